Context: an optimization exercise on an open-source flow, tuned for small area, a short achievable clock period and few clock cycles. The choices shown serve that exercise and are no tape-out recipe.
Where RTL was checked, it was by simulation tests only, not by an equivalence proof against the original.
The runs stand in the order in which they began. Some may have run side by side, so a run need not build on the results above it, and the first need not be the original design.
Not every run is shown, and edits may drop behaviour that the tests do not exercise.
Only the layout flow was run in runs 3 to 6, 13, 14, 16, 17, 23, 27, 29, 30 and 40; the RTL was not checked for function there.
The clock cells of runs 22 to 25, 27 to 31 and 33 to 40 come from the design's own scripts or RTL, not from TritonCTS.
No driver is modelled on the clock port, so clock power and skew are understated where the tree is cut down; a real chip needs a root buffer or a tree.
Power is estimated from default activity; no workload was simulated.

==> flow/design.v <==
module pyfpga_codec (
    input  wire        clk,
    input  wire        rst,           
    input  wire        cmd_valid,
    input  wire [49:0] cmd_word,      
    output wire        cmd_ready,
    output wire        rsp_valid,
    output wire [2:0]  rsp_status,
    output wire [31:0] rsp_data,
    output wire        tx_valid,
    output wire [7:0]  tx_data,
    output wire        link_poll,
    input  wire [7:0]  link_avail,
    output wire        rx_pop,
    input  wire [7:0]  rx_byte
);
    localparam [3:0] POLL_BUDGET = 4'd10;
    localparam [1:0] OP_READ  = 2'b01;
    localparam [1:0] OP_WRITE = 2'b10;
    localparam [1:0] OP_WV    = 2'b11;
    localparam [2:0] ST_OK      = 3'd0;
    localparam [2:0] ST_SEQ     = 3'd2;
    localparam [2:0] ST_TIMEOUT = 3'd3;
    localparam [2:0] ST_VERIFY  = 3'd4;
    localparam [2:0] S_IDLE  = 3'd0;   
    localparam [2:0] S_LOAD  = 3'd1;   
    localparam [2:0] S_TX    = 3'd2;   
    localparam [2:0] S_SENT  = 3'd3;   
    localparam [2:0] S_POLL  = 3'd4;   
    localparam [2:0] S_RX    = 3'd5;   
    localparam [2:0] S_CHECK = 3'd6;   
    function [55:0] pack;
        input [15:0] a;
        input        w;
        input [31:0] d;
        begin
            pack = {1'b0, w,    a[15:10],
                    1'b1,       a[9:3],
                    1'b0,       a[2:0], d[31:28],
                    1'b1,       d[27:21],
                    1'b0,       d[20:14],
                    1'b1,       d[13:7],
                    1'b0,       d[6:0]};
        end
    endfunction
    reg  [2:0]  state;
    reg         busy;
    reg         vphase;        
    reg  [1:0]  op;
    reg  [15:0] addr;
    reg  [31:0] wdata;
    reg  [31:0] rdata;
    reg  [2:0]  status;
    reg         rsp_valid_r;
    reg  [55:0] tx_frame;
    reg  [2:0]  tx_idx;
    reg  [3:0]  poll_count;
    reg  [2:0]  rx_idx;
    reg         rx_prev;
    reg         rx_err;
    reg  [31:0] rx_acc;
    wire        cmd_op_ok   = cmd_word[49:48] != 2'b00;
    wire        accept      = cmd_valid && !busy && cmd_op_ok;
    wire        tx_is_write = (op != OP_READ) && !vphase;
    wire        avail_ok    = link_avail >= 8'd7;
    reg  [7:0]  tx_byte;
    always @(*) begin
        case (tx_idx)
            3'd0:    tx_byte = tx_frame[55:48];
            3'd1:    tx_byte = tx_frame[47:40];
            3'd2:    tx_byte = tx_frame[39:32];
            3'd3:    tx_byte = tx_frame[31:24];
            3'd4:    tx_byte = tx_frame[23:16];
            3'd5:    tx_byte = tx_frame[15:8];
            default: tx_byte = tx_frame[7:0];
        endcase
    end
    always @(posedge clk) begin
        if (rst) begin
            state       <= S_IDLE;
            busy        <= 1'b0;
            vphase      <= 1'b0;
            status      <= ST_OK;
            rsp_valid_r <= 1'b0;
            tx_idx      <= 3'd7;
            poll_count  <= 4'd0;
            rx_idx      <= 3'd0;
            rx_prev     <= 1'b1;
            rx_err      <= 1'b0;
        end else begin
            rsp_valid_r <= 1'b0;
            case (state)
                S_IDLE: begin
                    if (accept) begin
                        op     <= cmd_word[49:48];
                        addr   <= cmd_word[47:32];
                        wdata  <= cmd_word[31:0];
                        busy   <= 1'b1;
                        vphase <= 1'b0;
                        state  <= S_LOAD;
                    end
                end
                S_LOAD: begin
                    tx_frame <= pack(addr, tx_is_write, tx_is_write ? wdata : 32'h0);
                    tx_idx   <= 3'd0;
                    state    <= S_TX;
                end
                S_TX: begin
                    tx_idx <= tx_idx + 3'd1;
                    if (tx_idx == 3'd6)
                        state <= S_SENT;
                end
                S_SENT: begin
                    poll_count <= 4'd0;
                    state      <= S_POLL;
                end
                S_POLL: begin
                    poll_count <= poll_count + 4'd1;
                    if (avail_ok) begin
                        rx_idx  <= 3'd0;
                        rx_prev <= 1'b1;
                        rx_err  <= 1'b0;
                        state   <= S_RX;
                    end else if (poll_count + 4'd1 == POLL_BUDGET) begin
                        status      <= ST_TIMEOUT;
                        busy        <= 1'b0;
                        rsp_valid_r <= 1'b1;
                        state       <= S_IDLE;
                    end
                end
                S_RX: begin
                    if (rx_byte[7] == rx_prev)
                        rx_err <= 1'b1;
                    rx_prev <= rx_byte[7];
                    case (rx_idx)
                        3'd2: rx_acc[31:28] <= rx_byte[3:0];
                        3'd3: rx_acc[27:21] <= rx_byte[6:0];
                        3'd4: rx_acc[20:14] <= rx_byte[6:0];
                        3'd5: rx_acc[13:7]  <= rx_byte[6:0];
                        3'd6: rx_acc[6:0]   <= rx_byte[6:0];
                        default: ;
                    endcase
                    rx_idx <= rx_idx + 3'd1;
                    if (rx_idx == 3'd6)
                        state <= S_CHECK;
                end
                S_CHECK: begin
                    if (rx_err) begin
                        status      <= ST_SEQ;
                        busy        <= 1'b0;
                        rsp_valid_r <= 1'b1;
                        state       <= S_IDLE;
                    end else begin
                        rdata <= rx_acc;
                        if (op == OP_WV && !vphase) begin
                            vphase <= 1'b1;
                            state  <= S_LOAD;
                        end else begin
                            status      <= (op == OP_WV && rx_acc != wdata) ? ST_VERIFY : ST_OK;
                            busy        <= 1'b0;
                            rsp_valid_r <= 1'b1;
                            state       <= S_IDLE;
                        end
                    end
                end
                default: state <= S_IDLE;
            endcase
        end
    end
    assign cmd_ready  = !busy;
    assign rsp_valid  = rsp_valid_r;
    assign rsp_status = status;
    assign rsp_data   = rdata;
    assign tx_valid   = (state == S_TX);
    assign tx_data    = tx_byte;
    assign link_poll  = (state == S_POLL);
    assign rx_pop     = (state == S_RX);
endmodule
==> flow/run.sh <==
#!/bin/bash
# synth_recipe.tcl (not shown) runs the flow's synth.tcl, then flattens the netlist and writes it again
# the make line also repeats each setting of config.mk as NAME=value (left out here)
make -C /OpenROAD-flow-scripts/flow DESIGN_CONFIG=/design/flow/config.mk WORK_HOME=/design/flow/orfs CLKGATE_MAP_FILE= SYNTH_SCRIPT=/design/flow/synth_recipe.tcl finish
==> flow/config.mk <==
export PLATFORM = sky130hd
export DESIGN_NAME = pyfpga_codec
export DESIGN_NICKNAME = pyfpga_codec
export VERILOG_FILES = /design/flow/design.v
export SDC_FILE = /design/flow/constraint.sdc
export NUM_CORES = 4
export LEC_CHECK = 0
export CAP_MARGIN = 20
export CORE_MARGIN = 2
export CORE_UTILIZATION = 40
export PLACE_DENSITY = 0.6
export SLEW_MARGIN = 20
==> flow/constraint.sdc <==
create_clock -name core_clock -period 4.5 [get_ports {clk}]
set_input_delay 0.9000 -clock core_clock [delete_from_list [all_inputs] [get_ports {clk}]]
set_output_delay 0.9000 -clock core_clock [all_outputs]
set_load 0.01 [all_outputs]
==> out/qor.csv, run 1 <==
metric,value,unit
final_common_cell,edfxtp_1,
endpoint_kind,primary output,
synthFlopType,edfxtp_1,
insertion_delay,0.43,ns
yosysWarnings,1,
io_pins,117,
seq_area_frac_synth,75.5,%
swShare,22.3,%
drt-total-wl,15900,um
dp_hpwl,11300,um
ant_nets,0,
synthesis.area,7040,sq um
status,no timing/DRC/antenna violations,
powerDensity,421,nW/um^2
initial_core_util,40.9,%
diodes,0,
area_growth,29.5,%
switchingPower,0.000855,W
setup_viol,0,
min_path_type,flop to flop,
die_area,18700,sq um
period_needed,4.08,ns
maxCapViolCount,0,
critPathKind,flop to primary output,
relSlewSlack,43.3,%
postSynth.asyncResetShare,0,%
synthDistinctLibCells,46,
leakage,3.07,nW
tns,0,ns
die_h,137,um
period_share,90.7,%
tritoncts.num_buffers,17,
intPower,0.00298,W
worst_pin_slew,0.847,ns
cts.clk_slew.worst_paths,0.06,ns
cts_tree,done,
cp_data_required_time,3.60,ns
fmax,245,MHz
layout.nets,651,
drtIter0Drc,411,
grt_overflow,0,
drc,0,
hold_buffers,0,
cts-resized-gates,0,
placed_area,8510,sq um
p_clk_share,40.1,%
yosys_register_bits,184,
final_max_slew_viol_count,0,
die-width,137,um
fin_worst_skew,0.0122,ns
vias_per_cell,5.19,
drive_above_1_share,9.26,%
gp_congestion,0.835,
cp_max_fo,12,
cp-start-kind,flop,
pwr-share-comb,8.9,%
rows,48,
clockBufferDepth,2,
clockRootBuffer,clkbuf_16,
dr_total_vias,4195,
hold_viol_final,0,
rsz0062_at_grt,no,
postCtsSetupBuffers,0,
avgSynthCellArea,15.9,sq um
htree_levels,4,
seqPwrFrac,51.0,%
grt_pass1_wl,23900,um
grt_pass1_vias,4086,
synth_edf_count,163,
cp.arrival,3.18,ns
grt_usage,17.7,%
routedWlPerCell,19.7,um
antenna_found_initial,0,
synthCells,443,
grt_max_degree,50,
fp.coreArea,17200,sq um
synthesis.nets,524,
cts_sinks,184,
portBuffers,116,
layout_common_cells,"edfxtp_1, clkdlybuf4s50_1, and2_1, xor2_1",
first_pass_iters,5,
ir_drop,281,uV
design_area,9120,sq um
worst paths after layout:
kind | from | slack, ns | cells after the start | end
worst min-delay path | addr[7] | 0.42 | 0 | tx_frame[44]
worst min register to register | addr[7] | 0.42 | 0 | tx_frame[44]
worst max-delay path | tx_idx[2] | 0.42 | 6 | tx_data[2]
worst max register to register | state[1] | 2.12 | 5 | addr[5]
cell families (layout without fill, tap and decap cells):
kind of cell | after synthesis | in the layout | share of synthesized area, %
flip-flops | 184 | 184 | 75.5
AND/OR/NAND/NOR | 112 | 112 | 8.76
AO/OA/AOI/OAI | 67 | 67 | 7.05
XOR/XNOR | 34 | 34 | 4.23
buffers and inverters | 29 | 169 | 1.56
adder cells (fa/ha/maj) | 12 | 12 | 2.13
multiplexers | 5 | 5 | 0.817
synth_stat cells, types with 2 or more instances:
master | n | area, sq um
inv_2 | 2 | 7.51
or3_1 | 2 | 12.5
xor2_1 | 33 | 289
nor3_1 | 5 | 25.0
nand4_1 | 2 | 12.5
nand3_1 | 5 | 25.0
inv_1 | 11 | 41.3
a2111oi_0 | 2 | 17.5
edfxtp_1 | 163 | 4890
and2_1 | 35 | 219
a22oi_1 | 3 | 22.5
ha_1 | 12 | 150
nand2b_1 | 3 | 18.8
nand2_1 | 17 | 63.8
a221o_1 | 7 | 70.1
nor2b_1 | 2 | 12.5
a32oi_1 | 3 | 26.3
and3_1 | 4 | 25.0
a31oi_1 | 3 | 18.8
mux2_2 | 3 | 33.8
a21oi_1 | 21 | 105
o21ai_0 | 6 | 30.0
a222oi_1 | 6 | 60.1
nor4_1 | 8 | 50.1
o211ai_1 | 3 | 22.5
nor2_1 | 22 | 82.6
clkbuf_1 | 13 | 48.8
or2_1 | 2 | 12.5
o22ai_1 | 3 | 18.8
a221oi_1 | 5 | 43.8
dfxtp_1 | 21 | 420
nor2_4 | 2 | 22.5
registers in the layout, indices dropped and copies added, names as in the netlist, 4 cells and up:
name	cells
addr	16
poll_count	4
rdata	32
wdata	32
tx_frame	49
rx_acc	32
through the flow:
stage | instances | util, % | total power (W) | hold WS, ns | setup slack [ns]
floorplan | 443 | - | 0.00215 | 0.400 | 0.493
global placement | 776 | 49.3 | 0.00233 | 0.412 | 1.00
finish | 808 | 52.9 | 0.00384 | 0.420 | 0.417
global route | 808 | 52.9 | 0.00397 | 0.422 | 0.261
detailed placement | 776 | 49.3 | 0.00233 | 0.405 | 0.893
CTS | 808 | 52.9 | 0.00387 | 0.422 | 0.435
layer usage:
metal / track usage (%) / routed length, um
met3: 4.19 / 979
met2: 27.6 / 7600
met5: 0 / 0
met1: 24.6 / 7210
met4: 5.67 / 156
worst max-delay path: stages, from the launching register on:
cell and delay [ns]:
dfxtp_1 0.60, clkinv_1 0.39, ha_1 0.42, nor4_2 0.42, buf_4 0.22, a221o_1 0.16, clkdlybuf4s50_1 0.54
power by group through the flow:
stage	Sequential (W)	Combinational (W)	Clock, W
after floorplan	0.00197	0.000182	0
after global placement	0.00199	0.000335	0
after detailed placement	0.00199	0.000343	0
after CTS	0.00195	0.000344	0.00157
after global routing	0.00196	0.000368	0.00164
final	0.00196	0.000342	0.00154
cell type report:
cell class              instances  area (sq um)
fillers                      1414          8120
flip-flops and latches        184          5320
multi-input cells             230          1640
repair buffers                123          1210
clock buffers                  18           429
well taps                     225           282
clock inverters                14           185
inverters                      14          52.6
Testbench counts, summed over its fixed seeds: cycles 80,537.
==> run 2, diff against run 1 <==
==> flow/design.v (replaced) <==
module pyfpga_codec (
    input  wire        clk,
    input  wire        rst,           
    input  wire        cmd_valid,
    input  wire [49:0] cmd_word,      
    output wire        cmd_ready,
    output wire        rsp_valid,
    output wire [2:0]  rsp_status,
    output wire [31:0] rsp_data,
    output wire        tx_valid,
    output wire [7:0]  tx_data,
    output wire        link_poll,
    input  wire [7:0]  link_avail,
    output wire        rx_pop,
    input  wire [7:0]  rx_byte
);
    localparam [3:0] POLL_LAST = 4'd9;    
    reg         ready;        
    reg         txv;          
    reg         poll;         
    reg         pop;          
    reg         rspv;         
    reg  [3:0]  cnt;          
    reg         vphase;       
    reg  [1:0]  op;
    reg  [47:0] cmd;          
    reg  [7:0]  txq;
    reg         err;          
    reg         mism;         
    reg  [2:0]  status;
    reg  [31:0] racc;
    wire        op_ok    = cmd_word[49] | cmd_word[48];
    wire        accept   = cmd_valid & ready & op_ok;
    wire        is_wv    = op[1] & op[0];
    wire        zd       = ~op[1] | vphase;       
    wire        avail_ok = (|link_avail[7:3]) | (&link_avail[2:0]);
    wire        last     = (cnt[2:0] == 3'd6);
    wire [6:0]  b0 = {1'b0, cmd[47:42]};
    wire [6:0]  b1 = cmd[41:35];
    wire [6:0]  b2 = cmd[34:28];
    wire [6:0]  b3 = cmd[27:21];
    wire [6:0]  b4 = cmd[20:14];
    wire [6:0]  b5 = cmd[13:7];
    wire [6:0]  b6 = cmd[6:0];
    wire [2:0]  nidx = txv ? (cnt[2:0] + 3'd1) : 3'd0;
    reg  [6:0]  nbyte;
    always @(*) begin
        case (nidx)
            3'd0:    nbyte = b0;
            3'd1:    nbyte = b1;
            3'd2:    nbyte = zd ? {b2[6:4], 4'b0000} : b2;
            3'd3:    nbyte = zd ? 7'd0 : b3;
            3'd4:    nbyte = zd ? 7'd0 : b4;
            3'd5:    nbyte = zd ? 7'd0 : b5;
            default: nbyte = zd ? 7'd0 : b6;
        endcase
    end
    reg  [6:0]  wexp, wmask;
    always @(*) begin
        case (cnt[2:0])
            3'd2:    begin wexp = b2; wmask = 7'b0001111; end
            3'd3:    begin wexp = b3; wmask = 7'b1111111; end
            3'd4:    begin wexp = b4; wmask = 7'b1111111; end
            3'd5:    begin wexp = b5; wmask = 7'b1111111; end
            3'd6:    begin wexp = b6; wmask = 7'b1111111; end
            default: begin wexp = b6; wmask = 7'b0000000; end
        endcase
    end
    wire        err_n  = err | (rx_byte[7] ^ cnt[0]);
    wire        mism_n = mism | (|((rx_byte[6:0] ^ wexp) & wmask));
    wire        rx_end   = pop & last;
    wire        rb_start = rx_end & is_wv & ~vphase & ~err_n;
    wire        timeout  = poll & ~avail_ok & (cnt == POLL_LAST);
    wire        finish   = timeout | (rx_end & ~rb_start);
    always @(posedge clk) begin
        if (rst) begin
            ready <= 1'b1;
            txv   <= 1'b0;
            poll  <= 1'b0;
            pop   <= 1'b0;
            rspv  <= 1'b0;
        end else begin
            ready <= ready ? ~accept : finish;
            txv   <= accept | (txv & ~last) | rb_start;
            poll  <= (txv & last) | (poll & ~avail_ok & ~(cnt == POLL_LAST));
            pop   <= (poll & avail_ok) | (pop & ~last);
            rspv  <= finish;
        end
    end
    always @(posedge clk) begin
        if (ready | ((txv | pop) & last) | (poll & avail_ok))
            cnt <= 4'd0;
        else
            cnt <= cnt + 4'd1;
        if (ready)
            vphase <= 1'b0;
        else if (rb_start)
            vphase <= 1'b1;
        if (ready) begin
            op  <= cmd_word[49:48];
            cmd <= cmd_word[47:0];
            txq <= {1'b0, cmd_word[49], cmd_word[47:42]};
        end else begin
            txq <= {nidx[0], nbyte};
        end
        if (poll) begin
            err    <= 1'b0;
            mism   <= 1'b0;
            status <= 3'd3;
        end else if (pop) begin
            err    <= err_n;
            mism   <= mism_n;
            status <= {vphase & ~err_n & mism_n, err_n, 1'b0};
        end
        if (pop)
            racc <= {racc[24:0], rx_byte[6:0]};
    end
    assign cmd_ready  = ready;
    assign rsp_valid  = rspv;
    assign rsp_status = status;
    assign rsp_data   = racc;
    assign tx_valid   = txv;
    assign tx_data    = txq;
    assign link_poll  = poll;
    assign rx_pop     = pop;
endmodule
==> out/qor.csv, run 2 <==
metric,value,unit
timing.hold.ws,0.447,ns
cp_data_required_time,3.60,ns
cpPeakStageDelay,0.91,ns
period_needed,2.85,ns
diodes,0,
area_growth,33.8,%
hold_viol_final,0,
ant_nets,0,
die_h,107,um
slowest_stage,dfxtp_2,
hold_start,racc[3],
layout_common_cells,"clkdlybuf4s50_1, edfxtp_1, nand2_1, dfxtp_1, nand3_1",
cp_max_fo,40,
yosysWarnings,1,
cts_sinks,105,
synthesis.area,4280,sq um
synthCells,326,
crit_family,flip-flops,
cts-resized-gates,0,
powerDensity,327,nW/um^2
fin_worst_skew,0.0131,ns
yosys-top-cells-area,"edfxtp_1, dfxtp_1, nand2_1",
crit_cells,1,
status,no timing/DRC/antenna violations,
holdPathEnd,racc[10],
leakage,1.99,nW
fp.coreArea,10400,sq um
clockBufferDepth,2,
htree_levels,3,
drc,0,
postSynth.asyncResetShare,0,%
routedWlPerCell,16.5,um
critPathKind,flop to primary output,
final_common_cell,clkdlybuf4s50_1,
clockRootBuffer,clkbuf_8,
dr_total_vias,3011,
die-width,107,um
drive_above_1_share,5.64,%
vias_per_cell,5.20,
grt_overflow,0,
seq_area_frac_synth,68.3,%
reg_top3,"cmd x48, racc x32, txq x8",
tns,0,ns
portBuffers,116,
endpoint_kind,primary output,
power,0.00187,W
min_path_type,flop to flop,
postCtsSetupBuffers,0,
rr_startpoint,cnt[2],
drtIter0Drc,131,
r2r-end,status[2],
yosysMostFrequentCell,edfxtp_1,
hold_buffers,0,
period_share,63.4,%
yosys_register_bits,105,
die_area,11500,sq um
drt-total-wl,9580,um
yosysTopAreaCell,edfxtp_1,
setup_viol,0,
first_pass_iters,4,
cts_tree,done,
ir_drop,179,uV
avgSynthCellArea,13.1,sq um
synthesis.nets,401,
grt_pass1_wl,15100,um
grt_pass1_vias,2955,
rr_worst_depth,8,
relSlewSlack,42.1,%
grt_max_degree,66,
critPathBufInv,1,
synthDistinctLibCells,48,
synthFlopType,edfxtp_1,
maxCapViolCount,0,
largest-register,cmd,
largest_reg_flops,48,
worst_pin_slew,0.868,ns
layout.nets,513,
placed_area,5550,sq um
antenna_found_initial,0,
rsz0062_at_grt,no,
final_max_slew_viol_count,0,
initial_core_util,41.3,%
place_ws,1.50,ns
synth.top_cell.area_share,57.6,%
rows,37,
gp_congestion,0.841,
tritoncts.num_buffers,9,
rrSetupSlack,1.79,ns
timing.final.ws_setup,1.65,ns
cp.arrival,1.95,ns
grt_usage,17.0,%
cts.clk_slew.worst_paths,0.09,ns
crit_chain,clkdlybuf4s50_1,
fmax,351,MHz
design_area,5720,sq um
dp_hpwl,7080,um
insertion_delay,0.36,ns
synth_edf_count,82,
io_pins,117,
ys_top_cells_by_count,"edfxtp_1, nand2_1, dfxtp_1, nand3_1, nor2_1",
worstHoldPathCells,0,
cp-start-kind,flop,
## run 2: cell types whose count changed after synthesis, moves of 7 or more
cell / delta
edfxtp_1: -81
and2_1: -33
xor2_1: -27
nand2_1: +15
nand3_1: +12
a21oi_1: -11
mux2i_1: +9
nor2_1: -7
nor4_1: -7
## run 2: cell type report
class / count / area, sq um
clock buffers: 11 / 131
clock inverters: 5 / 38.8
fillers: 914 / 4650
inverters: 15 / 56.3
multi-input cells: 189 / 1230
flip-flops and latches: 105 / 2930
well taps: 136 / 170
repair buffers: 118 / 1180
## run 2: power breakdown
group	switching (W)	total (W)	internal, W
clock network	0.000312	0.000518	0.000206
logic	0.0000973	0.000217	0.000120
registers	0.0000338	0.00114	0.00110
total	0.000443	0.00187	0.00143
## run 2: per-stage QoR
stage,instances,util [%]
floorplan,326,-
global placement,563,53.6
detailed placement,563,53.6
CTS,579,55.2
global route,579,55.2
finish,579,55.2
## run 2: logic make-up (layout without fill, tap and decap cells)
| group | after synthesis | count (layout) | share of synthesized area, % |
|---|---|---|---|
| XOR/XNOR | 6 | 6 | 1.23 |
| flip-flops | 105 | 105 | 68.3 |
| multiplexers | 15 | 15 | 3.66 |
| adder cells (fa/ha/maj) | 6 | 6 | 1.75 |
| buffers and inverters | 32 | 149 | 3.01 |
| AND/OR/NAND/NOR | 95 | 95 | 10.7 |
| AO/OA/AOI/OAI | 67 | 67 | 11.3 |
## run 2: worst max-delay path by stage
stage	end	from	slack [ns]
after floorplan	cmd_ready	ready	2.07
after global placement	status[2]	rx_byte[1]	1.55
after detailed placement	status[2]	rx_byte[1]	1.50
after CTS	rx_pop	pop	1.59
after global routing	rx_pop	pop	1.51
final	rx_pop	pop	1.65
## run 2: per-layer routing
metal  track usage (%)  share of wire [%]
met4              5.59               0.68
met5                 0                  0
met3              3.57                5.4
met1              22.9                 46
met2              27.4                 47
Testbench counts for the RTL of run 2, summed over its fixed seeds: cycles 68,159.
==> run 3, diff against run 2 <==
--- a/flow/design.v
+++ b/flow/design.v
@@ -23,51 +23,36 @@
     reg  [3:0]  cnt;          
     reg         vphase;       
     reg  [1:0]  op;
-    reg  [47:0] cmd;          
+    reg  [12:0] ahi;          
+    reg  [34:0] pl;           
     reg  [7:0]  txq;
     reg         err;          
     reg         mism;         
     reg  [2:0]  status;
-    reg  [31:0] racc;
     wire        op_ok    = cmd_word[49] | cmd_word[48];
     wire        accept   = cmd_valid & ready & op_ok;
     wire        is_wv    = op[1] & op[0];
     wire        zd       = ~op[1] | vphase;       
     wire        avail_ok = (|link_avail[7:3]) | (&link_avail[2:0]);
     wire        last     = (cnt[2:0] == 3'd6);
-    wire [6:0]  b0 = {1'b0, cmd[47:42]};
-    wire [6:0]  b1 = cmd[41:35];
-    wire [6:0]  b2 = cmd[34:28];
-    wire [6:0]  b3 = cmd[27:21];
-    wire [6:0]  b4 = cmd[20:14];
-    wire [6:0]  b5 = cmd[13:7];
-    wire [6:0]  b6 = cmd[6:0];
     wire [2:0]  nidx = txv ? (cnt[2:0] + 3'd1) : 3'd0;
     reg  [6:0]  nbyte;
     always @(*) begin
         case (nidx)
-            3'd0:    nbyte = b0;
-            3'd1:    nbyte = b1;
-            3'd2:    nbyte = zd ? {b2[6:4], 4'b0000} : b2;
-            3'd3:    nbyte = zd ? 7'd0 : b3;
-            3'd4:    nbyte = zd ? 7'd0 : b4;
-            3'd5:    nbyte = zd ? 7'd0 : b5;
-            default: nbyte = zd ? 7'd0 : b6;
+            3'd0:    nbyte = {1'b0, ahi[12:7]};
+            3'd1:    nbyte = ahi[6:0];
+            3'd2:    nbyte = zd ? {pl[34:32], 4'b0000} : pl[34:28];
+            default: nbyte = zd ? 7'd0 : pl[34:28];
         endcase
     end
-    reg  [6:0]  wexp, wmask;
-    always @(*) begin
-        case (cnt[2:0])
-            3'd2:    begin wexp = b2; wmask = 7'b0001111; end
-            3'd3:    begin wexp = b3; wmask = 7'b1111111; end
-            3'd4:    begin wexp = b4; wmask = 7'b1111111; end
-            3'd5:    begin wexp = b5; wmask = 7'b1111111; end
-            3'd6:    begin wexp = b6; wmask = 7'b1111111; end
-            default: begin wexp = b6; wmask = 7'b0000000; end
-        endcase
-    end
+    wire [2:0]  sidx   = txv ? nidx : cnt[2:0];
+    wire        pl_mv  = (txv | pop) & (sidx >= 3'd2) & (sidx <= 3'd6);
+    wire        pl_in  = pop & zd;                 
+    wire [6:0]  pl_low = pl_in ? rx_byte[6:0] : pl[34:28];
+    wire [6:0]  wmask  = (cnt[2:0] == 3'd2) ? 7'b0001111 : 7'b1111111;
+    wire        cmp    = vphase & (cnt[2:0] >= 3'd2);
     wire        err_n  = err | (rx_byte[7] ^ cnt[0]);
-    wire        mism_n = mism | (|((rx_byte[6:0] ^ wexp) & wmask));
+    wire        mism_n = mism | (cmp & (|((rx_byte[6:0] ^ pl[34:28]) & wmask)));
     wire        rx_end   = pop & last;
     wire        rb_start = rx_end & is_wv & ~vphase & ~err_n;
     wire        timeout  = poll & ~avail_ok & (cnt == POLL_LAST);
@@ -98,9 +83,12 @@
             vphase <= 1'b1;
         if (ready) begin
             op  <= cmd_word[49:48];
-            cmd <= cmd_word[47:0];
+            ahi <= cmd_word[47:35];
+            pl  <= cmd_word[34:0];
             txq <= {1'b0, cmd_word[49], cmd_word[47:42]};
         end else begin
+            if (pl_mv)
+                pl <= {pl[27:0], pl_low};
             txq <= {nidx[0], nbyte};
         end
         if (poll) begin
@@ -110,15 +98,13 @@
         end else if (pop) begin
             err    <= err_n;
             mism   <= mism_n;
-            status <= {vphase & ~err_n & mism_n, err_n, 1'b0};
+            status <= {~err_n & mism_n, err_n, 1'b0};
         end
-        if (pop)
-            racc <= {racc[24:0], rx_byte[6:0]};
     end
     assign cmd_ready  = ready;
     assign rsp_valid  = rspv;
     assign rsp_status = status;
-    assign rsp_data   = racc;
+    assign rsp_data   = pl[31:0];
     assign tx_valid   = txv;
     assign tx_data    = txq;
     assign link_poll  = poll;
==> out/qor.csv, run 3 <==
metric,value,unit
yosysMostFrequentCell,edfxtp_1,
critPathKind,flop to primary output,
synthFlopType,edfxtp_1,
synthesis.nets,353,
grt_usage,16.4,%
largest-register,pl,
fillers,787,
ir_drop,168,uV
synthDistinctLibCells,39,
htree_levels,3,
dp_hpwl,5390,um
worst_pin_slew,0.775,ns
clockRootBuffer,clkbuf_8,
die_h,97.2,um
portBuffers,116,
gp_congestion,0.797,
cp_data_required_time,3.60,ns
antenna_found_initial,0,
yosys_register_bits,73,
yosysWarnings,1,
cp-start-kind,flop,
insertion_delay,0.34,ns
dr_total_vias,2364,
grt_pass1_vias,2483,
hold_viol_final,0,
postSynth.asyncResetShare,0,%
cts_tree,done,
worstHoldPathCells,1,
synth-simple-area-share,7.67,%
area_growth,34.4,%
tns,0,ns
rr_worst_depth,5,
synth.top_cell.area_share,43.2,%
period_share,54.6,%
slowest_stage,clkdlybuf4s50_1,
rows,34,
synthesis.area,3470,sq um
leakage,1.75,nW
period_needed,2.46,ns
drtIter0Drc,63,
reg_top3,"pl x35, ahi x13, txq x8",
layout.nets,439,
crit_cells,1,
drive_above_1_share,15.1,%
avgSynthCellArea,12.4,sq um
postCtsSetupBuffers,0,
fin_worst_skew,0.0107,ns
cts_sinks,73,
initial_core_util,40.6,%
layout_common_cells,"clkdlybuf4s50_1, edfxtp_1, mux2_2, dfxtp_1",
yosys-top-cells-area,"edfxtp_1, dfxtp_1, mux2_2",
drt-total-wl,7480,um
grt_max_degree,69,
crit_chain,clkdlybuf4s50_1,
ys_top_cells_by_count,"edfxtp_1, buf_4, mux2_2, dfxtp_1",
final_max_slew_viol_count,0,
cp.arrival,1.56,ns
hold_start,status[0],
relSlewSlack,48.4,%
crit_family,buffers and inverters,
cts-resized-gates,0,
synth_compound_area_share,7.60,%
rr_startpoint,cnt[1],
layoutNonFillerInstCount,479,
first_pass_iters,4,
cpPeakStageDelay,0.63,ns
die_area,9450,sq um
clockBufferDepth,2,
final_common_cell,clkdlybuf4s50_1,
cp_max_fo,12,
place_inst,463,
endpoint_kind,primary output,
maxCapViolCount,0,
io_pins,117,
diodes,0,
routedWlPerCell,15.6,um
synthCells,280,
grt_pass1_wl,12200,um
cts.clk_slew.worst_paths,0.07,ns
die-width,97.2,um
min_path_type,flop to flop,
powerDensity,365,nW/um^2
status,no timing/DRC/antenna violations,
ant_nets,0,
largest_reg_flops,35,
rsz0062_at_grt,no,
fmax,407,MHz
synth_mux_area_share,15.3,%
grt_overflow,0,
setup_viol,0,
yosysTopAreaCell,edfxtp_1,
synth_xor_area_share,2.77,%
seq_area_frac_synth,56.5,%
tritoncts.num_buffers,9,
drc,0,
synth_fa_ha_area_share,1.44,%
vias_per_cell,4.94,
critPathBufInv,1,
synth_comb_area_leader,multiplexers,
hold_buffers,0,
worstSetupStartpoint,txv,
synth_edf_count,50,
fp.coreArea,8550,sq um
==> run 3: cell types whose count changed in the layout (fill, tap and decap cells not counted), sizes merged, moves of 8 or more <==
| cell | change |
|---|---|
| inv | -11 |
| nand2 | -15 |
| edfxtp | -32 |
| nand3 | -13 |
| xnor2 | +8 |
| mux2 | +27 |
==> run 3: stage by stage <==
step	util (%)	hold WS [ns]	setup WS, ns	instance area, sq um	total power, W
6_report	54.6	0.457	2.04	4670	0.00170
5_1_grt	54.6	0.485	1.95	4670	0.00179
4_1_cts	54.6	0.465	2.02	4670	0.00173
3_5_place_dp	52.7	0.447	1.74	4500	0.00128
3_3_place_gp	52.7	0.436	1.76	4500	0.00128
2_1_floorplan	-	0.433	1.22	3470	0.00112
==> run 3: logic make-up (layout without fill, tap and decap cells) <==
family / count (synthesis) / after routing
AND/OR/NAND/NOR: 55 / 55
AO/OA/AOI/OAI: 39 / 39
buffers and inverters: 49 / 140
multiplexers: 49 / 49
XOR/XNOR: 11 / 11
flip-flops: 73 / 73
adder cells (fa/ha/maj): 4 / 4
==> run 3: layer usage <==
metal | GRT usage, % | vias up | share of wire [%]
met5 | 0 | - | 0
met2 | 24.9 | 75 | 46
met4 | 6.93 | 0 | 1.7
li1 | - | 1162 | -
met3 | 7.34 | 9 | 8.2
met1 | 20.4 | 1118 | 44
==> run 3: power breakdown <==
group / leakage [nW] / internal [W] / switching (W) / total [W]
clock network: 0.0858 / 0.000197 / 0.000243 / 0.000440
logic: 0.964 / 0.000234 / 0.000156 / 0.000390
registers: 0.702 / 0.000821 / 0.0000525 / 0.000874
==> run 3: cell type report <==
| type | instances | area [sq um] | area share [%] |
|---|---|---|---|
| timing repair buffer | 118 | 1180 | 25.2 |
| multi-input combinational | 158 | 1210 | 25.9 |
| tap | 108 | 135 | 2.89 |
| clock buffer | 10 | 128 | 2.73 |
| sequential | 73 | 1960 | 42.1 |
| clock inverter | 6 | 36.3 | 0.777 |
| inverter | 6 | 22.5 | 0.482 |
==> run 3: path summary, 6_finish.rpt <==
check,slack (ns),end
worst max-delay path,2.04,tx_valid
worst min-delay path,0.46,status[0]
worst min register to register,0.46,status[0]
worst max register to register,2.22,pl[5]
==> run 4, diff against run 3 <==
--- a/flow/config.mk
+++ b/flow/config.mk
@@ -9,4 +9,5 @@
 export CORE_MARGIN = 2
 export CORE_UTILIZATION = 40
 export PLACE_DENSITY = 0.6
+export SETUP_SLACK_MARGIN = 2.9
 export SLEW_MARGIN = 20
==> out/qor.csv, run 4 <==
metric,value,unit
yosys_register_bits,73,
synth_edf_count,50,
cp_data_required_time,4.77,ns
cts_sinks,73,
synthesis.area,3470,sq um
fp.coreArea,8550,sq um
grt_overflow,0,
cp-start-kind,input port,
tritoncts.num_buffers,9,
hold_viol_final,0,
clockBufferDepth,2,
grt_pass1_vias,2554,
rsz0062_at_grt,yes,
postSynth.asyncResetShare,0,%
status,no timing/DRC/antenna violations,
reg_top3,"pl x35, ahi x13, txq x8",
setup_viol,0,
insertion_delay,0.35,ns
grt_pass1_wl,12800,um
grt_max_degree,40,
largest-register,pl,
layout.nets,468,
powerDensity,352,nW/um^2
die_h,97.2,um
place_inst,464,
design_area,4920,sq um
routedWlPerCell,16.5,um
maxCapViolCount,0,
grt_util_met2,27.7,%
drtIter0Drc,44,
placed_area,4580,sq um
endpoint_kind,flop,
min_path_type,flop to flop,
rrSetupSlack,2.72,ns
layout_common_cells,"clkdlybuf4s50_1, edfxtp_1, buf_2, mux2_2, buf_4",
antenna_found_initial,0,
cp.arrival,2.28,ns
htree_levels,3,
final_max_slew_viol_count,0,
relSlewSlack,66.1,%
vias_per_cell,4.98,
met1_usage,21.4,%
rows,34,
largest_reg_flops,35,
fin_worst_skew,0.00827,ns
diodes,0,
fillers,741,
die-width,97.2,um
synthCells,280,
drc,0,
initial_core_util,40.6,%
yosysMostFrequentCell,edfxtp_1,
use_met3,6.04,%
ys_top_cells_by_count,"edfxtp_1, buf_4, mux2_2, dfxtp_1",
period_share,44.5,%
power,0.00173,W
cts.clk_slew.worst_paths,0.08,ns
first_pass_iters,4,
yosysWarnings,1,
dr_total_vias,2531,
hold_buffers,0,
drt-total-wl,8400,um
tns,0,ns
dp_hpwl,5580,um
synth.top_cell.area_share,43.2,%
cts_tree,done,
cp_max_fo,3,
synthDistinctLibCells,39,
leakage,1.98,nW
final_common_cell,clkdlybuf4s50_1,
clockRootBuffer,clkbuf_8,
synthesis.nets,353,
grt.busiest_layer,met2,
period_needed,2.00,ns
synthFlopType,edfxtp_1,
worstSetupStartpoint,link_avail[7],
gp_congestion,0.785,
rr_startpoint,ready,
avgSynthCellArea,12.4,sq um
fmax,499,MHz
worst_pin_slew,0.507,ns
ir_drop,188,uV
portBuffers,116,
yosysTopAreaCell,edfxtp_1,
r2r-end,pl[8],
grt_usage,17.5,%
area_growth,41.7,%
seq_area_frac_synth,56.5,%
yosys-top-cells-area,"edfxtp_1, dfxtp_1, mux2_2",
critPathKind,input port to flop,
fin_util,57.6,%
die_area,9450,sq um
io_pins,117,
layoutNonFillerInstCount,508,
rr_worst_depth,6,
crit_path_end,rspv,
drive_above_1_share,43.3,%
ant_nets,0,
-- run 4: cell counts after synthesis --
Identical to the previous run, type by type.
-- run 4: area by class of cell --
class | instances | area [sq um] | share of cell area [%]
Timing Repair Buffer | 147 | 1250 | 25.4
Clock buffer | 12 | 135 | 2.75
Multi-Input combinational cell | 158 | 1360 | 27.6
Inverter | 6 | 25.0 | 0.508
Sequential cell | 73 | 2000 | 40.6
Tap cell | 108 | 135 | 2.75
Clock inverter | 4 | 21.3 | 0.432
-- run 4: power breakdown --
| group | internal (W) | switching (W) | leakage (nW) |
|---|---|---|---|
| sequential | 0.000821 | 0.0000513 | 0.707 |
| clock | 0.000198 | 0.000240 | 0.0844 |
| combinational | 0.000235 | 0.000185 | 1.19 |
-- run 4: worst min path at each step --
stage	cells after the start	slack [ns]	end	startpoint
5_1_grt	1	0.47	status[0]	status[0]
2_1_floorplan	2	0.43	mism	mism
4_1_cts	1	0.47	status[0]	status[0]
3_5_place_dp	1	0.45	status[0]	status[0]
6_report	1	0.46	status[0]	status[0]
3_3_place_gp	1	0.43	status[0]	status[0]
-- run 4: cells by family (layout without fill, tap and decap cells) --
kind of cell | count (synthesis) | after routing | share of synthesized area (%)
DFF | 73 | 73 | 56.5
and+or+nand+nor | 55 | 55 | 7.67
muxes | 49 | 49 | 15.3
buffers and inverters | 49 | 169 | 8.79
AOI/OAI and AO/OA | 39 | 39 | 7.60
xor gates and xnor gates | 11 | 11 | 2.77
adders and majority gates | 4 | 4 | 1.44
-- run 4: routing by layer --
metal  vias up  share of wire (%)
li1       1214                  -
met5         -                  0
met2        79                 48
met3        16                7.2
met4         0                2.7
met1      1222                 42
-- run 4: timing repair --
| item | CTS | global route |
|---|---|---|
| gates resized for setup | 230 | 49 |
| setup endpoints to repair | 116 | 101 |
| gates cloned | 0 | 1 |
| pin swaps | 10 | 16 |
| setup buffers | 21 | 6 |
-- run 4: per-stage QoR --
step                hold WS [ns]  setup slack (ns)
floorplan                  0.433              1.47
global placement           0.435              1.86
detailed placement         0.445              1.82
CTS                        0.466              2.45
global route               0.475              2.50
finish                     0.464              2.50
-- run 4: critical path, stage by stage --
cell	delay, ns
buf_6	0.08
or4_1	0.50
a311o_1	0.32
buf_4	0.17
o22a_4	0.19
nor2_1	0.11
==> run 5, diff against run 4 <==
==> flow/design.v (replaced) <==
module pyfpga_codec (
    input  wire        clk,
    input  wire        rst,           
    input  wire        cmd_valid,
    input  wire [49:0] cmd_word,      
    output wire        cmd_ready,
    output wire        rsp_valid,
    output wire [2:0]  rsp_status,
    output wire [31:0] rsp_data,
    output wire        tx_valid,
    output wire [7:0]  tx_data,
    output wire        link_poll,
    input  wire [7:0]  link_avail,
    output wire        rx_pop,
    input  wire [7:0]  rx_byte
);
    reg         ready;        
    reg         txv;          
    reg         poll;         
    reg         pop;          
    reg         rspv;         
    reg  [3:0]  cnt;          
    reg         vphase;       
    reg         plst;         
    reg         rxl;          
    reg         cml, cmh;     
    reg  [1:0]  op;
    reg  [12:0] ahi;          
    reg  [34:0] pl;           
    reg  [7:0]  txq;
    reg  [2:0]  st;
    wire        op_ok    = cmd_word[49] | cmd_word[48];
    wire        accept   = cmd_valid & ready & op_ok;
    wire        wvw      = op[1] & op[0] & ~vphase;   
    wire        zd       = ~op[1] | vphase;           
    wire        avail_ok = (|link_avail[7:3]) | (&link_avail[2:0]);
    wire        last     = (cnt[2:0] == 3'd6);
    wire [2:0]  nidx = txv ? (cnt[2:0] + 3'd1) : 3'd0;
    reg  [6:0]  nbyte;
    always @(*) begin
        case (nidx)
            3'd0:    nbyte = {1'b0, ahi[12:7]};
            3'd1:    nbyte = ahi[6:0];
            3'd2:    nbyte = zd ? {pl[34:32], 4'b0000} : pl[34:28];
            default: nbyte = zd ? 7'd0 : pl[34:28];
        endcase
    end
    wire [2:0]  sidx   = txv ? nidx : cnt[2:0];
    wire        pl_mv  = (txv | pop) & (sidx >= 3'd2) & (sidx <= 3'd6);
    wire        pl_in  = pop & zd;                 
    wire [6:0]  pl_low = pl_in ? rx_byte[6:0] : pl[34:28];
    wire        bad    = rx_byte[7] ^ cnt[0];      
    wire        err_n  = st[1] | bad;
    wire [6:0]  dx     = rx_byte[6:0] ^ pl[34:28];
    wire        diff   = (cmh & (|dx[6:4])) | (cml & (|dx[3:0]));
    wire        rb_ok    = rxl & wvw & ~st[1] & ~rx_byte[7];    
    wire        finish   = (plst & ~avail_ok) | (rxl & ~rb_ok);
    always @(posedge clk) begin
        if (rst) begin
            ready <= 1'b1;
            txv   <= 1'b0;
            poll  <= 1'b0;
            pop   <= 1'b0;
            rspv  <= 1'b0;
            plst  <= 1'b0;
            rxl   <= 1'b0;
        end else begin
            ready <= ready ? ~accept : finish;
            txv   <= accept | (txv & ~last) | rb_ok;
            poll  <= (txv & last) | (poll & ~plst & ~avail_ok);
            pop   <= (poll & avail_ok) | (pop & ~last);
            rspv  <= finish;
            plst  <= poll & (cnt == 4'd8);
            rxl   <= pop & (cnt[2:0] == 3'd5);
        end
    end
    always @(posedge clk) begin
        if (ready | ((txv | pop) & last) | (poll & avail_ok))
            cnt <= 4'd0;
        else
            cnt <= cnt + 4'd1;
        cml  <= vphase & pop & (cnt[2:0] >= 3'd1) & (cnt[2:0] <= 3'd5);
        cmh  <= vphase & pop & (cnt[2:0] >= 3'd2) & (cnt[2:0] <= 3'd5);
        if (ready)
            vphase <= 1'b0;
        else if (rb_ok)
            vphase <= 1'b1;
        if (ready) begin
            op  <= cmd_word[49:48];
            ahi <= cmd_word[47:35];
            pl  <= cmd_word[34:0];
            txq <= {1'b0, cmd_word[49], cmd_word[47:42]};
        end else begin
            if (pl_mv)
                pl <= {pl[27:0], pl_low};
            txq <= {nidx[0], nbyte};
        end
        if (poll) begin
            st <= {1'b0, ~avail_ok, ~avail_ok};
        end else if (pop) begin
            st <= {(st[2] | diff) & ~err_n, err_n, 1'b0};
        end
    end
    assign cmd_ready  = ready;
    assign rsp_valid  = rspv;
    assign rsp_status = st;
    assign rsp_data   = pl[31:0];
    assign tx_valid   = txv;
    assign tx_data    = txq;
    assign link_poll  = poll;
    assign rx_pop     = pop;
endmodule
==> out/qor.csv, run 5 <==
metric,value,unit
synthDistinctLibCells,37,
ir_drop,139,uV
yosys_register_bits,75,
period_needed,2.02,ns
cts_tree,done,
rows,34,
antenna_found_initial,0,
relSlewSlack,61.2,%
grt_usage,19.2,%
first_pass_iters,4,
crit_family,simple AND/OR/NAND/NOR gates,
drt-total-wl,9060,um
seq_area_frac_synth,57.9,%
gp_congestion,0.777,
cp.arrival,2.28,ns
setup_viol,0,
endpoint_kind,flop,
postSynth.asyncResetShare,0,%
design_area,5120,sq um
yosysWarnings,1,
dr_total_vias,2689,
drive_above_1_share,40.8,%
avgSynthCellArea,12.3,sq um
timing.hold.ws,0.475,ns
critPathKind,input port to flop,
tritoncts.num_buffers,9,
final_max_slew_viol_count,0,
yosysMostFrequentCell,edfxtp_1,
worst_pin_slew,0.581,ns
fin_worst_skew,0.0107,ns
tns,0,ns
critPathBufInv,1,
layout.nets,486,
cp_max_fo,4,
reg_top3,"pl x35, ahi x13, txq x8",
cpPeakStageDelay,0.50,ns
hold_viol_final,0,
maxCapViolCount,0,
multi_input_area,1390,sq um
placed_area,4570,sq um
initial_core_util,40.7,%
yosysTopAreaCell,edfxtp_1,
largest_reg_flops,35,
grt_pass1_vias,2640,
cts_sinks,75,
clockBufferDepth,2,
crit_chain,"buf_6, or4_1, a311o_1, or3_1, a21oi_1",
layout_common_cells,"clkdlybuf4s50_1, edfxtp_1, buf_2, buf_4, mux2_2",
drc,0,
cts.clk_slew.worst_paths,0.08,ns
portBuffers,116,
grt_overflow,0,
seq_area,2050,sq um
synthesis.nets,357,
cp-start-kind,input port,
leakage,2.04,nW
synthCells,283,
synth.top_cell.area_share,44.7,%
clockRootBuffer,clkbuf_8,
rsz0062_at_grt,yes,
status,no timing/DRC/antenna violations,
ant_nets,0,
powerDensity,365,nW/um^2
cp_data_required_time,4.77,ns
insertion_delay,0.35,ns
synth_edf_count,52,
die-width,97.5,um
fmax,496,MHz
vias_per_cell,5.11,
drtIter0Drc,132,
die_h,97.5,um
grt_max_degree,91,
fillers,739,
io_pins,117,
place_ws,1.78,ns
ys_top_cells_by_count,"edfxtp_1, buf_4, mux2_2, dfxtp_1, nand2_1",
dp_hpwl,5450,um
min_path_type,flop to flop,
routedWlPerCell,17.2,um
htree_levels,3,
power,0.00187,W
largest-register,pl,
yosys-top-cells-area,"edfxtp_1, dfxtp_1, mux2_2",
synthFlopType,edfxtp_1,
synthesis.area,3490,sq um
grt_pass1_wl,14100,um
die_area,9500,sq um
slowest_stage,or4_1,
fp.coreArea,8590,sq um
period_share,44.8,%
timing.final.ws_setup,2.48,ns
area_growth,46.5,%
final_common_cell,clkdlybuf4s50_1,
==> run 5: changes by cell type after synthesis, sizes merged, moves of 3 or more <==
cell,previous run,this run
mux2i,17,14
o21ai,13,8
o31ai,4,0
o311ai,0,6
or3,0,4
nand2,17,21
nand4b,1,6
nor2,15,19
mux2,32,28
==> run 5: layout make-up <==
class	count	share of cell area, %
Clock inverter	3	0.831
Antenna cell	1	0.0489
Tap cell	108	2.64
Clock buffer	13	3.52
Timing Repair Buffer	156	25.0
Sequential cell	75	40.1
Inverter	8	0.636
Multi-Input combinational cell	162	27.2
==> run 5: per-stage QoR <==
step	std cells	utilization, %
finish	526	59.6
global route	525	59.5
CTS	514	58.2
detailed placement	463	53.2
global placement	463	53.2
floorplan	283	-
==> run 5: path summary, 6_finish.rpt <==
kind	startpoint	endpoint	slack, ns	cells past startpoint
hold / removal	vphase	vphase	0.48	2
setup reg to reg	cnt[0]	pl[5]	2.77	6
hold reg to reg	vphase	vphase	0.48	2
setup / recovery	link_avail[5]	poll	2.48	5
==> run 5: timing repair <==
item                                    CTS  global route
hold buffers                              0             0
endpoints found under the setup margin  131           102
cloned                                    7             0
setup buffers                            28            11
resized for setup                       247            16
pin swaps                                22            16
==> run 5: worst reg2reg max path, delay by kind of cell, from the launching register on <==
kind,cells,cell delay (ns)
flip-flops,1,0.39
buffers and inverters,2,0.27
adder cells (fa/ha/maj),1,0.26
AO/OA/AOI/OAI,1,0.17
AND/OR/NAND/NOR,2,0.36
==> run 5: routing by layer <==
metal	vias up	GRT usage, %	wire [um]
li1	1269	-	-
met1	1310	25.6	3980
met2	94	31.1	4400
met3	16	3.88	518
met4	0	7.05	156
met5	-	0	0
==> run 5: logic make-up (layout without fill, tap and decap cells) <==
family          Yosys count  in the layout  share of synthesized area [%]
compound gates           28             35                           5.55
xor+xnor                 11             11                           2.76
fa+ha+maj                 5              5                           1.79
buf+inv                  53            180                           9.13
flops                    75             75                           57.9
mux                      42             42                           13.0
other cells               0              1                              0
simple gates             69             69                           9.88
==> run 5: report_power, final <==
group          total, W  switching [W]  internal [W]  leakage, nW
clock          0.000571       0.000251      0.000320        0.111
sequential     0.000877      0.0000399      0.000837        0.725
combinational  0.000420       0.000188      0.000232         1.20
==> run 6, diff against run 5 <==
--- a/flow/design.v
+++ b/flow/design.v
@@ -33,7 +33,11 @@
     wire        accept   = cmd_valid & ready & op_ok;
     wire        wvw      = op[1] & op[0] & ~vphase;   
     wire        zd       = ~op[1] | vphase;           
-    wire        avail_ok = (|link_avail[7:3]) | (&link_avail[2:0]);
+    wire        av_hi0, av_mid0, av_lo0, avail_ok;
+    pyfpga_codec_nor3  u_av_hi  (.a(link_avail[7]), .b(link_avail[6]), .c(link_avail[5]), .y(av_hi0));
+    pyfpga_codec_nor2  u_av_mid (.a(link_avail[4]), .b(link_avail[3]), .y(av_mid0));
+    pyfpga_codec_nand3 u_av_lo  (.a(link_avail[2]), .b(link_avail[1]), .c(link_avail[0]), .y(av_lo0));
+    pyfpga_codec_nand3 u_av     (.a(av_hi0), .b(av_mid0), .c(av_lo0), .y(avail_ok));
     wire        last     = (cnt[2:0] == 3'd6);
     wire [2:0]  nidx = txv ? (cnt[2:0] + 3'd1) : 3'd0;
     reg  [6:0]  nbyte;
@@ -110,3 +114,12 @@
     assign link_poll  = poll;
     assign rx_pop     = pop;
 endmodule
+module pyfpga_codec_nor2 (input wire a, input wire b, output wire y);
+    assign y = ~(a | b);
+endmodule
+module pyfpga_codec_nor3 (input wire a, input wire b, input wire c, output wire y);
+    assign y = ~(a | b | c);
+endmodule
+module pyfpga_codec_nand3 (input wire a, input wire b, input wire c, output wire y);
+    assign y = ~(a & b & c);
+endmodule
--- a/flow/config.mk
+++ b/flow/config.mk
@@ -11,3 +11,5 @@
 export PLACE_DENSITY = 0.6
 export SETUP_SLACK_MARGIN = 2.9
 export SLEW_MARGIN = 20
+export SYNTH_HIERARCHICAL = 1
+export SYNTH_MINIMUM_KEEP_SIZE = 0
==> out/qor.csv, run 6 <==
metric,value,unit
grt_pass1_vias,2585,
synth_compound_area_share,6.15,%
synth_xor_area_share,2.97,%
largest-register,pl,
rsz0062_at_grt,yes,
cp.arrival,1.97,ns
seqPwrFrac,47.4,%
insertion_delay,0.35,ns
routedWlPerCell,17.1,um
endpoint_kind,flop,
tns,0,ns
drtIter0Drc,106,
cp-start-kind,flop,
rr_startpoint,cnt[0],
synth_edf_count,52,
clockBufferDepth,2,
yosysMostFrequentCell,edfxtp_1,
vias_per_cell,5.06,
fin_worst_skew,0.0123,ns
switchingPower,0.000488,W
pwr-share-comb,22.8,%
status,no timing/DRC/antenna violations,
timing.hold.ws,0.492,ns
grt_overflow,0,
antenna_found_initial,0,
period_share,41.7,%
drc,0,
worst_pin_slew,0.622,ns
cp_data_required_time,4.60,ns
gp_congestion,0.785,
ir_drop,174,uV
p_clk_share,29.8,%
ys_top_cells_by_count,"edfxtp_1, buf_4, mux2_2, dfxtp_1, nor2_1",
synthDistinctLibCells,43,
grt_usage,18.1,%
grt_max_degree,88,
swShare,26.4,%
dp_hpwl,5270,um
critPathKind,flop to flop,
synthCells,275,
yosysTopAreaCell,edfxtp_1,
drt-total-wl,8690,um
largest_reg_flops,35,
rows,34,
slowest_stage,or3_4,
synthFlopType,edfxtp_1,
intPower,0.00136,W
synth.top_cell.area_share,44.6,%
cts.clk_slew.worst_paths,0.08,ns
initial_core_util,40.7,%
area_growth,45.1,%
ant_nets,0,
htree_levels,3,
tritoncts.num_buffers,9,
yosys-top-cells-area,"edfxtp_1, dfxtp_1, mux2_2",
crit_chain,"inv_4, buf_12, ha_4, or3_4, a211o_4",
die-width,97.5,um
cp_max_fo,7,
fmax,533,MHz
hold_buffers,0,
diodes,0,
hold_viol_final,0,
seq_area_frac_synth,57.8,%
yosys_register_bits,75,
synthesis.nets,349,
final_max_slew_viol_count,0,
die_h,97.5,um
reg_top3,"pl x35, ahi x13, txq x8",
synth_mux_area_share,13.0,%
synth_fa_ha_area_share,1.79,%
rrSetupSlack,2.63,ns
io_pins,117,
postSynth.asyncResetShare,0,%
die_area,9510,sq um
setup_viol,0,
layout_common_cells,"edfxtp_1, clkdlybuf4s50_1, buf_2, mux2_2, buf_4",
synth-simple-area-share,8.94,%
drive_above_1_share,42.0,%
first_pass_iters,4,
maxCapViolCount,0,
cts_sinks,75,
cts_tree,done,
dr_total_vias,2573,
leakage,2.00,nW
period_needed,1.87,ns
min_path_type,flop to flop,
fp.coreArea,8590,sq um
powerDensity,364,nW/um^2
rr_worst_depth,5,
fin_util,59.1,%
avgSynthCellArea,12.7,sq um
layout.nets,469,
relSlewSlack,58.5,%
grt_pass1_wl,13400,um
worstSetupStartpoint,cnt[0],
yosysWarnings,7,
cpPeakStageDelay,0.45,ns
portBuffers,116,
clockRootBuffer,clkbuf_8,
crit_path_end,pl[4],
r2r-end,pl[4],
synthesis.area,3500,sq um
synth_comb_area_leader,multiplexers,
power,0.00185,W
run 6: cell count changes in the layout (fill, tap and decap cells not counted), moves of 3 or more:
| cell | previous run | this run |
|---|---|---|
| a221o_1 | 0 | 3 |
| dlygate4sd2_1 | 5 | 9 |
| o311ai_0 | 4 | 0 |
| nor3_4 | 0 | 3 |
| clkbuf_2 | 1 | 4 |
| nor2_1 | 18 | 21 |
| inv_1 | 6 | 3 |
| buf_6 | 12 | 15 |
| buf_2 | 40 | 37 |
| buf_4 | 37 | 23 |
| or3_1 | 4 | 0 |
| clkdlybuf4s50_1 | 56 | 52 |
| o311ai_1 | 1 | 4 |
| nand2_1 | 21 | 15 |
run 6: area by class of cell:
cell class,count,area (sq um)
Fill cell,732,3520
Sequential cell,75,2050
Multi-Input combinational cell,156,1390
Timing Repair Buffer,147,1260
Clock buffer,11,153
Tap cell,108,135
Clock inverter,5,60.1
Inverter,6,27.5
run 6: cells by family (layout without fill, tap and decap cells):
family	after synthesis	in the layout
flip-flops	75	75
AO/OA/AOI/OAI	30	36
buffers and inverters	50	169
XOR/XNOR	11	11
AND/OR/NAND/NOR	62	62
multiplexers	42	42
adder cells (fa/ha/maj)	5	5
run 6: worst max-delay path, delay by kind of cell (launching register included):
kind | cells | cell delay, ns
AND/OR/NAND/NOR | 1 | 0.45
AO/OA/AOI/OAI | 1 | 0.42
flip-flops | 1 | 0.39
adder cells (fa/ha/maj) | 1 | 0.20
buffers and inverters | 2 | 0.17
run 6: power groups by stage:
stage	clock (W)	combinational [W]	sequential [W]
after floorplan	0	0.000228	0.000896
after global placement	0	0.000379	0.000902
after detailed placement	0	0.000381	0.000903
after CTS	0.000560	0.000391	0.000876
after global routing	0.000602	0.000453	0.000885
final	0.000550	0.000421	0.000876
run 6: worst min-delay path by stage:
stage          startpoint  endpoint  slack [ns]  cells after the start
6_report           cnt[3]      plst        0.49                      2
5_1_grt            cnt[3]      plst        0.52                      2
4_1_cts            cnt[3]      plst        0.49                      2
3_5_place_dp       vphase    vphase        0.47                      2
3_3_place_gp       cnt[3]      plst        0.47                      2
2_1_floorplan      vphase    vphase        0.44                      2
run 6: Yosys stat by module (local to each module, per instance):
module,cells inside,flops+latches,copies in the design
pyfpga_codec,271,75,1
pyfpga_codec_nor3,1,0,1
pyfpga_codec_nand3,1,0,2
pyfpga_codec_nor2,1,0,1
run 6: layer usage:
layer / global-route usage, % / share of wire (%) / vias to the layer above
li1: - / - / 1229
met3: 4.53 / 6.0 / 4
met5: 0 / 0 / -
met1: 24.6 / 44 / 1257
met4: 6.62 / 0.52 / 0
met2: 28.0 / 49 / 83
run 6: metrics by stage:
| step | instances | area [sq um] | setup slack, ns |
|---|---|---|---|
| 6_report | 508 | 5080 | 2.63 |
| 5_1_grt | 508 | 5080 | 2.60 |
| 2_1_floorplan | 275 | 3550 | 2.66 |
| 4_1_cts | 498 | 4930 | 2.64 |
| 3_5_place_dp | 456 | 4550 | 2.25 |
| 3_3_place_gp | 456 | 4550 | 2.34 |
run 6: repair_timing:
action,4_1_cts,5_1_grt
gates cloned,6,1
setup endpoints to repair,137,104
endpoints found under the hold margin,0,0
resized for setup,247,30
setup buffers,20,9
pin swaps,19,22
==> run 7, diff against run 6 <==
--- a/flow/design.v
+++ b/flow/design.v
@@ -24,6 +24,7 @@
     reg         plst;         
     reg         rxl;          
     reg         cml, cmh;     
+    reg         mv;           
     reg  [1:0]  op;
     reg  [12:0] ahi;          
     reg  [34:0] pl;           
@@ -49,14 +50,20 @@
             default: nbyte = zd ? 7'd0 : pl[34:28];
         endcase
     end
-    wire [2:0]  sidx   = txv ? nidx : cnt[2:0];
-    wire        pl_mv  = (txv | pop) & (sidx >= 3'd2) & (sidx <= 3'd6);
-    wire        pl_in  = pop & zd;                 
+    wire        pl_in  = pop & zd;
     wire [6:0]  pl_low = pl_in ? rx_byte[6:0] : pl[34:28];
+    wire [34:0] pl_nx  = ready ? cmd_word[34:0] : {pl[27:0], pl_low};
+    wire [34:0] pl_d;
+    wire        pl_ld  = ready | mv;
+    assign pl_d = (pl & {35{~pl_ld}}) | (pl_nx & {35{pl_ld}});
     wire        bad    = rx_byte[7] ^ cnt[0];      
     wire        err_n  = st[1] | bad;
     wire [6:0]  dx     = rx_byte[6:0] ^ pl[34:28];
     wire        diff   = (cmh & (|dx[6:4])) | (cml & (|dx[3:0]));
+    wire [2:0]  st_nx = poll ? {1'b0, ~avail_ok, ~avail_ok} : {(st[2] | diff) & ~err_n, err_n, 1'b0};
+    wire [2:0]  st_d;
+    wire        st_ld  = poll | pop;
+    assign st_d = (st & {3{~st_ld}}) | (st_nx & {3{st_ld}});
     wire        rb_ok    = rxl & wvw & ~st[1] & ~rx_byte[7];    
     wire        finish   = (plst & ~avail_ok) | (rxl & ~rb_ok);
     always @(posedge clk) begin
@@ -83,27 +90,22 @@
             cnt <= 4'd0;
         else
             cnt <= cnt + 4'd1;
+        mv   <= (txv & (cnt[2:0] <= 3'd4)) | (pop & (cnt[2:0] >= 3'd1) & (cnt[2:0] <= 3'd5));
         cml  <= vphase & pop & (cnt[2:0] >= 3'd1) & (cnt[2:0] <= 3'd5);
         cmh  <= vphase & pop & (cnt[2:0] >= 3'd2) & (cnt[2:0] <= 3'd5);
         if (ready)
             vphase <= 1'b0;
         else if (rb_ok)
             vphase <= 1'b1;
+        pl <= pl_d;
         if (ready) begin
             op  <= cmd_word[49:48];
             ahi <= cmd_word[47:35];
-            pl  <= cmd_word[34:0];
             txq <= {1'b0, cmd_word[49], cmd_word[47:42]};
         end else begin
-            if (pl_mv)
-                pl <= {pl[27:0], pl_low};
             txq <= {nidx[0], nbyte};
         end
-        if (poll) begin
-            st <= {1'b0, ~avail_ok, ~avail_ok};
-        end else if (pop) begin
-            st <= {(st[2] | diff) & ~err_n, err_n, 1'b0};
-        end
+        st <= st_d;
     end
     assign cmd_ready  = ready;
     assign rsp_valid  = rspv;
--- a/flow/config.mk
+++ b/flow/config.mk
@@ -8,6 +8,9 @@
 export CAP_MARGIN = 20
 export CORE_MARGIN = 2
 export CORE_UTILIZATION = 40
+export CTS_BUF_LIST = sky130_fd_sc_hd__clkbuf_16
+export CTS_CLUSTER_DIAMETER = 100
+export CTS_CLUSTER_SIZE = 40
 export PLACE_DENSITY = 0.6
 export SETUP_SLACK_MARGIN = 2.9
 export SLEW_MARGIN = 20
==> out/qor.csv, run 7 <==
metric,value,unit
rows,34,
ir_drop,210,uV
layout.nets,466,
slowest_stage,edfxtp_1,
worstHoldPathCells,2,
vias_per_cell,4.85,
critPathKind,flop to primary output,
synth_edf_count,53,
synthesis.nets,355,
die_h,98.3,um
yosysTopAreaCell,edfxtp_1,
dr_total_vias,2453,
period_share,40.2,%
yosys_register_bits,76,
insertion_delay,0.32,ns
yosysWarnings,7,
drt-total-wl,8530,um
seq_area_frac_synth,57.7,%
multi_input_area,1320,sq um
gp_congestion,0.756,
fp.coreArea,8680,sq um
final_common_cell,edfxtp_1,
endpoint_kind,primary output,
cp_max_fo,2,
status,no timing/DRC/antenna violations,
drc,0,
cts_tree,done,
cts.clk_slew.worst_paths,0.06,ns
cp_data_required_time,3.60,ns
timing.hold.ws,0.506,ns
relSlewSlack,68.5,%
dr.max_layer_used,met4,
routedWlPerCell,16.9,um
wirelength_met1,3730,um
grt_pass1_wl,13300,um
avgSynthCellArea,12.6,sq um
ant_nets,0,
period_needed,1.81,ns
powerDensity,400,nW/um^2
hold_buffers,0,
drtIter0Drc,50,
cp-start-kind,flop,
critPathBufInv,1,
dp_hpwl,5510,um
holdPathEnd,plst,
tritoncts.num_buffers,9,
cp.arrival,0.91,ns
die-width,98.3,um
wl_met2,4220,um
ys_top_cells_by_count,"edfxtp_1, buf_4, mux2_2, dfxtp_1",
final_max_slew_viol_count,0,
layout_common_cells,"edfxtp_1, clkdlybuf4s50_1, buf_2, mux2_2, buf_4",
grt_usage,18.2,%
fmax,553,MHz
first_pass_iters,4,
die_area,9660,sq um
met3RoutedLength,535,um
grt_overflow,0,
place_ws,2.18,ns
area_growth,43.6,%
rr_worst_depth,6,
maxCapViolCount,0,
rsz0062_at_grt,yes,
rrSetupSlack,2.91,ns
seq_area,2080,sq um
diodes,0,
initial_core_util,41.0,%
clockBufferDepth,2,
timing.final.ws_setup,2.69,ns
yosys-top-cells-area,"edfxtp_1, dfxtp_1, mux2_2",
synth.top_cell.area_share,44.8,%
min_path_type,flop to flop,
hold_viol_final,0,
tns,0,ns
fillers,769,
crit_chain,buf_2,
synthDistinctLibCells,42,
clockRootBuffer,clkbuf_16,
r2r-end,txq[5],
grt_pass1_vias,2515,
rr_startpoint,cnt[0],
grt_max_degree,49,
synthesis.area,3550,sq um
htree_levels,3,
io_pins,117,
cts_sinks,76,
cpPeakStageDelay,0.42,ns
synthCells,282,
crit_family,flip-flops,
postSynth.asyncResetShare,0,%
synthFlopType,edfxtp_1,
setup_viol,0,
drive_above_1_share,42.7,%
portBuffers,116,
antenna_found_initial,0,
yosysMostFrequentCell,edfxtp_1,
fin_worst_skew,0.00679,ns
leakage,2.05,nW
hold_start,cnt[3],
worst_pin_slew,0.472,ns
## run 7: changes by cell type after synthesis, moves of 4 or more
| cell | delta |
|---|---|
| o221ai_1 | +4 |
| xor2_1 | +4 |
| nor2_1 | -4 |
| nand2b_1 | +5 |
| a32oi_1 | +4 |
| mux2i_1 | -7 |
| nand4b_1 | -5 |
| o21ai_0 | +4 |
| nor3_1 | -4 |
| xnor2_1 | -4 |
## run 7: where the power goes
group | switching, W | total [W] | internal [W]
registers | 0.0000466 | 0.000896 | 0.000849
logic | 0.000190 | 0.000409 | 0.000219
clock network | 0.000262 | 0.000739 | 0.000477
total | 0.000498 | 0.00204 | 0.00155
## run 7: worst max path at each step
stage                    to  slack [ns]  cells past startpoint
2_1_floorplan          flop        2.79                      3
3_3_place_gp           flop        2.26                      4
3_5_place_dp           flop        2.18                      4
4_1_cts        rsp_data[30]        2.67                      1
5_1_grt        rsp_data[30]        2.65                      1
6_report       rsp_data[30]        2.69                      1
## run 7: metal layers
metal | up-vias | global-route usage [%]
met3 | 5 | 4.80
met2 | 76 | 29.8
met5 | - | 0
li1 | 1211 | -
met1 | 1161 | 24.4
met4 | 0 | 4.11
## run 7: cells by family (layout without fill, tap and decap cells)
group                    after synthesis  in the layout  share of synthesized area, %
AO/OA/AOI/OAI                         44             44                          9.01
XOR/XNOR                              11             11                          3.24
adder cells (fa/ha/maj)                4              4                          1.41
buffers and inverters                 55            171                          9.61
flip-flops                            76             76                          57.7
multiplexers                          35             35                          10.8
AND/OR/NAND/NOR                       57             57                          8.17
## run 7: cell type report
type / count / area share (%)
Multi-Input combinational cell: 151 / 25.9
Clock buffer: 9 / 4.41
Inverter: 9 / 0.711
Clock inverter: 7 / 1.59
Timing Repair Buffer: 146 / 24.0
Tap cell: 108 / 2.65
Sequential cell: 76 / 40.8
## run 7: per-module statistics from Yosys, one instance, submodules excluded
module	flip-flops and latches	area, sq um
pyfpga_codec	76	3530
pyfpga_codec_nand3	0	5.00
pyfpga_codec_nor2	0	3.75
pyfpga_codec_nor3	0	10.0
## run 7: stage by stage
stage	area, sq um	power (W)	util (%)	std cells
final	5100	0.00204	58.8	506
after global routing	5100	0.00214	58.8	506
after CTS	4980	0.00203	57.4	500
after detailed placement	4590	0.00130	52.9	461
after global placement	4590	0.00130	52.9	461
after floorplan	3620	0.00115	-	282
## run 7: what timing repair did
| item | in CTS | in global routing |
|---|---|---|
| pin swaps | 20 | 16 |
| setup endpoints to repair | 80 | 74 |
| setup buffers | 23 | 6 |
| gates resized for setup | 255 | 33 |
| endpoints found under the hold margin | 0 | 0 |
Testbench counts for the RTL of run 7, summed over its fixed seeds: cycles 68,159.
==> run 8, diff against run 7 <==
--- a/flow/config.mk
+++ b/flow/config.mk
@@ -8,9 +8,6 @@
 export CAP_MARGIN = 20
 export CORE_MARGIN = 2
 export CORE_UTILIZATION = 40
-export CTS_BUF_LIST = sky130_fd_sc_hd__clkbuf_16
-export CTS_CLUSTER_DIAMETER = 100
-export CTS_CLUSTER_SIZE = 40
 export PLACE_DENSITY = 0.6
 export SETUP_SLACK_MARGIN = 2.9
 export SLEW_MARGIN = 20
==> out/qor.csv, run 8 <==
metric,value,unit
switchingPower,0.000474,W
first_pass_iters,4,
antenna_found_initial,0,
grt_usage,17.9,%
yosys-top-cells-area,"edfxtp_1, dfxtp_1, mux2_2",
die-width,98.3,um
avgSynthCellArea,12.6,sq um
ant_nets,0,
p_clk_share,29.4,%
drtIter0Drc,52,
layout_common_cells,"edfxtp_1, clkdlybuf4s50_1, buf_2, mux2_2, buf_4",
cp_data_required_time,3.60,ns
grt_pass1_vias,2500,
endpoint_kind,primary output,
vias_per_cell,4.85,
synthDistinctLibCells,42,
yosysMostFrequentCell,edfxtp_1,
yosysWarnings,7,
critPathBufInv,1,
yosys_register_bits,76,
grt_pass1_wl,13200,um
initial_core_util,41.0,%
postSynth.asyncResetShare,0,%
leakage,1.99,nW
cts_sinks,76,
cp_max_fo,2,
fmax,547,MHz
crit_family,flip-flops,
fin_util,57.7,%
diodes,0,
seqPwrFrac,48.4,%
io_pins,117,
layoutNonFillerInstCount,507,
seq_area_frac_synth,57.7,%
cpPeakStageDelay,0.43,ns
tritoncts.num_buffers,9,
dp_hpwl,5510,um
intPower,0.00137,W
tns,0,ns
placed_area,4590,sq um
design_area,5000,sq um
cp.arrival,0.93,ns
layout.nets,467,
swShare,25.7,%
slowest_stage,edfxtp_1,
ir_drop,275,uV
clockBufferDepth,2,
synthCells,282,
setup_viol,0,
crit_chain,buf_2,
htree_levels,3,
relSlewSlack,68.4,%
cp-start-kind,flop,
maxCapViolCount,0,
insertion_delay,0.34,ns
place_ws,2.18,ns
grt_overflow,0,
place_inst,461,
ys_top_cells_by_count,"edfxtp_1, buf_4, mux2_2, dfxtp_1",
rr_worst_depth,6,
worst_pin_slew,0.473,ns
min_path_type,flop to flop,
worstHoldPathCells,2,
rows,34,
period_needed,1.83,ns
hold_buffers,0,
status,no timing/DRC/antenna violations,
area_growth,40.8,%
powerDensity,369,nW/um^2
synthFlopType,edfxtp_1,
crit_cells,1,
grt_max_degree,49,
final_max_slew_viol_count,0,
synthesis.area,3550,sq um
cts_tree,done,
die_h,98.3,um
synth.top_cell.area_share,44.8,%
timing.final.ws_setup,2.67,ns
synth_edf_count,53,
routedWlPerCell,16.5,um
yosysTopAreaCell,edfxtp_1,
die_area,9660,sq um
fillers,767,
period_share,40.6,%
drive_above_1_share,41.6,%
dr_total_vias,2459,
hold_viol_final,0,
portBuffers,116,
clockRootBuffer,clkbuf_8,
fp.coreArea,8680,sq um
pwr-share-comb,22.2,%
cts.clk_slew.worst_paths,0.08,ns
drt-total-wl,8350,um
gp_congestion,0.756,
critPathKind,flop to primary output,
rsz0062_at_grt,yes,
drc,0,
synthesis.nets,355,
fin_worst_skew,0.00817,ns
final_common_cell,edfxtp_1,
## run 8: cell counts after synthesis
No cell type changed its count.
## run 8: final cells by class
| type | instances | area [sq um] | share of cell area [%] |
|---|---|---|---|
| Sequential cell | 76 | 2080 | 41.6 |
| Clock buffer | 9 | 124 | 2.48 |
| Clock inverter | 7 | 81.3 | 1.63 |
| Timing Repair Buffer | 147 | 1240 | 24.7 |
| Tap cell | 108 | 135 | 2.70 |
| Inverter | 9 | 36.3 | 0.725 |
| Multi-Input combinational cell | 151 | 1310 | 26.1 |
## run 8: worst reg2reg max path, stage by stage, from the launching register on
cell and delay (ns):
dfxtp_4 0.37, ha_4 0.18, xor2_4 0.20, nor4b_4 0.28
buf_6 0.17, a221oi_2 0.07, a221oi_2 0.23
## run 8: worst paths after layout
path / endpoint / from / slack [ns]
max: rsp_data[30] / flop / 2.67
min: plst / cnt[3] / 0.48
max reg2reg: txq[5] / cnt[0] / 2.92
min reg2reg: plst / cnt[3] / 0.48
## run 8: modules after synthesis (local to each module, per instance)
module	cell area [sq um]	flops+latches
pyfpga_codec	3530	76
pyfpga_codec_nand3	5.00	0
pyfpga_codec_nor2	3.75	0
pyfpga_codec_nor3	10.0	0
## run 8: cell families (layout without fill, tap and decap cells)
kind of cell	after synthesis	after routing	share of synthesized area, %
compound gates	44	44	9.01
flops	76	76	57.7
buf+inv	55	172	9.61
mux	35	35	10.8
xor+xnor	11	11	3.24
simple gates	57	57	8.17
fa+ha+maj	4	4	1.41
## run 8: timing repair
action	in CTS	in global routing
setup buffers	22	8
gates resized for setup	248	31
setup endpoints to repair	80	75
pin swaps	16	13
## run 8: power by group through the flow
stage               registers, W  clock network, W  logic [W]
finish                  0.000894          0.000544   0.000410
global route            0.000905          0.000597   0.000445
CTS                     0.000892          0.000556   0.000388
detailed placement      0.000934                 0   0.000369
global placement        0.000933                 0   0.000367
floorplan               0.000904                 0   0.000243
## run 8: through the flow
step | hold WS, ns | total power (W)
final | 0.481 | 0.00185
after global routing | 0.495 | 0.00195
after CTS | 0.483 | 0.00184
after detailed placement | 0.476 | 0.00130
after global placement | 0.480 | 0.00130
after floorplan | 0.439 | 0.00115
## run 8: metal layers
layer  global-route usage, %  vias to the layer above  share of wire, %
met2                    29.2                       75                48
met3                    5.65                        9               6.5
met4                    3.79                        0              0.93
li1                        -                     1211                 -
met1                    23.6                     1164                44
met5                       0                        -                 0
==> run 9, diff against run 8 <==
--- a/flow/design.v
+++ b/flow/design.v
@@ -52,10 +52,18 @@
     end
     wire        pl_in  = pop & zd;
     wire [6:0]  pl_low = pl_in ? rx_byte[6:0] : pl[34:28];
-    wire [34:0] pl_nx  = ready ? cmd_word[34:0] : {pl[27:0], pl_low};
+    wire [34:0] pl_sh  = {pl[27:0], pl_low};
+    wire [34:0] pl_nx  = ready ? cmd_word[34:0] : pl_sh;
     wire [34:0] pl_d;
     wire        pl_ld  = ready | mv;
-    assign pl_d = (pl & {35{~pl_ld}}) | (pl_nx & {35{pl_ld}});
+    assign pl_d[34:32] = pl_ld ? pl_nx[34:32] : pl[34:32];
+    genvar i;
+    generate
+        for (i = 0; i < 32; i = i + 1) begin : g_pl
+            pyfpga_codec_mux3 u_next (.q(pl[i]), .sh(pl_sh[i]), .ld(cmd_word[i]),
+                                      .mv(pl_ld), .sel_ld(ready), .y(pl_d[i]));
+        end
+    endgenerate
     wire        bad    = rx_byte[7] ^ cnt[0];      
     wire        err_n  = st[1] | bad;
     wire [6:0]  dx     = rx_byte[6:0] ^ pl[34:28];
@@ -63,7 +71,11 @@
     wire [2:0]  st_nx = poll ? {1'b0, ~avail_ok, ~avail_ok} : {(st[2] | diff) & ~err_n, err_n, 1'b0};
     wire [2:0]  st_d;
     wire        st_ld  = poll | pop;
-    assign st_d = (st & {3{~st_ld}}) | (st_nx & {3{st_ld}});
+    generate
+        for (i = 0; i < 3; i = i + 1) begin : g_st
+            pyfpga_codec_mux2 u_hold (.a(st[i]), .b(st_nx[i]), .s(st_ld), .y(st_d[i]));
+        end
+    endgenerate
     wire        rb_ok    = rxl & wvw & ~st[1] & ~rx_byte[7];    
     wire        finish   = (plst & ~avail_ok) | (rxl & ~rb_ok);
     always @(posedge clk) begin
@@ -125,3 +137,16 @@
 module pyfpga_codec_nand3 (input wire a, input wire b, input wire c, output wire y);
     assign y = ~(a & b & c);
 endmodule
+module pyfpga_codec_mux3 (
+    input  wire q,        
+    input  wire sh,       
+    input  wire ld,       
+    input  wire mv,       
+    input  wire sel_ld,   
+    output wire y
+);
+    assign y = mv ? (sel_ld ? ld : sh) : q;
+endmodule
+module pyfpga_codec_mux2 (input wire a, input wire b, input wire s, output wire y);
+    assign y = s ? b : a;
+endmodule
==> out/qor.csv, run 9 <==
metric,value,unit
status,no timing/DRC/antenna violations,
yosysMostFrequentCell,dfxtp_1,
die-width,97.7,um
fmax,583,MHz
critPathKind,flop to primary output,
dp_hpwl,5670,um
cts.clk_slew.worst_paths,0.08,ns
final_common_cell,clkdlybuf4s50_1,
crit_cells,1,
cp.arrival,0.82,ns
layout_common_cells,"clkdlybuf4s50_1, nor2_1, buf_6, buf_4, a21oi_1",
diodes,0,
insertion_delay,0.35,ns
fp.coreArea,8640,sq um
synthFlopType,dfxtp_1,
fillers,731,
crit_family,flip-flops,
yosysWarnings,7,
period_needed,1.72,ns
relSlewSlack,72.4,%
synthesis.nets,415,
die_area,9540,sq um
ys_top_cells_by_count,"dfxtp_1, nor2_1, a21oi_1, buf_4, mux2i_1",
tritoncts.num_buffers,9,
grt_pass1_vias,2973,
yosys_register_bits,76,
fin_worst_skew,0.00903,ns
largest_reg_flops,35,
vias_per_cell,5.05,
synth_edf_count,18,
cts_tree,done,
drt-total-wl,9510,um
synthDistinctLibCells,47,
area_growth,54.7,%
rsz0062_at_grt,yes,
period_share,38.1,%
drtIter0Drc,85,
cpPeakStageDelay,0.36,ns
yosysTopAreaCell,dfxtp_1,
portBuffers,116,
layout.nets,554,
worstHoldPathCells,2,
antenna_found_initial,0,
htree_levels,3,
yosys-top-cells-area,"dfxtp_1, edfxtp_1, mux2i_1",
hold_viol_final,0,
synthesis.area,3510,sq um
rr_worst_depth,6,
routedWlPerCell,16.0,um
tns,0,ns
grt_overflow,0,
reg_top3,"pl x35, ahi x13, txq x8",
final_max_slew_viol_count,0,
initial_core_util,40.7,%
timing.final.ws_setup,2.78,ns
cp_data_required_time,3.60,ns
slowest_stage,dfxtp_4,
clockRootBuffer,clkbuf_8,
postSynth.asyncResetShare,0,%
cp-start-kind,flop,
ant_nets,0,
synth.top_cell.area_share,33.1,%
place_ws,1.93,ns
clockBufferDepth,2,
rows,34,
crit_chain,buf_6,
dr_total_vias,2999,
leakage,2.37,nW
avgSynthCellArea,10.3,sq um
first_pass_iters,4,
grt_max_degree,34,
cts_sinks,76,
setup_viol,0,
drc,0,
cp_max_fo,2,
die_h,97.7,um
io_pins,117,
worst_pin_slew,0.412,ns
endpoint_kind,primary output,
seq_area_frac_synth,48.5,%
grt_pass1_wl,15200,um
maxCapViolCount,0,
largest-register,pl,
min_path_type,flop to flop,
synthCells,342,
drive_above_1_share,42.4,%
critPathBufInv,1,
grt_usage,20.1,%
powerDensity,390,nW/um^2
ir_drop,241,uV
hold_buffers,0,
gp_congestion,0.822,
## run 9: changes by cell type after synthesis, moves of 5 or more
cell	delta
mux2_2	-19
buf_2	-5
mux2i_1	+25
a32oi_1	-5
nand2_1	-10
dfxtp_1	+35
nor2_1	+34
edfxtp_1	-35
a31oi_1	+5
a21oi_1	+35
o21ai_0	-9
## run 9: layout make-up
cell class                      instances  area (sq um)  share of cell area [%]
Sequential cell                        76          1780                    32.9
Timing Repair Buffer                  165          1600                    29.5
Clock buffer                            9           124                    2.28
Clock inverter                          7          91.3                    1.68
Multi-Input combinational cell        221          1660                    30.5
Tap cell                              108           135                    2.49
Inverter                                8          35.0                   0.645
## run 9: metrics by stage
step	total power, W	hold WS [ns]	std cells	util, %	instance area [sq um]
after CTS	0.00210	0.480	587	61.4	5300
after global placement	0.00139	0.461	528	52.8	4560
after floorplan	0.00121	0.443	342	-	3570
after detailed placement	0.00139	0.461	528	52.8	4560
final	0.00212	0.476	594	62.9	5430
after global routing	0.00222	0.506	594	62.9	5430
## run 9: per-module statistics from Yosys (local to each module, per instance)
module              cells  times used  flops+latches  area (sq um)
pyfpga_codec_nand3      1           2              0          5.00
pyfpga_codec          239           1             76          2840
pyfpga_codec_nor3       1           1              0          10.0
pyfpga_codec_nor2       1           1              0          3.75
pyfpga_codec_mux3       3          32              0          18.8
pyfpga_codec_mux2       1           3              0          15.0
## run 9: worst paths after layout
kind	from	endpoint	slack (ns)
setup / recovery	ready	cmd_ready	2.78
hold / removal	ahi[7]	txq[0]	0.48
setup reg to reg	ready	txq[4]	2.89
hold reg to reg	ahi[7]	txq[0]	0.48
## run 9: timing repair
action | 4_1_cts | 5_1_grt
gates cloned | 3 | 0
setup buffers | 40 | 7
endpoints found under the setup margin | 104 | 66
pin swaps | 19 | 14
resized for setup | 336 | 22
endpoints found under the hold margin | 0 | 0
## run 9: cells by family (layout without fill, tap and decap cells)
kind of cell	count (synthesis)	count (layout)	synth area share, %
flops	76	76	48.5
buf+inv	47	189	8.84
mux	45	45	13.6
fa+ha+maj	4	4	1.43
simple gates	81	83	10.7
compound gates	77	77	13.7
xor+xnor	12	12	3.21
## run 9: power by group
part	switching [W]	internal, W	total, W
Sequential	0.0000683	0.000815	0.000884
Combinational	0.000279	0.000392	0.000670
Clock	0.000254	0.000310	0.000564
## run 9: per-layer routing
layer	track usage [%]	part of all wire (%)	up-vias
li1	-	-	1471
met1	25.4	44	1429
met2	33.5	48	86
met3	5.47	6.1	13
met4	6.52	1.4	0
met5	0	0	-
## run 9: worst register-to-register path, delay by kind of cell, from the launching register on
family	cells	cell delay (ns)
compound gates	2	0.22
buf+inv	2	0.31
simple gates	2	0.60
flops	1	0.36
Testbench counts for the RTL of run 9, summed over its fixed seeds: cycles 68,159.
==> run 10, diff against run 9 <==
==> flow/flow/run.sh (new file) <==
#!/bin/bash
set -euo pipefail
bash standard.sh "BUFFER_PORTS_ARGS=-buffer_cell sky130_fd_sc_hd__buf_1" finish > standard_flow.log 2>&1
==> flow/standard.sh (new file) <==
#!/bin/bash
# synth_recipe.tcl (not shown) runs the flow's synth.tcl, then flattens the netlist and writes it again
# the make line also repeats each setting of config.mk as NAME=value (left out here)
make -C /OpenROAD-flow-scripts/flow DESIGN_CONFIG=/design/flow/config.mk WORK_HOME=/design/flow/orfs CLKGATE_MAP_FILE= SYNTH_SCRIPT=/design/flow/synth_recipe.tcl "${@:-finish}"
removed: flow/run.sh
==> out/qor.csv, run 10 <==
metric,value,unit
hold_viol_final,0,
cts.clk_slew.worst_paths,0.07,ns
rows,34,
synth_xor_area_share,3.21,%
synthFlopType,dfxtp_1,
pwr-share-comb,30.7,%
fp.coreArea,8640,sq um
hold_buffers,0,
cp.arrival,0.82,ns
place_inst,527,
clockBufferDepth,2,
rr_startpoint,cnt[0],
final_common_cell,buf_1,
rrSetupSlack,2.89,ns
worstHoldPathCells,2,
yosys-top-cells-area,"dfxtp_1, edfxtp_1, mux2i_1",
critPathKind,flop to primary output,
initial_core_util,40.7,%
synth.top_cell.area_share,33.1,%
status,no timing/DRC/antenna violations,
fin_worst_skew,0.00764,ns
rsz0062_at_grt,yes,
avgSynthCellArea,10.3,sq um
rr_worst_depth,6,
dr_total_vias,2948,
seq_area_frac_synth,48.5,%
layoutNonFillerInstCount,589,
synthesis.nets,415,
drc,0,
layout.nets,549,
synth_comb_area_leader,compound AO/OA/AOI/OAI gates,
area_growth,39.3,%
synth_mux_area_share,13.6,%
worst_pin_slew,0.610,ns
portBuffers,116,
final_max_slew_viol_count,0,
setup_viol,0,
drtIter0Drc,85,
insertion_delay,0.34,ns
timing.final.ws_setup,2.78,ns
cts_tree,done,
layout_common_cells,"buf_1, nor2_1, buf_6, a21oi_1, buf_4",
p_clk_share,26.0,%
tns,0,ns
grt_max_degree,68,
synth_compound_area_share,13.7,%
grt_pass1_vias,2926,
die_area,9540,sq um
synth-simple-area-share,10.7,%
postSynth.asyncResetShare,0,%
dp_hpwl,5380,um
synthCells,342,
cp_data_required_time,3.60,ns
crit_chain,buf_6,
yosys_register_bits,76,
crit_family,flip-flops,
synth_fa_ha_area_share,1.43,%
ant_nets,0,
tritoncts.num_buffers,9,
powerDensity,417,nW/um^2
relSlewSlack,59.3,%
synthDistinctLibCells,47,
leakage,2.12,nW
r2r-end,txq[4],
grt_usage,19.2,%
holdPathEnd,txq[0],
htree_levels,3,
die_h,97.7,um
synth_edf_count,18,
first_pass_iters,4,
reg_top3,"pl x35, ahi x13, txq x8",
clockRootBuffer,clkbuf_8,
routedWlPerCell,15.7,um
largest_reg_flops,35,
switchingPower,0.000589,W
period_needed,1.72,ns
diodes,0,
cpPeakStageDelay,0.36,ns
timing.hold.ws,0.478,ns
cp-start-kind,flop,
min_path_type,flop to flop,
place_ws,2.38,ns
synthesis.area,3510,sq um
yosysWarnings,7,
maxCapViolCount,0,
fmax,583,MHz
ir_drop,228,uV
swShare,28.9,%
yosysMostFrequentCell,dfxtp_1,
cp_max_fo,2,
intPower,0.00145,W
seqPwrFrac,43.3,%
slowest_stage,dfxtp_4,
vias_per_cell,5.01,
hold_start,ahi[7],
drt-total-wl,9270,um
grt_overflow,0,
antenna_found_initial,0,
die-width,97.7,um
largest-register,pl,
period_share,38.1,%
io_pins,117,
placed_area,3830,sq um
endpoint_kind,primary output,
drive_above_1_share,38.5,%
cts_sinks,76,
ys_top_cells_by_count,"dfxtp_1, nor2_1, a21oi_1, buf_4, mux2i_1",
design_area,4890,sq um
grt_pass1_wl,14400,um
critPathBufInv,1,
gp_congestion,0.796,
yosysTopAreaCell,dfxtp_1,
run 10: timing repair:
action	in CTS	in global routing
setup buffers	43	2
endpoints found under the hold margin	0	0
pin swaps	3	2
cloned	0	1
setup endpoints to repair	94	93
gates resized for setup	145	13
run 10: worst min-delay path, cell delays in order (launching register included):
cell      delay [ns]
edfxtp_1        0.33
a22oi_1         0.05
o21ai_1         0.07
run 10: modules after synthesis (local to each module, per instance):
module / area, sq um / times used / flip-flops and latches
pyfpga_codec_mux2: 15.0 / 3 / 0
pyfpga_codec: 2840 / 1 / 76
pyfpga_codec_nor3: 10.0 / 1 / 0
pyfpga_codec_mux3: 18.8 / 32 / 0
pyfpga_codec_nor2: 3.75 / 1 / 0
pyfpga_codec_nand3: 5.00 / 2 / 0
run 10: final cells by class:
class                      count  area (sq um)
clock buffer                  12           155
inverter                       8          35.0
clock inverter                 4          48.8
tap                          108           135
multi-input combinational    220          1590
sequential                    76          1780
timing repair buffer         161          1140
fill                         798          3740
run 10: stage by stage:
| step | total power [W] | utilization, % |
|---|---|---|
| floorplan | 0.00121 | - |
| global placement | 0.00125 | 44.3 |
| detailed placement | 0.00126 | 44.3 |
| CTS | 0.00203 | 55.8 |
| global route | 0.00215 | 56.6 |
| finish | 0.00204 | 56.6 |
run 10: how the worst max path moves through the flow:
stage | start | endpoint | slack [ns] | cells past startpoint
floorplan | ready | pl[32] | 2.60 | 3
global placement | rx_byte[1] | st[2] | 2.37 | 5
detailed placement | rx_byte[1] | st[2] | 2.38 | 5
CTS | ready | cmd_ready | 2.77 | 1
global route | ready | cmd_ready | 2.75 | 1
finish | ready | cmd_ready | 2.78 | 1
run 10: cells by family (layout without fill, tap and decap cells):
kind of cell,Yosys count,count (layout)
AND/OR/NAND/NOR,81,82
AO/OA/AOI/OAI,77,77
flip-flops,76,76
buffers and inverters,47,185
multiplexers,45,45
XOR/XNOR,12,12
adder cells (fa/ha/maj),4,4
run 10: power groups by stage:
stage / Sequential (W) / Clock [W] / Combinational, W
3_3_place_gp: 0.000916 / 0 / 0.000333
4_1_cts: 0.000880 / 0.000542 / 0.000604
3_5_place_dp: 0.000920 / 0 / 0.000340
2_1_floorplan: 0.000890 / 0 / 0.000320
6_report: 0.000885 / 0.000530 / 0.000626
5_1_grt: 0.000898 / 0.000574 / 0.000676
run 10: layer usage:
| metal | routed length (um) | track usage (%) | up-vias |
|---|---|---|---|
| met4 | 68 | 4.81 | 0 |
| met2 | 4590 | 33.2 | 92 |
| met3 | 637 | 6.33 | 8 |
| met5 | 0 | 0 | - |
| li1 | - | - | 1465 |
| met1 | 3970 | 22.9 | 1383 |
==> run 11, diff against run 10 <==
==> flow/run.sh (new file) <==
#!/bin/bash
# synth_recipe.tcl (not shown) runs the flow's synth.tcl, then flattens the netlist and writes it again
# the make line also repeats each setting of config.mk as NAME=value (left out here)
make -C /OpenROAD-flow-scripts/flow DESIGN_CONFIG=/design/flow/config.mk WORK_HOME=/design/flow/orfs CLKGATE_MAP_FILE= SYNTH_SCRIPT=/design/flow/synth_recipe.tcl finish
--- a/flow/config.mk
+++ b/flow/config.mk
@@ -9,7 +9,7 @@
 export CORE_MARGIN = 2
 export CORE_UTILIZATION = 40
 export PLACE_DENSITY = 0.6
-export SETUP_SLACK_MARGIN = 2.9
+export SETUP_SLACK_MARGIN = 2.72
 export SLEW_MARGIN = 20
 export SYNTH_HIERARCHICAL = 1
 export SYNTH_MINIMUM_KEEP_SIZE = 0
removed: flow/flow/run.sh
removed: flow/standard.sh
==> out/qor.csv, run 11 <==
metric,value,unit
status,no timing/DRC/antenna violations,
critPathKind,flop to primary output,
die_area,9540,sq um
setup_viol,0,
gp_congestion,0.823,
drive_above_1_share,36.7,%
cts.clk_slew.worst_paths,0.08,ns
area_growth,38.8,%
grt_pass1_wl,14100,um
die_h,97.7,um
htree_levels,3,
relSlewSlack,56.8,%
synth.top_cell.area_share,33.1,%
synthDistinctLibCells,47,
initial_core_util,40.7,%
layout.nets,534,
yosysTopAreaCell,dfxtp_1,
synthesis.area,3510,sq um
crit_family,flip-flops,
grt_overflow,0,
synthCells,342,
layout_common_cells,"clkdlybuf4s50_1, nor2_1, buf_2, a21oi_1, dfxtp_2",
cpPeakStageDelay,0.35,ns
final_max_slew_viol_count,0,
synthesis.nets,415,
largest_reg_flops,35,
fillers,791,
clockRootBuffer,clkbuf_8,
powerDensity,386,nW/um^2
slowest_stage,dfxtp_4,
vias_per_cell,4.99,
io_pins,117,
first_pass_iters,4,
drtIter0Drc,101,
rsz0062_at_grt,no,
cp_data_required_time,3.60,ns
worst_pin_slew,0.647,ns
avgSynthCellArea,10.3,sq um
reg_top3,"pl x35, ahi x13, txq x8",
cts_sinks,76,
postSynth.asyncResetShare,0,%
design_area,4870,sq um
yosysWarnings,7,
yosys-top-cells-area,"dfxtp_1, edfxtp_1, mux2i_1",
cp_max_fo,2,
clockBufferDepth,2,
synthFlopType,dfxtp_1,
drc,0,
rows,34,
ant_nets,0,
die-width,97.7,um
seq_area_frac_synth,48.5,%
fin_worst_skew,0.0102,ns
cp.arrival,0.83,ns
ir_drop,193,uV
grt_usage,18.6,%
synth_edf_count,18,
fin_util,56.4,%
portBuffers,116,
ys_top_cells_by_count,"dfxtp_1, nor2_1, a21oi_1, buf_4, mux2i_1",
cts_tree,done,
hold_viol_final,0,
fp.coreArea,8640,sq um
diodes,0,
dp_hpwl,5910,um
maxCapViolCount,0,
fmax,578,MHz
tns,0,ns
routedWlPerCell,15.7,um
drt-total-wl,9020,um
placed_area,4540,sq um
endpoint_kind,primary output,
tritoncts.num_buffers,9,
yosys_register_bits,76,
largest-register,pl,
period_needed,1.73,ns
leakage,2.15,nW
min_path_type,flop to flop,
final_common_cell,clkdlybuf4s50_1,
insertion_delay,0.34,ns
critPathBufInv,1,
dr_total_vias,2863,
grt_pass1_vias,2823,
period_share,38.5,%
antenna_found_initial,0,
grt_max_degree,68,
cp-start-kind,flop,
yosysMostFrequentCell,dfxtp_1,
crit_chain,buf_2,
-- run 11: cell counts after synthesis --
No cell type changed its count.
-- run 11: final cells by class --
type                       count  area (sq um)  area share, %
clock buffer                  11           153           3.13
clock inverter                 5          33.8          0.693
inverter                       8          30.0          0.616
multi-input combinational    220          1590           32.7
sequential                    76          1780           36.5
tap                          108           135           2.77
timing repair buffer         146          1150           23.7
-- run 11: final timing paths --
kind	from	end	slack (ns)	cells past startpoint
max	ready	cmd_ready	2.77	1
min	ahi[9]	txq[2]	0.48	2
max reg2reg	cnt[0]	txq[0]	2.84	7
min reg2reg	ahi[9]	txq[2]	0.48	2
-- run 11: where the power goes --
part	internal, W	switching [W]	total [W]
Clock	0.000234	0.000250	0.000484
Combinational	0.000271	0.000258	0.000529
Sequential	0.000814	0.0000558	0.000869
-- run 11: what timing repair did --
item                       in CTS  in global routing
hold buffers                    0                  0
setup endpoints to repair      64                 21
gates resized for setup       256                 20
pin swaps                       8                  7
setup buffers                  29                  0
gates cloned                    0                  1
-- run 11: layer usage --
metal | up-vias | wire, um | global-route usage (%)
met3 | 7 | 620 | 6.04
met2 | 93 | 4330 | 30.5
li1 | 1427 | - | -
met5 | - | 0 | 0
met4 | 0 | 79 | 4.91
met1 | 1336 | 3990 | 23.6
-- run 11: per-module statistics from Yosys (local to each module, per instance) --
| module | copies in the design | cells inside | cell area, sq um |
|---|---|---|---|
| pyfpga_codec | 1 | 239 | 2840 |
| pyfpga_codec_nand3 | 2 | 1 | 5.00 |
| pyfpga_codec_nor3 | 1 | 1 | 10.0 |
| pyfpga_codec_mux2 | 3 | 1 | 15.0 |
| pyfpga_codec_nor2 | 1 | 1 | 3.75 |
| pyfpga_codec_mux3 | 32 | 3 | 18.8 |
-- run 11: cell families (layout without fill, tap and decap cells) --
family                     after synthesis  count (layout)  synth area share (%)
AOI/OAI and AO/OA                       77              77                  13.7
muxes                                   45              45                  13.6
and+or+nand+nor                         81              82                  10.7
buffers and inverters                   47             170                  8.84
adders and majority gates                4               4                  1.43
xor gates and xnor gates                12              12                  3.21
DFF                                     76              76                  48.5
-- run 11: per-stage QoR --
| step | cells | total power [W] | setup slack (ns) | hold WS [ns] |
|---|---|---|---|---|
| 6_report | 574 | 0.00188 | 2.77 | 0.482 |
| 3_5_place_dp | 528 | 0.00139 | 1.99 | 0.464 |
| 3_3_place_gp | 528 | 0.00138 | 1.98 | 0.467 |
| 2_1_floorplan | 342 | 0.00120 | 2.60 | 0.447 |
| 4_1_cts | 573 | 0.00189 | 2.65 | 0.479 |
| 5_1_grt | 574 | 0.00199 | 2.73 | 0.503 |
==> run 12, diff against run 11 <==
==> flow/flow/run.sh (new file) <==
#!/bin/bash
set -euo pipefail
bash standard.sh "BUFFER_PORTS_ARGS=-buffer_cell sky130_fd_sc_hd__buf_1" finish > standard_flow.log 2>&1
==> flow/standard.sh (new file) <==
#!/bin/bash
# synth_recipe.tcl (not shown) runs the flow's synth.tcl, then flattens the netlist and writes it again
# the make line also repeats each setting of config.mk as NAME=value (left out here)
make -C /OpenROAD-flow-scripts/flow DESIGN_CONFIG=/design/flow/config.mk WORK_HOME=/design/flow/orfs CLKGATE_MAP_FILE= SYNTH_SCRIPT=/design/flow/synth_recipe.tcl "${@:-finish}"
--- a/flow/config.mk
+++ b/flow/config.mk
@@ -9,7 +9,7 @@
 export CORE_MARGIN = 2
 export CORE_UTILIZATION = 40
 export PLACE_DENSITY = 0.6
-export SETUP_SLACK_MARGIN = 2.72
+export SETUP_SLACK_MARGIN = 2.6
 export SLEW_MARGIN = 20
 export SYNTH_HIERARCHICAL = 1
 export SYNTH_MINIMUM_KEEP_SIZE = 0
removed: flow/run.sh
==> out/qor.csv, run 12 <==
metric,value,unit
status,no timing/DRC/antenna violations,
die_area,9540,sq um
tns,0,ns
placed_area,3810,sq um
holdPathEnd,txq[1],
synthCells,342,
synthDistinctLibCells,47,
fillers,852,
yosys_register_bits,76,
worstHoldPathCells,2,
power,0.00169,W
critPathKind,flop to primary output,
insertion_delay,0.35,ns
maxCapViolCount,0,
clockBufferDepth,2,
yosysWarnings,7,
ir_drop,203,uV
dr_total_vias,2708,
hold_start,ahi[8],
reg_top3,"pl x35, ahi x13, txq x8",
drtIter0Drc,126,
timing.hold.ws,0.481,ns
crit_chain,buf_1,
layout_common_cells,"buf_1, nor2_1, dfxtp_1, a21oi_1, mux2i_1",
ant_nets,0,
cts.clk_slew.worst_paths,0.08,ns
area_growth,15.5,%
routedWlPerCell,14.6,um
gp_congestion,0.793,
rows,34,
grt_pass1_wl,12700,um
worst_pin_slew,0.711,ns
r2r-end,txq[4],
seq_area,1720,sq um
dp_hpwl,5350,um
initial_core_util,40.7,%
vias_per_cell,4.95,
largest-register,pl,
multi_input_area,1520,sq um
postSynth.asyncResetShare,0,%
cp_data_required_time,3.60,ns
powerDensity,418,nW/um^2
portBuffers,116,
slowest_stage,dfxtp_1,
synthesis.area,3510,sq um
antenna_found_initial,0,
rr_worst_depth,6,
cp-start-kind,flop,
layout.nets,507,
largest_reg_flops,35,
min_path_type,flop to flop,
synthFlopType,dfxtp_1,
fin_worst_skew,0.0111,ns
hold_viol_final,0,
rr_startpoint,cnt[0],
yosysTopAreaCell,dfxtp_1,
yosys-top-cells-area,"dfxtp_1, edfxtp_1, mux2i_1",
synth_edf_count,18,
first_pass_iters,5,
ys_top_cells_by_count,"dfxtp_1, nor2_1, a21oi_1, buf_4, mux2i_1",
drc,0,
leakage,1.65,nW
die_h,97.7,um
fmax,537,MHz
clockRootBuffer,clkbuf_8,
final_common_cell,buf_1,
drt-total-wl,7970,um
cts_tree,done,
die-width,97.7,um
critPathBufInv,1,
avgSynthCellArea,10.3,sq um
tritoncts.num_buffers,9,
drive_above_1_share,11.2,%
relSlewSlack,52.6,%
yosysMostFrequentCell,dfxtp_1,
period_needed,1.86,ns
seq_area_frac_synth,48.5,%
crit_cells,1,
cp_max_fo,5,
grt_pass1_vias,2475,
htree_levels,3,
diodes,0,
crit_family,flip-flops,
cts_sinks,76,
synth.top_cell.area_share,33.1,%
design_area,4050,sq um
period_share,41.3,%
cpPeakStageDelay,0.44,ns
io_pins,117,
grt_overflow,0,
grt_usage,17.0,%
endpoint_kind,primary output,
setup_viol,0,
fp.coreArea,8640,sq um
cp.arrival,0.96,ns
hold_buffers,0,
final_max_slew_viol_count,0,
synthesis.nets,415,
rsz0062_at_grt,yes,
rrSetupSlack,2.65,ns
grt_max_degree,68,
## run 12: cell count changes in the layout (fill, tap and decap cells not counted), sizes merged
cell / previous run / this run
clkdlybuf4s50: 58 / 0
buf: 79 / 120
dlygate4sd2: 4 / 0
clkbuf: 12 / 10
clkdlybuf4s15: 2 / 0
dlymetal6s2s: 2 / 0
clkinv: 4 / 5
or2: 3 / 2
## run 12: power by group
part	internal [W]	total (W)	leakage [nW]	switching, W
registers	0.000802	0.000876	0.670	0.0000746
clock network	0.000196	0.000441	0.0899	0.000245
logic	0.000164	0.000377	0.890	0.000213
## run 12: how the worst max path moves through the flow
stage,end,from
after global placement,txq[4],cnt[0]
after CTS,txq[4],cnt[0]
after floorplan,pl[32],ready
after global routing,txq[4],cnt[0]
after detailed placement,txq[4],cnt[0]
final,rsp_data[31],pl[31]
## run 12: final cells by class
| cell class | count | area share, % |
|---|---|---|
| clock buffers | 10 | 3.15 |
| clock inverters | 6 | 0.772 |
| inverters | 8 | 0.741 |
| multi-input cells | 219 | 37.5 |
| flip-flops and latches | 76 | 42.4 |
| well taps | 108 | 3.33 |
| repair buffers | 120 | 12.1 |
## run 12: modules after synthesis, one instance, submodules excluded
module | cell area (sq um) | cells inside | times used
pyfpga_codec | 2840 | 239 | 1
pyfpga_codec_mux2 | 15.0 | 1 | 3
pyfpga_codec_mux3 | 18.8 | 3 | 32
pyfpga_codec_nand3 | 5.00 | 1 | 2
pyfpga_codec_nor2 | 3.75 | 1 | 1
pyfpga_codec_nor3 | 10.0 | 1 | 1
## run 12: cells by family (layout without fill, tap and decap cells)
kind of cell	count (synthesis)	in the layout	synth area share (%)
AND/OR/NAND/NOR	81	81	10.7
flip-flops	76	76	48.5
XOR/XNOR	12	12	3.21
adder cells (fa/ha/maj)	4	4	1.43
AO/OA/AOI/OAI	77	77	13.7
multiplexers	45	45	13.6
buffers and inverters	47	144	8.84
## run 12: routing by layer
layer	up-vias	global-route usage [%]	share of wire (%)
met5	-	0	0
met4	0	5.56	0.67
met3	4	6.19	8.9
met2	92	25.9	46
met1	1233	22.6	44
li1	1379	-	-
## run 12: stage by stage
step                setup WS, ns  utilization, %  instances
detailed placement          2.30            44.1        527
CTS                         2.57            46.7        547
floorplan                   2.60               -        342
finish                      2.64            46.9        547
global placement            2.37            44.1        527
global route                2.58            46.9        547
## run 12: what timing repair did
action,4_1_cts,5_1_grt
resized for setup,6,5
setup buffers,4,0
endpoints found under the setup margin,47,8
==> run 13, diff against run 12 <==
--- a/flow/design.v
+++ b/flow/design.v
@@ -27,7 +27,8 @@
     reg         mv;           
     reg  [1:0]  op;
     reg  [12:0] ahi;          
-    reg  [34:0] pl;           
+    reg  [2:0]  pa;           
+    reg  [31:0] pd;           
     reg  [7:0]  txq;
     reg  [2:0]  st;
     wire        op_ok    = cmd_word[49] | cmd_word[48];
@@ -46,27 +47,27 @@
         case (nidx)
             3'd0:    nbyte = {1'b0, ahi[12:7]};
             3'd1:    nbyte = ahi[6:0];
-            3'd2:    nbyte = zd ? {pl[34:32], 4'b0000} : pl[34:28];
-            default: nbyte = zd ? 7'd0 : pl[34:28];
+            3'd2:    nbyte = zd ? {pa, 4'b0000} : {pa, pd[31:28]};
+            default: nbyte = zd ? 7'd0 : {pa, pd[31:28]};
         endcase
     end
     wire        pl_in  = pop & zd;
-    wire [6:0]  pl_low = pl_in ? rx_byte[6:0] : pl[34:28];
-    wire [34:0] pl_sh  = {pl[27:0], pl_low};
+    wire [6:0]  pl_low = pl_in ? rx_byte[6:0] : {pa, pd[31:28]};
+    wire [34:0] pl_sh  = {pd[27:0], pl_low};
     wire [34:0] pl_nx  = ready ? cmd_word[34:0] : pl_sh;
     wire [34:0] pl_d;
     wire        pl_ld  = ready | mv;
-    assign pl_d[34:32] = pl_ld ? pl_nx[34:32] : pl[34:32];
+    assign pl_d[34:32] = pl_ld ? pl_nx[34:32] : pa;
     genvar i;
     generate
         for (i = 0; i < 32; i = i + 1) begin : g_pl
-            pyfpga_codec_mux3 u_next (.q(pl[i]), .sh(pl_sh[i]), .ld(cmd_word[i]),
+            pyfpga_codec_mux3 u_next (.q(pd[i]), .sh(pl_sh[i]), .ld(cmd_word[i]),
                                       .mv(pl_ld), .sel_ld(ready), .y(pl_d[i]));
         end
     endgenerate
     wire        bad    = rx_byte[7] ^ cnt[0];      
     wire        err_n  = st[1] | bad;
-    wire [6:0]  dx     = rx_byte[6:0] ^ pl[34:28];
+    wire [6:0]  dx     = rx_byte[6:0] ^ {pa, pd[31:28]};
     wire        diff   = (cmh & (|dx[6:4])) | (cml & (|dx[3:0]));
     wire [2:0]  st_nx = poll ? {1'b0, ~avail_ok, ~avail_ok} : {(st[2] | diff) & ~err_n, err_n, 1'b0};
     wire [2:0]  st_d;
@@ -109,7 +110,8 @@
             vphase <= 1'b0;
         else if (rb_ok)
             vphase <= 1'b1;
-        pl <= pl_d;
+        pa <= pl_d[34:32];
+        pd <= pl_d[31:0];
         if (ready) begin
             op  <= cmd_word[49:48];
             ahi <= cmd_word[47:35];
@@ -122,7 +124,7 @@
     assign cmd_ready  = ready;
     assign rsp_valid  = rspv;
     assign rsp_status = st;
-    assign rsp_data   = pl[31:0];
+    assign rsp_data   = pd;
     assign tx_valid   = txv;
     assign tx_data    = txq;
     assign link_poll  = poll;
--- a/flow/config.mk
+++ b/flow/config.mk
@@ -9,7 +9,7 @@
 export CORE_MARGIN = 2
 export CORE_UTILIZATION = 40
 export PLACE_DENSITY = 0.6
-export SETUP_SLACK_MARGIN = 2.6
+export SETUP_SLACK_MARGIN = 2.65
 export SLEW_MARGIN = 20
 export SYNTH_HIERARCHICAL = 1
 export SYNTH_MINIMUM_KEEP_SIZE = 0
==> out/qor.csv, run 13 <==
metric,value,unit
status,no timing/DRC/antenna violations,
ir_drop,271,uV
antenna_found_initial,0,
hold_buffers,0,
synthesis.nets,390,
drive_above_1_share,13.4,%
drc,0,
grt_usage,18.4,%
grt_max_degree,68,
ant_nets,0,
dr_total_vias,2766,
worst_pin_slew,0.690,ns
period_needed,1.82,ns
initial_core_util,40.9,%
avgSynthCellArea,10.5,sq um
cpPeakStageDelay,0.42,ns
tritoncts.num_buffers,9,
synth_edf_count,18,
largest-register,pd,
relSlewSlack,54.0,%
diodes,0,
layout_common_cells,"buf_1, nor2_1, dfxtp_1, a21oi_1, mux2i_1",
synthesis.area,3340,sq um
clockBufferDepth,2,
reg_top3,"pd x32, ahi x13, txq x8",
min_path_type,flop to flop,
grt_pass1_wl,12800,um
critPathBufInv,1,
endpoint_kind,primary output,
drtIter0Drc,110,
rows,33,
grt_pass1_vias,2641,
hold_viol_final,0,
die-width,95.4,um
area_growth,28.5,%
postSynth.asyncResetShare,0,%
synth.top_cell.area_share,34.7,%
leakage,1.77,nW
seq_area_frac_synth,50.9,%
portBuffers,116,
io_pins,117,
cts_sinks,76,
vias_per_cell,5.01,
powerDensity,465,nW/um^2
cp_data_required_time,3.60,ns
fin_worst_skew,0.00876,ns
layoutNonFillerInstCount,552,
clockRootBuffer,clkbuf_8,
place_inst,529,
first_pass_iters,4,
setup_viol,0,
critPathKind,flop to primary output,
yosysWarnings,7,
largest_reg_flops,32,
design_area,4300,sq um
yosysTopAreaCell,dfxtp_1,
fmax,551,MHz
crit_chain,clkbuf_2,
die_h,95.4,um
yosysMostFrequentCell,dfxtp_1,
cp.arrival,0.92,ns
yosys_register_bits,76,
period_share,40.4,%
grt_overflow,0,
cts.clk_slew.worst_paths,0.08,ns
cts_tree,done,
drt-total-wl,8030,um
power,0.00200,W
layout.nets,515,
cp-start-kind,flop,
synthDistinctLibCells,49,
routedWlPerCell,14.5,um
ys_top_cells_by_count,"dfxtp_1, nor2_1, a21oi_1, mux2i_1, edfxtp_1",
final_common_cell,buf_1,
placed_area,3860,sq um
gp_congestion,0.774,
final_max_slew_viol_count,0,
slowest_stage,dfxtp_4,
maxCapViolCount,0,
htree_levels,3,
cp_max_fo,10,
rsz0062_at_grt,no,
dp_hpwl,5400,um
yosys-top-cells-area,"dfxtp_1, edfxtp_1, mux2i_1",
tns,0,ns
fp.coreArea,8180,sq um
synthCells,317,
crit_family,flip-flops,
die_area,9100,sq um
fillers,781,
synthFlopType,dfxtp_1,
insertion_delay,0.35,ns
run 13: timing repair:
item                                    in CTS  in global routing
setup buffers                                4                  3
resized for setup                           15                 10
endpoints found under the setup margin      26                 11
run 13: where the power goes:
| part | internal, W | switching (W) | total, W | leakage [nW] |
|---|---|---|---|---|
| Sequential | 0.000800 | 0.0000720 | 0.000872 | 0.670 |
| Combinational | 0.000172 | 0.000218 | 0.000390 | 0.955 |
| Clock | 0.000480 | 0.000256 | 0.000735 | 0.141 |
run 13: kinds of logic after synthesis:
family / Yosys count / share of synthesized area (%)
simple gates: 85 / 13.0
compound gates: 79 / 14.7
flops: 76 / 50.9
mux: 45 / 14.3
buf+inv: 17 / 2.66
xor+xnor: 11 / 2.88
fa+ha+maj: 4 / 1.50
run 13: worst paths after layout:
| check | endpoint | slack [ns] | cells past startpoint | startpoint |
|---|---|---|---|---|
| setup reg to reg | txq[4] | 2.83 | 5 | cnt[1] |
| hold reg to reg | cnt[0] | 0.48 | 1 | cnt[0] |
| setup / recovery | rx_pop | 2.68 | 1 | pop |
| hold / removal | cnt[0] | 0.48 | 1 | cnt[0] |
run 13: layer usage:
layer | wire length [um] | vias up | share of wire [%] | global-route usage (%)
li1 | - | 1402 | - | -
met1 | 3590 | 1257 | 45 | 24.5
met2 | 3740 | 95 | 47 | 28.2
met3 | 589 | 12 | 7.3 | 6.17
met4 | 108 | 0 | 1.3 | 5.95
met5 | 0 | - | 0 | 0
run 13: area by class of cell:
cell class / count / area, sq um / area share (%)
Clock buffer: 9 / 124 / 2.88
Timing Repair Buffer: 124 / 531 / 12.4
Clock inverter: 7 / 163 / 3.79
Inverter: 7 / 26.3 / 0.612
Sequential cell: 76 / 1730 / 40.2
Multi-Input combinational cell: 224 / 1600 / 37.1
Tap cell: 105 / 131 / 3.06
run 13: modules after synthesis, one instance, submodules excluded:
module	cells inside	flip-flops and latches	area, sq um	times used
pyfpga_codec_mux2	1	0	15.0	3
pyfpga_codec_nor2	1	0	3.75	1
pyfpga_codec_nand3	1	0	5.00	2
pyfpga_codec_nor3	1	0	10.0	1
pyfpga_codec	214	76	2670	1
pyfpga_codec_mux3	3	0	18.8	32
run 13: stage by stage:
| step | hold WS, ns | worst slack [ns] | util [%] |
|---|---|---|---|
| 3_5_place_dp | 0.476 | 2.06 | 47.2 |
| 5_1_grt | 0.499 | 2.65 | 52.5 |
| 4_1_cts | 0.496 | 2.66 | 51.9 |
| 3_3_place_gp | 0.471 | 2.12 | 47.2 |
| 2_1_floorplan | 0.451 | 2.58 | - |
| 6_report | 0.485 | 2.68 | 52.5 |
==> run 14, diff against run 13 <==
--- a/flow/config.mk
+++ b/flow/config.mk
@@ -9,7 +9,7 @@
 export CORE_MARGIN = 2
 export CORE_UTILIZATION = 40
 export PLACE_DENSITY = 0.6
-export SETUP_SLACK_MARGIN = 2.65
+export SETUP_SLACK_MARGIN = 2.72
 export SLEW_MARGIN = 20
 export SYNTH_HIERARCHICAL = 1
 export SYNTH_MINIMUM_KEEP_SIZE = 0
==> out/qor.csv, run 14 <==
metric,value,unit
status,no timing/DRC/antenna violations,
timing.hold.ws,0.494,ns
tns,0,ns
routedWlPerCell,14.6,um
drc,0,
clockRootBuffer,clkbuf_8,
grt_pass1_vias,2711,
synthDistinctLibCells,49,
yosysMostFrequentCell,dfxtp_1,
grt_overflow,0,
placed_area,3860,sq um
drive_above_1_share,29.6,%
largest-register,pd,
ant_nets,0,
antenna_found_initial,0,
fin_worst_skew,0.00873,ns
period_share,38.8,%
portBuffers,116,
cp_max_fo,4,
crit_family,flip-flops,
hold_buffers,0,
fp.coreArea,8180,sq um
die-width,95.4,um
critPathBufInv,1,
layoutNonFillerInstCount,558,
synthFlopType,dfxtp_1,
design_area,4440,sq um
dp_hpwl,5400,um
yosys_register_bits,76,
yosys-top-cells-area,"dfxtp_1, edfxtp_1, mux2i_1",
slowest_stage,dfxtp_2,
dr.max_layer_used,met4,
cpPeakStageDelay,0.36,ns
drtIter0Drc,101,
yosysTopAreaCell,dfxtp_1,
cp_data_required_time,3.60,ns
fmax,573,MHz
final_common_cell,buf_1,
wl_met2,3810,um
tritoncts.num_buffers,9,
leakage,1.91,nW
initial_core_util,40.9,%
min_path_type,flop to flop,
endpoint_kind,primary output,
setup_viol,0,
synth.top_cell.area_share,34.7,%
avgSynthCellArea,10.5,sq um
rows,33,
layout.nets,521,
worst_pin_slew,0.693,ns
htree_levels,3,
powerDensity,459,nW/um^2
place_inst,529,
relSlewSlack,53.8,%
grt_pass1_wl,13100,um
synthesis.nets,390,
cts.clk_slew.worst_paths,0.08,ns
hold_viol_final,0,
final_max_slew_viol_count,0,
first_pass_iters,4,
ys_top_cells_by_count,"dfxtp_1, nor2_1, a21oi_1, mux2i_1, edfxtp_1",
dr_total_vias,2783,
cp-start-kind,flop,
synthesis.area,3340,sq um
reg_top3,"pd x32, ahi x13, txq x8",
cts_sinks,76,
crit_chain,clkbuf_2,
drt-total-wl,8170,um
synthCells,317,
cp.arrival,0.85,ns
fin_util,54.3,%
rsz0062_at_grt,no,
seq_area_frac_synth,50.9,%
grt_usage,18.8,%
grt_max_degree,68,
insertion_delay,0.35,ns
vias_per_cell,4.99,
diodes,0,
ir_drop,270,uV
io_pins,117,
area_growth,32.9,%
layout_common_cells,"buf_1, nor2_1, a21oi_1, mux2i_1, dfxtp_2",
critPathKind,flop to primary output,
met3RoutedLength,644,um
die_h,95.4,um
maxCapViolCount,0,
postSynth.asyncResetShare,0,%
yosysWarnings,7,
gp_congestion,0.774,
largest_reg_flops,32,
synth_edf_count,18,
cts_tree,done,
clockBufferDepth,2,
wirelength_met1,3570,um
period_needed,1.75,ns
die_area,9100,sq um
==> run 14: cell counts after synthesis <==
Identical to the previous run, type by type.
==> run 14: final timing paths <==
kind | startpoint | end | slack, ns | cells past startpoint
max | st[1] | rsp_status[1] | 2.75 | 1
min | st[0] | st[0] | 0.49 | 1
max reg2reg | ready | pa[1] | 2.85 | 2
min reg2reg | st[0] | st[0] | 0.49 | 1
==> run 14: area by class of cell <==
| cell class | instances | area [sq um] |
|---|---|---|
| timing repair buffer | 130 | 622 |
| multi-input combinational | 224 | 1600 |
| clock buffer | 9 | 124 |
| sequential | 76 | 1770 |
| clock inverter | 7 | 163 |
| tap | 105 | 131 |
| inverter | 7 | 26.3 |
| fill | 777 | 3730 |
==> run 14: per-layer routing <==
metal / GRT usage, % / up-vias
met2: 29.3 / 109
met3: 6.17 / 15
met4: 5.95 / 0
met5: 0 / -
met1: 24.9 / 1252
li1: - / 1407
==> run 14: power by group <==
group	total (W)	switching, W	leakage (nW)	internal, W
combinational	0.000427	0.000230	1.09	0.000197
sequential	0.000875	0.0000631	0.672	0.000812
clock	0.000737	0.000258	0.141	0.000480
==> run 14: logic make-up after synthesis <==
group,after synthesis,synth area share [%]
fa+ha+maj,4,1.50
simple gates,85,13.0
xor+xnor,11,2.88
flops,76,50.9
buf+inv,17,2.66
mux,45,14.3
compound gates,79,14.7
==> run 14: repair_timing <==
action | CTS | global route
endpoints found under the setup margin | 68 | 51
gates cloned | 0 | 0
setup buffers | 11 | 2
gates resized for setup | 43 | 54
==> run 14: metrics by stage <==
step	worst slack (ns)	power [W]
2_1_floorplan	2.58	0.00112
5_1_grt	2.72	0.00214
3_5_place_dp	2.06	0.00125
3_3_place_gp	2.12	0.00124
6_report	2.75	0.00204
4_1_cts	2.72	0.00202
==> run 14: modules after synthesis, one instance, submodules excluded <==
module / flip-flops and latches / copies in the design
pyfpga_codec_mux3: 0 / 32
pyfpga_codec_mux2: 0 / 3
pyfpga_codec: 76 / 1
pyfpga_codec_nor2: 0 / 1
pyfpga_codec_nor3: 0 / 1
pyfpga_codec_nand3: 0 / 2
==> run 15, diff against run 14 <==
==> flow/design.v: back to that of run 9 <==
==> out/qor.csv, run 15 <==
metric,value,unit
layout_common_cells,"buf_1, nor2_1, a21oi_1, mux2i_1, dfxtp_2",
synth_edf_count,18,
synth-simple-area-share,10.7,%
postSynth.asyncResetShare,0,%
slowest_stage,dfxtp_4,
rsz0062_at_grt,yes,
worst_pin_slew,0.701,ns
largest-register,pl,
synthesis.nets,415,
grt_util_met2,28.2,%
io_pins,117,
tns,0,ns
period_needed,1.73,ns
seq_area,1780,sq um
rr_startpoint,cnt[0],
fmax,578,MHz
clockBufferDepth,2,
fin_worst_skew,0.0125,ns
cpPeakStageDelay,0.36,ns
synthFlopType,dfxtp_1,
initial_core_util,40.7,%
grt_overflow,0,
crit_family,flip-flops,
vias_per_cell,4.95,
synth_xor_area_share,3.21,%
yosysWarnings,7,
dp_hpwl,5410,um
die-width,97.7,um
hold_viol_final,0,
crit_chain,clkbuf_2,
worstSetupStartpoint,ready,
placed_area,3810,sq um
drc,0,
synth_comb_area_leader,compound AO/OA/AOI/OAI gates,
die_area,9540,sq um
area_growth,23.2,%
grt.busiest_layer,met2,
final_common_cell,buf_1,
gp_congestion,0.809,
synth.top_cell.area_share,33.1,%
timing.final.ws_setup,2.77,ns
maxCapViolCount,0,
yosysMostFrequentCell,dfxtp_1,
largest_reg_flops,35,
status,no timing/DRC/antenna violations,
cp_max_fo,2,
grt_pass1_vias,2621,
antenna_found_initial,0,
clockRootBuffer,clkbuf_8,
grt_max_degree,68,
final_max_slew_viol_count,0,
place_ws,2.38,ns
diodes,0,
insertion_delay,0.35,ns
endpoint_kind,primary output,
dr_total_vias,2773,
synth_fa_ha_area_share,1.43,%
critPathBufInv,1,
synth_compound_area_share,13.7,%
setup_viol,0,
met1_usage,23.0,%
synthesis.area,3510,sq um
rows,34,
yosysTopAreaCell,dfxtp_1,
synth_mux_area_share,13.6,%
crit_cells,1,
use_met3,6.26,%
relSlewSlack,53.3,%
timing.hold.ws,0.479,ns
ys_top_cells_by_count,"dfxtp_1, nor2_1, a21oi_1, buf_4, mux2i_1",
hold_buffers,0,
portBuffers,116,
powerDensity,424,nW/um^2
hold_start,ahi[10],
ir_drop,190,uV
drt-total-wl,8390,um
grt_usage,17.7,%
period_share,38.5,%
avgSynthCellArea,10.3,sq um
ant_nets,0,
leakage,1.85,nW
r2r-end,txq[4],
htree_levels,3,
cts_tree,done,
die_h,97.7,um
min_path_type,flop to flop,
yosys_register_bits,76,
layout.nets,520,
cts_sinks,76,
routedWlPerCell,15.0,um
cp-start-kind,flop,
fp.coreArea,8640,sq um
power,0.00183,W
reg_top3,"pl x35, ahi x13, txq x8",
holdPathEnd,txq[3],
synthDistinctLibCells,47,
first_pass_iters,4,
cts.clk_slew.worst_paths,0.08,ns
fillers,855,
rr_worst_depth,6,
synthCells,342,
seq_area_frac_synth,48.5,%
rrSetupSlack,2.77,ns
cp_data_required_time,3.60,ns
worstHoldPathCells,2,
cp.arrival,0.83,ns
multi_input_area,1530,sq um
grt_pass1_wl,13200,um
drive_above_1_share,30.3,%
critPathKind,flop to primary output,
tritoncts.num_buffers,9,
drtIter0Drc,90,
yosys-top-cells-area,"dfxtp_1, edfxtp_1, mux2i_1",
design_area,4320,sq um
[run 15: worst max-delay path by stage]
stage                      to  slack (ns)
floorplan              pl[32]        2.60
global placement    cmd_ready        2.39
detailed placement  cmd_ready        2.38
CTS                    txq[4]        2.63
global route           txq[4]        2.69
finish              cmd_ready        2.77
[run 15: final cells by class]
| type | instances | share of cell area (%) |
|---|---|---|
| inverters | 8 | 0.752 |
| clock buffers | 12 | 4.11 |
| clock inverters | 4 | 0.666 |
| multi-input cells | 219 | 35.4 |
| flip-flops and latches | 76 | 41.1 |
| well taps | 108 | 3.13 |
| repair buffers | 133 | 14.9 |
[run 15: metal layers]
layer	vias to the layer above	part of all wire [%]
li1	1402	-
met5	-	0
met1	1271	44
met4	0	0.73
met3	5	8.7
met2	95	46
[run 15: what timing repair did]
action	4_1_cts	5_1_grt
gates resized for setup	45	48
cloned	0	0
endpoints found under the setup margin	65	38
pin swaps	0	1
setup buffers	9	8
[run 15: logic make-up after synthesis]
logic type               after synthesis
AO/OA/AOI/OAI                         77
XOR/XNOR                              12
adder cells (fa/ha/maj)                4
buffers and inverters                 47
flip-flops                            76
multiplexers                          45
AND/OR/NAND/NOR                       81
[run 15: tightest hold or removal path: stages (launching register included)]
cell,delay (ns)
edfxtp_1,0.32
a22oi_1,0.06
o21ai_1,0.06
[run 15: power by group]
part / switching, W / leakage, nW / internal, W
clock network: 0.000251 / 0.107 / 0.000269
logic: 0.000235 / 1.07 / 0.000199
registers: 0.0000643 / 0.672 / 0.000815
total: 0.000550 / 1.85 / 0.00128
[run 15: Yosys stat by module, one instance, submodules excluded]
module | cells inside | area, sq um | flip-flops and latches | times used
pyfpga_codec_nor2 | 1 | 3.75 | 0 | 1
pyfpga_codec | 239 | 2840 | 76 | 1
pyfpga_codec_nand3 | 1 | 5.00 | 0 | 2
pyfpga_codec_nor3 | 1 | 10.0 | 0 | 1
pyfpga_codec_mux2 | 1 | 15.0 | 0 | 3
pyfpga_codec_mux3 | 3 | 18.8 | 0 | 32
[run 15: per-stage QoR]
step	util, %	std cells
5_1_grt	50.1	560
3_5_place_dp	44.1	527
6_report	50.1	560
4_1_cts	48.5	552
2_1_floorplan	-	342
3_3_place_gp	44.1	527
Testbench counts for the RTL of run 15, summed over its fixed seeds: cycles 68,159.
==> run 16, diff against run 15 <==
--- a/flow/design.v
+++ b/flow/design.v
@@ -27,7 +27,8 @@
     reg         mv;           
     reg  [1:0]  op;
     reg  [12:0] ahi;          
-    reg  [34:0] pl;           
+    reg  [2:0]  pa;           
+    reg  [31:0] pd;           
     reg  [7:0]  txq;
     reg  [2:0]  st;
     wire        op_ok    = cmd_word[49] | cmd_word[48];
@@ -39,34 +40,35 @@
     pyfpga_codec_nor2  u_av_mid (.a(link_avail[4]), .b(link_avail[3]), .y(av_mid0));
     pyfpga_codec_nand3 u_av_lo  (.a(link_avail[2]), .b(link_avail[1]), .c(link_avail[0]), .y(av_lo0));
     pyfpga_codec_nand3 u_av     (.a(av_hi0), .b(av_mid0), .c(av_lo0), .y(avail_ok));
-    wire        last     = (cnt[2:0] == 3'd6);
-    wire [2:0]  nidx = txv ? (cnt[2:0] + 3'd1) : 3'd0;
+    wire        tx_last  = (cnt[2:0] == 3'd7);
+    wire        rx_last  = (cnt[2:0] == 3'd6);
+    wire [2:0]  nidx = cnt[2:0] & {3{txv}};
     reg  [6:0]  nbyte;
     always @(*) begin
         case (nidx)
             3'd0:    nbyte = {1'b0, ahi[12:7]};
             3'd1:    nbyte = ahi[6:0];
-            3'd2:    nbyte = zd ? {pl[34:32], 4'b0000} : pl[34:28];
-            default: nbyte = zd ? 7'd0 : pl[34:28];
+            3'd2:    nbyte = zd ? {pa, 4'b0000} : {pa, pd[31:28]};
+            default: nbyte = zd ? 7'd0 : {pa, pd[31:28]};
         endcase
     end
     wire        pl_in  = pop & zd;
-    wire [6:0]  pl_low = pl_in ? rx_byte[6:0] : pl[34:28];
-    wire [34:0] pl_sh  = {pl[27:0], pl_low};
+    wire [6:0]  pl_low = pl_in ? rx_byte[6:0] : {pa, pd[31:28]};
+    wire [34:0] pl_sh  = {pd[27:0], pl_low};
     wire [34:0] pl_nx  = ready ? cmd_word[34:0] : pl_sh;
     wire [34:0] pl_d;
     wire        pl_ld  = ready | mv;
-    assign pl_d[34:32] = pl_ld ? pl_nx[34:32] : pl[34:32];
+    assign pl_d[34:32] = pl_ld ? pl_nx[34:32] : pa;
     genvar i;
     generate
         for (i = 0; i < 32; i = i + 1) begin : g_pl
-            pyfpga_codec_mux3 u_next (.q(pl[i]), .sh(pl_sh[i]), .ld(cmd_word[i]),
+            pyfpga_codec_mux3 u_next (.q(pd[i]), .sh(pl_sh[i]), .ld(cmd_word[i]),
                                       .mv(pl_ld), .sel_ld(ready), .y(pl_d[i]));
         end
     endgenerate
     wire        bad    = rx_byte[7] ^ cnt[0];      
     wire        err_n  = st[1] | bad;
-    wire [6:0]  dx     = rx_byte[6:0] ^ pl[34:28];
+    wire [6:0]  dx     = rx_byte[6:0] ^ {pa, pd[31:28]};
     wire        diff   = (cmh & (|dx[6:4])) | (cml & (|dx[3:0]));
     wire [2:0]  st_nx = poll ? {1'b0, ~avail_ok, ~avail_ok} : {(st[2] | diff) & ~err_n, err_n, 1'b0};
     wire [2:0]  st_d;
@@ -89,27 +91,30 @@
             rxl   <= 1'b0;
         end else begin
             ready <= ready ? ~accept : finish;
-            txv   <= accept | (txv & ~last) | rb_ok;
-            poll  <= (txv & last) | (poll & ~plst & ~avail_ok);
-            pop   <= (poll & avail_ok) | (pop & ~last);
+            txv   <= accept | (txv & ~tx_last) | rb_ok;
+            poll  <= (txv & tx_last) | (poll & ~plst & ~avail_ok);
+            pop   <= (poll & avail_ok) | (pop & ~rx_last);
             rspv  <= finish;
             plst  <= poll & (cnt == 4'd8);
             rxl   <= pop & (cnt[2:0] == 3'd5);
         end
     end
     always @(posedge clk) begin
-        if (ready | ((txv | pop) & last) | (poll & avail_ok))
+        if (ready | (pop & rx_last))
+            cnt <= 4'd1;
+        else if ((txv & tx_last) | (poll & avail_ok))
             cnt <= 4'd0;
         else
             cnt <= cnt + 4'd1;
-        mv   <= (txv & (cnt[2:0] <= 3'd4)) | (pop & (cnt[2:0] >= 3'd1) & (cnt[2:0] <= 3'd5));
+        mv   <= (txv | pop) & (cnt[2:0] >= 3'd1) & (cnt[2:0] <= 3'd5);
         cml  <= vphase & pop & (cnt[2:0] >= 3'd1) & (cnt[2:0] <= 3'd5);
         cmh  <= vphase & pop & (cnt[2:0] >= 3'd2) & (cnt[2:0] <= 3'd5);
         if (ready)
             vphase <= 1'b0;
         else if (rb_ok)
             vphase <= 1'b1;
-        pl <= pl_d;
+        pa <= pl_d[34:32];
+        pd <= pl_d[31:0];
         if (ready) begin
             op  <= cmd_word[49:48];
             ahi <= cmd_word[47:35];
@@ -122,7 +127,7 @@
     assign cmd_ready  = ready;
     assign rsp_valid  = rspv;
     assign rsp_status = st;
-    assign rsp_data   = pl[31:0];
+    assign rsp_data   = pd;
     assign tx_valid   = txv;
     assign tx_data    = txq;
     assign link_poll  = poll;
==> out/qor.csv, run 16 <==
metric,value,unit
grt_overflow,0,
leakage,1.80,nW
maxCapViolCount,0,
seqPwrFrac,49.3,%
largest_reg_flops,32,
first_pass_iters,4,
cp_max_fo,2,
switchingPower,0.000540,W
fmax,554,MHz
synthCells,291,
routedWlPerCell,14.7,um
status,no timing/DRC/antenna violations,
pwr-share-comb,22.2,%
diodes,0,
portBuffers,116,
cts.clk_slew.worst_paths,0.08,ns
dr_total_vias,2589,
yosysMostFrequentCell,dfxtp_1,
intPower,0.00127,W
postSynth.asyncResetShare,0,%
seq_area_frac_synth,53.2,%
swShare,29.8,%
cp-start-kind,input port,
grt_pass1_wl,12300,um
endpoint_kind,flop,
die_area,8720,sq um
synth.top_cell.area_share,36.3,%
yosysWarnings,7,
grt_util_met2,29.9,%
cts_tree,done,
clockRootBuffer,clkbuf_8,
synthesis.area,3200,sq um
reg_top3,"pd x32, ahi x13, txq x8",
p_clk_share,28.5,%
rows,32,
drt-total-wl,7860,um
cp.arrival,2.04,ns
largest-register,pd,
cp_data_required_time,4.73,ns
fp.coreArea,7730,sq um
dp_hpwl,5190,um
period_needed,1.81,ns
drc,0,
die-width,93.4,um
ir_drop,199,uV
layout.nets,501,
ys_top_cells_by_count,"dfxtp_1, nor2_1, a21oi_1, mux2i_1, edfxtp_1",
hold_buffers,0,
met1_usage,24.7,%
tritoncts.num_buffers,9,
synthesis.nets,365,
yosysTopAreaCell,dfxtp_1,
cpPeakStageDelay,0.42,ns
layout_common_cells,"buf_1, nor2_1, mux2i_1, a21oi_1, dfxtp_2",
setup_viol,0,
htree_levels,3,
crit_chain,"buf_1, xor2_1, o41a_1, o31a_1, mux2_4",
final_max_slew_viol_count,0,
avgSynthCellArea,11.0,sq um
slowest_stage,o41a_1,
antenna_found_initial,0,
critPathBufInv,1,
period_share,40.1,%
final_common_cell,buf_1,
crit_family,compound AO/OA/AOI/OAI gates,
synthFlopType,dfxtp_1,
initial_core_util,41.4,%
hold_viol_final,0,
fin_worst_skew,0.00993,ns
synth_edf_count,18,
ant_nets,0,
place_ws,2.30,ns
critPathKind,input port to flop,
vias_per_cell,4.85,
insertion_delay,0.34,ns
clockBufferDepth,2,
grt_usage,18.5,%
synthDistinctLibCells,45,
io_pins,117,
tns,0,ns
min_path_type,flop to flop,
timing.final.ws_setup,2.69,ns
multi_input_area,1500,sq um
relSlewSlack,48.9,%
seq_area,1770,sq um
gp_congestion,0.767,
die_h,93.4,um
worst_pin_slew,0.766,ns
yosys_register_bits,76,
cts_sinks,76,
powerDensity,423,nW/um^2
use_met3,5.00,%
drtIter0Drc,123,
fillers,729,
grt_pass1_vias,2459,
area_growth,33.7,%
rsz0062_at_grt,yes,
yosys-top-cells-area,"dfxtp_1, edfxtp_1, mux2i_1",
drive_above_1_share,33.6,%
grt_max_degree,68,
grt.busiest_layer,met2,
[run 16: cell types whose count changed in the layout (fill, tap and decap cells not counted), sizes merged, moves of 4 or more]
| cell | previous run | this run |
|---|---|---|
| and4 | 4 | 0 |
| a221oi | 2 | 6 |
| a21oi | 41 | 37 |
| nor2 | 51 | 44 |
| clkbuf | 28 | 21 |
| o21ai | 7 | 2 |
| a22oi | 6 | 2 |
| xnor2 | 5 | 1 |
| nand2 | 7 | 3 |
| a2bb2oi | 2 | 6 |
[run 16: final timing paths]
check	startpoint	endpoint	slack, ns	cells after the start
setup / recovery	rx_byte[3]	st[2]	2.69	5
hold / removal	pd[26]	pd[26]	0.49	2
setup reg to reg	pd[31]	st[2]	2.83	5
hold reg to reg	pd[26]	pd[26]	0.49	2
[run 16: kinds of logic (layout without fill, tap and decap cells)]
group	Yosys count	count (layout)	share of synthesized area (%)
AOI/OAI and AO/OA	70	70	14.8
xor gates and xnor gates	9	9	2.47
adders and majority gates	5	5	1.96
buffers and inverters	13	154	1.80
DFF	76	76	53.2
muxes	45	45	15.0
and+or+nand+nor	73	73	10.8
[run 16: stage by stage]
step | cells | utilization (%) | hold slack (ns) | instance area, sq um | total power, W
after floorplan | 291 | - | 0.437 | 3260 | 0.00111
after global placement | 503 | 48.9 | 0.455 | 3780 | 0.00123
after detailed placement | 503 | 48.9 | 0.461 | 3780 | 0.00124
after CTS | 526 | 53.6 | 0.494 | 4140 | 0.00179
after global routing | 534 | 55.3 | 0.510 | 4270 | 0.00192
final | 534 | 55.3 | 0.494 | 4270 | 0.00181
[run 16: modules after synthesis, one instance, submodules excluded]
| module | flip-flops and latches | area (sq um) |
|---|---|---|
| pyfpga_codec | 76 | 2530 |
| pyfpga_codec_mux2 | 0 | 15.0 |
| pyfpga_codec_mux3 | 0 | 18.8 |
| pyfpga_codec_nand3 | 0 | 5.00 |
| pyfpga_codec_nor2 | 0 | 3.75 |
| pyfpga_codec_nor3 | 0 | 10.0 |
[run 16: worst reg2reg max path, stage by stage (launching register included)]
cell	delay, ns
dfxtp_4	0.37
buf_4	0.14
xor2_1	0.15
o41a_1	0.42
o31a_1	0.24
mux2_4	0.25
[run 16: layout make-up]
| class | instances | share of cell area (%) |
|---|---|---|
| multi-input cells | 202 | 35.1 |
| repair buffers | 132 | 15.4 |
| clock buffers | 9 | 2.90 |
| clock inverters | 7 | 1.76 |
| flip-flops and latches | 76 | 41.4 |
| inverters | 6 | 0.527 |
| well taps | 102 | 2.99 |
[run 16: metal layers]
metal / up-vias / routed length [um]
met5: - / 0
met4: 0 / 70
met3: 5 / 406
met2: 70 / 3740
met1: 1169 / 3650
li1: 1345 / -
[run 16: timing repair]
action                                  4_1_cts  5_1_grt
pin swaps                                     1        8
setup buffers                                 7        8
resized for setup                            48       42
endpoints found under the setup margin       73       37
[run 16: power by group through the flow]
stage          sequential [W]  combinational, W  clock (W)
2_1_floorplan        0.000929          0.000180          0
3_3_place_gp         0.000921          0.000309          0
3_5_place_dp         0.000923          0.000313          0
4_1_cts              0.000884          0.000373   0.000536
5_1_grt              0.000908          0.000444   0.000571
6_report             0.000891          0.000401   0.000516
==> run 17, diff against run 16 <==
--- a/flow/design.v
+++ b/flow/design.v
@@ -23,7 +23,6 @@
     reg         vphase;       
     reg         plst;         
     reg         rxl;          
-    reg         cml, cmh;     
     reg         mv;           
     reg  [1:0]  op;
     reg  [12:0] ahi;          
@@ -69,6 +68,8 @@
     wire        bad    = rx_byte[7] ^ cnt[0];      
     wire        err_n  = st[1] | bad;
     wire [6:0]  dx     = rx_byte[6:0] ^ {pa, pd[31:28]};
+    wire        cml    = vphase & (cnt[2] | cnt[1]);                
+    wire        cmh    = vphase & (cnt[2] | (cnt[1] & cnt[0]));     
     wire        diff   = (cmh & (|dx[6:4])) | (cml & (|dx[3:0]));
     wire [2:0]  st_nx = poll ? {1'b0, ~avail_ok, ~avail_ok} : {(st[2] | diff) & ~err_n, err_n, 1'b0};
     wire [2:0]  st_d;
@@ -107,8 +108,6 @@
         else
             cnt <= cnt + 4'd1;
         mv   <= (txv | pop) & (cnt[2:0] >= 3'd1) & (cnt[2:0] <= 3'd5);
-        cml  <= vphase & pop & (cnt[2:0] >= 3'd1) & (cnt[2:0] <= 3'd5);
-        cmh  <= vphase & pop & (cnt[2:0] >= 3'd2) & (cnt[2:0] <= 3'd5);
         if (ready)
             vphase <= 1'b0;
         else if (rb_ok)
==> out/qor.csv, run 17 <==
metric,value,unit
status,no timing/DRC/antenna violations,
htree_levels,3,
postSynth.asyncResetShare,0,%
area_growth,34.2,%
worst_pin_slew,0.697,ns
holdPathEnd,plst,
grt_overflow,0,
fmax,562,MHz
ant_nets,0,
synthesis.nets,367,
yosysWarnings,7,
drc,0,
period_share,39.5,%
grt_max_degree,68,
period_needed,1.78,ns
synthDistinctLibCells,38,
die-width,92.7,um
crit_family,flip-flops,
maxCapViolCount,0,
largest_reg_flops,32,
layout_common_cells,"buf_1, a21oi_1, nor2_1, mux2i_1, dfxtp_2",
die_h,92.7,um
rows,32,
crit_chain,buf_6,
insertion_delay,0.34,ns
vias_per_cell,4.84,
yosysMostFrequentCell,dfxtp_1,
cp_max_fo,7,
drt-total-wl,7440,um
hold_start,cnt[3],
hold_viol_final,0,
cp.arrival,0.88,ns
gp_congestion,0.829,
cp_data_required_time,3.60,ns
synth_edf_count,18,
ys_top_cells_by_count,"dfxtp_1, a21oi_1, nor2_1, mux2i_1, edfxtp_1",
portBuffers,116,
clockRootBuffer,clkbuf_8,
reg_top3,"pd x32, ahi x13, txq x8",
yosys-top-cells-area,"dfxtp_1, edfxtp_1, mux2i_1",
ir_drop,265,uV
tns,0,ns
slowest_stage,dfxtp_4,
rrSetupSlack,2.90,ns
endpoint_kind,primary output,
cts.clk_slew.worst_paths,0.07,ns
routedWlPerCell,13.7,um
drive_above_1_share,30.1,%
cpPeakStageDelay,0.42,ns
r2r-end,pd[6],
rr_worst_depth,5,
fp.coreArea,7690,sq um
relSlewSlack,53.5,%
grt_usage,17.2,%
hold_buffers,0,
yosysTopAreaCell,dfxtp_1,
rsz0062_at_grt,yes,
final_common_cell,buf_1,
grt_pass1_wl,11500,um
layoutNonFillerInstCount,541,
grt_pass1_vias,2397,
antenna_found_initial,0,
min_path_type,flop to flop,
diodes,0,
synthesis.area,3150,sq um
synthCells,292,
initial_core_util,41.0,%
cts_sinks,74,
worstHoldPathCells,2,
timing.final.ws_setup,2.72,ns
powerDensity,433,nW/um^2
power,0.00183,W
leakage,1.85,nW
setup_viol,0,
fin_worst_skew,0.00231,ns
critPathKind,flop to primary output,
avgSynthCellArea,10.8,sq um
layout.nets,509,
yosys_register_bits,74,
clockBufferDepth,2,
dr_total_vias,2621,
cp-start-kind,flop,
largest-register,pd,
final_max_slew_viol_count,0,
io_pins,117,
first_pass_iters,4,
critPathBufInv,1,
synth.top_cell.area_share,35.6,%
die_area,8600,sq um
cts_tree,done,
seq_area_frac_synth,52.8,%
place_inst,505,
rr_startpoint,vphase,
tritoncts.num_buffers,9,
place_ws,2.46,ns
synthFlopType,dfxtp_1,
dp_hpwl,4930,um
drtIter0Drc,85,
## run 17: changes by cell type after synthesis, moves of 3 or more
cell / previous run / this run
nand2_1: 3 / 6
a221o_1: 0 / 6
a221oi_1: 4 / 0
o211ai_1: 4 / 1
a21oi_1: 37 / 51
inv_1: 5 / 12
nor2_1: 44 / 40
xnor2_1: 1 / 9
xor2_1: 8 / 1
nand3_1: 7 / 3
a2bb2oi_1: 6 / 0
## run 17: per-module statistics from Yosys, one instance, submodules excluded
module | cells inside | flops+latches | copies in the design
pyfpga_codec_nor2 | 1 | 0 | 1
pyfpga_codec_mux3 | 3 | 0 | 32
pyfpga_codec_nor3 | 1 | 0 | 1
pyfpga_codec | 189 | 74 | 1
pyfpga_codec_nand3 | 1 | 0 | 2
pyfpga_codec_mux2 | 1 | 0 | 3
## run 17: worst max-delay path by stage
stage / end / depth (start not counted) / slack (ns) / start
detailed placement: st[2] / 6 / 2.46 / rx_byte[0]
global placement: st[2] / 6 / 2.49 / rx_byte[2]
global route: cmd_ready / 1 / 2.69 / ready
floorplan: pa[0] / 2 / 2.70 / ready
finish: cmd_ready / 1 / 2.72 / ready
CTS: cmd_ready / 1 / 2.53 / ready
## run 17: power breakdown
part	internal [W]	switching (W)
sequential	0.000797	0.0000771
combinational	0.000193	0.000200
clock	0.000330	0.000236
## run 17: per-layer routing
layer	global-route usage, %	up-vias	routed length (um)
met5	0	-	0
met2	26.4	92	3450
met4	8.58	0	163
met1	22.2	1185	3320
met3	5.13	11	508
li1	-	1333	-
## run 17: layout make-up
| cell class | instances | area (sq um) |
|---|---|---|
| fillers | 757 | 3460 |
| flip-flops and latches | 74 | 1730 |
| multi-input cells | 200 | 1440 |
| repair buffers | 137 | 654 |
| clock buffers | 14 | 226 |
| well taps | 102 | 128 |
| inverters | 12 | 45.0 |
| clock inverters | 2 | 10.0 |
## run 17: timing repair
action	in CTS	in global routing
resized for setup	36	52
setup endpoints to repair	37	49
setup buffers	2	18
## run 17: cells by family after synthesis
family	share of synthesized area, %
XOR/XNOR	2.78
AND/OR/NAND/NOR	11.1
adder cells (fa/ha/maj)	2.38
buffers and inverters	2.74
AO/OA/AOI/OAI	13.1
flip-flops	52.8
multiplexers	15.2
## run 17: through the flow
step                utilization, %  hold WS (ns)  instance area [sq um]
floorplan                        -         0.460                   3160
global placement              48.0         0.476                   3690
detailed placement            48.0         0.487                   3690
CTS                           52.1         0.493                   4010
global route                  55.0         0.512                   4230
finish                        55.0         0.489                   4230
## run 17: worst register-to-register path: cells and delay by family (launching register included)
family | cells | cell delay [ns]
mux | 2 | 0.49
simple gates | 2 | 0.54
flops | 1 | 0.34
compound gates | 1 | 0.09
==> run 18, diff against run 17 <==
--- a/flow/design.v
+++ b/flow/design.v
@@ -72,13 +72,6 @@
     wire        cmh    = vphase & (cnt[2] | (cnt[1] & cnt[0]));     
     wire        diff   = (cmh & (|dx[6:4])) | (cml & (|dx[3:0]));
     wire [2:0]  st_nx = poll ? {1'b0, ~avail_ok, ~avail_ok} : {(st[2] | diff) & ~err_n, err_n, 1'b0};
-    wire [2:0]  st_d;
-    wire        st_ld  = poll | pop;
-    generate
-        for (i = 0; i < 3; i = i + 1) begin : g_st
-            pyfpga_codec_mux2 u_hold (.a(st[i]), .b(st_nx[i]), .s(st_ld), .y(st_d[i]));
-        end
-    endgenerate
     wire        rb_ok    = rxl & wvw & ~st[1] & ~rx_byte[7];    
     wire        finish   = (plst & ~avail_ok) | (rxl & ~rb_ok);
     always @(posedge clk) begin
@@ -121,7 +114,7 @@
         end else begin
             txq <= {nidx[0], nbyte};
         end
-        st <= st_d;
+        st <= st_nx;
     end
     assign cmd_ready  = ready;
     assign rsp_valid  = rspv;
@@ -151,6 +144,3 @@
 );
     assign y = mv ? (sel_ld ? ld : sh) : q;
 endmodule
-module pyfpga_codec_mux2 (input wire a, input wire b, input wire s, output wire y);
-    assign y = s ? b : a;
-endmodule
==> out/qor.csv, run 18 <==
metric,value,unit
status,no timing/DRC/antenna violations,
routedWlPerCell,13.7,um
grt_pass1_vias,2332,
ys_top_cells_by_count,"dfxtp_1, a21oi_1, nor2_1, mux2i_1, edfxtp_1",
area_growth,27.7,%
initial_core_util,40.7,%
cp.arrival,0.88,ns
drt-total-wl,7200,um
yosysTopAreaCell,dfxtp_1,
synthCells,288,
setup_viol,0,
worst_pin_slew,0.698,ns
synth_compound_area_share,13.3,%
yosys-top-cells-area,"dfxtp_1, edfxtp_1, mux2i_1",
rows,32,
synth_comb_area_leader,multiplexers,
insertion_delay,0.33,ns
die_h,92.0,um
first_pass_iters,4,
min_path_type,flop to flop,
hold_viol_final,0,
synthDistinctLibCells,37,
largest_reg_flops,32,
crit_family,flip-flops,
grt_max_degree,68,
drtIter0Drc,80,
yosysWarnings,7,
period_needed,1.78,ns
grt_overflow,0,
switchingPower,0.000491,W
leakage,1.70,nW
drive_above_1_share,19.6,%
synth_fa_ha_area_share,2.42,%
gp_congestion,0.770,
dp_hpwl,4860,um
clockBufferDepth,2,
grt_usage,16.7,%
cts.clk_slew.worst_paths,0.08,ns
die_area,8460,sq um
dr.max_layer_used,met4,
critPathKind,flop to primary output,
cts_tree,done,
postSynth.asyncResetShare,0,%
seq_area_frac_synth,53.6,%
io_pins,117,
intPower,0.00117,W
die-width,92.0,um
antenna_found_initial,0,
endpoint_kind,primary output,
hold_buffers,0,
crit_chain,buf_1,
swShare,29.5,%
synth.top_cell.area_share,36.2,%
ir_drop,203,uV
synth_edf_count,18,
maxCapViolCount,0,
wirelength_met1,3380,um
cpPeakStageDelay,0.39,ns
cp_data_required_time,3.60,ns
wl_met2,3320,um
seqPwrFrac,51.9,%
layout_common_cells,"buf_1, a21oi_1, dfxtp_1, nor2_1, mux2i_1",
synth-simple-area-share,11.1,%
dr_total_vias,2482,
final_common_cell,buf_1,
fin_worst_skew,0.00977,ns
grt_pass1_wl,11200,um
powerDensity,420,nW/um^2
cts_sinks,74,
rsz0062_at_grt,yes,
synthFlopType,dfxtp_1,
htree_levels,3,
clockRootBuffer,clkbuf_8,
tritoncts.num_buffers,9,
met3RoutedLength,447,um
synthesis.nets,363,
critPathBufInv,1,
fp.coreArea,7610,sq um
place_inst,501,
yosys_register_bits,74,
cp_max_fo,7,
pwr-share-comb,21.5,%
diodes,0,
tns,0,ns
fmax,562,MHz
avgSynthCellArea,10.8,sq um
synthesis.area,3100,sq um
slowest_stage,dfxtp_4,
layout.nets,493,
cp-start-kind,flop,
p_clk_share,26.5,%
portBuffers,116,
largest-register,pd,
yosysMostFrequentCell,dfxtp_1,
ant_nets,0,
vias_per_cell,4.73,
final_max_slew_viol_count,0,
drc,0,
relSlewSlack,53.5,%
synth_mux_area_share,14.0,%
synth_xor_area_share,2.83,%
reg_top3,"pd x32, ahi x13, txq x8",
period_share,39.5,%
layoutNonFillerInstCount,525,
[run 18: worst paths after layout]
check,start,to,slack [ns],cells past startpoint
hold reg to reg,poll,st[1],0.48,1
hold / removal,poll,st[1],0.48,1
setup reg to reg,ready,pa[1],2.82,3
setup / recovery,txv,tx_valid,2.72,1
[run 18: repair_timing]
item                       CTS  global route
setup buffers                4             4
setup endpoints to repair   29            41
resized for setup           17            37
pin swaps                    0             1
[run 18: logic make-up after synthesis]
kind of cell    Yosys count
xor+xnor                 10
flops                    74
mux                      42
fa+ha+maj                 6
buf+inv                  18
compound gates           67
simple gates             71
[run 18: routing by layer]
metal,GRT usage [%],vias up
met1,23.3,1111
met5,0,-
met4,5.60,0
li1,-,1292
met2,24.9,73
met3,4.68,6
[run 18: modules after synthesis (local to each module, per instance)]
module,cells,flops+latches,cell area (sq um),copies in the design
pyfpga_codec,188,74,2470,1
pyfpga_codec_mux3,3,0,18.8,32
pyfpga_codec_nor3,1,0,10.0,1
pyfpga_codec_nand3,1,0,5.00,2
pyfpga_codec_nor2,1,0,3.75,1
[run 18: area by class of cell]
cell class,instances,area (sq um)
Multi-Input combinational cell,196,1380
Fill cell,771,3650
Tap cell,102,128
Clock inverter,3,15.0
Timing Repair Buffer,125,544
Inverter,12,45.0
Sequential cell,74,1700
Clock buffer,13,149
[run 18: through the flow]
step	cell area, sq um	utilization, %	hold slack (ns)	power, W	setup slack [ns]
2_1_floorplan	3110	-	0.460	0.00108	2.70
3_5_place_dp	3640	47.8	0.484	0.00120	2.56
3_3_place_gp	3640	47.8	0.473	0.00119	2.64
6_report	3960	52.0	0.478	0.00166	2.72
5_1_grt	3960	52.0	0.506	0.00176	2.69
4_1_cts	3870	50.9	0.492	0.00165	2.61
[run 18: power groups by stage]
stage | registers, W | logic (W) | clock network (W)
after global placement | 0.000880 | 0.000312 | 0
after detailed placement | 0.000883 | 0.000316 | 0
final | 0.000863 | 0.000358 | 0.000441
after CTS | 0.000863 | 0.000339 | 0.000452
after floorplan | 0.000908 | 0.000169 | 0
after global routing | 0.000878 | 0.000394 | 0.000484
Testbench counts for the RTL of run 18, summed over its fixed seeds: cycles 68,159.
==> run 19, diff against run 18 <==
--- a/flow/config.mk
+++ b/flow/config.mk
@@ -7,8 +7,8 @@
 export LEC_CHECK = 0
 export CAP_MARGIN = 20
 export CORE_MARGIN = 2
-export CORE_UTILIZATION = 40
-export PLACE_DENSITY = 0.6
+export CORE_UTILIZATION = 65
+export PLACE_DENSITY = 0.75
 export SETUP_SLACK_MARGIN = 2.72
 export SLEW_MARGIN = 20
 export SYNTH_HIERARCHICAL = 1
==> out/qor.csv, run 19 <==
metric,value,unit
rsz0062_at_grt,no,
layout.nets,490,
antenna_found_initial,0,
crit_family,flip-flops,
cp_data_required_time,3.60,ns
area_growth,24.8,%
crit_chain,buf_1,
rows,25,
synthesis.area,3100,sq um
yosys_register_bits,74,
cts_sinks,74,
cts.clk_slew.worst_paths,0.07,ns
largest_reg_flops,32,
slowest_stage,dfxtp_1,
portBuffers,116,
hold_viol_final,0,
cpPeakStageDelay,0.36,ns
grt_usage,28.6,%
fmax,569,MHz
dp_hpwl,4520,um
period_needed,1.76,ns
cp_max_fo,3,
die_area,5330,sq um
final_common_cell,buf_1,
synthesis.nets,363,
layout_common_cells,"buf_1, a21oi_1, dfxtp_1, nor2_1, mux2i_1",
largest-register,pd,
timing.final.ws_setup,2.74,ns
min_path_type,flop to flop,
period_share,39.1,%
drtIter0Drc,167,
relSlewSlack,53.4,%
tritoncts.num_buffers,9,
first_pass_iters,4,
dr_total_vias,2622,
grt_pass1_vias,2513,
critPathKind,flop to primary output,
ir_drop,266,uV
yosysWarnings,7,
drt-total-wl,7540,um
place_ws,2.40,ns
diodes,0,
tns,0,ns
synthCells,288,
grt_max_degree,68,
synthFlopType,dfxtp_1,
seq_area_frac_synth,53.6,%
maxCapViolCount,0,
die-width,73.0,um
grt_overflow,0,
cp.arrival,0.86,ns
endpoint_kind,primary output,
initial_core_util,66.5,%
reg_top3,"pd x32, ahi x13, txq x8",
ys_top_cells_by_count,"dfxtp_1, a21oi_1, nor2_1, mux2i_1, edfxtp_1",
powerDensity,430,nW/um^2
insertion_delay,0.34,ns
ant_nets,0,
synth.top_cell.area_share,36.2,%
worst_pin_slew,0.699,ns
die_h,73.0,um
clockRootBuffer,clkbuf_8,
gp_congestion,0.781,
power,0.00166,W
setup_viol,0,
synthDistinctLibCells,37,
io_pins,117,
routedWlPerCell,15.9,um
cts_tree,done,
drive_above_1_share,17.1,%
drc,0,
clockBufferDepth,2,
fin_worst_skew,0.00751,ns
avgSynthCellArea,10.8,sq um
cp-start-kind,flop,
grt_pass1_wl,11300,um
yosysMostFrequentCell,dfxtp_1,
postSynth.asyncResetShare,0,%
fin_util,82.9,%
status,no timing/DRC/antenna violations,
synth_edf_count,18,
final_max_slew_viol_count,0,
fp.coreArea,4660,sq um
yosysTopAreaCell,dfxtp_1,
critPathBufInv,1,
leakage,1.66,nW
htree_levels,3,
vias_per_cell,5.53,
yosys-top-cells-area,"dfxtp_1, edfxtp_1, mux2i_1",
[run 19: changes by cell type in the layout (fill, tap and decap cells not counted), moves of 3 or more]
cell      change
clkbuf_1      +3
buf_1         +4
buf_4         -5
clkinv_2      -3
clkbuf_2      -4
[run 19: cell type report]
type                       count  area [sq um]
clock buffer                  16           160
tap                           54          67.6
sequential                    74          1700
fill                         277           796
timing repair buffer         122           542
multi-input combinational    196          1360
inverter                      12          45.0
[run 19: where the power goes]
group / switching, W / internal (W) / total (W)
Clock: 0.000224 / 0.000217 / 0.000442
Combinational: 0.000196 / 0.000164 / 0.000360
Sequential: 0.0000749 / 0.000786 / 0.000861
[run 19: logic make-up (layout without fill, tap and decap cells)]
| logic type | count (synthesis) | count (layout) | share of synthesized area [%] |
|---|---|---|---|
| XOR/XNOR | 10 | 10 | 2.83 |
| buffers and inverters | 18 | 150 | 2.79 |
| flip-flops | 74 | 74 | 53.6 |
| AO/OA/AOI/OAI | 67 | 67 | 13.3 |
| multiplexers | 42 | 42 | 14.0 |
| AND/OR/NAND/NOR | 71 | 71 | 11.1 |
| adder cells (fa/ha/maj) | 6 | 6 | 2.42 |
[run 19: metrics by stage]
step	std cells	area, sq um	hold slack, ns
2_1_floorplan	288	3110	0.460
3_3_place_gp	453	3570	0.474
3_5_place_dp	453	3570	0.485
4_1_cts	474	3820	0.498
5_1_grt	474	3860	0.494
6_report	474	3860	0.498
[run 19: per-layer routing]
| metal | track usage, % | vias up | wire, um |
|---|---|---|---|
| met2 | 48.8 | 105 | 3810 |
| li1 | - | 1293 | - |
| met5 | 0 | - | 0 |
| met4 | 14.6 | 0 | 165 |
| met3 | 5.25 | 15 | 430 |
| met1 | 34.1 | 1209 | 3140 |
[run 19: per-module statistics from Yosys (local to each module, per instance)]
module | cell area, sq um | copies in the design
pyfpga_codec_nor2 | 3.75 | 1
pyfpga_codec | 2470 | 1
pyfpga_codec_nand3 | 5.00 | 2
pyfpga_codec_mux3 | 18.8 | 32
pyfpga_codec_nor3 | 10.0 | 1
[run 19: worst paths after layout]
| kind | start | endpoint | slack (ns) | cells past startpoint |
|---|---|---|---|---|
| min reg2reg | cnt[3] | plst | 0.50 | 2 |
| max reg2reg | vphase | pd[2] | 2.87 | 5 |
| min | cnt[3] | plst | 0.50 | 2 |
| max | pd[5] | rsp_data[5] | 2.74 | 1 |
[run 19: timing repair]
action                                  in CTS  in global routing
hold buffers                                 0                  0
pin swaps                                    0                  0
gates resized for setup                     15                 31
setup buffers                                5                  0
endpoints found under the setup margin      46                 33
==> run 20, diff against run 19 <==
--- a/flow/config.mk
+++ b/flow/config.mk
@@ -7,8 +7,8 @@
 export LEC_CHECK = 0
 export CAP_MARGIN = 20
 export CORE_MARGIN = 2
-export CORE_UTILIZATION = 65
-export PLACE_DENSITY = 0.75
+export CORE_UTILIZATION = 80
+export PLACE_DENSITY = 0.88
 export SETUP_SLACK_MARGIN = 2.72
 export SLEW_MARGIN = 20
 export SYNTH_HIERARCHICAL = 1
==> out/qor.csv, run 20 <==
metric,value,unit
lastStage,global placement (3_3_place_gp),
yosys_register_bits,74,
synthCells,288,
seq_area_frac_synth,53.6,%
initial_core_util,84.0,%
yosysMostFrequentCell,dfxtp_1,
tool.error,[ERROR GPL-0301] Utilization 101.035 % exceeds 100%.,
avgSynthCellArea,10.8,sq um
die-width,66.2,um
rows,22,
die_h,66.2,um
synth.top_cell.area_share,36.2,%
synthesis.area,3100,sq um
status,aborted with a tool error,
ys_top_cells_by_count,"dfxtp_1, a21oi_1, nor2_1, mux2i_1, edfxtp_1",
yosysWarnings,7,
postSynth.asyncResetShare,0,%
synthDistinctLibCells,37,
synth_edf_count,18,
synthFlopType,dfxtp_1,
yosys-top-cells-area,"dfxtp_1, edfxtp_1, mux2i_1",
io_pins,117,
synthesis.nets,363,
portBuffers,116,
yosysTopAreaCell,dfxtp_1,
## run 20: cell families after synthesis
family | synth area share, %
AOI/OAI and AO/OA | 13.3
xor gates and xnor gates | 2.83
adders and majority gates | 2.42
buffers and inverters | 2.79
DFF | 53.6
muxes | 14.0
and+or+nand+nor | 11.1
## run 20: Yosys stat by module (local to each module, per instance)
module	flip-flops and latches	cells inside	area, sq um
pyfpga_codec_nor3	0	1	10.0
pyfpga_codec_nand3	0	1	5.00
pyfpga_codec_nor2	0	1	3.75
pyfpga_codec	74	188	2470
pyfpga_codec_mux3	0	3	18.8
==> run 21, diff against run 20 <==
--- a/flow/config.mk
+++ b/flow/config.mk
@@ -7,8 +7,11 @@
 export LEC_CHECK = 0
 export CAP_MARGIN = 20
 export CORE_MARGIN = 2
-export CORE_UTILIZATION = 80
-export PLACE_DENSITY = 0.88
+export CORE_UTILIZATION = 65
+export CTS_BUF_LIST = sky130_fd_sc_hd__clkbuf_16
+export CTS_CLUSTER_DIAMETER = 500
+export CTS_CLUSTER_SIZE = 100
+export PLACE_DENSITY = 0.75
 export SETUP_SLACK_MARGIN = 2.72
 export SLEW_MARGIN = 20
 export SYNTH_HIERARCHICAL = 1
==> out/qor.csv, run 21 <==
metric,value,unit
portBuffers,116,
dr_total_vias,2606,
clockBufferDepth,2,
antenna_found_initial,0,
ant_nets,0,
grt_pass1_wl,11000,um
endpoint_kind,primary output,
crit_chain,buf_1,
synth_edf_count,18,
largest_reg_flops,32,
crit_path_end,rsp_status[1],
seq_area_frac_synth,53.6,%
fp.coreArea,4660,sq um
leakage,1.69,nW
cts_tree,done,
rsz0062_at_grt,no,
first_pass_iters,4,
drt-total-wl,7230,um
status,no timing/DRC/antenna violations,
gp_congestion,0.781,
cts_sinks,74,
worstSetupStartpoint,st[1],
rrSetupSlack,2.90,ns
fmax,569,MHz
grt_usage,27.4,%
maxCapViolCount,0,
period_needed,1.76,ns
cp-start-kind,flop,
avgSynthCellArea,10.8,sq um
layout.nets,491,
diodes,0,
tns,0,ns
timing.hold.ws,0.490,ns
cp.arrival,0.86,ns
initial_core_util,66.5,%
fin_worst_skew,0.00815,ns
synthFlopType,dfxtp_1,
timing.final.ws_setup,2.74,ns
die-width,73.0,um
routedWlPerCell,15.2,um
yosys-top-cells-area,"dfxtp_1, edfxtp_1, mux2i_1",
vias_per_cell,5.49,
critPathBufInv,1,
final_max_slew_viol_count,0,
dp_hpwl,4520,um
drc,0,
yosysMostFrequentCell,dfxtp_1,
die_h,73.0,um
drtIter0Drc,151,
synthDistinctLibCells,37,
rr_startpoint,vphase,
htree_levels,3,
area_growth,26.8,%
cp_max_fo,3,
tritoncts.num_buffers,9,
grt_pass1_vias,2492,
min_path_type,flop to flop,
slowest_stage,dfxtp_1,
yosysTopAreaCell,dfxtp_1,
ys_top_cells_by_count,"dfxtp_1, a21oi_1, nor2_1, mux2i_1, edfxtp_1",
cp_data_required_time,3.60,ns
ir_drop,282,uV
powerDensity,459,nW/um^2
die_area,5330,sq um
setup_viol,0,
crit_cells,1,
synthCells,288,
grt_max_degree,68,
yosysWarnings,7,
worst_pin_slew,0.683,ns
hold_buffers,0,
synthesis.area,3100,sq um
layout_common_cells,"buf_1, a21oi_1, dfxtp_1, nor2_1, mux2i_1",
period_share,39.0,%
io_pins,117,
largest-register,pd,
rr_worst_depth,5,
critPathKind,flop to primary output,
grt_overflow,0,
clockRootBuffer,clkbuf_16,
yosys_register_bits,74,
final_common_cell,buf_1,
synthesis.nets,363,
fin_util,84.3,%
cts.clk_slew.worst_paths,0.05,ns
crit_family,flip-flops,
reg_top3,"pd x32, ahi x13, txq x8",
r2r-end,pd[6],
place_ws,2.40,ns
insertion_delay,0.32,ns
drive_above_1_share,11.6,%
rows,25,
synth.top_cell.area_share,36.2,%
hold_viol_final,0,
postSynth.asyncResetShare,0,%
relSlewSlack,54.5,%
cpPeakStageDelay,0.37,ns
[run 21: cell counts after synthesis]
Identical to the previous run, type by type.
[run 21: area by class of cell]
class,count,area [sq um]
Fill cell,262,733
Sequential cell,74,1680
Timing Repair Buffer,123,528
Clock inverter,7,26.3
Tap cell,54,67.6
Clock buffer,9,225
Multi-Input combinational cell,196,1360
Inverter,12,45.0
[run 21: worst min path at each step]
stage	startpoint	cells after the start	endpoint	slack, ns
2_1_floorplan	vphase	2	vphase	0.46
3_3_place_gp	cnt[3]	2	plst	0.47
3_5_place_dp	cnt[3]	2	plst	0.48
4_1_cts	cnt[3]	2	plst	0.49
5_1_grt	poll	1	st[1]	0.50
6_report	poll	1	st[1]	0.49
[run 21: metal layers]
metal	vias to the layer above	wire [um]	share of wire, %	track usage (%)
li1	1302	-	-	-
met5	-	0	0	0
met1	1187	2850	39	32.3
met4	0	216	3.0	14.2
met3	19	477	6.6	5.94
met2	98	3690	51	46.7
[run 21: kinds of logic (layout without fill, tap and decap cells)]
kind of cell,count (synthesis),in the layout,synth area share (%)
AOI/OAI and AO/OA,67,67,13.3
xor gates and xnor gates,10,10,2.83
adders and majority gates,6,6,2.42
buffers and inverters,18,151,2.79
DFF,74,74,53.6
muxes,42,42,14.0
and+or+nand+nor,71,71,11.1
[run 21: report_power, final]
part | switching, W | internal [W] | total, W
logic | 0.000193 | 0.000157 | 0.000350
registers | 0.0000745 | 0.000786 | 0.000860
clock network | 0.000234 | 0.000358 | 0.000592
total | 0.000501 | 0.00130 | 0.00180
[run 21: per-stage QoR]
stage | total power, W | area, sq um | std cells
final | 0.00180 | 3930 | 475
after global routing | 0.00189 | 3930 | 475
after CTS | 0.00181 | 3900 | 473
after detailed placement | 0.00120 | 3570 | 453
after global placement | 0.00118 | 3570 | 453
after floorplan | 0.00108 | 3110 | 288
[run 21: Yosys stat by module, one instance, submodules excluded]
module,copies in the design,cells
pyfpga_codec_mux3,32,3
pyfpga_codec_nor3,1,1
pyfpga_codec,1,188
pyfpga_codec_nor2,1,1
pyfpga_codec_nand3,2,1
[run 21: timing repair]
item                       in CTS  in global routing
setup buffers                   4                  2
gates resized for setup         9                 11
setup endpoints to repair      43                 22
==> run 22, diff against run 21 <==
==> flow/flow/run.sh (replaced) <==
#!/bin/bash
set -euo pipefail
here=$(pwd)
bash standard.sh "BUFFER_PORTS_ARGS=-buffer_cell sky130_fd_sc_hd__buf_1" \
  "PRE_CTS_TCL=$here/flow/flat_cts.tcl" finish > standard_flow.log 2>&1
==> flow/flow/flat_cts.tcl (new file) <==
set nbuf 3
if {[info exists ::env(CTS_FLAT_BUFS)]} { set nbuf $::env(CTS_FLAT_BUFS) }
set block [ord::get_db_block]
set db [ord::get_db]
set clk_port [lindex [all_clocks] 0]
set clk_name [get_property [lindex [get_property $clk_port sources] 0] name]
set clk_net [$block findNet $clk_name]
set master [$db findMaster sky130_fd_sc_hd__clkbuf_16]

# the clock pins the port drives, sorted by x
set sinks {}
foreach it [$clk_net getITerms] {
  set inst [$it getInst]
  set loc [$inst getLocation]
  lappend sinks [list [lindex $loc 0] [lindex $loc 1] $it]
}
set sinks [lsort -integer -index 0 $sinks]
set n [llength $sinks]
puts "flat_cts: $n clock pins, $nbuf buffers"

for {set k 0} {$k < $nbuf} {incr k} {
  set lo [expr {$k * $n / $nbuf}]
  set hi [expr {($k + 1) * $n / $nbuf - 1}]
  set grp [lrange $sinks $lo $hi]
  set sx 0; set sy 0
  foreach s $grp { incr sx [lindex $s 0]; incr sy [lindex $s 1] }
  set cx [expr {$sx / [llength $grp]}]
  set cy [expr {$sy / [llength $grp]}]
  set buf [odb::dbInst_create $block $master "clkbuf_flat_$k"]
  set net [odb::dbNet_create $block "clknet_flat_$k"]
  $net setSigType CLOCK
  [$buf findITerm A] connect $clk_net
  [$buf findITerm X] connect $net
  foreach s $grp {
    set it [lindex $s 2]
    $it disconnect
    $it connect $net
  }
  $buf setLocation $cx $cy
  $buf setPlacementStatus PLACED
  puts "flat_cts: clkbuf_flat_$k drives [llength $grp] pins from ($cx, $cy)"
}
$clk_net setSigType CLOCK

# TritonCTS is not run: the tree above is the clock tree
proc clock_tree_synthesis {args} { puts "flat_cts: clock_tree_synthesis skipped" }
set_propagated_clock [all_clocks]
--- a/flow/config.mk
+++ b/flow/config.mk
@@ -8,9 +8,6 @@
 export CAP_MARGIN = 20
 export CORE_MARGIN = 2
 export CORE_UTILIZATION = 65
-export CTS_BUF_LIST = sky130_fd_sc_hd__clkbuf_16
-export CTS_CLUSTER_DIAMETER = 500
-export CTS_CLUSTER_SIZE = 100
 export PLACE_DENSITY = 0.75
 export SETUP_SLACK_MARGIN = 2.72
 export SLEW_MARGIN = 20
==> out/qor.csv, run 22 <==
metric,value,unit
yosysWarnings,7,
cp.arrival,1.83,ns
yosysMostFrequentCell,dfxtp_1,
drt-total-wl,6630,um
fillers,322,
final_common_cell,buf_1,
synthFlopType,dfxtp_1,
routedWlPerCell,14.4,um
rr_startpoint,vphase,
tns,0,ns
dr_total_vias,2489,
synthCells,288,
grt_max_degree,68,
layout_common_cells,"buf_1, dfxtp_1, a21oi_1, nor2_1, mux2i_1",
hold_buffers,0,
ant_nets,0,
fin_util,79.7,%
die-width,73.0,um
portBuffers,116,
first_pass_iters,4,
gp_congestion,0.781,
status,no timing/DRC/antenna violations,
seq_area,1670,sq um
die_area,5330,sq um
largest-register,pd,
die_h,73.0,um
swShare,28.3,%
worstHoldPathCells,2,
insertion_delay,0.15,ns
seqPwrFrac,58.5,%
hold_start,cnt[3],
period_needed,1.72,ns
yosysTopAreaCell,dfxtp_1,
synthesis.area,3100,sq um
reg_top3,"pd x32, ahi x13, txq x8",
synth.top_cell.area_share,36.2,%
endpoint_kind,flop,
fin_worst_skew,0.00760,ns
drc,0,
rr_worst_depth,5,
worst_pin_slew,0.679,ns
io_pins,117,
cp-start-kind,input port,
postSynth.asyncResetShare,0,%
fmax,580,MHz
grt_overflow,0,
relSlewSlack,54.7,%
area_growth,19.9,%
antenna_found_initial,0,
hold_viol_final,0,
r2r-end,pd[2],
initial_core_util,66.5,%
cts.clk_slew.worst_paths,0.09,ns
powerDensity,396,nW/um^2
diodes,0,
ir_drop,534,uV
setup_viol,0,
critPathKind,input port to flop,
seq_area_frac_synth,53.6,%
layout.nets,482,
switchingPower,0.000416,W
largest_reg_flops,32,
yosys-top-cells-area,"dfxtp_1, edfxtp_1, mux2i_1",
fp.coreArea,4660,sq um
grt_pass1_wl,10300,um
pwr-share-comb,22.6,%
p_clk_share,18.9,%
synthDistinctLibCells,37,
yosys_register_bits,74,
holdPathEnd,plst,
ys_top_cells_by_count,"dfxtp_1, a21oi_1, nor2_1, mux2i_1, edfxtp_1",
intPower,0.00106,W
rows,25,
vias_per_cell,5.42,
grt_usage,23.9,%
rrSetupSlack,2.86,ns
cp_data_required_time,4.61,ns
synth_edf_count,18,
cp_max_fo,4,
multi_input_area,1360,sq um
min_path_type,flop to flop,
period_share,38.3,%
avgSynthCellArea,10.8,sq um
drtIter0Drc,117,
drive_above_1_share,6.67,%
grt_pass1_vias,2316,
final_max_slew_viol_count,0,
dp_hpwl,4520,um
leakage,1.54,nW
rsz0062_at_grt,no,
synthesis.nets,363,
maxCapViolCount,0,
==> run 22: cell counts after synthesis <==
No cell type changed its count.
==> run 22: worst max-delay path, cell delays in order <==
cell and delay [ns]:
buf_1 0.09, nor3_2 0.24, nand3_2 0.15, nand2_1 0.11, and3_1 0.20, and2_1 0.14
==> run 22: layout make-up <==
| cell class | count | area share [%] |
|---|---|---|
| multi-input cells | 196 | 36.7 |
| repair buffers | 120 | 13.3 |
| well taps | 54 | 1.82 |
| flip-flops and latches | 74 | 44.9 |
| inverters | 12 | 1.21 |
| plain buffers | 3 | 2.02 |
==> run 22: how the worst max path moves through the flow <==
stage                  start         to  slack [ns]
2_1_floorplan          ready      pa[0]        2.70
3_3_place_gp           ready  cmd_ready        2.40
3_5_place_dp           ready  cmd_ready        2.40
4_1_cts               vphase      pd[6]        2.74
5_1_grt        link_avail[6]     cnt[3]        2.68
6_report       link_avail[6]     cnt[3]        2.78
==> run 22: power by group through the flow <==
stage / Sequential, W / Clock, W / Combinational, W
2_1_floorplan: 0.000908 / 0 / 0.000169
3_3_place_gp: 0.000893 / 0 / 0.000289
3_5_place_dp: 0.000897 / 0 / 0.000300
4_1_cts: 0.000862 / 0.000284 / 0.000335
5_1_grt: 0.000875 / 0.000306 / 0.000370
6_report: 0.000861 / 0.000278 / 0.000332
==> run 22: modules after synthesis, one instance, submodules excluded <==
module / cells / times used / flops+latches / cell area (sq um)
pyfpga_codec_nor3: 1 / 1 / 0 / 10.0
pyfpga_codec: 188 / 1 / 74 / 2470
pyfpga_codec_nor2: 1 / 1 / 0 / 3.75
pyfpga_codec_nand3: 1 / 2 / 0 / 5.00
pyfpga_codec_mux3: 3 / 32 / 0 / 18.8
==> run 22: cell families (layout without fill, tap and decap cells) <==
group,after synthesis,after routing,share of synthesized area [%]
mux,42,42,14.0
xor+xnor,10,10,2.83
simple gates,71,71,11.1
fa+ha+maj,6,6,2.42
buf+inv,18,135,2.79
flops,74,74,53.6
compound gates,67,67,13.3
==> run 22: metal layers <==
layer	vias up	part of all wire (%)	GRT usage, %
li1	1272	-	-
met4	0	2.1	4.12
met3	12	5.3	1.93
met5	-	0	0
met2	89	50	43.1
met1	1116	43	31.7
==> run 22: repair_timing <==
action,in CTS,in global routing
setup buffers,3,0
endpoints found under the setup margin,37,14
hold endpoints to repair,0,0
gates resized for setup,1,4
==> run 22: stage by stage <==
stage	total power [W]	hold WS [ns]	instances	cell area [sq um]	setup slack [ns]
floorplan	0.00108	0.460	288	3110	2.70
global placement	0.00118	0.474	453	3570	2.40
detailed placement	0.00120	0.485	453	3570	2.40
CTS	0.00148	0.503	459	3700	2.74
global route	0.00155	0.520	459	3710	2.68
finish	0.00147	0.504	459	3710	2.78
==> run 23, diff against run 22 <==
==> flow/design.v (replaced) <==
module pyfpga_codec (
    input  wire        clk,
    input  wire        rst,           
    input  wire        cmd_valid,
    input  wire [49:0] cmd_word,      
    output wire        cmd_ready,
    output wire        rsp_valid,
    output wire [2:0]  rsp_status,
    output wire [31:0] rsp_data,
    output wire        tx_valid,
    output wire [7:0]  tx_data,
    output wire        link_poll,
    input  wire [7:0]  link_avail,
    output wire        rx_pop,
    input  wire [7:0]  rx_byte
);
    reg         ready, busy;      
    reg         txv, ntx;         
    reg         poll, npoll;      
    reg         pop, npop;        
    reg         rspv;             
    reg  [2:0]  cnt;              
    reg  [3:0]  pcnt;             
    reg         vphase;           
    reg         plst;             
    reg         rxl;              
    reg         mv;               
    reg  [1:0]  op;
    reg  [12:0] ahi;          
    reg  [2:0]  pa;           
    reg  [31:0] pd;           
    reg  [7:0]  txq;
    reg  [2:0]  st;
    wire        rdy_i  = ~busy;
    wire        txv_i  = ~ntx;
    wire        poll_i = ~npoll;
    wire        pop_i  = ~npop;
    wire        op_ok    = cmd_word[49] | cmd_word[48];
    wire        accept   = cmd_valid & rdy_i & op_ok;
    wire        wvw      = op[1] & op[0] & ~vphase;   
    wire        zd       = ~op[1] | vphase;           
    wire        av_hi0, av_mid0, av_lo0, ok, nok;
    pyfpga_codec_nor3  u_av_hi  (.a(link_avail[7]), .b(link_avail[6]), .c(link_avail[5]), .y(av_hi0));
    pyfpga_codec_nor2  u_av_mid (.a(link_avail[4]), .b(link_avail[3]), .y(av_mid0));
    pyfpga_codec_nand3 u_av_lo  (.a(link_avail[2]), .b(link_avail[1]), .c(link_avail[0]), .y(av_lo0));
    pyfpga_codec_nand3 u_av_ok  (.a(av_hi0), .b(av_mid0), .c(av_lo0), .y(ok));
    pyfpga_codec_and3  u_av_nok (.a(av_hi0), .b(av_mid0), .c(av_lo0), .y(nok));
    wire        tx_last  = (cnt == 3'd7);
    wire        rx_last  = (cnt == 3'd6);
    wire [2:0]  nidx = cnt & {3{txv_i}};
    reg  [6:0]  nbyte;
    always @(*) begin
        case (nidx)
            3'd0:    nbyte = {1'b0, ahi[12:7]};
            3'd1:    nbyte = ahi[6:0];
            3'd2:    nbyte = zd ? {pa, 4'b0000} : {pa, pd[31:28]};
            default: nbyte = zd ? 7'd0 : {pa, pd[31:28]};
        endcase
    end
    wire        pl_in  = pop_i & zd;
    wire [6:0]  pl_low = pl_in ? rx_byte[6:0] : {pa, pd[31:28]};
    wire [34:0] pl_sh  = {pd[27:0], pl_low};
    wire [34:0] pl_nx  = rdy_i ? cmd_word[34:0] : pl_sh;
    wire [34:0] pl_d;
    wire        pl_ld  = rdy_i | mv;
    assign pl_d[34:32] = pl_ld ? pl_nx[34:32] : pa;
    genvar i;
    generate
        for (i = 0; i < 32; i = i + 1) begin : g_pl
            pyfpga_codec_mux3 u_next (.q(pd[i]), .sh(pl_sh[i]), .ld(cmd_word[i]),
                                      .mv(pl_ld), .sel_ld(rdy_i), .y(pl_d[i]));
        end
    endgenerate
    wire        bad    = rx_byte[7] ^ cnt[0];      
    wire        err_n  = st[1] | bad;
    wire [6:0]  dx     = rx_byte[6:0] ^ {pa, pd[31:28]};
    wire        cml    = vphase & (cnt[2] | cnt[1]);                
    wire        cmh    = vphase & (cnt[2] | (cnt[1] & cnt[0]));     
    wire        diff   = (cmh & (|dx[6:4])) | (cml & (|dx[3:0]));
    wire        rb_ok  = rxl & wvw & ~st[1] & ~rx_byte[7];
    wire        rx_fin = ~rst & rxl & ~rb_ok;
    wire        t_poll = ~rst & txv_i & tx_last;               
    wire        c_poll = ~rst & poll_i & ~plst;                
    wire        s_pop  = ~rst & poll_i;                        
    wire        c_pop  = ~rst & pop_i & ~rx_last;              
    wire        t_out  = ~rst & plst & poll_i;                 
    wire        h_rdy  = rst | (rdy_i & ~accept) | rx_fin;     
    wire        poll_d, pop_d, rspv_d, ready_d;
    pyfpga_codec_a21o  u_poll (.a(c_poll), .b(nok), .c(t_poll), .y(poll_d));
    pyfpga_codec_a21o  u_pop  (.a(s_pop),  .b(ok),  .c(c_pop),  .y(pop_d));
    pyfpga_codec_a21o  u_rspv (.a(t_out),  .b(nok), .c(rx_fin), .y(rspv_d));
    pyfpga_codec_a21o  u_rdy  (.a(t_out),  .b(nok), .c(h_rdy),  .y(ready_d));
    wire        txv_d  = ~rst & (accept | (txv_i & ~tx_last) | rb_ok);
    wire [2:0]  st_nx  = poll_i ? {1'b0, nok, nok} : {(st[2] | diff) & ~err_n, err_n, 1'b0};
    always @(posedge clk) begin
        ready <= ready_d;
        busy  <= ~ready_d;
        txv   <= txv_d;
        ntx   <= ~txv_d;
        poll  <= poll_d;
        npoll <= ~poll_d;
        pop   <= pop_d;
        npop  <= ~pop_d;
        rspv  <= rspv_d;
        if (rst) begin
            plst  <= 1'b0;
            rxl   <= 1'b0;
        end else begin
            plst  <= poll_i & (pcnt == 4'd8);
            rxl   <= pop_i & (cnt == 3'd5);
        end
        if (rdy_i | (pop_i & rx_last))
            cnt <= 3'd1;
        else if (txv_i | pop_i)
            cnt <= cnt + 3'd1;
        else
            cnt <= 3'd0;
        pcnt <= poll_i ? pcnt + 4'd1 : 4'd0;
        mv   <= (txv_i | pop_i) & (cnt >= 3'd1) & (cnt <= 3'd5);
        if (rdy_i)
            vphase <= 1'b0;
        else if (rb_ok)
            vphase <= 1'b1;
        pa <= pl_d[34:32];
        pd <= pl_d[31:0];
        if (rdy_i) begin
            op  <= cmd_word[49:48];
            ahi <= cmd_word[47:35];
            txq <= {1'b0, cmd_word[49], cmd_word[47:42]};
        end else begin
            txq <= {nidx[0], nbyte};
        end
        st <= st_nx;
    end
    assign cmd_ready  = ready;
    assign rsp_valid  = rspv;
    assign rsp_status = st;
    assign rsp_data   = pd;
    assign tx_valid   = txv;
    assign tx_data    = txq;
    assign link_poll  = poll;
    assign rx_pop     = pop;
endmodule
module pyfpga_codec_nor2 (input wire a, input wire b, output wire y);
    assign y = ~(a | b);
endmodule
module pyfpga_codec_nor3 (input wire a, input wire b, input wire c, output wire y);
    assign y = ~(a | b | c);
endmodule
module pyfpga_codec_and3 (input wire a, input wire b, input wire c, output wire y);
    assign y = a & b & c;
endmodule
module pyfpga_codec_a21o (input wire a, input wire b, input wire c, output wire y);
    assign y = (a & b) | c;
endmodule
module pyfpga_codec_nand3 (input wire a, input wire b, input wire c, output wire y);
    assign y = ~(a & b & c);
endmodule
module pyfpga_codec_mux3 (
    input  wire q,        
    input  wire sh,       
    input  wire ld,       
    input  wire mv,       
    input  wire sel_ld,   
    output wire y
);
    assign y = mv ? (sel_ld ? ld : sh) : q;
endmodule
==> out/qor.csv, run 23 <==
metric,value,unit
drive_above_1_share,6.19,%
gp_congestion,0.770,
first_pass_iters,5,
die_area,5730,sq um
die-width,75.7,um
grt_max_degree,68,
yosysMostFrequentCell,dfxtp_1,
synth.top_cell.area_share,37.8,%
layout.nets,514,
powerDensity,363,nW/um^2
period_needed,1.76,ns
rsz0062_at_grt,yes,
diodes,0,
fillers,386,
drtIter0Drc,122,
tns,0,ns
cp_max_fo,2,
relSlewSlack,55.7,%
yosys_register_bits,81,
drt-total-wl,6720,um
synthCells,323,
io_pins,117,
period_share,39.1,%
fp.coreArea,5040,sq um
rrSetupSlack,2.91,ns
hold_buffers,0,
grt_pass1_wl,10200,um
grt_overflow,0,
yosysTopAreaCell,dfxtp_1,
yosysWarnings,7,
endpoint_kind,flop,
postCtsSetupBuffers,0,
cp_data_required_time,4.56,ns
worst_pin_slew,0.664,ns
ant_nets,0,
setup_viol,0,
maxCapViolCount,0,
routedWlPerCell,13.3,um
cp-start-kind,input port,
vias_per_cell,5.25,
seq_area_frac_synth,54.0,%
synthesis.area,3340,sq um
fin_worst_skew,0.00725,ns
leakage,1.60,nW
p_clk_share,20.5,%
initial_core_util,66.2,%
pwr-share-comb,17.6,%
largest_reg_flops,32,
critPathKind,input port to flop,
cp.arrival,1.82,ns
synthFlopType,dfxtp_1,
layoutNonFillerInstCount,506,
postSynth.asyncResetShare,0,%
antenna_found_initial,0,
status,no timing/DRC/antenna violations,
intPower,0.00105,W
reg_top3,"pd x32, ahi x13, txq x8",
dp_hpwl,5020,um
grt_usage,22.1,%
min_path_type,flop to flop,
portBuffers,116,
cts.clk_slew.worst_paths,0.10,ns
insertion_delay,0.16,ns
rows,26,
grt_pass1_vias,2360,
switchingPower,0.000373,W
r2r-end,pd[25],
dr_total_vias,2656,
seqPwrFrac,61.9,%
largest-register,pd,
yosys-top-cells-area,"dfxtp_1, edfxtp_1, mux2i_1",
final_common_cell,buf_1,
die_h,75.7,um
layout_common_cells,"buf_1, dfxtp_1, nor2_1, a21oi_1, mux2i_1",
drc,0,
ys_top_cells_by_count,"dfxtp_1, nor2_1, a21oi_1, mux2i_1, nand2_1",
rr_worst_depth,4,
synth_edf_count,18,
fmax,568,MHz
crit_path_end,st[2],
worstSetupStartpoint,rx_byte[2],
area_growth,17.9,%
rr_startpoint,busy,
ir_drop,365,uV
swShare,26.1,%
hold_viol_final,0,
synthesis.nets,399,
final_max_slew_viol_count,0,
place_inst,503,
synthDistinctLibCells,40,
avgSynthCellArea,10.3,sq um
-- run 23: changes by cell type after synthesis, moves of 4 or more --
cell      previous run  this run
xor2_1               1         6
a21oi_1             51        41
nor2_1              40        55
xnor2_1              9         4
clkbuf_1             0         4
a221o_1              6         0
nand2_1              6        19
a31oi_1              2         6
dfxtp_1             56        63
nor3_1               1         7
a21o_1               0         4
-- run 23: metrics by stage --
| step | total power (W) | util (%) | area [sq um] | hold slack, ns | setup WS [ns] |
|---|---|---|---|---|---|
| 5_1_grt | 0.00150 | 78.0 | 3940 | 0.484 | 2.70 |
| 2_1_floorplan | 0.00105 | - | 3340 | 0.425 | 2.77 |
| 3_5_place_dp | 0.00115 | 76.0 | 3830 | 0.460 | 2.36 |
| 6_report | 0.00143 | 78.0 | 3940 | 0.465 | 2.74 |
| 3_3_place_gp | 0.00114 | 76.0 | 3830 | 0.447 | 2.37 |
| 4_1_cts | 0.00143 | 77.7 | 3920 | 0.468 | 2.72 |
-- run 23: power by group through the flow --
stage / Combinational (W) / Clock [W] / Sequential, W
CTS: 0.000252 / 0.000299 / 0.000883
finish: 0.000251 / 0.000293 / 0.000883
global route: 0.000281 / 0.000321 / 0.000894
global placement: 0.000241 / 0 / 0.000896
detailed placement: 0.000250 / 0 / 0.000898
floorplan: 0.000136 / 0 / 0.000911
-- run 23: how the worst min path moves through the flow --
stage / startpoint / end / slack, ns / depth (start not counted)
floorplan: pcnt[2] / plst / 0.43 / 1
global placement: pcnt[0] / pcnt[0] / 0.45 / 1
detailed placement: pcnt[3] / plst / 0.46 / 2
CTS: pcnt[3] / plst / 0.47 / 2
global route: pcnt[3] / plst / 0.48 / 2
finish: pcnt[3] / plst / 0.47 / 2
-- run 23: per-module statistics from Yosys, one instance, submodules excluded, excerpt --
| module | cells inside | area, sq um | times used | flip-flops and latches |
|---|---|---|---|---|
| pyfpga_codec | 218 | 2680 | 1 | 81 |
| pyfpga_codec_and3 | 1 | 6.26 | 1 | 0 |
| pyfpga_codec_nand3 | 1 | 5.00 | 2 | 0 |
| pyfpga_codec_nor2 | 1 | 3.75 | 1 | 0 |
| pyfpga_codec_a21o | 1 | 7.51 | 4 | 0 |
| pyfpga_codec_nor3 | 1 | 10.0 | 1 | 0 |
-- run 23: cell type report --
type	count	area (sq um)	area share, %
flip-flops and latches	81	1810	45.9
multi-input cells	222	1470	37.3
repair buffers	117	447	11.4
well taps	70	87.6	2.23
plain buffers	3	75.1	1.91
inverters	13	51.3	1.30
-- run 23: kinds of logic (layout without fill, tap and decap cells) --
group,count (synthesis),after routing,share of synthesized area (%)
AOI/OAI and AO/OA,63,63,11.3
xor gates and xnor gates,10,10,2.62
adders and majority gates,7,7,2.62
buffers and inverters,20,133,2.70
DFF,81,81,54.0
muxes,42,42,13.0
and+or+nand+nor,100,100,13.8
-- run 23: timing repair --
item / in CTS / in global routing
pin swaps: 1 / 0
setup endpoints to repair: 42 / 25
resized for setup: 4 / 3
hold endpoints to repair: 0 / 0
-- run 23: critical path: stages --
cell and delay, ns:
buf_1 0.09, xor2_1 0.15, nor4_2 0.33, nor3_1 0.07
o31a_1 0.28
-- run 23: per-layer routing --
| metal | global-route usage, % | share of wire, % | wire (um) | vias to the layer above |
|---|---|---|---|---|
| met4 | 2.73 | 1.0 | 70 | 0 |
| met5 | 0 | 0 | 0 | - |
| met1 | 29.6 | 44 | 2980 | 1205 |
| met2 | 39.7 | 49 | 3270 | 88 |
| li1 | - | - | - | 1358 |
| met3 | 2.65 | 6.0 | 401 | 5 |
==> run 24, diff against run 23 <==
==> flow/design.v: back to that of run 18 <==
--- a/flow/config.mk
+++ b/flow/config.mk
@@ -9,7 +9,7 @@
 export CORE_MARGIN = 2
 export CORE_UTILIZATION = 65
 export PLACE_DENSITY = 0.75
-export SETUP_SLACK_MARGIN = 2.72
+export SETUP_SLACK_MARGIN = 2.8
 export SLEW_MARGIN = 20
 export SYNTH_HIERARCHICAL = 1
 export SYNTH_MINIMUM_KEEP_SIZE = 0
==> out/qor.csv, run 24 <==
metric,value,unit
crit_chain,"buf_1, nor3_2, nand3_2, nand2_2, and3_4, and2_1",
swShare,28.3,%
yosysWarnings,7,
min_path_type,flop to flop,
yosysTopAreaCell,dfxtp_1,
cp_max_fo,4,
gp_congestion,0.781,
largest-register,pd,
fmax,587,MHz
cpPeakStageDelay,0.24,ns
relSlewSlack,53.9,%
r2r-end,pd[6],
final_max_slew_viol_count,0,
grt_pass1_vias,2316,
ys_top_cells_by_count,"dfxtp_1, a21oi_1, nor2_1, mux2i_1, edfxtp_1",
cp.arrival,1.81,ns
first_pass_iters,4,
period_needed,1.70,ns
seq_area,1670,sq um
rows,25,
vias_per_cell,5.48,
synth.top_cell.area_share,36.2,%
pwr-share-comb,23.2,%
critPathKind,input port to flop,
leakage,1.56,nW
portBuffers,116,
synthCells,288,
setup_viol,0,
period_share,37.8,%
grt_overflow,0,
slowest_stage,nor3_2,
reg_top3,"pd x32, ahi x13, txq x8",
layout.nets,486,
p_clk_share,18.7,%
die_h,73.0,um
fin_util,80.7,%
endpoint_kind,flop,
worst_pin_slew,0.692,ns
power,0.00148,W
hold_buffers,0,
die-width,73.0,um
hold_start,cnt[3],
drc,0,
fin_worst_skew,0.00759,ns
synthFlopType,dfxtp_1,
rr_worst_depth,5,
fp.coreArea,4660,sq um
avgSynthCellArea,10.8,sq um
antenna_found_initial,0,
grt_max_degree,68,
tns,0,ns
rr_startpoint,vphase,
rsz0062_at_grt,yes,
drtIter0Drc,108,
ir_drop,534,uV
layout_common_cells,"buf_1, a21oi_1, dfxtp_1, nor2_1, mux2i_1",
yosys_register_bits,74,
seq_area_frac_synth,53.6,%
postSynth.asyncResetShare,0,%
routedWlPerCell,14.7,um
switchingPower,0.000419,W
maxCapViolCount,0,
seqPwrFrac,58.0,%
powerDensity,393,nW/um^2
io_pins,117,
dp_hpwl,4520,um
die_area,5330,sq um
largest_reg_flops,32,
placed_area,3570,sq um
drt-total-wl,6790,um
intPower,0.00106,W
synthesis.area,3100,sq um
hold_viol_final,0,
cp-start-kind,input port,
final_common_cell,buf_1,
cp_data_required_time,4.61,ns
status,no timing/DRC/antenna violations,
multi_input_area,1380,sq um
ant_nets,0,
worstHoldPathCells,2,
initial_core_util,66.5,%
area_growth,21.4,%
yosysMostFrequentCell,dfxtp_1,
dr_total_vias,2538,
cts.clk_slew.worst_paths,0.09,ns
drive_above_1_share,8.80,%
fillers,308,
synth_edf_count,18,
grt_pass1_wl,10300,um
holdPathEnd,plst,
rrSetupSlack,2.92,ns
grt_usage,23.9,%
diodes,0,
design_area,3760,sq um
synthesis.nets,363,
insertion_delay,0.15,ns
yosys-top-cells-area,"dfxtp_1, edfxtp_1, mux2i_1",
synthDistinctLibCells,37,
-- run 24: repair_timing --
item / in CTS / in global routing
endpoints found under the setup margin: 37 / 26
pin swaps: 0 / 2
setup buffers: 3 / 4
gates resized for setup: 2 / 10
-- run 24: how the worst max path moves through the flow --
stage / from / to / slack, ns
floorplan: ready / pa[0] / 2.70
global placement: ready / cmd_ready / 2.40
detailed placement: ready / cmd_ready / 2.40
CTS: ready / cmd_ready / 2.79
global route: link_avail[6] / poll / 2.72
finish: link_avail[6] / cnt[3] / 2.80
-- run 24: power by group through the flow --
stage / registers (W) / logic, W / clock network (W)
floorplan: 0.000908 / 0.000169 / 0
global route: 0.000871 / 0.000380 / 0.000306
finish: 0.000858 / 0.000344 / 0.000277
global placement: 0.000893 / 0.000289 / 0
CTS: 0.000862 / 0.000335 / 0.000284
detailed placement: 0.000897 / 0.000300 / 0
-- run 24: critical path, delay by kind of cell --
family,cells,cell delay [ns]
simple gates,5,0.82
buf+inv,1,0.08
-- run 24: modules after synthesis, one instance, submodules excluded --
module	flip-flops and latches	copies in the design	area, sq um
pyfpga_codec_nor3	0	1	10.0
pyfpga_codec	74	1	2470
pyfpga_codec_mux3	0	32	18.8
pyfpga_codec_nor2	0	1	3.75
pyfpga_codec_nand3	0	2	5.00
-- run 24: layer usage --
layer,vias to the layer above,global-route usage (%),wire length (um)
li1,1281,-,-
met1,1152,31.7,2910
met2,93,43.1,3360
met3,12,1.93,381
met4,0,4.12,138
met5,-,0,0
-- run 24: cells by family (layout without fill, tap and decap cells) --
logic type | count (synthesis) | after routing | synth area share (%)
buffers and inverters | 18 | 139 | 2.79
AO/OA/AOI/OAI | 67 | 67 | 13.3
XOR/XNOR | 10 | 10 | 2.83
AND/OR/NAND/NOR | 71 | 71 | 11.1
flip-flops | 74 | 74 | 53.6
multiplexers | 42 | 42 | 14.0
adder cells (fa/ha/maj) | 6 | 6 | 2.42
-- run 24: final cells by class --
| type | count | share of cell area, % |
|---|---|---|
| timing repair buffer | 124 | 13.9 |
| buffer | 3 | 2.00 |
| multi-input combinational | 196 | 36.6 |
| tap | 54 | 1.80 |
| sequential | 74 | 44.5 |
| inverter | 12 | 1.20 |
-- run 24: stage by stage --
stage	hold WS (ns)	instances	setup WS, ns
final	0.502	463	2.80
after global routing	0.520	463	2.72
after CTS	0.503	459	2.79
after detailed placement	0.485	453	2.40
after global placement	0.474	453	2.40
after floorplan	0.460	288	2.70
Testbench counts for the RTL of run 24, summed over its fixed seeds: cycles 68,159.
==> run 25, diff against run 24 <==
--- a/flow/config.mk
+++ b/flow/config.mk
@@ -9,7 +9,7 @@
 export CORE_MARGIN = 2
 export CORE_UTILIZATION = 65
 export PLACE_DENSITY = 0.75
-export SETUP_SLACK_MARGIN = 2.8
+export SETUP_SLACK_MARGIN = 2.95
 export SLEW_MARGIN = 20
 export SYNTH_HIERARCHICAL = 1
 export SYNTH_MINIMUM_KEEP_SIZE = 0
==> out/qor.csv, run 25 <==
metric,value,unit
critPathKind,input port to flop,
grt_max_degree,68,
synthFlopType,dfxtp_1,
first_pass_iters,4,
yosys_register_bits,74,
rr_worst_depth,3,
period_share,37.3,%
ir_drop,466,uV
leakage,1.81,nW
antenna_found_initial,0,
drtIter0Drc,146,
rsz0062_at_grt,yes,
yosysMostFrequentCell,dfxtp_1,
met1_usage,30.6,%
grt_pass1_wl,10400,um
avgSynthCellArea,10.8,sq um
endpoint_kind,flop,
grt_usage,24.0,%
grt.busiest_layer,met2,
grt_pass1_vias,2378,
slowest_stage,a311oi_2,
synthesis.nets,363,
cp_data_required_time,4.54,ns
layout_common_cells,"buf_1, a21oi_1, nor2_1, dfxtp_2, mux2i_1",
worst_pin_slew,0.642,ns
io_pins,117,
maxCapViolCount,0,
rrSetupSlack,2.97,ns
fmax,595,MHz
largest_reg_flops,32,
status,no timing/DRC/antenna violations,
synthCells,288,
dr_total_vias,2742,
drive_above_1_share,32.9,%
crit_chain,"buf_6, xnor2_2, nand4_1, a311oi_2, nor2b_1",
ant_nets,0,
synth.top_cell.area_share,36.2,%
insertion_delay,0.16,ns
period_needed,1.68,ns
synthDistinctLibCells,37,
dp_hpwl,4680,um
cp-start-kind,input port,
initial_core_util,66.5,%
final_common_cell,buf_1,
die-width,73.0,um
cp.arrival,1.73,ns
largest-register,pd,
holdPathEnd,pd[18],
cts.clk_slew.worst_paths,0.09,ns
multi_input_area,1420,sq um
diodes,0,
grt_util_met2,44.0,%
fillers,216,
vias_per_cell,5.75,
cp_max_fo,2,
yosys-top-cells-area,"dfxtp_1, edfxtp_1, mux2i_1",
fp.coreArea,4660,sq um
routedWlPerCell,16.8,um
yosysWarnings,7,
fin_util,88.8,%
yosysTopAreaCell,dfxtp_1,
drc,0,
seq_area,1730,sq um
synthesis.area,3100,sq um
min_path_type,flop to flop,
hold_buffers,0,
tns,0,ns
die_area,5330,sq um
layoutNonFillerInstCount,477,
r2r-end,pa[1],
area_growth,33.6,%
seq_area_frac_synth,53.6,%
hold_start,pd[18],
hold_viol_final,0,
postSynth.asyncResetShare,0,%
rows,25,
die_h,73.0,um
cpPeakStageDelay,0.29,ns
powerDensity,385,nW/um^2
synth_edf_count,18,
ys_top_cells_by_count,"dfxtp_1, a21oi_1, nor2_1, mux2i_1, edfxtp_1",
grt_overflow,0,
portBuffers,116,
use_met3,2.62,%
layout.nets,500,
fin_worst_skew,0.0104,ns
relSlewSlack,57.2,%
rr_startpoint,ready,
final_max_slew_viol_count,0,
setup_viol,0,
drt-total-wl,8000,um
worstHoldPathCells,2,
reg_top3,"pd x32, ahi x13, txq x8",
gp_congestion,0.746,
place_inst,454,
==> run 25: cell types whose count changed in the layout (fill, tap and decap cells not counted), moves of 2 or more <==
cell	change
dfxtp_2	+29
buf_2	+19
buf_1	-48
dfxtp_1	-35
buf_12	-2
dfxtp_4	+6
a311oi_2	+2
buf_4	+13
clkbuf_2	+7
buf_6	+24
a311oi_1	-2
nor2b_1	-2
==> run 25: cells by family after synthesis <==
| kind of cell | synth area share [%] |
|---|---|
| flip-flops | 53.6 |
| AND/OR/NAND/NOR | 11.1 |
| AO/OA/AOI/OAI | 13.3 |
| multiplexers | 14.0 |
| buffers and inverters | 2.79 |
| XOR/XNOR | 2.83 |
| adder cells (fa/ha/maj) | 2.42 |
==> run 25: per-stage QoR <==
step | cell area, sq um | setup slack (ns) | hold slack (ns) | power [W]
6_report | 4140 | 2.82 | 0.496 | 0.00159
5_1_grt | 4140 | 2.79 | 0.518 | 0.00166
4_1_cts | 3900 | 2.88 | 0.500 | 0.00152
3_5_place_dp | 3580 | 2.64 | 0.481 | 0.00120
3_3_place_gp | 3580 | 2.71 | 0.480 | 0.00119
2_1_floorplan | 3110 | 2.70 | 0.460 | 0.00108
==> run 25: per-module statistics from Yosys, one instance, submodules excluded <==
module,times used,cell area (sq um)
pyfpga_codec,1,2470
pyfpga_codec_mux3,32,18.8
pyfpga_codec_nand3,2,5.00
pyfpga_codec_nor2,1,3.75
pyfpga_codec_nor3,1,10.0
==> run 25: worst max path at each step <==
stage	startpoint	endpoint	slack, ns	cells after the start
floorplan	ready	pa[0]	2.70	2
global placement	ready	pa[1]	2.71	2
detailed placement	rx_byte[3]	st[2]	2.64	5
CTS	ready	cmd_ready	2.88	1
global route	link_avail[6]	cnt[1]	2.79	6
finish	rx_byte[3]	st[2]	2.82	5
==> run 25: area by class of cell <==
class	instances	area share, %
multi-input cells	197	34.2
well taps	54	1.63
plain buffers	3	1.81
repair buffers	137	19.4
flip-flops and latches	74	41.9
inverters	12	1.09
==> run 25: where the power goes <==
group	internal (W)	switching (W)
Combinational	0.000225	0.000214
Clock	0.000122	0.000157
Sequential	0.000797	0.0000778
==> run 25: layer usage <==
metal	up-vias	part of all wire (%)
li1	1305	-
met1	1286	40
met2	127	52
met3	24	5.7
met4	0	2.6
met5	-	0
==> run 25: what timing repair did <==
action,in CTS,in global routing
pin swaps,3,2
cloned,0,1
resized for setup,82,53
setup buffers,13,6
endpoints found under the setup margin,83,73
==> run 25: critical path: cells and delay by family <==
kind                      cells  cell delay [ns]
xor gates and xnor gates      1             0.17
and+or+nand+nor               2             0.26
buffers and inverters         1             0.10
AOI/OAI and AO/OA             1             0.29
==> run 26, diff against run 25 <==
--- a/flow/config.mk
+++ b/flow/config.mk
@@ -9,7 +9,7 @@
 export CORE_MARGIN = 2
 export CORE_UTILIZATION = 65
 export PLACE_DENSITY = 0.75
-export SETUP_SLACK_MARGIN = 2.95
+export SETUP_SLACK_MARGIN = 3.05
 export SLEW_MARGIN = 20
 export SYNTH_HIERARCHICAL = 1
 export SYNTH_MINIMUM_KEEP_SIZE = 0
==> out/qor.csv, run 26 <==
metric,value,unit
status,aborted with a tool error,
lastStage,global routing (5_1_grt),
tool.error,"[ERROR DPL-0038] Utilization greater than 100%, impossible to legalize",
synth_comb_area_leader,multiplexers,
yosysTopAreaCell,dfxtp_1,
synthesis.nets,363,
dp_hpwl,4400,um
place_inst,453,
synthFlopType,dfxtp_1,
synth.top_cell.area_share,36.2,%
synthDistinctLibCells,37,
die-width,73.0,um
grt_max_degree,68,
synth_edf_count,18,
ys_top_cells_by_count,"dfxtp_1, a21oi_1, nor2_1, mux2i_1, edfxtp_1",
synthCells,288,
worst_endpoint,cnt[2]$_SDFF_PP0_/D,
seq_area_frac_synth,53.6,%
yosys_register_bits,74,
worstEpCategory,sequential cell input,
synth_compound_area_share,13.3,%
yosysMostFrequentCell,dfxtp_1,
hold_buffers,0,
io_pins,117,
yosys-top-cells-area,"dfxtp_1, edfxtp_1, mux2i_1",
rows,25,
avgSynthCellArea,10.8,sq um
synth-simple-area-share,11.1,%
gp_congestion,0.808,
die_h,73.0,um
synthesis.area,3100,sq um
postSynth.asyncResetShare,0,%
synth_fa_ha_area_share,2.42,%
yosysWarnings,7,
portBuffers,116,
initial_core_util,66.5,%
synth_xor_area_share,2.83,%
synth_mux_area_share,14.0,%
[run 26: cell counts after synthesis]
No cell type changed its count.
[run 26: worst max-delay path by stage]
| stage | to | depth (start not counted) |
|---|---|---|
| after floorplan | pa[0] | 2 |
| after global placement | cmd_ready | 1 |
| after detailed placement | cmd_ready | 1 |
| after CTS | st[2] | 5 |
[run 26: power groups by stage]
stage	Clock, W	Sequential [W]	Combinational [W]
after floorplan	0	0.000910	0.000173
after global placement	0	0.000893	0.000295
after detailed placement	0	0.000898	0.000304
after CTS	0.000285	0.000865	0.000548
[run 26: what timing repair did]
item                                    in CTS
endpoints found under the hold margin        0
resized for setup                          144
endpoints found under the setup margin     104
setup buffers                               38
pin swaps                                    6
[run 26: cell families after synthesis]
kind of cell / Yosys count
AOI/OAI and AO/OA: 67
xor gates and xnor gates: 10
adders and majority gates: 6
buffers and inverters: 18
DFF: 74
muxes: 42
and+or+nand+nor: 71
[run 26: metrics by stage]
step | setup WS (ns) | utilization, % | area [sq um]
4_1_cts | 2.82 | 94.5 | 4410
3_5_place_dp | 2.40 | 77.2 | 3600
3_3_place_gp | 2.41 | 77.2 | 3600
2_1_floorplan | 2.70 | - | 3130
[run 26: Yosys stat by module (local to each module, per instance)]
module,flip-flops and latches,cells inside
pyfpga_codec_nor2,0,1
pyfpga_codec,74,188
pyfpga_codec_nand3,0,1
pyfpga_codec_mux3,0,3
pyfpga_codec_nor3,0,1
==> run 27, diff against run 26 <==
--- a/flow/design.v
+++ b/flow/design.v
@@ -34,11 +34,12 @@
     wire        accept   = cmd_valid & ready & op_ok;
     wire        wvw      = op[1] & op[0] & ~vphase;   
     wire        zd       = ~op[1] | vphase;           
-    wire        av_hi0, av_mid0, av_lo0, avail_ok;
+    wire        av_hi0, av_mid0, av_lo0, avail_ok, nok;
     pyfpga_codec_nor3  u_av_hi  (.a(link_avail[7]), .b(link_avail[6]), .c(link_avail[5]), .y(av_hi0));
     pyfpga_codec_nor2  u_av_mid (.a(link_avail[4]), .b(link_avail[3]), .y(av_mid0));
     pyfpga_codec_nand3 u_av_lo  (.a(link_avail[2]), .b(link_avail[1]), .c(link_avail[0]), .y(av_lo0));
     pyfpga_codec_nand3 u_av     (.a(av_hi0), .b(av_mid0), .c(av_lo0), .y(avail_ok));
+    pyfpga_codec_and3  u_av_n   (.a(av_hi0), .b(av_mid0), .c(av_lo0), .y(nok));
     wire        tx_last  = (cnt[2:0] == 3'd7);
     wire        rx_last  = (cnt[2:0] == 3'd6);
     wire [2:0]  nidx = cnt[2:0] & {3{txv}};
@@ -71,35 +72,41 @@
     wire        cml    = vphase & (cnt[2] | cnt[1]);                
     wire        cmh    = vphase & (cnt[2] | (cnt[1] & cnt[0]));     
     wire        diff   = (cmh & (|dx[6:4])) | (cml & (|dx[3:0]));
-    wire [2:0]  st_nx = poll ? {1'b0, ~avail_ok, ~avail_ok} : {(st[2] | diff) & ~err_n, err_n, 1'b0};
+    wire [2:0]  st_nx = poll ? {1'b0, nok, nok} : {(st[2] | diff) & ~err_n, err_n, 1'b0};
     wire        rb_ok    = rxl & wvw & ~st[1] & ~rx_byte[7];    
-    wire        finish   = (plst & ~avail_ok) | (rxl & ~rb_ok);
+    wire        rx_fin   = rxl & ~rb_ok;
+    wire        poll_d, pop_d, rspv_d, ready_d;
+    pyfpga_codec_a21o u_poll (.a(~rst & poll & ~plst), .b(nok), .c(~rst & txv & tx_last), .y(poll_d));
+    pyfpga_codec_a21o u_pop  (.a(~rst & poll), .b(avail_ok), .c(~rst & pop & ~rx_last), .y(pop_d));
+    pyfpga_codec_a21o u_rspv (.a(~rst & plst), .b(nok), .c(~rst & rx_fin), .y(rspv_d));
+    pyfpga_codec_a21o u_rdy  (.a(~rst & plst), .b(nok),
+                              .c(rst | (ready ? ~accept : rx_fin)), .y(ready_d));
+    wire [3:0]  cnt_inc  = cnt + 4'd1;
+    wire [3:0]  cnt_oth  = (ready | (pop & rx_last)) ? 4'd1 : (txv & tx_last) ? 4'd0 : cnt_inc;
+    wire [3:0]  cnt_d;
+    generate
+        for (i = 0; i < 4; i = i + 1) begin : g_cnt
+            pyfpga_codec_a21o u_cnt (.a(poll & cnt_inc[i]), .b(nok), .c(~poll & cnt_oth[i]),
+                                     .y(cnt_d[i]));
+        end
+    endgenerate
     always @(posedge clk) begin
+        ready <= ready_d;
+        poll  <= poll_d;
+        pop   <= pop_d;
+        rspv  <= rspv_d;
         if (rst) begin
-            ready <= 1'b1;
             txv   <= 1'b0;
-            poll  <= 1'b0;
-            pop   <= 1'b0;
-            rspv  <= 1'b0;
             plst  <= 1'b0;
             rxl   <= 1'b0;
         end else begin
-            ready <= ready ? ~accept : finish;
             txv   <= accept | (txv & ~tx_last) | rb_ok;
-            poll  <= (txv & tx_last) | (poll & ~plst & ~avail_ok);
-            pop   <= (poll & avail_ok) | (pop & ~rx_last);
-            rspv  <= finish;
             plst  <= poll & (cnt == 4'd8);
             rxl   <= pop & (cnt[2:0] == 3'd5);
         end
     end
     always @(posedge clk) begin
-        if (ready | (pop & rx_last))
-            cnt <= 4'd1;
-        else if ((txv & tx_last) | (poll & avail_ok))
-            cnt <= 4'd0;
-        else
-            cnt <= cnt + 4'd1;
+        cnt <= cnt_d;
         mv   <= (txv | pop) & (cnt[2:0] >= 3'd1) & (cnt[2:0] <= 3'd5);
         if (ready)
             vphase <= 1'b0;
@@ -131,6 +138,12 @@
 module pyfpga_codec_nor3 (input wire a, input wire b, input wire c, output wire y);
     assign y = ~(a | b | c);
 endmodule
+module pyfpga_codec_and3 (input wire a, input wire b, input wire c, output wire y);
+    assign y = a & b & c;
+endmodule
+module pyfpga_codec_a21o (input wire a, input wire b, input wire c, output wire y);
+    assign y = (a & b) | c;
+endmodule
 module pyfpga_codec_nand3 (input wire a, input wire b, input wire c, output wire y);
     assign y = ~(a & b & c);
 endmodule
--- a/flow/config.mk
+++ b/flow/config.mk
@@ -9,7 +9,7 @@
 export CORE_MARGIN = 2
 export CORE_UTILIZATION = 65
 export PLACE_DENSITY = 0.75
-export SETUP_SLACK_MARGIN = 3.05
+export SETUP_SLACK_MARGIN = 2.88
 export SLEW_MARGIN = 20
 export SYNTH_HIERARCHICAL = 1
 export SYNTH_MINIMUM_KEEP_SIZE = 0
==> out/qor.csv, run 27 <==
metric,value,unit
grt_pass1_wl,11000,um
die_h,74.2,um
p_clk_share,19.9,%
grt_usage,25.0,%
cpPeakStageDelay,0.21,ns
synthDistinctLibCells,36,
largest_reg_flops,32,
die-width,74.2,um
initial_core_util,67.8,%
cts.clk_slew.worst_paths,0.09,ns
slowest_stage,a21o_1,
grt_max_degree,68,
fillers,299,
worstHoldPathCells,2,
drtIter0Drc,174,
swShare,27.1,%
postSynth.asyncResetShare,0,%
place_ws,2.38,ns
switchingPower,0.000381,W
antenna_found_initial,0,
die_area,5500,sq um
portBuffers,116,
rr_worst_depth,6,
grt_overflow,0,
fmax,612,MHz
leakage,1.75,nW
io_pins,117,
period_needed,1.63,ns
dp_hpwl,4640,um
worst_pin_slew,0.695,ns
reg_top3,"pd x32, ahi x13, txq x8",
cp.arrival,1.69,ns
ys_top_cells_by_count,"dfxtp_1, a21oi_1, nor2_1, mux2i_1, edfxtp_1",
cp_max_fo,2,
drt-total-wl,7410,um
synthesis.area,3200,sq um
hold_viol_final,0,
setup_viol,0,
seq_area_frac_synth,51.9,%
yosys-top-cells-area,"dfxtp_1, edfxtp_1, mux2i_1",
timing.final.ws_setup,2.87,ns
power,0.00141,W
avgSynthCellArea,10.5,sq um
crit_chain,"buf_6, nor2_4, nand4_1, a21o_1, a21o_1, a21o_1",
seqPwrFrac,58.8,%
drc,0,
largest-register,pd,
yosysTopAreaCell,dfxtp_1,
synth.top_cell.area_share,35.0,%
routedWlPerCell,15.0,um
status,no timing/DRC/antenna violations,
powerDensity,354,nW/um^2
tns,0,ns
rsz0062_at_grt,yes,
vias_per_cell,5.45,
cp_common_cell,a21o_1,
synth_edf_count,18,
gp_congestion,0.817,
drive_above_1_share,14.7,%
cp-start-kind,input port,
cp_data_required_time,4.56,ns
ant_nets,0,
rows,25,
placed_area,3690,sq um
layout_common_cells,"buf_1, a21oi_1, dfxtp_1, nor2_1, mux2i_1",
endpoint_kind,flop,
synthesis.nets,380,
rrSetupSlack,2.93,ns
yosysMostFrequentCell,dfxtp_1,
relSlewSlack,53.7,%
ir_drop,456,uV
grt_pass1_vias,2509,
pwr-share-comb,21.3,%
maxCapViolCount,0,
min_path_type,flop to flop,
insertion_delay,0.15,ns
critPathKind,input port to flop,
diodes,0,
synthFlopType,dfxtp_1,
synthCells,305,
final_common_cell,buf_1,
design_area,3970,sq um
layout.nets,505,
yosys_register_bits,74,
yosysWarnings,7,
intPower,0.00102,W
crit_cells,6,
fin_worst_skew,0.00590,ns
fp.coreArea,4720,sq um
final_max_slew_viol_count,0,
area_growth,23.8,%
first_pass_iters,4,
crit_family,compound AO/OA/AOI/OAI gates,
critPathBufInv,1,
dr_total_vias,2699,
period_share,36.3,%
[run 27: cell count changes after synthesis, moves of 2 or more]
cell	delta
a21o_1	+10
and3_1	+2
clkbuf_1	+2
inv_1	+2
nand2b_1	+2
[run 27: cell type report]
type	instances	area, sq um	share of cell area [%]
repair buffers	128	594	15.0
well taps	67	83.8	2.11
flip-flops and latches	74	1690	42.7
plain buffers	3	75.1	1.89
multi-input cells	209	1470	37.0
inverters	14	52.6	1.33
[run 27: logic make-up after synthesis]
group	Yosys count	synth area share [%]
AOI/OAI and AO/OA	75	14.9
xor gates and xnor gates	10	2.74
adders and majority gates	6	2.34
buffers and inverters	22	3.28
DFF	74	51.9
muxes	42	13.5
and+or+nand+nor	76	11.3
[run 27: worst register-to-register path, stage by stage, from the launching register on]
cell and delay, ns:
dfxtp_2 0.49, ha_1 0.25, inv_1 0.06, ha_1 0.19, a311oi_1 0.32, a311oi_2 0.09
nor2b_1 0.12
[run 27: worst paths after layout]
path              start     to
max          rx_byte[7]  ready
min              cnt[3]   plst
max reg2reg      cnt[0]  st[2]
min reg2reg      cnt[3]   plst
[run 27: through the flow]
| stage | hold WS [ns] | instances | util (%) |
|---|---|---|---|
| 3_3_place_gp | 0.453 | 481 | 78.1 |
| 6_report | 0.468 | 495 | 83.9 |
| 2_1_floorplan | 0.433 | 305 | - |
| 3_5_place_dp | 0.460 | 481 | 78.1 |
| 4_1_cts | 0.469 | 492 | 82.3 |
| 5_1_grt | 0.490 | 495 | 83.9 |
[run 27: power groups by stage]
stage	combinational (W)	clock, W	sequential (W)
floorplan	0.000145	0	0.000867
global placement	0.000245	0	0.000857
detailed placement	0.000250	0	0.000862
CTS	0.000291	0.000290	0.000825
global route	0.000331	0.000307	0.000836
finish	0.000299	0.000280	0.000826
[run 27: per-layer routing]
layer / up-vias / global-route usage [%] / share of wire (%)
met5: - / 0 / 0
met4: 0 / 5.05 / 1.6
met3: 12 / 2.71 / 5.2
met2: 88 / 46.1 / 51
met1: 1269 / 31.7 / 42
li1: 1330 / - / -
[run 27: timing repair]
action	in CTS	in global routing
hold buffers	0	0
endpoints found under the setup margin	54	28
setup buffers	8	3
gates resized for setup	18	24
pin swaps	2	2
[run 27: modules after synthesis (local to each module, per instance)]
| module | area, sq um | copies in the design | cells | flip-flops and latches |
|---|---|---|---|---|
| pyfpga_codec_nor3 | 10.0 | 1 | 1 | 0 |
| pyfpga_codec | 2510 | 1 | 196 | 74 |
| pyfpga_codec_nor2 | 3.75 | 1 | 1 | 0 |
| pyfpga_codec_and3 | 6.26 | 1 | 1 | 0 |
| pyfpga_codec_nand3 | 5.00 | 2 | 1 | 0 |
| pyfpga_codec_mux3 | 18.8 | 32 | 3 | 0 |
| pyfpga_codec_a21o | 7.51 | 8 | 1 | 0 |
==> run 28, diff against run 27 <==
==> flow/design.v: back to that of run 18 <==
==> out/qor.csv, run 28 <==
metric,value,unit
tns,0,ns
place_ws,2.39,ns
reg_top3,"pd x32, ahi x13, txq x8",
synthesis.nets,363,
rows,25,
period_share,36.2,%
fin_util,81.7,%
die_area,5330,sq um
largest_reg_flops,32,
postSynth.asyncResetShare,0,%
period_needed,1.63,ns
critPathKind,input port to flop,
synthFlopType,dfxtp_1,
grt_pass1_vias,2186,
yosysTopAreaCell,dfxtp_1,
yosys_register_bits,74,
ant_nets,0,
powerDensity,391,nW/um^2
status,no timing/DRC/antenna violations,
largest-register,pd,
hold_viol_final,0,
initial_core_util,66.5,%
die_h,73.0,um
leakage,1.61,nW
relSlewSlack,53.7,%
synthesis.area,3100,sq um
grt_pass1_wl,10100,um
synth_edf_count,18,
layout.nets,486,
fillers,308,
yosysWarnings,7,
power,0.00149,W
io_pins,117,
portBuffers,116,
timing.hold.ws,0.497,ns
insertion_delay,0.15,ns
final_max_slew_viol_count,0,
cts.clk_slew.worst_paths,0.09,ns
setup_viol,0,
fp.coreArea,4660,sq um
area_growth,22.9,%
worst_pin_slew,0.695,ns
routedWlPerCell,14.2,um
avgSynthCellArea,10.8,sq um
drc,0,
synthDistinctLibCells,37,
gp_congestion,0.778,
yosys-top-cells-area,"dfxtp_1, edfxtp_1, mux2i_1",
antenna_found_initial,0,
endpoint_kind,flop,
grt_usage,23.4,%
seq_area,1690,sq um
cp.arrival,1.74,ns
rsz0062_at_grt,yes,
seq_area_frac_synth,53.6,%
ys_top_cells_by_count,"dfxtp_1, a21oi_1, nor2_1, mux2i_1, edfxtp_1",
diodes,0,
fin_worst_skew,0.00591,ns
fmax,614,MHz
drive_above_1_share,14.4,%
final_common_cell,buf_1,
ir_drop,464,uV
dp_hpwl,4170,um
cp_max_fo,4,
drt-total-wl,6570,um
min_path_type,flop to flop,
cp-start-kind,input port,
grt_overflow,0,
yosysMostFrequentCell,dfxtp_1,
vias_per_cell,5.37,
cp_data_required_time,4.61,ns
die-width,73.0,um
synthCells,288,
timing.final.ws_setup,2.87,ns
dr_total_vias,2488,
first_pass_iters,4,
synth.top_cell.area_share,36.2,%
maxCapViolCount,0,
drtIter0Drc,122,
grt_max_degree,68,
multi_input_area,1390,sq um
hold_buffers,0,
layout_common_cells,"buf_1, a21oi_1, dfxtp_1, nor2_1, mux2i_1",
==> run 28: final timing paths <==
kind	from	end	slack, ns	depth (start not counted)
setup / recovery	link_avail[6]	cnt[2]	2.87	6
hold / removal	poll	st[1]	0.50	1
setup reg to reg	cnt[1]	st[2]	2.97	6
hold reg to reg	poll	st[1]	0.50	1
==> run 28: metrics by stage <==
stage	std cells	instance area, sq um
floorplan	288	3110
CTS	462	3750
global route	463	3810
finish	463	3810
detailed placement	453	3570
global placement	453	3570
==> run 28: timing repair <==
| action | 4_1_cts | 5_1_grt |
|---|---|---|
| resized for setup | 12 | 26 |
| hold endpoints to repair | 0 | 0 |
| pin swaps | 2 | 4 |
| gates cloned | 0 | 0 |
| setup buffers | 6 | 1 |
| setup endpoints to repair | 50 | 32 |
==> run 28: cell type report <==
class | count | area share [%]
Inverter | 12 | 1.18
Multi-Input combinational cell | 196 | 36.5
Sequential cell | 74 | 44.3
Timing Repair Buffer | 124 | 14.3
Buffer | 3 | 1.97
Tap cell | 54 | 1.77
==> run 28: logic make-up after synthesis <==
| group | synth area share [%] |
|---|---|
| DFF | 53.6 |
| xor gates and xnor gates | 2.83 |
| and+or+nand+nor | 11.1 |
| muxes | 14.0 |
| buffers and inverters | 2.79 |
| AOI/OAI and AO/OA | 13.3 |
| adders and majority gates | 2.42 |
==> run 28: per-layer routing <==
layer	GRT usage, %	share of wire [%]	up-vias
met5	0	0	-
met4	2.47	1.2	0
met3	2.62	6.7	6
met2	40.5	48	86
met1	32.7	44	1119
li1	-	-	1277
==> run 28: power breakdown <==
part	switching [W]	leakage, nW	internal, W
sequential	0.0000728	0.653	0.000783
combinational	0.000190	0.919	0.000162
clock	0.000156	0.0370	0.000122
total	0.000420	1.61	0.00107
==> run 28: per-module statistics from Yosys, one instance, submodules excluded <==
module / cells inside / copies in the design / flops+latches / area [sq um]
pyfpga_codec_nor2: 1 / 1 / 0 / 3.75
pyfpga_codec_nand3: 1 / 2 / 0 / 5.00
pyfpga_codec_nor3: 1 / 1 / 0 / 10.0
pyfpga_codec: 188 / 1 / 74 / 2470
pyfpga_codec_mux3: 3 / 32 / 0 / 18.8
==> run 28: critical path, stage by stage <==
cell	delay, ns
buf_1	0.08
nor3_2	0.20
nand3_2	0.15
nand2_2	0.11
and3_4	0.19
and2_1	0.11
Testbench counts for the RTL of run 28, summed over its fixed seeds: cycles 68,159.
==> run 29, diff against run 28 <==
--- a/flow/design.v
+++ b/flow/design.v
@@ -54,15 +54,15 @@
     wire        pl_in  = pop & zd;
     wire [6:0]  pl_low = pl_in ? rx_byte[6:0] : {pa, pd[31:28]};
     wire [34:0] pl_sh  = {pd[27:0], pl_low};
-    wire [34:0] pl_nx  = ready ? cmd_word[34:0] : pl_sh;
+    wire [34:0] pl_q   = {pa, pd};
     wire [34:0] pl_d;
-    wire        pl_ld  = ready | mv;
-    assign pl_d[34:32] = pl_ld ? pl_nx[34:32] : pa;
+    wire        pl_hold  = ~ready & ~mv;
+    wire        pl_shift = ~ready & mv;
     genvar i;
     generate
-        for (i = 0; i < 32; i = i + 1) begin : g_pl
-            pyfpga_codec_mux3 u_next (.q(pd[i]), .sh(pl_sh[i]), .ld(cmd_word[i]),
-                                      .mv(pl_ld), .sel_ld(ready), .y(pl_d[i]));
+        for (i = 0; i < 35; i = i + 1) begin : g_pl
+            pyfpga_codec_sel3 u_next (.q(pl_q[i]), .sh(pl_sh[i]), .ld(cmd_word[i]),
+                                      .h(pl_hold), .s(pl_shift), .l(ready), .y(pl_d[i]));
         end
     endgenerate
     wire        bad    = rx_byte[7] ^ cnt[0];      
@@ -134,13 +134,14 @@
 module pyfpga_codec_nand3 (input wire a, input wire b, input wire c, output wire y);
     assign y = ~(a & b & c);
 endmodule
-module pyfpga_codec_mux3 (
+module pyfpga_codec_sel3 (
     input  wire q,        
     input  wire sh,       
     input  wire ld,       
-    input  wire mv,       
-    input  wire sel_ld,   
+    input  wire h,
+    input  wire s,
+    input  wire l,
     output wire y
 );
-    assign y = mv ? (sel_ld ? ld : sh) : q;
+    assign y = (q & h) | (sh & s) | (ld & l);
 endmodule
==> out/qor.csv, run 29 <==
metric,value,unit
grt_max_degree,37,
portBuffers,116,
first_pass_iters,9,
dr_total_vias,2621,
diodes,0,
rows,24,
crit_path_end,st[2],
powerDensity,381,nW/um^2
critPathKind,input port to flop,
setup_viol,0,
fin_worst_skew,0.0104,ns
crit_cells,5,
fillers,271,
hold_viol_final,0,
status,no timing/DRC/antenna violations,
worstSetupStartpoint,rx_byte[2],
cp-start-kind,input port,
reg_top3,"pd x32, ahi x13, txq x8",
yosys-top-cells-area,"dfxtp_1, edfxtp_1, a222oi_1",
layout.nets,469,
yosysMostFrequentCell,dfxtp_1,
synth_edf_count,15,
synthCells,271,
hold_buffers,0,
p_clk_share,20.1,%
slowest_stage,nor4_1,
pwr-share-comb,21.4,%
ant_nets,0,
die_area,5080,sq um
final_common_cell,buf_1,
postSynth.asyncResetShare,0,%
largest_reg_flops,32,
grt_usage,27.2,%
ir_drop,471,uV
r2r-end,txq[5],
gp_congestion,0.819,
hold_start,pd[0],
seqPwrFrac,58.5,%
worst_pin_slew,0.785,ns
seq_area_frac_synth,55.5,%
cpPeakStageDelay,0.28,ns
initial_core_util,67.5,%
cp_max_fo,2,
rr_startpoint,cnt[2],
area_growth,25.2,%
yosys_register_bits,74,
tns,0,ns
routedWlPerCell,16.1,um
rsz0062_at_grt,yes,
maxCapViolCount,0,
drtIter0Drc,298,
rrSetupSlack,2.87,ns
avgSynthCellArea,10.8,sq um
dp_hpwl,4570,um
io_pins,117,
critPathBufInv,1,
synthFlopType,dfxtp_1,
drc,0,
ys_top_cells_by_count,"dfxtp_1, inv_1, a222oi_1, a21oi_1, edfxtp_1",
cts.clk_slew.worst_paths,0.10,ns
vias_per_cell,5.90,
antenna_found_initial,0,
yosysTopAreaCell,dfxtp_1,
synth.top_cell.area_share,40.2,%
cp_data_required_time,4.56,ns
grt_overflow,0,
multi_input_area,1180,sq um
synthesis.nets,346,
insertion_delay,0.16,ns
synthDistinctLibCells,37,
switchingPower,0.000389,W
fmax,590,MHz
drive_above_1_share,14.3,%
rr_worst_depth,4,
synthesis.area,2940,sq um
fp.coreArea,4350,sq um
swShare,27.7,%
period_share,37.6,%
largest-register,pd,
period_needed,1.69,ns
relSlewSlack,47.5,%
cp.arrival,1.75,ns
seq_area,1660,sq um
yosysWarnings,7,
fin_util,84.5,%
min_path_type,flop to flop,
crit_family,simple AND/OR/NAND/NOR gates,
intPower,0.00102,W
die-width,71.3,um
leakage,1.52,nW
drt-total-wl,7150,um
final_max_slew_viol_count,0,
layout_common_cells,"buf_1, dfxtp_1, inv_1, a222oi_1, edfxtp_1",
crit_chain,"buf_1, xor2_1, nor4_1, nor3_1, o31a_1",
die_h,71.3,um
grt_pass1_vias,2463,
endpoint_kind,flop,
grt_pass1_wl,11400,um
-- run 29: how the worst min path moves through the flow --
| stage | end | slack (ns) | cells past startpoint |
|---|---|---|---|
| floorplan | plst | 0.46 | 2 |
| global placement | pd[15] | 0.47 | 2 |
| detailed placement | pd[20] | 0.47 | 2 |
| CTS | pd[20] | 0.49 | 2 |
| global route | plst | 0.51 | 2 |
| finish | pd[7] | 0.49 | 2 |
-- run 29: power by group through the flow --
stage / sequential, W / combinational, W / clock, W
after floorplan: 0.000855 / 0.000141 / 0
final: 0.000821 / 0.000301 / 0.000282
after CTS: 0.000819 / 0.000286 / 0.000284
after global placement: 0.000852 / 0.000237 / 0
after detailed placement: 0.000855 / 0.000244 / 0
after global routing: 0.000832 / 0.000332 / 0.000302
-- run 29: metal layers --
metal / global-route usage, % / share of wire (%) / wire [um]
met1: 37.0 / 40 / 2870
met2: 47.9 / 50 / 3560
met3: 3.94 / 9.1 / 653
met4: 3.35 / 0.91 / 65
met5: 0 / 0 / 0
-- run 29: cell families after synthesis --
group	Yosys count	share of synthesized area, %
mux	7	2.68
fa+ha+maj	6	2.55
compound gates	69	19.2
xor+xnor	9	2.68
simple gates	58	10.7
buf+inv	48	6.68
flops	74	55.5
-- run 29: what timing repair did --
action                     CTS  global route
setup endpoints to repair   48            32
setup buffers                6             3
gates resized for setup     17            28
pin swaps                    0            11
-- run 29: worst min-delay path: stages (launching register included) --
cell and delay (ns):
dfxtp_2 0.36, a222oi_1 0.06, inv_1 0.05
-- run 29: final cells by class --
| type | instances | share of cell area (%) |
|---|---|---|
| sequential | 74 | 45.1 |
| multi-input combinational | 149 | 32.1 |
| timing repair buffer | 125 | 14.8 |
| inverter | 41 | 4.18 |
| buffer | 3 | 2.04 |
| tap | 52 | 1.77 |
-- run 29: per-module statistics from Yosys, one instance, submodules excluded --
module / cells inside / copies in the design / flip-flops and latches / area [sq um]
pyfpga_codec: 197 / 1 / 74 / 2430
pyfpga_codec_nor2: 1 / 1 / 0 / 3.75
pyfpga_codec_nand3: 1 / 2 / 0 / 5.00
pyfpga_codec_sel3: 2 / 35 / 0 / 13.8
pyfpga_codec_nor3: 1 / 1 / 0 / 10.0
-- run 29: stage by stage --
stage               area [sq um]  instances  hold slack (ns)  total power [W]  setup slack, ns
finish                      3680        444            0.491          0.00140             2.81
global placement            3420        432            0.469          0.00109             2.55
detailed placement          3420        432            0.471          0.00110             2.55
global route                3680        444            0.510          0.00147             2.74
floorplan                   2960        271            0.461         0.000996             2.82
CTS                         3590        441            0.493          0.00139             2.82
==> run 30, diff against run 29 <==
--- a/flow/config.mk
+++ b/flow/config.mk
@@ -9,7 +9,7 @@
 export CORE_MARGIN = 2
 export CORE_UTILIZATION = 65
 export PLACE_DENSITY = 0.75
-export SETUP_SLACK_MARGIN = 2.88
+export SETUP_SLACK_MARGIN = 2.8
 export SLEW_MARGIN = 20
 export SYNTH_HIERARCHICAL = 1
 export SYNTH_MINIMUM_KEEP_SIZE = 0
==> out/qor.csv, run 30 <==
metric,value,unit
crit_chain,buf_1,
grt_pass1_wl,11000,um
yosysWarnings,7,
swShare,28.0,%
crit_family,flip-flops,
ant_nets,0,
drt-total-wl,7200,um
timing.final.ws_setup,2.83,ns
ys_top_cells_by_count,"dfxtp_1, inv_1, a222oi_1, a21oi_1, edfxtp_1",
die_h,71.3,um
fmax,599,MHz
hold_viol_final,0,
slowest_stage,dfxtp_1,
die-width,71.3,um
first_pass_iters,9,
holdPathEnd,pd[19],
synthDistinctLibCells,37,
cp.arrival,0.77,ns
cp-start-kind,flop,
yosys_register_bits,74,
diodes,0,
place_ws,2.55,ns
tns,0,ns
fillers,271,
synth_edf_count,15,
seq_area,1650,sq um
antenna_found_initial,0,
cp_data_required_time,3.60,ns
critPathKind,flop to primary output,
worstHoldPathCells,2,
postSynth.asyncResetShare,0,%
period_needed,1.67,ns
fin_worst_skew,0.00838,ns
status,no timing/DRC/antenna violations,
fp.coreArea,4350,sq um
ir_drop,495,uV
cts.clk_slew.worst_paths,0.09,ns
min_path_type,flop to flop,
worst_pin_slew,0.748,ns
grt_max_degree,37,
drtIter0Drc,367,
cpPeakStageDelay,0.44,ns
r2r-end,pd[5],
maxCapViolCount,0,
setup_viol,0,
layout_common_cells,"buf_1, dfxtp_1, inv_1, a222oi_1, a21oi_1",
area_growth,22.8,%
synthesis.nets,346,
rr_startpoint,op[1],
rsz0062_at_grt,yes,
intPower,0.00101,W
hold_start,pd[12],
yosys-top-cells-area,"dfxtp_1, edfxtp_1, a222oi_1",
gp_congestion,0.772,
grt_overflow,0,
leakage,1.46,nW
final_common_cell,buf_1,
rows,24,
relSlewSlack,50.0,%
insertion_delay,0.16,ns
drive_above_1_share,7.97,%
pwr-share-comb,20.7,%
largest_reg_flops,32,
vias_per_cell,5.96,
multi_input_area,1160,sq um
grt_pass1_vias,2377,
routedWlPerCell,16.3,um
avgSynthCellArea,10.8,sq um
drc,0,
critPathBufInv,1,
dr_total_vias,2627,
io_pins,117,
seqPwrFrac,59.0,%
portBuffers,116,
seq_area_frac_synth,55.5,%
yosysTopAreaCell,dfxtp_1,
final_max_slew_viol_count,0,
rrSetupSlack,2.92,ns
die_area,5080,sq um
p_clk_share,20.3,%
hold_buffers,0,
period_share,37.1,%
synth.top_cell.area_share,40.2,%
largest-register,pd,
powerDensity,387,nW/um^2
layout.nets,466,
synthesis.area,2940,sq um
endpoint_kind,primary output,
synthFlopType,dfxtp_1,
rr_worst_depth,5,
grt_usage,26.4,%
switchingPower,0.000390,W
cp_max_fo,6,
dp_hpwl,4780,um
synthCells,271,
reg_top3,"pd x32, ahi x13, txq x8",
initial_core_util,67.5,%
yosysMostFrequentCell,dfxtp_1,
power,0.00140,W
## run 30: cell types whose count changed in the layout (fill, tap and decap cells not counted), sizes merged
cell	before	now
buf	119	121
clkbuf	9	4
## run 30: how the worst max path moves through the flow
| stage | to | cells past startpoint | slack [ns] | start |
|---|---|---|---|---|
| 3_3_place_gp | cmd_ready | 1 | 2.56 | ready |
| 3_5_place_dp | cmd_ready | 1 | 2.55 | ready |
| 2_1_floorplan | pa[0] | 4 | 2.81 | ready |
| 6_report | link_poll | 1 | 2.83 | poll |
| 4_1_cts | cmd_ready | 1 | 2.71 | ready |
| 5_1_grt | st[2] | 5 | 2.74 | rx_byte[1] |
## run 30: what timing repair did
item / in CTS / in global routing
gates resized for setup: 3 / 15
pin swaps: 1 / 3
gates cloned: 0 / 0
endpoints found under the setup margin: 38 / 20
setup buffers: 2 / 3
## run 30: power by group through the flow
stage | Sequential [W] | Clock (W) | Combinational, W
after floorplan | 0.000855 | 0 | 0.000140
after global placement | 0.000851 | 0 | 0.000236
after detailed placement | 0.000855 | 0 | 0.000247
after CTS | 0.000828 | 0.000282 | 0.000271
after global routing | 0.000835 | 0.000301 | 0.000318
final | 0.000824 | 0.000283 | 0.000290
## run 30: through the flow
| step | utilization (%) | hold WS [ns] | std cells | instance area [sq um] |
|---|---|---|---|---|
| 2_1_floorplan | - | 0.461 | 271 | 2950 |
| 3_5_place_dp | 78.5 | 0.476 | 433 | 3420 |
| 3_3_place_gp | 78.5 | 0.467 | 433 | 3420 |
| 5_1_grt | 82.9 | 0.519 | 441 | 3610 |
| 4_1_cts | 81.2 | 0.495 | 438 | 3540 |
| 6_report | 82.9 | 0.494 | 441 | 3610 |
## run 30: final cells by class
class / instances / area share, %
Inverter: 41 / 4.26
Timing Repair Buffer: 122 / 14.0
Sequential cell: 74 / 45.6
Buffer: 3 / 2.08
Multi-Input combinational cell: 149 / 32.2
Tap cell: 52 / 1.80
## run 30: cells by family (layout without fill, tap and decap cells)
logic type	after synthesis	count (layout)	synth area share (%)
DFF	74	74	55.5
adders and majority gates	6	6	2.55
and+or+nand+nor	58	58	10.7
muxes	7	7	2.68
xor gates and xnor gates	9	9	2.68
AOI/OAI and AO/OA	69	69	19.2
buffers and inverters	48	166	6.68
## run 30: metal layers
| metal | track usage (%) | vias to the layer above | routed length, um | share of wire (%) |
|---|---|---|---|---|
| met4 | 4.61 | 0 | 115 | 1.6 |
| li1 | - | 1250 | - | - |
| met1 | 36.5 | 1208 | 2820 | 39 |
| met5 | 0 | - | 0 | 0 |
| met3 | 3.38 | 14 | 647 | 9.0 |
| met2 | 45.4 | 155 | 3610 | 50 |
## run 30: Yosys stat by module (local to each module, per instance)
module	cells	times used	flip-flops and latches	area [sq um]
pyfpga_codec_nand3	1	2	0	5.00
pyfpga_codec_nor3	1	1	0	10.0
pyfpga_codec_sel3	2	35	0	13.8
pyfpga_codec	197	1	74	2430
pyfpga_codec_nor2	1	1	0	3.75
==> run 31, diff against run 30 <==
--- a/flow/design.v
+++ b/flow/design.v
@@ -39,6 +39,8 @@
     pyfpga_codec_nor2  u_av_mid (.a(link_avail[4]), .b(link_avail[3]), .y(av_mid0));
     pyfpga_codec_nand3 u_av_lo  (.a(link_avail[2]), .b(link_avail[1]), .c(link_avail[0]), .y(av_lo0));
     pyfpga_codec_nand3 u_av     (.a(av_hi0), .b(av_mid0), .c(av_lo0), .y(avail_ok));
+    wire [3:0]  cnt_inc  = {cnt[3] ^ (cnt[2] & cnt[1] & cnt[0]), cnt[2] ^ (cnt[1] & cnt[0]),
+                            cnt[1] ^ cnt[0], ~cnt[0]};
     wire        tx_last  = (cnt[2:0] == 3'd7);
     wire        rx_last  = (cnt[2:0] == 3'd6);
     wire [2:0]  nidx = cnt[2:0] & {3{txv}};
@@ -59,6 +61,13 @@
     wire        pl_hold  = ~ready & ~mv;
     wire        pl_shift = ~ready & mv;
     genvar i;
+    wire [14:0] cmd_d;
+    generate
+        for (i = 0; i < 15; i = i + 1) begin : g_cmd
+            pyfpga_codec_sel2 u_next (.q(i < 13 ? ahi[i] : op[i - 13]), .ld(cmd_word[i + 35]),
+                                      .h(~ready), .l(ready), .y(cmd_d[i]));
+        end
+    endgenerate
     generate
         for (i = 0; i < 35; i = i + 1) begin : g_pl
             pyfpga_codec_sel3 u_next (.q(pl_q[i]), .sh(pl_sh[i]), .ld(cmd_word[i]),
@@ -99,7 +108,7 @@
         else if ((txv & tx_last) | (poll & avail_ok))
             cnt <= 4'd0;
         else
-            cnt <= cnt + 4'd1;
+            cnt <= cnt_inc;
         mv   <= (txv | pop) & (cnt[2:0] >= 3'd1) & (cnt[2:0] <= 3'd5);
         if (ready)
             vphase <= 1'b0;
@@ -107,13 +116,12 @@
             vphase <= 1'b1;
         pa <= pl_d[34:32];
         pd <= pl_d[31:0];
-        if (ready) begin
-            op  <= cmd_word[49:48];
-            ahi <= cmd_word[47:35];
+        op  <= cmd_d[14:13];
+        ahi <= cmd_d[12:0];
+        if (ready)
             txq <= {1'b0, cmd_word[49], cmd_word[47:42]};
-        end else begin
+        else
             txq <= {nidx[0], nbyte};
-        end
         st <= st_nx;
     end
     assign cmd_ready  = ready;
@@ -134,6 +142,9 @@
 module pyfpga_codec_nand3 (input wire a, input wire b, input wire c, output wire y);
     assign y = ~(a & b & c);
 endmodule
+module pyfpga_codec_sel2 (input wire q, input wire ld, input wire h, input wire l, output wire y);
+    assign y = (q & h) | (ld & l);
+endmodule
 module pyfpga_codec_sel3 (
     input  wire q,        
     input  wire sh,       
--- a/flow/config.mk
+++ b/flow/config.mk
@@ -9,7 +9,7 @@
 export CORE_MARGIN = 2
 export CORE_UTILIZATION = 65
 export PLACE_DENSITY = 0.75
-export SETUP_SLACK_MARGIN = 2.8
+export SETUP_SLACK_MARGIN = 2.88
 export SLEW_MARGIN = 20
 export SYNTH_HIERARCHICAL = 1
 export SYNTH_MINIMUM_KEEP_SIZE = 0
==> out/qor.csv, run 31 <==
metric,value,unit
status,no timing/DRC/antenna violations,
cp.arrival,1.72,ns
drtIter0Drc,256,
die-width,70.5,um
dr_total_vias,2633,
hold_viol_final,0,
drc,0,
drive_above_1_share,17.1,%
rr_worst_depth,5,
grt_pass1_vias,2378,
largest_reg_flops,32,
die_area,4970,sq um
min_path_type,flop to flop,
die_h,70.5,um
period_share,35.8,%
cts.clk_slew.worst_paths,0.10,ns
initial_core_util,66.9,%
fp.coreArea,4290,sq um
fin_worst_skew,0.0114,ns
worstHoldPathCells,2,
yosys-top-cells-area,"dfxtp_1, a222oi_1, inv_1",
critPathKind,input port to flop,
vias_per_cell,5.93,
postSynth.asyncResetShare,0,%
grt_max_degree,36,
ys_top_cells_by_count,"dfxtp_1, inv_1, a222oi_1, a22o_1, nand2_1",
period_needed,1.61,ns
tns,0,ns
yosysWarnings,7,
crit_chain,"buf_1, nor3_2, nand3_2, nand2_2, and3_4, and2_1",
setup_viol,0,
layout_common_cells,"buf_1, dfxtp_1, inv_1, a222oi_1, clkbuf_2",
insertion_delay,0.16,ns
slowest_stage,nor3_2,
ant_nets,0,
area_growth,25.6,%
endpoint_kind,flop,
yosysMostFrequentCell,dfxtp_1,
layoutNonFillerInstCount,444,
antenna_found_initial,0,
io_pins,117,
ir_drop,399,uV
rows,24,
layout.nets,469,
hold_buffers,0,
cp-start-kind,input port,
grt_pass1_wl,11100,um
synthCells,268,
cp_data_required_time,4.61,ns
cp_max_fo,4,
yosysTopAreaCell,dfxtp_1,
synth_edf_count,0,
synthesis.area,2870,sq um
powerDensity,390,nW/um^2
largest-register,pd,
fin_util,84.0,%
yosys_register_bits,74,
synthDistinctLibCells,37,
seq_area_frac_synth,51.6,%
first_pass_iters,9,
timing.final.ws_setup,2.89,ns
place_inst,432,
gp_congestion,0.770,
leakage,1.54,nW
synth.top_cell.area_share,51.6,%
grt_overflow,0,
grt_usage,26.7,%
rsz0062_at_grt,yes,
worst_pin_slew,0.763,ns
synthesis.nets,343,
cpPeakStageDelay,0.19,ns
relSlewSlack,49.1,%
final_max_slew_viol_count,0,
reg_top3,"pd x32, ahi x13, txq x8",
final_common_cell,buf_1,
drt-total-wl,7190,um
fmax,621,MHz
maxCapViolCount,0,
avgSynthCellArea,10.7,sq um
routedWlPerCell,16.2,um
dp_hpwl,4610,um
diodes,0,
portBuffers,116,
place_ws,2.60,ns
synthFlopType,dfxtp_1,
run 31: changes by cell type in the layout (fill, tap and decap cells not counted), moves of 6 or more:
cell       delta
mux2_2        +7
a21oi_1      -10
and3_1        -7
o21ai_1       -6
a2bb2oi_1     +6
buf_1        -19
mux2_1        -7
edfxtp_1     -15
clkbuf_2     +16
a22o_1       +15
dfxtp_1       +9
run 31: Yosys stat by module, one instance, submodules excluded:
module	flip-flops and latches	copies in the design
pyfpga_codec_sel2	0	15
pyfpga_codec_sel3	0	35
pyfpga_codec_nor2	0	1
pyfpga_codec_nand3	0	2
pyfpga_codec_nor3	0	1
pyfpga_codec	74	1
run 31: report_power, final:
part / leakage, nW / internal [W] / total [W] / switching, W
clock network: 0.0370 / 0.000122 / 0.000283 / 0.000160
registers: 0.621 / 0.000741 / 0.000810 / 0.0000696
logic: 0.878 / 0.000147 / 0.000313 / 0.000166
total: 1.54 / 0.00101 / 0.00141 / 0.000396
run 31: cell families (layout without fill, tap and decap cells):
family | count (synthesis) | count (layout) | synth area share (%)
flip-flops | 74 | 74 | 51.6
XOR/XNOR | 10 | 10 | 3.05
buffers and inverters | 46 | 170 | 6.36
AND/OR/NAND/NOR | 46 | 46 | 8.76
adder cells (fa/ha/maj) | 6 | 6 | 2.61
multiplexers | 7 | 7 | 2.75
AO/OA/AOI/OAI | 79 | 79 | 24.9
run 31: layout make-up:
cell class / count / area (sq um)
Timing Repair Buffer: 125 / 543
Tap cell: 52 / 65.1
Buffer: 3 / 75.1
Multi-Input combinational cell: 148 / 1260
Sequential cell: 74 / 1510
Inverter: 42 / 158
Fill cell: 265 / 687
run 31: through the flow:
stage / hold slack (ns) / power, W / cell area (sq um)
CTS: 0.492 / 0.00139 / 3530
global placement: 0.464 / 0.00109 / 3370
finish: 0.492 / 0.00141 / 3610
global route: 0.512 / 0.00147 / 3610
floorplan: 0.448 / 0.000994 / 2890
detailed placement: 0.470 / 0.00110 / 3370
run 31: final timing paths:
path	endpoint	slack, ns	startpoint
worst max-delay path	cnt[3]	2.89	link_avail[5]
worst min register to register	plst	0.49	cnt[3]
worst min-delay path	plst	0.49	cnt[3]
worst max register to register	pd[1]	2.94	vphase
run 31: repair_timing:
action	4_1_cts	5_1_grt
hold endpoints to repair	0	0
setup buffers	4	5
pin swaps	2	10
endpoints found under the setup margin	69	38
resized for setup	18	25
run 31: critical path, delay by kind of cell:
family                 cells  cell delay, ns
buffers and inverters      1            0.08
AND/OR/NAND/NOR            5            0.73
run 31: metal layers:
metal  track usage (%)  routed length, um
met1              36.2               3150
met2              47.5               3500
met3              3.75                521
met4              1.50                 18
met5                 0                  0
Testbench counts for the RTL of run 31, summed over its fixed seeds: cycles 68,159.
==> run 32, diff against run 31 <==
--- a/flow/config.mk
+++ b/flow/config.mk
@@ -7,8 +7,8 @@
 export LEC_CHECK = 0
 export CAP_MARGIN = 20
 export CORE_MARGIN = 2
-export CORE_UTILIZATION = 65
-export PLACE_DENSITY = 0.75
+export CORE_UTILIZATION = 72
+export PLACE_DENSITY = 0.8
 export SETUP_SLACK_MARGIN = 2.88
 export SLEW_MARGIN = 20
 export SYNTH_HIERARCHICAL = 1
==> out/qor.csv, run 32 <==
metric,value,unit
io_pins,117,
avgSynthCellArea,10.7,sq um
rows,22,
placed_area,3360,sq um
lastStage,global routing (5_1_grt),
grt_max_degree,36,
gp_congestion,0.829,
initial_core_util,76.7,%
hold_buffers,0,
yosys-top-cells-area,"dfxtp_1, a222oi_1, inv_1",
synthesis.area,2870,sq um
place_ws,2.60,ns
die-width,67.2,um
die_h,67.2,um
synthDistinctLibCells,37,
dp_hpwl,5320,um
yosysMostFrequentCell,dfxtp_1,
yosysTopAreaCell,dfxtp_1,
synth_edf_count,0,
synth.top_cell.area_share,51.6,%
synthFlopType,dfxtp_1,
synthCells,268,
portBuffers,116,
status,aborted with a tool error,
seq_area_frac_synth,51.6,%
worst_endpoint,rspv$_SDFF_PP0_/D,
postSynth.asyncResetShare,0,%
ys_top_cells_by_count,"dfxtp_1, inv_1, a222oi_1, a22o_1, nand2_1",
synthesis.nets,343,
yosys_register_bits,74,
yosysWarnings,7,
worstEpCategory,sequential cell input,
tool.error,"[ERROR DPL-0038] Utilization greater than 100%, impossible to legalize",
run 32: Yosys stat by module, one instance, submodules excluded:
module,flip-flops and latches,copies in the design
pyfpga_codec,74,1
pyfpga_codec_sel2,0,15
pyfpga_codec_nor3,0,1
pyfpga_codec_nor2,0,1
pyfpga_codec_sel3,0,35
pyfpga_codec_nand3,0,2
run 32: logic make-up after synthesis:
kind of cell,count (synthesis),synth area share (%)
AOI/OAI and AO/OA,79,24.9
DFF,74,51.6
muxes,7,2.75
buffers and inverters,46,6.36
adders and majority gates,6,2.61
and+or+nand+nor,46,8.76
xor gates and xnor gates,10,3.05
run 32: power groups by stage:
| stage | sequential [W] | combinational, W | clock [W] |
|---|---|---|---|
| 2_1_floorplan | 0.000841 | 0.000153 | 0 |
| 3_3_place_gp | 0.000836 | 0.000254 | 0 |
| 3_5_place_dp | 0.000840 | 0.000270 | 0 |
| 4_1_cts | 0.000813 | 0.000314 | 0.000280 |
run 32: worst max path at each step:
| stage | cells past startpoint | slack [ns] | to |
|---|---|---|---|
| floorplan | 5 | 2.89 | cnt[1] |
| global placement | 1 | 2.59 | cmd_ready |
| detailed placement | 1 | 2.60 | cmd_ready |
| CTS | 1 | 2.83 | tx_valid |
run 32: repair_timing:
action                                  4_1_cts
resized for setup                            22
setup buffers                                 7
endpoints found under the setup margin       74
endpoints found under the hold margin         0
pin swaps                                     3
run 32: per-stage QoR:
stage,hold slack [ns],utilization [%],instances
after floorplan,0.448,-,268
after global placement,0.463,89.8,428
after detailed placement,0.470,89.8,428
after CTS,0.499,95.1,438
==> run 33, diff against run 32 <==
--- a/flow/config.mk
+++ b/flow/config.mk
@@ -7,8 +7,8 @@
 export LEC_CHECK = 0
 export CAP_MARGIN = 20
 export CORE_MARGIN = 2
-export CORE_UTILIZATION = 72
-export PLACE_DENSITY = 0.8
+export CORE_UTILIZATION = 65
+export PLACE_DENSITY = 0.65
 export SETUP_SLACK_MARGIN = 2.88
 export SLEW_MARGIN = 20
 export SYNTH_HIERARCHICAL = 1
==> out/qor.csv, run 33 <==
metric,value,unit
synth_compound_area_share,24.9,%
powerDensity,387,nW/um^2
place_inst,432,
fp.coreArea,4290,sq um
slowest_stage,nand4_1,
drc,0,
die-width,70.5,um
status,no timing/DRC/antenna violations,
synth_edf_count,0,
worstSetupStartpoint,rx_byte[7],
synthesis.nets,343,
grt_max_degree,36,
min_path_type,flop to flop,
synth.top_cell.area_share,51.6,%
r2r-end,pd[3],
ant_nets,0,
hold_start,cnt[3],
fmax,623,MHz
synth_xor_area_share,3.05,%
synth_mux_area_share,2.75,%
synth_comb_area_leader,compound AO/OA/AOI/OAI gates,
drtIter0Drc,308,
pwr-share-comb,22.6,%
cts.clk_slew.worst_paths,0.09,ns
cp.arrival,1.66,ns
largest-register,pd,
cp_data_required_time,4.55,ns
yosysWarnings,7,
maxCapViolCount,0,
cp-start-kind,input port,
grt_usage,26.8,%
fin_worst_skew,0.00495,ns
postSynth.asyncResetShare,0,%
yosysMostFrequentCell,dfxtp_1,
cp_max_fo,3,
synth-simple-area-share,8.76,%
multi_input_area,1300,sq um
worst_pin_slew,0.769,ns
yosys-top-cells-area,"dfxtp_1, a222oi_1, inv_1",
insertion_delay,0.16,ns
ys_top_cells_by_count,"dfxtp_1, inv_1, a222oi_1, a22o_1, nand2_1",
grt_pass1_wl,11100,um
drive_above_1_share,18.4,%
drt-total-wl,7230,um
die_area,4970,sq um
initial_core_util,66.9,%
cpPeakStageDelay,0.22,ns
switchingPower,0.000400,W
ir_drop,465,uV
rrSetupSlack,2.94,ns
rsz0062_at_grt,yes,
synth_fa_ha_area_share,2.61,%
first_pass_iters,10,
yosysTopAreaCell,dfxtp_1,
hold_viol_final,0,
die_h,70.5,um
relSlewSlack,48.6,%
worstHoldPathCells,2,
area_growth,27.2,%
swShare,28.3,%
seq_area_frac_synth,51.6,%
fillers,253,
gp_congestion,0.810,
reg_top3,"pd x32, ahi x13, txq x8",
yosys_register_bits,74,
intPower,0.00101,W
critPathBufInv,1,
rr_startpoint,op[1],
avgSynthCellArea,10.7,sq um
routedWlPerCell,16.3,um
holdPathEnd,plst,
layout.nets,469,
crit_chain,"buf_1, nor2_1, nand4_1, a21oi_2, a21oi_1",
final_max_slew_viol_count,0,
synthCells,268,
rows,24,
period_share,35.7,%
period_needed,1.61,ns
vias_per_cell,5.97,
final_common_cell,buf_1,
grt_pass1_vias,2332,
tns,0,ns
rr_worst_depth,5,
p_clk_share,20.0,%
layoutNonFillerInstCount,444,
diodes,0,
largest_reg_flops,32,
dr_total_vias,2651,
synthDistinctLibCells,37,
layout_common_cells,"buf_1, dfxtp_1, inv_1, a222oi_1, clkbuf_2",
endpoint_kind,flop,
synthFlopType,dfxtp_1,
seqPwrFrac,57.4,%
io_pins,117,
synthesis.area,2870,sq um
setup_viol,0,
crit_family,simple AND/OR/NAND/NOR gates,
antenna_found_initial,0,
critPathKind,input port to flop,
seq_area,1510,sq um
dp_hpwl,4620,um
portBuffers,116,
leakage,1.56,nW
grt_overflow,0,
[run 33: Yosys stat by module, one instance, submodules excluded]
module	copies in the design	cell area (sq um)	cells inside
pyfpga_codec	1	2230	179
pyfpga_codec_sel3	35	13.8	2
pyfpga_codec_nor3	1	10.0	1
pyfpga_codec_sel2	15	8.76	1
pyfpga_codec_nand3	2	5.00	1
pyfpga_codec_nor2	1	3.75	1
[run 33: how the worst max path moves through the flow]
stage	to	slack (ns)	cells past startpoint
after floorplan	cnt[1]	2.89	5
after global placement	cmd_ready	2.58	1
after detailed placement	cmd_ready	2.59	1
after CTS	rx_pop	2.88	1
after global routing	cnt[2]	2.85	6
final	ready	2.89	5
[run 33: metal layers]
layer  global-route usage (%)  up-vias  wire [um]
met5                        0        -          0
met4                     3.85        0         72
met3                     4.33        9        558
met2                     44.3      114       3510
met1                     37.8     1251       3090
li1                         -     1277          -
[run 33: through the flow]
step / setup slack [ns] / utilization [%] / power, W / hold slack, ns / cell area (sq um)
floorplan: 2.89 / - / 0.000994 / 0.448 / 2890
global placement: 2.58 / 78.4 / 0.00109 / 0.464 / 3370
detailed placement: 2.59 / 78.4 / 0.00110 / 0.468 / 3370
CTS: 2.88 / 82.0 / 0.00139 / 0.490 / 3520
global route: 2.85 / 85.1 / 0.00148 / 0.512 / 3650
finish: 2.89 / 85.1 / 0.00141 / 0.491 / 3650
[run 33: kinds of logic (layout without fill, tap and decap cells)]
family,count (synthesis),in the layout
compound gates,79,79
flops,74,74
simple gates,46,47
buf+inv,46,169
xor+xnor,10,10
mux,7,7
fa+ha+maj,6,6
[run 33: final cells by class]
class / count / share of cell area, %
sequential: 74 / 41.2
multi-input combinational: 149 / 35.5
timing repair buffer: 124 / 15.1
inverter: 42 / 4.32
buffer: 3 / 2.06
tap: 52 / 1.78
[run 33: power by group through the flow]
stage,Sequential [W],Combinational [W],Clock [W]
3_5_place_dp,0.000838,0.000263,0
6_report,0.000811,0.000319,0.000283
3_3_place_gp,0.000836,0.000254,0
4_1_cts,0.000807,0.000299,0.000286
2_1_floorplan,0.000841,0.000153,0
5_1_grt,0.000822,0.000348,0.000306
[run 33: repair_timing]
| action | CTS | global route |
|---|---|---|
| hold buffers | 0 | 0 |
| gates cloned | 0 | 1 |
| setup buffers | 4 | 4 |
| resized for setup | 16 | 38 |
| pin swaps | 0 | 14 |
| setup endpoints to repair | 69 | 34 |
[run 33: worst register-to-register path: stages (launching register included)]
cell and delay (ns):
dfxtp_1 0.35, nor2b_4 0.21, nand2b_4 0.21, mux2_2 0.35, a222oi_1 0.26, inv_1 0.07
==> run 34, diff against run 33 <==
--- a/flow/config.mk
+++ b/flow/config.mk
@@ -8,8 +8,8 @@
 export CAP_MARGIN = 20
 export CORE_MARGIN = 2
 export CORE_UTILIZATION = 65
-export PLACE_DENSITY = 0.65
-export SETUP_SLACK_MARGIN = 2.88
+export PLACE_DENSITY = 0.75
+export SETUP_SLACK_MARGIN = 2.84
 export SLEW_MARGIN = 20
 export SYNTH_HIERARCHICAL = 1
 export SYNTH_MINIMUM_KEEP_SIZE = 0
==> out/qor.csv, run 34 <==
metric,value,unit
status,no timing/DRC/antenna violations,
synthesis.nets,343,
holdPathEnd,plst,
synthCells,268,
yosysWarnings,7,
layout_common_cells,"buf_1, dfxtp_1, inv_1, a222oi_1, a22o_1",
place_inst,432,
avgSynthCellArea,10.7,sq um
area_growth,24.4,%
layout.nets,467,
die_area,4970,sq um
rows,24,
grt_overflow,0,
crit_chain,buf_1,
yosys_register_bits,74,
fp.coreArea,4290,sq um
layoutNonFillerInstCount,442,
die_h,70.5,um
cp_max_fo,5,
cts.clk_slew.worst_paths,0.10,ns
worstHoldPathCells,2,
leakage,1.48,nW
cpPeakStageDelay,0.41,ns
grt_max_degree,36,
synth_edf_count,0,
dp_hpwl,4610,um
ys_top_cells_by_count,"dfxtp_1, inv_1, a222oi_1, a22o_1, nand2_1",
synthFlopType,dfxtp_1,
fillers,264,
maxCapViolCount,0,
critPathKind,flop to primary output,
period_share,36.3,%
antenna_found_initial,0,
synthesis.area,2870,sq um
min_path_type,flop to flop,
timing.hold.ws,0.490,ns
fmax,612,MHz
largest_reg_flops,32,
diodes,0,
yosys-top-cells-area,"dfxtp_1, a222oi_1, inv_1",
powerDensity,391,nW/um^2
slowest_stage,dfxtp_2,
r2r-end,pd[30],
hold_start,cnt[3],
postSynth.asyncResetShare,0,%
multi_input_area,1270,sq um
power,0.00140,W
reg_top3,"pd x32, ahi x13, txq x8",
synthDistinctLibCells,37,
hold_viol_final,0,
io_pins,117,
grt_pass1_wl,11100,um
cp_data_required_time,3.60,ns
synth.top_cell.area_share,51.6,%
drive_above_1_share,11.3,%
critPathBufInv,1,
seq_area_frac_synth,51.6,%
hold_buffers,0,
relSlewSlack,50.3,%
first_pass_iters,13,
crit_family,flip-flops,
setup_viol,0,
drt-total-wl,7090,um
rrSetupSlack,2.94,ns
seq_area,1500,sq um
cp.arrival,0.73,ns
ir_drop,397,uV
dr_total_vias,2673,
fin_worst_skew,0.0113,ns
rr_worst_depth,4,
largest-register,pd,
ant_nets,0,
drc,0,
worst_pin_slew,0.744,ns
cp-start-kind,flop,
grt_usage,26.7,%
yosysMostFrequentCell,dfxtp_1,
vias_per_cell,6.05,
final_common_cell,buf_1,
initial_core_util,66.9,%
period_needed,1.63,ns
portBuffers,116,
rr_startpoint,ready,
tns,0,ns
rsz0062_at_grt,yes,
routedWlPerCell,16.0,um
grt_pass1_vias,2379,
final_max_slew_viol_count,0,
gp_congestion,0.770,
yosysTopAreaCell,dfxtp_1,
die-width,70.5,um
endpoint_kind,primary output,
insertion_delay,0.16,ns
drtIter0Drc,275,
-- run 34: repair_timing --
| action | in CTS | in global routing |
|---|---|---|
| cloned | 0 | 0 |
| endpoints found under the setup margin | 63 | 15 |
| gates resized for setup | 12 | 10 |
| pin swaps | 0 | 5 |
| setup buffers | 4 | 3 |
-- run 34: worst max-delay path by stage --
stage	startpoint	end	slack, ns	cells past startpoint
CTS	poll	link_poll	2.85	1
global placement	ready	cmd_ready	2.58	1
floorplan	link_avail[6]	cnt[1]	2.89	5
global route	op[1]	pd[0]	2.81	5
detailed placement	ready	cmd_ready	2.60	1
finish	pd[29]	rsp_data[29]	2.87	1
-- run 34: logic make-up after synthesis --
family,Yosys count,synth area share (%)
XOR/XNOR,10,3.05
adder cells (fa/ha/maj),6,2.61
multiplexers,7,2.75
buffers and inverters,46,6.36
flip-flops,74,51.6
AND/OR/NAND/NOR,46,8.76
AO/OA/AOI/OAI,79,24.9
-- run 34: through the flow --
| stage | cell area, sq um | setup WS (ns) | util (%) |
|---|---|---|---|
| 3_3_place_gp | 3370 | 2.58 | 78.4 |
| 5_1_grt | 3570 | 2.81 | 83.2 |
| 6_report | 3570 | 2.87 | 83.2 |
| 3_5_place_dp | 3370 | 2.60 | 78.4 |
| 2_1_floorplan | 2890 | 2.89 | - |
| 4_1_cts | 3520 | 2.85 | 81.9 |
-- run 34: metal layers --
layer,wire length (um),track usage [%],vias up
met3,603,3.75,4
met2,3500,47.4,142
met1,2950,36.3,1258
met4,36,1.50,0
met5,0,0,-
li1,-,-,1269
-- run 34: area by class of cell --
class                   instances  share of cell area [%]
plain buffers                   3                    2.10
multi-input cells             148                    35.5
well taps                      52                    1.82
flip-flops and latches         74                    42.0
inverters                      42                    4.41
repair buffers                123                    14.2
-- run 34: report_power, final --
part           switching (W)  total, W  internal, W  leakage (nW)
registers          0.0000702  0.000810     0.000739         0.621
logic               0.000165  0.000308     0.000143         0.819
clock network       0.000159  0.000281     0.000122        0.0370
-- run 34: per-module statistics from Yosys, one instance, submodules excluded --
module / area, sq um / flip-flops and latches / cells inside
pyfpga_codec: 2230 / 74 / 179
pyfpga_codec_sel3: 13.8 / 0 / 2
pyfpga_codec_nor3: 10.0 / 0 / 1
pyfpga_codec_sel2: 8.76 / 0 / 1
pyfpga_codec_nand3: 5.00 / 0 / 1
pyfpga_codec_nor2: 3.75 / 0 / 1
==> run 35, diff against run 34 <==
--- a/flow/config.mk
+++ b/flow/config.mk
@@ -9,7 +9,8 @@
 export CORE_MARGIN = 2
 export CORE_UTILIZATION = 65
 export PLACE_DENSITY = 0.75
-export SETUP_SLACK_MARGIN = 2.84
+export SETUP_SLACK_MARGIN = 2.88
 export SLEW_MARGIN = 20
 export SYNTH_HIERARCHICAL = 1
 export SYNTH_MINIMUM_KEEP_SIZE = 0
+export TNS_END_PERCENT = 10
==> out/qor.csv, run 35 <==
metric,value,unit
intPower,0.00101,W
synth_comb_area_leader,compound AO/OA/AOI/OAI gates,
placed_area,3370,sq um
layout_common_cells,"buf_1, dfxtp_1, inv_1, a222oi_1, a22o_1",
synth_xor_area_share,3.05,%
dr_total_vias,2636,
synth_mux_area_share,2.75,%
cp_max_fo,3,
grt_max_degree,36,
largest-register,pd,
die_area,4970,sq um
seqPwrFrac,57.8,%
initial_core_util,66.9,%
period_share,36.4,%
min_path_type,flop to flop,
rr_worst_depth,5,
crit_family,flip-flops,
die-width,70.5,um
critPathKind,flop to primary output,
synthesis.area,2870,sq um
ant_nets,0,
critPathBufInv,1,
grt_pass1_wl,11000,um
synth-simple-area-share,8.76,%
relSlewSlack,50.2,%
ys_top_cells_by_count,"dfxtp_1, inv_1, a222oi_1, a22o_1, nand2_1",
fmax,611,MHz
avgSynthCellArea,10.7,sq um
worst_pin_slew,0.745,ns
gp_congestion,0.770,
synthFlopType,dfxtp_1,
largest_reg_flops,32,
synth.top_cell.area_share,51.6,%
crit_chain,buf_1,
swShare,28.2,%
yosys_register_bits,74,
switchingPower,0.000396,W
diodes,0,
power,0.00140,W
grt_pass1_vias,2375,
postSynth.asyncResetShare,0,%
drive_above_1_share,12.3,%
synth_compound_area_share,24.9,%
portBuffers,116,
crit_cells,1,
yosysTopAreaCell,dfxtp_1,
setup_viol,0,
pwr-share-comb,22.0,%
status,no timing/DRC/antenna violations,
ir_drop,401,uV
p_clk_share,20.2,%
worstHoldPathCells,2,
synthCells,268,
timing.hold.ws,0.489,ns
drc,0,
yosysWarnings,7,
final_max_slew_viol_count,0,
die_h,70.5,um
insertion_delay,0.16,ns
routedWlPerCell,16.0,um
dp_hpwl,4610,um
period_needed,1.64,ns
endpoint_kind,primary output,
area_growth,24.9,%
hold_viol_final,0,
tns,0,ns
synthesis.nets,343,
synth_fa_ha_area_share,2.61,%
fin_worst_skew,0.0105,ns
rsz0062_at_grt,yes,
grt_usage,26.5,%
cpPeakStageDelay,0.40,ns
powerDensity,391,nW/um^2
cp.arrival,0.74,ns
slowest_stage,dfxtp_1,
layout.nets,468,
io_pins,117,
grt_overflow,0,
leakage,1.49,nW
design_area,3590,sq um
yosys-top-cells-area,"dfxtp_1, a222oi_1, inv_1",
synth_edf_count,0,
yosysMostFrequentCell,dfxtp_1,
final_common_cell,buf_1,
hold_buffers,0,
drtIter0Drc,292,
drt-total-wl,7080,um
cp_data_required_time,3.60,ns
seq_area_frac_synth,51.6,%
first_pass_iters,9,
rows,24,
vias_per_cell,5.95,
reg_top3,"pd x32, ahi x13, txq x8",
cts.clk_slew.worst_paths,0.10,ns
fp.coreArea,4290,sq um
cp-start-kind,flop,
fin_util,83.5,%
synthDistinctLibCells,37,
antenna_found_initial,0,
maxCapViolCount,0,
## run 35: changes by cell type in the layout (fill, tap and decap cells not counted)
cell / delta
dfxtp_1: -2
buf_1: -1
buf_4: +1
clkbuf_2: +1
dfxtp_2: +1
dfxtp_4: +1
## run 35: power by group through the flow
stage / Clock, W / Combinational [W] / Sequential [W]
after floorplan: 0 / 0.000153 / 0.000841
after global placement: 0 / 0.000255 / 0.000837
final: 0.000283 / 0.000308 / 0.000810
after global routing: 0.000306 / 0.000338 / 0.000821
after detailed placement: 0 / 0.000262 / 0.000838
after CTS: 0.000287 / 0.000297 / 0.000806
## run 35: cells by family after synthesis
family	count (synthesis)
xor+xnor	10
buf+inv	46
mux	7
compound gates	79
flops	74
fa+ha+maj	6
simple gates	46
## run 35: path summary, 6_finish.rpt
kind / start / endpoint / slack, ns
worst max-delay path: pd[23] / rsp_data[23] / 2.86
worst min-delay path: cnt[3] / plst / 0.49
worst max register to register: op[1] / pd[1] / 2.96
worst min register to register: cnt[3] / plst / 0.49
## run 35: metrics by stage
stage / setup slack (ns) / std cells
floorplan: 2.89 / 268
global placement: 2.58 / 432
detailed placement: 2.60 / 432
CTS: 2.74 / 439
global route: 2.84 / 443
finish: 2.86 / 443
## run 35: worst register-to-register path, cell delays in order (launching register included)
cell and delay [ns]:
dfxtp_2 0.34, nor2b_4 0.19, nand2b_4 0.21, mux2_2 0.35
a222oi_1 0.26, inv_1 0.08
## run 35: Yosys stat by module (local to each module, per instance)
module,area (sq um),flip-flops and latches,copies in the design,cells inside
pyfpga_codec_nor3,10.0,0,1,1
pyfpga_codec_sel2,8.76,0,15,1
pyfpga_codec_sel3,13.8,0,35,2
pyfpga_codec_nand3,5.00,0,2,1
pyfpga_codec,2230,74,1,179
pyfpga_codec_nor2,3.75,0,1,1
## run 35: layer usage
layer	track usage [%]	routed length, um	vias to the layer above
met5	0	0	-
met4	1.50	18	0
li1	-	-	1266
met2	47.0	3520	128
met3	3.75	612	2
met1	36.2	2920	1240
## run 35: layout make-up
type	count	area [sq um]
timing repair buffer	124	515
fill	265	708
inverter	42	158
sequential	74	1510
multi-input combinational	148	1270
tap	52	65.1
buffer	3	75.1
## run 35: what timing repair did
item,in CTS,in global routing
setup endpoints to repair,69,38
gates resized for setup,3,23
endpoints found under the hold margin,0,0
setup buffers,4,4
pin swaps,0,8
gates cloned,0,0
==> run 36, diff against run 35 <==
--- a/flow/config.mk
+++ b/flow/config.mk
@@ -13,4 +13,4 @@
 export SLEW_MARGIN = 20
 export SYNTH_HIERARCHICAL = 1
 export SYNTH_MINIMUM_KEEP_SIZE = 0
-export TNS_END_PERCENT = 10
+export TNS_END_PERCENT = 30
==> out/qor.csv, run 36 <==
metric,value,unit
status,no timing/DRC/antenna violations,
critPathBufInv,1,
synthDistinctLibCells,37,
largest-register,pd,
grt_usage,26.5,%
fp.coreArea,4290,sq um
yosysWarnings,7,
endpoint_kind,primary output,
insertion_delay,0.16,ns
design_area,3600,sq um
timing.hold.ws,0.489,ns
dp_hpwl,4610,um
portBuffers,116,
grt_max_degree,36,
yosys_register_bits,74,
crit_family,flip-flops,
antenna_found_initial,0,
layout_common_cells,"buf_1, dfxtp_1, inv_1, a222oi_1, a22o_1",
rows,24,
placed_area,3370,sq um
final_max_slew_viol_count,0,
fmax,609,MHz
hold_viol_final,0,
critPathKind,flop to primary output,
maxCapViolCount,0,
hold_buffers,0,
p_clk_share,20.2,%
fin_util,83.9,%
setup_viol,0,
crit_chain,buf_1,
rsz0062_at_grt,yes,
cts.clk_slew.worst_paths,0.10,ns
period_needed,1.64,ns
area_growth,25.4,%
cp.arrival,0.74,ns
slowest_stage,dfxtp_1,
drtIter0Drc,284,
drc,0,
tns,0,ns
synthFlopType,dfxtp_1,
initial_core_util,66.9,%
yosysTopAreaCell,dfxtp_1,
die-width,70.5,um
synth_edf_count,0,
leakage,1.50,nW
io_pins,117,
worst_pin_slew,0.754,ns
swShare,28.3,%
switchingPower,0.000398,W
routedWlPerCell,16.1,um
grt_overflow,0,
layout.nets,469,
cp-start-kind,flop,
seqPwrFrac,57.6,%
final_common_cell,buf_1,
yosysMostFrequentCell,dfxtp_1,
ant_nets,0,
first_pass_iters,10,
avgSynthCellArea,10.7,sq um
diodes,0,
min_path_type,flop to flop,
ir_drop,402,uV
drt-total-wl,7140,um
fin_worst_skew,0.00976,ns
seq_area_frac_synth,51.6,%
powerDensity,390,nW/um^2
grt_pass1_wl,11000,um
cp_data_required_time,3.60,ns
dr_total_vias,2684,
synthCells,268,
synthesis.nets,343,
synthesis.area,2870,sq um
synth.top_cell.area_share,51.6,%
yosys-top-cells-area,"dfxtp_1, a222oi_1, inv_1",
postSynth.asyncResetShare,0,%
power,0.00141,W
cpPeakStageDelay,0.40,ns
die_area,4970,sq um
period_share,36.5,%
largest_reg_flops,32,
die_h,70.5,um
relSlewSlack,49.6,%
ys_top_cells_by_count,"dfxtp_1, inv_1, a222oi_1, a22o_1, nand2_1",
reg_top3,"pd x32, ahi x13, txq x8",
gp_congestion,0.770,
intPower,0.00101,W
grt_pass1_vias,2377,
fillers,259,
vias_per_cell,6.05,
cp_max_fo,3,
pwr-share-comb,22.2,%
drive_above_1_share,13.0,%
[run 36: worst paths after layout]
path / from / endpoint / slack, ns / cells past startpoint
setup / recovery: pd[23] / rsp_data[23] / 2.86 / 1
hold / removal: pd[19] / pd[26] / 0.49 / 2
setup reg to reg: vphase / pd[1] / 2.95 / 5
hold reg to reg: pd[19] / pd[26] / 0.49 / 2
[run 36: power by group through the flow]
| stage | sequential (W) | combinational (W) | clock [W] |
|---|---|---|---|
| final | 0.000810 | 0.000311 | 0.000284 |
| after detailed placement | 0.000838 | 0.000262 | 0 |
| after floorplan | 0.000841 | 0.000153 | 0 |
| after global routing | 0.000821 | 0.000340 | 0.000306 |
| after global placement | 0.000837 | 0.000255 | 0 |
| after CTS | 0.000806 | 0.000297 | 0.000287 |
[run 36: worst reg2reg max path: cells and delay by family (launching register included)]
| family | cells | cell delay (ns) |
|---|---|---|
| buf+inv | 1 | 0.08 |
| mux | 1 | 0.35 |
| simple gates | 2 | 0.39 |
| compound gates | 1 | 0.26 |
| flops | 1 | 0.37 |
[run 36: final cells by class]
cell class | instances | area (sq um) | area share [%]
Sequential cell | 74 | 1510 | 41.9
Multi-Input combinational cell | 148 | 1270 | 35.3
Timing Repair Buffer | 125 | 526 | 14.6
Inverter | 42 | 158 | 4.38
Buffer | 3 | 75.1 | 2.08
Tap cell | 52 | 65.1 | 1.81
[run 36: what timing repair did]
item | in CTS | in global routing
setup endpoints to repair | 69 | 38
pin swaps | 0 | 10
endpoints found under the hold margin | 0 | 0
resized for setup | 6 | 24
setup buffers | 4 | 5
[run 36: cells by family (layout without fill, tap and decap cells)]
family          count (synthesis)  count (layout)  share of synthesized area, %
fa+ha+maj                       6               6                          2.61
xor+xnor                       10              10                          3.05
simple gates                   46              46                          8.76
compound gates                 79              79                          24.9
flops                          74              74                          51.6
mux                             7               7                          2.75
buf+inv                        46             170                          6.36
[run 36: per-module statistics from Yosys, one instance, submodules excluded]
module	area [sq um]	copies in the design	flip-flops and latches	cells
pyfpga_codec_nand3	5.00	2	0	1
pyfpga_codec_sel3	13.8	35	0	2
pyfpga_codec_sel2	8.76	15	0	1
pyfpga_codec_nor3	10.0	1	0	1
pyfpga_codec	2230	1	74	179
pyfpga_codec_nor2	3.75	1	0	1
[run 36: routing by layer]
metal	track usage, %	up-vias	wire length, um	part of all wire (%)
met5	0	-	0	0
met4	1.50	0	43	0.60
met3	3.75	6	648	9.1
met2	47.0	136	3480	49
met1	36.2	1270	2970	42
li1	-	1272	-	-
[run 36: stage by stage]
step / worst slack [ns] / std cells
final: 2.86 / 444
after CTS: 2.78 / 439
after floorplan: 2.89 / 268
after detailed placement: 2.60 / 432
after global placement: 2.58 / 432
after global routing: 2.84 / 444
==> run 37, diff against run 36 <==
--- a/flow/design.v
+++ b/flow/design.v
@@ -82,7 +82,7 @@
     wire        diff   = (cmh & (|dx[6:4])) | (cml & (|dx[3:0]));
     wire [2:0]  st_nx = poll ? {1'b0, ~avail_ok, ~avail_ok} : {(st[2] | diff) & ~err_n, err_n, 1'b0};
     wire        rb_ok    = rxl & wvw & ~st[1] & ~rx_byte[7];    
-    wire        finish   = (plst & ~avail_ok) | (rxl & ~rb_ok);
+    wire        finish   = (plst & poll & ~avail_ok) | (rxl & ~rb_ok);
     always @(posedge clk) begin
         if (rst) begin
             ready <= 1'b1;
--- a/flow/config.mk
+++ b/flow/config.mk
@@ -13,4 +13,3 @@
 export SLEW_MARGIN = 20
 export SYNTH_HIERARCHICAL = 1
 export SYNTH_MINIMUM_KEEP_SIZE = 0
-export TNS_END_PERCENT = 30
==> out/qor.csv, run 37 <==
metric,value,unit
routedWlPerCell,17.6,um
synth_edf_count,0,
leakage,1.55,nW
drc,0,
hold_viol_final,0,
antenna_found_initial,0,
gp_congestion,0.769,
period_share,37.5,%
area_growth,27.7,%
initial_core_util,66.6,%
yosys_register_bits,74,
synthFlopType,dfxtp_1,
fillers,253,
worstSetupStartpoint,link_avail[5],
relSlewSlack,54.6,%
hold_start,pd[23],
grt_usage,28.3,%
first_pass_iters,8,
cp_data_required_time,4.58,ns
synthesis.nets,342,
avgSynthCellArea,10.7,sq um
synthDistinctLibCells,40,
worst_pin_slew,0.678,ns
io_pins,117,
cp_max_fo,3,
largest-register,pd,
tns,0,ns
cpPeakStageDelay,0.19,ns
synth.top_cell.area_share,51.8,%
yosys-top-cells-area,"dfxtp_1, a222oi_1, inv_1",
largest_reg_flops,32,
grt_pass1_vias,2595,
fmax,592,MHz
yosysTopAreaCell,dfxtp_1,
layout_common_cells,"buf_1, dfxtp_1, inv_1, a222oi_1, clkbuf_2",
status,no timing/DRC/antenna violations,
reg_top3,"pd x32, ahi x13, txq x8",
final_common_cell,buf_1,
slowest_stage,nor3_2,
rr_startpoint,op[1],
rows,24,
setup_viol,0,
final_max_slew_viol_count,0,
vias_per_cell,6.15,
cp-start-kind,input port,
grt_max_degree,36,
die_h,70.3,um
maxCapViolCount,0,
drive_above_1_share,17.8,%
portBuffers,116,
critPathKind,input port to flop,
endpoint_kind,flop,
dp_hpwl,4720,um
crit_chain,"buf_1, nor3_2, nand3_2, nor2b_4, a22oi_2, a21oi_2",
rsz0062_at_grt,yes,
cp.arrival,1.76,ns
ir_drop,511,uV
period_needed,1.69,ns
drtIter0Drc,374,
fp.coreArea,4290,sq um
insertion_delay,0.16,ns
seq_area_frac_synth,51.8,%
power,0.00143,W
cts.clk_slew.worst_paths,0.10,ns
postSynth.asyncResetShare,0,%
ys_top_cells_by_count,"dfxtp_1, inv_1, a222oi_1, a22o_1, nand2_1",
drt-total-wl,7820,um
min_path_type,flop to flop,
fin_worst_skew,0.0112,ns
layout.nets,470,
hold_buffers,0,
dr_total_vias,2735,
grt_pass1_wl,11600,um
powerDensity,390,nW/um^2
yosysWarnings,7,
diodes,0,
grt_overflow,0,
yosysMostFrequentCell,dfxtp_1,
die_area,4950,sq um
ant_nets,0,
synthCells,267,
die-width,70.3,um
synthesis.area,2860,sq um
-- run 37: cell types whose count changed after synthesis, sizes merged --
cell    previous run  this run
a21oi              7         6
a22oi              0         1
nor2              10         8
clkinv             0         1
nor2b              5         4
inv               42        41
nand2             12        11
and4               0         1
clkbuf             1         2
and3               2         3
-- run 37: final cells by class --
cell class	count	area, sq um	share of cell area (%)
plain buffers	3	75.1	2.05
repair buffers	126	563	15.4
inverters	42	158	4.32
flip-flops and latches	74	1510	41.2
well taps	52	65.1	1.78
multi-input cells	148	1290	35.2
-- run 37: layer usage --
| metal | track usage [%] | wire length (um) | vias up |
|---|---|---|---|
| met5 | 0 | 0 | - |
| met2 | 49.7 | 3900 | 150 |
| met4 | 6.84 | 200 | 0 |
| met3 | 3.32 | 649 | 19 |
| met1 | 37.1 | 3070 | 1282 |
| li1 | - | - | 1284 |
-- run 37: worst paths after layout --
path	to	slack [ns]	cells after the start
worst max-delay path	ready	2.81	6
worst max register to register	pd[0]	2.97	5
worst min register to register	pd[30]	0.48	2
worst min-delay path	pd[30]	0.48	2
-- run 37: cells by family after synthesis --
kind of cell / share of synthesized area, %
adders and majority gates: 2.62
muxes: 2.76
buffers and inverters: 6.56
AOI/OAI and AO/OA: 24.8
DFF: 51.8
xor gates and xnor gates: 3.06
and+or+nand+nor: 8.44
-- run 37: report_power, final --
group | switching [W] | internal, W | total (W)
sequential | 0.0000720 | 0.000740 | 0.000812
combinational | 0.000173 | 0.000155 | 0.000327
clock | 0.000164 | 0.000123 | 0.000287
total | 0.000409 | 0.00102 | 0.00143
-- run 37: what timing repair did --
action	in CTS	in global routing
pin swaps	2	10
hold endpoints to repair	0	0
setup buffers	6	4
gates cloned	0	2
setup endpoints to repair	71	61
resized for setup	20	28
-- run 37: per-module statistics from Yosys, one instance, submodules excluded --
| module | cells inside | times used | cell area [sq um] | flops+latches |
|---|---|---|---|---|
| pyfpga_codec | 178 | 1 | 2220 | 74 |
| pyfpga_codec_sel3 | 2 | 35 | 13.8 | 0 |
| pyfpga_codec_nor3 | 1 | 1 | 10.0 | 0 |
| pyfpga_codec_sel2 | 1 | 15 | 8.76 | 0 |
| pyfpga_codec_nand3 | 1 | 2 | 5.00 | 0 |
| pyfpga_codec_nor2 | 1 | 1 | 3.75 | 0 |
-- run 37: critical path: cells and delay by family --
family,cells,cell delay (ns)
buffers and inverters,1,0.08
and+or+nand+nor,3,0.51
AOI/OAI and AO/OA,2,0.27
-- run 37: metrics by stage --
| step | std cells | setup slack (ns) | area [sq um] | hold slack [ns] | util [%] |
|---|---|---|---|---|---|
| after CTS | 439 | 2.86 | 3550 | 0.495 | 82.7 |
| after global routing | 445 | 2.76 | 3650 | 0.510 | 85.1 |
| after global placement | 430 | 2.49 | 3350 | 0.466 | 78.0 |
| after detailed placement | 430 | 2.47 | 3350 | 0.472 | 78.0 |
| after floorplan | 267 | 2.89 | 2880 | 0.448 | - |
| final | 445 | 2.81 | 3650 | 0.484 | 85.1 |
Testbench counts for the RTL of run 37, summed over its fixed seeds: cycles 68,159.
==> run 38, diff against run 37 <==
--- a/flow/config.mk
+++ b/flow/config.mk
@@ -9,7 +9,7 @@
 export CORE_MARGIN = 2
 export CORE_UTILIZATION = 65
 export PLACE_DENSITY = 0.75
-export SETUP_SLACK_MARGIN = 2.88
+export SETUP_SLACK_MARGIN = 2.92
 export SLEW_MARGIN = 20
 export SYNTH_HIERARCHICAL = 1
 export SYNTH_MINIMUM_KEEP_SIZE = 0
==> out/qor.csv, run 38 <==
metric,value,unit
status,no timing/DRC/antenna violations,
worstSetupStartpoint,link_avail[6],
crit_family,simple AND/OR/NAND/NOR gates,
fmax,622,MHz
layout.nets,476,
crit_chain,"buf_1, nor3_2, nand3_2, nor2b_2, a22oi_2, a21oi_1",
drive_above_1_share,30.3,%
yosys-top-cells-area,"dfxtp_1, a222oi_1, inv_1",
maxCapViolCount,0,
leakage,1.64,nW
ys_top_cells_by_count,"dfxtp_1, inv_1, a222oi_1, a22o_1, nand2_1",
grt_overflow,0,
met3RoutedLength,841,um
cp_data_required_time,4.59,ns
wl_met2,3930,um
critPathKind,input port to flop,
tns,0,ns
diodes,0,
worst_pin_slew,0.719,ns
cp.arrival,1.69,ns
hold_start,pd[16],
grt_max_degree,36,
cpPeakStageDelay,0.18,ns
largest-register,pd,
synthCells,267,
synth_edf_count,0,
initial_core_util,66.6,%
cp_max_fo,3,
grt_pass1_vias,2460,
yosysWarnings,7,
fin_worst_skew,0.00866,ns
endpoint_kind,flop,
rsz0062_at_grt,yes,
drt-total-wl,7930,um
reg_top3,"pd x32, ahi x13, txq x8",
die-width,70.3,um
yosysMostFrequentCell,dfxtp_1,
routedWlPerCell,17.6,um
largest_reg_flops,32,
rows,24,
first_pass_iters,9,
period_needed,1.61,ns
dp_hpwl,4580,um
synthFlopType,dfxtp_1,
ant_nets,0,
hold_viol_final,0,
gp_congestion,0.766,
synthesis.area,2860,sq um
cts.clk_slew.worst_paths,0.09,ns
final_common_cell,buf_1,
wirelength_met1,2990,um
period_share,35.7,%
multi_input_area,1280,sq um
fp.coreArea,4290,sq um
yosysTopAreaCell,dfxtp_1,
area_growth,31.4,%
insertion_delay,0.16,ns
dr_total_vias,2792,
relSlewSlack,52.0,%
final_max_slew_viol_count,0,
avgSynthCellArea,10.7,sq um
dr.max_layer_used,met4,
layout_common_cells,"buf_1, inv_1, dfxtp_1, a222oi_1, dfxtp_2",
critPathBufInv,1,
drtIter0Drc,299,
fillers,230,
postSynth.asyncResetShare,0,%
cp-start-kind,input port,
grt_pass1_wl,11600,um
antenna_found_initial,0,
seq_area,1540,sq um
seq_area_frac_synth,51.8,%
grt_usage,28.2,%
portBuffers,116,
ir_drop,370,uV
synthesis.nets,342,
drc,0,
min_path_type,flop to flop,
vias_per_cell,6.19,
synth.top_cell.area_share,51.8,%
slowest_stage,nor3_2,
yosys_register_bits,74,
die_area,4950,sq um
powerDensity,383,nW/um^2
timing.hold.ws,0.479,ns
setup_viol,0,
io_pins,117,
rr_startpoint,cnt[2],
synthDistinctLibCells,40,
die_h,70.3,um
## run 38: cell counts after synthesis
Identical to the previous run, type by type.
## run 38: final timing paths
check,slack [ns],end,cells after the start
hold reg to reg,0.48,pd[23],2
hold / removal,0.48,pd[23],2
setup / recovery,2.89,ready,6
setup reg to reg,3.00,txq[5],4
## run 38: kinds of logic after synthesis
logic type | after synthesis | synth area share, %
AO/OA/AOI/OAI | 79 | 24.8
XOR/XNOR | 10 | 3.06
adder cells (fa/ha/maj) | 6 | 2.62
buffers and inverters | 47 | 6.56
flip-flops | 74 | 51.8
multiplexers | 7 | 2.76
AND/OR/NAND/NOR | 44 | 8.44
## run 38: final cells by class
cell class	count	share of cell area [%]
Timing Repair Buffer	132	16.9
Tap cell	52	1.73
Inverter	42	4.30
Multi-Input combinational cell	148	34.1
Buffer	3	2.00
Sequential cell	74	41.0
## run 38: worst reg2reg max path, stage by stage, from the launching register on
cell and delay (ns):
dfxtp_1 0.53, inv_1 0.14, and4_1 0.29, a221oi_1 0.32
a2bb2oi_1 0.11
## run 38: timing repair
| action | CTS | global route |
|---|---|---|
| pin swaps | 3 | 9 |
| resized for setup | 43 | 54 |
| gates cloned | 0 | 2 |
| hold buffers | 0 | 0 |
| endpoints found under the hold margin | 0 | 0 |
| setup endpoints to repair | 85 | 77 |
| setup buffers | 11 | 5 |
## run 38: metal layers
layer / track usage [%] / vias up
li1: - / 1290
met1: 37.4 / 1299
met2: 49.1 / 183
met3: 3.90 / 20
met4: 5.98 / 0
met5: 0 / -
## run 38: metrics by stage
step	total power (W)	util (%)	cell area, sq um	cells	setup WS [ns]
2_1_floorplan	0.000992	-	2880	267	2.90
3_3_place_gp	0.00109	78.0	3350	430	2.49
3_5_place_dp	0.00110	78.0	3350	430	2.48
4_1_cts	0.00140	84.0	3610	444	2.91
5_1_grt	0.00150	87.5	3760	451	2.81
6_report	0.00144	87.5	3760	451	2.89
## run 38: report_power, final
group	internal [W]	switching, W	total [W]
logic	0.000168	0.000180	0.000347
clock network	0.000122	0.000158	0.000281
registers	0.000747	0.0000658	0.000812
total	0.00104	0.000404	0.00144
## run 38: Yosys stat by module (local to each module, per instance)
| module | times used | cell area (sq um) | flip-flops and latches |
|---|---|---|---|
| pyfpga_codec_nor3 | 1 | 10.0 | 0 |
| pyfpga_codec | 1 | 2220 | 74 |
| pyfpga_codec_sel2 | 15 | 8.76 | 0 |
| pyfpga_codec_sel3 | 35 | 13.8 | 0 |
| pyfpga_codec_nor2 | 1 | 3.75 | 0 |
| pyfpga_codec_nand3 | 2 | 5.00 | 0 |
==> run 39, diff against run 38 <==
--- a/flow/config.mk
+++ b/flow/config.mk
@@ -9,7 +9,7 @@
 export CORE_MARGIN = 2
 export CORE_UTILIZATION = 65
 export PLACE_DENSITY = 0.75
-export SETUP_SLACK_MARGIN = 2.92
+export SETUP_SLACK_MARGIN = 2.84
 export SLEW_MARGIN = 20
 export SYNTH_HIERARCHICAL = 1
 export SYNTH_MINIMUM_KEEP_SIZE = 0
==> out/qor.csv, run 39 <==
metric,value,unit
status,no timing/DRC/antenna violations,
diodes,0,
cp.arrival,1.73,ns
fin_worst_skew,0.00943,ns
drc,0,
period_needed,1.65,ns
timing.final.ws_setup,2.85,ns
rr_startpoint,op[1],
reg_top3,"pd x32, ahi x13, txq x8",
postSynth.asyncResetShare,0,%
antenna_found_initial,0,
wirelength_met1,3000,um
wl_met2,3850,um
insertion_delay,0.16,ns
routedWlPerCell,17.1,um
drt-total-wl,7540,um
maxCapViolCount,0,
fmax,607,MHz
min_path_type,flop to flop,
rrSetupSlack,2.94,ns
cts.clk_slew.worst_paths,0.09,ns
layout.nets,466,
first_pass_iters,7,
hold_buffers,0,
ys_top_cells_by_count,"dfxtp_1, inv_1, a222oi_1, a22o_1, nand2_1",
design_area,3590,sq um
synthCells,267,
r2r-end,pd[0],
yosysTopAreaCell,dfxtp_1,
io_pins,117,
cp_data_required_time,4.58,ns
rr_worst_depth,5,
yosysMostFrequentCell,dfxtp_1,
synth_edf_count,0,
dr_total_vias,2673,
grt_overflow,0,
ir_drop,514,uV
synthesis.area,2860,sq um
powerDensity,392,nW/um^2
synth.top_cell.area_share,51.8,%
placed_area,3350,sq um
relSlewSlack,53.8,%
hold_start,ahi[10],
die_area,4950,sq um
largest_reg_flops,32,
grt_pass1_vias,2553,
grt_pass1_wl,11500,um
synthFlopType,dfxtp_1,
yosys-top-cells-area,"dfxtp_1, a222oi_1, inv_1",
final_common_cell,buf_1,
synthesis.nets,342,
place_ws,2.47,ns
cp_max_fo,3,
yosysWarnings,7,
met3RoutedLength,619,um
layout_common_cells,"buf_1, dfxtp_1, inv_1, a222oi_1, a22o_1",
vias_per_cell,6.06,
fin_util,83.6,%
rsz0062_at_grt,yes,
seq_area_frac_synth,51.8,%
initial_core_util,66.6,%
timing.hold.ws,0.492,ns
period_share,36.6,%
endpoint_kind,flop,
grt_usage,27.9,%
dp_hpwl,4720,um
setup_viol,0,
yosys_register_bits,74,
grt_max_degree,36,
largest-register,pd,
worstHoldPathCells,1,
fp.coreArea,4290,sq um
area_growth,25.5,%
worst_pin_slew,0.690,ns
holdPathEnd,ahi[10],
ant_nets,0,
die-width,70.3,um
cp-start-kind,input port,
final_max_slew_viol_count,0,
synthDistinctLibCells,40,
gp_congestion,0.769,
dr.max_layer_used,met4,
portBuffers,116,
tns,0,ns
drtIter0Drc,371,
die_h,70.3,um
hold_viol_final,0,
avgSynthCellArea,10.7,sq um
leakage,1.48,nW
rows,24,
critPathKind,input port to flop,
drive_above_1_share,11.6,%
-- run 39: cell counts after synthesis --
No cell type changed its count.
-- run 39: power breakdown --
group          leakage [nW]  internal (W)  switching [W]
clock                0.0370      0.000123       0.000164
combinational         0.819      0.000144       0.000167
sequential            0.621      0.000739      0.0000713
total                  1.48       0.00101       0.000402
-- run 39: logic make-up after synthesis --
| family | after synthesis | synth area share (%) |
|---|---|---|
| xor+xnor | 10 | 3.06 |
| fa+ha+maj | 6 | 2.62 |
| flops | 74 | 51.8 |
| simple gates | 44 | 8.44 |
| mux | 7 | 2.76 |
| buf+inv | 47 | 6.56 |
| compound gates | 79 | 24.8 |
-- run 39: layer usage --
metal | GRT usage, % | vias to the layer above
met3 | 3.17 | 8
met5 | 0 | -
li1 | - | 1273
met2 | 49.5 | 136
met1 | 36.7 | 1256
met4 | 5.34 | 0
-- run 39: worst max-delay path: stages --
cell and delay (ns):
buf_6 0.10, nor3_4 0.18, nand3_2 0.15, nor2b_4 0.17
nand2b_1 0.08, a21oi_1 0.16
-- run 39: worst max-delay path by stage --
stage              to  slack (ns)     startpoint
2_1_floorplan   ready        2.89  link_avail[6]
3_3_place_gp   txq[7]        2.49          ready
3_5_place_dp   txq[7]        2.47          ready
4_1_cts        cnt[1]        2.83  link_avail[6]
5_1_grt        cnt[1]        2.80  link_avail[6]
6_report         poll        2.85  link_avail[6]
-- run 39: per-module statistics from Yosys (local to each module, per instance) --
module,flops+latches,times used,area [sq um],cells inside
pyfpga_codec,74,1,2220,178
pyfpga_codec_sel3,0,35,13.8,2
pyfpga_codec_nor2,0,1,3.75,1
pyfpga_codec_sel2,0,15,8.76,1
pyfpga_codec_nor3,0,1,10.0,1
pyfpga_codec_nand3,0,2,5.00,1
-- run 39: final cells by class --
cell class | instances | area [sq um]
buffer | 3 | 75.1
inverter | 42 | 158
tap | 52 | 65.1
timing repair buffer | 122 | 519
multi-input combinational | 148 | 1270
sequential | 74 | 1500
fill | 266 | 703
-- run 39: through the flow --
stage          total power [W]  cells
6_report               0.00141    441
2_1_floorplan         0.000992    267
4_1_cts                0.00139    438
3_5_place_dp           0.00110    430
5_1_grt                0.00147    441
3_3_place_gp           0.00109    430
-- run 39: timing repair --
item / 4_1_cts / 5_1_grt
gates resized for setup: 10 / 17
endpoints found under the setup margin: 63 / 48
cloned: 0 / 2
setup buffers: 5 / 1
pin swaps: 0 / 4
==> run 40, diff against run 39 <==
--- a/flow/design.v
+++ b/flow/design.v
@@ -24,6 +24,7 @@
     reg         plst;         
     reg         rxl;          
     reg         mv;           
+    reg         cml, cmh;     
     reg  [1:0]  op;
     reg  [12:0] ahi;          
     reg  [2:0]  pa;           
@@ -77,8 +78,6 @@
     wire        bad    = rx_byte[7] ^ cnt[0];      
     wire        err_n  = st[1] | bad;
     wire [6:0]  dx     = rx_byte[6:0] ^ {pa, pd[31:28]};
-    wire        cml    = vphase & (cnt[2] | cnt[1]);                
-    wire        cmh    = vphase & (cnt[2] | (cnt[1] & cnt[0]));     
     wire        diff   = (cmh & (|dx[6:4])) | (cml & (|dx[3:0]));
     wire [2:0]  st_nx = poll ? {1'b0, ~avail_ok, ~avail_ok} : {(st[2] | diff) & ~err_n, err_n, 1'b0};
     wire        rb_ok    = rxl & wvw & ~st[1] & ~rx_byte[7];    
@@ -110,6 +109,8 @@
         else
             cnt <= cnt_inc;
         mv   <= (txv | pop) & (cnt[2:0] >= 3'd1) & (cnt[2:0] <= 3'd5);
+        cml  <= vphase & pop & (cnt[2:0] >= 3'd1) & (cnt[2:0] <= 3'd5);    
+        cmh  <= vphase & pop & (cnt[2:0] >= 3'd2) & (cnt[2:0] <= 3'd5);    
         if (ready)
             vphase <= 1'b0;
         else if (rb_ok)
==> out/qor.csv, run 40 <==
metric,value,unit
worst_pin_slew,0.710,ns
first_pass_iters,9,
period_share,40.8,%
maxCapViolCount,0,
critPathBufInv,4,
status,no timing/DRC/antenna violations,
io_pins,117,
largest-register,pd,
synth.top_cell.area_share,51.7,%
fillers,276,
hold_viol_final,0,
portBuffers,116,
cpPeakStageDelay,0.18,ns
relSlewSlack,52.4,%
die_area,5080,sq um
rr_startpoint,cnt[1],
rsz0062_at_grt,yes,
min_path_type,flop to flop,
synthDistinctLibCells,41,
area_growth,24.6,%
antenna_found_initial,0,
rrSetupSlack,2.94,ns
vias_per_cell,6.24,
leakage,1.50,nW
cts.clk_slew.worst_paths,0.09,ns
synthesis.area,2940,sq um
drc,0,
cp_max_fo,2,
hold_start,plst,
grt_max_degree,36,
yosysWarnings,7,
yosysTopAreaCell,dfxtp_1,
largest_reg_flops,32,
avgSynthCellArea,10.8,sq um
endpoint_kind,flop,
drtIter0Drc,313,
insertion_delay,0.16,ns
ir_drop,404,uV
layout.nets,473,
tns,0,ns
diodes,0,
wl_met2,4170,um
grt_overflow,0,
yosys_register_bits,76,
grt_usage,28.7,%
holdPathEnd,ready,
ys_top_cells_by_count,"dfxtp_1, inv_1, a222oi_1, a22o_1, nor2_1",
worstSetupStartpoint,link_avail[6],
slowest_stage,nor3_2,
dr.max_layer_used,met4,
cp.arrival,1.88,ns
powerDensity,389,nW/um^2
rows,24,
reg_top3,"pd x32, ahi x13, txq x8",
synthFlopType,dfxtp_1,
grt_pass1_vias,2568,
yosys-top-cells-area,"dfxtp_1, a222oi_1, inv_1",
grt_pass1_wl,11900,um
synthCells,273,
worstHoldPathCells,2,
ant_nets,0,
layout_common_cells,"buf_1, dfxtp_1, inv_1, a222oi_1, a22o_1",
fin_worst_skew,0.00341,ns
placed_area,3440,sq um
rr_worst_depth,5,
wirelength_met1,3140,um
synthesis.nets,347,
routedWlPerCell,18.1,um
cp_common_cell,buf_4,
gp_congestion,0.781,
drt-total-wl,8110,um
initial_core_util,67.6,%
yosysMostFrequentCell,dfxtp_1,
die_h,71.3,um
r2r-end,cnt[2],
drive_above_1_share,12.3,%
postSynth.asyncResetShare,0,%
cp-start-kind,input port,
fmax,544,MHz
final_max_slew_viol_count,0,
crit_chain,"buf_1, nor3_2, nand3_2, buf_4, buf_6, buf_4, a22oi_2, nor2_1",
layoutNonFillerInstCount,449,
synth_edf_count,0,
fp.coreArea,4350,sq um
seq_area_frac_synth,51.7,%
period_needed,1.84,ns
cp_data_required_time,4.54,ns
crit_family,buffers and inverters,
dp_hpwl,4890,um
dr_total_vias,2802,
place_inst,436,
die-width,71.3,um
setup_viol,0,
critPathKind,input port to flop,
design_area,3670,sq um
final_common_cell,buf_1,
met3RoutedLength,662,um
run 40: changes by cell type in the layout (fill, tap and decap cells not counted), sizes merged, moves of 3 or more:
cell | before | now
o211ai | 1 | 4
nor2 | 9 | 15
nand2 | 11 | 4
xnor2 | 9 | 1
nand3 | 3 | 7
xor2 | 1 | 8
buf | 120 | 123
run 40: worst reg2reg max path, stage by stage (launching register included):
cell and delay [ns]:
dfxtp_1 0.44, ha_1 0.24, ha_1 0.22, a22o_1 0.22, a311oi_2 0.22, and2_1 0.17
run 40: cells by family after synthesis:
kind of cell | count (synthesis) | share of synthesized area [%]
simple gates | 41 | 7.40
xor+xnor | 9 | 2.68
mux | 7 | 2.68
compound gates | 88 | 27.1
fa+ha+maj | 5 | 2.13
buf+inv | 47 | 6.34
flops | 76 | 51.7
run 40: cell type report:
class	count	area, sq um	area share (%)
inverter	41	155	4.23
tap	52	65.1	1.77
buffer	3	75.1	2.05
timing repair buffer	125	526	14.3
sequential	76	1540	42.0
multi-input combinational	152	1310	35.6
run 40: how the worst max path moves through the flow:
stage	end	slack [ns]	cells after the start
2_1_floorplan	cnt[1]	2.69	5
3_3_place_gp	pd[0]	2.50	5
3_5_place_dp	pd[3]	2.37	5
4_1_cts	cnt[2]	2.70	6
5_1_grt	cnt[2]	2.59	6
6_report	pop	2.66	8
run 40: modules after synthesis (local to each module, per instance):
module	copies in the design	flops+latches	cells	area, sq um
pyfpga_codec_nand3	2	0	1	5.00
pyfpga_codec_nor3	1	0	1	10.0
pyfpga_codec_nor2	1	0	1	3.75
pyfpga_codec_sel2	15	0	1	8.76
pyfpga_codec	1	76	184	2300
pyfpga_codec_sel3	35	0	2	13.8
run 40: routing by layer:
layer	global-route usage, %	up-vias
met4	6.71	0
met1	36.6	1329
met5	0	-
met2	51.4	155
li1	-	1305
met3	4.08	13
run 40: repair_timing:
action	4_1_cts	5_1_grt
setup buffers	7	1
endpoints found under the setup margin	64	22
resized for setup	12	10
gates cloned	0	2
pin swaps	5	5
hold buffers	0	0
run 40: report_power, final:
group / leakage [nW] / internal [W] / switching, W
logic: 0.827 / 0.000136 / 0.000170
registers: 0.637 / 0.000757 / 0.0000757
clock network: 0.0370 / 0.000123 / 0.000164
run 40: stage by stage:
stage / total power [W] / worst slack, ns / hold WS [ns] / util (%)
after floorplan: 0.00101 / 2.69 / 0.439 / -
after global placement: 0.00111 / 2.50 / 0.463 / 79.1
after detailed placement: 0.00112 / 2.37 / 0.462 / 79.1
after CTS: 0.00141 / 2.70 / 0.487 / 83.2
after global routing: 0.00149 / 2.59 / 0.516 / 84.2
final: 0.00143 / 2.66 / 0.488 / 84.2

==> re-timing with driven ports <==
The flow's constraints put no driver on any port. The routed layouts listed below were extracted and timed again, unchanged, in two steps.
Step 1 sets driving cells, clkbuf_16 on the clock port and buf_2 on the other inputs (assumed; they add their load-dependent delay and slew).
Step 2 also shifts input and output timing later by t, the mid clock arrival at the registers, as if the neighbouring blocks saw the same clock.
Three values: no drivers, after step 1, after step 2; two values: the first two.
run	t, ns	setup WS [ns]	worst setup path after step 2	slew at the worst register clock pin (ns)
run 1	0.460	0.417 / 0.378 / 0.838	register to output	0.07 / 0.07
run 2	0.387	1.649 / 1.614 / 1.488	input to register	0.10 / 0.10
run 3	0.366	2.044 / 2.013 / 1.735	input to register	0.08 / 0.08
run 4	0.373	2.497 / 2.494 / 2.120	input to register	0.08 / 0.08
run 5	0.376	2.484 / 2.482 / 2.106	input to register	0.08 / 0.08
run 6	0.378	2.625 / 2.625 / 2.574	input to register	0.09 / 0.09
run 7	0.354	2.692 / 2.659 / 2.595	input to register	0.06 / 0.06
run 8	0.366	2.673 / 2.643 / 2.570	input to register	0.08 / 0.08
run 9	0.374	2.785 / 2.752 / 2.427	input to register	0.08 / 0.08
run 10	0.370	2.783 / 2.750 / 2.476	input to register	0.08 / 0.08
run 11	0.369	2.769 / 2.735 / 2.435	input to register	0.08 / 0.08
run 12	0.377	2.639 / 2.606 / 2.415	input to register	0.08 / 0.08
run 13	0.374	2.684 / 2.654 / 2.388	input to register	0.08 / 0.08
run 14	0.371	2.755 / 2.725 / 2.445	input to register	0.08 / 0.08
run 15	0.372	2.769 / 2.736 / 2.446	input to register	0.08 / 0.08
run 16	0.369	2.694 / 2.695 / 2.326	input to register	0.09 / 0.08
run 17	0.368	2.722 / 2.692 / 2.419	input to register	0.07 / 0.07
run 18	0.358	2.721 / 2.689 / 2.660	input to register	0.08 / 0.08
run 19	0.362	2.741 / 2.713 / 2.570	input to register	0.07 / 0.07
run 21	0.348	2.744 / 2.711 / 2.598	input to register	0.06 / 0.06
run 22	0.208	2.776 / 2.729 / 2.595	input to register	0.09 / 0.09
run 23	0.215	2.738 / 2.762 / 2.547	input to register	0.10 / 0.10
run 24	0.208	2.798 / 2.779 / 2.620	input to register	0.09 / 0.09
run 25	0.210	2.819 / 2.840 / 2.629	input to register	0.09 / 0.09
run 27	0.210	2.866 / 2.830 / 2.680	input to register	0.09 / 0.09
run 28	0.209	2.870 / 2.853 / 2.696	input to register	0.09 / 0.09
run 29	0.213	2.806 / 2.806 / 2.629	input to register	0.10 / 0.10
run 30	0.211	2.831 / 2.775 / 2.652	input to register	0.10 / 0.10
run 31	0.210	2.889 / 2.837 / 2.714	input to register	0.10 / 0.10
run 33	0.211	2.894 / 2.840 / 2.710	input to register	0.09 / 0.09
run 34	0.210	2.866 / 2.809 / 2.699	input to register	0.10 / 0.10
run 35	0.210	2.864 / 2.806 / 2.701	input to register	0.10 / 0.10
run 36	0.211	2.859 / 2.802 / 2.691	input to register	0.10 / 0.10
run 37	0.211	2.812 / 2.827 / 2.636	input to register	0.10 / 0.10
run 38	0.210	2.893 / 2.838 / 2.710	input to register	0.09 / 0.09
run 39	0.212	2.853 / 2.815 / 2.667	input to register	0.10 / 0.10
run 40	0.211	2.662 / 2.695 / 2.484	input to register	0.09 / 0.09
After both steps setup and hold are still met in every run listed. The setup slack of run 5, which loses most, moves by -0.002 ns with the drivers and by -0.378 ns with both steps.
